Background: an optimization exercise with open tools, aiming at small area, a short achievable clock period and few clock cycles per item. Do not read the settings as production practice.
At most, simulation tests tie the RTL to the original design; equivalence was not proved.
The runs stand in the order in which they began. Some may have run side by side, so a run need not build on the results above it, and the first need not be the original design.
Not every run is shown, and edits may drop behaviour that the tests do not exercise.
Only the layout flow was run in runs 2, 9, 11, 19 to 25 and 28; the RTL was not checked for function there.

File: design/flow/run.sh
#!/bin/bash
# synth_recipe.tcl (not shown) runs the flow's synth.tcl, then flattens the netlist and writes it again
# the make line also repeats each setting of config.mk as NAME=value (left out here)
make -C /OpenROAD-flow-scripts/flow DESIGN_CONFIG=/design/flow/config.mk WORK_HOME=/design/flow/orfs CLKGATE_MAP_FILE= SYNTH_SCRIPT=/design/flow/synth_recipe.tcl finish
File: design/flow/config.mk
export PLATFORM = sky130hd
export DESIGN_NAME = wsc_px3
export DESIGN_NICKNAME = wsc_px3
export VERILOG_FILES = /design/flow/design.v
export SDC_FILE = /design/flow/constraint.sdc
export NUM_CORES = 4
export LEC_CHECK = 0
export CAP_MARGIN = 20
export CORE_MARGIN = 2
export CORE_UTILIZATION = 40
export SLEW_MARGIN = 20
File: design/flow/constraint.sdc
create_clock -name core_clock -period 28.0 [get_ports {clk}]
set_input_delay 5.6000 -clock core_clock [delete_from_list [all_inputs] [get_ports {clk}]]
set_output_delay 5.6000 -clock core_clock [all_outputs]
set_load 0.01 [all_outputs]
File: design/flow/design.v
module wsc_px3 (
    input  wire         clk,
    input  wire         rst,
    input  wire         in_valid,
    output wire         in_ready,
    input  wire         in_op,        
    input  wire [287:0] in_win,
    output reg          out_valid,
    input  wire         out_ready,
    output reg  [31:0]  out_pix
);
    localparam [26:0] W_CORNER = 27'd7666248;     
    localparam [26:0] W_EDGE   = 27'd16744735;    
    localparam [26:0] W_CENTRE = 27'd36573796;    
    function [26:0] gt3;
        input integer i;
        begin
            case (i)
                0, 2, 6, 8: gt3 = W_CORNER;
                4:          gt3 = W_CENTRE;
                default:    gt3 = W_EDGE;
            endcase
        end
    endfunction
    function [35:0] rne24;
        input [35:0] x;
        reg [3:0]  sh;
        reg [35:0] keep;
        reg        guard, sticky;
        begin
            casez (x[35:24])
                12'b1???????????: sh = 4'd12;
                12'b01??????????: sh = 4'd11;
                12'b001?????????: sh = 4'd10;
                12'b0001????????: sh = 4'd9;
                12'b00001???????: sh = 4'd8;
                12'b000001??????: sh = 4'd7;
                12'b0000001?????: sh = 4'd6;
                12'b00000001????: sh = 4'd5;
                12'b000000001???: sh = 4'd4;
                12'b0000000001??: sh = 4'd3;
                12'b00000000001?: sh = 4'd2;
                12'b000000000001: sh = 4'd1;
                default:          sh = 4'd0;
            endcase
            keep = x >> sh;
            if (sh == 4'd0) begin
                guard  = 1'b0;
                sticky = 1'b0;
            end else begin
                guard  = x[sh - 4'd1];
                sticky = |(x & ((36'd1 << (sh - 4'd1)) - 36'd1));
            end
            if (guard && (sticky || keep[0]))
                keep = keep + 36'd1;
            rne24 = keep << sh;
        end
    endfunction
    reg [31:0] result;
    integer c, i;
    reg [7:0]  v;
    reg [11:0] box_sum;
    reg [35:0] g_sum, t_val, u_val;
    always @* begin
        result = 32'd0;
        for (c = 0; c < 4; c = c + 1) begin
            box_sum = 12'd0;
            g_sum   = 36'd0;
            for (i = 0; i < 9; i = i + 1) begin
                v       = in_win[32*i + 8*c +: 8];
                box_sum = box_sum + {4'd0, v};
                g_sum   = g_sum + v * gt3(i);
            end
            t_val = rne24(g_sum);                          
            u_val = rne24(t_val + (36'd1 << 26));          
            if (in_op)
                result[8*c +: 8] = u_val[34:27];           
            else
                result[8*c +: 8] = box_sum / 12'd9;
        end
    end
    assign in_ready = !out_valid || out_ready;
    always @(posedge clk) begin
        if (rst)
            out_valid <= 1'b0;
        else if (in_ready)
            out_valid <= in_valid;
    end
    always @(posedge clk) begin
        if (in_valid && in_ready)
            out_pix <= result;
    end
endmodule
==> flow_summary.ini, run 1 <==
[timing]
fmax_ghz = 0.03672
relSlewSlack = 0.2841
slew_viol_final = 0
min_period_over_period = 0.9726
finalHoldViolCount = 0
worst_pin_slew_ps = 1070
setup_viol = 0
clock_skew_ps = 53.13
worst_slack_ps = 766.3
period_needed_ps = 27230

[floorplan]
die_h_um = 630.9
ios = 327
fp.coreArea_um2 = 392000
dieArea_um2 = 398100
die_w_um = 630.9
initial_core_util = 0.4011
rows = 230

[synthesis]
synth_top_area_frac = 0.3565
ys_async_sr_fraction = 0
synth_area_um2 = 157200
synth_fa_ha_area_frac = 0.5374
synth_xor_area_frac = 0.03542
synth-edff-count = 32
synth_most_common_cell = inv_1
yosysSeqAreaShare = 0.006239
synth_comb_area_leader = adder cells
yosys_warnings = 1
synth_common_cells = 4144 x inv_1, 2800 x fa_1, 2258 x ha_1
ys_ff_latch = 33
synth_top_flop_cell = edfxtp_1
muxShareOfSynthArea = 0.02902
synthSimpleGateAreaFrac = 0.1115
syn_area_per_cell_um2 = 8.705
netlist_top_cells_area = fa_1 36%, ha_1 18%, inv_1 9.9%, xnor2_1 2.4%, a21oi_1 2.3%
netlist_instances = 18060
syn-num-nets = 23410
ys_types = 161
synth_compound_area_frac = 0.1660
synth_top_cell_by_area = fa_1

[worst_setup_path]
start_kind = input port
cp_slowest_cell = fa_1
arrival_ps = 27360
crit_path_frequent_cell = fa_1
worstPathBufferInverterCount = 20
cp.required_ps = 28130
rrSetupSlack_ps = 26320
slowest_delay_ps = 570
critPathTopFamily = adder cells
worst-path-max-fanout = 8
crit_path_end_kind = register
critPathKind = input port to register

[cts]
cts_tree = built
cts_root_buf = clkbuf_16
clockBufferDepth = 2
cts_buffers = 5
clk_pin_slew_worst_paths_ps = 120
cts_max_level = 2
clock_latency_ps = 410
cts.sinks = 33

[placed_design]
gp_congestion = 1.001
dpl.hpwl_um = 489000
place_ws_ps = -339.8
numPortBuffers = 326

[route]
wl_um = 555600
post_drt_via_cell_ratio = 5.512
first_iter_violations = 11990
ant_nets = 0
post-route-drc-count = 0
vias = 136600
dr.pass1.iters = 8
routedWlPerCell_um = 22.42

[global_routing]
grt_pass1_vias = 139200
grt_pass1_wl_um = 849600
grt.total_usage = 0.2766
antenna_found_initial = 16
grt.overflow.total = 0
grt_max_degree = 74

[cells_and_area]
seqCellArea_um2 = 980.9
final_core_util = 0.4574
syn2layout_area_growth_pct = 14.03
drive_above_1_share = 0.1288
nFillCells = 38640
nets = 24900
multi_input_area_um2 = 139900

[status]
status = finished clean

[min_path]
hold_class = register to register

[flow_run]
maxCapViolCount = 0
[what timing repair did]
action	in CTS	in global routing
setup endpoints to repair	0	32
resized for setup	0	378
setup buffers	0	25
hold buffers	0	0
[stage by stage]
| step | cell area, um2 | hold slack, ps | instances | setup TNS (ps) |
|---|---|---|---|---|
| 2_1_floorplan | 157500 | 593.0 | 18060 | 0 |
| 3_5_place_dp | 177300 | 522.9 | 24740 | -3257 |
| 4_1_cts | 177500 | 540.3 | 24750 | 0 |
| 5_1_grt | 179300 | 572.5 | 24780 | -1393 |
| 6_report | 179300 | 537.7 | 24780 | 0 |
| 3_3_place_gp | 177300 | 518.1 | 24740 | -2778 |
[flip-flops by register name, indices dropped and copies added (netlist names)]
signal / cells
out_pix: 32
out_valid: 1
[worst reg2reg max path, cell delays in order (launching register included)]
cell and delay, ps:
dfxtp_1 330, nand2b_1 100, and2_4 700
[routing by layer]
metal | track usage | vias to the layer above | part of all wire
met5 | 0 | - | 0.00011
met4 | 0.1031 | 10 | 0.047
met3 | 0.02982 | 916 | 0.059
met2 | 0.4574 | 4783 | 0.46
met1 | 0.3730 | 67850 | 0.43
li1 | - | 63040 | -
[path summary, 6_finish.rpt]
path / startpoint / cells past startpoint / to
max: in_win[205] / 101 / out_pix[10]
min: out_valid / 2 / out_valid
max reg2reg: out_valid / 2 / out_pix[13]
min reg2reg: out_valid / 2 / out_valid
[cell families (layout without fill, tap and decap cells)]
logic type               after synthesis  after routing
adder cells (fa/ha/maj)             5076           5076
AO/OA/AOI/OAI                       3713           3713
multiplexers                         421            421
buffers and inverters               4682           6173
XOR/XNOR                             635            635
AND/OR/NAND/NOR                     3502           3502
other                                  0              7
flip-flops                            33             33
[cell usage in the layout, fill, tap and decap left out, types with 192 or more instances in the layout]
cell / Yosys / routed
inv_1: 4144 / 4140
fa_1: 2800 / 2786
ha_1: 2258 / 2225
buf_4: 19 / 1650
nand2_1: 835 / 832
nor2_1: 846 / 832
a21oi_1: 726 / 654
o21ai_0: 535 / 507
xnor2_1: 439 / 425
nor3_1: 408 / 396
o21a_1: 352 / 348
nand3_1: 318 / 313
mux2i_1: 292 / 289
clkdlybuf4s50_1: 0 / 259
o211ai_1: 220 / 220
a21o_1: 197 / 197
xor2_1: 195 / 192
[layout make-up]
| cell class | count | share of cell area |
|---|---|---|
| diodes | 7 | 0.00009771 |
| well taps | 5220 | 0.03643 |
| flip-flops and latches | 33 | 0.005472 |
| clock buffers | 8 | 0.0007607 |
| multi-input cells | 13350 | 0.7804 |
| inverters | 4174 | 0.08746 |
| repair buffers | 1991 | 0.08941 |
Testbench counts, summed over its fixed seeds: cycles 12,008, items 12,000.
Power of run 1 is not shown: default switching activity piles up to over one toggle a cycle in this logic, so the estimate is an artifact.
==> inputs of run 2 (changes only) <==
==> design/flow/design.v (replaced) <==
module wsc_fa (input wire a, input wire b, input wire c, output wire s, output wire co);
    assign s  = a ^ b ^ c;
    assign co = (a & b) | (a & c) | (b & c);
endmodule
module wsc_ha (input wire a, input wire b, output wire s, output wire co);
    assign s  = a ^ b;
    assign co = a & b;
endmodule
module wsc_px3_ch (
    input  wire        op,
    input  wire [71:0] v,
    output wire [7:0]  res
);
    wire [7:0] v0 = v[7:0],   v1 = v[15:8],  v2 = v[23:16];
    wire [7:0] v3 = v[31:24], v4 = v[39:32], v5 = v[47:40];
    wire [7:0] v6 = v[55:48], v7 = v[63:56], v8 = v[71:64];
    wire [7:0] M = v4;
    wire opn = ~op;
    wire [7:0] Mn = ~M;
    wire s1 = ~(v0[2] ^ v2[2]);
    wire c2 = v0[2] | v2[2];
    wire s3, c4;
    wsc_fa us3 (.a(v0[3]), .b(v2[3]), .c(v6[3]), .s(s3), .co(c4));
    wire s5, c6;
    wsc_fa us5 (.a(v0[4]), .b(v2[4]), .c(v6[4]), .s(s5), .co(c6));
    wire s7, c8;
    wsc_fa us7 (.a(v0[5]), .b(v2[5]), .c(v6[5]), .s(s7), .co(c8));
    wire s9, c10;
    wsc_fa us9 (.a(v0[6]), .b(v2[6]), .c(v6[6]), .s(s9), .co(c10));
    wire s11, c12;
    wsc_fa us11 (.a(v0[7]), .b(v2[7]), .c(v6[7]), .s(s11), .co(c12));
    wire s13, c14;
    wsc_ha us13 (.a(v0[0]), .b(v2[0]), .s(s13), .co(c14));
    wire s15, c16;
    wsc_fa us15 (.a(v0[1]), .b(v2[1]), .c(v6[1]), .s(s15), .co(c16));
    wire s17, c18;
    wsc_fa us17 (.a(v6[2]), .b(v8[2]), .c(Mn[0]), .s(s17), .co(c18));
    wire s19, c20;
    wsc_fa us19 (.a(v8[3]), .b(Mn[1]), .c(c2), .s(s19), .co(c20));
    wire s21, c22;
    wsc_fa us21 (.a(v8[4]), .b(Mn[2]), .c(c4), .s(s21), .co(c22));
    wire s23, c24;
    wsc_fa us23 (.a(v8[5]), .b(Mn[3]), .c(c6), .s(s23), .co(c24));
    wire s25, c26;
    wsc_fa us25 (.a(v8[6]), .b(Mn[4]), .c(c8), .s(s25), .co(c26));
    wire s27, c28;
    wsc_fa us27 (.a(v8[7]), .b(Mn[5]), .c(c10), .s(s27), .co(c28));
    wire s29, c30;
    wsc_ha us29 (.a(v6[0]), .b(v8[0]), .s(s29), .co(c30));
    wire s31, c32;
    wsc_fa us31 (.a(v8[1]), .b(c14), .c(s15), .s(s31), .co(c32));
    wire s33, c34;
    wsc_fa us33 (.a(s1), .b(c16), .c(s17), .s(s33), .co(c34));
    wire s35, c36;
    wsc_fa us35 (.a(s3), .b(c18), .c(s19), .s(s35), .co(c36));
    wire s37, c38;
    wsc_fa us37 (.a(s5), .b(c20), .c(s21), .s(s37), .co(c38));
    wire s39, c40;
    wsc_fa us39 (.a(s7), .b(c22), .c(s23), .s(s39), .co(c40));
    wire s41, c42;
    wsc_fa us41 (.a(s9), .b(c24), .c(s25), .s(s41), .co(c42));
    wire s43, c44;
    wsc_fa us43 (.a(s11), .b(c26), .c(s27), .s(s43), .co(c44));
    wire s45, c46;
    wsc_fa us45 (.a(Mn[6]), .b(c12), .c(c28), .s(s45), .co(c46));
    wire [10:0] xs_X = {1'b0, Mn[7], c44, c42, c40, c38, c36, c34, c32, c30, s13} + {1'b0, c46, s45, s43, s41, s39, s37, s35, s33, s31, s29};
    wire s47 = ~(v1[2] ^ v3[2]);
    wire c48 = v1[2] | v3[2];
    wire s49, c50;
    wsc_fa us49 (.a(v1[3]), .b(v3[3]), .c(v5[3]), .s(s49), .co(c50));
    wire s51, c52;
    wsc_fa us51 (.a(v1[4]), .b(v3[4]), .c(v5[4]), .s(s51), .co(c52));
    wire s53, c54;
    wsc_fa us53 (.a(v1[5]), .b(v3[5]), .c(v5[5]), .s(s53), .co(c54));
    wire s55, c56;
    wsc_fa us55 (.a(v1[6]), .b(v3[6]), .c(v5[6]), .s(s55), .co(c56));
    wire s57, c58;
    wsc_fa us57 (.a(v1[7]), .b(v3[7]), .c(v5[7]), .s(s57), .co(c58));
    wire s59, c60;
    wsc_ha us59 (.a(v1[0]), .b(v3[0]), .s(s59), .co(c60));
    wire s61, c62;
    wsc_fa us61 (.a(v1[1]), .b(v3[1]), .c(v5[1]), .s(s61), .co(c62));
    wire s63, c64;
    wsc_fa us63 (.a(v5[2]), .b(v7[2]), .c(Mn[0]), .s(s63), .co(c64));
    wire s65, c66;
    wsc_fa us65 (.a(v7[3]), .b(Mn[1]), .c(c48), .s(s65), .co(c66));
    wire s67, c68;
    wsc_fa us67 (.a(v7[4]), .b(Mn[2]), .c(c50), .s(s67), .co(c68));
    wire s69, c70;
    wsc_fa us69 (.a(v7[5]), .b(Mn[3]), .c(c52), .s(s69), .co(c70));
    wire s71, c72;
    wsc_fa us71 (.a(v7[6]), .b(Mn[4]), .c(c54), .s(s71), .co(c72));
    wire s73, c74;
    wsc_fa us73 (.a(v7[7]), .b(Mn[5]), .c(c56), .s(s73), .co(c74));
    wire s75, c76;
    wsc_ha us75 (.a(v5[0]), .b(v7[0]), .s(s75), .co(c76));
    wire s77, c78;
    wsc_fa us77 (.a(v7[1]), .b(c60), .c(s61), .s(s77), .co(c78));
    wire s79, c80;
    wsc_fa us79 (.a(s47), .b(c62), .c(s63), .s(s79), .co(c80));
    wire s81, c82;
    wsc_fa us81 (.a(s49), .b(c64), .c(s65), .s(s81), .co(c82));
    wire s83, c84;
    wsc_fa us83 (.a(s51), .b(c66), .c(s67), .s(s83), .co(c84));
    wire s85, c86;
    wsc_fa us85 (.a(s53), .b(c68), .c(s69), .s(s85), .co(c86));
    wire s87, c88;
    wsc_fa us87 (.a(s55), .b(c70), .c(s71), .s(s87), .co(c88));
    wire s89, c90;
    wsc_fa us89 (.a(s57), .b(c72), .c(s73), .s(s89), .co(c90));
    wire s91, c92;
    wsc_fa us91 (.a(Mn[6]), .b(c58), .c(c74), .s(s91), .co(c92));
    wire [10:0] xs_Y = {1'b0, Mn[7], c90, c88, c86, c84, c82, c80, c78, c76, s59} + {1'b0, c92, s91, s89, s87, s85, s83, s81, s79, s77, s75};
    wire n93 = xs_X[0];
    wire n94 = xs_X[1];
    wire n95 = xs_X[2];
    wire n96 = xs_X[3];
    wire n97 = xs_X[4];
    wire n98 = xs_X[5];
    wire n99 = xs_X[6];
    wire n100 = xs_X[7];
    wire n101 = xs_X[8];
    wire n102 = xs_X[9];
    wire n103 = xs_X[10];
    wire n104 = op & xs_X[0];
    wire n105 = op ? xs_X[1] : xs_X[0];
    wire n106 = op ? xs_X[2] : xs_X[1];
    wire n107 = op ? xs_X[3] : xs_X[2];
    wire n108 = op ? xs_X[4] : xs_X[3];
    wire n109 = op ? xs_X[5] : xs_X[4];
    wire n110 = op ? xs_X[6] : xs_X[5];
    wire n111 = op ? xs_X[7] : xs_X[6];
    wire n112 = op ? xs_X[8] : xs_X[7];
    wire n113 = op ? xs_X[9] : xs_X[8];
    wire n114 = op ? xs_X[10] : xs_X[9];
    wire n115 = ~op & xs_X[10];
    wire n116 = op & ~xs_X[0];
    wire n117 = op ? ~xs_X[1] : ~xs_X[0];
    wire n118 = op ? ~xs_X[2] : ~xs_X[1];
    wire n119 = op ? ~xs_X[3] : ~xs_X[2];
    wire n120 = op ? ~xs_X[4] : ~xs_X[3];
    wire n121 = op ? ~xs_X[5] : ~xs_X[4];
    wire n122 = op ? ~xs_X[6] : ~xs_X[5];
    wire n123 = op ? ~xs_X[7] : ~xs_X[6];
    wire n124 = op ? ~xs_X[8] : ~xs_X[7];
    wire n125 = op ? ~xs_X[9] : ~xs_X[8];
    wire n126 = op ? ~xs_X[10] : ~xs_X[9];
    wire n127 = ~op & ~xs_X[10];
    wire n128 = ~op & ~xs_X[0];
    wire n129 = op ? xs_X[0] : ~xs_X[1];
    wire n130 = op ? xs_X[1] : ~xs_X[2];
    wire n131 = op ? xs_X[2] : ~xs_X[3];
    wire n132 = op ? xs_X[3] : ~xs_X[4];
    wire n133 = op ? xs_X[4] : ~xs_X[5];
    wire n134 = op ? xs_X[5] : ~xs_X[6];
    wire n135 = op ? xs_X[6] : ~xs_X[7];
    wire n136 = op ? xs_X[7] : ~xs_X[8];
    wire n137 = op ? xs_X[8] : ~xs_X[9];
    wire n138 = op ? xs_X[9] : ~xs_X[10];
    wire n139 = op & xs_X[10];
    wire n140 = op & ~xs_X[0];
    wire n141 = op ? ~xs_X[1] : xs_X[0];
    wire n142 = op ? ~xs_X[2] : xs_X[1];
    wire n143 = op ? ~xs_X[3] : xs_X[2];
    wire n144 = op ? ~xs_X[4] : xs_X[3];
    wire n145 = op ? ~xs_X[5] : xs_X[4];
    wire n146 = op ? ~xs_X[6] : xs_X[5];
    wire n147 = op ? ~xs_X[7] : xs_X[6];
    wire n148 = op ? ~xs_X[8] : xs_X[7];
    wire n149 = op ? ~xs_X[9] : xs_X[8];
    wire n150 = op ? ~xs_X[10] : xs_X[9];
    wire n151 = ~op & xs_X[10];
    wire n152 = xs_Y[0];
    wire n153 = xs_Y[1];
    wire n154 = xs_Y[2];
    wire n155 = xs_Y[3];
    wire n156 = xs_Y[4];
    wire n157 = xs_Y[5];
    wire n158 = xs_Y[6];
    wire n159 = xs_Y[7];
    wire n160 = xs_Y[8];
    wire n161 = xs_Y[9];
    wire n162 = xs_Y[10];
    wire n163 = ~xs_Y[0];
    wire n164 = ~xs_Y[1];
    wire n165 = ~xs_Y[2];
    wire n166 = ~xs_Y[3];
    wire n167 = ~xs_Y[4];
    wire n168 = ~xs_Y[5];
    wire n169 = ~xs_Y[6];
    wire n170 = ~xs_Y[7];
    wire n171 = ~xs_Y[8];
    wire n172 = ~xs_Y[9];
    wire n173 = ~xs_Y[10];
    wire n174 = op & xs_Y[0];
    wire n175 = op & xs_Y[1];
    wire n176 = op & xs_Y[2];
    wire n177 = op & xs_Y[3];
    wire n178 = op ? xs_Y[4] : xs_Y[0];
    wire n179 = op ? xs_Y[5] : xs_Y[1];
    wire n180 = op ? xs_Y[6] : xs_Y[2];
    wire n181 = op ? xs_Y[7] : xs_Y[3];
    wire n182 = op ? xs_Y[8] : xs_Y[4];
    wire n183 = op ? xs_Y[9] : xs_Y[5];
    wire n184 = op ? xs_Y[10] : xs_Y[6];
    wire n185 = ~op & xs_Y[7];
    wire n186 = ~op & xs_Y[8];
    wire n187 = ~op & xs_Y[9];
    wire n188 = ~op & xs_Y[10];
    wire n189 = op & xs_Y[0];
    wire n190 = op & xs_Y[1];
    wire n191 = op & xs_Y[2];
    wire n192 = op & xs_Y[3];
    wire n193 = op & xs_Y[4];
    wire n194 = op & xs_Y[5];
    wire n195 = op & xs_Y[6];
    wire n196 = op & xs_Y[7];
    wire n197 = op & xs_Y[8];
    wire n198 = op & xs_Y[9];
    wire n199 = op & xs_Y[10];
    wire n200 = ~op & xs_Y[0];
    wire n201 = ~op & xs_Y[1];
    wire n202 = ~op & xs_Y[2];
    wire n203 = ~op & xs_Y[3];
    wire n204 = ~op & xs_Y[4];
    wire n205 = ~op & xs_Y[5];
    wire n206 = ~op & xs_Y[6];
    wire n207 = ~op & xs_Y[7];
    wire n208 = ~op & xs_Y[8];
    wire n209 = ~op & xs_Y[9];
    wire n210 = ~op & xs_Y[10];
    wire n211 = op & ~xs_Y[0];
    wire n212 = op & ~xs_Y[1];
    wire n213 = op & ~xs_Y[2];
    wire n214 = op & ~xs_Y[3];
    wire n215 = op & ~xs_Y[4];
    wire n216 = op & ~xs_Y[5];
    wire n217 = op & ~xs_Y[6];
    wire n218 = op & ~xs_Y[7];
    wire n219 = op & ~xs_Y[8];
    wire n220 = op & ~xs_Y[9];
    wire n221 = op & ~xs_Y[10];
    wire n222 = ~op & ~xs_Y[0];
    wire n223 = ~op & ~xs_Y[1];
    wire n224 = ~op & ~xs_Y[2];
    wire n225 = ~op & ~xs_Y[3];
    wire n226 = ~op & ~xs_Y[4];
    wire n227 = ~op & ~xs_Y[5];
    wire n228 = ~op & ~xs_Y[6];
    wire n229 = ~op & ~xs_Y[7];
    wire n230 = ~op & ~xs_Y[8];
    wire n231 = ~op & ~xs_Y[9];
    wire n232 = ~op & ~xs_Y[10];
    wire n233 = op & xs_X[0];
    wire n234 = op & xs_X[1];
    wire n235 = op & xs_X[2];
    wire n236 = op ? xs_X[3] : M[0];
    wire n237 = op ? xs_X[4] : M[1];
    wire n238 = op ? xs_X[5] : M[2];
    wire n239 = op ? xs_X[6] : M[3];
    wire n240 = op ? xs_X[7] : M[4];
    wire n241 = op ? xs_X[8] : M[5];
    wire n242 = op ? xs_X[9] : M[6];
    wire n243 = op ? xs_X[10] : M[7];
    wire n244 = op & xs_X[0];
    wire n245 = op & xs_X[1];
    wire n246 = op & xs_X[2];
    wire n247 = op & xs_X[3];
    wire n248 = op & xs_X[4];
    wire n249 = op & xs_X[5];
    wire n250 = op & xs_X[6];
    wire n251 = op & xs_X[7];
    wire n252 = op & xs_X[8];
    wire n253 = op & xs_X[9];
    wire n254 = op & xs_X[10];
    wire n255 = op & xs_X[0];
    wire n256 = op & xs_X[1];
    wire n257 = op & xs_X[2];
    wire n258 = op & xs_X[3];
    wire n259 = op & xs_X[4];
    wire n260 = op & xs_X[5];
    wire n261 = op & xs_X[6];
    wire n262 = op & xs_X[7];
    wire n263 = op & xs_X[8];
    wire n264 = op & xs_X[9];
    wire n265 = op & xs_X[10];
    wire s266, c267;
    wsc_ha us266 (.a(n176), .b(n194), .s(s266), .co(c267));
    wire s268, c269;
    wsc_ha us268 (.a(n140), .b(n177), .s(s268), .co(c269));
    wire s270, c271;
    wsc_ha us270 (.a(n141), .b(n178), .s(s270), .co(c271));
    wire s272, c273;
    wsc_fa us272 (.a(n142), .b(n179), .c(n197), .s(s272), .co(c273));
    wire s274, c275;
    wsc_ha us274 (.a(n143), .b(n180), .s(s274), .co(c275));
    wire s276, c277;
    wsc_fa us276 (.a(n128), .b(n144), .c(n163), .s(s276), .co(c277));
    wire s278, c279;
    wsc_ha us278 (.a(n181), .b(n199), .s(s278), .co(c279));
    wire s280, c281;
    wsc_fa us280 (.a(n129), .b(n145), .c(n164), .s(s280), .co(c281));
    wire s282, c283;
    wsc_ha us282 (.a(n182), .b(n240), .s(s282), .co(c283));
    wire s284, c285;
    wsc_fa us284 (.a(n130), .b(n146), .c(n165), .s(s284), .co(c285));
    wire s286, c287;
    wsc_fa us286 (.a(n93), .b(n131), .c(n147), .s(s286), .co(c287));
    wire s288, c289;
    wsc_fa us288 (.a(n94), .b(n132), .c(n148), .s(s288), .co(c289));
    wire s290, c291;
    wsc_fa us290 (.a(n95), .b(n116), .c(n133), .s(s290), .co(c291));
    wire s292, c293;
    wsc_fa us292 (.a(n96), .b(n117), .c(n134), .s(s292), .co(c293));
    wire s294, c295;
    wsc_fa us294 (.a(n150), .b(n169), .c(n187), .s(s294), .co(c295));
    wire s296 = ~(n97 ^ n118);
    wire c297 = n97 | n118;
    wire s298, c299;
    wsc_fa us298 (.a(n135), .b(n151), .c(n170), .s(s298), .co(c299));
    wire s300, c301;
    wsc_ha us300 (.a(n188), .b(n204), .s(s300), .co(c301));
    wire s302, c303;
    wsc_fa us302 (.a(n98), .b(n104), .c(n119), .s(s302), .co(c303));
    wire s304, c305;
    wsc_fa us304 (.a(n136), .b(n171), .c(n205), .s(s304), .co(c305));
    wire s306, c307;
    wsc_ha us306 (.a(n224), .b(op), .s(s306), .co(c307));
    wire s308, c309;
    wsc_fa us308 (.a(n99), .b(n105), .c(n120), .s(s308), .co(c309));
    wire s310, c311;
    wsc_fa us310 (.a(n137), .b(n152), .c(n172), .s(s310), .co(c311));
    wire s312, c313;
    wsc_fa us312 (.a(n206), .b(n225), .c(op), .s(s312), .co(c313));
    wire s314, c315;
    wsc_fa us314 (.a(n100), .b(n106), .c(n121), .s(s314), .co(c315));
    wire s316, c317;
    wsc_fa us316 (.a(n138), .b(n153), .c(n173), .s(s316), .co(c317));
    wire s318, c319;
    wsc_ha us318 (.a(n207), .b(n226), .s(s318), .co(c319));
    wire s320 = ~(n101 ^ n107);
    wire c321 = n101 | n107;
    wire s322, c323;
    wsc_fa us322 (.a(n122), .b(n139), .c(n154), .s(s322), .co(c323));
    wire s324, c325;
    wsc_ha us324 (.a(n208), .b(n227), .s(s324), .co(c325));
    wire s326 = ~(n102 ^ n108);
    wire c327 = n102 | n108;
    wire s328, c329;
    wsc_fa us328 (.a(n123), .b(n155), .c(n209), .s(s328), .co(c329));
    wire s330, c331;
    wsc_ha us330 (.a(n228), .b(M[0]), .s(s330), .co(c331));
    wire s332, c333;
    wsc_fa us332 (.a(n103), .b(n109), .c(n124), .s(s332), .co(c333));
    wire s334, c335;
    wsc_fa us334 (.a(n156), .b(n210), .c(n229), .s(s334), .co(c335));
    wire s336, c337;
    wsc_ha us336 (.a(M[1]), .b(opn), .s(s336), .co(c337));
    wire s338, c339;
    wsc_fa us338 (.a(n110), .b(n125), .c(n157), .s(s338), .co(c339));
    wire s340, c341;
    wsc_ha us340 (.a(n230), .b(M[2]), .s(s340), .co(c341));
    wire s342, c343;
    wsc_fa us342 (.a(n111), .b(n126), .c(n158), .s(s342), .co(c343));
    wire n344 = ~n112;
    wire s345, c346;
    wsc_ha us345 (.a(n174), .b(n192), .s(s345), .co(c346));
    wire s347, c348;
    wsc_fa us347 (.a(n175), .b(n193), .c(n220), .s(s347), .co(c348));
    wire s349, c350;
    wsc_ha us349 (.a(n233), .b(n250), .s(s349), .co(c350));
    wire s351, c352;
    wsc_fa us351 (.a(n221), .b(n234), .c(n251), .s(s351), .co(c352));
    wire s353, c354;
    wsc_fa us353 (.a(n259), .b(op), .c(s266), .s(s353), .co(c354));
    wire s355, c356;
    wsc_fa us355 (.a(n195), .b(n235), .c(n252), .s(s355), .co(c356));
    wire s357, c358;
    wsc_fa us357 (.a(n260), .b(c267), .c(s268), .s(s357), .co(c358));
    wire s359, c360;
    wsc_fa us359 (.a(n196), .b(n236), .c(n253), .s(s359), .co(c360));
    wire s361, c362;
    wsc_fa us361 (.a(n261), .b(c269), .c(s270), .s(s361), .co(c362));
    wire s363, c364;
    wsc_fa us363 (.a(n237), .b(n254), .c(n262), .s(s363), .co(c364));
    wire s365, c366;
    wsc_fa us365 (.a(op), .b(c271), .c(s272), .s(s365), .co(c366));
    wire s367, c368;
    wsc_fa us367 (.a(n198), .b(n238), .c(n263), .s(s367), .co(c368));
    wire s369, c370;
    wsc_fa us369 (.a(op), .b(c273), .c(s274), .s(s369), .co(c370));
    wire s371, c372;
    wsc_fa us371 (.a(n239), .b(n264), .c(op), .s(s371), .co(c372));
    wire s373, c374;
    wsc_fa us373 (.a(c275), .b(s276), .c(s278), .s(s373), .co(c374));
    wire s375, c376;
    wsc_fa us375 (.a(n265), .b(opn), .c(c277), .s(s375), .co(c376));
    wire s377, c378;
    wsc_fa us377 (.a(c279), .b(s280), .c(s282), .s(s377), .co(c378));
    wire s379, c380;
    wsc_fa us379 (.a(n183), .b(n241), .c(op), .s(s379), .co(c380));
    wire s381, c382;
    wsc_fa us381 (.a(c281), .b(c283), .c(s284), .s(s381), .co(c382));
    wire s383, c384;
    wsc_fa us383 (.a(n166), .b(n184), .c(n200), .s(s383), .co(c384));
    wire s385, c386;
    wsc_fa us385 (.a(n242), .b(c285), .c(s286), .s(s385), .co(c386));
    wire s387, c388;
    wsc_fa us387 (.a(n167), .b(n185), .c(n201), .s(s387), .co(c388));
    wire s389, c390;
    wsc_fa us389 (.a(n243), .b(c287), .c(s288), .s(s389), .co(c390));
    wire s391, c392;
    wsc_fa us391 (.a(n149), .b(n168), .c(n186), .s(s391), .co(c392));
    wire s393, c394;
    wsc_fa us393 (.a(n202), .b(c289), .c(s290), .s(s393), .co(c394));
    wire s395, c396;
    wsc_fa us395 (.a(n203), .b(n222), .c(op), .s(s395), .co(c396));
    wire s397, c398;
    wsc_fa us397 (.a(c291), .b(s292), .c(s294), .s(s397), .co(c398));
    wire s399, c400;
    wsc_fa us399 (.a(n223), .b(c293), .c(c295), .s(s399), .co(c400));
    wire s401, c402;
    wsc_fa us401 (.a(s296), .b(s298), .c(s300), .s(s401), .co(c402));
    wire s403, c404;
    wsc_fa us403 (.a(c297), .b(c299), .c(c301), .s(s403), .co(c404));
    wire s405, c406;
    wsc_fa us405 (.a(s302), .b(s304), .c(s306), .s(s405), .co(c406));
    wire s407, c408;
    wsc_fa us407 (.a(c303), .b(c305), .c(c307), .s(s407), .co(c408));
    wire s409, c410;
    wsc_fa us409 (.a(s308), .b(s310), .c(s312), .s(s409), .co(c410));
    wire s411, c412;
    wsc_fa us411 (.a(c309), .b(c311), .c(c313), .s(s411), .co(c412));
    wire s413, c414;
    wsc_fa us413 (.a(s314), .b(s316), .c(s318), .s(s413), .co(c414));
    wire s415, c416;
    wsc_fa us415 (.a(c315), .b(c317), .c(c319), .s(s415), .co(c416));
    wire s417, c418;
    wsc_fa us417 (.a(s320), .b(s322), .c(s324), .s(s417), .co(c418));
    wire s419, c420;
    wsc_fa us419 (.a(c321), .b(c323), .c(c325), .s(s419), .co(c420));
    wire s421, c422;
    wsc_fa us421 (.a(s326), .b(s328), .c(s330), .s(s421), .co(c422));
    wire s423, c424;
    wsc_fa us423 (.a(c327), .b(c329), .c(c331), .s(s423), .co(c424));
    wire s425, c426;
    wsc_fa us425 (.a(s332), .b(s334), .c(s336), .s(s425), .co(c426));
    wire s427, c428;
    wsc_fa us427 (.a(op), .b(c333), .c(c335), .s(s427), .co(c428));
    wire s429, c430;
    wsc_fa us429 (.a(c337), .b(s338), .c(s340), .s(s429), .co(c430));
    wire s431, c432;
    wsc_fa us431 (.a(n231), .b(M[3]), .c(opn), .s(s431), .co(c432));
    wire s433, c434;
    wsc_fa us433 (.a(c339), .b(c341), .c(s342), .s(s433), .co(c434));
    wire s435, c436;
    wsc_fa us435 (.a(n127), .b(n159), .c(n232), .s(s435), .co(c436));
    wire s437, c438;
    wsc_fa us437 (.a(M[4]), .b(c343), .c(n344), .s(s437), .co(c438));
    wire s439, c440;
    wsc_fa us439 (.a(n113), .b(n160), .c(M[5]), .s(s439), .co(c440));
    wire s441, c442;
    wsc_ha us441 (.a(op), .b(n112), .s(s441), .co(c442));
    wire s443, c444;
    wsc_fa us443 (.a(n114), .b(n161), .c(M[6]), .s(s443), .co(c444));
    wire s445, c446;
    wsc_ha us445 (.a(n115), .b(n162), .s(s445), .co(c446));
    wire s447, c448;
    wsc_ha us447 (.a(n190), .b(n217), .s(s447), .co(c448));
    wire s449, c450;
    wsc_fa us449 (.a(n191), .b(n218), .c(n248), .s(s449), .co(c450));
    wire s451, c452;
    wsc_fa us451 (.a(n219), .b(n249), .c(n257), .s(s451), .co(c452));
    wire s453, c454;
    wsc_fa us453 (.a(n258), .b(c346), .c(s347), .s(s453), .co(c454));
    wire s455, c456;
    wsc_fa us455 (.a(c348), .b(c350), .c(s351), .s(s455), .co(c456));
    wire s457, c458;
    wsc_fa us457 (.a(c352), .b(c354), .c(s355), .s(s457), .co(c458));
    wire s459, c460;
    wsc_fa us459 (.a(c356), .b(c358), .c(s359), .s(s459), .co(c460));
    wire s461, c462;
    wsc_fa us461 (.a(c360), .b(c362), .c(s363), .s(s461), .co(c462));
    wire s463, c464;
    wsc_fa us463 (.a(c364), .b(c366), .c(s367), .s(s463), .co(c464));
    wire s465, c466;
    wsc_fa us465 (.a(c368), .b(c370), .c(s371), .s(s465), .co(c466));
    wire s467, c468;
    wsc_fa us467 (.a(c372), .b(c374), .c(s375), .s(s467), .co(c468));
    wire s469, c470;
    wsc_fa us469 (.a(c376), .b(c378), .c(s379), .s(s469), .co(c470));
    wire s471, c472;
    wsc_fa us471 (.a(c380), .b(c382), .c(s383), .s(s471), .co(c472));
    wire s473, c474;
    wsc_fa us473 (.a(c384), .b(c386), .c(s387), .s(s473), .co(c474));
    wire s475, c476;
    wsc_fa us475 (.a(c388), .b(c390), .c(s391), .s(s475), .co(c476));
    wire s477, c478;
    wsc_fa us477 (.a(c392), .b(c394), .c(s395), .s(s477), .co(c478));
    wire s479, c480;
    wsc_fa us479 (.a(c396), .b(c398), .c(s399), .s(s479), .co(c480));
    wire s481, c482;
    wsc_fa us481 (.a(c400), .b(c402), .c(s403), .s(s481), .co(c482));
    wire s483, c484;
    wsc_fa us483 (.a(c404), .b(c406), .c(s407), .s(s483), .co(c484));
    wire s485, c486;
    wsc_fa us485 (.a(c408), .b(c410), .c(s411), .s(s485), .co(c486));
    wire s487, c488;
    wsc_fa us487 (.a(c412), .b(c414), .c(s415), .s(s487), .co(c488));
    wire s489, c490;
    wsc_fa us489 (.a(c416), .b(c418), .c(s419), .s(s489), .co(c490));
    wire s491, c492;
    wsc_fa us491 (.a(c420), .b(c422), .c(s423), .s(s491), .co(c492));
    wire s493, c494;
    wsc_fa us493 (.a(c424), .b(c426), .c(s427), .s(s493), .co(c494));
    wire s495, c496;
    wsc_fa us495 (.a(c428), .b(c430), .c(s431), .s(s495), .co(c496));
    wire s497, c498;
    wsc_fa us497 (.a(c432), .b(c434), .c(s435), .s(s497), .co(c498));
    wire s499, c500;
    wsc_fa us499 (.a(c436), .b(c438), .c(s439), .s(s499), .co(c500));
    wire s501, c502;
    wsc_fa us501 (.a(opn), .b(c440), .c(c442), .s(s501), .co(c502));
    wire s503, c504;
    wsc_fa us503 (.a(M[7]), .b(opn), .c(c444), .s(s503), .co(c504));
    wire s505, c506;
    wsc_ha us505 (.a(n189), .b(n216), .s(s505), .co(c506));
    wire s507, c508;
    wsc_fa us507 (.a(n247), .b(n255), .c(s447), .s(s507), .co(c508));
    wire s509, c510;
    wsc_fa us509 (.a(n256), .b(c448), .c(s449), .s(s509), .co(c510));
    wire s511, c512;
    wsc_fa us511 (.a(s345), .b(c450), .c(s451), .s(s511), .co(c512));
    wire s513, c514;
    wsc_fa us513 (.a(s349), .b(c452), .c(s453), .s(s513), .co(c514));
    wire s515, c516;
    wsc_fa us515 (.a(s353), .b(c454), .c(s455), .s(s515), .co(c516));
    wire s517, c518;
    wsc_fa us517 (.a(s357), .b(c456), .c(s457), .s(s517), .co(c518));
    wire s519, c520;
    wsc_fa us519 (.a(s361), .b(c458), .c(s459), .s(s519), .co(c520));
    wire s521, c522;
    wsc_fa us521 (.a(s365), .b(c460), .c(s461), .s(s521), .co(c522));
    wire s523, c524;
    wsc_fa us523 (.a(s369), .b(c462), .c(s463), .s(s523), .co(c524));
    wire s525, c526;
    wsc_fa us525 (.a(s373), .b(c464), .c(s465), .s(s525), .co(c526));
    wire s527, c528;
    wsc_fa us527 (.a(s377), .b(c466), .c(s467), .s(s527), .co(c528));
    wire s529, c530;
    wsc_fa us529 (.a(s381), .b(c468), .c(s469), .s(s529), .co(c530));
    wire s531, c532;
    wsc_fa us531 (.a(s385), .b(c470), .c(s471), .s(s531), .co(c532));
    wire s533, c534;
    wsc_fa us533 (.a(s389), .b(c472), .c(s473), .s(s533), .co(c534));
    wire s535, c536;
    wsc_fa us535 (.a(s393), .b(c474), .c(s475), .s(s535), .co(c536));
    wire s537, c538;
    wsc_fa us537 (.a(s397), .b(c476), .c(s477), .s(s537), .co(c538));
    wire s539, c540;
    wsc_fa us539 (.a(s401), .b(c478), .c(s479), .s(s539), .co(c540));
    wire s541, c542;
    wsc_fa us541 (.a(s405), .b(c480), .c(s481), .s(s541), .co(c542));
    wire s543, c544;
    wsc_fa us543 (.a(s409), .b(c482), .c(s483), .s(s543), .co(c544));
    wire s545, c546;
    wsc_fa us545 (.a(s413), .b(c484), .c(s485), .s(s545), .co(c546));
    wire s547, c548;
    wsc_fa us547 (.a(s417), .b(c486), .c(s487), .s(s547), .co(c548));
    wire s549, c550;
    wsc_fa us549 (.a(s421), .b(c488), .c(s489), .s(s549), .co(c550));
    wire s551, c552;
    wsc_fa us551 (.a(s425), .b(c490), .c(s491), .s(s551), .co(c552));
    wire s553, c554;
    wsc_fa us553 (.a(s429), .b(c492), .c(s493), .s(s553), .co(c554));
    wire s555, c556;
    wsc_fa us555 (.a(s433), .b(c494), .c(s495), .s(s555), .co(c556));
    wire s557, c558;
    wsc_fa us557 (.a(s437), .b(c496), .c(s497), .s(s557), .co(c558));
    wire s559, c560;
    wsc_fa us559 (.a(s441), .b(c498), .c(s499), .s(s559), .co(c560));
    wire s561, c562;
    wsc_fa us561 (.a(s443), .b(c500), .c(s501), .s(s561), .co(c562));
    wire s563, c564;
    wsc_fa us563 (.a(s445), .b(c502), .c(s503), .s(s563), .co(c564));
    wire [34:0] A = {c562, c560, c558, c556, c554, c552, c550, c548, c546, c544, c542, c540, c538, c536, c534, c532, c530, c528, c526, c524, c522, c520, c518, c516, c514, c512, c510, c508, c506, n246, n215, n214, n213, n212, n211} + {s563, s561, s559, s557, s555, s553, s551, s549, s547, s545, s543, s541, s539, s537, s535, s533, s531, s529, s527, s525, s523, s521, s519, s517, s515, s513, s511, s509, s507, s505, n245, n244, 1'b0, 1'b0, op};
    wire [7:0]  q = A[34:27];
    reg lo_ok;
    always @* begin
        casez (q)
            8'b1???????: lo_ok = 1'b1;
            8'b01??????: lo_ok = &A[9:9];
            8'b001?????: lo_ok = &A[9:8];
            8'b0001????: lo_ok = &A[9:7];
            8'b00001???: lo_ok = &A[9:6];
            8'b000001??: lo_ok = &A[9:5];
            8'b0000001?: lo_ok = &A[9:4];
            8'b00000001: lo_ok = &A[9:3];
            default:     lo_ok = &A[9:3] & (A[2] | (A[1] & A[0]));
        endcase
    end
    wire flag = op & (&A[26:10]) & lo_ok;
    assign res = q + {7'd0, flag};
endmodule
module wsc_px3 (
    input  wire         clk,
    input  wire         rst,
    input  wire         in_valid,
    output wire         in_ready,
    input  wire         in_op,        
    input  wire [287:0] in_win,
    output reg          out_valid,
    input  wire         out_ready,
    output reg  [31:0]  out_pix
);
    wire [31:0] result;
    genvar c;
    generate
        for (c = 0; c < 4; c = c + 1) begin : ch
            wsc_px3_ch u (
                .op (in_op),
                .v  ({in_win[256+8*c +: 8], in_win[224+8*c +: 8], in_win[192+8*c +: 8],
                      in_win[160+8*c +: 8], in_win[128+8*c +: 8], in_win[96+8*c +: 8],
                      in_win[64+8*c +: 8],  in_win[32+8*c +: 8],  in_win[8*c +: 8]}),
                .res(result[8*c +: 8])
            );
        end
    endgenerate
    assign in_ready = !out_valid || out_ready;
    always @(posedge clk) begin
        if (rst)
            out_valid <= 1'b0;
        else if (in_ready)
            out_valid <= in_valid;
    end
    always @(posedge clk) begin
        if (in_valid && in_ready)
            out_pix <= result;
    end
endmodule
--- a/design/flow/config.mk
+++ b/design/flow/config.mk
@@ -9,3 +9,4 @@
 export CORE_MARGIN = 2
 export CORE_UTILIZATION = 40
 export SLEW_MARGIN = 20
+export SYNTH_HIERARCHICAL = 1
==> run 2 against run 1 <==
Net effect:
- via count decreased by 81%
- fmax rose by 80%
- final cell count down 82%
- largest cell class unchanged
- global-route usage down 3.9 points
- critical path depth down 68
- still clean
- area after synthesis is 80% lower
- first-iteration DRC count decreased by 84%
- critical endpoint is now out_pix[6]
- setup slack better by 12000 ps
- sequential share of layout area increased by 2.2 points
- design area is 80% lower
- die area is 80% lower
- highest routed layer is now met4
- sequential cell count is the same
==> flow_summary.ini, run 2 <==
[global_routing]
antenna_found_initial = 0
grt_pass1_wl_um = 147400
grt_max_degree = 151
grt_pass1_vias = 26480
grt.overflow.total = 0
grt.total_usage = 0.2373

[route]
first_iter_violations = 1891
wl_um = 93620
dr.pass1.iters = 6
routedWlPerCell_um = 20.58
ant_nets = 0
post_drt_via_cell_ratio = 5.565
post-route-drc-count = 0
vias = 25320

[min_path]
hold_class = register to register

[cells_and_area]
nFillCells = 7383
layout_commonest_cell = fa_1
seqCellArea_um2 = 980.9
multi_input_area_um2 = 28360
top_register = out_pix
syn2layout_area_growth_pct = 14.45
layout_common_cells = 676 x fa_1, 352 x nor2_1, 328 x ha_1
reg.largest.list = out_pix: 32 flops, out_valid: 1 flops
largest_register_ff_count = 32
nets = 4816
diodes = 0
drive_above_1_share = 0.02131

[synthesis]
ys_ff_latch = 33
synth_area_um2 = 30860
netlist_instances = 3265
syn-num-nets = 4562
syn_area_per_cell_um2 = 9.452
synth_top_cell_by_area = fa_1
synth_top_area_frac = 0.4385
yosys_warnings = 8
ys_types = 65
synth_most_common_cell = fa_1
synth_common_cells = 676 x fa_1, 352 x nor2_1, 328 x ha_1
yosysSeqAreaShare = 0.03179
ys_async_sr_fraction = 0
synth_top_flop_cell = edfxtp_1
synth-edff-count = 32
netlist_top_cells_area = fa_1 44%, ha_1 13%, a21oi_1 4.5%, nor2_1 4.3%, xnor2_1 4.0%

[cts]
post_cts_resized = 0
clockBufferDepth = 2
cts_buffers = 5
cts_tree = built
cts-hold-fix-buffers = 0
clock_latency_ps = 270
cts_root_buf = clkbuf_16
post_cts_buffers = 0
clk_pin_slew_worst_paths_ps = 50
cts_max_level = 2
cts.sinks = 33

[floorplan]
rows = 101
ios = 327
dieArea_um2 = 79390
initial_core_util = 0.4050
die_w_um = 281.8
fp.coreArea_um2 = 76200
die_h_um = 281.8

[timing]
clock_skew_ps = 2.247
slew_viol_final = 0
setup_viol = 0
relSlewSlack = 0.2078
worst_pin_slew_ps = 1180
finalHoldViolCount = 0
min_period_over_period = 0.5407
tns_ps = 0
rsz0062_at_grt = false
fmax_ghz = 0.06606
period_needed_ps = 15140

[worst_setup_path]
critPathKind = input port to register
cp_slowest_cell = a311oi_1
arrival_ps = 15150
slowest_delay_ps = 580
cp.required_ps = 28010
crit_path_frequent_cell = fa_1
start_kind = input port
crit_path_end_kind = register
worst-path-max-fanout = 7

[placed_design]
gp_congestion = 0.9877
dpl.hpwl_um = 83970
numPortBuffers = 326

[flow_run]
maxCapViolCount = 0

[status]
status = finished clean
[run 2: final timing paths]
kind,start,endpoint,slack [ps],cells past startpoint
worst min register to register,out_valid,out_valid,510,2
worst min-delay path,out_valid,out_valid,510,2
worst max register to register,out_valid,out_pix[27],26800,2
worst max-delay path,in_win[33],out_pix[6],12860,33
[run 2: layer usage]
| layer | GRT usage | wire (um) |
|---|---|---|
| met1 | 0.3423 | 41670 |
| met2 | 0.3888 | 44040 |
| met3 | 0.03265 | 6488 |
| met4 | 0.03219 | 1426 |
| met5 | 0 | 0 |
[run 2: worst max-delay path: cells and delay by family]
family,cells,cell delay [ps]
adders and majority gates,10,4030
and+or+nand+nor,3,710
xor gates and xnor gates,3,930
AOI/OAI and AO/OA,15,3270
buffers and inverters,2,620
[run 2: final cells by class]
type,count,area share
Sequential cell,33,0.02777
Timing Repair Buffer,339,0.09565
Tap cell,1030,0.03649
Clock buffer,5,0.003543
Clock inverter,3,0.0003543
Multi-Input combinational cell,2827,0.8029
Inverter,313,0.03326
[run 2: per-module statistics from Yosys (local to each module, per instance)]
module	times used	cells inside	flip-flops and latches
wsc_fa	668	1	0
wsc_ha	92	1	0
wsc_px3	1	37	33
wsc_px3_ch	4	617	0
[run 2: cells by family after synthesis]
family          after synthesis  synth area share
compound gates              785            0.1618
xor+xnor                    200           0.05774
fa+ha+maj                  1004            0.5715
buf+inv                     405           0.04926
flops                        33           0.03179
mux                          24          0.007785
simple gates                814            0.1201
[run 2: metrics by stage]
step / instances / util / setup WS [ps] / hold slack (ps) / cell area (um2)
after floorplan: 3265 / - / 14410 / 540.1 / 30860
after global placement: 4542 / 0.4617 / 12770 / 498.1 / 35180
after global routing: 4550 / 0.4635 / 12210 / 532.4 / 35320
after CTS: 4550 / 0.4635 / 12960 / 511.6 / 35320
after detailed placement: 4542 / 0.4617 / 12680 / 504.8 / 35180
final: 4550 / 0.4635 / 12860 / 505.3 / 35320
Power of run 2 is left out for the same reason.
==> inputs of run 3 (changes only) <==
==> design/flow/design.v (replaced) <==
module wsc_fa (input wire a, input wire b, input wire c, output wire s, output wire co);
    assign s  = a ^ b ^ c;
    assign co = (a & b) | (a & c) | (b & c);
endmodule
module wsc_ha (input wire a, input wire b, output wire s, output wire co);
    assign s  = a ^ b;
    assign co = a & b;
endmodule
module wsc_px3_pre (
    input  wire [71:0] v,
    output wire [10:0] xs_X,
    output wire [10:0] xs_Y
);
    wire [7:0] v0 = v[7:0],   v1 = v[15:8],  v2 = v[23:16];
    wire [7:0] v3 = v[31:24], v4 = v[39:32], v5 = v[47:40];
    wire [7:0] v6 = v[55:48], v7 = v[63:56], v8 = v[71:64];
    wire [7:0] Mn = ~v4;
    wire s1 = ~(v0[2] ^ v2[2]);
    wire c2 = v0[2] | v2[2];
    wire s3, c4;
    wsc_fa us3 (.a(v0[3]), .b(v2[3]), .c(v6[3]), .s(s3), .co(c4));
    wire s5, c6;
    wsc_fa us5 (.a(v0[4]), .b(v2[4]), .c(v6[4]), .s(s5), .co(c6));
    wire s7, c8;
    wsc_fa us7 (.a(v0[5]), .b(v2[5]), .c(v6[5]), .s(s7), .co(c8));
    wire s9, c10;
    wsc_fa us9 (.a(v0[6]), .b(v2[6]), .c(v6[6]), .s(s9), .co(c10));
    wire s11, c12;
    wsc_fa us11 (.a(v0[7]), .b(v2[7]), .c(v6[7]), .s(s11), .co(c12));
    wire s13, c14;
    wsc_ha us13 (.a(v0[0]), .b(v2[0]), .s(s13), .co(c14));
    wire s15, c16;
    wsc_fa us15 (.a(v0[1]), .b(v2[1]), .c(v6[1]), .s(s15), .co(c16));
    wire s17, c18;
    wsc_fa us17 (.a(v6[2]), .b(v8[2]), .c(Mn[0]), .s(s17), .co(c18));
    wire s19, c20;
    wsc_fa us19 (.a(v8[3]), .b(Mn[1]), .c(c2), .s(s19), .co(c20));
    wire s21, c22;
    wsc_fa us21 (.a(v8[4]), .b(Mn[2]), .c(c4), .s(s21), .co(c22));
    wire s23, c24;
    wsc_fa us23 (.a(v8[5]), .b(Mn[3]), .c(c6), .s(s23), .co(c24));
    wire s25, c26;
    wsc_fa us25 (.a(v8[6]), .b(Mn[4]), .c(c8), .s(s25), .co(c26));
    wire s27, c28;
    wsc_fa us27 (.a(v8[7]), .b(Mn[5]), .c(c10), .s(s27), .co(c28));
    wire s29, c30;
    wsc_ha us29 (.a(v6[0]), .b(v8[0]), .s(s29), .co(c30));
    wire s31, c32;
    wsc_fa us31 (.a(v8[1]), .b(c14), .c(s15), .s(s31), .co(c32));
    wire s33, c34;
    wsc_fa us33 (.a(s1), .b(c16), .c(s17), .s(s33), .co(c34));
    wire s35, c36;
    wsc_fa us35 (.a(s3), .b(c18), .c(s19), .s(s35), .co(c36));
    wire s37, c38;
    wsc_fa us37 (.a(s5), .b(c20), .c(s21), .s(s37), .co(c38));
    wire s39, c40;
    wsc_fa us39 (.a(s7), .b(c22), .c(s23), .s(s39), .co(c40));
    wire s41, c42;
    wsc_fa us41 (.a(s9), .b(c24), .c(s25), .s(s41), .co(c42));
    wire s43, c44;
    wsc_fa us43 (.a(s11), .b(c26), .c(s27), .s(s43), .co(c44));
    wire s45, c46;
    wsc_fa us45 (.a(Mn[6]), .b(c12), .c(c28), .s(s45), .co(c46));
    assign xs_X = {1'b0, Mn[7], c44, c42, c40, c38, c36, c34, c32, c30, s13} + {1'b0, c46, s45, s43, s41, s39, s37, s35, s33, s31, s29};
    wire s47 = ~(v1[2] ^ v3[2]);
    wire c48 = v1[2] | v3[2];
    wire s49, c50;
    wsc_fa us49 (.a(v1[3]), .b(v3[3]), .c(v5[3]), .s(s49), .co(c50));
    wire s51, c52;
    wsc_fa us51 (.a(v1[4]), .b(v3[4]), .c(v5[4]), .s(s51), .co(c52));
    wire s53, c54;
    wsc_fa us53 (.a(v1[5]), .b(v3[5]), .c(v5[5]), .s(s53), .co(c54));
    wire s55, c56;
    wsc_fa us55 (.a(v1[6]), .b(v3[6]), .c(v5[6]), .s(s55), .co(c56));
    wire s57, c58;
    wsc_fa us57 (.a(v1[7]), .b(v3[7]), .c(v5[7]), .s(s57), .co(c58));
    wire s59, c60;
    wsc_ha us59 (.a(v1[0]), .b(v3[0]), .s(s59), .co(c60));
    wire s61, c62;
    wsc_fa us61 (.a(v1[1]), .b(v3[1]), .c(v5[1]), .s(s61), .co(c62));
    wire s63, c64;
    wsc_fa us63 (.a(v5[2]), .b(v7[2]), .c(Mn[0]), .s(s63), .co(c64));
    wire s65, c66;
    wsc_fa us65 (.a(v7[3]), .b(Mn[1]), .c(c48), .s(s65), .co(c66));
    wire s67, c68;
    wsc_fa us67 (.a(v7[4]), .b(Mn[2]), .c(c50), .s(s67), .co(c68));
    wire s69, c70;
    wsc_fa us69 (.a(v7[5]), .b(Mn[3]), .c(c52), .s(s69), .co(c70));
    wire s71, c72;
    wsc_fa us71 (.a(v7[6]), .b(Mn[4]), .c(c54), .s(s71), .co(c72));
    wire s73, c74;
    wsc_fa us73 (.a(v7[7]), .b(Mn[5]), .c(c56), .s(s73), .co(c74));
    wire s75, c76;
    wsc_ha us75 (.a(v5[0]), .b(v7[0]), .s(s75), .co(c76));
    wire s77, c78;
    wsc_fa us77 (.a(v7[1]), .b(c60), .c(s61), .s(s77), .co(c78));
    wire s79, c80;
    wsc_fa us79 (.a(s47), .b(c62), .c(s63), .s(s79), .co(c80));
    wire s81, c82;
    wsc_fa us81 (.a(s49), .b(c64), .c(s65), .s(s81), .co(c82));
    wire s83, c84;
    wsc_fa us83 (.a(s51), .b(c66), .c(s67), .s(s83), .co(c84));
    wire s85, c86;
    wsc_fa us85 (.a(s53), .b(c68), .c(s69), .s(s85), .co(c86));
    wire s87, c88;
    wsc_fa us87 (.a(s55), .b(c70), .c(s71), .s(s87), .co(c88));
    wire s89, c90;
    wsc_fa us89 (.a(s57), .b(c72), .c(s73), .s(s89), .co(c90));
    wire s91, c92;
    wsc_fa us91 (.a(Mn[6]), .b(c58), .c(c74), .s(s91), .co(c92));
    assign xs_Y = {1'b0, Mn[7], c90, c88, c86, c84, c82, c80, c78, c76, s59} + {1'b0, c92, s91, s89, s87, s85, s83, s81, s79, s77, s75};
endmodule
module wsc_px3_post (
    input  wire        op,
    input  wire [10:0] xs_X,
    input  wire [10:0] xs_Y,
    input  wire [7:0]  M,
    output wire [7:0]  res
);
    wire n93 = xs_X[0];
    wire n94 = xs_X[1];
    wire n95 = xs_X[2];
    wire n96 = xs_X[3];
    wire n97 = xs_X[4];
    wire n98 = xs_X[5];
    wire n99 = xs_X[6];
    wire n100 = xs_X[7];
    wire n101 = xs_X[8];
    wire n102 = xs_X[9];
    wire n103 = xs_X[10];
    wire n104 = ~xs_Y[0];
    wire n105 = ~xs_Y[1];
    wire n106 = ~xs_Y[2];
    wire n107 = ~xs_Y[3];
    wire n108 = ~xs_Y[4];
    wire n109 = ~xs_Y[5];
    wire n110 = ~xs_Y[6];
    wire n111 = ~xs_Y[7];
    wire n112 = ~xs_Y[8];
    wire n113 = ~xs_Y[9];
    wire n114 = ~xs_Y[10];
    wire n115 = xs_Y[0];
    wire n116 = xs_Y[1];
    wire n117 = xs_Y[2];
    wire n118 = xs_Y[3];
    wire n119 = xs_Y[4];
    wire n120 = xs_Y[5];
    wire n121 = xs_Y[6];
    wire n122 = xs_Y[7];
    wire n123 = xs_Y[8];
    wire n124 = xs_Y[9];
    wire n125 = xs_Y[10];
    wire n126 = op & xs_X[0];
    wire n127 = op & xs_X[1];
    wire n128 = op & xs_X[2];
    wire n129 = op & xs_X[3];
    wire n130 = op & xs_X[4];
    wire n131 = op & xs_X[5];
    wire n132 = op ? xs_X[6] : ~xs_X[0];
    wire n133 = op ? xs_X[7] : ~xs_X[1];
    wire n134 = op ? xs_X[8] : ~xs_X[2];
    wire n135 = op ? xs_X[9] : ~xs_X[3];
    wire n136 = op ? xs_X[10] : ~xs_X[4];
    wire n137 = ~op & ~xs_X[5];
    wire n138 = ~op & ~xs_X[6];
    wire n139 = ~op & ~xs_X[7];
    wire n140 = ~op & ~xs_X[8];
    wire n141 = ~op & ~xs_X[9];
    wire n142 = ~op & ~xs_X[10];
    wire n143 = op & xs_X[0];
    wire n144 = op ? xs_X[1] : xs_X[0];
    wire n145 = op ? xs_X[2] : xs_X[1];
    wire n146 = op ? xs_X[3] : xs_X[2];
    wire n147 = op ? xs_X[4] : xs_X[3];
    wire n148 = op ? xs_X[5] : xs_X[4];
    wire n149 = op ? xs_X[6] : xs_X[5];
    wire n150 = op ? xs_X[7] : xs_X[6];
    wire n151 = op ? xs_X[8] : xs_X[7];
    wire n152 = op ? xs_X[9] : xs_X[8];
    wire n153 = op ? xs_X[10] : xs_X[9];
    wire n154 = ~op & xs_X[10];
    wire n155 = op & xs_X[0];
    wire n156 = op & xs_X[1];
    wire n157 = op ? xs_X[2] : xs_Y[0];
    wire n158 = op ? xs_X[3] : xs_Y[1];
    wire n159 = op ? xs_X[4] : xs_Y[2];
    wire n160 = op ? xs_X[5] : xs_Y[3];
    wire n161 = op ? xs_X[6] : xs_Y[4];
    wire n162 = op ? xs_X[7] : xs_Y[5];
    wire n163 = op ? xs_X[8] : xs_Y[6];
    wire n164 = op ? xs_X[9] : xs_Y[7];
    wire n165 = op ? xs_X[10] : xs_Y[8];
    wire n166 = ~op & xs_Y[9];
    wire n167 = ~op & xs_Y[10];
    wire n168 = op & ~xs_X[0];
    wire n169 = op ? ~xs_X[1] : ~xs_Y[0];
    wire n170 = op ? ~xs_X[2] : ~xs_Y[1];
    wire n171 = op ? ~xs_X[3] : ~xs_Y[2];
    wire n172 = op ? ~xs_X[4] : ~xs_Y[3];
    wire n173 = op ? ~xs_X[5] : ~xs_Y[4];
    wire n174 = op ? ~xs_X[6] : ~xs_Y[5];
    wire n175 = op ? ~xs_X[7] : ~xs_Y[6];
    wire n176 = op ? ~xs_X[8] : ~xs_Y[7];
    wire n177 = op ? ~xs_X[9] : ~xs_Y[8];
    wire n178 = op ? ~xs_X[10] : ~xs_Y[9];
    wire n179 = ~op & ~xs_Y[10];
    wire n180 = op & ~xs_X[0];
    wire n181 = op & ~xs_X[1];
    wire n182 = op & ~xs_X[2];
    wire n183 = op & ~xs_X[3];
    wire n184 = op ? ~xs_X[4] : ~M[0];
    wire n185 = op ? ~xs_X[5] : ~M[1];
    wire n186 = op ? ~xs_X[6] : ~M[2];
    wire n187 = op ? ~xs_X[7] : ~M[3];
    wire n188 = op ? ~xs_X[8] : ~M[4];
    wire n189 = op ? ~xs_X[9] : ~M[5];
    wire n190 = op ? ~xs_X[10] : ~M[6];
    wire n191 = ~op & ~M[7];
    wire n192 = op & xs_X[0];
    wire n193 = op & xs_X[1];
    wire n194 = op & xs_X[2];
    wire n195 = op & xs_X[3];
    wire n196 = op & xs_X[4];
    wire n197 = op & xs_X[5];
    wire n198 = op & xs_X[6];
    wire n199 = op & xs_X[7];
    wire n200 = op & xs_X[8];
    wire n201 = op & xs_X[9];
    wire n202 = op & xs_X[10];
    wire n203 = ~op & ~xs_X[0];
    wire n204 = ~op & ~xs_X[1];
    wire n205 = ~op & ~xs_X[2];
    wire n206 = ~op & ~xs_X[3];
    wire n207 = ~op & ~xs_X[4];
    wire n208 = ~op & ~xs_X[5];
    wire n209 = ~op & ~xs_X[6];
    wire n210 = ~op & ~xs_X[7];
    wire n211 = ~op & ~xs_X[8];
    wire n212 = ~op & ~xs_X[9];
    wire n213 = ~op & ~xs_X[10];
    wire n214 = op & xs_X[0];
    wire n215 = op & xs_X[1];
    wire n216 = op & xs_X[2];
    wire n217 = op & xs_X[3];
    wire n218 = op & xs_X[4];
    wire n219 = op & xs_X[5];
    wire n220 = op & xs_X[6];
    wire n221 = op & xs_X[7];
    wire n222 = op & xs_X[8];
    wire n223 = op & xs_X[9];
    wire n224 = op & xs_X[10];
    wire n225 = op & ~xs_Y[0];
    wire n226 = op & ~xs_Y[1];
    wire n227 = op & ~xs_Y[2];
    wire n228 = op & ~xs_Y[3];
    wire n229 = op & ~xs_Y[4];
    wire n230 = op & ~xs_Y[5];
    wire n231 = op & ~xs_Y[6];
    wire n232 = op & ~xs_Y[7];
    wire n233 = op & ~xs_Y[8];
    wire n234 = op & ~xs_Y[9];
    wire n235 = op & ~xs_Y[10];
    wire n236 = op & xs_Y[0];
    wire n237 = op & xs_Y[1];
    wire n238 = op & xs_Y[2];
    wire n239 = op & xs_Y[3];
    wire n240 = op & xs_Y[4];
    wire n241 = op & xs_Y[5];
    wire n242 = op & xs_Y[6];
    wire n243 = op & xs_Y[7];
    wire n244 = op & xs_Y[8];
    wire n245 = op & xs_Y[9];
    wire n246 = op & xs_Y[10];
    wire n247 = op & xs_Y[0];
    wire n248 = op & xs_Y[1];
    wire n249 = op & xs_Y[2];
    wire n250 = op & xs_Y[3];
    wire n251 = op & xs_Y[4];
    wire n252 = op & xs_Y[5];
    wire n253 = op & xs_Y[6];
    wire n254 = op & xs_Y[7];
    wire n255 = op & xs_Y[8];
    wire n256 = op & xs_Y[9];
    wire n257 = op & xs_Y[10];
    wire s258, c259;
    wsc_ha us258 (.a(n127), .b(n199), .s(s258), .co(c259));
    wire s260, c261;
    wsc_ha us260 (.a(n128), .b(n180), .s(s260), .co(c261));
    wire s262, c263;
    wsc_ha us262 (.a(n129), .b(n181), .s(s262), .co(c263));
    wire s264, c265;
    wsc_fa us264 (.a(n130), .b(n182), .c(n202), .s(s264), .co(c265));
    wire s266, c267;
    wsc_ha us266 (.a(n131), .b(n183), .s(s266), .co(c267));
    wire s268 = ~(n104 ^ n132);
    wire c269 = n104 | n132;
    wire s270, c271;
    wsc_fa us270 (.a(n105), .b(n133), .c(n155), .s(s270), .co(c271));
    wire s272, c273;
    wsc_ha us272 (.a(n106), .b(n134), .s(s272), .co(c273));
    wire s274, c275;
    wsc_ha us274 (.a(n93), .b(n107), .s(s274), .co(c275));
    wire s276, c277;
    wsc_fa us276 (.a(n96), .b(n110), .c(n138), .s(s276), .co(c277));
    wire s278 = ~(n97 ^ n111);
    wire c279 = n97 | n111;
    wire s280, c281;
    wsc_ha us280 (.a(n139), .b(n161), .s(s280), .co(c281));
    wire s282, c283;
    wsc_fa us282 (.a(n98), .b(n112), .c(n140), .s(s282), .co(c283));
    wire s284, c285;
    wsc_fa us284 (.a(n143), .b(n162), .c(n171), .s(s284), .co(c285));
    wire s286, c287;
    wsc_fa us286 (.a(n99), .b(n113), .c(n115), .s(s286), .co(c287));
    wire s288, c289;
    wsc_fa us288 (.a(n141), .b(n144), .c(n163), .s(s288), .co(c289));
    wire s290, c291;
    wsc_ha us290 (.a(n172), .b(n206), .s(s290), .co(c291));
    wire s292, c293;
    wsc_fa us292 (.a(n100), .b(n114), .c(n116), .s(s292), .co(c293));
    wire s294, c295;
    wsc_fa us294 (.a(n142), .b(n145), .c(n164), .s(s294), .co(c295));
    wire s296, c297;
    wsc_ha us296 (.a(n173), .b(n207), .s(s296), .co(c297));
    wire s298 = ~(n101 ^ n117);
    wire c299 = n101 | n117;
    wire s300, c301;
    wsc_fa us300 (.a(n146), .b(n165), .c(n174), .s(s300), .co(c301));
    wire s302 = ~(n102 ^ n118);
    wire c303 = n102 | n118;
    wire s304, c305;
    wsc_fa us304 (.a(n147), .b(n166), .c(n175), .s(s304), .co(c305));
    wire s306, c307;
    wsc_fa us306 (.a(n103), .b(n119), .c(n148), .s(s306), .co(c307));
    wire s308, c309;
    wsc_fa us308 (.a(n167), .b(n176), .c(n210), .s(s308), .co(c309));
    wire s310, c311;
    wsc_fa us310 (.a(n120), .b(n149), .c(n177), .s(s310), .co(c311));
    wire s312, c313;
    wsc_ha us312 (.a(n121), .b(n150), .s(s312), .co(c313));
    wire n314 = ~n122;
    wire s315, c316;
    wsc_ha us315 (.a(n195), .b(n214), .s(s315), .co(c316));
    wire s317, c318;
    wsc_ha us317 (.a(n196), .b(n215), .s(s317), .co(c318));
    wire s319, c320;
    wsc_fa us319 (.a(n197), .b(n216), .c(n233), .s(s319), .co(c320));
    wire s321, c322;
    wsc_fa us321 (.a(n126), .b(n198), .c(n217), .s(s321), .co(c322));
    wire s323, c324;
    wsc_ha us323 (.a(n234), .b(n240), .s(s323), .co(c324));
    wire s325, c326;
    wsc_fa us325 (.a(n218), .b(n235), .c(n241), .s(s325), .co(c326));
    wire s327, c328;
    wsc_fa us327 (.a(n249), .b(op), .c(s258), .s(s327), .co(c328));
    wire s329, c330;
    wsc_fa us329 (.a(n200), .b(n219), .c(n242), .s(s329), .co(c330));
    wire s331, c332;
    wsc_fa us331 (.a(n250), .b(c259), .c(s260), .s(s331), .co(c332));
    wire s333, c334;
    wsc_fa us333 (.a(n201), .b(n220), .c(n243), .s(s333), .co(c334));
    wire s335, c336;
    wsc_fa us335 (.a(n251), .b(c261), .c(s262), .s(s335), .co(c336));
    wire s337, c338;
    wsc_fa us337 (.a(n221), .b(n244), .c(n252), .s(s337), .co(c338));
    wire s339, c340;
    wsc_fa us339 (.a(op), .b(c263), .c(s264), .s(s339), .co(c340));
    wire s341, c342;
    wsc_fa us341 (.a(n222), .b(n245), .c(n253), .s(s341), .co(c342));
    wire s343, c344;
    wsc_fa us343 (.a(op), .b(c265), .c(s266), .s(s343), .co(c344));
    wire s345, c346;
    wsc_fa us345 (.a(n184), .b(n223), .c(n246), .s(s345), .co(c346));
    wire s347, c348;
    wsc_fa us347 (.a(n254), .b(c267), .c(s268), .s(s347), .co(c348));
    wire s349, c350;
    wsc_fa us349 (.a(n185), .b(n224), .c(n255), .s(s349), .co(c350));
    wire s351, c352;
    wsc_fa us351 (.a(~op), .b(c269), .c(s270), .s(s351), .co(c352));
    wire s353, c354;
    wsc_fa us353 (.a(n156), .b(n186), .c(n256), .s(s353), .co(c354));
    wire s355, c356;
    wsc_fa us355 (.a(op), .b(c271), .c(s272), .s(s355), .co(c356));
    wire s357, c358;
    wsc_fa us357 (.a(n135), .b(n157), .c(n187), .s(s357), .co(c358));
    wire s359, c360;
    wsc_fa us359 (.a(n257), .b(c273), .c(s274), .s(s359), .co(c360));
    wire s361, c362;
    wsc_fa us361 (.a(n94), .b(n108), .c(n136), .s(s361), .co(c362));
    wire s363, c364;
    wsc_fa us363 (.a(n158), .b(n188), .c(c275), .s(s363), .co(c364));
    wire s365, c366;
    wsc_fa us365 (.a(n95), .b(n109), .c(n137), .s(s365), .co(c366));
    wire s367, c368;
    wsc_fa us367 (.a(n159), .b(n168), .c(n189), .s(s367), .co(c368));
    wire s369, c370;
    wsc_fa us369 (.a(n160), .b(n169), .c(n190), .s(s369), .co(c370));
    wire s371, c372;
    wsc_fa us371 (.a(n203), .b(op), .c(s276), .s(s371), .co(c372));
    wire s373, c374;
    wsc_fa us373 (.a(n170), .b(n191), .c(n204), .s(s373), .co(c374));
    wire s375, c376;
    wsc_fa us375 (.a(c277), .b(s278), .c(s280), .s(s375), .co(c376));
    wire s377, c378;
    wsc_fa us377 (.a(n205), .b(op), .c(c279), .s(s377), .co(c378));
    wire s379, c380;
    wsc_fa us379 (.a(c281), .b(s282), .c(s284), .s(s379), .co(c380));
    wire s381, c382;
    wsc_fa us381 (.a(op), .b(c283), .c(c285), .s(s381), .co(c382));
    wire s383, c384;
    wsc_fa us383 (.a(s286), .b(s288), .c(s290), .s(s383), .co(c384));
    wire s385, c386;
    wsc_fa us385 (.a(c287), .b(c289), .c(c291), .s(s385), .co(c386));
    wire s387, c388;
    wsc_fa us387 (.a(s292), .b(s294), .c(s296), .s(s387), .co(c388));
    wire s389, c390;
    wsc_fa us389 (.a(n208), .b(c293), .c(c295), .s(s389), .co(c390));
    wire s391, c392;
    wsc_fa us391 (.a(c297), .b(s298), .c(s300), .s(s391), .co(c392));
    wire s393, c394;
    wsc_fa us393 (.a(n209), .b(M[0]), .c(c299), .s(s393), .co(c394));
    wire s395, c396;
    wsc_fa us395 (.a(c301), .b(s302), .c(s304), .s(s395), .co(c396));
    wire s397, c398;
    wsc_fa us397 (.a(M[1]), .b(~op), .c(c303), .s(s397), .co(c398));
    wire s399, c400;
    wsc_fa us399 (.a(c305), .b(s306), .c(s308), .s(s399), .co(c400));
    wire s401, c402;
    wsc_fa us401 (.a(n211), .b(M[2]), .c(op), .s(s401), .co(c402));
    wire s403, c404;
    wsc_fa us403 (.a(c307), .b(c309), .c(s310), .s(s403), .co(c404));
    wire s405, c406;
    wsc_fa us405 (.a(n178), .b(n212), .c(M[3]), .s(s405), .co(c406));
    wire s407, c408;
    wsc_fa us407 (.a(~op), .b(c311), .c(s312), .s(s407), .co(c408));
    wire s409, c410;
    wsc_fa us409 (.a(n151), .b(n179), .c(n213), .s(s409), .co(c410));
    wire s411, c412;
    wsc_fa us411 (.a(M[4]), .b(c313), .c(n314), .s(s411), .co(c412));
    wire s413, c414;
    wsc_fa us413 (.a(n123), .b(n152), .c(M[5]), .s(s413), .co(c414));
    wire s415, c416;
    wsc_ha us415 (.a(op), .b(n122), .s(s415), .co(c416));
    wire s417, c418;
    wsc_fa us417 (.a(n124), .b(n153), .c(M[6]), .s(s417), .co(c418));
    wire s419, c420;
    wsc_ha us419 (.a(n125), .b(n154), .s(s419), .co(c420));
    wire s421, c422;
    wsc_ha us421 (.a(n231), .b(n237), .s(s421), .co(c422));
    wire s423, c424;
    wsc_fa us423 (.a(n232), .b(n238), .c(c316), .s(s423), .co(c424));
    wire s425, c426;
    wsc_fa us425 (.a(n239), .b(n247), .c(c318), .s(s425), .co(c426));
    wire s427, c428;
    wsc_fa us427 (.a(n248), .b(c320), .c(s321), .s(s427), .co(c428));
    wire s429, c430;
    wsc_fa us429 (.a(c322), .b(c324), .c(s325), .s(s429), .co(c430));
    wire s431, c432;
    wsc_fa us431 (.a(c326), .b(c328), .c(s329), .s(s431), .co(c432));
    wire s433, c434;
    wsc_fa us433 (.a(c330), .b(c332), .c(s333), .s(s433), .co(c434));
    wire s435, c436;
    wsc_fa us435 (.a(c334), .b(c336), .c(s337), .s(s435), .co(c436));
    wire s437, c438;
    wsc_fa us437 (.a(c338), .b(c340), .c(s341), .s(s437), .co(c438));
    wire s439, c440;
    wsc_fa us439 (.a(c342), .b(c344), .c(s345), .s(s439), .co(c440));
    wire s441, c442;
    wsc_fa us441 (.a(c346), .b(c348), .c(s349), .s(s441), .co(c442));
    wire s443, c444;
    wsc_fa us443 (.a(c350), .b(c352), .c(s353), .s(s443), .co(c444));
    wire s445, c446;
    wsc_fa us445 (.a(c354), .b(c356), .c(s357), .s(s445), .co(c446));
    wire s447, c448;
    wsc_fa us447 (.a(c358), .b(c360), .c(s361), .s(s447), .co(c448));
    wire s449, c450;
    wsc_fa us449 (.a(c362), .b(c364), .c(s365), .s(s449), .co(c450));
    wire s451, c452;
    wsc_fa us451 (.a(c366), .b(c368), .c(s369), .s(s451), .co(c452));
    wire s453, c454;
    wsc_fa us453 (.a(c370), .b(c372), .c(s373), .s(s453), .co(c454));
    wire s455, c456;
    wsc_fa us455 (.a(c374), .b(c376), .c(s377), .s(s455), .co(c456));
    wire s457, c458;
    wsc_fa us457 (.a(c378), .b(c380), .c(s381), .s(s457), .co(c458));
    wire s459, c460;
    wsc_fa us459 (.a(c382), .b(c384), .c(s385), .s(s459), .co(c460));
    wire s461, c462;
    wsc_fa us461 (.a(c386), .b(c388), .c(s389), .s(s461), .co(c462));
    wire s463, c464;
    wsc_fa us463 (.a(c390), .b(c392), .c(s393), .s(s463), .co(c464));
    wire s465, c466;
    wsc_fa us465 (.a(c394), .b(c396), .c(s397), .s(s465), .co(c466));
    wire s467, c468;
    wsc_fa us467 (.a(c398), .b(c400), .c(s401), .s(s467), .co(c468));
    wire s469, c470;
    wsc_fa us469 (.a(c402), .b(c404), .c(s405), .s(s469), .co(c470));
    wire s471, c472;
    wsc_fa us471 (.a(c406), .b(c408), .c(s409), .s(s471), .co(c472));
    wire s473, c474;
    wsc_fa us473 (.a(c410), .b(c412), .c(s413), .s(s473), .co(c474));
    wire s475, c476;
    wsc_fa us475 (.a(~op), .b(c414), .c(c416), .s(s475), .co(c476));
    wire s477, c478;
    wsc_fa us477 (.a(M[7]), .b(~op), .c(c418), .s(s477), .co(c478));
    wire s479, c480;
    wsc_ha us479 (.a(n194), .b(n230), .s(s479), .co(c480));
    wire s481, c482;
    wsc_fa us481 (.a(op), .b(s315), .c(s421), .s(s481), .co(c482));
    wire s483, c484;
    wsc_fa us483 (.a(s317), .b(c422), .c(s423), .s(s483), .co(c484));
    wire s485, c486;
    wsc_fa us485 (.a(s319), .b(c424), .c(s425), .s(s485), .co(c486));
    wire s487, c488;
    wsc_fa us487 (.a(s323), .b(c426), .c(s427), .s(s487), .co(c488));
    wire s489, c490;
    wsc_fa us489 (.a(s327), .b(c428), .c(s429), .s(s489), .co(c490));
    wire s491, c492;
    wsc_fa us491 (.a(s331), .b(c430), .c(s431), .s(s491), .co(c492));
    wire s493, c494;
    wsc_fa us493 (.a(s335), .b(c432), .c(s433), .s(s493), .co(c494));
    wire s495, c496;
    wsc_fa us495 (.a(s339), .b(c434), .c(s435), .s(s495), .co(c496));
    wire s497, c498;
    wsc_fa us497 (.a(s343), .b(c436), .c(s437), .s(s497), .co(c498));
    wire s499, c500;
    wsc_fa us499 (.a(s347), .b(c438), .c(s439), .s(s499), .co(c500));
    wire s501, c502;
    wsc_fa us501 (.a(s351), .b(c440), .c(s441), .s(s501), .co(c502));
    wire s503, c504;
    wsc_fa us503 (.a(s355), .b(c442), .c(s443), .s(s503), .co(c504));
    wire s505, c506;
    wsc_fa us505 (.a(s359), .b(c444), .c(s445), .s(s505), .co(c506));
    wire s507, c508;
    wsc_fa us507 (.a(s363), .b(c446), .c(s447), .s(s507), .co(c508));
    wire s509, c510;
    wsc_fa us509 (.a(s367), .b(c448), .c(s449), .s(s509), .co(c510));
    wire s511, c512;
    wsc_fa us511 (.a(s371), .b(c450), .c(s451), .s(s511), .co(c512));
    wire s513, c514;
    wsc_fa us513 (.a(s375), .b(c452), .c(s453), .s(s513), .co(c514));
    wire s515, c516;
    wsc_fa us515 (.a(s379), .b(c454), .c(s455), .s(s515), .co(c516));
    wire s517, c518;
    wsc_fa us517 (.a(s383), .b(c456), .c(s457), .s(s517), .co(c518));
    wire s519, c520;
    wsc_fa us519 (.a(s387), .b(c458), .c(s459), .s(s519), .co(c520));
    wire s521, c522;
    wsc_fa us521 (.a(s391), .b(c460), .c(s461), .s(s521), .co(c522));
    wire s523, c524;
    wsc_fa us523 (.a(s395), .b(c462), .c(s463), .s(s523), .co(c524));
    wire s525, c526;
    wsc_fa us525 (.a(s399), .b(c464), .c(s465), .s(s525), .co(c526));
    wire s527, c528;
    wsc_fa us527 (.a(s403), .b(c466), .c(s467), .s(s527), .co(c528));
    wire s529, c530;
    wsc_fa us529 (.a(s407), .b(c468), .c(s469), .s(s529), .co(c530));
    wire s531, c532;
    wsc_fa us531 (.a(s411), .b(c470), .c(s471), .s(s531), .co(c532));
    wire s533, c534;
    wsc_fa us533 (.a(s415), .b(c472), .c(s473), .s(s533), .co(c534));
    wire s535, c536;
    wsc_fa us535 (.a(s417), .b(c474), .c(s475), .s(s535), .co(c536));
    wire s537, c538;
    wsc_fa us537 (.a(s419), .b(c476), .c(s477), .s(s537), .co(c538));
    wire [34:0] A = {c536, c534, c532, c530, c528, c526, c524, c522, c520, c518, c516, c514, c512, c510, c508, c506, c504, c502, c500, c498, c496, c494, c492, c490, c488, c486, c484, c482, c480, n236, 1'b0, 1'b0, 1'b0, 1'b0, 1'b0} + {s537, s535, s533, s531, s529, s527, s525, s523, s521, s519, s517, s515, s513, s511, s509, s507, s505, s503, s501, s499, s497, s495, s493, s491, s489, s487, s485, s483, s481, s479, 1'b0, 1'b0, 1'b0, 1'b0, 1'b0};
    wire [7:0]  q = A[34:27];
    reg lo_ok;
    always @* begin
        casez (q)
            8'b1???????: lo_ok = 1'b1;
            8'b01??????: lo_ok = &A[9:9];
            8'b001?????: lo_ok = &A[9:8];
            8'b0001????: lo_ok = &A[9:7];
            8'b00001???: lo_ok = &A[9:6];
            8'b000001??: lo_ok = &A[9:5];
            8'b0000001?: lo_ok = &A[9:4];
            8'b00000001: lo_ok = &A[9:3];
            default:     lo_ok = &A[9:3] & (A[2] | (A[1] & A[0]));
        endcase
    end
    wire flag = op & (&A[26:10]) & lo_ok;
    assign res = q + {7'd0, flag};
endmodule
module wsc_px3 (
    input  wire         clk,
    input  wire         rst,
    input  wire         in_valid,
    output wire         in_ready,
    input  wire         in_op,        
    input  wire [287:0] in_win,
    output reg          out_valid,
    input  wire         out_ready,
    output reg  [31:0]  out_pix
);
    wire [43:0] xsx_w, xsy_w;
    genvar c;
    generate
        for (c = 0; c < 4; c = c + 1) begin : pre
            wsc_px3_pre u (
                .v   ({in_win[256+8*c +: 8], in_win[224+8*c +: 8], in_win[192+8*c +: 8],
                       in_win[160+8*c +: 8], in_win[128+8*c +: 8], in_win[96+8*c +: 8],
                       in_win[64+8*c +: 8],  in_win[32+8*c +: 8],  in_win[8*c +: 8]}),
                .xs_X(xsx_w[11*c +: 11]),
                .xs_Y(xsy_w[11*c +: 11])
            );
        end
    endgenerate
    reg         s1_valid;
    reg         s1_op;
    reg  [43:0] s1_xsx, s1_xsy;
    reg  [31:0] s1_m;
    reg         k0_valid, k1_valid;
    reg  [31:0] k0_pix, k1_pix;
    assign in_ready = !k1_valid && !(k0_valid && s1_valid);
    wire accept = in_valid && in_ready;
    always @(posedge clk) begin
        if (rst)
            s1_valid <= 1'b0;
        else
            s1_valid <= accept;
    end
    always @(posedge clk) begin
        s1_op  <= in_op;
        s1_xsx <= xsx_w;
        s1_xsy <= xsy_w;
        s1_m   <= in_win[159:128];              
    end
    wire [31:0] res;
    generate
        for (c = 0; c < 4; c = c + 1) begin : post
            wsc_px3_post u (
                .op  (s1_op),
                .xs_X(s1_xsx[11*c +: 11]),
                .xs_Y(s1_xsy[11*c +: 11]),
                .M   (s1_m[8*c +: 8]),
                .res (res[8*c +: 8])
            );
        end
    endgenerate
    wire head_free = !out_valid || out_ready;
    always @(posedge clk) begin
        if (rst) begin
            out_valid <= 1'b0;
            k0_valid  <= 1'b0;
            k1_valid  <= 1'b0;
        end else if (head_free) begin
            out_valid <= k0_valid || s1_valid;
            k0_valid  <= k1_valid || (k0_valid && s1_valid);
            k1_valid  <= k1_valid && s1_valid;
        end else begin
            k0_valid  <= k0_valid || s1_valid;
            k1_valid  <= k1_valid || (k0_valid && s1_valid);
        end
    end
    always @(posedge clk) begin
        if (head_free)
            out_pix <= k0_valid ? k0_pix : res;
        if (head_free || !k0_valid)
            k0_pix <= (head_free && k1_valid) ? k1_pix : res;
        if (head_free || !k1_valid)
            k1_pix <= res;
    end
endmodule
==> run 3 against run 2 <==
Net effect:
- hold slack better by 23 ps
- via count down 4.1%
- critical path depth down 10
- routed wire length down 3.8%
- global-route usage down 2.9 points
- critical endpoint is now out_pix[15]
- highest routed layer unchanged
==> flow_summary.ini, run 3 <==
[status]
status = finished clean

[route]
dr.pass1.iters = 5
first_iter_violations = 1677
routedWlPerCell_um = 19.97
post_drt_via_cell_ratio = 5.383
wl_um = 90050
ant_nets = 0
post-route-drc-count = 0
vias = 24270

[cts]
cts_buffers = 28
clk_pin_slew_worst_paths_ps = 60
post_cts_buffers = 0
clock_latency_ps = 570
post_cts_resized = 0
cts_root_buf = clkbuf_16
clockBufferDepth = 3
cts-hold-fix-buffers = 0
cts_tree = built
cts.sinks = 221
cts_max_level = 1

[worst_setup_path]
reg2reg_to = out_pix[15]
start_kind = register
rr_startpoint = s1_op
cp_cell_sequence = buf_4 -> buf_4 -> nand2_1 -> inv_1 -> a21oi_1 -> fa_1 -> fa_1 -> fa_1 -> fa_1 -> ha_1 -> nand4_1 -> nor4_1 -> nand3_1 -> o21ai_0 -> a31oi_1 -> xnor2_1 -> a22o_1 -> o311a_1 -> ha_1 -> and2_1 -> nand4_1 -> xnor2_1 -> mux2_2
worst-path-max-fanout = 60
arrival_ps = 8760
worstPathBufferInverterCount = 3
crit_path_end_kind = register
crit_path_frequent_cell = fa_1
cp.required_ps = 28320
critPathTopFamily = adder cells
slowest_delay_ps = 780
rrSetupSlack_ps = 19560
reg2regPathDepth = 23
critPathKind = register to register
cp_slowest_cell = dfxtp_4

[synthesis]
synth_common_cells = 648 x fa_1, 312 x ha_1, 251 x nor2_1
synth_top_cell_by_area = fa_1
ys_ff_latch = 221
synth_area_um2 = 34120
yosys_warnings = 8
netlist_top_cells_area = fa_1 38%, ha_1 11%, edfxtp_1 8.4%, dfxtp_1 7.3%, a21oi_1 3.2%
synth_top_area_frac = 0.3802
synth-edff-count = 96
yosysSeqAreaShare = 0.1578
synth_top_flop_cell = dfxtp_1
syn_area_per_cell_um2 = 11.13
syn-num-nets = 4319
ys_async_sr_fraction = 0
netlist_instances = 3066
ys_types = 74
synth_most_common_cell = fa_1

[timing]
worst_pin_slew_ps = 974.1
tns_ps = 0
timing.hold.ws_ps = 527.9
period_needed_ps = 8435
min_period_over_period = 0.3013
relSlewSlack = 0.3497
fmax_ghz = 0.1186
setup_viol = 0
finalHoldViolCount = 0
clock_skew_ps = 25.24
rsz0062_at_grt = false
slew_viol_final = 0

[floorplan]
dieArea_um2 = 87650
die_w_um = 296.1
fp.coreArea_um2 = 84880
initial_core_util = 0.4020
ios = 327
rows = 107
die_h_um = 296.1

[cells_and_area]
nFillCells = 8034
drive_above_1_share = 0.06419
multi_input_area_um2 = 27300
diodes = 0
layout_common_cells = 648 x fa_1, 326 x clkdlybuf4s50_1, 312 x ha_1
reg.largest.list = s1_xsx: 44 flops, s1_xsy: 44 flops
syn2layout_area_growth_pct = 15.02
layout_commonest_cell = fa_1
stdcell_count = 4509
nets = 4596
seqCellArea_um2 = 5390

[min_path]
holdPathEnd = out_pix[31]
holdPathStages = 1
min_from = k0_pix[31]
hold_class = register to register

[placed_design]
dpl.hpwl_um = 77710
dpl.cell_count = 4457
gp_congestion = 0.9460
numPortBuffers = 326

[global_routing]
antenna_found_initial = 1
grt_pass1_vias = 25780
grt_max_degree = 61
grt.total_usage = 0.2080
grt.overflow.total = 0
grt_pass1_wl_um = 142100

[flow_run]
maxCapViolCount = 0
[run 3: cell type report]
type	count	area share
Sequential cell	221	0.1373
Clock buffer	42	0.02094
Timing Repair Buffer	334	0.08467
Multi-Input combinational cell	2532	0.6955
Inverter	226	0.02168
Clock inverter	10	0.003379
Tap cell	1144	0.03647
[run 3: metal layers]
| metal | part of all wire | track usage | wire length (um) | vias to the layer above |
|---|---|---|---|---|
| li1 | - | - | - | 11230 |
| met1 | 0.44 | 0.2880 | 39340 | 12120 |
| met2 | 0.47 | 0.3379 | 42430 | 798 |
| met3 | 0.059 | 0.03193 | 5332 | 128 |
| met4 | 0.033 | 0.06110 | 2951 | 0 |
| met5 | 0 | 0 | 0 | - |
[run 3: worst max path at each step]
stage | startpoint | end | slack (ps) | depth (start not counted)
6_report | s1_op | out_pix[15] | 19560 | 23
3_3_place_gp | in_win[4] | s1_xsx[10] | 19200 | 10
5_1_grt | s1_op | out_pix[15] | 19130 | 23
2_1_floorplan | in_win[4] | s1_xsx[10] | 19800 | 8
3_5_place_dp | in_win[4] | s1_xsx[10] | 19170 | 10
4_1_cts | s1_op | out_pix[15] | 19630 | 23
[run 3: cells by family (layout without fill, tap and decap cells)]
group           after synthesis  count (layout)  synth area share
simple gates                652             652           0.09127
mux                          72              72           0.02677
compound gates              684             684            0.1453
fa+ha+maj                   960             960            0.4946
xor+xnor                    164             164           0.04210
flops                       221             221            0.1578
buf+inv                     313             612           0.04217
[run 3: per-stage QoR]
| stage | setup slack, ps | utilization | cell area [um2] |
|---|---|---|---|
| 3_3_place_gp | 19200 | 0.4511 | 38290 |
| 6_report | 19560 | 0.4624 | 39250 |
| 3_5_place_dp | 19170 | 0.4511 | 38290 |
| 4_1_cts | 19630 | 0.4624 | 39250 |
| 5_1_grt | 19130 | 0.4624 | 39250 |
| 2_1_floorplan | 19800 | - | 34120 |
[run 3: Yosys stat by module, one instance, submodules excluded]
module | cells inside | area (um2)
wsc_px3 | 306 | 6390
wsc_ha | 1 | 12.51
wsc_px3_pre | 123 | 920.9
wsc_px3_post | 387 | 2566
wsc_fa | 1 | 20.02
Testbench counts for the RTL of run 3, summed over its fixed seeds: cycles 12,016, items 12,000.
Power of run 3 is left out for the same reason.
==> inputs of run 4 (changes only) <==
==> design/flow/flow/run.sh (new file) <==
#!/bin/bash
set -e
export BUFFER_PORTS_ARGS="-buffer_cell sky130_fd_sc_hd__buf_1"
bash standard.sh > standard.log 2>&1
==> design/flow/standard.sh (new file) <==
#!/bin/bash
# synth_recipe.tcl (not shown) runs the flow's synth.tcl, then flattens the netlist and writes it again
# the make line also repeats each setting of config.mk as NAME=value (left out here)
make -C /OpenROAD-flow-scripts/flow DESIGN_CONFIG=/design/flow/config.mk WORK_HOME=/design/flow/orfs CLKGATE_MAP_FILE= SYNTH_SCRIPT=/design/flow/synth_recipe.tcl "${@:-finish}"
removed: design/flow/run.sh
==> run 4 against run 3 <==
Net effect:
- routed wire length decreased by 2.2%
- core utilization is 2.4 points lower
- hold slack improved by 2.7 ps
- via count down 0.10%
- design area decreased by 5.2%
- area after synthesis unchanged
- clock skew down 4.5 ps
- synthesized cell count stayed put
- clock-buffer cell count is 6 lower
- first-iteration DRC count increased by 9.3%
- critical path type unchanged
- largest cell class unchanged
==> flow_summary.ini, run 4 <==
[cells_and_area]
nFillCells = 8172
nets = 4594
drive_above_1_share = 0.06367
layout_commonest_cell = fa_1
syn2layout_area_growth_pct = 9.098
reg.largest.list = s1_xsx: 44 flops, s1_xsy: 44 flops
layout_common_cells = 648 x fa_1, 326 x buf_1, 312 x ha_1
diodes = 0

[min_path]
min_from = k1_pix[27]
hold_class = register to register
holdPathStages = 1

[floorplan]
initial_core_util = 0.4020
rows = 107
dieArea_um2 = 87650
die_h_um = 296.1
die_w_um = 296.1
fp.coreArea_um2 = 84880
ios = 327

[worst_setup_path]
critPathKind = register to register
worst-path-max-fanout = 54
crit_path_end_kind = register
cp_cell_sequence = buf_4 -> buf_4 -> inv_2 -> nor2_1 -> nor2_1 -> fa_1 -> fa_1 -> fa_1 -> fa_1 -> ha_1 -> a21oi_1 -> o21ba_4 -> o211ai_1 -> a221o_1 -> a211o_1 -> a311o_1 -> a21oi_1 -> o311a_1 -> ha_1 -> ha_1 -> nand3_1 -> xor2_1 -> mux2_2
slowest_delay_ps = 630
reg2regPathDepth = 23
arrival_ps = 8550
cp.required_ps = 28320
crit_path_frequent_cell = fa_1
start_kind = register
cp_slowest_cell = dfxtp_4
critPathLaunch = s1_op
rr_startpoint = s1_op

[timing]
fmax_ghz = 0.1216
clock_skew_ps = 20.72
worst_pin_slew_ps = 1010
tns_ps = 0
min_period_over_period = 0.2938
relSlewSlack = 0.3268
setup_viol = 0
slew_viol_final = 0
finalHoldViolCount = 0
period_needed_ps = 8225
rsz0062_at_grt = false
worst_slack_ps = 19770

[synthesis]
syn_area_per_cell_um2 = 11.13
netlist_top_cells_area = fa_1 38%, ha_1 11%, edfxtp_1 8.4%, dfxtp_1 7.3%, a21oi_1 3.2%
synth_area_um2 = 34120
synth_top_flop_cell = dfxtp_1
synth_most_common_cell = fa_1
ys_async_sr_fraction = 0
syn-num-nets = 4319
synth_top_area_frac = 0.3802
synth-edff-count = 96
yosysSeqAreaShare = 0.1578
ys_ff_latch = 221
netlist_instances = 3066
ys_types = 74
yosys_warnings = 8
synth_common_cells = 648 x fa_1, 312 x ha_1, 251 x nor2_1
synth_top_cell_by_area = fa_1

[cts]
post_cts_resized = 0
cts.sinks = 221
cts-hold-fix-buffers = 0
post_cts_buffers = 0
cts_root_buf = clkbuf_16
cts_buffers = 28
clock_latency_ps = 580
clockBufferDepth = 3
cts_max_level = 1
cts_tree = built
clk_pin_slew_worst_paths_ps = 60

[global_routing]
antenna_found_initial = 0
grt_max_degree = 69
grt_pass1_wl_um = 139000
grt_pass1_vias = 25280
grt.total_usage = 0.2027
grt.overflow.total = 0

[route]
ant_nets = 0
post_drt_via_cell_ratio = 5.382
first_iter_violations = 1833
post-route-drc-count = 0
dr.pass1.iters = 6
wl_um = 88090
vias = 24250
routedWlPerCell_um = 19.55

[status]
status = finished clean

[placed_design]
place_ws_ps = 19520
gp_congestion = 0.9686
dpl.hpwl_um = 75760
numPortBuffers = 326

[flow_run]
maxCapViolCount = 0
## run 4: cell counts after synthesis
No cell type changed its count.
## run 4: worst paths after layout
check	end	slack [ps]
setup / recovery	out_pix[12]	19770
setup reg to reg	out_pix[12]	19770
hold reg to reg	k0_pix[27]	530
hold / removal	k0_pix[27]	530
## run 4: modules after synthesis, one instance, submodules excluded
module        cell area [um2]  times used  cells  flops+latches
wsc_px3_pre             920.9           4    123              0
wsc_fa                  20.02         636      1              0
wsc_px3_post             2566           4    387              0
wsc_ha                  12.51          84      1              0
wsc_px3                  6390           1    306            221
## run 4: area by class of cell
type,count,area [um2],area share
timing repair buffer,332,1269,0.03408
clock inverter,14,183.9,0.004941
tap,1144,1431,0.03845
clock buffer,36,803.3,0.02158
multi-input combinational,2532,27300,0.7333
inverter,226,850.8,0.02286
sequential,221,5390,0.1448
## run 4: critical path, delay by kind of cell, from the launching register on
family	cells	cell delay, ps
buffers and inverters	3	1720
XOR/XNOR	1	190
multiplexers	1	280
AO/OA/AOI/OAI	8	1920
adder cells (fa/ha/maj)	7	2620
flip-flops	1	630
AND/OR/NAND/NOR	3	540
## run 4: routing by layer
layer | global-route usage | vias to the layer above | wire length [um]
li1 | - | 11210 | -
met1 | 0.2817 | 12100 | 38840
met2 | 0.3309 | 795 | 41340
met3 | 0.02765 | 140 | 4996
met4 | 0.05851 | 0 | 2904
met5 | 0 | - | 0
## run 4: logic make-up (layout without fill, tap and decap cells)
logic type | count (synthesis) | after routing | share of synthesized area
AO/OA/AOI/OAI | 684 | 684 | 0.1453
flip-flops | 221 | 221 | 0.1578
multiplexers | 72 | 72 | 0.02677
buffers and inverters | 313 | 608 | 0.04217
adder cells (fa/ha/maj) | 960 | 960 | 0.4946
AND/OR/NAND/NOR | 652 | 652 | 0.09127
XOR/XNOR | 164 | 164 | 0.04210
## run 4: metrics by stage
step	util	std cells	hold WS, ps	area (um2)
after floorplan	-	3066	506.8	34120
after global placement	0.4269	4455	527.5	36240
after detailed placement	0.4269	4455	533.3	36240
after CTS	0.4386	4505	540.8	37230
after global routing	0.4386	4505	548.9	37230
final	0.4386	4505	530.6	37230
Power of run 4 is left out for the same reason.
==> inputs of run 5 (changes only) <==
--- a/design/flow/design.v
+++ b/design/flow/design.v
@@ -112,11 +112,29 @@
 endmodule
 module wsc_px3_post (
     input  wire        op,
+    input  wire        opn,          
     input  wire [10:0] xs_X,
     input  wire [10:0] xs_Y,
     input  wire [7:0]  M,
     output wire [7:0]  res
 );
+    function lo_ok_f;
+        input [7:0] q;
+        input [9:0] Al;
+        begin
+            casez (q)
+                8'b1???????: lo_ok_f = 1'b1;
+                8'b01??????: lo_ok_f = &Al[9:9];
+                8'b001?????: lo_ok_f = &Al[9:8];
+                8'b0001????: lo_ok_f = &Al[9:7];
+                8'b00001???: lo_ok_f = &Al[9:6];
+                8'b000001??: lo_ok_f = &Al[9:5];
+                8'b0000001?: lo_ok_f = &Al[9:4];
+                8'b00000001: lo_ok_f = &Al[9:3];
+                default:     lo_ok_f = &Al[9:3] & (Al[2] | (Al[1] & Al[0]));
+            endcase
+        end
+    endfunction
     wire n93 = xs_X[0];
     wire n94 = xs_X[1];
     wire n95 = xs_X[2];
@@ -157,65 +175,65 @@
     wire n130 = op & xs_X[4];
     wire n131 = op & xs_X[5];
     wire n132 = op ? xs_X[6] : ~xs_X[0];
-    wire n133 = op ? xs_X[7] : ~xs_X[1];
+    wire n133 = opn ? ~xs_X[1] : xs_X[7];
     wire n134 = op ? xs_X[8] : ~xs_X[2];
-    wire n135 = op ? xs_X[9] : ~xs_X[3];
+    wire n135 = opn ? ~xs_X[3] : xs_X[9];
     wire n136 = op ? xs_X[10] : ~xs_X[4];
-    wire n137 = ~op & ~xs_X[5];
-    wire n138 = ~op & ~xs_X[6];
-    wire n139 = ~op & ~xs_X[7];
-    wire n140 = ~op & ~xs_X[8];
-    wire n141 = ~op & ~xs_X[9];
-    wire n142 = ~op & ~xs_X[10];
+    wire n137 = opn & ~xs_X[5];
+    wire n138 = opn & ~xs_X[6];
+    wire n139 = opn & ~xs_X[7];
+    wire n140 = opn & ~xs_X[8];
+    wire n141 = opn & ~xs_X[9];
+    wire n142 = opn & ~xs_X[10];
     wire n143 = op & xs_X[0];
-    wire n144 = op ? xs_X[1] : xs_X[0];
+    wire n144 = opn ? xs_X[0] : xs_X[1];
     wire n145 = op ? xs_X[2] : xs_X[1];
-    wire n146 = op ? xs_X[3] : xs_X[2];
+    wire n146 = opn ? xs_X[2] : xs_X[3];
     wire n147 = op ? xs_X[4] : xs_X[3];
-    wire n148 = op ? xs_X[5] : xs_X[4];
+    wire n148 = opn ? xs_X[4] : xs_X[5];
     wire n149 = op ? xs_X[6] : xs_X[5];
-    wire n150 = op ? xs_X[7] : xs_X[6];
+    wire n150 = opn ? xs_X[6] : xs_X[7];
     wire n151 = op ? xs_X[8] : xs_X[7];
-    wire n152 = op ? xs_X[9] : xs_X[8];
+    wire n152 = opn ? xs_X[8] : xs_X[9];
     wire n153 = op ? xs_X[10] : xs_X[9];
-    wire n154 = ~op & xs_X[10];
+    wire n154 = opn & xs_X[10];
     wire n155 = op & xs_X[0];
     wire n156 = op & xs_X[1];
-    wire n157 = op ? xs_X[2] : xs_Y[0];
+    wire n157 = opn ? xs_Y[0] : xs_X[2];
     wire n158 = op ? xs_X[3] : xs_Y[1];
-    wire n159 = op ? xs_X[4] : xs_Y[2];
+    wire n159 = opn ? xs_Y[2] : xs_X[4];
     wire n160 = op ? xs_X[5] : xs_Y[3];
-    wire n161 = op ? xs_X[6] : xs_Y[4];
+    wire n161 = opn ? xs_Y[4] : xs_X[6];
     wire n162 = op ? xs_X[7] : xs_Y[5];
-    wire n163 = op ? xs_X[8] : xs_Y[6];
+    wire n163 = opn ? xs_Y[6] : xs_X[8];
     wire n164 = op ? xs_X[9] : xs_Y[7];
-    wire n165 = op ? xs_X[10] : xs_Y[8];
-    wire n166 = ~op & xs_Y[9];
-    wire n167 = ~op & xs_Y[10];
+    wire n165 = opn ? xs_Y[8] : xs_X[10];
+    wire n166 = opn & xs_Y[9];
+    wire n167 = opn & xs_Y[10];
     wire n168 = op & ~xs_X[0];
     wire n169 = op ? ~xs_X[1] : ~xs_Y[0];
-    wire n170 = op ? ~xs_X[2] : ~xs_Y[1];
+    wire n170 = opn ? ~xs_Y[1] : ~xs_X[2];
     wire n171 = op ? ~xs_X[3] : ~xs_Y[2];
-    wire n172 = op ? ~xs_X[4] : ~xs_Y[3];
+    wire n172 = opn ? ~xs_Y[3] : ~xs_X[4];
     wire n173 = op ? ~xs_X[5] : ~xs_Y[4];
-    wire n174 = op ? ~xs_X[6] : ~xs_Y[5];
+    wire n174 = opn ? ~xs_Y[5] : ~xs_X[6];
     wire n175 = op ? ~xs_X[7] : ~xs_Y[6];
-    wire n176 = op ? ~xs_X[8] : ~xs_Y[7];
+    wire n176 = opn ? ~xs_Y[7] : ~xs_X[8];
     wire n177 = op ? ~xs_X[9] : ~xs_Y[8];
-    wire n178 = op ? ~xs_X[10] : ~xs_Y[9];
-    wire n179 = ~op & ~xs_Y[10];
+    wire n178 = opn ? ~xs_Y[9] : ~xs_X[10];
+    wire n179 = opn & ~xs_Y[10];
     wire n180 = op & ~xs_X[0];
     wire n181 = op & ~xs_X[1];
     wire n182 = op & ~xs_X[2];
     wire n183 = op & ~xs_X[3];
     wire n184 = op ? ~xs_X[4] : ~M[0];
-    wire n185 = op ? ~xs_X[5] : ~M[1];
+    wire n185 = opn ? ~M[1] : ~xs_X[5];
     wire n186 = op ? ~xs_X[6] : ~M[2];
-    wire n187 = op ? ~xs_X[7] : ~M[3];
+    wire n187 = opn ? ~M[3] : ~xs_X[7];
     wire n188 = op ? ~xs_X[8] : ~M[4];
-    wire n189 = op ? ~xs_X[9] : ~M[5];
+    wire n189 = opn ? ~M[5] : ~xs_X[9];
     wire n190 = op ? ~xs_X[10] : ~M[6];
-    wire n191 = ~op & ~M[7];
+    wire n191 = opn & ~M[7];
     wire n192 = op & xs_X[0];
     wire n193 = op & xs_X[1];
     wire n194 = op & xs_X[2];
@@ -227,17 +245,17 @@
     wire n200 = op & xs_X[8];
     wire n201 = op & xs_X[9];
     wire n202 = op & xs_X[10];
-    wire n203 = ~op & ~xs_X[0];
-    wire n204 = ~op & ~xs_X[1];
-    wire n205 = ~op & ~xs_X[2];
-    wire n206 = ~op & ~xs_X[3];
-    wire n207 = ~op & ~xs_X[4];
-    wire n208 = ~op & ~xs_X[5];
-    wire n209 = ~op & ~xs_X[6];
-    wire n210 = ~op & ~xs_X[7];
-    wire n211 = ~op & ~xs_X[8];
-    wire n212 = ~op & ~xs_X[9];
-    wire n213 = ~op & ~xs_X[10];
+    wire n203 = opn & ~xs_X[0];
+    wire n204 = opn & ~xs_X[1];
+    wire n205 = opn & ~xs_X[2];
+    wire n206 = opn & ~xs_X[3];
+    wire n207 = opn & ~xs_X[4];
+    wire n208 = opn & ~xs_X[5];
+    wire n209 = opn & ~xs_X[6];
+    wire n210 = opn & ~xs_X[7];
+    wire n211 = opn & ~xs_X[8];
+    wire n212 = opn & ~xs_X[9];
+    wire n213 = opn & ~xs_X[10];
     wire n214 = op & xs_X[0];
     wire n215 = op & xs_X[1];
     wire n216 = op & xs_X[2];
@@ -376,7 +394,7 @@
     wire s349, c350;
     wsc_fa us349 (.a(n185), .b(n224), .c(n255), .s(s349), .co(c350));
     wire s351, c352;
-    wsc_fa us351 (.a(~op), .b(c269), .c(s270), .s(s351), .co(c352));
+    wsc_fa us351 (.a(opn), .b(c269), .c(s270), .s(s351), .co(c352));
     wire s353, c354;
     wsc_fa us353 (.a(n156), .b(n186), .c(n256), .s(s353), .co(c354));
     wire s355, c356;
@@ -422,7 +440,7 @@
     wire s395, c396;
     wsc_fa us395 (.a(c301), .b(s302), .c(s304), .s(s395), .co(c396));
     wire s397, c398;
-    wsc_fa us397 (.a(M[1]), .b(~op), .c(c303), .s(s397), .co(c398));
+    wsc_fa us397 (.a(M[1]), .b(opn), .c(c303), .s(s397), .co(c398));
     wire s399, c400;
     wsc_fa us399 (.a(c305), .b(s306), .c(s308), .s(s399), .co(c400));
     wire s401, c402;
@@ -432,7 +450,7 @@
     wire s405, c406;
     wsc_fa us405 (.a(n178), .b(n212), .c(M[3]), .s(s405), .co(c406));
     wire s407, c408;
-    wsc_fa us407 (.a(~op), .b(c311), .c(s312), .s(s407), .co(c408));
+    wsc_fa us407 (.a(opn), .b(c311), .c(s312), .s(s407), .co(c408));
     wire s409, c410;
     wsc_fa us409 (.a(n151), .b(n179), .c(n213), .s(s409), .co(c410));
     wire s411, c412;
@@ -500,9 +518,9 @@
     wire s473, c474;
     wsc_fa us473 (.a(c410), .b(c412), .c(s413), .s(s473), .co(c474));
     wire s475, c476;
-    wsc_fa us475 (.a(~op), .b(c414), .c(c416), .s(s475), .co(c476));
+    wsc_fa us475 (.a(opn), .b(c414), .c(c416), .s(s475), .co(c476));
     wire s477, c478;
-    wsc_fa us477 (.a(M[7]), .b(~op), .c(c418), .s(s477), .co(c478));
+    wsc_fa us477 (.a(M[7]), .b(opn), .c(c418), .s(s477), .co(c478));
     wire s479, c480;
     wsc_ha us479 (.a(n194), .b(n230), .s(s479), .co(c480));
     wire s481, c482;
@@ -563,24 +581,151 @@
     wsc_fa us535 (.a(s417), .b(c474), .c(s475), .s(s535), .co(c536));
     wire s537, c538;
     wsc_fa us537 (.a(s419), .b(c476), .c(s477), .s(s537), .co(c538));
-    wire [34:0] A = {c536, c534, c532, c530, c528, c526, c524, c522, c520, c518, c516, c514, c512, c510, c508, c506, c504, c502, c500, c498, c496, c494, c492, c490, c488, c486, c484, c482, c480, n236, 1'b0, 1'b0, 1'b0, 1'b0, 1'b0} + {s537, s535, s533, s531, s529, s527, s525, s523, s521, s519, s517, s515, s513, s511, s509, s507, s505, s503, s501, s499, s497, s495, s493, s491, s489, s487, s485, s483, s481, s479, 1'b0, 1'b0, 1'b0, 1'b0, 1'b0};
-    wire [7:0]  q = A[34:27];
-    reg lo_ok;
-    always @* begin
-        casez (q)
-            8'b1???????: lo_ok = 1'b1;
-            8'b01??????: lo_ok = &A[9:9];
-            8'b001?????: lo_ok = &A[9:8];
-            8'b0001????: lo_ok = &A[9:7];
-            8'b00001???: lo_ok = &A[9:6];
-            8'b000001??: lo_ok = &A[9:5];
-            8'b0000001?: lo_ok = &A[9:4];
-            8'b00000001: lo_ok = &A[9:3];
-            default:     lo_ok = &A[9:3] & (A[2] | (A[1] & A[0]));
-        endcase
-    end
-    wire flag = op & (&A[26:10]) & lo_ok;
-    assign res = q + {7'd0, flag};
+    wire s539, c540;
+    wsc_ha us539 (.a(n236), .b(s479), .s(s539), .co(c540));
+    wire s541, c542;
+    wsc_ha us541 (.a(c480), .b(s481), .s(s541), .co(c542));
+    wire s543, c544;
+    wsc_ha us543 (.a(c482), .b(s483), .s(s543), .co(c544));
+    wire s545, c546;
+    wsc_ha us545 (.a(c484), .b(s485), .s(s545), .co(c546));
+    wire s547, c548;
+    wsc_ha us547 (.a(c486), .b(s487), .s(s547), .co(c548));
+    wire s549, c550;
+    wsc_ha us549 (.a(c488), .b(s489), .s(s549), .co(c550));
+    wire s551, c552;
+    wsc_ha us551 (.a(c490), .b(s491), .s(s551), .co(c552));
+    wire s553, c554;
+    wsc_ha us553 (.a(c492), .b(s493), .s(s553), .co(c554));
+    wire s555, c556;
+    wsc_ha us555 (.a(c494), .b(s495), .s(s555), .co(c556));
+    wire s557, c558;
+    wsc_ha us557 (.a(c496), .b(s497), .s(s557), .co(c558));
+    wire s559, c560;
+    wsc_ha us559 (.a(c498), .b(s499), .s(s559), .co(c560));
+    wire s561, c562;
+    wsc_ha us561 (.a(c500), .b(s501), .s(s561), .co(c562));
+    wire s563, c564;
+    wsc_ha us563 (.a(c502), .b(s503), .s(s563), .co(c564));
+    wire s565, c566;
+    wsc_ha us565 (.a(c504), .b(s505), .s(s565), .co(c566));
+    wire s567, c568;
+    wsc_ha us567 (.a(c506), .b(s507), .s(s567), .co(c568));
+    wire s569, c570;
+    wsc_ha us569 (.a(c508), .b(s509), .s(s569), .co(c570));
+    wire s571, c572;
+    wsc_ha us571 (.a(c510), .b(s511), .s(s571), .co(c572));
+    wire s573, c574;
+    wsc_ha us573 (.a(c512), .b(s513), .s(s573), .co(c574));
+    wire s575, c576;
+    wsc_ha us575 (.a(c514), .b(s515), .s(s575), .co(c576));
+    wire s577, c578;
+    wsc_ha us577 (.a(c516), .b(s517), .s(s577), .co(c578));
+    wire s579, c580;
+    wsc_ha us579 (.a(c518), .b(s519), .s(s579), .co(c580));
+    wire s581, c582;
+    wsc_ha us581 (.a(c520), .b(s521), .s(s581), .co(c582));
+    wire s583, c584;
+    wsc_ha us583 (.a(c522), .b(s523), .s(s583), .co(c584));
+    wire s585, c586;
+    wsc_ha us585 (.a(c524), .b(s525), .s(s585), .co(c586));
+    wire s587, c588;
+    wsc_ha us587 (.a(c526), .b(s527), .s(s587), .co(c588));
+    wire s589, c590;
+    wsc_ha us589 (.a(c528), .b(s529), .s(s589), .co(c590));
+    wire s591, c592;
+    wsc_ha us591 (.a(c530), .b(s531), .s(s591), .co(c592));
+    wire s593, c594;
+    wsc_ha us593 (.a(c532), .b(s533), .s(s593), .co(c594));
+    wire s595, c596;
+    wsc_ha us595 (.a(c534), .b(s535), .s(s595), .co(c596));
+    wire s597, c598;
+    wsc_ha us597 (.a(c536), .b(s537), .s(s597), .co(c598));
+    wire G599 = c548 | (s547 & c546);
+    wire P600 = s547 & s545;
+    wire G601 = G599 | (P600 & c544);
+    wire P602 = P600 & s543;
+    wire G603 = c542 | (s541 & c540);
+    wire P604 = s541 & s539;
+    wire G605 = G601 | (P602 & G603);
+    wire P606 = P602 & P604;
+    wire k607 = G605;
+    wire a608 = s539 ^ 1'b0;
+    wire a609 = s541 ^ c540;
+    wire G610 = c542 | (s541 & c540);
+    wire P611 = s541 & s539;
+    wire a612 = s543 ^ G610;
+    wire G613 = c544 | (s543 & c542);
+    wire P614 = s543 & s541;
+    wire G615 = G613 | (P614 & c540);
+    wire P616 = P614 & s539;
+    wire a617 = s545 ^ G615;
+    wire G618 = c546 | (s545 & c544);
+    wire P619 = s545 & s543;
+    wire G620 = c542 | (s541 & c540);
+    wire P621 = s541 & s539;
+    wire G622 = G618 | (P619 & G620);
+    wire P623 = P619 & P621;
+    wire a624 = s547 ^ G622;
+    wire [9:0] Al = {a624, a617, a612, a609, a608, 1'b0, 1'b0, 1'b0, 1'b0, 1'b0};
+    wire G625 = c582 | (s581 & c580);
+    wire P626 = s581 & s579;
+    wire G627 = G625 | (P626 & c578);
+    wire P628 = P626 & s577;
+    wire G629 = c576 | (s575 & c574);
+    wire P630 = s575 & s573;
+    wire G631 = G627 | (P628 & G629);
+    wire P632 = P628 & P630;
+    wire G633 = c572 | (s571 & c570);
+    wire P634 = s571 & s569;
+    wire G635 = c568 | (s567 & c566);
+    wire P636 = s567 & s565;
+    wire G637 = G633 | (P634 & G635);
+    wire P638 = P634 & P636;
+    wire G639 = G631 | (P632 & G637);
+    wire P640 = P632 & P638;
+    wire G641 = c564 | (s563 & c562);
+    wire P642 = s563 & s561;
+    wire G643 = c560 | (s559 & c558);
+    wire P644 = s559 & s557;
+    wire G645 = G641 | (P642 & G643);
+    wire P646 = P642 & P644;
+    wire G647 = c556 | (s555 & c554);
+    wire P648 = s555 & s553;
+    wire G649 = c552 | (s551 & c550);
+    wire P650 = s551 & s549;
+    wire G651 = G647 | (P648 & G649);
+    wire P652 = P648 & P650;
+    wire G653 = G645 | (P646 & G651);
+    wire P654 = P646 & P652;
+    wire G655 = G639 | (P640 & G653);
+    wire P656 = P640 & P654;
+    wire k657 = G655 | (P656 & k607);
+    wire h658 = s549 ^ k607;
+    wire h659 = s551 ^ c550;
+    wire h660 = s553 ^ c552;
+    wire h661 = s555 ^ c554;
+    wire h662 = s557 ^ c556;
+    wire h663 = s559 ^ c558;
+    wire h664 = s561 ^ c560;
+    wire h665 = s563 ^ c562;
+    wire h666 = s565 ^ c564;
+    wire h667 = s567 ^ c566;
+    wire h668 = s569 ^ c568;
+    wire h669 = s571 ^ c570;
+    wire h670 = s573 ^ c572;
+    wire h671 = s575 ^ c574;
+    wire h672 = s577 ^ c576;
+    wire h673 = s579 ^ c578;
+    wire h674 = s581 ^ c580;
+    wire hi_ones = &{h674, h673, h672, h671, h670, h669, h668, h667, h666, h665, h664, h663, h662, h661, h660, h659, h658};
+    wire c27 = k657;
+    wire [7:0]  q0 = {c536, c534, c532, c530, c528, c526, c524, c522} + {s537, s535, s533, s531, s529, s527, s525, s523};
+    wire [7:0]  q1 = q0 + 8'd1;
+    wire [7:0]  q2 = q0 + 8'd2;
+    wire lo_ok = c27 ? lo_ok_f(q1, Al) : lo_ok_f(q0, Al);
+    wire flag = op & hi_ones & lo_ok;
+    assign res = c27 ? (flag ? q2 : q1) : (flag ? q1 : q0);
 endmodule
 module wsc_px3 (
     input  wire         clk,
@@ -608,6 +753,7 @@
     endgenerate
     reg         s1_valid;
     reg         s1_op;
+    reg         s1_opn;       
     reg  [43:0] s1_xsx, s1_xsy;
     reg  [31:0] s1_m;
     reg         k0_valid, k1_valid;
@@ -622,6 +768,7 @@
     end
     always @(posedge clk) begin
         s1_op  <= in_op;
+        s1_opn <= ~in_op;
         s1_xsx <= xsx_w;
         s1_xsy <= xsy_w;
         s1_m   <= in_win[159:128];              
@@ -631,6 +778,7 @@
         for (c = 0; c < 4; c = c + 1) begin : post
             wsc_px3_post u (
                 .op  (s1_op),
+                .opn (s1_opn),
                 .xs_X(s1_xsx[11*c +: 11]),
                 .xs_Y(s1_xsy[11*c +: 11]),
                 .M   (s1_m[8*c +: 8]),
==> run 5 against run 4 <==
Net effect:
- still clean
- sequential share of layout area rose by 0.29 points
- setup slack got worse by 84 ps
- register-to-register slack got worse by 80 ps
- via count fell by 4.7%
- global-route usage fell by 0.57 points
- design area fell by 1.5%
- area after synthesis fell by 2.4%
- critical path depth did not move
- critical path type unchanged
==> flow_summary.ini, run 5 <==
[status]
status = finished clean

[worst_setup_path]
slowest_delay_ps = 780
cp_cell_sequence = buf_4 -> inv_1 -> nor2_1 -> a21o_1 -> fa_1 -> fa_1 -> fa_1 -> fa_1 -> ha_1 -> fa_1 -> xnor2_1 -> inv_2 -> ha_1 -> nand2_1 -> a211o_1 -> o221ai_1 -> a221oi_1 -> a2bb2oi_1 -> a41oi_1 -> or3_1 -> a21oi_2 -> xor2_1 -> mux2_2
cp_slowest_cell = dfxtp_4
worst-path-max-fanout = 43
start_kind = register
crit_path_frequent_cell = fa_1
arrival_ps = 8640
critPathKind = register to register
cp.required_ps = 28330
crit_path_end_kind = register

[synthesis]
synth_comb_area_leader = adder cells
synth_top_flop_cell = dfxtp_1
syn_area_per_cell_um2 = 11.50
muxShareOfSynthArea = 0.04156
yosys_warnings = 8
synthSimpleGateAreaFrac = 0.09744
ys_ff_latch = 222
syn-num-nets = 4185
yosysSeqAreaShare = 0.1623
synth_xor_area_frac = 0.03893
synth_most_common_cell = fa_1
ys_async_sr_fraction = 0
synth_top_cell_by_area = fa_1
netlist_top_cells_area = fa_1 39%, ha_1 13%, edfxtp_1 8.7%, dfxtp_1 7.6%, nor2_1 2.7%
synth-edff-count = 96
synth_compound_area_frac = 0.1064
synth_fa_ha_area_frac = 0.5204
synth_common_cells = 648 x fa_1, 348 x ha_1, 239 x nor2_1
netlist_instances = 2896
synth_top_area_frac = 0.3896
synth_area_um2 = 33290
ys_types = 71

[cells_and_area]
syn2layout_area_growth_pct = 10.13
reg.largest.list = s1_xsx: 44 flops, s1_xsy: 44 flops
layout_common_cells = 648 x fa_1, 348 x ha_1, 326 x buf_1
diodes = 0
drive_above_1_share = 0.06865
nFillCells = 7773
layout_commonest_cell = fa_1
nets = 4501

[placed_design]
numPortBuffers = 326
dpl.hpwl_um = 71010
gp_congestion = 0.9313
place_ws_ps = 19530

[timing]
finalHoldViolCount = 0
tns_ps = 0
rsz0062_at_grt = false
setup_viol = 0
period_needed_ps = 8309
clock_skew_ps = 20.79
min_period_over_period = 0.2968
worst_slack_ps = 19690
slew_viol_final = 0
fmax_ghz = 0.1203
relSlewSlack = 0.3764
worst_pin_slew_ps = 935.4

[cts]
cts_tree = built
clock_latency_ps = 590
clockBufferDepth = 3
clk_pin_slew_worst_paths_ps = 60
cts_buffers = 29
post_cts_resized = 0
cts-hold-fix-buffers = 0
cts_root_buf = clkbuf_16
post_cts_buffers = 0
cts.sinks = 222
cts_max_level = 1

[route]
post_drt_via_cell_ratio = 5.368
post-route-drc-count = 0
ant_nets = 0
dr.pass1.iters = 8
routedWlPerCell_um = 19.37
first_iter_violations = 1394
vias = 23100
wl_um = 83350

[global_routing]
grt_pass1_vias = 24600
grt_pass1_wl_um = 133300
antenna_found_initial = 1
grt.overflow.total = 0
grt.total_usage = 0.1969
grt_max_degree = 44

[floorplan]
fp.coreArea_um2 = 82240
die_w_um = 292.5
ios = 327
dieArea_um2 = 85560
rows = 105
initial_core_util = 0.4048
die_h_um = 292.5

[min_path]
hold_class = register to register

[flow_run]
maxCapViolCount = 0
==> run 5: final timing paths <==
path         cells past startpoint  startpoint  slack, ps     endpoint
min reg2reg                      1  k0_pix[31]        540  out_pix[31]
min                              1  k0_pix[31]        540  out_pix[31]
max                             23       s1_op      19690  out_pix[30]
max reg2reg                     23       s1_op      19690  out_pix[30]
==> run 5: critical path: cells and delay by family (launching register included) <==
kind / cells / cell delay, ps
mux: 1 / 280
simple gates: 3 / 1200
xor+xnor: 2 / 550
flops: 1 / 780
fa+ha+maj: 7 / 2650
compound gates: 7 / 1390
buf+inv: 3 / 1180
==> run 5: stage by stage <==
step,cell area (um2),util,hold WS [ps],cells
finish,36670,0.4458,538.9,4304
global route,36670,0.4458,548.3,4304
CTS,36670,0.4458,536.6,4304
detailed placement,35680,0.4339,530.5,4251
global placement,35680,0.4339,527.5,4251
floorplan,33290,-,506.8,2896
==> run 5: metal layers <==
metal,part of all wire,track usage,up-vias
li1,-,-,10730
met1,0.44,0.2745,11590
met4,0.020,0.03977,0
met3,0.071,0.03946,84
met2,0.47,0.3193,701
met5,0,0,-
==> run 5: Yosys stat by module, one instance, submodules excluded <==
module | copies in the design | cell area (um2) | flip-flops and latches
wsc_fa | 636 | 20.02 | 0
wsc_ha | 172 | 12.51 | 0
wsc_px3_pre | 4 | 920.9 | 0
wsc_px3_post | 4 | 2078 | 0
wsc_px3 | 1 | 6414 | 222
==> run 5: area by class of cell <==
type / instances / area, um2 / share of cell area
clock buffer: 41 / 885.9 / 0.02416
inverter: 223 / 839.6 / 0.02290
sequential: 222 / 5414 / 0.1477
tap: 1070 / 1339 / 0.03651
clock inverter: 12 / 97.59 / 0.002662
multi-input combinational: 2400 / 26790 / 0.7307
timing repair buffer: 336 / 1299 / 0.03542
==> run 5: kinds of logic after synthesis <==
family,count (synthesis)
xor+xnor,148
flops,222
mux,116
simple gates,652
compound gates,488
buf+inv,274
fa+ha+maj,996
Testbench counts for the RTL of run 5, summed over its fixed seeds: cycles 12,016, items 12,000.
Power of run 5 is left out for the same reason.
==> inputs of run 6 (changes only) <==
==> design/flow/flow/run.sh (replaced) <==
#!/bin/bash
set -e
export BUFFER_PORTS_ARGS="-buffer_cell sky130_fd_sc_hd__buf_1"
export SETUP_SLACK_MARGIN=20.5
bash standard.sh > standard.log 2>&1
==> run 6 against run 5 <==
Net effect:
- core utilization is 2.1 points higher
- design area rose by 4.7%
- via count rose by 1.1%
- sequential share of layout area down 0.67 points
==> flow_summary.ini, run 6 <==
[min_path]
holdPathEnd = k0_pix[25]
hold_class = register to register
holdPathStages = 1
min_from = k1_pix[25]

[worst_setup_path]
arrival_ps = 8110
crit_path_frequent_cell = fa_1
worst-path-max-fanout = 6
cp.required_ps = 28460
start_kind = input port
rr_startpoint = s1_opn
slowest_delay_ps = 510
critPathKind = input port to register
critPathLaunch = in_win[11]
cp_cell_sequence = buf_6 -> fa_2 -> fa_1 -> fa_1 -> ha_4 -> nand3_4 -> nor2_4 -> a2111oi_4 -> o21ai_1 -> a21o_1
cp_slowest_cell = fa_1
crit_path_end_kind = register
reg2reg_to = out_pix[30]
reg2regPathDepth = 21
rrSetupSlack_ps = 20850

[timing]
worst_pin_slew_ps = 681.5
clock_skew_ps = 36.42
slew_viol_final = 0
period_needed_ps = 7654
timing.hold.ws_ps = 518.2
tns_ps = 0
finalHoldViolCount = 0
setup_viol = 0
fmax_ghz = 0.1306
rsz0062_at_grt = true
min_period_over_period = 0.2734
relSlewSlack = 0.5399

[floorplan]
rows = 105
dieArea_um2 = 85560
die_h_um = 292.5
initial_core_util = 0.4048
ios = 327
fp.coreArea_um2 = 82240
die_w_um = 292.5

[cells_and_area]
final_core_util = 0.4668
seqCellArea_um2 = 5413
nets = 4528
multi_input_area_um2 = 28120
drive_above_1_share = 0.1420
diodes = 0
layout_common_cells = 615 x fa_1, 310 x buf_1, 294 x ha_1
nFillCells = 7552
reg.largest.list = s1_xsx: 44 flops, s1_xsy: 44 flops
syn2layout_area_growth_pct = 15.32
layout_commonest_cell = fa_1
fin_area_um2 = 38390

[flow_run]
maxCapViolCount = 0

[synthesis]
netlist_top_cells_area = fa_1 39%, ha_1 13%, edfxtp_1 8.7%, dfxtp_1 7.6%, nor2_1 2.7%
yosys_warnings = 8
ys_async_sr_fraction = 0
yosysSeqAreaShare = 0.1623
synth_most_common_cell = fa_1
synth_common_cells = 648 x fa_1, 348 x ha_1, 239 x nor2_1
ys_ff_latch = 222
synth-edff-count = 96
syn-num-nets = 4185
synth_top_flop_cell = dfxtp_1
synth_top_area_frac = 0.3896
syn_area_per_cell_um2 = 11.50
synth_top_cell_by_area = fa_1
netlist_instances = 2896
ys_types = 71
synth_area_um2 = 33290

[route]
post_drt_via_cell_ratio = 5.392
dr.pass1.iters = 5
vias = 23350
ant_nets = 0
wl_um = 85010
routedWlPerCell_um = 19.63
post-route-drc-count = 0
first_iter_violations = 1201

[placed_design]
dpl_cell_area_um2 = 36500
dpl.hpwl_um = 71590
numPortBuffers = 326
gp_congestion = 0.9264

[cts]
clockBufferDepth = 3
cts_max_level = 1
cts_root_buf = clkbuf_16
cts_tree = built
clock_latency_ps = 600
cts_buffers = 28
cts.sinks = 222
clk_pin_slew_worst_paths_ps = 60

[global_routing]
grt.overflow.total = 0
grt_max_degree = 41
grt_use_met1 = 0.2711
grt_pass1_wl_um = 136000
grt_pass1_vias = 25240
globalRouteMet2Util = 0.3341
antenna_found_initial = 1
grt.busiest_layer = met2
met3_usage = 0.03809
grt.total_usage = 0.2010

[status]
status = finished clean
==> run 6: cell counts after synthesis <==
Identical to the previous run, type by type.
==> run 6: stage by stage <==
step                setup slack [ps]  instances
global placement               19700       4253
CTS                            20420       4317
floorplan                      19900       2896
finish                         20350       4330
global route                   20300       4330
detailed placement             19680       4253
==> run 6: Yosys stat by module, one instance, submodules excluded <==
module / cells / times used / cell area (um2)
wsc_fa: 1 / 636 / 20.02
wsc_ha: 1 / 172 / 12.51
wsc_px3: 308 / 1 / 6414
wsc_px3_post: 322 / 4 / 2078
wsc_px3_pre: 123 / 4 / 920.9
==> run 6: kinds of logic (layout without fill, tap and decap cells) <==
kind of cell    Yosys count  count (layout)  synth area share
compound gates          488             488            0.1064
buf+inv                 274             638           0.03296
fa+ha+maj               996             996            0.5204
simple gates            652             652           0.09744
mux                     116             116           0.04156
flops                   222             222            0.1623
xor+xnor                148             148           0.03893
==> run 6: worst max-delay path, delay by kind of cell <==
kind / cells / cell delay (ps)
adder cells (fa/ha/maj): 4 / 1610
AO/OA/AOI/OAI: 3 / 660
AND/OR/NAND/NOR: 2 / 130
buffers and inverters: 1 / 90
==> run 6: how the worst max path moves through the flow <==
stage                      end  depth (start not counted)
CTS                 s1_xsy[31]                         10
global route        s1_xsy[31]                          9
detailed placement  s1_xsy[20]                          9
finish              s1_xsx[21]                         10
global placement     s1_xsx[8]                         10
floorplan            s1_xsx[8]                          9
==> run 6: timing repair <==
item	in CTS	in global routing
hold buffers	0	0
pin swaps	40	38
hold endpoints to repair	0	0
setup buffers	13	13
resized for setup	58	89
endpoints found under the setup margin	74	100
==> run 6: area by class of cell <==
cell class,count,area share
well taps,1070,0.03487
clock buffers,37,0.02089
clock inverters,14,0.004041
repair buffers,364,0.04240
flip-flops and latches,222,0.1410
multi-input cells,2400,0.7325
inverters,223,0.02434
==> run 6: per-layer routing <==
layer	up-vias	wire (um)	part of all wire
li1	10780	-	-
met1	11750	37040	0.44
met2	710	40520	0.48
met3	107	5309	0.062
met4	0	2141	0.025
met5	-	0	0
Power of run 6 is left out for the same reason.
==> inputs of run 7 (changes only) <==
==> design/flow/flow/run.sh (replaced) <==
#!/bin/bash
set -e
export BUFFER_PORTS_ARGS="-buffer_cell sky130_fd_sc_hd__buf_1"
export SETUP_SLACK_MARGIN=20.35
bash standard.sh > standard.log 2>&1
==> run 7 against run 6 <==
Net effect:
- synthesized cell count stayed put
- core utilization decreased by 0.75 points
- via count fell by 0.87%
- global-route usage about the same
- still clean
==> flow_summary.ini, run 7 <==
[status]
status = finished clean

[worst_setup_path]
crit_path_end_kind = register
start_kind = input port
rrSetupSlack_ps = 20720
cp_cell_sequence = buf_1 -> fa_2 -> fa_1 -> fa_1 -> ha_4 -> nand3_2 -> nor2_2 -> a2111oi_4 -> o21ai_1 -> a21o_1
reg2regPathDepth = 22
cp_slowest_cell = fa_1
worst-path-max-fanout = 6
critPathKind = input port to register
crit_path_frequent_cell = fa_1
slowest_delay_ps = 540
worstPathBufferInverterCount = 1
path_depth = 10
cp.required_ps = 28490
arrival_ps = 8110
critPathTopFamily = adder cells
reg2reg_to = out_pix[6]
rr_startpoint = s1_op

[route]
routedWlPerCell_um = 19.60
wl_um = 84710
ant_nets = 0
dr.pass1.iters = 7
post-route-drc-count = 0
post_drt_via_cell_ratio = 5.355
first_iter_violations = 1213
vias = 23140

[synthesis]
synth_top_flop_cell = dfxtp_1
synth_comb_area_leader = adder cells
ys_types = 71
synth_xor_area_frac = 0.03893
netlist_instances = 2896
synth-edff-count = 96
netlist_top_cells_area = fa_1 39%, ha_1 13%, edfxtp_1 8.7%, dfxtp_1 7.6%, nor2_1 2.7%
synth_area_um2 = 33290
synth_compound_area_frac = 0.1064
ys_async_sr_fraction = 0
muxShareOfSynthArea = 0.04156
ys_ff_latch = 222
syn_area_per_cell_um2 = 11.50
yosysSeqAreaShare = 0.1623
syn-num-nets = 4185
synth_common_cells = 648 x fa_1, 348 x ha_1, 239 x nor2_1
synth_top_cell_by_area = fa_1
synth_top_area_frac = 0.3896
synth_fa_ha_area_frac = 0.5204
synthSimpleGateAreaFrac = 0.09744
synth_most_common_cell = fa_1
yosys_warnings = 8

[min_path]
holdPathEnd = k0_pix[28]
holdPathStages = 1
min_from = k1_pix[28]
hold_class = register to register

[cts]
clockBufferDepth = 3
clock_latency_ps = 610
cts_tree = built
cts_root_buf = clkbuf_16
clk_pin_slew_worst_paths_ps = 60
cts.sinks = 222
cts-hold-fix-buffers = 0
cts_max_level = 1
cts_buffers = 31

[timing]
worst_pin_slew_ps = 744.9
period_needed_ps = 7625
setup_viol = 0
finalHoldViolCount = 0
rsz0062_at_grt = true
clock_skew_ps = 25.71
relSlewSlack = 0.5015
slew_viol_final = 0
timing.hold.ws_ps = 525.7
tns_ps = 0
fmax_ghz = 0.1312
min_period_over_period = 0.2723

[cells_and_area]
reg.largest.list = s1_xsx: 44 flops, s1_xsy: 44 flops
nets = 4516
layout_commonest_cell = fa_1
diodes = 0
layout_common_cells = 621 x fa_1, 326 x buf_1, 313 x ha_1
syn2layout_area_growth_pct = 13.46
final_core_util = 0.4593
fin_area_um2 = 37780
drive_above_1_share = 0.1153

[global_routing]
grt.overflow.total = 0
grt_max_degree = 42
grt_pass1_vias = 25220
grt.total_usage = 0.2011
antenna_found_initial = 1
grt_pass1_wl_um = 136500

[floorplan]
die_w_um = 292.5
dieArea_um2 = 85560
fp.coreArea_um2 = 82240
ios = 327
die_h_um = 292.5
initial_core_util = 0.4048
rows = 105

[placed_design]
dpl_cell_area_um2 = 36420
gp_congestion = 0.9272
dpl.hpwl_um = 71360
numPortBuffers = 326

[flow_run]
maxCapViolCount = 0
run 7: cell counts after synthesis:
Identical to the previous run, type by type.
run 7: metal layers:
layer	vias to the layer above	part of all wire	GRT usage
met2	717	0.48	0.3333
met3	101	0.061	0.03430
met5	-	0	0
li1	10770	-	-
met1	11560	0.44	0.2772
met4	0	0.022	0.04240
run 7: kinds of logic (layout without fill, tap and decap cells):
logic type      count (synthesis)  in the layout
mux                           116            116
xor+xnor                      148            148
flops                         222            222
simple gates                  652            652
fa+ha+maj                     996            996
compound gates                488            488
buf+inv                       274            630
run 7: area by class of cell:
type                            count  area, um2
Clock buffer                       37      829.5
Multi-Input combinational cell   2400      27630
Timing Repair Buffer              349       1453
Fill cell                        7723      44460
Clock inverter                     21      226.5
Inverter                          223      882.1
Sequential cell                   222       5416
Tap cell                         1070       1339
run 7: repair_timing:
item | CTS | global route
endpoints found under the setup margin | 44 | 96
pin swaps | 1 | 20
resized for setup | 4 | 33
setup buffers | 1 | 12
run 7: per-module statistics from Yosys (local to each module, per instance):
module | cell area (um2) | flip-flops and latches | cells inside | copies in the design
wsc_fa | 20.02 | 0 | 1 | 636
wsc_px3_post | 2078 | 0 | 322 | 4
wsc_px3 | 6414 | 222 | 308 | 1
wsc_px3_pre | 920.9 | 0 | 123 | 4
wsc_ha | 12.51 | 0 | 1 | 172
run 7: how the worst max path moves through the flow:
stage / start / to
after global placement: in_win[4] / s1_xsx[8]
after CTS: in_win[37] / s1_xsy[9]
after detailed placement: in_win[4] / s1_xsx[8]
after floorplan: in_win[4] / s1_xsx[8]
final: in_win[27] / s1_xsx[43]
after global routing: in_win[28] / s1_xsx[43]
run 7: metrics by stage:
step           setup WS, ps  std cells
3_3_place_gp          19700       4251
4_1_cts               20360       4310
5_1_grt               20290       4322
6_report              20380       4322
2_1_floorplan         19900       2896
3_5_place_dp          19660       4251
Power of run 7 is left out for the same reason.
==> inputs of run 8 (changes only) <==
--- a/design/flow/config.mk
+++ b/design/flow/config.mk
@@ -8,5 +8,6 @@
 export CAP_MARGIN = 20
 export CORE_MARGIN = 2
 export CORE_UTILIZATION = 40
+export CTS_BUF_LIST = sky130_fd_sc_hd__clkbuf_4 sky130_fd_sc_hd__clkbuf_8
 export SLEW_MARGIN = 20
 export SYNTH_HIERARCHICAL = 1
==> run 8 against run 7 <==
Net effect:
- non-clock buffer count fell by 9
- setup slack got worse by 4.3 ps
- register-to-register slack worse by 50 ps
- sequential cell count stayed put
- area after synthesis is the same
- global-route usage up 0.17 points
- fmax barely moved
- die area unchanged
- design area decreased by 0.67%
- largest cell class unchanged
==> flow_summary.ini, run 8 <==
[status]
status = finished clean

[cts]
cts_buffers = 45
cts-hold-fix-buffers = 0
cts.sinks = 222
cts_tree = built
clockBufferDepth = 3
clock_latency_ps = 630
clk_pin_slew_worst_paths_ps = 60
cts_max_level = 2
cts_root_buf = clkbuf_8

[worst_setup_path]
rr_startpoint = s1_op
cp_cell_sequence = buf_1 -> fa_2 -> fa_1 -> fa_1 -> ha_4 -> and4_1 -> a211o_1 -> a21oi_2 -> xnor2_1
rrSetupSlack_ps = 20670
reg2regPathDepth = 23
critPathLaunch = in_win[45]
arrival_ps = 8170
reg2reg_to = out_pix[6]
cp_slowest_cell = fa_1
cp.required_ps = 28540
worst-path-max-fanout = 4
start_kind = input port
slowest_delay_ps = 560
crit_path_end_kind = register
critPathKind = input port to register
crit_path_frequent_cell = fa_1

[cells_and_area]
fin_area_um2 = 37530
nFillCells = 7774
nets = 4521
layout_common_cells = 622 x fa_1, 326 x buf_1, 315 x ha_1
layout_commonest_cell = fa_1
reg.largest.list = s1_xsx: 44 flops, s1_xsy: 44 flops
syn2layout_area_growth_pct = 12.71
drive_above_1_share = 0.1185

[synthesis]
yosys_warnings = 8
synth-edff-count = 96
synth_most_common_cell = fa_1
synth_common_cells = 648 x fa_1, 348 x ha_1, 239 x nor2_1
synth_top_cell_by_area = fa_1
ys_types = 71
ys_ff_latch = 222
synth_top_area_frac = 0.3896
ys_async_sr_fraction = 0
netlist_instances = 2896
yosysSeqAreaShare = 0.1623
synth_top_flop_cell = dfxtp_1
syn-num-nets = 4185
netlist_top_cells_area = fa_1 39%, ha_1 13%, edfxtp_1 8.7%, dfxtp_1 7.6%, nor2_1 2.7%
synth_area_um2 = 33290
syn_area_per_cell_um2 = 11.50

[min_path]
min_from = k1_pix[28]
holdPathStages = 1
hold_class = register to register
holdPathEnd = k0_pix[28]

[timing]
setup_viol = 0
min_period_over_period = 0.2725
finalHoldViolCount = 0
timing.hold.ws_ps = 521.4
period_needed_ps = 7629
relSlewSlack = 0.4838
rsz0062_at_grt = true
fmax_ghz = 0.1311
clock_skew_ps = 43.40
worst_pin_slew_ps = 771.4
slew_viol_final = 0
tns_ps = 0

[flow_run]
maxCapViolCount = 0

[placed_design]
gp_congestion = 0.9272
numPortBuffers = 326
dpl.hpwl_um = 71360
dpl_cell_area_um2 = 36420

[route]
vias = 23220
dr.pass1.iters = 5
routedWlPerCell_um = 19.57
wl_um = 84880
first_iter_violations = 1305
ant_nets = 0
post_drt_via_cell_ratio = 5.353
post-route-drc-count = 0

[floorplan]
dieArea_um2 = 85560
die_w_um = 292.5
initial_core_util = 0.4048
fp.coreArea_um2 = 82240
die_h_um = 292.5
ios = 327
rows = 105

[global_routing]
grt_pass1_wl_um = 136900
grt_pass1_vias = 25310
antenna_found_initial = 2
grt_max_degree = 42
grt.total_usage = 0.2027
grt.overflow.total = 0
==> run 8: cell types whose count changed in the layout (fill, tap and decap cells not counted), sizes merged <==
| cell | before | now |
|---|---|---|
| clkinv | 9 | 10 |
| buf | 349 | 340 |
| bufinv | 3 | 1 |
| clkbuf | 37 | 63 |
| clkinvlp | 6 | 8 |
| inv | 226 | 222 |
| diode | 0 | 1 |
==> run 8: what timing repair did <==
action,4_1_cts,5_1_grt
setup endpoints to repair,43,84
gates resized for setup,4,24
setup buffers,1,3
pin swaps,0,13
==> run 8: cell type report <==
type	instances	area [um2]	share of cell area
multi-input cells	2400	27570	0.7347
flip-flops and latches	222	5416	0.1443
repair buffers	340	1376	0.03668
well taps	1070	1339	0.03568
inverters	223	883.3	0.02354
clock buffers	63	804.5	0.02144
clock inverters	18	135.1	0.003601
diodes	1	2.502	0.00006668
==> run 8: layer usage <==
metal | vias to the layer above | GRT usage | wire length, um
met5 | - | 0 | 0
li1 | 10780 | - | -
met2 | 715 | 0.3344 | 40470
met4 | 0 | 0.04816 | 1915
met3 | 112 | 0.03650 | 5349
met1 | 11610 | 0.2775 | 37150
==> run 8: logic make-up after synthesis <==
| family | share of synthesized area |
|---|---|
| simple gates | 0.09744 |
| flops | 0.1623 |
| fa+ha+maj | 0.5204 |
| compound gates | 0.1064 |
| buf+inv | 0.03296 |
| mux | 0.04156 |
| xor+xnor | 0.03893 |
==> run 8: worst max path at each step <==
stage | to | slack (ps)
floorplan | s1_xsx[8] | 19900
global placement | s1_xsx[8] | 19700
detailed placement | s1_xsx[8] | 19660
CTS | s1_xsx[8] | 20390
global route | s1_xsx[43] | 20300
finish | s1_xsy[20] | 20370
==> run 8: worst max-delay path: cells and delay by family <==
family                     cells  cell delay [ps]
AOI/OAI and AO/OA              2              460
adders and majority gates      4             1690
and+or+nand+nor                1              220
xor gates and xnor gates       1              110
buffers and inverters          1               90
==> run 8: modules after synthesis (local to each module, per instance) <==
module / times used / flops+latches / cells
wsc_fa: 636 / 0 / 1
wsc_ha: 172 / 0 / 1
wsc_px3_pre: 4 / 0 / 123
wsc_px3_post: 4 / 0 / 322
wsc_px3: 1 / 222 / 308
==> run 8: metrics by stage <==
| step | std cells | setup WS (ps) | utilization |
|---|---|---|---|
| finish | 4337 | 20370 | 0.4563 |
| global placement | 4251 | 19700 | 0.4428 |
| global route | 4337 | 20300 | 0.4563 |
| CTS | 4333 | 20390 | 0.4546 |
| detailed placement | 4251 | 19660 | 0.4428 |
| floorplan | 2896 | 19900 | - |
Power of run 8 is left out for the same reason.
==> inputs of run 9 (changes only) <==
==> design/flow/design.v (replaced) <==
module wsc_fa (input wire a, input wire b, input wire c, output wire s, output wire co);
    assign s  = a ^ b ^ c;
    assign co = (a & b) | (a & c) | (b & c);
endmodule
module wsc_ha (input wire a, input wire b, output wire s, output wire co);
    assign s  = a ^ b;
    assign co = a & b;
endmodule
module wsc_px3_pre (
    input  wire [71:0] v,
    output wire [9:0]  cs_X,          
    output wire [9:0]  cs_Y           
);
    wire [7:0] v0 = v[7:0],   v1 = v[15:8],  v2 = v[23:16];
    wire [7:0] v3 = v[31:24], v4 = v[39:32], v5 = v[47:40];
    wire [7:0] v6 = v[55:48], v7 = v[63:56], v8 = v[71:64];
    wire s1, c2;
    wsc_ha us1 (.a(v0[0]), .b(v2[0]), .s(s1), .co(c2));
    wire s3, c4;
    wsc_fa us3 (.a(v0[1]), .b(v2[1]), .c(v6[1]), .s(s3), .co(c4));
    wire s5, c6;
    wsc_fa us5 (.a(v0[2]), .b(v2[2]), .c(v6[2]), .s(s5), .co(c6));
    wire s7, c8;
    wsc_fa us7 (.a(v0[3]), .b(v2[3]), .c(v6[3]), .s(s7), .co(c8));
    wire s9, c10;
    wsc_fa us9 (.a(v0[4]), .b(v2[4]), .c(v6[4]), .s(s9), .co(c10));
    wire s11, c12;
    wsc_fa us11 (.a(v0[5]), .b(v2[5]), .c(v6[5]), .s(s11), .co(c12));
    wire s13, c14;
    wsc_fa us13 (.a(v0[6]), .b(v2[6]), .c(v6[6]), .s(s13), .co(c14));
    wire s15, c16;
    wsc_fa us15 (.a(v0[7]), .b(v2[7]), .c(v6[7]), .s(s15), .co(c16));
    wire s17, c18;
    wsc_ha us17 (.a(v6[0]), .b(v8[0]), .s(s17), .co(c18));
    wire s19, c20;
    wsc_fa us19 (.a(v8[1]), .b(c2), .c(c18), .s(s19), .co(c20));
    wire s21, c22;
    wsc_fa us21 (.a(v8[2]), .b(c4), .c(s5), .s(s21), .co(c22));
    wire s23, c24;
    wsc_fa us23 (.a(v8[3]), .b(c6), .c(s7), .s(s23), .co(c24));
    wire s25, c26;
    wsc_fa us25 (.a(v8[4]), .b(c8), .c(s9), .s(s25), .co(c26));
    wire s27, c28;
    wsc_fa us27 (.a(v8[5]), .b(c10), .c(s11), .s(s27), .co(c28));
    wire s29, c30;
    wsc_fa us29 (.a(v8[6]), .b(c12), .c(s13), .s(s29), .co(c30));
    wire s31, c32;
    wsc_fa us31 (.a(v8[7]), .b(c14), .c(s15), .s(s31), .co(c32));
    assign cs_X = {1'b0, c16, c30, c28, c26, c24, c22, c20, s3, s1} + {1'b0, c32, s31, s29, s27, s25, s23, s21, s19, s17};
    wire s33, c34;
    wsc_ha us33 (.a(v1[0]), .b(v3[0]), .s(s33), .co(c34));
    wire s35, c36;
    wsc_fa us35 (.a(v1[1]), .b(v3[1]), .c(v5[1]), .s(s35), .co(c36));
    wire s37, c38;
    wsc_fa us37 (.a(v1[2]), .b(v3[2]), .c(v5[2]), .s(s37), .co(c38));
    wire s39, c40;
    wsc_fa us39 (.a(v1[3]), .b(v3[3]), .c(v5[3]), .s(s39), .co(c40));
    wire s41, c42;
    wsc_fa us41 (.a(v1[4]), .b(v3[4]), .c(v5[4]), .s(s41), .co(c42));
    wire s43, c44;
    wsc_fa us43 (.a(v1[5]), .b(v3[5]), .c(v5[5]), .s(s43), .co(c44));
    wire s45, c46;
    wsc_fa us45 (.a(v1[6]), .b(v3[6]), .c(v5[6]), .s(s45), .co(c46));
    wire s47, c48;
    wsc_fa us47 (.a(v1[7]), .b(v3[7]), .c(v5[7]), .s(s47), .co(c48));
    wire s49, c50;
    wsc_ha us49 (.a(v5[0]), .b(v7[0]), .s(s49), .co(c50));
    wire s51, c52;
    wsc_fa us51 (.a(v7[1]), .b(c34), .c(c50), .s(s51), .co(c52));
    wire s53, c54;
    wsc_fa us53 (.a(v7[2]), .b(c36), .c(s37), .s(s53), .co(c54));
    wire s55, c56;
    wsc_fa us55 (.a(v7[3]), .b(c38), .c(s39), .s(s55), .co(c56));
    wire s57, c58;
    wsc_fa us57 (.a(v7[4]), .b(c40), .c(s41), .s(s57), .co(c58));
    wire s59, c60;
    wsc_fa us59 (.a(v7[5]), .b(c42), .c(s43), .s(s59), .co(c60));
    wire s61, c62;
    wsc_fa us61 (.a(v7[6]), .b(c44), .c(s45), .s(s61), .co(c62));
    wire s63, c64;
    wsc_fa us63 (.a(v7[7]), .b(c46), .c(s47), .s(s63), .co(c64));
    assign cs_Y = {1'b0, c48, c62, c60, c58, c56, c54, c52, s35, s33} + {1'b0, c64, s63, s61, s59, s57, s55, s53, s51, s49};
endmodule
module wsc_px3_post (
    input  wire        op,
    input  wire        opn,          
    input  wire [9:0]  cs_X,
    input  wire [9:0]  cs_Y,
    input  wire [7:0]  M,
    output wire [7:0]  res
);
    wire [10:0] xs_X = {1'b0, cs_X} + {1'b0, ~M, 2'b00} + 11'd4;
    wire [10:0] xs_Y = {1'b0, cs_Y} + {1'b0, ~M, 2'b00} + 11'd4;
    function lo_ok_f;
        input [7:0] q;
        input [9:0] Al;
        begin
            casez (q)
                8'b1???????: lo_ok_f = 1'b1;
                8'b01??????: lo_ok_f = &Al[9:9];
                8'b001?????: lo_ok_f = &Al[9:8];
                8'b0001????: lo_ok_f = &Al[9:7];
                8'b00001???: lo_ok_f = &Al[9:6];
                8'b000001??: lo_ok_f = &Al[9:5];
                8'b0000001?: lo_ok_f = &Al[9:4];
                8'b00000001: lo_ok_f = &Al[9:3];
                default:     lo_ok_f = &Al[9:3] & (Al[2] | (Al[1] & Al[0]));
            endcase
        end
    endfunction
    wire n65 = xs_X[0];
    wire n66 = xs_X[1];
    wire n67 = xs_X[2];
    wire n68 = xs_X[3];
    wire n69 = xs_X[4];
    wire n70 = xs_X[5];
    wire n71 = xs_X[6];
    wire n72 = xs_X[7];
    wire n73 = xs_X[8];
    wire n74 = xs_X[9];
    wire n75 = xs_X[10];
    wire n76 = ~xs_Y[0];
    wire n77 = ~xs_Y[1];
    wire n78 = ~xs_Y[2];
    wire n79 = ~xs_Y[3];
    wire n80 = ~xs_Y[4];
    wire n81 = ~xs_Y[5];
    wire n82 = ~xs_Y[6];
    wire n83 = ~xs_Y[7];
    wire n84 = ~xs_Y[8];
    wire n85 = ~xs_Y[9];
    wire n86 = ~xs_Y[10];
    wire n87 = xs_Y[0];
    wire n88 = xs_Y[1];
    wire n89 = xs_Y[2];
    wire n90 = xs_Y[3];
    wire n91 = xs_Y[4];
    wire n92 = xs_Y[5];
    wire n93 = xs_Y[6];
    wire n94 = xs_Y[7];
    wire n95 = xs_Y[8];
    wire n96 = xs_Y[9];
    wire n97 = xs_Y[10];
    wire n98 = op & xs_X[0];
    wire n99 = op & xs_X[1];
    wire n100 = op & xs_X[2];
    wire n101 = op & xs_X[3];
    wire n102 = op & xs_X[4];
    wire n103 = op & xs_X[5];
    wire n104 = op ? xs_X[6] : ~xs_X[0];
    wire n105 = opn ? ~xs_X[1] : xs_X[7];
    wire n106 = op ? xs_X[8] : ~xs_X[2];
    wire n107 = opn ? ~xs_X[3] : xs_X[9];
    wire n108 = op ? xs_X[10] : ~xs_X[4];
    wire n109 = opn & ~xs_X[5];
    wire n110 = opn & ~xs_X[6];
    wire n111 = opn & ~xs_X[7];
    wire n112 = opn & ~xs_X[8];
    wire n113 = opn & ~xs_X[9];
    wire n114 = opn & ~xs_X[10];
    wire n115 = op & xs_X[0];
    wire n116 = opn ? xs_X[0] : xs_X[1];
    wire n117 = op ? xs_X[2] : xs_X[1];
    wire n118 = opn ? xs_X[2] : xs_X[3];
    wire n119 = op ? xs_X[4] : xs_X[3];
    wire n120 = opn ? xs_X[4] : xs_X[5];
    wire n121 = op ? xs_X[6] : xs_X[5];
    wire n122 = opn ? xs_X[6] : xs_X[7];
    wire n123 = op ? xs_X[8] : xs_X[7];
    wire n124 = opn ? xs_X[8] : xs_X[9];
    wire n125 = op ? xs_X[10] : xs_X[9];
    wire n126 = opn & xs_X[10];
    wire n127 = op & xs_X[0];
    wire n128 = op & xs_X[1];
    wire n129 = opn ? xs_Y[0] : xs_X[2];
    wire n130 = op ? xs_X[3] : xs_Y[1];
    wire n131 = opn ? xs_Y[2] : xs_X[4];
    wire n132 = op ? xs_X[5] : xs_Y[3];
    wire n133 = opn ? xs_Y[4] : xs_X[6];
    wire n134 = op ? xs_X[7] : xs_Y[5];
    wire n135 = opn ? xs_Y[6] : xs_X[8];
    wire n136 = op ? xs_X[9] : xs_Y[7];
    wire n137 = opn ? xs_Y[8] : xs_X[10];
    wire n138 = opn & xs_Y[9];
    wire n139 = opn & xs_Y[10];
    wire n140 = op & ~xs_X[0];
    wire n141 = op ? ~xs_X[1] : ~xs_Y[0];
    wire n142 = opn ? ~xs_Y[1] : ~xs_X[2];
    wire n143 = op ? ~xs_X[3] : ~xs_Y[2];
    wire n144 = opn ? ~xs_Y[3] : ~xs_X[4];
    wire n145 = op ? ~xs_X[5] : ~xs_Y[4];
    wire n146 = opn ? ~xs_Y[5] : ~xs_X[6];
    wire n147 = op ? ~xs_X[7] : ~xs_Y[6];
    wire n148 = opn ? ~xs_Y[7] : ~xs_X[8];
    wire n149 = op ? ~xs_X[9] : ~xs_Y[8];
    wire n150 = opn ? ~xs_Y[9] : ~xs_X[10];
    wire n151 = opn & ~xs_Y[10];
    wire n152 = op & ~xs_X[0];
    wire n153 = op & ~xs_X[1];
    wire n154 = op & ~xs_X[2];
    wire n155 = op & ~xs_X[3];
    wire n156 = op ? ~xs_X[4] : ~M[0];
    wire n157 = opn ? ~M[1] : ~xs_X[5];
    wire n158 = op ? ~xs_X[6] : ~M[2];
    wire n159 = opn ? ~M[3] : ~xs_X[7];
    wire n160 = op ? ~xs_X[8] : ~M[4];
    wire n161 = opn ? ~M[5] : ~xs_X[9];
    wire n162 = op ? ~xs_X[10] : ~M[6];
    wire n163 = opn & ~M[7];
    wire n164 = op & xs_X[0];
    wire n165 = op & xs_X[1];
    wire n166 = op & xs_X[2];
    wire n167 = op & xs_X[3];
    wire n168 = op & xs_X[4];
    wire n169 = op & xs_X[5];
    wire n170 = op & xs_X[6];
    wire n171 = op & xs_X[7];
    wire n172 = op & xs_X[8];
    wire n173 = op & xs_X[9];
    wire n174 = op & xs_X[10];
    wire n175 = opn & ~xs_X[0];
    wire n176 = opn & ~xs_X[1];
    wire n177 = opn & ~xs_X[2];
    wire n178 = opn & ~xs_X[3];
    wire n179 = opn & ~xs_X[4];
    wire n180 = opn & ~xs_X[5];
    wire n181 = opn & ~xs_X[6];
    wire n182 = opn & ~xs_X[7];
    wire n183 = opn & ~xs_X[8];
    wire n184 = opn & ~xs_X[9];
    wire n185 = opn & ~xs_X[10];
    wire n186 = op & xs_X[0];
    wire n187 = op & xs_X[1];
    wire n188 = op & xs_X[2];
    wire n189 = op & xs_X[3];
    wire n190 = op & xs_X[4];
    wire n191 = op & xs_X[5];
    wire n192 = op & xs_X[6];
    wire n193 = op & xs_X[7];
    wire n194 = op & xs_X[8];
    wire n195 = op & xs_X[9];
    wire n196 = op & xs_X[10];
    wire n197 = op & ~xs_Y[0];
    wire n198 = op & ~xs_Y[1];
    wire n199 = op & ~xs_Y[2];
    wire n200 = op & ~xs_Y[3];
    wire n201 = op & ~xs_Y[4];
    wire n202 = op & ~xs_Y[5];
    wire n203 = op & ~xs_Y[6];
    wire n204 = op & ~xs_Y[7];
    wire n205 = op & ~xs_Y[8];
    wire n206 = op & ~xs_Y[9];
    wire n207 = op & ~xs_Y[10];
    wire n208 = op & xs_Y[0];
    wire n209 = op & xs_Y[1];
    wire n210 = op & xs_Y[2];
    wire n211 = op & xs_Y[3];
    wire n212 = op & xs_Y[4];
    wire n213 = op & xs_Y[5];
    wire n214 = op & xs_Y[6];
    wire n215 = op & xs_Y[7];
    wire n216 = op & xs_Y[8];
    wire n217 = op & xs_Y[9];
    wire n218 = op & xs_Y[10];
    wire n219 = op & xs_Y[0];
    wire n220 = op & xs_Y[1];
    wire n221 = op & xs_Y[2];
    wire n222 = op & xs_Y[3];
    wire n223 = op & xs_Y[4];
    wire n224 = op & xs_Y[5];
    wire n225 = op & xs_Y[6];
    wire n226 = op & xs_Y[7];
    wire n227 = op & xs_Y[8];
    wire n228 = op & xs_Y[9];
    wire n229 = op & xs_Y[10];
    wire s230, c231;
    wsc_ha us230 (.a(op), .b(n99), .s(s230), .co(c231));
    wire s232, c233;
    wsc_ha us232 (.a(n100), .b(n152), .s(s232), .co(c233));
    wire s234, c235;
    wsc_ha us234 (.a(n101), .b(n153), .s(s234), .co(c235));
    wire s236, c237;
    wsc_fa us236 (.a(op), .b(n102), .c(n154), .s(s236), .co(c237));
    wire s238, c239;
    wsc_ha us238 (.a(op), .b(n103), .s(s238), .co(c239));
    wire s240 = ~(n76 ^ n104);
    wire c241 = n76 | n104;
    wire s242, c243;
    wsc_fa us242 (.a(n77), .b(opn), .c(n105), .s(s242), .co(c243));
    wire s244, c245;
    wsc_ha us244 (.a(n78), .b(op), .s(s244), .co(c245));
    wire s246, c247;
    wsc_ha us246 (.a(n65), .b(n79), .s(s246), .co(c247));
    wire s248, c249;
    wsc_fa us248 (.a(n68), .b(n82), .c(op), .s(s248), .co(c249));
    wire s250 = ~(n69 ^ n83);
    wire c251 = n69 | n83;
    wire s252, c253;
    wsc_ha us252 (.a(s250), .b(c249), .s(s252), .co(c253));
    wire s254, c255;
    wsc_fa us254 (.a(n70), .b(n84), .c(c251), .s(s254), .co(c255));
    wire s256, c257;
    wsc_fa us256 (.a(s254), .b(op), .c(n112), .s(s256), .co(c257));
    wire s258, c259;
    wsc_fa us258 (.a(n71), .b(n85), .c(n87), .s(s258), .co(c259));
    wire s260, c261;
    wsc_fa us260 (.a(s258), .b(c255), .c(op), .s(s260), .co(c261));
    wire s262, c263;
    wsc_ha us262 (.a(s260), .b(n113), .s(s262), .co(c263));
    wire s264, c265;
    wsc_fa us264 (.a(n72), .b(n86), .c(n88), .s(s264), .co(c265));
    wire s266, c267;
    wsc_fa us266 (.a(c259), .b(s264), .c(c261), .s(s266), .co(c267));
    wire s268, c269;
    wsc_ha us268 (.a(n114), .b(n117), .s(s268), .co(c269));
    wire s270 = ~(n73 ^ n89);
    wire c271 = n73 | n89;
    wire s272, c273;
    wsc_fa us272 (.a(s270), .b(c265), .c(n118), .s(s272), .co(c273));
    wire s274 = ~(M[0] ^ n74);
    wire c275 = M[0] | n74;
    wire s276, c277;
    wsc_fa us276 (.a(n90), .b(c271), .c(s274), .s(s276), .co(c277));
    wire s278, c279;
    wsc_fa us278 (.a(M[1]), .b(n75), .c(n91), .s(s278), .co(c279));
    wire s280, c281;
    wsc_fa us280 (.a(c275), .b(s278), .c(c277), .s(s280), .co(c281));
    wire s282, c283;
    wsc_fa us282 (.a(M[2]), .b(n92), .c(c279), .s(s282), .co(c283));
    wire s284, c285;
    wsc_ha us284 (.a(M[3]), .b(n93), .s(s284), .co(c285));
    wire n286 = ~M[4];
    wire s287, c288;
    wsc_ha us287 (.a(op), .b(n167), .s(s287), .co(c288));
    wire s289, c290;
    wsc_ha us289 (.a(n168), .b(n187), .s(s289), .co(c290));
    wire s291, c292;
    wsc_fa us291 (.a(n169), .b(n188), .c(n205), .s(s291), .co(c292));
    wire s293, c294;
    wsc_fa us293 (.a(n98), .b(n170), .c(n189), .s(s293), .co(c294));
    wire s295, c296;
    wsc_ha us295 (.a(n206), .b(n212), .s(s295), .co(c296));
    wire s297, c298;
    wsc_fa us297 (.a(n171), .b(n190), .c(n207), .s(s297), .co(c298));
    wire s299, c300;
    wsc_fa us299 (.a(n213), .b(n221), .c(c296), .s(s299), .co(c300));
    wire s301, c302;
    wsc_fa us301 (.a(n172), .b(n191), .c(n214), .s(s301), .co(c302));
    wire s303, c304;
    wsc_fa us303 (.a(n222), .b(c231), .c(s232), .s(s303), .co(c304));
    wire s305, c306;
    wsc_fa us305 (.a(n173), .b(n192), .c(n215), .s(s305), .co(c306));
    wire s307, c308;
    wsc_fa us307 (.a(n223), .b(c233), .c(s234), .s(s307), .co(c308));
    wire s309, c310;
    wsc_fa us309 (.a(n174), .b(n193), .c(n216), .s(s309), .co(c310));
    wire s311, c312;
    wsc_fa us311 (.a(n224), .b(c235), .c(c306), .s(s311), .co(c312));
    wire s313, c314;
    wsc_fa us313 (.a(n155), .b(n194), .c(n217), .s(s313), .co(c314));
    wire s315, c316;
    wsc_fa us315 (.a(n225), .b(s238), .c(c237), .s(s315), .co(c316));
    wire s317, c318;
    wsc_fa us317 (.a(n156), .b(n195), .c(n218), .s(s317), .co(c318));
    wire s319, c320;
    wsc_fa us319 (.a(n226), .b(c239), .c(s240), .s(s319), .co(c320));
    wire s321, c322;
    wsc_fa us321 (.a(n127), .b(n157), .c(n196), .s(s321), .co(c322));
    wire s323, c324;
    wsc_fa us323 (.a(n227), .b(c241), .c(c318), .s(s323), .co(c324));
    wire s325, c326;
    wsc_fa us325 (.a(s244), .b(n106), .c(n128), .s(s325), .co(c326));
    wire s327, c328;
    wsc_fa us327 (.a(n158), .b(n228), .c(c243), .s(s327), .co(c328));
    wire s329, c330;
    wsc_fa us329 (.a(s246), .b(c245), .c(n107), .s(s329), .co(c330));
    wire s331, c332;
    wsc_fa us331 (.a(n129), .b(n159), .c(n229), .s(s331), .co(c332));
    wire s333, c334;
    wsc_fa us333 (.a(n66), .b(n80), .c(c247), .s(s333), .co(c334));
    wire s335, c336;
    wsc_fa us335 (.a(s333), .b(n108), .c(n130), .s(s335), .co(c336));
    wire s337, c338;
    wsc_fa us337 (.a(n67), .b(n81), .c(c334), .s(s337), .co(c338));
    wire s339, c340;
    wsc_fa us339 (.a(s337), .b(n109), .c(n131), .s(s339), .co(c340));
    wire s341, c342;
    wsc_fa us341 (.a(c338), .b(s248), .c(n110), .s(s341), .co(c342));
    wire s343, c344;
    wsc_fa us343 (.a(n132), .b(n141), .c(n162), .s(s343), .co(c344));
    wire s345, c346;
    wsc_fa us345 (.a(n111), .b(n133), .c(n142), .s(s345), .co(c346));
    wire s347, c348;
    wsc_fa us347 (.a(n163), .b(n176), .c(s252), .s(s347), .co(c348));
    wire s349, c350;
    wsc_fa us349 (.a(n115), .b(n134), .c(n143), .s(s349), .co(c350));
    wire s351, c352;
    wsc_fa us351 (.a(n177), .b(c253), .c(c346), .s(s351), .co(c352));
    wire s353, c354;
    wsc_fa us353 (.a(n116), .b(n135), .c(n144), .s(s353), .co(c354));
    wire s355, c356;
    wsc_fa us355 (.a(n178), .b(s262), .c(c257), .s(s355), .co(c356));
    wire s357, c358;
    wsc_fa us357 (.a(n136), .b(n145), .c(n179), .s(s357), .co(c358));
    wire s359, c360;
    wsc_fa us359 (.a(c263), .b(s266), .c(s268), .s(s359), .co(c360));
    wire s361, c362;
    wsc_fa us361 (.a(n137), .b(n146), .c(n180), .s(s361), .co(c362));
    wire s363, c364;
    wsc_fa us363 (.a(c267), .b(c269), .c(c358), .s(s363), .co(c364));
    wire s365, c366;
    wsc_fa us365 (.a(s276), .b(n119), .c(n138), .s(s365), .co(c366));
    wire s367, c368;
    wsc_fa us367 (.a(n147), .b(n181), .c(c273), .s(s367), .co(c368));
    wire s369, c370;
    wsc_fa us369 (.a(opn), .b(s280), .c(n120), .s(s369), .co(c370));
    wire s371, c372;
    wsc_fa us371 (.a(n139), .b(n148), .c(n182), .s(s371), .co(c372));
    wire s373, c374;
    wsc_fa us373 (.a(s282), .b(op), .c(c281), .s(s373), .co(c374));
    wire s375, c376;
    wsc_fa us375 (.a(s373), .b(n121), .c(n149), .s(s375), .co(c376));
    wire s377, c378;
    wsc_fa us377 (.a(s284), .b(c283), .c(opn), .s(s377), .co(c378));
    wire s379, c380;
    wsc_fa us379 (.a(s377), .b(c374), .c(n122), .s(s379), .co(c380));
    wire s381, c382;
    wsc_fa us381 (.a(n94), .b(n286), .c(c285), .s(s381), .co(c382));
    wire s383, c384;
    wsc_fa us383 (.a(s381), .b(c378), .c(n123), .s(s383), .co(c384));
    wire s385, c386;
    wsc_fa us385 (.a(M[5]), .b(M[4]), .c(n95), .s(s385), .co(c386));
    wire s387, c388;
    wsc_ha us387 (.a(s385), .b(c382), .s(s387), .co(c388));
    wire s389, c390;
    wsc_fa us389 (.a(M[6]), .b(n96), .c(c386), .s(s389), .co(c390));
    wire s391, c392;
    wsc_ha us391 (.a(M[7]), .b(n97), .s(s391), .co(c392));
    wire s393, c394;
    wsc_ha us393 (.a(n186), .b(n203), .s(s393), .co(c394));
    wire s395, c396;
    wsc_fa us395 (.a(n204), .b(n210), .c(c288), .s(s395), .co(c396));
    wire s397, c398;
    wsc_fa us397 (.a(n211), .b(n219), .c(c290), .s(s397), .co(c398));
    wire s399, c400;
    wsc_fa us399 (.a(n220), .b(s295), .c(c292), .s(s399), .co(c400));
    wire s401, c402;
    wsc_fa us401 (.a(s230), .b(c294), .c(s297), .s(s401), .co(c402));
    wire s403, c404;
    wsc_fa us403 (.a(c298), .b(s301), .c(c300), .s(s403), .co(c404));
    wire s405, c406;
    wsc_fa us405 (.a(c302), .b(s305), .c(c304), .s(s405), .co(c406));
    wire s407, c408;
    wsc_fa us407 (.a(s236), .b(s309), .c(c308), .s(s407), .co(c408));
    wire s409, c410;
    wsc_fa us409 (.a(c310), .b(s313), .c(c312), .s(s409), .co(c410));
    wire s411, c412;
    wsc_fa us411 (.a(c314), .b(s317), .c(s319), .s(s411), .co(c412));
    wire s413, c414;
    wsc_fa us413 (.a(s242), .b(s321), .c(c320), .s(s413), .co(c414));
    wire s415, c416;
    wsc_fa us415 (.a(c322), .b(s325), .c(c324), .s(s415), .co(c416));
    wire s417, c418;
    wsc_fa us417 (.a(c326), .b(s329), .c(s331), .s(s417), .co(c418));
    wire s419, c420;
    wsc_fa us419 (.a(n160), .b(c330), .c(c332), .s(s419), .co(c420));
    wire s421, c422;
    wsc_fa us421 (.a(n140), .b(n161), .c(c336), .s(s421), .co(c422));
    wire s423, c424;
    wsc_fa us423 (.a(n175), .b(c340), .c(s341), .s(s423), .co(c424));
    wire s425, c426;
    wsc_fa us425 (.a(c342), .b(c344), .c(s345), .s(s425), .co(c426));
    wire s427, c428;
    wsc_fa us427 (.a(s256), .b(s349), .c(c348), .s(s427), .co(c428));
    wire s429, c430;
    wsc_fa us429 (.a(c350), .b(s353), .c(c352), .s(s429), .co(c430));
    wire s431, c432;
    wsc_fa us431 (.a(c354), .b(s357), .c(s359), .s(s431), .co(c432));
    wire s433, c434;
    wsc_fa us433 (.a(s272), .b(s361), .c(c360), .s(s433), .co(c434));
    wire s435, c436;
    wsc_fa us435 (.a(c362), .b(s365), .c(c364), .s(s435), .co(c436));
    wire s437, c438;
    wsc_fa us437 (.a(c366), .b(s369), .c(s371), .s(s437), .co(c438));
    wire s439, c440;
    wsc_fa us439 (.a(n183), .b(c370), .c(c372), .s(s439), .co(c440));
    wire s441, c442;
    wsc_fa us441 (.a(n150), .b(n184), .c(c376), .s(s441), .co(c442));
    wire s443, c444;
    wsc_fa us443 (.a(n151), .b(n185), .c(c380), .s(s443), .co(c444));
    wire s445, c446;
    wsc_fa us445 (.a(s387), .b(op), .c(n124), .s(s445), .co(c446));
    wire s447, c448;
    wsc_fa us447 (.a(s389), .b(c388), .c(opn), .s(s447), .co(c448));
    wire s449, c450;
    wsc_fa us449 (.a(s391), .b(c390), .c(opn), .s(s449), .co(c450));
    wire s451, c452;
    wsc_ha us451 (.a(n166), .b(n202), .s(s451), .co(c452));
    wire s453, c454;
    wsc_fa us453 (.a(n209), .b(c452), .c(s287), .s(s453), .co(c454));
    wire s455, c456;
    wsc_fa us455 (.a(c394), .b(s289), .c(s395), .s(s455), .co(c456));
    wire s457, c458;
    wsc_fa us457 (.a(s291), .b(c396), .c(s397), .s(s457), .co(c458));
    wire s459, c460;
    wsc_fa us459 (.a(s293), .b(c398), .c(s399), .s(s459), .co(c460));
    wire s461, c462;
    wsc_fa us461 (.a(s299), .b(c400), .c(s401), .s(s461), .co(c462));
    wire s463, c464;
    wsc_fa us463 (.a(s303), .b(c402), .c(s403), .s(s463), .co(c464));
    wire s465, c466;
    wsc_fa us465 (.a(s307), .b(c404), .c(s405), .s(s465), .co(c466));
    wire s467, c468;
    wsc_fa us467 (.a(s311), .b(c406), .c(s407), .s(s467), .co(c468));
    wire s469, c470;
    wsc_fa us469 (.a(s315), .b(c408), .c(s409), .s(s469), .co(c470));
    wire s471, c472;
    wsc_fa us471 (.a(c316), .b(s411), .c(c410), .s(s471), .co(c472));
    wire s473, c474;
    wsc_fa us473 (.a(s323), .b(c412), .c(s413), .s(s473), .co(c474));
    wire s475, c476;
    wsc_fa us475 (.a(s327), .b(c414), .c(s415), .s(s475), .co(c476));
    wire s477, c478;
    wsc_fa us477 (.a(c328), .b(s417), .c(c416), .s(s477), .co(c478));
    wire s479, c480;
    wsc_fa us479 (.a(s335), .b(c418), .c(s419), .s(s479), .co(c480));
    wire s481, c482;
    wsc_fa us481 (.a(s339), .b(c420), .c(s421), .s(s481), .co(c482));
    wire s483, c484;
    wsc_fa us483 (.a(s343), .b(c422), .c(s423), .s(s483), .co(c484));
    wire s485, c486;
    wsc_fa us485 (.a(s347), .b(c424), .c(s425), .s(s485), .co(c486));
    wire s487, c488;
    wsc_fa us487 (.a(s351), .b(c426), .c(s427), .s(s487), .co(c488));
    wire s489, c490;
    wsc_fa us489 (.a(s355), .b(c428), .c(s429), .s(s489), .co(c490));
    wire s491, c492;
    wsc_fa us491 (.a(c356), .b(s431), .c(c430), .s(s491), .co(c492));
    wire s493, c494;
    wsc_fa us493 (.a(s363), .b(c432), .c(s433), .s(s493), .co(c494));
    wire s495, c496;
    wsc_fa us495 (.a(s367), .b(c434), .c(s435), .s(s495), .co(c496));
    wire s497, c498;
    wsc_fa us497 (.a(c368), .b(s437), .c(c436), .s(s497), .co(c498));
    wire s499, c500;
    wsc_fa us499 (.a(s375), .b(c438), .c(s439), .s(s499), .co(c500));
    wire s501, c502;
    wsc_fa us501 (.a(s379), .b(c440), .c(s441), .s(s501), .co(c502));
    wire s503, c504;
    wsc_fa us503 (.a(s383), .b(c442), .c(s443), .s(s503), .co(c504));
    wire s505, c506;
    wsc_fa us505 (.a(c384), .b(s445), .c(c444), .s(s505), .co(c506));
    wire s507, c508;
    wsc_fa us507 (.a(s447), .b(n125), .c(c446), .s(s507), .co(c508));
    wire s509, c510;
    wsc_fa us509 (.a(c448), .b(s449), .c(n126), .s(s509), .co(c510));
    wire s511, c512;
    wsc_ha us511 (.a(n208), .b(s451), .s(s511), .co(c512));
    wire s513, c514;
    wsc_ha us513 (.a(s393), .b(s453), .s(s513), .co(c514));
    wire s515, c516;
    wsc_ha us515 (.a(c454), .b(s455), .s(s515), .co(c516));
    wire s517, c518;
    wsc_ha us517 (.a(c456), .b(s457), .s(s517), .co(c518));
    wire s519, c520;
    wsc_ha us519 (.a(c458), .b(s459), .s(s519), .co(c520));
    wire s521, c522;
    wsc_ha us521 (.a(c460), .b(s461), .s(s521), .co(c522));
    wire s523, c524;
    wsc_ha us523 (.a(c462), .b(s463), .s(s523), .co(c524));
    wire s525, c526;
    wsc_ha us525 (.a(c464), .b(s465), .s(s525), .co(c526));
    wire s527, c528;
    wsc_ha us527 (.a(c466), .b(s467), .s(s527), .co(c528));
    wire s529, c530;
    wsc_ha us529 (.a(c468), .b(s469), .s(s529), .co(c530));
    wire s531, c532;
    wsc_ha us531 (.a(c470), .b(s471), .s(s531), .co(c532));
    wire s533, c534;
    wsc_ha us533 (.a(c472), .b(s473), .s(s533), .co(c534));
    wire s535, c536;
    wsc_ha us535 (.a(c474), .b(s475), .s(s535), .co(c536));
    wire s537, c538;
    wsc_ha us537 (.a(c476), .b(s477), .s(s537), .co(c538));
    wire s539, c540;
    wsc_ha us539 (.a(c478), .b(s479), .s(s539), .co(c540));
    wire s541, c542;
    wsc_ha us541 (.a(c480), .b(s481), .s(s541), .co(c542));
    wire s543, c544;
    wsc_ha us543 (.a(c482), .b(s483), .s(s543), .co(c544));
    wire s545, c546;
    wsc_ha us545 (.a(c484), .b(s485), .s(s545), .co(c546));
    wire s547, c548;
    wsc_ha us547 (.a(c486), .b(s487), .s(s547), .co(c548));
    wire s549, c550;
    wsc_ha us549 (.a(c488), .b(s489), .s(s549), .co(c550));
    wire s551, c552;
    wsc_ha us551 (.a(c490), .b(s491), .s(s551), .co(c552));
    wire s553, c554;
    wsc_ha us553 (.a(c492), .b(s493), .s(s553), .co(c554));
    wire s555, c556;
    wsc_ha us555 (.a(c494), .b(s495), .s(s555), .co(c556));
    wire s557, c558;
    wsc_ha us557 (.a(c496), .b(s497), .s(s557), .co(c558));
    wire s559, c560;
    wsc_ha us559 (.a(c498), .b(s499), .s(s559), .co(c560));
    wire s561, c562;
    wsc_ha us561 (.a(c500), .b(s501), .s(s561), .co(c562));
    wire s563, c564;
    wsc_ha us563 (.a(c502), .b(s503), .s(s563), .co(c564));
    wire s565, c566;
    wsc_ha us565 (.a(c504), .b(s505), .s(s565), .co(c566));
    wire s567, c568;
    wsc_ha us567 (.a(c506), .b(s507), .s(s567), .co(c568));
    wire s569, c570;
    wsc_ha us569 (.a(c508), .b(s509), .s(s569), .co(c570));
    wire G571 = c520 | (s519 & c518);
    wire P572 = s519 & s517;
    wire G573 = G571 | (P572 & c516);
    wire P574 = P572 & s515;
    wire G575 = c514 | (s513 & c512);
    wire P576 = s513 & s511;
    wire G577 = G573 | (P574 & G575);
    wire P578 = P574 & P576;
    wire k579 = G577;
    wire a580 = s511 ^ 1'b0;
    wire a581 = s513 ^ c512;
    wire G582 = c514 | (s513 & c512);
    wire P583 = s513 & s511;
    wire a584 = s515 ^ G582;
    wire G585 = c516 | (s515 & c514);
    wire P586 = s515 & s513;
    wire G587 = G585 | (P586 & c512);
    wire P588 = P586 & s511;
    wire a589 = s517 ^ G587;
    wire G590 = c518 | (s517 & c516);
    wire P591 = s517 & s515;
    wire G592 = c514 | (s513 & c512);
    wire P593 = s513 & s511;
    wire G594 = G590 | (P591 & G592);
    wire P595 = P591 & P593;
    wire a596 = s519 ^ G594;
    wire [9:0] Al = {a596, a589, a584, a581, a580, 1'b0, 1'b0, 1'b0, 1'b0, 1'b0};
    wire G597 = c554 | (s553 & c552);
    wire P598 = s553 & s551;
    wire G599 = G597 | (P598 & c550);
    wire P600 = P598 & s549;
    wire G601 = c548 | (s547 & c546);
    wire P602 = s547 & s545;
    wire G603 = G599 | (P600 & G601);
    wire P604 = P600 & P602;
    wire G605 = c544 | (s543 & c542);
    wire P606 = s543 & s541;
    wire G607 = c540 | (s539 & c538);
    wire P608 = s539 & s537;
    wire G609 = G605 | (P606 & G607);
    wire P610 = P606 & P608;
    wire G611 = G603 | (P604 & G609);
    wire P612 = P604 & P610;
    wire G613 = c536 | (s535 & c534);
    wire P614 = s535 & s533;
    wire G615 = c532 | (s531 & c530);
    wire P616 = s531 & s529;
    wire G617 = G613 | (P614 & G615);
    wire P618 = P614 & P616;
    wire G619 = c528 | (s527 & c526);
    wire P620 = s527 & s525;
    wire G621 = c524 | (s523 & c522);
    wire P622 = s523 & s521;
    wire G623 = G619 | (P620 & G621);
    wire P624 = P620 & P622;
    wire G625 = G617 | (P618 & G623);
    wire P626 = P618 & P624;
    wire G627 = G611 | (P612 & G625);
    wire P628 = P612 & P626;
    wire k629 = G627 | (P628 & k579);
    wire h630 = s521 ^ k579;
    wire h631 = s523 ^ c522;
    wire h632 = s525 ^ c524;
    wire h633 = s527 ^ c526;
    wire h634 = s529 ^ c528;
    wire h635 = s531 ^ c530;
    wire h636 = s533 ^ c532;
    wire h637 = s535 ^ c534;
    wire h638 = s537 ^ c536;
    wire h639 = s539 ^ c538;
    wire h640 = s541 ^ c540;
    wire h641 = s543 ^ c542;
    wire h642 = s545 ^ c544;
    wire h643 = s547 ^ c546;
    wire h644 = s549 ^ c548;
    wire h645 = s551 ^ c550;
    wire h646 = s553 ^ c552;
    wire hi_ones = &{h646, h645, h644, h643, h642, h641, h640, h639, h638, h637, h636, h635, h634, h633, h632, h631, h630};
    wire c27 = k629;
    wire [7:0]  q0 = {c508, c506, c504, c502, c500, c498, c496, c494} + {s509, s507, s505, s503, s501, s499, s497, s495};
    wire [7:0]  q1 = q0 + 8'd1;
    wire [7:0]  q2 = q0 + 8'd2;
    wire lo_ok = c27 ? lo_ok_f(q1, Al) : lo_ok_f(q0, Al);
    wire flag = op & hi_ones & lo_ok;
    assign res = c27 ? (flag ? q2 : q1) : (flag ? q1 : q0);
endmodule
module wsc_px3 (
    input  wire         clk,
    input  wire         rst,
    input  wire         in_valid,
    output wire         in_ready,
    input  wire         in_op,        
    input  wire [287:0] in_win,
    output reg          out_valid,
    input  wire         out_ready,
    output reg  [31:0]  out_pix
);
    wire [39:0] csx_w, csy_w;
    genvar c;
    generate
        for (c = 0; c < 4; c = c + 1) begin : pre
            wsc_px3_pre u (
                .v   ({in_win[256+8*c +: 8], in_win[224+8*c +: 8], in_win[192+8*c +: 8],
                       in_win[160+8*c +: 8], in_win[128+8*c +: 8], in_win[96+8*c +: 8],
                       in_win[64+8*c +: 8],  in_win[32+8*c +: 8],  in_win[8*c +: 8]}),
                .cs_X(csx_w[10*c +: 10]),
                .cs_Y(csy_w[10*c +: 10])
            );
        end
    endgenerate
    reg         s1_valid;
    reg         s1_op;
    reg         s1_opn;       
    reg  [39:0] s1_csx, s1_csy;
    reg  [31:0] s1_m;
    reg         k0_valid, k1_valid;
    reg  [31:0] k0_pix, k1_pix;
    assign in_ready = !k1_valid && !(k0_valid && s1_valid);
    wire accept = in_valid && in_ready;
    always @(posedge clk) begin
        if (rst)
            s1_valid <= 1'b0;
        else
            s1_valid <= accept;
    end
    always @(posedge clk) begin
        s1_op  <= in_op;
        s1_opn <= ~in_op;
        s1_csx <= csx_w;
        s1_csy <= csy_w;
        s1_m   <= in_win[159:128];              
    end
    wire [31:0] res;
    generate
        for (c = 0; c < 4; c = c + 1) begin : post
            wsc_px3_post u (
                .op  (s1_op),
                .opn (s1_opn),
                .cs_X(s1_csx[10*c +: 10]),
                .cs_Y(s1_csy[10*c +: 10]),
                .M   (s1_m[8*c +: 8]),
                .res (res[8*c +: 8])
            );
        end
    endgenerate
    wire head_free = !out_valid || out_ready;
    always @(posedge clk) begin
        if (rst) begin
            out_valid <= 1'b0;
            k0_valid  <= 1'b0;
            k1_valid  <= 1'b0;
        end else if (head_free) begin
            out_valid <= k0_valid || s1_valid;
            k0_valid  <= k1_valid || (k0_valid && s1_valid);
            k1_valid  <= k1_valid && s1_valid;
        end else begin
            k0_valid  <= k0_valid || s1_valid;
            k1_valid  <= k1_valid || (k0_valid && s1_valid);
        end
    end
    always @(posedge clk) begin
        if (head_free)
            out_pix <= k0_valid ? k0_pix : res;
        if (head_free || !k0_valid)
            k0_pix <= (head_free && k1_valid) ? k1_pix : res;
        if (head_free || !k1_valid)
            k1_pix <= res;
    end
endmodule
==> run 9 against run 8 <==
Net effect:
- still clean
- routed wire length up 6.5%
- clock-buffer cell count is the same
- fmax is 1.4% lower
- first-iteration DRC count is 2.2% lower
- design area grew 11%
- area after synthesis up 1.9%
- global-route usage grew 0.32 points
- via count grew 7.5%
- largest cell class unchanged
==> flow_summary.ini, run 9 <==
[cells_and_area]
fin_area_um2 = 41640
drive_above_1_share = 0.2220
reg.largest.list = s1_csx: 40 flops, s1_csy: 40 flops
layout_commonest_cell = fa_1
syn2layout_area_growth_pct = 22.79
nets = 4919
layout_common_cells = 546 x fa_1, 385 x ha_1, 326 x buf_1

[route]
post_drt_via_cell_ratio = 5.270
wl_um = 90370
ant_nets = 0
dr.pass1.iters = 5
routedWlPerCell_um = 19.09
post-route-drc-count = 0
vias = 24950
first_iter_violations = 1276

[worst_setup_path]
worst-path-max-fanout = 3
crit_path_end_kind = register
arrival_ps = 8120
critPathKind = register to register
start_kind = register
cp_slowest_cell = fa_1
cp.required_ps = 28380
slowest_delay_ps = 510
crit_path_frequent_cell = fa_2

[synthesis]
netlist_top_cells_area = fa_1 36%, ha_1 17%, edfxtp_1 8.5%, dfxtp_1 7.0%, xnor2_1 3.5%
syn_area_per_cell_um2 = 11.26
yosysSeqAreaShare = 0.1547
synth_top_cell_by_area = fa_1
ys_types = 71
ys_async_sr_fraction = 0
synth_top_flop_cell = dfxtp_1
netlist_instances = 3012
syn-num-nets = 4365
yosys_warnings = 8
synth_common_cells = 608 x fa_1, 452 x ha_1, 258 x inv_1
synth-edff-count = 96
ys_ff_latch = 214
synth_top_area_frac = 0.3589
synth_most_common_cell = fa_1
synth_area_um2 = 33920

[status]
status = finished clean

[floorplan]
die_w_um = 295.2
rows = 106
ios = 327
fp.coreArea_um2 = 83820
initial_core_util = 0.4046
dieArea_um2 = 87130
die_h_um = 295.2

[placed_design]
dpl.hpwl_um = 71450
gp_congestion = 0.9087
numPortBuffers = 326
dpl_cell_area_um2 = 36800

[min_path]
hold_class = register to register

[cts]
cts_root_buf = clkbuf_8
cts.sinks = 214
cts_tree = built
clk_pin_slew_worst_paths_ps = 60
clock_latency_ps = 630
clockBufferDepth = 3
cts_max_level = 2
cts_buffers = 42
cts-hold-fix-buffers = 0

[timing]
min_period_over_period = 0.2763
fmax_ghz = 0.1293
setup_viol = 0
relSlewSlack = 0.4418
slew_viol_final = 0
finalHoldViolCount = 0
tns_ps = 0
clock_skew_ps = 12.99
rsz0062_at_grt = true
worst_pin_slew_ps = 831.3
period_needed_ps = 7737

[global_routing]
grt.total_usage = 0.2059
grt_max_degree = 67
grt.overflow.total = 0
grt_pass1_vias = 26750
grt_pass1_wl_um = 141200
antenna_found_initial = 1

[flow_run]
maxCapViolCount = 0
==> run 9: cell types whose count changed after synthesis, sizes merged, moves of 20 or more <==
cell,change
fa,-40
and3,-20
ha,+104
o21ai,+24
xnor2,+72
mux2,-20
o21bai,+32
xor2,-28
nor2b,+40
inv,+44
a211oi,-20
==> run 9: worst paths after layout <==
path | end | depth (start not counted) | from | slack (ps)
max reg2reg | out_pix[15] | 29 | s1_m[12] | 20260
max | out_pix[15] | 29 | s1_m[12] | 20260
min reg2reg | k0_pix[24] | 1 | k1_pix[24] | 540
min | k0_pix[24] | 1 | k1_pix[24] | 540
==> run 9: final cells by class <==
| type | instances | area, um2 |
|---|---|---|
| antenna | 2 | 5.005 |
| multi-input combinational | 2496 | 29990 |
| inverter | 263 | 1002 |
| timing repair buffer | 549 | 2980 |
| clock inverter | 14 | 161.4 |
| clock buffer | 63 | 798.3 |
| sequential | 214 | 5294 |
| tap | 1134 | 1419 |
| fill | 7576 | 42180 |
==> run 9: per-stage QoR <==
stage	worst slack (ps)	hold WS, ps	utilization	cells
global route	20020	540.9	0.4968	4734
global placement	19430	528.1	0.4390	4447
floorplan	20330	506.8	-	3012
detailed placement	19380	529.3	0.4390	4447
finish	20260	537.8	0.4968	4735
CTS	20350	526.4	0.4770	4658
==> run 9: modules after synthesis (local to each module, per instance) <==
module	flip-flops and latches	area, um2
wsc_fa	0	20.02
wsc_px3_pre	0	675.6
wsc_px3	214	6253
wsc_px3_post	0	2759
wsc_ha	0	12.51
==> run 9: repair_timing <==
action / CTS / global route
resized for setup: 267 / 196
endpoints found under the hold margin: 0 / 0
setup buffers: 130 / 75
setup endpoints to repair: 96 / 96
pin swaps: 169 / 223
cloned: 4 / 0
==> run 9: metal layers <==
layer | GRT usage | vias up | wire length (um)
li1 | - | 11540 | -
met1 | 0.2741 | 12550 | 38590
met2 | 0.3475 | 713 | 44060
met3 | 0.03473 | 155 | 5509
met4 | 0.05410 | 0 | 2218
met5 | 0 | - | 0
==> run 9: kinds of logic after synthesis <==
group	share of synthesized area
mux	0.03534
simple gates	0.09109
compound gates	0.1071
buf+inv	0.03575
xor+xnor	0.05047
flops	0.1547
fa+ha+maj	0.5256
==> run 9: critical path: cells and delay by family, from the launching register on <==
kind	cells	cell delay, ps
AOI/OAI and AO/OA	8	1360
xor gates and xnor gates	2	470
adders and majority gates	10	3780
buffers and inverters	5	580
DFF	1	440
muxes	1	280
and+or+nand+nor	3	560
Power of run 9 is left out for the same reason.
==> run 10: too many edits to list; what changed since run 9 <==
design/flow/design.v: 785 -> 812 lines; modules unchanged: 2
  wsc_px3_pre: edited, 75 -> 104 lines, not shown
  wsc_px3_post: edited, 619 -> 617 lines, shown in part
  wsc_px3: edited, 83 -> 83 lines, not shown
==> module wsc_px3_post as of run 10, first 28 of 617 lines <==
module wsc_px3_post (
    input  wire        op,
    input  wire        opn,          
    input  wire [10:0] xs_X,
    input  wire [10:0] xs_Y,
    input  wire [7:0]  M,
    output wire [7:0]  res
);
    function lo_ok_f;
        input [7:0] q;
        input [9:0] Al;
        begin
            casez (q)
                8'b1???????: lo_ok_f = 1'b1;
                8'b01??????: lo_ok_f = &Al[9:9];
                8'b001?????: lo_ok_f = &Al[9:8];
                8'b0001????: lo_ok_f = &Al[9:7];
                8'b00001???: lo_ok_f = &Al[9:6];
                8'b000001??: lo_ok_f = &Al[9:5];
                8'b0000001?: lo_ok_f = &Al[9:4];
                8'b00000001: lo_ok_f = &Al[9:3];
                default:     lo_ok_f = &Al[9:3] & (Al[2] | (Al[1] & Al[0]));
            endcase
        end
    endfunction
    wire n93 = xs_X[0];
    wire n94 = xs_X[1];
    wire n95 = xs_X[2];
==> run 10 against run 9 <==
Net effect:
- clock-buffer cell count grew 2
- synthesized cell count shrank 3.6%
- final cell count down 8.1%
- via count fell by 6.5%
- core utilization decreased by 4.0 points
- critical path depth shrank 20
- critical path type is now input port to register
- critical endpoint is now s1_xsy[9]
==> flow_summary.ini, run 10 <==
[timing]
clock_skew_ps = 50.93
finalHoldViolCount = 0
relSlewSlack = 0.4574
fmax_ghz = 0.1311
tns_ps = 0
min_period_over_period = 0.2724
setup_viol = 0
period_needed_ps = 7628
slew_viol_final = 0
rsz0062_at_grt = false
worst_pin_slew_ps = 810.9

[worst_setup_path]
start_kind = input port
crit_path_end = s1_xsy[9]
worst-path-max-fanout = 4
rrSetupSlack_ps = 20760
crit_path_end_kind = register
reg2regPathDepth = 23
rr_startpoint = s1_xsy[40]
critPathKind = input port to register
arrival_ps = 8180
critPathLaunch = in_win[37]
reg2reg_to = out_pix[30]
cp.required_ps = 28550

[synthesis]
synth-edff-count = 96
synth_top_cell_by_area = fa_1
synth_top_flop_cell = dfxtp_1
synth_common_cells = 648 x fa_1, 348 x ha_1, 235 x nor2_1
ys_async_sr_fraction = 0
syn_area_per_cell_um2 = 11.47
syn-num-nets = 4193
synth_most_common_cell = fa_1
yosys_warnings = 8
ys_types = 70
ys_ff_latch = 222
synth_top_area_frac = 0.3894
netlist_instances = 2904
netlist_top_cells_area = fa_1 39%, ha_1 13%, edfxtp_1 8.7%, dfxtp_1 7.6%, nor2_1 2.6%
synth_area_um2 = 33310
yosysSeqAreaShare = 0.1622

[cells_and_area]
seqCellArea_um2 = 5413
nets = 4531
syn2layout_area_growth_pct = 12.71
layout_common_cells = 629 x fa_1, 326 x buf_1, 322 x ha_1
reg.largest.list = s1_xsx: 44 flops, s1_xsy: 44 flops
layout_commonest_cell = fa_1
drive_above_1_share = 0.1107
nFillCells = 7807
multi_input_area_um2 = 27470

[cts]
cts_tree = built
clk_pin_slew_worst_paths_ps = 60
cts_root_buf = clkbuf_8
cts_buffers = 45
clockBufferDepth = 3
clock_latency_ps = 640
cts_max_level = 2
cts.sinks = 222

[min_path]
holdPathStages = 1
min_from = k0_pix[23]
hold_class = register to register

[route]
first_iter_violations = 1238
post_drt_via_cell_ratio = 5.365
vias = 23340
ant_nets = 0
dr.pass1.iters = 5
post-route-drc-count = 0
wl_um = 83190
routedWlPerCell_um = 19.12

[placed_design]
numPortBuffers = 326
gp_congestion = 0.9089
dpl.hpwl_um = 70520

[floorplan]
die_w_um = 292.6
dieArea_um2 = 85610
ios = 327
initial_core_util = 0.4051
die_h_um = 292.6
fp.coreArea_um2 = 82240
rows = 105

[flow_run]
maxCapViolCount = 0

[global_routing]
grt.busiest_layer = met2
globalRouteMet2Util = 0.3207
grt_pass1_wl_um = 133700
antenna_found_initial = 2
grt_max_degree = 53
grt_use_met1 = 0.2768
grt.total_usage = 0.1980
grt.overflow.total = 0
grt_pass1_vias = 24990
met3_usage = 0.03172

[status]
status = finished clean
-- run 10: changes by cell type in the layout (fill, tap and decap cells not counted), sizes merged, moves of 28 or more --
| cell | delta |
|---|---|
| buf | -204 |
| fa | +40 |
| ha | -104 |
| inv | -37 |
| nor2b | -40 |
| o21bai | -32 |
| xnor2 | -72 |
| xor2 | +28 |
-- run 10: worst min path at each step --
stage and end:
4_1_cts out_pix[23], 5_1_grt out_pix[23], 3_3_place_gp k0_pix[21], 6_report out_pix[23], 2_1_floorplan k1_valid, 3_5_place_dp out_pix[5]
-- run 10: routing by layer --
metal / vias up / wire length (um)
li1: 10810 / -
met1: 11660 / 37160
met2: 727 / 38830
met3: 138 / 5067
met4: 0 / 2124
met5: - / 0
-- run 10: kinds of logic after synthesis --
kind of cell    after synthesis  synth area share
buf+inv                     282           0.03384
mux                         112           0.04034
flops                       222            0.1622
simple gates                652           0.09769
fa+ha+maj                   996            0.5201
compound gates              492            0.1069
xor+xnor                    148           0.03891
-- run 10: final cells by class --
cell class | instances | area share
repair inverters | 1 | 0.0001333
diodes | 2 | 0.0001333
repair buffers | 345 | 0.03689
clock inverters | 18 | 0.006764
flip-flops and latches | 222 | 0.1441
clock buffers | 65 | 0.02183
inverters | 227 | 0.02296
well taps | 1070 | 0.03565
multi-input cells | 2400 | 0.7315
-- run 10: repair_timing --
item,in CTS,in global routing
resized for setup,0,19
endpoints found under the setup margin,0,65
setup buffers,0,8
hold buffers,0,0
-- run 10: worst max-delay path, stage by stage --
cell     delay [ps]
buf_1           100
fa_2            400
fa_1            560
fa_1            460
ha_4            280
and4_1          210
a211o_1         310
a21oi_2         150
xnor2_1         120
-- run 10: through the flow --
| step | worst slack [ps] | std cells | area (um2) | hold WS (ps) | utilization |
|---|---|---|---|---|---|
| floorplan | 19900 | 2904 | 33940 | 506.8 | - |
| global placement | 19700 | 4256 | 36310 | 527.5 | 0.4416 |
| detailed placement | 19700 | 4256 | 36310 | 532.7 | 0.4416 |
| CTS | 20390 | 4339 | 37390 | 495.8 | 0.4546 |
| global route | 20350 | 4350 | 37550 | 532.4 | 0.4566 |
| finish | 20370 | 4350 | 37550 | 508.7 | 0.4566 |
-- run 10: Yosys stat by module, one instance, submodules excluded --
module / flops+latches / cells inside / cell area, um2
wsc_px3_pre: 0 / 123 / 920.9
wsc_ha: 0 / 1 / 12.51
wsc_px3_post: 0 / 324 / 2083
wsc_fa: 0 / 1 / 20.02
wsc_px3: 222 / 308 / 6414
Testbench counts for the RTL of run 10, summed over its fixed seeds: cycles 12,016, items 12,000.
Power of run 10 is left out for the same reason.
==> inputs of run 11 (changes only) <==
--- a/design/flow/design.v
+++ b/design/flow/design.v
@@ -116,7 +116,13 @@
     input  wire [10:0] xs_X,
     input  wire [10:0] xs_Y,
     input  wire [7:0]  M,
-    output wire [7:0]  res
+    output wire [7:0]  res,
+    input  wire [7:0]  k0,
+    input  wire [7:0]  k1,
+    input  wire        k0_valid,
+    input  wire        k0_take_k1,
+    output wire [7:0]  o_next,
+    output wire [7:0]  k0_next
 );
     function lo_ok_f;
         input [7:0] q;
@@ -726,6 +732,8 @@
     wire lo_ok = c27 ? lo_ok_f(q1, Al) : lo_ok_f(q0, Al);
     wire flag = op & hi_ones & lo_ok;
     assign res = c27 ? (flag ? q2 : q1) : (flag ? q1 : q0);
+    assign o_next  = k0_valid ? k0 : res;
+    assign k0_next = k0_take_k1 ? k1 : res;
 endmodule
 module wsc_px3 (
     input  wire         clk,
@@ -773,7 +781,8 @@
         s1_xsy <= xsy_w;
         s1_m   <= in_win[159:128];              
     end
-    wire [31:0] res;
+    wire        head_free = !out_valid || out_ready;
+    wire [31:0] res, o_next, k0_next;
     generate
         for (c = 0; c < 4; c = c + 1) begin : post
             wsc_px3_post u (
@@ -782,11 +791,16 @@
                 .xs_X(s1_xsx[11*c +: 11]),
                 .xs_Y(s1_xsy[11*c +: 11]),
                 .M   (s1_m[8*c +: 8]),
-                .res (res[8*c +: 8])
+                .res (res[8*c +: 8]),
+                .k0        (k0_pix[8*c +: 8]),
+                .k1        (k1_pix[8*c +: 8]),
+                .k0_valid  (k0_valid),
+                .k0_take_k1(head_free && k1_valid),
+                .o_next    (o_next[8*c +: 8]),
+                .k0_next   (k0_next[8*c +: 8])
             );
         end
     endgenerate
-    wire head_free = !out_valid || out_ready;
     always @(posedge clk) begin
         if (rst) begin
             out_valid <= 1'b0;
@@ -803,9 +817,9 @@
     end
     always @(posedge clk) begin
         if (head_free)
-            out_pix <= k0_valid ? k0_pix : res;
+            out_pix <= o_next;              
         if (head_free || !k0_valid)
-            k0_pix <= (head_free && k1_valid) ? k1_pix : res;
+            k0_pix <= k0_next;              
         if (head_free || !k1_valid)
             k1_pix <= res;
     end
--- a/design/flow/config.mk
+++ b/design/flow/config.mk
@@ -9,5 +9,7 @@
 export CORE_MARGIN = 2
 export CORE_UTILIZATION = 40
 export CTS_BUF_LIST = sky130_fd_sc_hd__clkbuf_4 sky130_fd_sc_hd__clkbuf_8
+export CTS_CLUSTER_DIAMETER = 60
+export CTS_CLUSTER_SIZE = 20
 export SLEW_MARGIN = 20
 export SYNTH_HIERARCHICAL = 1
==> run 11 against run 10 <==
Net effect:
- hold slack about the same
- clock skew down 5.4 ps
- die area up 2.1%
- core utilization down 0.31 points
- final cell count up 5.0%
- register-to-register slack worse by 150 ps
- clock-buffer cell count down 39
- routed wire length up 5.1%
- largest cell class unchanged
- highest routed layer unchanged
==> flow_summary.ini, run 11 <==
[status]
status = finished clean

[synthesis]
netlist_top_cells_area = fa_1 38%, ha_1 13%, edfxtp_1 8.5%, dfxtp_1 7.4%, nor2_1 2.8%
ys_async_sr_fraction = 0
synth_top_area_frac = 0.3812
syn_area_per_cell_um2 = 10.95
ys_ff_latch = 222
synth_common_cells = 648 x fa_1, 348 x ha_1, 253 x nor2_1
synth_most_common_cell = fa_1
netlist_instances = 3108
syn-num-nets = 4397
synth_top_flop_cell = dfxtp_1
synth_top_cell_by_area = fa_1
yosys_warnings = 8
yosysSeqAreaShare = 0.1588
synth_area_um2 = 34030
synth-edff-count = 96
ys_types = 71

[floorplan]
dieArea_um2 = 87430
die_w_um = 295.7
ios = 327
fp.coreArea_um2 = 83950
rows = 106
die_h_um = 295.7
initial_core_util = 0.4054

[worst_setup_path]
start_kind = input port
cp_cell_sequence = buf_1 -> fa_2 -> fa_1 -> fa_1 -> ha_4 -> and4_1 -> a211o_1 -> a21oi_2 -> xnor2_1
slowest_delay_ps = 560
crit_path_end_kind = register
cp_slowest_cell = fa_1
crit_path_frequent_cell = fa_1
reg2reg_to = out_pix[12]
arrival_ps = 8160
cp.required_ps = 28540
critPathKind = input port to register
reg2regPathDepth = 23
rr_startpoint = s1_xsx[15]
critPathTopFamily = adder cells
worst-path-max-fanout = 4
rrSetupSlack_ps = 20610
worstPathBufferInverterCount = 1

[cells_and_area]
multi_input_area_um2 = 28170
drive_above_1_share = 0.08622
syn2layout_area_growth_pct = 11.86
nFillCells = 8018
nets = 4703
layout_common_cells = 627 x fa_1, 326 x buf_1, 323 x ha_1
layout_commonest_cell = fa_1
reg.largest.list = s1_xsx: 44 flops, s1_xsy: 44 flops
seqCellArea_um2 = 5430

[min_path]
holdPathEnd = out_pix[19]
holdPathStages = 2
min_from = k0_pix[19]
hold_class = register to register

[timing]
fmax_ghz = 0.1311
rsz0062_at_grt = true
worst_pin_slew_ps = 1022
setup_viol = 0
finalHoldViolCount = 0
relSlewSlack = 0.3190
period_needed_ps = 7625
tns_ps = 0
slew_viol_final = 0
min_period_over_period = 0.2723
clock_skew_ps = 45.56

[route]
wl_um = 87430
ant_nets = 0
routedWlPerCell_um = 19.14
dr.pass1.iters = 5
post-route-drc-count = 0
vias = 24700
post_drt_via_cell_ratio = 5.408
first_iter_violations = 1392

[placed_design]
dpl.hpwl_um = 72840
numPortBuffers = 326
gp_congestion = 0.9497

[cts]
cts_root_buf = clkbuf_8
cts_buffers = 25
clock_latency_ps = 640
clockBufferDepth = 3
clk_pin_slew_worst_paths_ps = 100
cts.sinks = 222
cts_max_level = 1
cts_tree = built

[global_routing]
grt_pass1_wl_um = 140600
grt_pass1_vias = 26160
met3_usage = 0.03403
grt.total_usage = 0.2035
grt_max_degree = 64
grt.overflow.total = 0
grt_use_met1 = 0.2885
antenna_found_initial = 1
globalRouteMet2Util = 0.3278
grt.busiest_layer = met2

[flow_run]
maxCapViolCount = 0
## run 11: cell types whose count changed after synthesis, sizes merged, moves of 27 or more
cell / previous run / this run
nand2: 99 / 158
mux2: 88 / 36
xor2: 80 / 48
a211oi: 49 / 21
xnor2: 68 / 96
inv: 227 / 254
## run 11: kinds of logic (layout without fill, tap and decap cells)
family / Yosys count / after routing / share of synthesized area
xor+xnor: 144 / 144 / 0.03706
fa+ha+maj: 996 / 996 / 0.5091
flops: 222 / 222 / 0.1588
compound gates: 552 / 552 / 0.1186
buf+inv: 326 / 651 / 0.03713
mux: 84 / 84 / 0.02603
simple gates: 784 / 784 / 0.1132
other cells: 0 / 1 / 0
## run 11: final cells by class
type	instances	share of cell area
clock inverters	20	0.006738
clock buffers	26	0.009236
repair buffers	349	0.03819
repair inverters	2	0.0002629
inverters	254	0.02554
well taps	1134	0.03727
flip-flops and latches	222	0.1426
multi-input cells	2560	0.7400
diodes	1	0.00006574
## run 11: modules after synthesis, one instance, submodules excluded
module / cells inside / flip-flops and latches / copies in the design
wsc_px3: 236 / 222 / 1
wsc_px3_post: 393 / 0 / 4
wsc_px3_pre: 123 / 0 / 4
wsc_fa: 1 / 0 / 636
wsc_ha: 1 / 0 / 172
## run 11: tightest hold or removal path, cell delays in order (launching register included)
cell and delay, ps:
edfxtp_1 330, nand2_1 50, o21ai_0 70
## run 11: worst max-delay path by stage
stage / from / to / slack [ps] / depth (start not counted)
global route: in_win[4] / s1_xsx[10] / 20330 / 10
floorplan: in_win[4] / s1_xsx[8] / 19900 / 9
CTS: s1_xsy[18] / out_pix[10] / 20360 / 22
finish: in_win[53] / s1_xsy[31] / 20380 / 9
detailed placement: in_win[4] / s1_xsx[8] / 19680 / 10
global placement: in_win[4] / s1_xsx[8] / 19710 / 10
## run 11: routing by layer
layer,share of wire,vias up
met5,0,-
met4,0.023,0
met3,0.059,111
met2,0.46,677
met1,0.46,12400
li1,-,11510
## run 11: stage by stage
step           cells  hold WS, ps  cell area (um2)    util  worst slack [ps]
6_report        4568        508.9            38070  0.4534             20380
5_1_grt         4568        540.9            38070  0.4534             20330
4_1_cts         4560        516.7            37790  0.4501             20360
3_5_place_dp    4513        513.9            37130  0.4422             19680
3_3_place_gp    4513        503.2            37130  0.4422             19710
2_1_floorplan   3108        497.2            34650       -             19900
## run 11: what timing repair did
item / 4_1_cts / 5_1_grt
pin swaps: 0 / 10
endpoints found under the setup margin: 59 / 107
hold buffers: 0 / 0
cloned: 0 / 2
setup buffers: 1 / 5
resized for setup: 9 / 55
Power of run 11 is left out for the same reason.
==> inputs of run 12 (changes only) <==
--- a/design/flow/design.v
+++ b/design/flow/design.v
@@ -116,13 +116,7 @@
     input  wire [10:0] xs_X,
     input  wire [10:0] xs_Y,
     input  wire [7:0]  M,
-    output wire [7:0]  res,
-    input  wire [7:0]  k0,
-    input  wire [7:0]  k1,
-    input  wire        k0_valid,
-    input  wire        k0_take_k1,
-    output wire [7:0]  o_next,
-    output wire [7:0]  k0_next
+    output wire [7:0]  res
 );
     function lo_ok_f;
         input [7:0] q;
@@ -732,8 +726,6 @@
     wire lo_ok = c27 ? lo_ok_f(q1, Al) : lo_ok_f(q0, Al);
     wire flag = op & hi_ones & lo_ok;
     assign res = c27 ? (flag ? q2 : q1) : (flag ? q1 : q0);
-    assign o_next  = k0_valid ? k0 : res;
-    assign k0_next = k0_take_k1 ? k1 : res;
 endmodule
 module wsc_px3 (
     input  wire         clk,
@@ -781,8 +773,7 @@
         s1_xsy <= xsy_w;
         s1_m   <= in_win[159:128];              
     end
-    wire        head_free = !out_valid || out_ready;
-    wire [31:0] res, o_next, k0_next;
+    wire [31:0] res;
     generate
         for (c = 0; c < 4; c = c + 1) begin : post
             wsc_px3_post u (
@@ -791,16 +782,11 @@
                 .xs_X(s1_xsx[11*c +: 11]),
                 .xs_Y(s1_xsy[11*c +: 11]),
                 .M   (s1_m[8*c +: 8]),
-                .res (res[8*c +: 8]),
-                .k0        (k0_pix[8*c +: 8]),
-                .k1        (k1_pix[8*c +: 8]),
-                .k0_valid  (k0_valid),
-                .k0_take_k1(head_free && k1_valid),
-                .o_next    (o_next[8*c +: 8]),
-                .k0_next   (k0_next[8*c +: 8])
+                .res (res[8*c +: 8])
             );
         end
     endgenerate
+    wire head_free = !out_valid || out_ready;
     always @(posedge clk) begin
         if (rst) begin
             out_valid <= 1'b0;
@@ -817,9 +803,9 @@
     end
     always @(posedge clk) begin
         if (head_free)
-            out_pix <= o_next;              
+            out_pix <= k0_valid ? k0_pix : res;
         if (head_free || !k0_valid)
-            k0_pix <= k0_next;              
+            k0_pix <= (head_free && k1_valid) ? k1_pix : res;
         if (head_free || !k1_valid)
             k1_pix <= res;
     end
--- a/design/flow/config.mk
+++ b/design/flow/config.mk
@@ -7,7 +7,7 @@
 export LEC_CHECK = 0
 export CAP_MARGIN = 20
 export CORE_MARGIN = 2
-export CORE_UTILIZATION = 40
+export CORE_UTILIZATION = 60
 export CTS_BUF_LIST = sky130_fd_sc_hd__clkbuf_4 sky130_fd_sc_hd__clkbuf_8
 export CTS_CLUSTER_DIAMETER = 60
 export CTS_CLUSTER_SIZE = 20
==> run 12 against run 11 <==
Net effect:
- synthesized cell count down 6.6%
- sequential cell count unchanged
- setup slack worse by 31 ps
- final cell count down 13%
- fmax decreased by 0.40%
- largest cell class unchanged
- clock skew shrank 11 ps
- critical path depth rose by 1
- critical endpoint is now s1_xsy[9]
- via count down 3.8%
- global-route usage up 9.9 points
- design area shrank 3.6%
- core utilization rose by 21 points
- area after synthesis is 2.1% lower
==> flow_summary.ini, run 12 <==
[synthesis]
synth_top_flop_cell = dfxtp_1
synth_top_area_frac = 0.3894
ys_types = 70
syn_area_per_cell_um2 = 11.47
netlist_instances = 2904
ys_async_sr_fraction = 0
synth_common_cells = 648 x fa_1, 348 x ha_1, 235 x nor2_1
synth-edff-count = 96
yosysSeqAreaShare = 0.1622
ys_ff_latch = 222
syn-num-nets = 4193
synth_area_um2 = 33310
netlist_top_cells_area = fa_1 39%, ha_1 13%, edfxtp_1 8.7%, dfxtp_1 7.6%, nor2_1 2.6%
yosys_warnings = 8
synth_top_cell_by_area = fa_1
synth_most_common_cell = fa_1

[cells_and_area]
multi_input_area_um2 = 27520
final_core_util = 0.6675
diodes = 0
reg.largest.list = s1_xsx: 44 flops, s1_xsy: 44 flops
layout_commonest_cell = fa_1
syn2layout_area_growth_pct = 10.17
layout_common_cells = 627 x fa_1, 325 x buf_1, 321 x ha_1
nets = 4509
nFillCells = 4325
drive_above_1_share = 0.1043
stdcell_count = 3988
seqCellArea_um2 = 5418

[worst_setup_path]
reg2regPathDepth = 22
cp_cell_sequence = buf_1 -> fa_2 -> fa_1 -> fa_1 -> ha_4 -> a211oi_2 -> nor3b_2 -> a211o_1 -> a21oi_2 -> xnor2_1
critPathKind = input port to register
critPathTopFamily = adder cells
start_kind = input port
worstPathBufferInverterCount = 1
crit_path_end_kind = register
cp.required_ps = 28550
slowest_delay_ps = 530
reg2reg_to = out_pix[30]
crit_path_frequent_cell = fa_1
arrival_ps = 8210
worst-path-max-fanout = 5
path_depth = 10
rrSetupSlack_ps = 20600
cp_slowest_cell = fa_1
rr_startpoint = s1_xsy[42]

[timing]
fmax_ghz = 0.1306
relSlewSlack = 0.4422
timing.hold.ws_ps = 533.5
finalHoldViolCount = 0
slew_viol_final = 0
setup_viol = 0
period_needed_ps = 7656
worst_pin_slew_ps = 833.6
clock_skew_ps = 34.62
min_period_over_period = 0.2734
rsz0062_at_grt = true
tns_ps = 0

[cts]
cts_buffers = 26
cts_root_buf = clkbuf_8
cts.sinks = 222
cts_tree = built
cts_max_level = 1
clk_pin_slew_worst_paths_ps = 100
cts-hold-fix-buffers = 0
clock_latency_ps = 650
clockBufferDepth = 3

[placed_design]
numPortBuffers = 326
dpl.cell_count = 3933
gp_congestion = 0.9468
dpl.hpwl_um = 71520

[min_path]
min_from = k1_pix[25]
holdPathEnd = k0_pix[25]
holdPathStages = 1
hold_class = register to register

[route]
first_iter_violations = 1427
routedWlPerCell_um = 21.23
post-route-drc-count = 0
dr.pass1.iters = 5
vias = 23770
wl_um = 84670
ant_nets = 0
post_drt_via_cell_ratio = 5.961

[floorplan]
initial_core_util = 0.6059
dieArea_um2 = 57420
fp.coreArea_um2 = 54990
die_h_um = 239.6
ios = 327
rows = 86
die_w_um = 239.6

[global_routing]
grt.total_usage = 0.3023
grt_pass1_wl_um = 134900
antenna_found_initial = 0
grt_pass1_vias = 25740
grt_max_degree = 45
grt.overflow.total = 0

[flow_run]
maxCapViolCount = 0

[status]
status = finished clean
run 12: metal layers:
layer	wire, um	global-route usage	up-vias
li1	-	-	10740
met1	36010	0.4178	12060
met2	40210	0.4927	819
met3	5769	0.05244	162
met4	2687	0.08712	0
met5	0	0	-
run 12: how the worst max path moves through the flow:
stage | from | slack [ps] | end
after floorplan | in_win[4] | 19900 | s1_xsx[8]
after global placement | in_win[4] | 19740 | s1_xsx[8]
after detailed placement | in_win[4] | 19690 | s1_xsx[8]
after CTS | s1_opn | 20380 | out_pix[14]
after global routing | in_win[52] | 20300 | s1_xsy[31]
final | in_win[35] | 20340 | s1_xsy[9]
run 12: cells by family after synthesis:
group | Yosys count | synth area share
buffers and inverters | 282 | 0.03384
XOR/XNOR | 148 | 0.03891
AO/OA/AOI/OAI | 492 | 0.1069
AND/OR/NAND/NOR | 652 | 0.09769
flip-flops | 222 | 0.1622
multiplexers | 112 | 0.04034
adder cells (fa/ha/maj) | 996 | 0.5201
run 12: area by class of cell:
class,instances,area share
well taps,748,0.02550
inverters,227,0.02338
clock inverters,19,0.005693
flip-flops and latches,222,0.1476
repair inverters,1,0.0001364
repair buffers,342,0.03750
clock buffers,29,0.01053
multi-input cells,2400,0.7496
run 12: metrics by stage:
stage | instance area (um2) | setup WS, ps
6_report | 36700 | 20340
5_1_grt | 36700 | 20300
4_1_cts | 36520 | 20380
3_5_place_dp | 35910 | 19690
3_3_place_gp | 35910 | 19740
2_1_floorplan | 33940 | 19900
run 12: repair_timing:
item                                    CTS  global route
resized for setup                         5            30
setup buffers                             0             6
cloned                                    0             1
pin swaps                                 0            17
endpoints found under the setup margin   22            71
run 12: worst reg2reg max path, stage by stage, from the launching register on:
cell and delay, ps:
dfxtp_1 500, inv_1 180, fa_1 520, fa_1 450
fa_1 410, fa_1 460, fa_1 510, fa_1 410
ha_1 250, fa_1 430, xnor2_1 230, inv_2 120
ha_1 180, nand2_1 120, a21oi_1 120, nor4b_1 620
nand3_1 180, xor2_1 210, a41oi_1 210, or3_1 450
a21oi_2 160, xor2_1 130, mux2_2 310
run 12: modules after synthesis (local to each module, per instance):
| module | cell area, um2 | flip-flops and latches |
|---|---|---|
| wsc_fa | 20.02 | 0 |
| wsc_ha | 12.51 | 0 |
| wsc_px3 | 6414 | 222 |
| wsc_px3_post | 2083 | 0 |
| wsc_px3_pre | 920.9 | 0 |
Testbench counts for the RTL of run 12, summed over its fixed seeds: cycles 12,016, items 12,000.
Power of run 12 is left out for the same reason.
==> inputs of run 13 (changes only) <==
--- a/design/flow/config.mk
+++ b/design/flow/config.mk
@@ -5,9 +5,10 @@
 export SDC_FILE = /design/flow/constraint.sdc
 export NUM_CORES = 4
 export LEC_CHECK = 0
+export ABC_AREA = 1
 export CAP_MARGIN = 20
 export CORE_MARGIN = 2
-export CORE_UTILIZATION = 60
+export CORE_UTILIZATION = 40
 export CTS_BUF_LIST = sky130_fd_sc_hd__clkbuf_4 sky130_fd_sc_hd__clkbuf_8
 export CTS_CLUSTER_DIAMETER = 60
 export CTS_CLUSTER_SIZE = 20
==> run 13 against run 12 <==
Net effect:
- core utilization fell by 22 points
- sequential share of layout area is 0.88 points lower
- setup slack better by 240 ps
- clock-buffer cell count is 1 higher
- global-route usage decreased by 9.8 points
- design area rose by 6.3%
- die area increased by 58%
- register-to-register slack better by 280 ps
- final cell count up 37%
- non-clock buffer count fell by 4
- routed wire length rose by 6.5%
- still clean on timing, DRC and antenna
==> flow_summary.ini, run 13 <==
[synthesis]
netlist_instances = 3983
syn_area_per_cell_um2 = 8.849
synth_top_area_frac = 0.3681
synth_top_cell_by_area = fa_1
ys_async_sr_fraction = 0
syn-num-nets = 5272
yosysSeqAreaShare = 0.1534
synth-edff-count = 96
synth_most_common_cell = nand2_1
ys_ff_latch = 222
ys_types = 39
synth_top_flop_cell = dfxtp_1
synth_common_cells = 936 x nand2_1, 648 x fa_1, 557 x inv_1
netlist_top_cells_area = fa_1 37%, ha_1 12%, nand2_1 10%, edfxtp_1 8.2%, dfxtp_1 7.2%
synth_area_um2 = 35250
yosys_warnings = 8

[floorplan]
rows = 108
ios = 327
initial_core_util = 0.4050
dieArea_um2 = 90500
fp.coreArea_um2 = 87020
die_h_um = 300.8
die_w_um = 300.8

[route]
first_iter_violations = 1425
wl_um = 90180
post_drt_via_cell_ratio = 4.972
dr.pass1.iters = 5
post-route-drc-count = 0
vias = 27190
ant_nets = 0
routedWlPerCell_um = 16.49

[cts]
clock_latency_ps = 680
cts.sinks = 222
cts_max_level = 1
cts_tree = built
cts_buffers = 27
post_cts_buffers = 0
post_cts_resized = 0
clk_pin_slew_worst_paths_ps = 90
cts_root_buf = clkbuf_8
clockBufferDepth = 3
cts-hold-fix-buffers = 0

[global_routing]
met3_usage = 0.02850
grt.overflow.total = 0
grt_use_met1 = 0.2904
grt.busiest_layer = met2
antenna_found_initial = 1
grt.total_usage = 0.2039
grt_pass1_vias = 28170
globalRouteMet2Util = 0.3339
grt_pass1_wl_um = 147000
grt_max_degree = 68

[timing]
period_needed_ps = 7411
min_period_over_period = 0.2647
tns_ps = 0
clock_skew_ps = 88.25
worst_slack_ps = 20590
finalHoldViolCount = 0
fmax_ghz = 0.1349
worst_pin_slew_ps = 890.5
setup_viol = 0
timing.hold.ws_ps = 510.2
relSlewSlack = 0.4057
slew_viol_final = 0
rsz0062_at_grt = false

[placed_design]
place_ws_ps = 19980
gp_congestion = 0.9107
dpl.hpwl_um = 77090
numPortBuffers = 326

[cells_and_area]
nFillCells = 8706
reg.largest.list = s1_xsx: 44 flops, s1_xsy: 44 flops
final_core_util = 0.4483
layout_commonest_cell = nand2_1
layout_common_cells = 920 x nand2_1, 620 x fa_1, 555 x inv_1
nets = 5579
syn2layout_area_growth_pct = 10.68
drive_above_1_share = 0.07168
seqCellArea_um2 = 5414
multi_input_area_um2 = 27910

[worst_setup_path]
start_kind = input port
cp.required_ps = 28500
arrival_ps = 7910
worst-path-max-fanout = 4
critPathKind = input port to register
crit_path_end_kind = register

[status]
status = finished clean

[min_path]
hold_class = register to register

[flow_run]
maxCapViolCount = 0
==> run 13: cell types whose count changed after synthesis, sizes merged, moves of 24 or more <==
cell / before / now
nand2: 99 / 979
inv: 227 / 590
nand3: 56 / 312
mux2: 88 / 0
nor2: 235 / 317
a21o: 65 / 4
and2: 56 / 0
a211oi: 49 / 0
xnor2: 68 / 20
and3: 32 / 0
nand4: 36 / 64
mux2i: 24 / 0
o21ai: 88 / 112
xor2: 80 / 56
==> run 13: final cells by class <==
| type | count | area share |
|---|---|---|
| clock inverter | 20 | 0.007569 |
| multi-input combinational | 3110 | 0.7155 |
| clock buffer | 30 | 0.01010 |
| inverter | 590 | 0.05687 |
| timing repair inverter | 1 | 0.0001283 |
| sequential | 222 | 0.1388 |
| timing repair buffer | 338 | 0.03387 |
| tap | 1155 | 0.03704 |
| antenna | 2 | 0.0001283 |
==> run 13: cell families after synthesis <==
family | count (synthesis) | synth area share
and+or+nand+nor | 1752 | 0.2199
xor gates and xnor gates | 76 | 0.01889
buffers and inverters | 651 | 0.07189
AOI/OAI and AO/OA | 286 | 0.04441
adders and majority gates | 996 | 0.4916
DFF | 222 | 0.1534
==> run 13: per-module statistics from Yosys (local to each module, per instance) <==
module,area [um2],flip-flops and latches,copies in the design,cells
wsc_ha,12.51,0,172,1
wsc_px3_pre,1046,0,4,188
wsc_px3_post,2434,0,4,492
wsc_px3,6444,222,1,455
wsc_fa,20.02,0,636,1
==> run 13: critical path, cell delays in order <==
cell and delay, ps:
buf_1 90, fa_1 430, fa_1 420, fa_1 440, ha_1 370, nand2_1 130, inv_1 50, a21oi_1 180
nand3_1 100, nand2_1 60, nand2_1 40
==> run 13: per-layer routing <==
layer | share of wire | vias to the layer above
li1 | - | 13260
met1 | 0.46 | 13070
met2 | 0.47 | 773
met3 | 0.058 | 87
met4 | 0.018 | 0
met5 | 0 | -
==> run 13: stage by stage <==
step / std cells / cell area, um2
2_1_floorplan: 3983 / 35850
3_3_place_gp: 5415 / 38300
3_5_place_dp: 5415 / 38300
4_1_cts: 5465 / 38990
5_1_grt: 5468 / 39010
6_report: 5468 / 39010
==> run 13: path summary, 6_finish.rpt <==
| kind | start | endpoint | slack (ps) | cells past startpoint |
|---|---|---|---|---|
| worst min-delay path | s1_valid | k1_valid | 510 | 2 |
| worst max-delay path | in_win[5] | s1_xsx[9] | 20590 | 11 |
| worst min register to register | s1_valid | k1_valid | 510 | 2 |
| worst max register to register | s1_opn | out_pix[2] | 20880 | 31 |
Power of run 13 is left out for the same reason.
==> inputs of run 14 (changes only) <==
==> design/flow/flow/run.sh (replaced) <==
#!/bin/bash
set -e
export BUFFER_PORTS_ARGS="-buffer_cell sky130_fd_sc_hd__buf_1"
export SETUP_SLACK_MARGIN=20.2
bash standard.sh > standard.log 2>&1
--- a/design/flow/config.mk
+++ b/design/flow/config.mk
@@ -5,7 +5,6 @@
 export SDC_FILE = /design/flow/constraint.sdc
 export NUM_CORES = 4
 export LEC_CHECK = 0
-export ABC_AREA = 1
 export CAP_MARGIN = 20
 export CORE_MARGIN = 2
 export CORE_UTILIZATION = 40
==> run 14 against run 13 <==
Net effect:
- die area down 5.4%
- highest routed layer unchanged
- register-to-register slack got worse by 270 ps
- routed wire length is 8.4% lower
==> flow_summary.ini, run 14 <==
[route]
routedWlPerCell_um = 19.19
post_drt_via_cell_ratio = 5.355
dr.pass1.iters = 5
vias = 23040
post-route-drc-count = 0
wl_um = 82560
first_iter_violations = 1322
ant_nets = 0

[cts]
cts_root_buf = clkbuf_8
cts_max_level = 1
cts_tree = built
clockBufferDepth = 3
cts_buffers = 24
clock_latency_ps = 640
cts-hold-fix-buffers = 0
cts.sinks = 222
clk_pin_slew_worst_paths_ps = 100

[placed_design]
dpl.hpwl_um = 70370
numPortBuffers = 326
gp_congestion = 0.9138
dpl_cell_area_um2 = 36340

[min_path]
holdPathStages = 1
hold_class = register to register

[floorplan]
ios = 327
rows = 105
die_w_um = 292.6
initial_core_util = 0.4051
fp.coreArea_um2 = 82240
dieArea_um2 = 85610
die_h_um = 292.6

[timing]
clock_skew_ps = 44.55
rsz0062_at_grt = false
setup_viol = 0
finalHoldViolCount = 0
period_needed_ps = 7681
slew_viol_final = 0
relSlewSlack = 0.4553
min_period_over_period = 0.2743
fmax_ghz = 0.1302
worst_pin_slew_ps = 814.1
tns_ps = 0

[cells_and_area]
syn2layout_area_growth_pct = 10.87
nFillCells = 7756
drive_above_1_share = 0.09595
reg.largest.list = s1_xsx: 44 flops, s1_xsy: 44 flops
layout_commonest_cell = fa_1
multi_input_area_um2 = 27390
nets = 4502
seqCellArea_um2 = 5413
fin_area_um2 = 36930
layout_common_cells = 633 x fa_1, 326 x buf_1, 320 x ha_1

[synthesis]
yosys_warnings = 8
yosysSeqAreaShare = 0.1622
netlist_top_cells_area = fa_1 39%, ha_1 13%, edfxtp_1 8.7%, dfxtp_1 7.6%, nor2_1 2.6%
syn-num-nets = 4193
netlist_instances = 2904
synth_area_um2 = 33310
ys_ff_latch = 222
ys_types = 70
synth_common_cells = 648 x fa_1, 348 x ha_1, 235 x nor2_1
ys_async_sr_fraction = 0
syn_area_per_cell_um2 = 11.47
synth_top_area_frac = 0.3894
synth_top_cell_by_area = fa_1
synth_most_common_cell = fa_1
synth-edff-count = 96
synth_top_flop_cell = dfxtp_1

[worst_setup_path]
reg2regPathDepth = 22
crit_path_end_kind = register
cp.required_ps = 28530
critPathKind = input port to register
start_kind = input port
arrival_ps = 8210
worst-path-max-fanout = 4

[global_routing]
grt_pass1_vias = 24880
grt_max_degree = 42
grt.overflow.total = 0
antenna_found_initial = 5
grt.total_usage = 0.1960
grt_pass1_wl_um = 133400

[flow_run]
maxCapViolCount = 0

[status]
status = finished clean
run 14: cell types whose count changed after synthesis, moves of 48 or more:
| cell | previous run | this run |
|---|---|---|
| a21o_1 | 4 | 65 |
| and2_1 | 0 | 56 |
| inv_1 | 557 | 222 |
| mux2_2 | 0 | 58 |
| nand2_1 | 936 | 98 |
| nand3_1 | 292 | 52 |
| nor2_1 | 289 | 235 |
| xnor2_1 | 20 | 68 |
run 14: final cells by class:
type | instances | share of cell area
sequential | 222 | 0.1465
clock inverter | 19 | 0.005928
clock buffer | 25 | 0.009147
tap | 1070 | 0.03625
antenna | 1 | 0.00006775
inverter | 227 | 0.02422
timing repair buffer | 338 | 0.03632
multi-input combinational | 2400 | 0.7415
run 14: layer usage:
layer	routed length, um	track usage	vias up
met1	36840	0.2719	11600
met3	4720	0.03088	95
met4	1629	0.03940	0
met2	39370	0.3259	616
met5	0	0	-
li1	-	-	10730
run 14: logic make-up after synthesis:
family / share of synthesized area
adder cells (fa/ha/maj): 0.5201
AND/OR/NAND/NOR: 0.09769
AO/OA/AOI/OAI: 0.1069
buffers and inverters: 0.03384
flip-flops: 0.1622
XOR/XNOR: 0.03891
multiplexers: 0.04034
run 14: repair_timing:
item                       CTS  global route
setup buffers                0             1
setup endpoints to repair    0            10
gates resized for setup      0             2
run 14: per-module statistics from Yosys (local to each module, per instance):
module        cell area [um2]  cells  times used  flip-flops and latches
wsc_px3                  6414    308           1                     222
wsc_px3_post             2083    324           4                       0
wsc_px3_pre             920.9    123           4                       0
wsc_fa                  20.02      1         636                       0
wsc_ha                  12.51      1         172                       0
run 14: per-stage QoR:
| step | cells | hold slack, ps | utilization | setup WS [ps] |
|---|---|---|---|---|
| 4_1_cts | 4300 | 536.2 | 0.4486 | 20380 |
| 2_1_floorplan | 2904 | 506.8 | - | 19900 |
| 3_5_place_dp | 4256 | 530.3 | 0.4419 | 19680 |
| 5_1_grt | 4302 | 543.8 | 0.4491 | 20200 |
| 3_3_place_gp | 4256 | 526.8 | 0.4419 | 19720 |
| 6_report | 4302 | 529.6 | 0.4491 | 20320 |
run 14: final timing paths:
check / start / endpoint / slack [ps]
max: in_win[128] / s1_xsy[8] / 20320
min: k0_pix[31] / out_pix[31] / 530
min reg2reg: k0_pix[31] / out_pix[31] / 530
max reg2reg: s1_opn / out_pix[6] / 20610
run 14: critical path, stage by stage:
cell      delay [ps]
buf_1             90
inv_1             70
fa_1             500
fa_1             420
ha_1             340
nor2b_1          150
o21ai_0          390
nand2_1          190
a211oi_2         310
xnor2_1          140
Power of run 14 is left out for the same reason.
==> inputs of run 15 (changes only) <==
==> design/flow/flow/run.sh (replaced) <==
#!/bin/bash
set -e
export BUFFER_PORTS_ARGS="-buffer_cell sky130_fd_sc_hd__buf_1"
export SETUP_SLACK_MARGIN=20.45
bash standard.sh > standard.log 2>&1
==> run 15 against run 14 <==
Net effect:
- global-route usage decreased by 0.065 points
- design area increased by 1.4%
- die area unchanged
==> flow_summary.ini, run 15 <==
[status]
status = finished clean

[worst_setup_path]
cp.required_ps = 28550
arrival_ps = 8180
crit_path_end = s1_xsy[20]
reg2regPathDepth = 22
reg2reg_to = out_pix[12]
critPathKind = input port to register
critPathLaunch = in_win[45]
worst-path-max-fanout = 4
rrSetupSlack_ps = 20740
start_kind = input port
crit_path_end_kind = register
rr_startpoint = s1_xsy[20]

[synthesis]
ys_async_sr_fraction = 0
synth-edff-count = 96
synth_most_common_cell = fa_1
synth_area_um2 = 33310
yosys_warnings = 8
syn_area_per_cell_um2 = 11.47
syn-num-nets = 4193
synth_top_area_frac = 0.3894
yosysSeqAreaShare = 0.1622
synth_top_flop_cell = dfxtp_1
synth_common_cells = 648 x fa_1, 348 x ha_1, 235 x nor2_1
ys_ff_latch = 222
synth_top_cell_by_area = fa_1
netlist_instances = 2904
netlist_top_cells_area = fa_1 39%, ha_1 13%, edfxtp_1 8.7%, dfxtp_1 7.6%, nor2_1 2.6%
ys_types = 70

[global_routing]
grt_pass1_wl_um = 132800
antenna_found_initial = 1
grt_pass1_vias = 24700
grt.overflow.total = 0
grt.total_usage = 0.1954
grt_max_degree = 42

[cells_and_area]
syn2layout_area_growth_pct = 12.37
reg.largest.list = s1_xsx: 44 flops, s1_xsy: 44 flops
drive_above_1_share = 0.1186
nets = 4510
layout_commonest_cell = fa_1
layout_common_cells = 627 x fa_1, 319 x buf_1, 307 x ha_1
nFillCells = 7795
stdcell_count = 4311

[route]
routedWlPerCell_um = 19.19
dr.pass1.iters = 5
wl_um = 82740
wl_met1_um = 37410
post-route-drc-count = 0
ant_nets = 0
dr_wl_met3_um = 4193
met2_length_um = 39300
post_drt_via_cell_ratio = 5.369
routed.top_layer = met4
first_iter_violations = 1215
vias = 23150

[timing]
relSlewSlack = 0.5246
finalHoldViolCount = 0
slew_viol_final = 0
period_needed_ps = 7636
worst_pin_slew_ps = 710.4
tns_ps = 0
setup_viol = 0
min_period_over_period = 0.2727
clock_skew_ps = 51.50
fmax_ghz = 0.1310
rsz0062_at_grt = true

[placed_design]
dpl.hpwl_um = 70510
numPortBuffers = 326
gp_congestion = 0.9013
dpl.cell_count = 4257

[cts]
cts_root_buf = clkbuf_8
clock_latency_ps = 630
cts_tree = built
cts.sinks = 222
cts_buffers = 24
clk_pin_slew_worst_paths_ps = 110
cts-hold-fix-buffers = 0
clockBufferDepth = 3
cts_max_level = 1

[floorplan]
rows = 105
dieArea_um2 = 85610
die_w_um = 292.6
ios = 327
die_h_um = 292.6
initial_core_util = 0.4051
fp.coreArea_um2 = 82240

[flow_run]
maxCapViolCount = 0

[min_path]
hold_class = register to register
run 15: layout make-up:
cell class | count | area [um2] | share of cell area
tap | 1070 | 1339 | 0.03576
antenna | 2 | 5.005 | 0.0001337
inverter | 227 | 939.7 | 0.02510
clock buffer | 24 | 330.3 | 0.008824
multi-input combinational | 2400 | 27750 | 0.7413
timing repair inverter | 2 | 10.01 | 0.0002674
sequential | 222 | 5415 | 0.1447
timing repair buffer | 344 | 1399 | 0.03737
clock inverter | 20 | 246.5 | 0.006584
run 15: worst max-delay path, stage by stage:
cell and delay, ps:
buf_1 90, fa_2 400, fa_1 560, fa_1 450
ha_4 280, and4_1 220, a211o_1 290, a21oi_2 160
xnor2_1 130
run 15: what timing repair did:
item	4_1_cts	5_1_grt
pin swaps	13	22
setup buffers	2	4
resized for setup	6	64
gates cloned	0	2
setup endpoints to repair	14	70
run 15: how the worst min path moves through the flow:
stage | startpoint | endpoint | slack (ps) | depth (start not counted)
after floorplan | s1_valid | k1_valid | 510 | 2
after global placement | k1_pix[0] | k0_pix[0] | 530 | 1
after detailed placement | k0_pix[26] | out_pix[26] | 530 | 1
after CTS | k0_pix[31] | out_pix[31] | 540 | 1
after global routing | k1_pix[18] | k0_pix[18] | 560 | 1
final | k0_pix[31] | out_pix[31] | 520 | 1
run 15: metal layers:
layer,vias to the layer above,global-route usage
met5,-,0
met4,0,0.04215
met3,105,0.02868
met2,598,0.3235
met1,11690,0.2724
li1,10760,-
run 15: kinds of logic (layout without fill, tap and decap cells):
group	count (synthesis)	in the layout	synth area share
buffers and inverters	282	617	0.03384
and+or+nand+nor	652	652	0.09769
AOI/OAI and AO/OA	492	492	0.1069
muxes	112	112	0.04034
other	0	2	0
xor gates and xnor gates	148	148	0.03891
adders and majority gates	996	996	0.5201
DFF	222	222	0.1622
run 15: metrics by stage:
| stage | area, um2 | utilization | hold slack [ps] | setup WS [ps] |
|---|---|---|---|---|
| 3_5_place_dp | 36470 | 0.4435 | 531.3 | 19660 |
| 5_1_grt | 37440 | 0.4552 | 555.7 | 20360 |
| 4_1_cts | 37090 | 0.4510 | 537.5 | 20410 |
| 3_3_place_gp | 36470 | 0.4435 | 527.7 | 19710 |
| 2_1_floorplan | 34090 | - | 506.8 | 19900 |
| 6_report | 37440 | 0.4552 | 518.0 | 20360 |
run 15: per-module statistics from Yosys, one instance, submodules excluded:
module        cell area [um2]  copies in the design  cells  flops+latches
wsc_px3                  6414                     1    308            222
wsc_px3_post             2083                     4    324              0
wsc_px3_pre             920.9                     4    123              0
wsc_fa                  20.02                   636      1              0
wsc_ha                  12.51                   172      1              0
Power of run 15 is left out for the same reason.
==> inputs of run 16 (changes only) <==
==> design/flow/flow/run.sh (replaced) <==
#!/bin/bash
set -e
export BUFFER_PORTS_ARGS="-buffer_cell sky130_fd_sc_hd__buf_1"
export SETUP_SLACK_MARGIN=20.35
bash standard.sh > standard.log 2>&1
--- a/design/flow/config.mk
+++ b/design/flow/config.mk
@@ -5,6 +5,7 @@
 export SDC_FILE = /design/flow/constraint.sdc
 export NUM_CORES = 4
 export LEC_CHECK = 0
+export ABC_CLOCK_PERIOD_IN_PS = 2500
 export CAP_MARGIN = 20
 export CORE_MARGIN = 2
 export CORE_UTILIZATION = 40
==> run 16 against run 15 <==
Net effect:
- still clean on timing, DRC and antenna
- sequential share of layout area grew 0.13 points
- fmax hardly changed
- sequential cell count stayed put
- routed wire length shrank 0.22%
- final cell count about the same
- highest routed layer unchanged
==> flow_summary.ini, run 16 <==
[flow_run]
maxCapViolCount = 0

[worst_setup_path]
critPathKind = input port to register
cp_cell_sequence = buf_1 -> fa_2 -> fa_1 -> fa_1 -> ha_4 -> and4_1 -> a211o_1 -> a21oi_2 -> xnor2_1
critPathTopFamily = adder cells
start_kind = input port
cp_slowest_cell = fa_1
arrival_ps = 8180
crit_path_frequent_cell = fa_1
worstPathBufferInverterCount = 1
crit_path_end_kind = register
worst-path-max-fanout = 4
cp.required_ps = 28550
slowest_delay_ps = 560

[timing]
fmax_ghz = 0.1311
setup_viol = 0
min_period_over_period = 0.2725
period_needed_ps = 7629
rsz0062_at_grt = false
relSlewSlack = 0.4775
clock_skew_ps = 58.75
finalHoldViolCount = 0
slew_viol_final = 0
tns_ps = 0
worst_pin_slew_ps = 780.8

[cts]
clock_latency_ps = 660
cts-hold-fix-buffers = 0
cts_max_level = 1
clockBufferDepth = 3
clk_pin_slew_worst_paths_ps = 90
cts_root_buf = clkbuf_8
cts.sinks = 222
cts_buffers = 27
cts_tree = built

[synthesis]
synth_common_cells = 648 x fa_1, 348 x ha_1, 235 x nor2_1
netlist_instances = 2904
synth_top_area_frac = 0.3894
ys_ff_latch = 222
synth_area_um2 = 33310
synth_top_cell_by_area = fa_1
yosysSeqAreaShare = 0.1622
yosys_warnings = 8
ys_async_sr_fraction = 0
synth_top_flop_cell = dfxtp_1
netlist_top_cells_area = fa_1 39%, ha_1 13%, edfxtp_1 8.7%, dfxtp_1 7.6%, nor2_1 2.6%
syn_area_per_cell_um2 = 11.47
syn-num-nets = 4193
ys_types = 70
synth-edff-count = 96
synth_most_common_cell = fa_1

[global_routing]
grt.overflow.total = 0
grt_pass1_vias = 24740
grt_pass1_wl_um = 132700
grt.total_usage = 0.1959
grt_max_degree = 53
antenna_found_initial = 2

[cells_and_area]
syn2layout_area_growth_pct = 11.29
nets = 4511
reg.largest.list = s1_xsx: 44 flops, s1_xsy: 44 flops
layout_commonest_cell = fa_1
final_core_util = 0.4508
layout_common_cells = 629 x fa_1, 326 x buf_1, 324 x ha_1
drive_above_1_share = 0.09991
fin_area_um2 = 37070

[route]
wl_um = 82550
first_iter_violations = 1237
post-route-drc-count = 0
post_drt_via_cell_ratio = 5.359
routedWlPerCell_um = 19.14
ant_nets = 0
vias = 23120
dr.pass1.iters = 5

[floorplan]
rows = 105
fp.coreArea_um2 = 82240
die_w_um = 292.6
ios = 327
initial_core_util = 0.4051
die_h_um = 292.6
dieArea_um2 = 85610

[placed_design]
numPortBuffers = 326
dpl_cell_area_um2 = 36310
dpl.hpwl_um = 70520
gp_congestion = 0.9089

[status]
status = finished clean

[min_path]
hold_class = register to register
[run 16: cell counts after synthesis]
Identical to the previous run, type by type.
[run 16: routing by layer]
| metal | global-route usage | vias to the layer above | part of all wire |
|---|---|---|---|
| li1 | - | 10760 | - |
| met1 | 0.2762 | 11570 | 0.45 |
| met2 | 0.3200 | 687 | 0.47 |
| met3 | 0.02747 | 103 | 0.058 |
| met4 | 0.04590 | 0 | 0.025 |
| met5 | 0 | - | 0 |
[run 16: layout make-up]
class	count	area, um2
tap	1070	1339
clock buffer	27	371.6
timing repair buffer	343	1370
fill	7834	45170
multi-input combinational	2400	27420
clock inverter	23	287.8
inverter	227	862.1
sequential	222	5413
antenna	1	2.502
timing repair inverter	1	5.005
[run 16: worst paths after layout]
path                            cells after the start  slack [ps]         end       start
worst min register to register                      1         500  k0_pix[23]  k1_pix[23]
worst max-delay path                                9       20370   s1_xsy[9]  in_win[37]
worst max register to register                     23       20800  out_pix[6]   s1_xsy[7]
worst min-delay path                                1         500  k0_pix[23]  k1_pix[23]
[run 16: metrics by stage]
step                std cells  hold WS, ps  setup WS (ps)
floorplan                2904        506.8          19900
global placement         4256        527.5          19700
detailed placement       4256        532.7          19700
CTS                      4306        521.8          20420
global route             4314        532.0          20350
finish                   4314        500.6          20370
[run 16: kinds of logic after synthesis]
family          synth area share
flops                     0.1622
xor+xnor                 0.03891
simple gates             0.09769
buf+inv                  0.03384
mux                      0.04034
fa+ha+maj                 0.5201
compound gates            0.1069
[run 16: timing repair]
item / in CTS / in global routing
gates resized for setup: 0 / 14
setup buffers: 0 / 6
endpoints found under the setup margin: 0 / 57
[run 16: per-module statistics from Yosys, one instance, submodules excluded]
module / cell area, um2 / times used
wsc_px3: 6414 / 1
wsc_px3_post: 2083 / 4
wsc_px3_pre: 920.9 / 4
wsc_fa: 20.02 / 636
wsc_ha: 12.51 / 172
Power of run 16 is left out for the same reason.
==> inputs of run 17 (changes only) <==
==> design/flow/flow/run.sh (replaced) <==
#!/bin/bash
set -e
export BUFFER_PORTS_ARGS="-buffer_cell sky130_fd_sc_hd__buf_1"
export SETUP_SLACK_MARGIN=20.55
bash standard.sh > standard.log 2>&1
--- a/design/flow/config.mk
+++ b/design/flow/config.mk
@@ -5,7 +5,7 @@
 export SDC_FILE = /design/flow/constraint.sdc
 export NUM_CORES = 4
 export LEC_CHECK = 0
-export ABC_CLOCK_PERIOD_IN_PS = 2500
+export ABC_AREA = 1
 export CAP_MARGIN = 20
 export CORE_MARGIN = 2
 export CORE_UTILIZATION = 40
==> run 17 against run 16 <==
Net effect:
- global-route usage is 0.62 points higher
- sequential cell count stayed put
- non-clock buffer count is 6 lower
- via count is 18% higher
- final cell count is 27% higher
- die area is 5.7% higher
- hold slack worse by 3.4 ps
- design area is 5.3% higher
- critical path type unchanged
- critical endpoint unchanged
- largest cell class unchanged
==> flow_summary.ini, run 17 <==
[synthesis]
synth_top_cell_by_area = fa_1
ys_async_sr_fraction = 0
synth_most_common_cell = nand2_1
netlist_top_cells_area = fa_1 37%, ha_1 12%, nand2_1 10%, edfxtp_1 8.2%, dfxtp_1 7.2%
ys_types = 39
synth_area_um2 = 35250
synth_top_area_frac = 0.3681
syn_area_per_cell_um2 = 8.849
syn-num-nets = 5272
ys_ff_latch = 222
netlist_instances = 3983
synth-edff-count = 96
yosys_warnings = 8
synth_common_cells = 936 x nand2_1, 648 x fa_1, 557 x inv_1
synth_top_flop_cell = dfxtp_1
yosysSeqAreaShare = 0.1534

[cts]
clockBufferDepth = 3
cts_buffers = 25
cts_max_level = 1
cts-hold-fix-buffers = 0
cts_root_buf = clkbuf_8
cts.sinks = 222
clk_pin_slew_worst_paths_ps = 110
clock_latency_ps = 670
cts_tree = built

[floorplan]
die_h_um = 300.8
dieArea_um2 = 90500
initial_core_util = 0.4050
ios = 327
die_w_um = 300.8
rows = 108
fp.coreArea_um2 = 87020

[cells_and_area]
layout_commonest_cell = nand2_1
stdcell_count = 5462
nets = 5576
reg.largest.list = s1_xsx: 44 flops, s1_xsy: 44 flops
drive_above_1_share = 0.07455
final_core_util = 0.4486
syn2layout_area_growth_pct = 10.76
layout_common_cells = 918 x nand2_1, 620 x fa_1, 548 x inv_1

[worst_setup_path]
start_kind = input port
worstPathBufferInverterCount = 2
cp.required_ps = 28510
cp_slowest_cell = fa_1
slowest_delay_ps = 510
crit_path_end_kind = register
worst-path-max-fanout = 5
arrival_ps = 7870
cp_cell_sequence = buf_1 -> fa_2 -> fa_1 -> fa_1 -> ha_1 -> nand2_2 -> inv_1 -> a21oi_2 -> nand3_1 -> nand2_1 -> nand2_1
critPathKind = input port to register
critPathTopFamily = adder cells

[flow_run]
maxCapViolCount = 0

[timing]
fmax_ghz = 0.1358
min_period_over_period = 0.2629
rsz0062_at_grt = true
period_needed_ps = 7363
setup_viol = 0
finalHoldViolCount = 0
worst_pin_slew_ps = 887.1
slew_viol_final = 0
relSlewSlack = 0.4079
tns_ps = 0
clock_skew_ps = 78.58

[route]
wl_um = 90280
routedWlPerCell_um = 16.53
vias = 27180
met2_length_um = 42000
dr.pass1.iters = 8
post-route-drc-count = 0
routed.top_layer = met4
dr_wl_met3_um = 5085
wl_met1_um = 41530
post_drt_via_cell_ratio = 4.975
ant_nets = 0
first_iter_violations = 1524

[global_routing]
grt_pass1_wl_um = 145800
grt_max_degree = 68
grt.overflow.total = 0
grt.total_usage = 0.2021
antenna_found_initial = 1
grt_pass1_vias = 27960

[min_path]
hold_class = register to register

[placed_design]
numPortBuffers = 326
dpl.cell_count = 5413
dpl.hpwl_um = 76990
gp_congestion = 0.9056

[status]
status = finished clean
==> run 17: changes by cell type after synthesis, sizes merged, moves of 61 or more <==
cell / previous run / this run
nor2: 235 / 317
nand2: 99 / 979
nand3: 56 / 312
mux2: 88 / 0
inv: 227 / 590
a21o: 65 / 4
==> run 17: per-module statistics from Yosys, one instance, submodules excluded <==
module | flip-flops and latches | cells | times used
wsc_px3 | 222 | 455 | 1
wsc_px3_post | 0 | 492 | 4
wsc_px3_pre | 0 | 188 | 4
wsc_fa | 0 | 1 | 636
wsc_ha | 0 | 1 | 172
==> run 17: kinds of logic after synthesis <==
group | after synthesis | synth area share
adders and majority gates | 996 | 0.4916
AOI/OAI and AO/OA | 286 | 0.04441
and+or+nand+nor | 1752 | 0.2199
DFF | 222 | 0.1534
xor gates and xnor gates | 76 | 0.01889
buffers and inverters | 651 | 0.07189
==> run 17: tightest hold or removal path: cells and delay by family, from the launching register on <==
family	cells	cell delay, ps
and+or+nand+nor	2	140
DFF	1	330
==> run 17: metrics by stage <==
step                setup WS [ps]  hold WS (ps)  instance area (um2)
CTS                         20550         506.6                39000
global route                20440         546.4                39040
detailed placement          19960         488.1                38390
floorplan                   20220         466.3                35950
finish                      20640         497.2                39040
global placement            19990         488.0                38390
==> run 17: per-layer routing <==
metal	global-route usage	vias up
li1	-	13240
met2	0.3344	764
met1	0.2860	13080
met5	0	-
met3	0.02605	90
met4	0.03743	0
==> run 17: what timing repair did <==
action,in CTS,in global routing
cloned,0,1
pin swaps,0,1
endpoints found under the setup margin,2,9
gates resized for setup,1,9
setup buffers,1,0
==> run 17: final cells by class <==
class	count	area (um2)
Antenna cell	1	2.502
Timing Repair inverter	1	5.005
Multi-Input combinational cell	3110	28020
Inverter	590	2218
Fill cell	8532	47990
Clock buffer	25	344.1
Timing Repair Buffer	337	1350
Tap cell	1155	1445
Clock inverter	21	240.2
Sequential cell	222	5414
==> run 17: worst paths after layout <==
path | startpoint | to | slack (ps) | cells after the start
worst max-delay path | in_win[166] | s1_xsy[9] | 20640 | 11
worst min-delay path | k1_pix[0] | k0_pix[0] | 500 | 2
worst max register to register | s1_opn | out_pix[16] | 20880 | 31
worst min register to register | k1_pix[0] | k0_pix[0] | 500 | 2
Power of run 17 is left out for the same reason.
==> inputs of run 18 (changes only) <==
==> design/flow/flow/run.sh (replaced) <==
#!/bin/bash
set -e
export BUFFER_PORTS_ARGS="-buffer_cell sky130_fd_sc_hd__buf_1"
export SETUP_SLACK_MARGIN=20.35
bash standard.sh > standard.log 2>&1
--- a/design/flow/config.mk
+++ b/design/flow/config.mk
@@ -5,7 +5,6 @@
 export SDC_FILE = /design/flow/constraint.sdc
 export NUM_CORES = 4
 export LEC_CHECK = 0
-export ABC_AREA = 1
 export CAP_MARGIN = 20
 export CORE_MARGIN = 2
 export CORE_UTILIZATION = 40
==> run 18 against run 17 <==
Net effect:
- still clean
- register-to-register slack worse by 80 ps
- final cell count is 21% lower
- sequential cell count unchanged
- fmax fell by 3.5%
==> flow_summary.ini, run 18 <==
[cts]
clockBufferDepth = 3
cts_tree = built
cts_root_buf = clkbuf_8
clock_latency_ps = 660
clk_pin_slew_worst_paths_ps = 90
cts.sinks = 222
cts_buffers = 27
cts_max_level = 1

[global_routing]
grt.overflow.total = 0
grt_pass1_wl_um = 132700
antenna_found_initial = 2
grt.total_usage = 0.1959
grt_pass1_vias = 24740
grt_max_degree = 53

[synthesis]
synth_xor_area_frac = 0.03891
synth_most_common_cell = fa_1
ys_ff_latch = 222
ys_types = 70
yosys_warnings = 8
synthSimpleGateAreaFrac = 0.09769
syn-num-nets = 4193
synth_comb_area_leader = adder cells
netlist_instances = 2904
syn_area_per_cell_um2 = 11.47
synth_top_area_frac = 0.3894
synth_fa_ha_area_frac = 0.5201
synth_compound_area_frac = 0.1069
yosysSeqAreaShare = 0.1622
ys_async_sr_fraction = 0
synth_top_flop_cell = dfxtp_1
synth_area_um2 = 33310
muxShareOfSynthArea = 0.04034
synth_common_cells = 648 x fa_1, 348 x ha_1, 235 x nor2_1
synth_top_cell_by_area = fa_1
synth-edff-count = 96
netlist_top_cells_area = fa_1 39%, ha_1 13%, edfxtp_1 8.7%, dfxtp_1 7.6%, nor2_1 2.6%

[min_path]
holdPathStages = 1
hold_class = register to register
min_from = k1_pix[23]
holdPathEnd = k0_pix[23]

[status]
status = finished clean

[timing]
slew_viol_final = 0
setup_viol = 0
worst_pin_slew_ps = 780.8
min_period_over_period = 0.2725
rsz0062_at_grt = false
tns_ps = 0
fmax_ghz = 0.1311
finalHoldViolCount = 0
period_needed_ps = 7629
relSlewSlack = 0.4775
clock_skew_ps = 58.75

[worst_setup_path]
worst-path-max-fanout = 4
cp_cell_sequence = buf_1 -> fa_2 -> fa_1 -> fa_1 -> ha_4 -> and4_1 -> a211o_1 -> a21oi_2 -> xnor2_1
critPathKind = input port to register
crit_path_end_kind = register
cp_slowest_cell = fa_1
arrival_ps = 8180
reg2reg_to = out_pix[6]
rr_startpoint = s1_xsy[7]
crit_path_frequent_cell = fa_1
reg2regPathDepth = 23
cp.required_ps = 28550
start_kind = input port
slowest_delay_ps = 560
critPathLaunch = in_win[37]
rrSetupSlack_ps = 20800

[route]
vias = 23120
routedWlPerCell_um = 19.14
post-route-drc-count = 0
wl_um = 82550
dr.pass1.iters = 5
first_iter_violations = 1237
post_drt_via_cell_ratio = 5.359
ant_nets = 0

[placed_design]
gp_congestion = 0.9089
dpl.hpwl_um = 70520
numPortBuffers = 326

[floorplan]
die_h_um = 292.6
die_w_um = 292.6
ios = 327
dieArea_um2 = 85610
fp.coreArea_um2 = 82240
initial_core_util = 0.4051
rows = 105

[cells_and_area]
seqCellArea_um2 = 5413
drive_above_1_share = 0.09991
reg.largest.list = s1_xsx: 44 flops, s1_xsy: 44 flops
layout_common_cells = 629 x fa_1, 326 x buf_1, 324 x ha_1
nets = 4511
layout_commonest_cell = fa_1
final_core_util = 0.4508
syn2layout_area_growth_pct = 11.29
multi_input_area_um2 = 27420
nFillCells = 7834

[flow_run]
maxCapViolCount = 0
==> run 18: cell count changes after synthesis, sizes merged, moves of 28 or more <==
cell,previous run,this run
nand3,312,56
a211oi,0,49
and3,0,32
inv,590,227
nor2,317,235
and2,0,56
a21o,4,65
xnor2,20,68
mux2,0,88
nand2,979,99
nand4,64,36
==> run 18: kinds of logic (layout without fill, tap and decap cells) <==
| kind of cell | count (synthesis) | in the layout |
|---|---|---|
| simple gates | 652 | 652 |
| flops | 222 | 222 |
| xor+xnor | 148 | 148 |
| buf+inv | 282 | 621 |
| fa+ha+maj | 996 | 996 |
| mux | 112 | 112 |
| other cells | 0 | 1 |
| compound gates | 492 | 492 |
==> run 18: Yosys stat by module (local to each module, per instance) <==
module	cell area (um2)	times used	cells
wsc_px3_pre	920.9	4	123
wsc_fa	20.02	636	1
wsc_ha	12.51	172	1
wsc_px3_post	2083	4	324
wsc_px3	6414	1	308
==> run 18: layer usage <==
| metal | global-route usage | vias up | wire length (um) |
|---|---|---|---|
| met4 | 0.04590 | 0 | 2064 |
| met1 | 0.2762 | 11570 | 36930 |
| met5 | 0 | - | 0 |
| li1 | - | 10760 | - |
| met2 | 0.3200 | 687 | 38740 |
| met3 | 0.02747 | 103 | 4816 |
==> run 18: how the worst max path moves through the flow <==
| stage | slack (ps) | endpoint |
|---|---|---|
| finish | 20370 | s1_xsy[9] |
| global route | 20350 | s1_xsy[42] |
| CTS | 20420 | s1_xsx[8] |
| detailed placement | 19700 | s1_xsx[8] |
| global placement | 19700 | s1_xsx[8] |
| floorplan | 19900 | s1_xsx[8] |
==> run 18: layout make-up <==
| cell class | count | share of cell area |
|---|---|---|
| diodes | 1 | 0.00006750 |
| clock buffers | 27 | 0.01002 |
| clock inverters | 23 | 0.007762 |
| inverters | 227 | 0.02325 |
| multi-input cells | 2400 | 0.7397 |
| flip-flops and latches | 222 | 0.1460 |
| well taps | 1070 | 0.03611 |
| repair buffers | 343 | 0.03695 |
| repair inverters | 1 | 0.0001350 |
==> run 18: critical path, delay by kind of cell <==
| family | cells | cell delay [ps] |
|---|---|---|
| adders and majority gates | 4 | 1700 |
| xor gates and xnor gates | 1 | 120 |
| and+or+nand+nor | 1 | 210 |
| buffers and inverters | 1 | 100 |
| AOI/OAI and AO/OA | 2 | 460 |
==> run 18: through the flow <==
step	cell area, um2	instances	worst slack, ps	hold slack [ps]
after floorplan	33940	2904	19900	506.8
after global placement	36310	4256	19700	527.5
after detailed placement	36310	4256	19700	532.7
after CTS	36970	4306	20420	521.8
after global routing	37070	4314	20350	532.0
final	37070	4314	20370	500.6
==> run 18: repair_timing <==
action,in CTS,in global routing
setup endpoints to repair,0,57
setup buffers,0,6
gates resized for setup,0,14
hold buffers,0,0
Power of run 18 is left out for the same reason.
==> inputs of run 19 (changes only) <==
==> design/flow/design.v (replaced) <==
module wsc_fa (input wire a, input wire b, input wire c, output wire s, output wire co);
    assign s  = a ^ b ^ c;
    assign co = (a & b) | (a & c) | (b & c);
endmodule
module wsc_ha (input wire a, input wire b, output wire s, output wire co);
    assign s  = a ^ b;
    assign co = a & b;
endmodule
module wsc_px3_pre (
    input  wire [71:0] v,
    output wire [9:0]  cs_X,          
    output wire [9:0]  cs_Y,          
    output wire [8:0]  nm             
);
    wire [7:0] v0 = v[7:0],   v1 = v[15:8],  v2 = v[23:16];
    wire [7:0] v3 = v[31:24], v4 = v[39:32], v5 = v[47:40];
    wire [7:0] v6 = v[55:48], v7 = v[63:56], v8 = v[71:64];
    assign nm = {1'b0, ~v4} + 9'd1;      
    wire s1, c2;
    wsc_ha us1 (.a(v0[0]), .b(v2[0]), .s(s1), .co(c2));
    wire s3, c4;
    wsc_fa us3 (.a(v0[1]), .b(v2[1]), .c(v6[1]), .s(s3), .co(c4));
    wire s5, c6;
    wsc_fa us5 (.a(v0[2]), .b(v2[2]), .c(v6[2]), .s(s5), .co(c6));
    wire s7, c8;
    wsc_fa us7 (.a(v0[3]), .b(v2[3]), .c(v6[3]), .s(s7), .co(c8));
    wire s9, c10;
    wsc_fa us9 (.a(v0[4]), .b(v2[4]), .c(v6[4]), .s(s9), .co(c10));
    wire s11, c12;
    wsc_fa us11 (.a(v0[5]), .b(v2[5]), .c(v6[5]), .s(s11), .co(c12));
    wire s13, c14;
    wsc_fa us13 (.a(v0[6]), .b(v2[6]), .c(v6[6]), .s(s13), .co(c14));
    wire s15, c16;
    wsc_fa us15 (.a(v0[7]), .b(v2[7]), .c(v6[7]), .s(s15), .co(c16));
    wire s17, c18;
    wsc_ha us17 (.a(v6[0]), .b(v8[0]), .s(s17), .co(c18));
    wire s19, c20;
    wsc_fa us19 (.a(v8[1]), .b(c2), .c(c18), .s(s19), .co(c20));
    wire s21, c22;
    wsc_fa us21 (.a(v8[2]), .b(c4), .c(s5), .s(s21), .co(c22));
    wire s23, c24;
    wsc_fa us23 (.a(v8[3]), .b(c6), .c(s7), .s(s23), .co(c24));
    wire s25, c26;
    wsc_fa us25 (.a(v8[4]), .b(c8), .c(s9), .s(s25), .co(c26));
    wire s27, c28;
    wsc_fa us27 (.a(v8[5]), .b(c10), .c(s11), .s(s27), .co(c28));
    wire s29, c30;
    wsc_fa us29 (.a(v8[6]), .b(c12), .c(s13), .s(s29), .co(c30));
    wire s31, c32;
    wsc_fa us31 (.a(v8[7]), .b(c14), .c(s15), .s(s31), .co(c32));
    assign cs_X = {1'b0, c16, c30, c28, c26, c24, c22, c20, s3, s1} + {1'b0, c32, s31, s29, s27, s25, s23, s21, s19, s17};
    wire s33, c34;
    wsc_ha us33 (.a(v1[0]), .b(v3[0]), .s(s33), .co(c34));
    wire s35, c36;
    wsc_fa us35 (.a(v1[1]), .b(v3[1]), .c(v5[1]), .s(s35), .co(c36));
    wire s37, c38;
    wsc_fa us37 (.a(v1[2]), .b(v3[2]), .c(v5[2]), .s(s37), .co(c38));
    wire s39, c40;
    wsc_fa us39 (.a(v1[3]), .b(v3[3]), .c(v5[3]), .s(s39), .co(c40));
    wire s41, c42;
    wsc_fa us41 (.a(v1[4]), .b(v3[4]), .c(v5[4]), .s(s41), .co(c42));
    wire s43, c44;
    wsc_fa us43 (.a(v1[5]), .b(v3[5]), .c(v5[5]), .s(s43), .co(c44));
    wire s45, c46;
    wsc_fa us45 (.a(v1[6]), .b(v3[6]), .c(v5[6]), .s(s45), .co(c46));
    wire s47, c48;
    wsc_fa us47 (.a(v1[7]), .b(v3[7]), .c(v5[7]), .s(s47), .co(c48));
    wire s49, c50;
    wsc_ha us49 (.a(v5[0]), .b(v7[0]), .s(s49), .co(c50));
    wire s51, c52;
    wsc_fa us51 (.a(v7[1]), .b(c34), .c(c50), .s(s51), .co(c52));
    wire s53, c54;
    wsc_fa us53 (.a(v7[2]), .b(c36), .c(s37), .s(s53), .co(c54));
    wire s55, c56;
    wsc_fa us55 (.a(v7[3]), .b(c38), .c(s39), .s(s55), .co(c56));
    wire s57, c58;
    wsc_fa us57 (.a(v7[4]), .b(c40), .c(s41), .s(s57), .co(c58));
    wire s59, c60;
    wsc_fa us59 (.a(v7[5]), .b(c42), .c(s43), .s(s59), .co(c60));
    wire s61, c62;
    wsc_fa us61 (.a(v7[6]), .b(c44), .c(s45), .s(s61), .co(c62));
    wire s63, c64;
    wsc_fa us63 (.a(v7[7]), .b(c46), .c(s47), .s(s63), .co(c64));
    assign cs_Y = {1'b0, c48, c62, c60, c58, c56, c54, c52, s35, s33} + {1'b0, c64, s63, s61, s59, s57, s55, s53, s51, s49};
endmodule
module wsc_px3_post (
    input  wire        op,
    input  wire        opn,          
    input  wire [9:0]  cs_X,
    input  wire [9:0]  cs_Y,
    input  wire [8:0]  nm,            
    output wire [7:0]  res
);
    wire [10:0] xs_X = {1'b0, cs_X} + {nm, 2'b00};
    wire [10:0] xs_Y = {1'b0, cs_Y} + {nm, 2'b00};
    function lo_ok_f;
        input [7:0] q;
        input [9:0] Al;
        begin
            casez (q)
                8'b1???????: lo_ok_f = 1'b1;
                8'b01??????: lo_ok_f = &Al[9:9];
                8'b001?????: lo_ok_f = &Al[9:8];
                8'b0001????: lo_ok_f = &Al[9:7];
                8'b00001???: lo_ok_f = &Al[9:6];
                8'b000001??: lo_ok_f = &Al[9:5];
                8'b0000001?: lo_ok_f = &Al[9:4];
                8'b00000001: lo_ok_f = &Al[9:3];
                default:     lo_ok_f = &Al[9:3] & (Al[2] | (Al[1] & Al[0]));
            endcase
        end
    endfunction
    wire n65 = xs_X[0];
    wire n66 = xs_X[1];
    wire n67 = xs_X[2];
    wire n68 = xs_X[3];
    wire n69 = xs_X[4];
    wire n70 = xs_X[5];
    wire n71 = xs_X[6];
    wire n72 = xs_X[7];
    wire n73 = xs_X[8];
    wire n74 = xs_X[9];
    wire n75 = xs_X[10];
    wire n76 = ~xs_Y[0];
    wire n77 = ~xs_Y[1];
    wire n78 = ~xs_Y[2];
    wire n79 = ~xs_Y[3];
    wire n80 = ~xs_Y[4];
    wire n81 = ~xs_Y[5];
    wire n82 = ~xs_Y[6];
    wire n83 = ~xs_Y[7];
    wire n84 = ~xs_Y[8];
    wire n85 = ~xs_Y[9];
    wire n86 = ~xs_Y[10];
    wire n87 = xs_Y[0];
    wire n88 = xs_Y[1];
    wire n89 = xs_Y[2];
    wire n90 = xs_Y[3];
    wire n91 = xs_Y[4];
    wire n92 = xs_Y[5];
    wire n93 = xs_Y[6];
    wire n94 = xs_Y[7];
    wire n95 = xs_Y[8];
    wire n96 = xs_Y[9];
    wire n97 = xs_Y[10];
    wire n98 = op & xs_X[0];
    wire n99 = op & xs_X[1];
    wire n100 = op & xs_X[2];
    wire n101 = op & xs_X[3];
    wire n102 = op & xs_X[4];
    wire n103 = op & xs_X[5];
    wire n104 = op ? xs_X[6] : ~xs_X[0];
    wire n105 = opn ? ~xs_X[1] : xs_X[7];
    wire n106 = op ? xs_X[8] : ~xs_X[2];
    wire n107 = opn ? ~xs_X[3] : xs_X[9];
    wire n108 = op ? xs_X[10] : ~xs_X[4];
    wire n109 = opn & ~xs_X[5];
    wire n110 = opn & ~xs_X[6];
    wire n111 = opn & ~xs_X[7];
    wire n112 = opn & ~xs_X[8];
    wire n113 = opn & ~xs_X[9];
    wire n114 = opn & ~xs_X[10];
    wire n115 = op & xs_X[0];
    wire n116 = opn ? xs_X[0] : xs_X[1];
    wire n117 = op ? xs_X[2] : xs_X[1];
    wire n118 = opn ? xs_X[2] : xs_X[3];
    wire n119 = op ? xs_X[4] : xs_X[3];
    wire n120 = opn ? xs_X[4] : xs_X[5];
    wire n121 = op ? xs_X[6] : xs_X[5];
    wire n122 = opn ? xs_X[6] : xs_X[7];
    wire n123 = op ? xs_X[8] : xs_X[7];
    wire n124 = opn ? xs_X[8] : xs_X[9];
    wire n125 = op ? xs_X[10] : xs_X[9];
    wire n126 = opn & xs_X[10];
    wire n127 = op & xs_X[0];
    wire n128 = op & xs_X[1];
    wire n129 = opn ? xs_Y[0] : xs_X[2];
    wire n130 = op ? xs_X[3] : xs_Y[1];
    wire n131 = opn ? xs_Y[2] : xs_X[4];
    wire n132 = op ? xs_X[5] : xs_Y[3];
    wire n133 = opn ? xs_Y[4] : xs_X[6];
    wire n134 = op ? xs_X[7] : xs_Y[5];
    wire n135 = opn ? xs_Y[6] : xs_X[8];
    wire n136 = op ? xs_X[9] : xs_Y[7];
    wire n137 = opn ? xs_Y[8] : xs_X[10];
    wire n138 = opn & xs_Y[9];
    wire n139 = opn & xs_Y[10];
    wire n140 = op & ~xs_X[0];
    wire n141 = op ? ~xs_X[1] : ~xs_Y[0];
    wire n142 = opn ? ~xs_Y[1] : ~xs_X[2];
    wire n143 = op ? ~xs_X[3] : ~xs_Y[2];
    wire n144 = opn ? ~xs_Y[3] : ~xs_X[4];
    wire n145 = op ? ~xs_X[5] : ~xs_Y[4];
    wire n146 = opn ? ~xs_Y[5] : ~xs_X[6];
    wire n147 = op ? ~xs_X[7] : ~xs_Y[6];
    wire n148 = opn ? ~xs_Y[7] : ~xs_X[8];
    wire n149 = op ? ~xs_X[9] : ~xs_Y[8];
    wire n150 = opn ? ~xs_Y[9] : ~xs_X[10];
    wire n151 = opn & ~xs_Y[10];
    wire n152 = op & ~xs_X[0];
    wire n153 = op & ~xs_X[1];
    wire n154 = op & ~xs_X[2];
    wire n155 = op & ~xs_X[3];
    wire n156 = op ? ~xs_X[4] : nm[0];
    wire n157 = opn ? nm[1] : ~xs_X[5];
    wire n158 = op ? ~xs_X[6] : nm[2];
    wire n159 = opn ? nm[3] : ~xs_X[7];
    wire n160 = op ? ~xs_X[8] : nm[4];
    wire n161 = opn ? nm[5] : ~xs_X[9];
    wire n162 = op ? ~xs_X[10] : nm[6];
    wire n163 = opn & nm[7];
    wire n164 = opn & nm[8];
    wire n165 = op & xs_X[0];
    wire n166 = op & xs_X[1];
    wire n167 = op & xs_X[2];
    wire n168 = op & xs_X[3];
    wire n169 = op & xs_X[4];
    wire n170 = op & xs_X[5];
    wire n171 = op & xs_X[6];
    wire n172 = op & xs_X[7];
    wire n173 = op & xs_X[8];
    wire n174 = op & xs_X[9];
    wire n175 = op & xs_X[10];
    wire n176 = opn & ~xs_X[0];
    wire n177 = opn & ~xs_X[1];
    wire n178 = opn & ~xs_X[2];
    wire n179 = opn & ~xs_X[3];
    wire n180 = opn & ~xs_X[4];
    wire n181 = opn & ~xs_X[5];
    wire n182 = opn & ~xs_X[6];
    wire n183 = opn & ~xs_X[7];
    wire n184 = opn & ~xs_X[8];
    wire n185 = opn & ~xs_X[9];
    wire n186 = opn & ~xs_X[10];
    wire n187 = op & xs_X[0];
    wire n188 = op & xs_X[1];
    wire n189 = op & xs_X[2];
    wire n190 = op & xs_X[3];
    wire n191 = op & xs_X[4];
    wire n192 = op & xs_X[5];
    wire n193 = op & xs_X[6];
    wire n194 = op & xs_X[7];
    wire n195 = op & xs_X[8];
    wire n196 = op & xs_X[9];
    wire n197 = op & xs_X[10];
    wire n198 = op & ~xs_Y[0];
    wire n199 = op & ~xs_Y[1];
    wire n200 = op & ~xs_Y[2];
    wire n201 = op & ~xs_Y[3];
    wire n202 = op & ~xs_Y[4];
    wire n203 = op & ~xs_Y[5];
    wire n204 = op & ~xs_Y[6];
    wire n205 = op & ~xs_Y[7];
    wire n206 = op & ~xs_Y[8];
    wire n207 = op & ~xs_Y[9];
    wire n208 = op & ~xs_Y[10];
    wire n209 = op & xs_Y[0];
    wire n210 = op & xs_Y[1];
    wire n211 = op & xs_Y[2];
    wire n212 = op & xs_Y[3];
    wire n213 = op & xs_Y[4];
    wire n214 = op & xs_Y[5];
    wire n215 = op & xs_Y[6];
    wire n216 = op & xs_Y[7];
    wire n217 = op & xs_Y[8];
    wire n218 = op & xs_Y[9];
    wire n219 = op & xs_Y[10];
    wire n220 = op & xs_Y[0];
    wire n221 = op & xs_Y[1];
    wire n222 = op & xs_Y[2];
    wire n223 = op & xs_Y[3];
    wire n224 = op & xs_Y[4];
    wire n225 = op & xs_Y[5];
    wire n226 = op & xs_Y[6];
    wire n227 = op & xs_Y[7];
    wire n228 = op & xs_Y[8];
    wire n229 = op & xs_Y[9];
    wire n230 = op & xs_Y[10];
    wire n231 = ~nm[0];
    wire n232 = ~nm[1];
    wire n233 = ~nm[2];
    wire n234 = ~nm[3];
    wire n235 = ~nm[4];
    wire n236 = ~nm[5];
    wire n237 = ~nm[6];
    wire n238 = ~nm[7];
    wire n239 = ~nm[8];
    wire s240, c241;
    wsc_ha us240 (.a(op), .b(n99), .s(s240), .co(c241));
    wire s242, c243;
    wsc_ha us242 (.a(n100), .b(n152), .s(s242), .co(c243));
    wire s244, c245;
    wsc_ha us244 (.a(n101), .b(n153), .s(s244), .co(c245));
    wire s246, c247;
    wsc_fa us246 (.a(op), .b(n102), .c(n154), .s(s246), .co(c247));
    wire s248, c249;
    wsc_ha us248 (.a(op), .b(n103), .s(s248), .co(c249));
    wire s250, c251;
    wsc_fa us250 (.a(n76), .b(op), .c(n104), .s(s250), .co(c251));
    wire s252, c253;
    wsc_fa us252 (.a(n77), .b(opn), .c(n105), .s(s252), .co(c253));
    wire s254, c255;
    wsc_ha us254 (.a(n78), .b(op), .s(s254), .co(c255));
    wire s256, c257;
    wsc_ha us256 (.a(n65), .b(n79), .s(s256), .co(c257));
    wire s258, c259;
    wsc_fa us258 (.a(n68), .b(n82), .c(op), .s(s258), .co(c259));
    wire s260 = ~(n69 ^ n83);
    wire c261 = n69 | n83;
    wire s262, c263;
    wsc_ha us262 (.a(s260), .b(c259), .s(s262), .co(c263));
    wire s264, c265;
    wsc_fa us264 (.a(n70), .b(n84), .c(c261), .s(s264), .co(c265));
    wire s266, c267;
    wsc_fa us266 (.a(s264), .b(op), .c(n112), .s(s266), .co(c267));
    wire s268, c269;
    wsc_ha us268 (.a(n115), .b(n134), .s(s268), .co(c269));
    wire s270, c271;
    wsc_fa us270 (.a(n71), .b(n85), .c(n87), .s(s270), .co(c271));
    wire s272, c273;
    wsc_fa us272 (.a(s270), .b(c265), .c(op), .s(s272), .co(c273));
    wire s274, c275;
    wsc_fa us274 (.a(s272), .b(n113), .c(n116), .s(s274), .co(c275));
    wire s276, c277;
    wsc_fa us276 (.a(n72), .b(n86), .c(n88), .s(s276), .co(c277));
    wire s278, c279;
    wsc_fa us278 (.a(c271), .b(s276), .c(c273), .s(s278), .co(c279));
    wire s280, c281;
    wsc_ha us280 (.a(n114), .b(n117), .s(s280), .co(c281));
    wire s282 = ~(n73 ^ n89);
    wire c283 = n73 | n89;
    wire s284, c285;
    wsc_fa us284 (.a(s282), .b(c277), .c(n118), .s(s284), .co(c285));
    wire s286, c287;
    wsc_fa us286 (.a(n74), .b(n90), .c(n231), .s(s286), .co(c287));
    wire s288, c289;
    wsc_ha us288 (.a(c283), .b(s286), .s(s288), .co(c289));
    wire s290, c291;
    wsc_fa us290 (.a(n75), .b(n91), .c(n232), .s(s290), .co(c291));
    wire s292, c293;
    wsc_fa us292 (.a(c287), .b(s290), .c(c289), .s(s292), .co(c293));
    wire s294 = ~(n92 ^ n233);
    wire c295 = n92 | n233;
    wire s296, c297;
    wsc_ha us296 (.a(n93), .b(n234), .s(s296), .co(c297));
    wire n298 = ~n94;
    wire s299, c300;
    wsc_ha us299 (.a(op), .b(n168), .s(s299), .co(c300));
    wire s301, c302;
    wsc_ha us301 (.a(n169), .b(n188), .s(s301), .co(c302));
    wire s303, c304;
    wsc_fa us303 (.a(n170), .b(n189), .c(n206), .s(s303), .co(c304));
    wire s305, c306;
    wsc_fa us305 (.a(n98), .b(n171), .c(n190), .s(s305), .co(c306));
    wire s307, c308;
    wsc_ha us307 (.a(n207), .b(n213), .s(s307), .co(c308));
    wire s309, c310;
    wsc_fa us309 (.a(n172), .b(n191), .c(n208), .s(s309), .co(c310));
    wire s311, c312;
    wsc_fa us311 (.a(n214), .b(n222), .c(c308), .s(s311), .co(c312));
    wire s313, c314;
    wsc_fa us313 (.a(n173), .b(n192), .c(n215), .s(s313), .co(c314));
    wire s315, c316;
    wsc_fa us315 (.a(n223), .b(c241), .c(s242), .s(s315), .co(c316));
    wire s317, c318;
    wsc_fa us317 (.a(n174), .b(n193), .c(n216), .s(s317), .co(c318));
    wire s319, c320;
    wsc_fa us319 (.a(n224), .b(c243), .c(s244), .s(s319), .co(c320));
    wire s321, c322;
    wsc_fa us321 (.a(n175), .b(n194), .c(n217), .s(s321), .co(c322));
    wire s323, c324;
    wsc_fa us323 (.a(n225), .b(c245), .c(c318), .s(s323), .co(c324));
    wire s325, c326;
    wsc_fa us325 (.a(n155), .b(n195), .c(n218), .s(s325), .co(c326));
    wire s327, c328;
    wsc_fa us327 (.a(n226), .b(s248), .c(c247), .s(s327), .co(c328));
    wire s329, c330;
    wsc_fa us329 (.a(n156), .b(n196), .c(n219), .s(s329), .co(c330));
    wire s331, c332;
    wsc_fa us331 (.a(n227), .b(c249), .c(c326), .s(s331), .co(c332));
    wire s333, c334;
    wsc_fa us333 (.a(n127), .b(n157), .c(n197), .s(s333), .co(c334));
    wire s335, c336;
    wsc_fa us335 (.a(n228), .b(c251), .c(c330), .s(s335), .co(c336));
    wire s337, c338;
    wsc_fa us337 (.a(s254), .b(n106), .c(n128), .s(s337), .co(c338));
    wire s339, c340;
    wsc_fa us339 (.a(n158), .b(n229), .c(c253), .s(s339), .co(c340));
    wire s341, c342;
    wsc_fa us341 (.a(s256), .b(c255), .c(n107), .s(s341), .co(c342));
    wire s343, c344;
    wsc_fa us343 (.a(n129), .b(n159), .c(n230), .s(s343), .co(c344));
    wire s345, c346;
    wsc_fa us345 (.a(n66), .b(n80), .c(c257), .s(s345), .co(c346));
    wire s347, c348;
    wsc_fa us347 (.a(s345), .b(n108), .c(n130), .s(s347), .co(c348));
    wire s349, c350;
    wsc_fa us349 (.a(n67), .b(n81), .c(c346), .s(s349), .co(c350));
    wire s351, c352;
    wsc_fa us351 (.a(s349), .b(n109), .c(n131), .s(s351), .co(c352));
    wire s353, c354;
    wsc_fa us353 (.a(c350), .b(s258), .c(n110), .s(s353), .co(c354));
    wire s355, c356;
    wsc_fa us355 (.a(n132), .b(n141), .c(n162), .s(s355), .co(c356));
    wire s357, c358;
    wsc_fa us357 (.a(n111), .b(n133), .c(n142), .s(s357), .co(c358));
    wire s359, c360;
    wsc_fa us359 (.a(n163), .b(n177), .c(s262), .s(s359), .co(c360));
    wire s361, c362;
    wsc_fa us361 (.a(n143), .b(n164), .c(n178), .s(s361), .co(c362));
    wire s363, c364;
    wsc_fa us363 (.a(c263), .b(s268), .c(c358), .s(s363), .co(c364));
    wire s365, c366;
    wsc_fa us365 (.a(n135), .b(n144), .c(n179), .s(s365), .co(c366));
    wire s367, c368;
    wsc_fa us367 (.a(c269), .b(c267), .c(c362), .s(s367), .co(c368));
    wire s369, c370;
    wsc_fa us369 (.a(n136), .b(n145), .c(n180), .s(s369), .co(c370));
    wire s371, c372;
    wsc_fa us371 (.a(s278), .b(s280), .c(c275), .s(s371), .co(c372));
    wire s373, c374;
    wsc_fa us373 (.a(n137), .b(n146), .c(n181), .s(s373), .co(c374));
    wire s375, c376;
    wsc_fa us375 (.a(c279), .b(c281), .c(c370), .s(s375), .co(c376));
    wire s377, c378;
    wsc_fa us377 (.a(s288), .b(n119), .c(n138), .s(s377), .co(c378));
    wire s379, c380;
    wsc_fa us379 (.a(n147), .b(n182), .c(c285), .s(s379), .co(c380));
    wire s381, c382;
    wsc_fa us381 (.a(op), .b(s292), .c(n120), .s(s381), .co(c382));
    wire s383, c384;
    wsc_fa us383 (.a(n139), .b(n148), .c(n183), .s(s383), .co(c384));
    wire s385, c386;
    wsc_fa us385 (.a(s294), .b(c291), .c(c293), .s(s385), .co(c386));
    wire s387, c388;
    wsc_fa us387 (.a(s385), .b(n121), .c(n149), .s(s387), .co(c388));
    wire s389, c390;
    wsc_fa us389 (.a(c295), .b(s296), .c(opn), .s(s389), .co(c390));
    wire s391, c392;
    wsc_fa us391 (.a(s389), .b(c386), .c(n122), .s(s391), .co(c392));
    wire s393, c394;
    wsc_fa us393 (.a(n235), .b(n298), .c(c297), .s(s393), .co(c394));
    wire s395, c396;
    wsc_fa us395 (.a(s393), .b(c390), .c(n123), .s(s395), .co(c396));
    wire s397, c398;
    wsc_fa us397 (.a(n95), .b(n236), .c(n94), .s(s397), .co(c398));
    wire s399, c400;
    wsc_ha us399 (.a(s397), .b(c394), .s(s399), .co(c400));
    wire s401, c402;
    wsc_fa us401 (.a(n96), .b(n237), .c(c398), .s(s401), .co(c402));
    wire s403, c404;
    wsc_ha us403 (.a(n97), .b(n238), .s(s403), .co(c404));
    wire s405, c406;
    wsc_ha us405 (.a(n187), .b(n204), .s(s405), .co(c406));
    wire s407, c408;
    wsc_fa us407 (.a(n205), .b(n211), .c(c300), .s(s407), .co(c408));
    wire s409, c410;
    wsc_fa us409 (.a(n212), .b(n220), .c(c302), .s(s409), .co(c410));
    wire s411, c412;
    wsc_fa us411 (.a(n221), .b(s307), .c(c304), .s(s411), .co(c412));
    wire s413, c414;
    wsc_fa us413 (.a(s240), .b(c306), .c(s309), .s(s413), .co(c414));
    wire s415, c416;
    wsc_fa us415 (.a(c310), .b(s313), .c(c312), .s(s415), .co(c416));
    wire s417, c418;
    wsc_fa us417 (.a(c314), .b(s317), .c(c316), .s(s417), .co(c418));
    wire s419, c420;
    wsc_fa us419 (.a(s246), .b(s321), .c(c320), .s(s419), .co(c420));
    wire s421, c422;
    wsc_fa us421 (.a(c322), .b(s325), .c(c324), .s(s421), .co(c422));
    wire s423, c424;
    wsc_fa us423 (.a(s250), .b(s329), .c(c328), .s(s423), .co(c424));
    wire s425, c426;
    wsc_fa us425 (.a(s252), .b(s333), .c(c332), .s(s425), .co(c426));
    wire s427, c428;
    wsc_fa us427 (.a(c334), .b(s337), .c(c336), .s(s427), .co(c428));
    wire s429, c430;
    wsc_fa us429 (.a(c338), .b(s341), .c(s343), .s(s429), .co(c430));
    wire s431, c432;
    wsc_fa us431 (.a(n160), .b(c342), .c(c344), .s(s431), .co(c432));
    wire s433, c434;
    wsc_fa us433 (.a(n140), .b(n161), .c(c348), .s(s433), .co(c434));
    wire s435, c436;
    wsc_fa us435 (.a(n176), .b(c352), .c(s353), .s(s435), .co(c436));
    wire s437, c438;
    wsc_fa us437 (.a(c354), .b(c356), .c(s357), .s(s437), .co(c438));
    wire s439, c440;
    wsc_fa us439 (.a(s266), .b(s361), .c(c360), .s(s439), .co(c440));
    wire s441, c442;
    wsc_fa us441 (.a(s274), .b(s365), .c(c364), .s(s441), .co(c442));
    wire s443, c444;
    wsc_fa us443 (.a(c366), .b(s369), .c(c368), .s(s443), .co(c444));
    wire s445, c446;
    wsc_fa us445 (.a(s284), .b(s373), .c(c372), .s(s445), .co(c446));
    wire s447, c448;
    wsc_fa us447 (.a(c374), .b(s377), .c(c376), .s(s447), .co(c448));
    wire s449, c450;
    wsc_fa us449 (.a(c378), .b(s381), .c(s383), .s(s449), .co(c450));
    wire s451, c452;
    wsc_fa us451 (.a(n184), .b(c382), .c(c384), .s(s451), .co(c452));
    wire s453, c454;
    wsc_fa us453 (.a(n150), .b(n185), .c(c388), .s(s453), .co(c454));
    wire s455, c456;
    wsc_fa us455 (.a(n151), .b(n186), .c(c392), .s(s455), .co(c456));
    wire s457, c458;
    wsc_fa us457 (.a(s399), .b(op), .c(n124), .s(s457), .co(c458));
    wire s459, c460;
    wsc_fa us459 (.a(s401), .b(c400), .c(opn), .s(s459), .co(c460));
    wire s461, c462;
    wsc_fa us461 (.a(s403), .b(c402), .c(opn), .s(s461), .co(c462));
    wire s463, c464;
    wsc_ha us463 (.a(n167), .b(n203), .s(s463), .co(c464));
    wire s465, c466;
    wsc_fa us465 (.a(n210), .b(c464), .c(s299), .s(s465), .co(c466));
    wire s467, c468;
    wsc_fa us467 (.a(c406), .b(s301), .c(s407), .s(s467), .co(c468));
    wire s469, c470;
    wsc_fa us469 (.a(s303), .b(c408), .c(s409), .s(s469), .co(c470));
    wire s471, c472;
    wsc_fa us471 (.a(s305), .b(c410), .c(s411), .s(s471), .co(c472));
    wire s473, c474;
    wsc_fa us473 (.a(s311), .b(c412), .c(s413), .s(s473), .co(c474));
    wire s475, c476;
    wsc_fa us475 (.a(s315), .b(c414), .c(s415), .s(s475), .co(c476));
    wire s477, c478;
    wsc_fa us477 (.a(s319), .b(c416), .c(s417), .s(s477), .co(c478));
    wire s479, c480;
    wsc_fa us479 (.a(s323), .b(c418), .c(s419), .s(s479), .co(c480));
    wire s481, c482;
    wsc_fa us481 (.a(s327), .b(c420), .c(s421), .s(s481), .co(c482));
    wire s483, c484;
    wsc_fa us483 (.a(s331), .b(c422), .c(s423), .s(s483), .co(c484));
    wire s485, c486;
    wsc_fa us485 (.a(s335), .b(c424), .c(s425), .s(s485), .co(c486));
    wire s487, c488;
    wsc_fa us487 (.a(s339), .b(c426), .c(s427), .s(s487), .co(c488));
    wire s489, c490;
    wsc_fa us489 (.a(c340), .b(s429), .c(c428), .s(s489), .co(c490));
    wire s491, c492;
    wsc_fa us491 (.a(s347), .b(c430), .c(s431), .s(s491), .co(c492));
    wire s493, c494;
    wsc_fa us493 (.a(s351), .b(c432), .c(s433), .s(s493), .co(c494));
    wire s495, c496;
    wsc_fa us495 (.a(s355), .b(c434), .c(s435), .s(s495), .co(c496));
    wire s497, c498;
    wsc_fa us497 (.a(s359), .b(c436), .c(s437), .s(s497), .co(c498));
    wire s499, c500;
    wsc_fa us499 (.a(s363), .b(c438), .c(s439), .s(s499), .co(c500));
    wire s501, c502;
    wsc_fa us501 (.a(s367), .b(c440), .c(s441), .s(s501), .co(c502));
    wire s503, c504;
    wsc_fa us503 (.a(s371), .b(c442), .c(s443), .s(s503), .co(c504));
    wire s505, c506;
    wsc_fa us505 (.a(s375), .b(c444), .c(s445), .s(s505), .co(c506));
    wire s507, c508;
    wsc_fa us507 (.a(s379), .b(c446), .c(s447), .s(s507), .co(c508));
    wire s509, c510;
    wsc_fa us509 (.a(c380), .b(s449), .c(c448), .s(s509), .co(c510));
    wire s511, c512;
    wsc_fa us511 (.a(s387), .b(c450), .c(s451), .s(s511), .co(c512));
    wire s513, c514;
    wsc_fa us513 (.a(s391), .b(c452), .c(s453), .s(s513), .co(c514));
    wire s515, c516;
    wsc_fa us515 (.a(s395), .b(c454), .c(s455), .s(s515), .co(c516));
    wire s517, c518;
    wsc_fa us517 (.a(c396), .b(s457), .c(c456), .s(s517), .co(c518));
    wire s519, c520;
    wsc_fa us519 (.a(s459), .b(n125), .c(c458), .s(s519), .co(c520));
    wire s521, c522;
    wsc_fa us521 (.a(c460), .b(s461), .c(n126), .s(s521), .co(c522));
    wire s523, c524;
    wsc_ha us523 (.a(n209), .b(s463), .s(s523), .co(c524));
    wire s525, c526;
    wsc_ha us525 (.a(s405), .b(s465), .s(s525), .co(c526));
    wire s527, c528;
    wsc_ha us527 (.a(c466), .b(s467), .s(s527), .co(c528));
    wire s529, c530;
    wsc_ha us529 (.a(c468), .b(s469), .s(s529), .co(c530));
    wire s531, c532;
    wsc_ha us531 (.a(c470), .b(s471), .s(s531), .co(c532));
    wire s533, c534;
    wsc_ha us533 (.a(c472), .b(s473), .s(s533), .co(c534));
    wire s535, c536;
    wsc_ha us535 (.a(c474), .b(s475), .s(s535), .co(c536));
    wire s537, c538;
    wsc_ha us537 (.a(c476), .b(s477), .s(s537), .co(c538));
    wire s539, c540;
    wsc_ha us539 (.a(c478), .b(s479), .s(s539), .co(c540));
    wire s541, c542;
    wsc_ha us541 (.a(c480), .b(s481), .s(s541), .co(c542));
    wire s543, c544;
    wsc_ha us543 (.a(c482), .b(s483), .s(s543), .co(c544));
    wire s545, c546;
    wsc_ha us545 (.a(c484), .b(s485), .s(s545), .co(c546));
    wire s547, c548;
    wsc_ha us547 (.a(c486), .b(s487), .s(s547), .co(c548));
    wire s549, c550;
    wsc_ha us549 (.a(c488), .b(s489), .s(s549), .co(c550));
    wire s551, c552;
    wsc_ha us551 (.a(c490), .b(s491), .s(s551), .co(c552));
    wire s553, c554;
    wsc_ha us553 (.a(c492), .b(s493), .s(s553), .co(c554));
    wire s555, c556;
    wsc_ha us555 (.a(c494), .b(s495), .s(s555), .co(c556));
    wire s557, c558;
    wsc_ha us557 (.a(c496), .b(s497), .s(s557), .co(c558));
    wire s559, c560;
    wsc_ha us559 (.a(c498), .b(s499), .s(s559), .co(c560));
    wire s561, c562;
    wsc_ha us561 (.a(c500), .b(s501), .s(s561), .co(c562));
    wire s563, c564;
    wsc_ha us563 (.a(c502), .b(s503), .s(s563), .co(c564));
    wire s565, c566;
    wsc_ha us565 (.a(c504), .b(s505), .s(s565), .co(c566));
    wire s567, c568;
    wsc_ha us567 (.a(c506), .b(s507), .s(s567), .co(c568));
    wire s569, c570;
    wsc_ha us569 (.a(c508), .b(s509), .s(s569), .co(c570));
    wire s571, c572;
    wsc_ha us571 (.a(c510), .b(s511), .s(s571), .co(c572));
    wire s573, c574;
    wsc_ha us573 (.a(c512), .b(s513), .s(s573), .co(c574));
    wire s575, c576;
    wsc_ha us575 (.a(c514), .b(s515), .s(s575), .co(c576));
    wire s577, c578;
    wsc_ha us577 (.a(c516), .b(s517), .s(s577), .co(c578));
    wire s579, c580;
    wsc_ha us579 (.a(c518), .b(s519), .s(s579), .co(c580));
    wire s581, c582;
    wsc_ha us581 (.a(c520), .b(s521), .s(s581), .co(c582));
    wire G583 = c532 | (s531 & c530);
    wire P584 = s531 & s529;
    wire G585 = G583 | (P584 & c528);
    wire P586 = P584 & s527;
    wire G587 = c526 | (s525 & c524);
    wire P588 = s525 & s523;
    wire G589 = G585 | (P586 & G587);
    wire P590 = P586 & P588;
    wire k591 = G589;
    wire a592 = s523 ^ 1'b0;
    wire a593 = s525 ^ c524;
    wire G594 = c526 | (s525 & c524);
    wire P595 = s525 & s523;
    wire a596 = s527 ^ G594;
    wire G597 = c528 | (s527 & c526);
    wire P598 = s527 & s525;
    wire G599 = G597 | (P598 & c524);
    wire P600 = P598 & s523;
    wire a601 = s529 ^ G599;
    wire G602 = c530 | (s529 & c528);
    wire P603 = s529 & s527;
    wire G604 = c526 | (s525 & c524);
    wire P605 = s525 & s523;
    wire G606 = G602 | (P603 & G604);
    wire P607 = P603 & P605;
    wire a608 = s531 ^ G606;
    wire [9:0] Al = {a608, a601, a596, a593, a592, 1'b0, 1'b0, 1'b0, 1'b0, 1'b0};
    wire G609 = c566 | (s565 & c564);
    wire P610 = s565 & s563;
    wire G611 = G609 | (P610 & c562);
    wire P612 = P610 & s561;
    wire G613 = c560 | (s559 & c558);
    wire P614 = s559 & s557;
    wire G615 = G611 | (P612 & G613);
    wire P616 = P612 & P614;
    wire G617 = c556 | (s555 & c554);
    wire P618 = s555 & s553;
    wire G619 = c552 | (s551 & c550);
    wire P620 = s551 & s549;
    wire G621 = G617 | (P618 & G619);
    wire P622 = P618 & P620;
    wire G623 = G615 | (P616 & G621);
    wire P624 = P616 & P622;
    wire G625 = c548 | (s547 & c546);
    wire P626 = s547 & s545;
    wire G627 = c544 | (s543 & c542);
    wire P628 = s543 & s541;
    wire G629 = G625 | (P626 & G627);
    wire P630 = P626 & P628;
    wire G631 = c540 | (s539 & c538);
    wire P632 = s539 & s537;
    wire G633 = c536 | (s535 & c534);
    wire P634 = s535 & s533;
    wire G635 = G631 | (P632 & G633);
    wire P636 = P632 & P634;
    wire G637 = G629 | (P630 & G635);
    wire P638 = P630 & P636;
    wire G639 = G623 | (P624 & G637);
    wire P640 = P624 & P638;
    wire k641 = G639 | (P640 & k591);
    wire h642 = s533 ^ k591;
    wire h643 = s535 ^ c534;
    wire h644 = s537 ^ c536;
    wire h645 = s539 ^ c538;
    wire h646 = s541 ^ c540;
    wire h647 = s543 ^ c542;
    wire h648 = s545 ^ c544;
    wire h649 = s547 ^ c546;
    wire h650 = s549 ^ c548;
    wire h651 = s551 ^ c550;
    wire h652 = s553 ^ c552;
    wire h653 = s555 ^ c554;
    wire h654 = s557 ^ c556;
    wire h655 = s559 ^ c558;
    wire h656 = s561 ^ c560;
    wire h657 = s563 ^ c562;
    wire h658 = s565 ^ c564;
    wire hi_ones = &{h658, h657, h656, h655, h654, h653, h652, h651, h650, h649, h648, h647, h646, h645, h644, h643, h642};
    wire c27 = k641;
    wire [7:0]  q0 = {c520, c518, c516, c514, c512, c510, c508, c506} + {s521, s519, s517, s515, s513, s511, s509, s507};
    wire [7:0]  q1 = q0 + 8'd1;
    wire [7:0]  q2 = q0 + 8'd2;
    wire lo_ok = c27 ? lo_ok_f(q1, Al) : lo_ok_f(q0, Al);
    wire flag = op & hi_ones & lo_ok;
    assign res = c27 ? (flag ? q2 : q1) : (flag ? q1 : q0);
endmodule
module wsc_px3 (
    input  wire         clk,
    input  wire         rst,
    input  wire         in_valid,
    output wire         in_ready,
    input  wire         in_op,        
    input  wire [287:0] in_win,
    output reg          out_valid,
    input  wire         out_ready,
    output reg  [31:0]  out_pix
);
    wire [39:0] csx_w, csy_w;
    wire [35:0] nm_w;
    genvar c;
    generate
        for (c = 0; c < 4; c = c + 1) begin : pre
            wsc_px3_pre u (
                .v   ({in_win[256+8*c +: 8], in_win[224+8*c +: 8], in_win[192+8*c +: 8],
                       in_win[160+8*c +: 8], in_win[128+8*c +: 8], in_win[96+8*c +: 8],
                       in_win[64+8*c +: 8],  in_win[32+8*c +: 8],  in_win[8*c +: 8]}),
                .cs_X(csx_w[10*c +: 10]),
                .cs_Y(csy_w[10*c +: 10]),
                .nm  (nm_w[9*c +: 9])
            );
        end
    endgenerate
    reg         s1_valid;
    reg         s1_op;
    reg         s1_opn;       
    reg  [39:0] s1_csx, s1_csy;
    reg  [35:0] s1_nm;
    reg         k0_valid, k1_valid;
    reg  [31:0] k0_pix, k1_pix;
    assign in_ready = !k1_valid && !(k0_valid && s1_valid);
    wire accept = in_valid && in_ready;
    always @(posedge clk) begin
        if (rst)
            s1_valid <= 1'b0;
        else
            s1_valid <= accept;
    end
    always @(posedge clk) begin
        s1_op  <= in_op;
        s1_opn <= ~in_op;
        s1_csx <= csx_w;
        s1_csy <= csy_w;
        s1_nm  <= nm_w;                        
    end
    wire [31:0] res;
    generate
        for (c = 0; c < 4; c = c + 1) begin : post
            wsc_px3_post u (
                .op  (s1_op),
                .opn (s1_opn),
                .cs_X(s1_csx[10*c +: 10]),
                .cs_Y(s1_csy[10*c +: 10]),
                .nm  (s1_nm[9*c +: 9]),
                .res (res[8*c +: 8])
            );
        end
    endgenerate
    wire head_free = !out_valid || out_ready;
    always @(posedge clk) begin
        if (rst) begin
            out_valid <= 1'b0;
            k0_valid  <= 1'b0;
            k1_valid  <= 1'b0;
        end else if (head_free) begin
            out_valid <= k0_valid || s1_valid;
            k0_valid  <= k1_valid || (k0_valid && s1_valid);
            k1_valid  <= k1_valid && s1_valid;
        end else begin
            k0_valid  <= k0_valid || s1_valid;
            k1_valid  <= k1_valid || (k0_valid && s1_valid);
        end
    end
    always @(posedge clk) begin
        if (head_free)
            out_pix <= k0_valid ? k0_pix : res;
        if (head_free || !k0_valid)
            k0_pix <= (head_free && k1_valid) ? k1_pix : res;
        if (head_free || !k1_valid)
            k1_pix <= res;
    end
endmodule
==> run 19 against run 18 <==
Net effect:
- area after synthesis increased by 1.7%
- register-to-register slack worse by 660 ps
- hold slack gained 20 ps
- clock skew down 21 ps
- highest routed layer unchanged
==> flow_summary.ini, run 19 <==
[synthesis]
netlist_top_cells_area = fa_1 36%, ha_1 15%, edfxtp_1 8.5%, dfxtp_1 7.2%, xnor2_1 3.6%
synth_common_cells = 612 x fa_1, 400 x ha_1, 226 x inv_1
synth-edff-count = 96
yosys_warnings = 8
syn_area_per_cell_um2 = 11.23
ys_types = 69
synth_top_flop_cell = dfxtp_1
synth_top_area_frac = 0.3618
yosysSeqAreaShare = 0.1572
synth_area_um2 = 33860
syn-num-nets = 4321
ys_async_sr_fraction = 0
ys_ff_latch = 218
synth_top_cell_by_area = fa_1
netlist_instances = 3016
synth_most_common_cell = fa_1

[min_path]
holdPathStages = 1
min_from = k0_pix[21]
hold_class = register to register

[global_routing]
grt.total_usage = 0.1994
grt_pass1_vias = 25530
grt_max_degree = 93
grt_pass1_wl_um = 137200
grt.overflow.total = 0
antenna_found_initial = 1

[cts]
cts_root_buf = clkbuf_8
cts_tree = built
cts_max_level = 1
clock_latency_ps = 640
cts_buffers = 26
cts.sinks = 218
cts-hold-fix-buffers = 0
clk_pin_slew_worst_paths_ps = 90
clockBufferDepth = 3

[status]
status = finished clean

[worst_setup_path]
start_kind = register
rrSetupSlack_ps = 20140
crit_path_end_kind = register
critPathKind = register to register
rr_startpoint = s1_csy[23]
worst-path-max-fanout = 6
crit_path_frequent_cell = fa_2
crit_path_end = k0_pix[20]
worstPathBufferInverterCount = 3
reg2reg_to = k0_pix[20]
slowest_delay_ps = 530
path_depth = 29
cp.required_ps = 28370
arrival_ps = 8230
critPathTopFamily = adder cells
reg2regPathDepth = 29
critPathLaunch = s1_csy[23]
cp_slowest_cell = fa_1

[route]
vias = 24300
post_drt_via_cell_ratio = 5.259
dr.pass1.iters = 5
ant_nets = 0
post-route-drc-count = 0
first_iter_violations = 1486
routedWlPerCell_um = 18.71
wl_um = 86460

[timing]
relSlewSlack = 0.2793
worst_pin_slew_ps = 1054
slew_viol_final = 0
period_needed_ps = 7858
setup_viol = 0
rsz0062_at_grt = true
clock_skew_ps = 37.73
fmax_ghz = 0.1273
finalHoldViolCount = 0
tns_ps = 0
min_period_over_period = 0.2806

[floorplan]
fp.coreArea_um2 = 83690
initial_core_util = 0.4047
ios = 327
die_h_um = 295.0
dieArea_um2 = 87010
rows = 106
die_w_um = 295.0

[placed_design]
gp_congestion = 0.9294
dpl.hpwl_um = 71020
numPortBuffers = 326

[cells_and_area]
nFillCells = 7747
reg.largest.list = s1_csx: 40 flops, s1_csy: 40 flops, s1_nm: 36 flops
nets = 4772
layout_commonest_cell = fa_1
drive_above_1_share = 0.1745
layout_common_cells = 562 x fa_1, 365 x ha_1, 326 x buf_1
syn2layout_area_growth_pct = 17.57

[flow_run]
maxCapViolCount = 0
[run 19: cell count changes in the layout (fill, tap and decap cells not counted), moves of 38 or more]
cell	change
xnor2_2	+44
nor2_1	-38
buf_4	+134
o21bai_1	+40
nor2b_1	+56
ha_1	+41
fa_1	-67
[run 19: worst min path at each step]
stage	to	slack, ps
finish	out_pix[21]	520
global route	out_pix[21]	530
CTS	k0_pix[29]	530
detailed placement	out_pix[21]	530
global placement	out_pix[1]	530
floorplan	k1_valid	510
[run 19: cell type report]
cell class | instances | area (um2) | share of cell area
Sequential cell | 218 | 5373 | 0.1349
Clock buffer | 27 | 365.4 | 0.009176
Timing Repair Buffer | 474 | 2338 | 0.05873
Tap cell | 1134 | 1419 | 0.03564
Multi-Input combinational cell | 2516 | 29160 | 0.7323
Clock inverter | 19 | 287.8 | 0.007228
Inverter | 231 | 870.8 | 0.02187
Antenna cell | 1 | 2.502 | 0.00006285
[run 19: modules after synthesis, one instance, submodules excluded]
module | area [um2] | flip-flops and latches
wsc_ha | 12.51 | 0
wsc_px3_post | 2557 | 0
wsc_px3_pre | 812.0 | 0
wsc_px3 | 6334 | 218
wsc_fa | 20.02 | 0
[run 19: stage by stage]
step / cell area, um2 / setup WS (ps) / utilization / hold slack, ps / cells
after floorplan: 34160 / 20360 / - / 506.8 / 3016
after global placement: 36660 / 19550 / 0.4381 / 526.7 / 4444
after detailed placement: 36660 / 19550 / 0.4381 / 531.7 / 4444
after CTS: 38830 / 20320 / 0.4640 / 530.0 / 4578
after global routing: 39810 / 19830 / 0.4758 / 529.7 / 4620
final: 39810 / 20140 / 0.4758 / 520.7 / 4620
[run 19: worst reg2reg max path: cells and delay by family (launching register included)]
family,cells,cell delay [ps]
muxes,1,270
buffers and inverters,3,450
xor gates and xnor gates,2,270
DFF,1,390
adders and majority gates,9,3360
and+or+nand+nor,3,670
AOI/OAI and AO/OA,11,2210
[run 19: layer usage]
metal | global-route usage | part of all wire | vias to the layer above
li1 | - | - | 11350
met1 | 0.2844 | 0.46 | 12190
met2 | 0.3246 | 0.47 | 649
met3 | 0.02751 | 0.052 | 109
met4 | 0.04044 | 0.021 | 0
met5 | 0 | 0 | -
[run 19: cell families (layout without fill, tap and decap cells)]
| logic type | Yosys count | count (layout) | share of synthesized area |
|---|---|---|---|
| xor gates and xnor gates | 216 | 216 | 0.05586 |
| AOI/OAI and AO/OA | 540 | 540 | 0.1099 |
| buffers and inverters | 282 | 751 | 0.03432 |
| adders and majority gates | 1012 | 1012 | 0.5096 |
| DFF | 218 | 218 | 0.1572 |
| other | 0 | 1 | 0 |
| muxes | 84 | 84 | 0.03081 |
| and+or+nand+nor | 664 | 664 | 0.1023 |
[run 19: timing repair]
item / 4_1_cts / 5_1_grt
setup buffers: 88 / 41
setup endpoints to repair: 96 / 96
pin swaps: 123 / 137
endpoints found under the hold margin: 0 / 0
resized for setup: 198 / 127
Power of run 19 is left out for the same reason.
==> run 20: too many edits to list; what changed since run 19 <==
design/flow/design.v: 801 -> 814 lines; modules unchanged: 2
  wsc_px3_pre: edited, 77 -> 104 lines, not shown
  wsc_px3_post: edited, 631 -> 617 lines, shown in part
  wsc_px3: edited, 85 -> 85 lines, not shown
==> module wsc_px3_post as of run 20, first 28 of 617 lines <==
module wsc_px3_post (
    input  wire        op,
    input  wire        opn,          
    input  wire [10:0] xs_X,
    input  wire [10:0] xs_Y,
    input  wire [7:0]  M,
    output wire [7:0]  res
);
    function lo_ok_f;
        input [7:0] q;
        input [9:0] Al;
        begin
            casez (q)
                8'b1???????: lo_ok_f = 1'b1;
                8'b01??????: lo_ok_f = &Al[9:9];
                8'b001?????: lo_ok_f = &Al[9:8];
                8'b0001????: lo_ok_f = &Al[9:7];
                8'b00001???: lo_ok_f = &Al[9:6];
                8'b000001??: lo_ok_f = &Al[9:5];
                8'b0000001?: lo_ok_f = &Al[9:4];
                8'b00000001: lo_ok_f = &Al[9:3];
                default:     lo_ok_f = &Al[9:3] & (Al[2] | (Al[1] & Al[0]));
            endcase
        end
    endfunction
    wire n93 = xs_X[0];
    wire n94 = xs_X[1];
    wire n95 = xs_X[2];
==> run 20 against run 19 <==
Net effect:
- fmax is 0.32% higher
- first-iteration DRC count is 2.8% lower
- setup slack better by 25 ps
- non-clock buffer count is 119 lower
- register-to-register slack improved by 550 ps
- global-route usage up 0.51 points
- synthesized cell count is 1.8% lower
- die area decreased by 1.2%
- critical path type is now register to output port
- critical endpoint is now out_pix[2]
- largest cell class unchanged
==> flow_summary.ini, run 20 <==
[worst_setup_path]
slowest_delay_ps = 720
critPathTopFamily = compound AO/OA/AOI/OAI gates
cp_cell_sequence = buf_12 -> buf_12 -> a222oi_1 -> inv_1 -> buf_1
worst-path-max-fanout = 9
reg2reg_to = q1_pix[27]
start_kind = register
cp_slowest_cell = a222oi_1
rr_startpoint = s1_xsy[42]
worstPathBufferInverterCount = 4
crit_path_end_kind = output port
reg2regPathDepth = 19
rrSetupSlack_ps = 20690
path_depth = 5
cp.required_ps = 22400
critPathKind = register to output port
arrival_ps = 2230
crit_path_frequent_cell = buf_12

[min_path]
min_from = wr_sel[2]
holdPathEnd = wr_sel[2]
hold_class = register to register
holdPathStages = 2

[timing]
finalHoldViolCount = 0
fmax_ghz = 0.1277
rsz0062_at_grt = true
setup_viol = 0
tns_ps = 0
period_needed_ps = 7833
min_period_over_period = 0.2797
slew_viol_final = 0
worst_slack_ps = 20170
worst_pin_slew_ps = 907.8
clock_skew_ps = 74.24
relSlewSlack = 0.3853

[cells_and_area]
syn2layout_area_growth_pct = 12.15
reg.largest.list = s1_xsx: 44 flops, s1_xsy: 44 flops
layout_common_cells = 629 x fa_1, 325 x ha_1, 316 x buf_1
nFillCells = 7790
final_core_util = 0.4510
drive_above_1_share = 0.09302
nets = 4579
layout_commonest_cell = fa_1

[floorplan]
dieArea_um2 = 85930
die_w_um = 293.1
initial_core_util = 0.4021
die_h_um = 293.1
fp.coreArea_um2 = 83160
ios = 327
rows = 106

[route]
dr.pass1.iters = 7
vias = 23640
met2_length_um = 42420
routed.top_layer = met4
ant_nets = 0
wl_um = 88100
routedWlPerCell_um = 20.05
dr_wl_met3_um = 4642
first_iter_violations = 1445
post-route-drc-count = 0
wl_met1_um = 38860
post_drt_via_cell_ratio = 5.380

[global_routing]
grt_max_degree = 47
antenna_found_initial = 1
grt.total_usage = 0.2046
grt_pass1_wl_um = 137600
grt_pass1_vias = 25270
grt.overflow.total = 0

[synthesis]
netlist_instances = 2962
yosysSeqAreaShare = 0.1646
synth_most_common_cell = fa_1
yosys_warnings = 8
ys_types = 73
synth_top_flop_cell = dfxtp_1
netlist_top_cells_area = fa_1 39%, ha_1 13%, edfxtp_1 8.6%, dfxtp_1 7.8%, nor2_1 3.0%
synth_area_um2 = 33440
synth_top_cell_by_area = fa_1
synth_common_cells = 648 x fa_1, 350 x ha_1, 269 x nor2_1
synth_top_area_frac = 0.3880
syn_area_per_cell_um2 = 11.29
ys_async_sr_fraction = 0
synth-edff-count = 96
syn-num-nets = 4253
ys_ff_latch = 227

[placed_design]
numPortBuffers = 326
place_ws_ps = 19670
dpl.hpwl_um = 74500
gp_congestion = 0.9222

[cts]
cts_root_buf = clkbuf_8
cts_tree = built
clk_pin_slew_worst_paths_ps = 100
clock_latency_ps = 680
cts_max_level = 1
cts.sinks = 227
clockBufferDepth = 3
cts_buffers = 29
cts-hold-fix-buffers = 0

[status]
status = finished clean

[flow_run]
maxCapViolCount = 0
==> run 20: cell types whose count changed in the layout (fill, tap and decap cells not counted), moves of 40 or more <==
| cell | change |
|---|---|
| mux2_4 | -42 |
| fa_1 | +67 |
| buf_4 | -133 |
| a21oi_2 | -42 |
| nor2_1 | +71 |
| xnor2_2 | -43 |
| ha_1 | -40 |
| o21bai_1 | -40 |
| nor2b_1 | -55 |
==> run 20: tightest hold or removal path, delay by kind of cell (launching register included) <==
kind	cells	cell delay, ps
simple gates	1	70
flops	1	340
mux	1	60
==> run 20: kinds of logic (layout without fill, tap and decap cells) <==
kind of cell / Yosys count / in the layout / share of synthesized area
AOI/OAI and AO/OA: 503 / 503 / 0.1099
muxes: 61 / 61 / 0.01931
adders and majority gates: 998 / 998 / 0.5189
other: 0 / 3 / 0
xor gates and xnor gates: 137 / 137 / 0.03854
and+or+nand+nor: 718 / 718 / 0.1092
buffers and inverters: 318 / 667 / 0.03948
DFF: 227 / 227 / 0.1646
==> run 20: area by class of cell <==
class / count / area, um2 / area share
Clock buffer: 29 / 399.1 / 0.01064
Multi-Input combinational cell: 2417 / 27280 / 0.7274
Sequential cell: 227 / 5527 / 0.1474
Antenna cell: 3 / 7.507 / 0.0002002
Tap cell: 1080 / 1351 / 0.03603
Inverter: 256 / 968.4 / 0.02582
Timing Repair inverter: 2 / 10.01 / 0.0002669
Timing Repair Buffer: 355 / 1619 / 0.04317
Clock inverter: 25 / 342.8 / 0.009142
==> run 20: through the flow <==
step / hold WS, ps / instances / instance area [um2]
6_report: 502.6 / 4394 / 37500
5_1_grt: 516.6 / 4393 / 37500
4_1_cts: 505.8 / 4380 / 37280
3_5_place_dp: 481.5 / 4318 / 36360
3_3_place_gp: 467.6 / 4318 / 36360
2_1_floorplan: 451.5 / 2962 / 34040
==> run 20: worst max path at each step <==
stage	to	start	slack, ps
global route	out_pix[20]	rd_sel[0]	20100
finish	out_pix[2]	rd_sel[0]	20170
global placement	s1_xsx[8]	in_win[4]	19700
CTS	out_pix[20]	rd_sel[0]	20190
floorplan	s1_xsx[8]	in_win[4]	19900
detailed placement	s1_xsx[8]	in_win[4]	19670
==> run 20: repair_timing <==
item | 4_1_cts | 5_1_grt
setup endpoints to repair | 47 | 113
endpoints found under the hold margin | 0 | 0
resized for setup | 20 | 31
gates cloned | 3 | 2
pin swaps | 13 | 16
setup buffers | 5 | 9
==> run 20: Yosys stat by module (local to each module, per instance) <==
module	cells	area, um2	times used	flops+latches
wsc_px3	334	6277	1	227
wsc_ha	1	12.51	172	0
wsc_px3_post	332	2143	4	0
wsc_px3_pre	123	925.9	4	0
wsc_fa	1	20.02	636	0
==> run 20: metal layers <==
layer | global-route usage | up-vias
met4 | 0.04816 | 0
li1 | - | 10960
met1 | 0.2823 | 11900
met5 | 0 | -
met2 | 0.3429 | 664
met3 | 0.02617 | 122
Power of run 20 is left out for the same reason.
==> inputs of run 21 (changes only) <==
==> design/flow/design.v (replaced) <==
module wsc_fa (input wire a, input wire b, input wire c, output wire s, output wire co);
    assign s  = a ^ b ^ c;
    assign co = (a & b) | (a & c) | (b & c);
endmodule
module wsc_ha (input wire a, input wire b, output wire s, output wire co);
    assign s  = a ^ b;
    assign co = a & b;
endmodule
module wsc_px3_pre (
    input  wire [71:0] v,
    output wire [9:0]  cs_X,          
    output wire [9:0]  cs_Y,          
    output wire [8:0]  nm             
);
    wire [7:0] v0 = v[7:0],   v1 = v[15:8],  v2 = v[23:16];
    wire [7:0] v3 = v[31:24], v4 = v[39:32], v5 = v[47:40];
    wire [7:0] v6 = v[55:48], v7 = v[63:56], v8 = v[71:64];
    assign nm = {1'b0, ~v4} + 9'd1;      
    wire s1, c2;
    wsc_ha us1 (.a(v0[0]), .b(v2[0]), .s(s1), .co(c2));
    wire s3, c4;
    wsc_fa us3 (.a(v0[1]), .b(v2[1]), .c(v6[1]), .s(s3), .co(c4));
    wire s5, c6;
    wsc_fa us5 (.a(v0[2]), .b(v2[2]), .c(v6[2]), .s(s5), .co(c6));
    wire s7, c8;
    wsc_fa us7 (.a(v0[3]), .b(v2[3]), .c(v6[3]), .s(s7), .co(c8));
    wire s9, c10;
    wsc_fa us9 (.a(v0[4]), .b(v2[4]), .c(v6[4]), .s(s9), .co(c10));
    wire s11, c12;
    wsc_fa us11 (.a(v0[5]), .b(v2[5]), .c(v6[5]), .s(s11), .co(c12));
    wire s13, c14;
    wsc_fa us13 (.a(v0[6]), .b(v2[6]), .c(v6[6]), .s(s13), .co(c14));
    wire s15, c16;
    wsc_fa us15 (.a(v0[7]), .b(v2[7]), .c(v6[7]), .s(s15), .co(c16));
    wire s17, c18;
    wsc_ha us17 (.a(v6[0]), .b(v8[0]), .s(s17), .co(c18));
    wire s19, c20;
    wsc_fa us19 (.a(v8[1]), .b(c2), .c(c18), .s(s19), .co(c20));
    wire s21, c22;
    wsc_fa us21 (.a(v8[2]), .b(c4), .c(s5), .s(s21), .co(c22));
    wire s23, c24;
    wsc_fa us23 (.a(v8[3]), .b(c6), .c(s7), .s(s23), .co(c24));
    wire s25, c26;
    wsc_fa us25 (.a(v8[4]), .b(c8), .c(s9), .s(s25), .co(c26));
    wire s27, c28;
    wsc_fa us27 (.a(v8[5]), .b(c10), .c(s11), .s(s27), .co(c28));
    wire s29, c30;
    wsc_fa us29 (.a(v8[6]), .b(c12), .c(s13), .s(s29), .co(c30));
    wire s31, c32;
    wsc_fa us31 (.a(v8[7]), .b(c14), .c(s15), .s(s31), .co(c32));
    assign cs_X = {1'b0, c16, c30, c28, c26, c24, c22, c20, s3, s1} + {1'b0, c32, s31, s29, s27, s25, s23, s21, s19, s17};
    wire s33, c34;
    wsc_ha us33 (.a(v1[0]), .b(v3[0]), .s(s33), .co(c34));
    wire s35, c36;
    wsc_fa us35 (.a(v1[1]), .b(v3[1]), .c(v5[1]), .s(s35), .co(c36));
    wire s37, c38;
    wsc_fa us37 (.a(v1[2]), .b(v3[2]), .c(v5[2]), .s(s37), .co(c38));
    wire s39, c40;
    wsc_fa us39 (.a(v1[3]), .b(v3[3]), .c(v5[3]), .s(s39), .co(c40));
    wire s41, c42;
    wsc_fa us41 (.a(v1[4]), .b(v3[4]), .c(v5[4]), .s(s41), .co(c42));
    wire s43, c44;
    wsc_fa us43 (.a(v1[5]), .b(v3[5]), .c(v5[5]), .s(s43), .co(c44));
    wire s45, c46;
    wsc_fa us45 (.a(v1[6]), .b(v3[6]), .c(v5[6]), .s(s45), .co(c46));
    wire s47, c48;
    wsc_fa us47 (.a(v1[7]), .b(v3[7]), .c(v5[7]), .s(s47), .co(c48));
    wire s49, c50;
    wsc_ha us49 (.a(v5[0]), .b(v7[0]), .s(s49), .co(c50));
    wire s51, c52;
    wsc_fa us51 (.a(v7[1]), .b(c34), .c(c50), .s(s51), .co(c52));
    wire s53, c54;
    wsc_fa us53 (.a(v7[2]), .b(c36), .c(s37), .s(s53), .co(c54));
    wire s55, c56;
    wsc_fa us55 (.a(v7[3]), .b(c38), .c(s39), .s(s55), .co(c56));
    wire s57, c58;
    wsc_fa us57 (.a(v7[4]), .b(c40), .c(s41), .s(s57), .co(c58));
    wire s59, c60;
    wsc_fa us59 (.a(v7[5]), .b(c42), .c(s43), .s(s59), .co(c60));
    wire s61, c62;
    wsc_fa us61 (.a(v7[6]), .b(c44), .c(s45), .s(s61), .co(c62));
    wire s63, c64;
    wsc_fa us63 (.a(v7[7]), .b(c46), .c(s47), .s(s63), .co(c64));
    assign cs_Y = {1'b0, c48, c62, c60, c58, c56, c54, c52, s35, s33} + {1'b0, c64, s63, s61, s59, s57, s55, s53, s51, s49};
endmodule
module wsc_px3_post (
    input  wire        op,
    input  wire        opn,          
    input  wire [9:0]  cs_X,
    input  wire [9:0]  cs_Y,
    input  wire [8:0]  nm,            
    output wire [7:0]  res
);
    wire [10:0] xs_X = {1'b0, cs_X} + {nm, 2'b00};
    wire [10:0] xs_Y = {1'b0, cs_Y} + {nm, 2'b00};
    function lo_ok_f;
        input [7:0] q;
        input [9:0] Al;
        begin
            casez (q)
                8'b1???????: lo_ok_f = 1'b1;
                8'b01??????: lo_ok_f = &Al[9:9];
                8'b001?????: lo_ok_f = &Al[9:8];
                8'b0001????: lo_ok_f = &Al[9:7];
                8'b00001???: lo_ok_f = &Al[9:6];
                8'b000001??: lo_ok_f = &Al[9:5];
                8'b0000001?: lo_ok_f = &Al[9:4];
                8'b00000001: lo_ok_f = &Al[9:3];
                default:     lo_ok_f = &Al[9:3] & (Al[2] | (Al[1] & Al[0]));
            endcase
        end
    endfunction
    wire n65 = xs_X[0];
    wire n66 = xs_X[1];
    wire n67 = xs_X[2];
    wire n68 = xs_X[3];
    wire n69 = xs_X[4];
    wire n70 = xs_X[5];
    wire n71 = xs_X[6];
    wire n72 = xs_X[7];
    wire n73 = xs_X[8];
    wire n74 = xs_X[9];
    wire n75 = xs_X[10];
    wire n76 = ~xs_Y[0];
    wire n77 = ~xs_Y[1];
    wire n78 = ~xs_Y[2];
    wire n79 = ~xs_Y[3];
    wire n80 = ~xs_Y[4];
    wire n81 = ~xs_Y[5];
    wire n82 = ~xs_Y[6];
    wire n83 = ~xs_Y[7];
    wire n84 = ~xs_Y[8];
    wire n85 = ~xs_Y[9];
    wire n86 = ~xs_Y[10];
    wire n87 = xs_Y[0];
    wire n88 = xs_Y[1];
    wire n89 = xs_Y[2];
    wire n90 = xs_Y[3];
    wire n91 = xs_Y[4];
    wire n92 = xs_Y[5];
    wire n93 = xs_Y[6];
    wire n94 = xs_Y[7];
    wire n95 = xs_Y[8];
    wire n96 = xs_Y[9];
    wire n97 = xs_Y[10];
    wire n98 = op & xs_X[0];
    wire n99 = op & xs_X[1];
    wire n100 = op & xs_X[2];
    wire n101 = op & xs_X[3];
    wire n102 = op & xs_X[4];
    wire n103 = op & xs_X[5];
    wire n104 = op ? xs_X[6] : ~xs_X[0];
    wire n105 = opn ? ~xs_X[1] : xs_X[7];
    wire n106 = op ? xs_X[8] : ~xs_X[2];
    wire n107 = opn ? ~xs_X[3] : xs_X[9];
    wire n108 = op ? xs_X[10] : ~xs_X[4];
    wire n109 = opn & ~xs_X[5];
    wire n110 = opn & ~xs_X[6];
    wire n111 = opn & ~xs_X[7];
    wire n112 = opn & ~xs_X[8];
    wire n113 = opn & ~xs_X[9];
    wire n114 = opn & ~xs_X[10];
    wire n115 = op & xs_X[0];
    wire n116 = opn ? xs_X[0] : xs_X[1];
    wire n117 = op ? xs_X[2] : xs_X[1];
    wire n118 = opn ? xs_X[2] : xs_X[3];
    wire n119 = op ? xs_X[4] : xs_X[3];
    wire n120 = opn ? xs_X[4] : xs_X[5];
    wire n121 = op ? xs_X[6] : xs_X[5];
    wire n122 = opn ? xs_X[6] : xs_X[7];
    wire n123 = op ? xs_X[8] : xs_X[7];
    wire n124 = opn ? xs_X[8] : xs_X[9];
    wire n125 = op ? xs_X[10] : xs_X[9];
    wire n126 = opn & xs_X[10];
    wire n127 = op & xs_X[0];
    wire n128 = op & xs_X[1];
    wire n129 = opn ? xs_Y[0] : xs_X[2];
    wire n130 = op ? xs_X[3] : xs_Y[1];
    wire n131 = opn ? xs_Y[2] : xs_X[4];
    wire n132 = op ? xs_X[5] : xs_Y[3];
    wire n133 = opn ? xs_Y[4] : xs_X[6];
    wire n134 = op ? xs_X[7] : xs_Y[5];
    wire n135 = opn ? xs_Y[6] : xs_X[8];
    wire n136 = op ? xs_X[9] : xs_Y[7];
    wire n137 = opn ? xs_Y[8] : xs_X[10];
    wire n138 = opn & xs_Y[9];
    wire n139 = opn & xs_Y[10];
    wire n140 = op & ~xs_X[0];
    wire n141 = op ? ~xs_X[1] : ~xs_Y[0];
    wire n142 = opn ? ~xs_Y[1] : ~xs_X[2];
    wire n143 = op ? ~xs_X[3] : ~xs_Y[2];
    wire n144 = opn ? ~xs_Y[3] : ~xs_X[4];
    wire n145 = op ? ~xs_X[5] : ~xs_Y[4];
    wire n146 = opn ? ~xs_Y[5] : ~xs_X[6];
    wire n147 = op ? ~xs_X[7] : ~xs_Y[6];
    wire n148 = opn ? ~xs_Y[7] : ~xs_X[8];
    wire n149 = op ? ~xs_X[9] : ~xs_Y[8];
    wire n150 = opn ? ~xs_Y[9] : ~xs_X[10];
    wire n151 = opn & ~xs_Y[10];
    wire n152 = op & ~xs_X[0];
    wire n153 = op & ~xs_X[1];
    wire n154 = op & ~xs_X[2];
    wire n155 = op & ~xs_X[3];
    wire n156 = op ? ~xs_X[4] : nm[0];
    wire n157 = opn ? nm[1] : ~xs_X[5];
    wire n158 = op ? ~xs_X[6] : nm[2];
    wire n159 = opn ? nm[3] : ~xs_X[7];
    wire n160 = op ? ~xs_X[8] : nm[4];
    wire n161 = opn ? nm[5] : ~xs_X[9];
    wire n162 = op ? ~xs_X[10] : nm[6];
    wire n163 = opn & nm[7];
    wire n164 = opn & nm[8];
    wire n165 = op & xs_X[0];
    wire n166 = op & xs_X[1];
    wire n167 = op & xs_X[2];
    wire n168 = op & xs_X[3];
    wire n169 = op & xs_X[4];
    wire n170 = op & xs_X[5];
    wire n171 = op & xs_X[6];
    wire n172 = op & xs_X[7];
    wire n173 = op & xs_X[8];
    wire n174 = op & xs_X[9];
    wire n175 = op & xs_X[10];
    wire n176 = opn & ~xs_X[0];
    wire n177 = opn & ~xs_X[1];
    wire n178 = opn & ~xs_X[2];
    wire n179 = opn & ~xs_X[3];
    wire n180 = opn & ~xs_X[4];
    wire n181 = opn & ~xs_X[5];
    wire n182 = opn & ~xs_X[6];
    wire n183 = opn & ~xs_X[7];
    wire n184 = opn & ~xs_X[8];
    wire n185 = opn & ~xs_X[9];
    wire n186 = opn & ~xs_X[10];
    wire n187 = op & xs_X[0];
    wire n188 = op & xs_X[1];
    wire n189 = op & xs_X[2];
    wire n190 = op & xs_X[3];
    wire n191 = op & xs_X[4];
    wire n192 = op & xs_X[5];
    wire n193 = op & xs_X[6];
    wire n194 = op & xs_X[7];
    wire n195 = op & xs_X[8];
    wire n196 = op & xs_X[9];
    wire n197 = op & xs_X[10];
    wire n198 = op & ~xs_Y[0];
    wire n199 = op & ~xs_Y[1];
    wire n200 = op & ~xs_Y[2];
    wire n201 = op & ~xs_Y[3];
    wire n202 = op & ~xs_Y[4];
    wire n203 = op & ~xs_Y[5];
    wire n204 = op & ~xs_Y[6];
    wire n205 = op & ~xs_Y[7];
    wire n206 = op & ~xs_Y[8];
    wire n207 = op & ~xs_Y[9];
    wire n208 = op & ~xs_Y[10];
    wire n209 = op & xs_Y[0];
    wire n210 = op & xs_Y[1];
    wire n211 = op & xs_Y[2];
    wire n212 = op & xs_Y[3];
    wire n213 = op & xs_Y[4];
    wire n214 = op & xs_Y[5];
    wire n215 = op & xs_Y[6];
    wire n216 = op & xs_Y[7];
    wire n217 = op & xs_Y[8];
    wire n218 = op & xs_Y[9];
    wire n219 = op & xs_Y[10];
    wire n220 = op & xs_Y[0];
    wire n221 = op & xs_Y[1];
    wire n222 = op & xs_Y[2];
    wire n223 = op & xs_Y[3];
    wire n224 = op & xs_Y[4];
    wire n225 = op & xs_Y[5];
    wire n226 = op & xs_Y[6];
    wire n227 = op & xs_Y[7];
    wire n228 = op & xs_Y[8];
    wire n229 = op & xs_Y[9];
    wire n230 = op & xs_Y[10];
    wire n231 = ~nm[0];
    wire n232 = ~nm[1];
    wire n233 = ~nm[2];
    wire n234 = ~nm[3];
    wire n235 = ~nm[4];
    wire n236 = ~nm[5];
    wire n237 = ~nm[6];
    wire n238 = ~nm[7];
    wire n239 = ~nm[8];
    wire s240, c241;
    wsc_ha us240 (.a(op), .b(n99), .s(s240), .co(c241));
    wire s242, c243;
    wsc_ha us242 (.a(n100), .b(n152), .s(s242), .co(c243));
    wire s244, c245;
    wsc_ha us244 (.a(n101), .b(n153), .s(s244), .co(c245));
    wire s246, c247;
    wsc_fa us246 (.a(op), .b(n102), .c(n154), .s(s246), .co(c247));
    wire s248, c249;
    wsc_ha us248 (.a(op), .b(n103), .s(s248), .co(c249));
    wire s250, c251;
    wsc_fa us250 (.a(n76), .b(op), .c(n104), .s(s250), .co(c251));
    wire s252, c253;
    wsc_fa us252 (.a(n77), .b(opn), .c(n105), .s(s252), .co(c253));
    wire s254, c255;
    wsc_ha us254 (.a(n78), .b(op), .s(s254), .co(c255));
    wire s256, c257;
    wsc_ha us256 (.a(n65), .b(n79), .s(s256), .co(c257));
    wire s258, c259;
    wsc_fa us258 (.a(n68), .b(n82), .c(op), .s(s258), .co(c259));
    wire s260 = ~(n69 ^ n83);
    wire c261 = n69 | n83;
    wire s262, c263;
    wsc_ha us262 (.a(s260), .b(c259), .s(s262), .co(c263));
    wire s264, c265;
    wsc_fa us264 (.a(n70), .b(n84), .c(c261), .s(s264), .co(c265));
    wire s266, c267;
    wsc_fa us266 (.a(s264), .b(op), .c(n112), .s(s266), .co(c267));
    wire s268, c269;
    wsc_ha us268 (.a(n115), .b(n134), .s(s268), .co(c269));
    wire s270, c271;
    wsc_fa us270 (.a(n71), .b(n85), .c(n87), .s(s270), .co(c271));
    wire s272, c273;
    wsc_fa us272 (.a(s270), .b(c265), .c(op), .s(s272), .co(c273));
    wire s274, c275;
    wsc_fa us274 (.a(s272), .b(n113), .c(n116), .s(s274), .co(c275));
    wire s276, c277;
    wsc_fa us276 (.a(n72), .b(n86), .c(n88), .s(s276), .co(c277));
    wire s278, c279;
    wsc_fa us278 (.a(c271), .b(s276), .c(c273), .s(s278), .co(c279));
    wire s280, c281;
    wsc_ha us280 (.a(n114), .b(n117), .s(s280), .co(c281));
    wire s282 = ~(n73 ^ n89);
    wire c283 = n73 | n89;
    wire s284, c285;
    wsc_fa us284 (.a(s282), .b(c277), .c(n118), .s(s284), .co(c285));
    wire s286, c287;
    wsc_fa us286 (.a(n74), .b(n90), .c(n231), .s(s286), .co(c287));
    wire s288, c289;
    wsc_ha us288 (.a(c283), .b(s286), .s(s288), .co(c289));
    wire s290, c291;
    wsc_fa us290 (.a(n75), .b(n91), .c(n232), .s(s290), .co(c291));
    wire s292, c293;
    wsc_fa us292 (.a(c287), .b(s290), .c(c289), .s(s292), .co(c293));
    wire s294 = ~(n92 ^ n233);
    wire c295 = n92 | n233;
    wire s296, c297;
    wsc_ha us296 (.a(n93), .b(n234), .s(s296), .co(c297));
    wire n298 = ~n94;
    wire s299, c300;
    wsc_ha us299 (.a(op), .b(n168), .s(s299), .co(c300));
    wire s301, c302;
    wsc_ha us301 (.a(n169), .b(n188), .s(s301), .co(c302));
    wire s303, c304;
    wsc_fa us303 (.a(n170), .b(n189), .c(n206), .s(s303), .co(c304));
    wire s305, c306;
    wsc_fa us305 (.a(n98), .b(n171), .c(n190), .s(s305), .co(c306));
    wire s307, c308;
    wsc_ha us307 (.a(n207), .b(n213), .s(s307), .co(c308));
    wire s309, c310;
    wsc_fa us309 (.a(n172), .b(n191), .c(n208), .s(s309), .co(c310));
    wire s311, c312;
    wsc_fa us311 (.a(n214), .b(n222), .c(c308), .s(s311), .co(c312));
    wire s313, c314;
    wsc_fa us313 (.a(n173), .b(n192), .c(n215), .s(s313), .co(c314));
    wire s315, c316;
    wsc_fa us315 (.a(n223), .b(c241), .c(s242), .s(s315), .co(c316));
    wire s317, c318;
    wsc_fa us317 (.a(n174), .b(n193), .c(n216), .s(s317), .co(c318));
    wire s319, c320;
    wsc_fa us319 (.a(n224), .b(c243), .c(s244), .s(s319), .co(c320));
    wire s321, c322;
    wsc_fa us321 (.a(n175), .b(n194), .c(n217), .s(s321), .co(c322));
    wire s323, c324;
    wsc_fa us323 (.a(n225), .b(c245), .c(c318), .s(s323), .co(c324));
    wire s325, c326;
    wsc_fa us325 (.a(n155), .b(n195), .c(n218), .s(s325), .co(c326));
    wire s327, c328;
    wsc_fa us327 (.a(n226), .b(s248), .c(c247), .s(s327), .co(c328));
    wire s329, c330;
    wsc_fa us329 (.a(n156), .b(n196), .c(n219), .s(s329), .co(c330));
    wire s331, c332;
    wsc_fa us331 (.a(n227), .b(c249), .c(c326), .s(s331), .co(c332));
    wire s333, c334;
    wsc_fa us333 (.a(n127), .b(n157), .c(n197), .s(s333), .co(c334));
    wire s335, c336;
    wsc_fa us335 (.a(n228), .b(c251), .c(c330), .s(s335), .co(c336));
    wire s337, c338;
    wsc_fa us337 (.a(s254), .b(n106), .c(n128), .s(s337), .co(c338));
    wire s339, c340;
    wsc_fa us339 (.a(n158), .b(n229), .c(c253), .s(s339), .co(c340));
    wire s341, c342;
    wsc_fa us341 (.a(s256), .b(c255), .c(n107), .s(s341), .co(c342));
    wire s343, c344;
    wsc_fa us343 (.a(n129), .b(n159), .c(n230), .s(s343), .co(c344));
    wire s345, c346;
    wsc_fa us345 (.a(n66), .b(n80), .c(c257), .s(s345), .co(c346));
    wire s347, c348;
    wsc_fa us347 (.a(s345), .b(n108), .c(n130), .s(s347), .co(c348));
    wire s349, c350;
    wsc_fa us349 (.a(n67), .b(n81), .c(c346), .s(s349), .co(c350));
    wire s351, c352;
    wsc_fa us351 (.a(s349), .b(n109), .c(n131), .s(s351), .co(c352));
    wire s353, c354;
    wsc_fa us353 (.a(c350), .b(s258), .c(n110), .s(s353), .co(c354));
    wire s355, c356;
    wsc_fa us355 (.a(n132), .b(n141), .c(n162), .s(s355), .co(c356));
    wire s357, c358;
    wsc_fa us357 (.a(n111), .b(n133), .c(n142), .s(s357), .co(c358));
    wire s359, c360;
    wsc_fa us359 (.a(n163), .b(n177), .c(s262), .s(s359), .co(c360));
    wire s361, c362;
    wsc_fa us361 (.a(n143), .b(n164), .c(n178), .s(s361), .co(c362));
    wire s363, c364;
    wsc_fa us363 (.a(c263), .b(s268), .c(c358), .s(s363), .co(c364));
    wire s365, c366;
    wsc_fa us365 (.a(n135), .b(n144), .c(n179), .s(s365), .co(c366));
    wire s367, c368;
    wsc_fa us367 (.a(c269), .b(c267), .c(c362), .s(s367), .co(c368));
    wire s369, c370;
    wsc_fa us369 (.a(n136), .b(n145), .c(n180), .s(s369), .co(c370));
    wire s371, c372;
    wsc_fa us371 (.a(s278), .b(s280), .c(c275), .s(s371), .co(c372));
    wire s373, c374;
    wsc_fa us373 (.a(n137), .b(n146), .c(n181), .s(s373), .co(c374));
    wire s375, c376;
    wsc_fa us375 (.a(c279), .b(c281), .c(c370), .s(s375), .co(c376));
    wire s377, c378;
    wsc_fa us377 (.a(s288), .b(n119), .c(n138), .s(s377), .co(c378));
    wire s379, c380;
    wsc_fa us379 (.a(n147), .b(n182), .c(c285), .s(s379), .co(c380));
    wire s381, c382;
    wsc_fa us381 (.a(op), .b(s292), .c(n120), .s(s381), .co(c382));
    wire s383, c384;
    wsc_fa us383 (.a(n139), .b(n148), .c(n183), .s(s383), .co(c384));
    wire s385, c386;
    wsc_fa us385 (.a(s294), .b(c291), .c(c293), .s(s385), .co(c386));
    wire s387, c388;
    wsc_fa us387 (.a(s385), .b(n121), .c(n149), .s(s387), .co(c388));
    wire s389, c390;
    wsc_fa us389 (.a(c295), .b(s296), .c(opn), .s(s389), .co(c390));
    wire s391, c392;
    wsc_fa us391 (.a(s389), .b(c386), .c(n122), .s(s391), .co(c392));
    wire s393, c394;
    wsc_fa us393 (.a(n235), .b(n298), .c(c297), .s(s393), .co(c394));
    wire s395, c396;
    wsc_fa us395 (.a(s393), .b(c390), .c(n123), .s(s395), .co(c396));
    wire s397, c398;
    wsc_fa us397 (.a(n95), .b(n236), .c(n94), .s(s397), .co(c398));
    wire s399, c400;
    wsc_ha us399 (.a(s397), .b(c394), .s(s399), .co(c400));
    wire s401, c402;
    wsc_fa us401 (.a(n96), .b(n237), .c(c398), .s(s401), .co(c402));
    wire s403, c404;
    wsc_ha us403 (.a(n97), .b(n238), .s(s403), .co(c404));
    wire s405, c406;
    wsc_ha us405 (.a(n187), .b(n204), .s(s405), .co(c406));
    wire s407, c408;
    wsc_fa us407 (.a(n205), .b(n211), .c(c300), .s(s407), .co(c408));
    wire s409, c410;
    wsc_fa us409 (.a(n212), .b(n220), .c(c302), .s(s409), .co(c410));
    wire s411, c412;
    wsc_fa us411 (.a(n221), .b(s307), .c(c304), .s(s411), .co(c412));
    wire s413, c414;
    wsc_fa us413 (.a(s240), .b(c306), .c(s309), .s(s413), .co(c414));
    wire s415, c416;
    wsc_fa us415 (.a(c310), .b(s313), .c(c312), .s(s415), .co(c416));
    wire s417, c418;
    wsc_fa us417 (.a(c314), .b(s317), .c(c316), .s(s417), .co(c418));
    wire s419, c420;
    wsc_fa us419 (.a(s246), .b(s321), .c(c320), .s(s419), .co(c420));
    wire s421, c422;
    wsc_fa us421 (.a(c322), .b(s325), .c(c324), .s(s421), .co(c422));
    wire s423, c424;
    wsc_fa us423 (.a(s250), .b(s329), .c(c328), .s(s423), .co(c424));
    wire s425, c426;
    wsc_fa us425 (.a(s252), .b(s333), .c(c332), .s(s425), .co(c426));
    wire s427, c428;
    wsc_fa us427 (.a(c334), .b(s337), .c(c336), .s(s427), .co(c428));
    wire s429, c430;
    wsc_fa us429 (.a(c338), .b(s341), .c(s343), .s(s429), .co(c430));
    wire s431, c432;
    wsc_fa us431 (.a(n160), .b(c342), .c(c344), .s(s431), .co(c432));
    wire s433, c434;
    wsc_fa us433 (.a(n140), .b(n161), .c(c348), .s(s433), .co(c434));
    wire s435, c436;
    wsc_fa us435 (.a(n176), .b(c352), .c(s353), .s(s435), .co(c436));
    wire s437, c438;
    wsc_fa us437 (.a(c354), .b(c356), .c(s357), .s(s437), .co(c438));
    wire s439, c440;
    wsc_fa us439 (.a(s266), .b(s361), .c(c360), .s(s439), .co(c440));
    wire s441, c442;
    wsc_fa us441 (.a(s274), .b(s365), .c(c364), .s(s441), .co(c442));
    wire s443, c444;
    wsc_fa us443 (.a(c366), .b(s369), .c(c368), .s(s443), .co(c444));
    wire s445, c446;
    wsc_fa us445 (.a(s284), .b(s373), .c(c372), .s(s445), .co(c446));
    wire s447, c448;
    wsc_fa us447 (.a(c374), .b(s377), .c(c376), .s(s447), .co(c448));
    wire s449, c450;
    wsc_fa us449 (.a(c378), .b(s381), .c(s383), .s(s449), .co(c450));
    wire s451, c452;
    wsc_fa us451 (.a(n184), .b(c382), .c(c384), .s(s451), .co(c452));
    wire s453, c454;
    wsc_fa us453 (.a(n150), .b(n185), .c(c388), .s(s453), .co(c454));
    wire s455, c456;
    wsc_fa us455 (.a(n151), .b(n186), .c(c392), .s(s455), .co(c456));
    wire s457, c458;
    wsc_fa us457 (.a(s399), .b(op), .c(n124), .s(s457), .co(c458));
    wire s459, c460;
    wsc_fa us459 (.a(s401), .b(c400), .c(opn), .s(s459), .co(c460));
    wire s461, c462;
    wsc_fa us461 (.a(s403), .b(c402), .c(opn), .s(s461), .co(c462));
    wire s463, c464;
    wsc_ha us463 (.a(n167), .b(n203), .s(s463), .co(c464));
    wire s465, c466;
    wsc_fa us465 (.a(n210), .b(c464), .c(s299), .s(s465), .co(c466));
    wire s467, c468;
    wsc_fa us467 (.a(c406), .b(s301), .c(s407), .s(s467), .co(c468));
    wire s469, c470;
    wsc_fa us469 (.a(s303), .b(c408), .c(s409), .s(s469), .co(c470));
    wire s471, c472;
    wsc_fa us471 (.a(s305), .b(c410), .c(s411), .s(s471), .co(c472));
    wire s473, c474;
    wsc_fa us473 (.a(s311), .b(c412), .c(s413), .s(s473), .co(c474));
    wire s475, c476;
    wsc_fa us475 (.a(s315), .b(c414), .c(s415), .s(s475), .co(c476));
    wire s477, c478;
    wsc_fa us477 (.a(s319), .b(c416), .c(s417), .s(s477), .co(c478));
    wire s479, c480;
    wsc_fa us479 (.a(s323), .b(c418), .c(s419), .s(s479), .co(c480));
    wire s481, c482;
    wsc_fa us481 (.a(s327), .b(c420), .c(s421), .s(s481), .co(c482));
    wire s483, c484;
    wsc_fa us483 (.a(s331), .b(c422), .c(s423), .s(s483), .co(c484));
    wire s485, c486;
    wsc_fa us485 (.a(s335), .b(c424), .c(s425), .s(s485), .co(c486));
    wire s487, c488;
    wsc_fa us487 (.a(s339), .b(c426), .c(s427), .s(s487), .co(c488));
    wire s489, c490;
    wsc_fa us489 (.a(c340), .b(s429), .c(c428), .s(s489), .co(c490));
    wire s491, c492;
    wsc_fa us491 (.a(s347), .b(c430), .c(s431), .s(s491), .co(c492));
    wire s493, c494;
    wsc_fa us493 (.a(s351), .b(c432), .c(s433), .s(s493), .co(c494));
    wire s495, c496;
    wsc_fa us495 (.a(s355), .b(c434), .c(s435), .s(s495), .co(c496));
    wire s497, c498;
    wsc_fa us497 (.a(s359), .b(c436), .c(s437), .s(s497), .co(c498));
    wire s499, c500;
    wsc_fa us499 (.a(s363), .b(c438), .c(s439), .s(s499), .co(c500));
    wire s501, c502;
    wsc_fa us501 (.a(s367), .b(c440), .c(s441), .s(s501), .co(c502));
    wire s503, c504;
    wsc_fa us503 (.a(s371), .b(c442), .c(s443), .s(s503), .co(c504));
    wire s505, c506;
    wsc_fa us505 (.a(s375), .b(c444), .c(s445), .s(s505), .co(c506));
    wire s507, c508;
    wsc_fa us507 (.a(s379), .b(c446), .c(s447), .s(s507), .co(c508));
    wire s509, c510;
    wsc_fa us509 (.a(c380), .b(s449), .c(c448), .s(s509), .co(c510));
    wire s511, c512;
    wsc_fa us511 (.a(s387), .b(c450), .c(s451), .s(s511), .co(c512));
    wire s513, c514;
    wsc_fa us513 (.a(s391), .b(c452), .c(s453), .s(s513), .co(c514));
    wire s515, c516;
    wsc_fa us515 (.a(s395), .b(c454), .c(s455), .s(s515), .co(c516));
    wire s517, c518;
    wsc_fa us517 (.a(c396), .b(s457), .c(c456), .s(s517), .co(c518));
    wire s519, c520;
    wsc_fa us519 (.a(s459), .b(n125), .c(c458), .s(s519), .co(c520));
    wire s521, c522;
    wsc_fa us521 (.a(c460), .b(s461), .c(n126), .s(s521), .co(c522));
    wire s523, c524;
    wsc_ha us523 (.a(n209), .b(s463), .s(s523), .co(c524));
    wire s525, c526;
    wsc_ha us525 (.a(s405), .b(s465), .s(s525), .co(c526));
    wire s527, c528;
    wsc_ha us527 (.a(c466), .b(s467), .s(s527), .co(c528));
    wire s529, c530;
    wsc_ha us529 (.a(c468), .b(s469), .s(s529), .co(c530));
    wire s531, c532;
    wsc_ha us531 (.a(c470), .b(s471), .s(s531), .co(c532));
    wire s533, c534;
    wsc_ha us533 (.a(c472), .b(s473), .s(s533), .co(c534));
    wire s535, c536;
    wsc_ha us535 (.a(c474), .b(s475), .s(s535), .co(c536));
    wire s537, c538;
    wsc_ha us537 (.a(c476), .b(s477), .s(s537), .co(c538));
    wire s539, c540;
    wsc_ha us539 (.a(c478), .b(s479), .s(s539), .co(c540));
    wire s541, c542;
    wsc_ha us541 (.a(c480), .b(s481), .s(s541), .co(c542));
    wire s543, c544;
    wsc_ha us543 (.a(c482), .b(s483), .s(s543), .co(c544));
    wire s545, c546;
    wsc_ha us545 (.a(c484), .b(s485), .s(s545), .co(c546));
    wire s547, c548;
    wsc_ha us547 (.a(c486), .b(s487), .s(s547), .co(c548));
    wire s549, c550;
    wsc_ha us549 (.a(c488), .b(s489), .s(s549), .co(c550));
    wire s551, c552;
    wsc_ha us551 (.a(c490), .b(s491), .s(s551), .co(c552));
    wire s553, c554;
    wsc_ha us553 (.a(c492), .b(s493), .s(s553), .co(c554));
    wire s555, c556;
    wsc_ha us555 (.a(c494), .b(s495), .s(s555), .co(c556));
    wire s557, c558;
    wsc_ha us557 (.a(c496), .b(s497), .s(s557), .co(c558));
    wire s559, c560;
    wsc_ha us559 (.a(c498), .b(s499), .s(s559), .co(c560));
    wire s561, c562;
    wsc_ha us561 (.a(c500), .b(s501), .s(s561), .co(c562));
    wire s563, c564;
    wsc_ha us563 (.a(c502), .b(s503), .s(s563), .co(c564));
    wire s565, c566;
    wsc_ha us565 (.a(c504), .b(s505), .s(s565), .co(c566));
    wire s567, c568;
    wsc_ha us567 (.a(c506), .b(s507), .s(s567), .co(c568));
    wire s569, c570;
    wsc_ha us569 (.a(c508), .b(s509), .s(s569), .co(c570));
    wire s571, c572;
    wsc_ha us571 (.a(c510), .b(s511), .s(s571), .co(c572));
    wire s573, c574;
    wsc_ha us573 (.a(c512), .b(s513), .s(s573), .co(c574));
    wire s575, c576;
    wsc_ha us575 (.a(c514), .b(s515), .s(s575), .co(c576));
    wire s577, c578;
    wsc_ha us577 (.a(c516), .b(s517), .s(s577), .co(c578));
    wire s579, c580;
    wsc_ha us579 (.a(c518), .b(s519), .s(s579), .co(c580));
    wire s581, c582;
    wsc_ha us581 (.a(c520), .b(s521), .s(s581), .co(c582));
    wire G583 = c532 | (s531 & c530);
    wire P584 = s531 & s529;
    wire G585 = G583 | (P584 & c528);
    wire P586 = P584 & s527;
    wire G587 = c526 | (s525 & c524);
    wire P588 = s525 & s523;
    wire G589 = G585 | (P586 & G587);
    wire P590 = P586 & P588;
    wire k591 = G589;
    wire a592 = s523 ^ 1'b0;
    wire a593 = s525 ^ c524;
    wire G594 = c526 | (s525 & c524);
    wire P595 = s525 & s523;
    wire a596 = s527 ^ G594;
    wire G597 = c528 | (s527 & c526);
    wire P598 = s527 & s525;
    wire G599 = G597 | (P598 & c524);
    wire P600 = P598 & s523;
    wire a601 = s529 ^ G599;
    wire G602 = c530 | (s529 & c528);
    wire P603 = s529 & s527;
    wire G604 = c526 | (s525 & c524);
    wire P605 = s525 & s523;
    wire G606 = G602 | (P603 & G604);
    wire P607 = P603 & P605;
    wire a608 = s531 ^ G606;
    wire [9:0] Al = {a608, a601, a596, a593, a592, 1'b0, 1'b0, 1'b0, 1'b0, 1'b0};
    wire G609 = c566 | (s565 & c564);
    wire P610 = s565 & s563;
    wire G611 = G609 | (P610 & c562);
    wire P612 = P610 & s561;
    wire G613 = c560 | (s559 & c558);
    wire P614 = s559 & s557;
    wire G615 = G611 | (P612 & G613);
    wire P616 = P612 & P614;
    wire G617 = c556 | (s555 & c554);
    wire P618 = s555 & s553;
    wire G619 = c552 | (s551 & c550);
    wire P620 = s551 & s549;
    wire G621 = G617 | (P618 & G619);
    wire P622 = P618 & P620;
    wire G623 = G615 | (P616 & G621);
    wire P624 = P616 & P622;
    wire G625 = c548 | (s547 & c546);
    wire P626 = s547 & s545;
    wire G627 = c544 | (s543 & c542);
    wire P628 = s543 & s541;
    wire G629 = G625 | (P626 & G627);
    wire P630 = P626 & P628;
    wire G631 = c540 | (s539 & c538);
    wire P632 = s539 & s537;
    wire G633 = c536 | (s535 & c534);
    wire P634 = s535 & s533;
    wire G635 = G631 | (P632 & G633);
    wire P636 = P632 & P634;
    wire G637 = G629 | (P630 & G635);
    wire P638 = P630 & P636;
    wire G639 = G623 | (P624 & G637);
    wire P640 = P624 & P638;
    wire k641 = G639 | (P640 & k591);
    wire h642 = s533 ^ k591;
    wire h643 = s535 ^ c534;
    wire h644 = s537 ^ c536;
    wire h645 = s539 ^ c538;
    wire h646 = s541 ^ c540;
    wire h647 = s543 ^ c542;
    wire h648 = s545 ^ c544;
    wire h649 = s547 ^ c546;
    wire h650 = s549 ^ c548;
    wire h651 = s551 ^ c550;
    wire h652 = s553 ^ c552;
    wire h653 = s555 ^ c554;
    wire h654 = s557 ^ c556;
    wire h655 = s559 ^ c558;
    wire h656 = s561 ^ c560;
    wire h657 = s563 ^ c562;
    wire h658 = s565 ^ c564;
    wire hi_ones = &{h658, h657, h656, h655, h654, h653, h652, h651, h650, h649, h648, h647, h646, h645, h644, h643, h642};
    wire c27 = k641;
    wire [7:0]  q0 = {c520, c518, c516, c514, c512, c510, c508, c506} + {s521, s519, s517, s515, s513, s511, s509, s507};
    wire [7:0]  q1 = q0 + 8'd1;
    wire [7:0]  q2 = q0 + 8'd2;
    wire lo_ok = c27 ? lo_ok_f(q1, Al) : lo_ok_f(q0, Al);
    wire flag = op & hi_ones & lo_ok;
    assign res = c27 ? (flag ? q2 : q1) : (flag ? q1 : q0);
endmodule
module wsc_px3 (
    input  wire         clk,
    input  wire         rst,
    input  wire         in_valid,
    output wire         in_ready,
    input  wire         in_op,        
    input  wire [287:0] in_win,
    output reg          out_valid,
    input  wire         out_ready,
    output reg  [31:0]  out_pix
);
    wire [39:0] csx_w, csy_w;
    wire [35:0] nm_w;
    genvar c;
    generate
        for (c = 0; c < 4; c = c + 1) begin : pre
            wsc_px3_pre u (
                .v   ({in_win[256+8*c +: 8], in_win[224+8*c +: 8], in_win[192+8*c +: 8],
                       in_win[160+8*c +: 8], in_win[128+8*c +: 8], in_win[96+8*c +: 8],
                       in_win[64+8*c +: 8],  in_win[32+8*c +: 8],  in_win[8*c +: 8]}),
                .cs_X(csx_w[10*c +: 10]),
                .cs_Y(csy_w[10*c +: 10]),
                .nm  (nm_w[9*c +: 9])
            );
        end
    endgenerate
    reg         s1_valid;
    reg         s1_op;
    reg         s1_opn;       
    reg  [39:0] s1_csx, s1_csy;
    reg  [35:0] s1_nm;
    reg  [1:0]  count;            
    reg  [2:0]  wr_sel, rd_sel;
    reg  [31:0] q0_pix, q1_pix, q2_pix;
    assign in_ready = (count == 2'd0) || (count == 2'd1) || (count == 2'd2 && !s1_valid);
    wire accept = in_valid && in_ready;
    always @(posedge clk) begin
        if (rst)
            s1_valid <= 1'b0;
        else
            s1_valid <= accept;
    end
    always @(posedge clk) begin
        s1_op  <= in_op;
        s1_opn <= ~in_op;
        s1_csx <= csx_w;
        s1_csy <= csy_w;
        s1_nm  <= nm_w;                        
    end
    wire [31:0] res;
    generate
        for (c = 0; c < 4; c = c + 1) begin : post
            wsc_px3_post u (
                .op  (s1_op),
                .opn (s1_opn),
                .cs_X(s1_csx[10*c +: 10]),
                .cs_Y(s1_csy[10*c +: 10]),
                .nm  (s1_nm[9*c +: 9]),
                .res (res[8*c +: 8])
            );
        end
    endgenerate
    wire pop = out_valid && out_ready;
    always @(posedge clk) begin
        if (rst) begin
            count  <= 2'd0;
            wr_sel <= 3'b001;
            rd_sel <= 3'b001;
        end else begin
            count <= count + {1'b0, s1_valid} - {1'b0, pop};
            if (s1_valid)
                wr_sel <= {wr_sel[1:0], wr_sel[2]};
            if (pop)
                rd_sel <= {rd_sel[1:0], rd_sel[2]};
        end
    end
    always @(posedge clk) begin
        if (s1_valid && wr_sel[0]) q0_pix <= res;
        if (s1_valid && wr_sel[1]) q1_pix <= res;
        if (s1_valid && wr_sel[2]) q2_pix <= res;
    end
    always @* begin
        out_valid = count != 2'd0;
        out_pix   = ({32{rd_sel[0]}} & q0_pix) | ({32{rd_sel[1]}} & q1_pix) |
                    ({32{rd_sel[2]}} & q2_pix);
    end
endmodule
==> run 21 against run 20 <==
Net effect:
- via count increased by 8.8%
- largest cell class unchanged
- clock skew decreased by 55 ps
- synthesized cell count increased by 7.7%
- register-to-register slack got worse by 110 ps
- core utilization increased by 2.4 points
- highest routed layer unchanged
- first-iteration DRC count increased by 14%
- area after synthesis increased by 3.7%
- routed wire length increased by 3.1%
- fmax increased by 3.3%
- clock-buffer cell count decreased by 5
- die area increased by 3.6%
==> flow_summary.ini, run 21 <==
[placed_design]
gp_congestion = 0.9303
dpl.cell_count = 4626
numPortBuffers = 326
dpl.hpwl_um = 74100
dpl_cell_area_um2 = 37290

[timing]
tns_ps = 0
worst_pin_slew_ps = 864.0
finalHoldViolCount = 0
slew_viol_final = 0
rsz0062_at_grt = true
clock_skew_ps = 19.35
relSlewSlack = 0.4199
timing.hold.ws_ps = 508.4
fmax_ghz = 0.1318
period_needed_ps = 7585
setup_viol = 0
min_period_over_period = 0.2709

[floorplan]
ios = 327
fp.coreArea_um2 = 85550
die_h_um = 298.4
initial_core_util = 0.4053
dieArea_um2 = 89050
die_w_um = 298.4
rows = 107

[cts]
clock_latency_ps = 620
cts_buffers = 23
cts_max_level = 1
cts.sinks = 223
clk_pin_slew_worst_paths_ps = 120
cts_root_buf = clkbuf_8
cts-hold-fix-buffers = 0
cts_tree = built
clockBufferDepth = 3

[synthesis]
ys_async_sr_fraction = 0
netlist_top_cells_area = fa_1 35%, ha_1 15%, edfxtp_1 8.3%, dfxtp_1 7.3%, xnor2_1 3.5%
synthSimpleGateAreaFrac = 0.1172
synth_compound_area_frac = 0.1330
synth_comb_area_leader = adder cells
muxShareOfSynthArea = 0.006207
synth_top_flop_cell = dfxtp_1
synth_common_cells = 612 x fa_1, 402 x ha_1, 249 x nor2_1
synth_top_area_frac = 0.3534
synth_most_common_cell = fa_1
syn-num-nets = 4497
synth_fa_ha_area_frac = 0.4985
synth_top_cell_by_area = fa_1
ys_ff_latch = 223
netlist_instances = 3190
yosys_warnings = 8
synth_area_um2 = 34670
syn_area_per_cell_um2 = 10.87
ys_types = 84
yosysSeqAreaShare = 0.1565
synth-edff-count = 96
synth_xor_area_frac = 0.05219

[global_routing]
grt_pass1_vias = 26800
grt.total_usage = 0.2018
grt.overflow.total = 0
grt_pass1_wl_um = 144600
grt_max_degree = 71
antenna_found_initial = 1

[worst_setup_path]
arrival_ps = 1980
worst-path-max-fanout = 13
reg2reg_to = q2_pix[12]
rrSetupSlack_ps = 20580
cp.required_ps = 22400
critPathKind = register to output port
start_kind = register
reg2regPathDepth = 23
crit_path_end_kind = output port
rr_startpoint = s1_nm[9]

[route]
dr.pass1.iters = 7
routedWlPerCell_um = 18.94
post_drt_via_cell_ratio = 5.364
wl_um = 90860
first_iter_violations = 1651
ant_nets = 0
vias = 25730
post-route-drc-count = 0

[min_path]
min_from = wr_sel[2]
holdPathStages = 2
hold_class = register to register
holdPathEnd = wr_sel[2]

[cells_and_area]
stdcell_count = 4797
layout_commonest_cell = fa_1
syn2layout_area_growth_pct = 17.14
nets = 4942
layout_common_cells = 562 x fa_1, 367 x ha_1, 324 x buf_1
fin_area_um2 = 40610
drive_above_1_share = 0.1558
nFillCells = 7993
reg.largest.list = s1_csx: 40 flops, s1_csy: 40 flops, s1_nm: 36 flops

[status]
status = finished clean

[flow_run]
maxCapViolCount = 0
run 21: cell count changes after synthesis, sizes merged, moves of 24 or more:
cell,change
fa,-36
ha,+52
mux2,-24
nand2,+24
nor2b,+56
o21bai,+44
xnor2,+44
xor2,+28
run 21: what timing repair did:
item	4_1_cts	5_1_grt
gates cloned	1	1
setup buffers	49	77
setup endpoints to repair	106	101
resized for setup	140	229
pin swaps	58	197
run 21: cell families (layout without fill, tap and decap cells):
kind of cell    after synthesis  after routing
buf+inv                     306            768
flops                       223            223
other cells                   0              1
compound gates              643            643
xor+xnor                    205            205
simple gates                778            778
fa+ha+maj                  1014           1014
mux                          21             21
run 21: how the worst max path moves through the flow:
| stage | startpoint | to | slack, ps |
|---|---|---|---|
| finish | rd_sel[0] | out_pix[13] | 20420 |
| global placement | s1_nm[10] | q0_pix[12] | 19600 |
| floorplan | in_win[42] | s1_csy[18] | 20320 |
| CTS | s1_nm[18] | q2_pix[20] | 20340 |
| global route | s1_csx[33] | q2_pix[30] | 20220 |
| detailed placement | s1_nm[10] | q0_pix[9] | 19520 |
run 21: critical path, stage by stage, from the launching register on:
cell,delay (ps)
dfxtp_4,390
buf_12,160
a222oi_1,580
inv_1,90
buf_1,150
run 21: stage by stage:
stage                     utilization  setup WS [ps]
after detailed placement       0.4359          19520
final                          0.4747          20420
after global placement         0.4359          19600
after global routing           0.4747          20220
after CTS                      0.4551          20340
after floorplan                     -          20320
run 21: Yosys stat by module (local to each module, per instance):
module	flops+latches	cells
wsc_px3	223	330
wsc_px3_pre	0	104
wsc_px3_post	0	419
wsc_fa	0	1
wsc_ha	0	1
run 21: routing by layer:
layer / part of all wire / vias to the layer above / track usage
met5: 0 / - / 0
met4: 0.018 / 0 / 0.03673
met3: 0.055 / 95 / 0.02690
met2: 0.48 / 752 / 0.3338
met1: 0.45 / 12800 / 0.2857
li1: - / 12090 / -
run 21: layout make-up:
| cell class | count | area [um2] | area share |
|---|---|---|---|
| flip-flops and latches | 223 | 5469 | 0.1347 |
| multi-input cells | 2661 | 29750 | 0.7325 |
| inverters | 244 | 915.9 | 0.02255 |
| clock inverters | 18 | 221.5 | 0.005453 |
| clock buffers | 24 | 324.1 | 0.007980 |
| diodes | 1 | 2.502 | 0.00006162 |
| well taps | 1144 | 1431 | 0.03525 |
| repair buffers | 482 | 2500 | 0.06156 |
Power of run 21 is left out for the same reason.
==> inputs of run 22 (changes only) <==
--- a/design/flow/design.v
+++ b/design/flow/design.v
@@ -296,54 +296,54 @@
     wire s248, c249;
     wsc_ha us248 (.a(op), .b(n103), .s(s248), .co(c249));
     wire s250, c251;
-    wsc_fa us250 (.a(n76), .b(op), .c(n104), .s(s250), .co(c251));
+    wsc_fa us250 (.a(op), .b(n76), .c(n104), .s(s250), .co(c251));
     wire s252, c253;
-    wsc_fa us252 (.a(n77), .b(opn), .c(n105), .s(s252), .co(c253));
+    wsc_fa us252 (.a(opn), .b(n77), .c(n105), .s(s252), .co(c253));
     wire s254, c255;
-    wsc_ha us254 (.a(n78), .b(op), .s(s254), .co(c255));
+    wsc_ha us254 (.a(op), .b(n78), .s(s254), .co(c255));
     wire s256, c257;
     wsc_ha us256 (.a(n65), .b(n79), .s(s256), .co(c257));
     wire s258, c259;
-    wsc_fa us258 (.a(n68), .b(n82), .c(op), .s(s258), .co(c259));
+    wsc_fa us258 (.a(op), .b(n68), .c(n82), .s(s258), .co(c259));
     wire s260 = ~(n69 ^ n83);
     wire c261 = n69 | n83;
     wire s262, c263;
-    wsc_ha us262 (.a(s260), .b(c259), .s(s262), .co(c263));
+    wsc_ha us262 (.a(s260), .b(n111), .s(s262), .co(c263));
     wire s264, c265;
-    wsc_fa us264 (.a(n70), .b(n84), .c(c261), .s(s264), .co(c265));
+    wsc_fa us264 (.a(op), .b(n70), .c(n84), .s(s264), .co(c265));
     wire s266, c267;
-    wsc_fa us266 (.a(s264), .b(op), .c(n112), .s(s266), .co(c267));
+    wsc_fa us266 (.a(c261), .b(n112), .c(n115), .s(s266), .co(c267));
     wire s268, c269;
-    wsc_ha us268 (.a(n115), .b(n134), .s(s268), .co(c269));
+    wsc_ha us268 (.a(n134), .b(n143), .s(s268), .co(c269));
     wire s270, c271;
-    wsc_fa us270 (.a(n71), .b(n85), .c(n87), .s(s270), .co(c271));
+    wsc_fa us270 (.a(op), .b(n71), .c(n85), .s(s270), .co(c271));
     wire s272, c273;
-    wsc_fa us272 (.a(s270), .b(c265), .c(op), .s(s272), .co(c273));
+    wsc_fa us272 (.a(n87), .b(n113), .c(n116), .s(s272), .co(c273));
     wire s274, c275;
-    wsc_fa us274 (.a(s272), .b(n113), .c(n116), .s(s274), .co(c275));
+    wsc_fa us274 (.a(n135), .b(n144), .c(n179), .s(s274), .co(c275));
     wire s276, c277;
     wsc_fa us276 (.a(n72), .b(n86), .c(n88), .s(s276), .co(c277));
     wire s278, c279;
-    wsc_fa us278 (.a(c271), .b(s276), .c(c273), .s(s278), .co(c279));
+    wsc_fa us278 (.a(n114), .b(n117), .c(n136), .s(s278), .co(c279));
     wire s280, c281;
-    wsc_ha us280 (.a(n114), .b(n117), .s(s280), .co(c281));
+    wsc_ha us280 (.a(n145), .b(n180), .s(s280), .co(c281));
     wire s282 = ~(n73 ^ n89);
     wire c283 = n73 | n89;
     wire s284, c285;
-    wsc_fa us284 (.a(s282), .b(c277), .c(n118), .s(s284), .co(c285));
+    wsc_fa us284 (.a(s282), .b(n118), .c(n137), .s(s284), .co(c285));
     wire s286, c287;
-    wsc_fa us286 (.a(n74), .b(n90), .c(n231), .s(s286), .co(c287));
+    wsc_fa us286 (.a(n231), .b(n74), .c(n90), .s(s286), .co(c287));
     wire s288, c289;
-    wsc_ha us288 (.a(c283), .b(s286), .s(s288), .co(c289));
+    wsc_ha us288 (.a(c283), .b(n119), .s(s288), .co(c289));
     wire s290, c291;
-    wsc_fa us290 (.a(n75), .b(n91), .c(n232), .s(s290), .co(c291));
+    wsc_fa us290 (.a(n232), .b(op), .c(n75), .s(s290), .co(c291));
     wire s292, c293;
-    wsc_fa us292 (.a(c287), .b(s290), .c(c289), .s(s292), .co(c293));
-    wire s294 = ~(n92 ^ n233);
-    wire c295 = n92 | n233;
+    wsc_fa us292 (.a(n91), .b(n120), .c(n139), .s(s292), .co(c293));
+    wire s294 = ~(n233 ^ n92);
+    wire c295 = n233 | n92;
     wire s296, c297;
-    wsc_ha us296 (.a(n93), .b(n234), .s(s296), .co(c297));
-    wire n298 = ~n94;
+    wsc_ha us296 (.a(n234), .b(opn), .s(s296), .co(c297));
+    wire n298 = ~n235;
     wire s299, c300;
     wsc_ha us299 (.a(op), .b(n168), .s(s299), .co(c300));
     wire s301, c302;
@@ -387,69 +387,69 @@
     wire s339, c340;
     wsc_fa us339 (.a(n158), .b(n229), .c(c253), .s(s339), .co(c340));
     wire s341, c342;
-    wsc_fa us341 (.a(s256), .b(c255), .c(n107), .s(s341), .co(c342));
+    wsc_fa us341 (.a(c255), .b(s256), .c(n107), .s(s341), .co(c342));
     wire s343, c344;
     wsc_fa us343 (.a(n129), .b(n159), .c(n230), .s(s343), .co(c344));
     wire s345, c346;
     wsc_fa us345 (.a(n66), .b(n80), .c(c257), .s(s345), .co(c346));
     wire s347, c348;
-    wsc_fa us347 (.a(s345), .b(n108), .c(n130), .s(s347), .co(c348));
+    wsc_fa us347 (.a(n108), .b(n130), .c(n160), .s(s347), .co(c348));
     wire s349, c350;
-    wsc_fa us349 (.a(n67), .b(n81), .c(c346), .s(s349), .co(c350));
+    wsc_fa us349 (.a(n67), .b(n81), .c(n109), .s(s349), .co(c350));
     wire s351, c352;
-    wsc_fa us351 (.a(s349), .b(n109), .c(n131), .s(s351), .co(c352));
+    wsc_fa us351 (.a(n131), .b(n140), .c(n161), .s(s351), .co(c352));
     wire s353, c354;
-    wsc_fa us353 (.a(c350), .b(s258), .c(n110), .s(s353), .co(c354));
+    wsc_fa us353 (.a(n110), .b(n132), .c(n141), .s(s353), .co(c354));
     wire s355, c356;
-    wsc_fa us355 (.a(n132), .b(n141), .c(n162), .s(s355), .co(c356));
+    wsc_fa us355 (.a(n162), .b(n176), .c(s258), .s(s355), .co(c356));
     wire s357, c358;
-    wsc_fa us357 (.a(n111), .b(n133), .c(n142), .s(s357), .co(c358));
+    wsc_fa us357 (.a(n133), .b(n142), .c(n163), .s(s357), .co(c358));
     wire s359, c360;
-    wsc_fa us359 (.a(n163), .b(n177), .c(s262), .s(s359), .co(c360));
+    wsc_fa us359 (.a(n177), .b(c259), .c(s262), .s(s359), .co(c360));
     wire s361, c362;
-    wsc_fa us361 (.a(n143), .b(n164), .c(n178), .s(s361), .co(c362));
+    wsc_fa us361 (.a(n164), .b(n178), .c(s264), .s(s361), .co(c362));
     wire s363, c364;
     wsc_fa us363 (.a(c263), .b(s268), .c(c358), .s(s363), .co(c364));
     wire s365, c366;
-    wsc_fa us365 (.a(n135), .b(n144), .c(n179), .s(s365), .co(c366));
+    wsc_fa us365 (.a(c265), .b(s270), .c(c269), .s(s365), .co(c366));
     wire s367, c368;
-    wsc_fa us367 (.a(c269), .b(c267), .c(c362), .s(s367), .co(c368));
+    wsc_fa us367 (.a(c267), .b(s272), .c(s274), .s(s367), .co(c368));
     wire s369, c370;
-    wsc_fa us369 (.a(n136), .b(n145), .c(n180), .s(s369), .co(c370));
+    wsc_fa us369 (.a(c271), .b(s276), .c(s280), .s(s369), .co(c370));
     wire s371, c372;
-    wsc_fa us371 (.a(s278), .b(s280), .c(c275), .s(s371), .co(c372));
+    wsc_fa us371 (.a(c273), .b(c275), .c(s278), .s(s371), .co(c372));
     wire s373, c374;
-    wsc_fa us373 (.a(n137), .b(n146), .c(n181), .s(s373), .co(c374));
+    wsc_fa us373 (.a(n146), .b(n181), .c(c277), .s(s373), .co(c374));
     wire s375, c376;
-    wsc_fa us375 (.a(c279), .b(c281), .c(c370), .s(s375), .co(c376));
+    wsc_fa us375 (.a(c281), .b(c279), .c(s284), .s(s375), .co(c376));
     wire s377, c378;
-    wsc_fa us377 (.a(s288), .b(n119), .c(n138), .s(s377), .co(c378));
+    wsc_fa us377 (.a(n138), .b(n147), .c(n182), .s(s377), .co(c378));
     wire s379, c380;
-    wsc_fa us379 (.a(n147), .b(n182), .c(c285), .s(s379), .co(c380));
+    wsc_fa us379 (.a(s286), .b(s288), .c(c285), .s(s379), .co(c380));
     wire s381, c382;
-    wsc_fa us381 (.a(op), .b(s292), .c(n120), .s(s381), .co(c382));
+    wsc_fa us381 (.a(n148), .b(n183), .c(c287), .s(s381), .co(c382));
     wire s383, c384;
-    wsc_fa us383 (.a(n139), .b(n148), .c(n183), .s(s383), .co(c384));
+    wsc_fa us383 (.a(s290), .b(c289), .c(c378), .s(s383), .co(c384));
     wire s385, c386;
-    wsc_fa us385 (.a(s294), .b(c291), .c(c293), .s(s385), .co(c386));
+    wsc_fa us385 (.a(s294), .b(n121), .c(n149), .s(s385), .co(c386));
     wire s387, c388;
-    wsc_fa us387 (.a(s385), .b(n121), .c(n149), .s(s387), .co(c388));
+    wsc_fa us387 (.a(n184), .b(c291), .c(c293), .s(s387), .co(c388));
     wire s389, c390;
-    wsc_fa us389 (.a(c295), .b(s296), .c(opn), .s(s389), .co(c390));
+    wsc_fa us389 (.a(n93), .b(s296), .c(c295), .s(s389), .co(c390));
     wire s391, c392;
-    wsc_fa us391 (.a(s389), .b(c386), .c(n122), .s(s391), .co(c392));
+    wsc_fa us391 (.a(n122), .b(n150), .c(n185), .s(s391), .co(c392));
     wire s393, c394;
-    wsc_fa us393 (.a(n235), .b(n298), .c(c297), .s(s393), .co(c394));
+    wsc_fa us393 (.a(n298), .b(c297), .c(n94), .s(s393), .co(c394));
     wire s395, c396;
-    wsc_fa us395 (.a(s393), .b(c390), .c(n123), .s(s395), .co(c396));
+    wsc_fa us395 (.a(n123), .b(n151), .c(n186), .s(s395), .co(c396));
     wire s397, c398;
-    wsc_fa us397 (.a(n95), .b(n236), .c(n94), .s(s397), .co(c398));
+    wsc_fa us397 (.a(n236), .b(n235), .c(op), .s(s397), .co(c398));
     wire s399, c400;
-    wsc_ha us399 (.a(s397), .b(c394), .s(s399), .co(c400));
+    wsc_ha us399 (.a(n95), .b(s397), .s(s399), .co(c400));
     wire s401, c402;
-    wsc_fa us401 (.a(n96), .b(n237), .c(c398), .s(s401), .co(c402));
+    wsc_fa us401 (.a(n237), .b(opn), .c(n96), .s(s401), .co(c402));
     wire s403, c404;
-    wsc_ha us403 (.a(n97), .b(n238), .s(s403), .co(c404));
+    wsc_ha us403 (.a(n238), .b(opn), .s(s403), .co(c404));
     wire s405, c406;
     wsc_ha us405 (.a(n187), .b(n204), .s(s405), .co(c406));
     wire s407, c408;
@@ -477,37 +477,37 @@
     wire s429, c430;
     wsc_fa us429 (.a(c338), .b(s341), .c(s343), .s(s429), .co(c430));
     wire s431, c432;
-    wsc_fa us431 (.a(n160), .b(c342), .c(c344), .s(s431), .co(c432));
+    wsc_fa us431 (.a(s345), .b(c342), .c(c344), .s(s431), .co(c432));
     wire s433, c434;
-    wsc_fa us433 (.a(n140), .b(n161), .c(c348), .s(s433), .co(c434));
+    wsc_fa us433 (.a(c346), .b(c348), .c(s349), .s(s433), .co(c434));
     wire s435, c436;
-    wsc_fa us435 (.a(n176), .b(c352), .c(s353), .s(s435), .co(c436));
+    wsc_fa us435 (.a(c350), .b(c352), .c(s353), .s(s435), .co(c436));
     wire s437, c438;
-    wsc_fa us437 (.a(c354), .b(c356), .c(s357), .s(s437), .co(c438));
+    wsc_fa us437 (.a(c354), .b(s357), .c(c356), .s(s437), .co(c438));
     wire s439, c440;
     wsc_fa us439 (.a(s266), .b(s361), .c(c360), .s(s439), .co(c440));
     wire s441, c442;
-    wsc_fa us441 (.a(s274), .b(s365), .c(c364), .s(s441), .co(c442));
+    wsc_fa us441 (.a(c362), .b(s365), .c(c364), .s(s441), .co(c442));
     wire s443, c444;
     wsc_fa us443 (.a(c366), .b(s369), .c(c368), .s(s443), .co(c444));
     wire s445, c446;
-    wsc_fa us445 (.a(s284), .b(s373), .c(c372), .s(s445), .co(c446));
+    wsc_fa us445 (.a(s373), .b(c370), .c(c372), .s(s445), .co(c446));
     wire s447, c448;
     wsc_fa us447 (.a(c374), .b(s377), .c(c376), .s(s447), .co(c448));
     wire s449, c450;
-    wsc_fa us449 (.a(c378), .b(s381), .c(s383), .s(s449), .co(c450));
+    wsc_fa us449 (.a(s292), .b(s381), .c(c380), .s(s449), .co(c450));
     wire s451, c452;
-    wsc_fa us451 (.a(n184), .b(c382), .c(c384), .s(s451), .co(c452));
+    wsc_fa us451 (.a(c382), .b(s385), .c(c384), .s(s451), .co(c452));
     wire s453, c454;
-    wsc_fa us453 (.a(n150), .b(n185), .c(c388), .s(s453), .co(c454));
+    wsc_fa us453 (.a(s389), .b(c386), .c(s391), .s(s453), .co(c454));
     wire s455, c456;
-    wsc_fa us455 (.a(n151), .b(n186), .c(c392), .s(s455), .co(c456));
+    wsc_fa us455 (.a(s393), .b(c390), .c(c392), .s(s455), .co(c456));
     wire s457, c458;
-    wsc_fa us457 (.a(s399), .b(op), .c(n124), .s(s457), .co(c458));
+    wsc_fa us457 (.a(n124), .b(c394), .c(s399), .s(s457), .co(c458));
     wire s459, c460;
-    wsc_fa us459 (.a(s401), .b(c400), .c(opn), .s(s459), .co(c460));
+    wsc_fa us459 (.a(c398), .b(n125), .c(c400), .s(s459), .co(c460));
     wire s461, c462;
-    wsc_fa us461 (.a(s403), .b(c402), .c(opn), .s(s461), .co(c462));
+    wsc_fa us461 (.a(n97), .b(s403), .c(n126), .s(s461), .co(c462));
     wire s463, c464;
     wsc_ha us463 (.a(n167), .b(n203), .s(s463), .co(c464));
     wire s465, c466;
@@ -555,19 +555,19 @@
     wire s507, c508;
     wsc_fa us507 (.a(s379), .b(c446), .c(s447), .s(s507), .co(c508));
     wire s509, c510;
-    wsc_fa us509 (.a(c380), .b(s449), .c(c448), .s(s509), .co(c510));
+    wsc_fa us509 (.a(s383), .b(c448), .c(s449), .s(s509), .co(c510));
     wire s511, c512;
     wsc_fa us511 (.a(s387), .b(c450), .c(s451), .s(s511), .co(c512));
     wire s513, c514;
-    wsc_fa us513 (.a(s391), .b(c452), .c(s453), .s(s513), .co(c514));
+    wsc_fa us513 (.a(c388), .b(s453), .c(c452), .s(s513), .co(c514));
     wire s515, c516;
     wsc_fa us515 (.a(s395), .b(c454), .c(s455), .s(s515), .co(c516));
     wire s517, c518;
     wsc_fa us517 (.a(c396), .b(s457), .c(c456), .s(s517), .co(c518));
     wire s519, c520;
-    wsc_fa us519 (.a(s459), .b(n125), .c(c458), .s(s519), .co(c520));
+    wsc_fa us519 (.a(s401), .b(s459), .c(c458), .s(s519), .co(c520));
     wire s521, c522;
-    wsc_fa us521 (.a(c460), .b(s461), .c(n126), .s(s521), .co(c522));
+    wsc_fa us521 (.a(c402), .b(c460), .c(s461), .s(s521), .co(c522));
     wire s523, c524;
     wsc_ha us523 (.a(n209), .b(s463), .s(s523), .co(c524));
     wire s525, c526;
@@ -745,10 +745,9 @@
     reg         s1_opn;       
     reg  [39:0] s1_csx, s1_csy;
     reg  [35:0] s1_nm;
-    reg  [1:0]  count;            
-    reg  [2:0]  wr_sel, rd_sel;
-    reg  [31:0] q0_pix, q1_pix, q2_pix;
-    assign in_ready = (count == 2'd0) || (count == 2'd1) || (count == 2'd2 && !s1_valid);
+    reg         k0_valid, k1_valid;
+    reg  [31:0] k0_pix, k1_pix;
+    assign in_ready = !k1_valid && !(k0_valid && s1_valid);
     wire accept = in_valid && in_ready;
     always @(posedge clk) begin
         if (rst)
@@ -776,28 +775,27 @@
             );
         end
     endgenerate
-    wire pop = out_valid && out_ready;
+    wire head_free = !out_valid || out_ready;
     always @(posedge clk) begin
         if (rst) begin
-            count  <= 2'd0;
-            wr_sel <= 3'b001;
-            rd_sel <= 3'b001;
+            out_valid <= 1'b0;
+            k0_valid  <= 1'b0;
+            k1_valid  <= 1'b0;
+        end else if (head_free) begin
+            out_valid <= k0_valid || s1_valid;
+            k0_valid  <= k1_valid || (k0_valid && s1_valid);
+            k1_valid  <= k1_valid && s1_valid;
         end else begin
-            count <= count + {1'b0, s1_valid} - {1'b0, pop};
-            if (s1_valid)
-                wr_sel <= {wr_sel[1:0], wr_sel[2]};
-            if (pop)
-                rd_sel <= {rd_sel[1:0], rd_sel[2]};
+            k0_valid  <= k0_valid || s1_valid;
+            k1_valid  <= k1_valid || (k0_valid && s1_valid);
         end
     end
     always @(posedge clk) begin
-        if (s1_valid && wr_sel[0]) q0_pix <= res;
-        if (s1_valid && wr_sel[1]) q1_pix <= res;
-        if (s1_valid && wr_sel[2]) q2_pix <= res;
-    end
-    always @* begin
-        out_valid = count != 2'd0;
-        out_pix   = ({32{rd_sel[0]}} & q0_pix) | ({32{rd_sel[1]}} & q1_pix) |
-                    ({32{rd_sel[2]}} & q2_pix);
+        if (head_free)
+            out_pix <= k0_valid ? k0_pix : res;
+        if (head_free || !k0_valid)
+            k0_pix <= (head_free && k1_valid) ? k1_pix : res;
+        if (head_free || !k1_valid)
+            k1_pix <= res;
     end
 endmodule
==> run 22 against run 21 <==
Net effect:
- still clean on timing, DRC and antenna
- design area is 5.1% lower
- final cell count decreased by 3.3%
- sequential cell count decreased by 5
- first-iteration DRC count shrank 19%
- core utilization fell by 2.4 points
- fmax grew 1.5%
- routed wire length shrank 4.3%
- clock skew increased by 28 ps
- sequential share of layout area grew 0.40 points
- register-to-register slack gained 40 ps
- hold slack gained 15 ps
- non-clock buffer count fell by 100
- critical endpoint is now in_ready
==> flow_summary.ini, run 22 <==
[worst_setup_path]
critPathKind = register to output port
worst-path-max-fanout = 35
cp.required_ps = 22400
crit_path_end_kind = output port
cp_cell_sequence = a21o_1 -> inv_1 -> buf_1
start_kind = register
cp_slowest_cell = dfxtp_4
rr_startpoint = s1_nm[9]
slowest_delay_ps = 700
arrival_ps = 1870
critPathLaunch = k0_valid

[synthesis]
ys_async_sr_fraction = 0
synth_most_common_cell = fa_1
yosysSeqAreaShare = 0.1536
synth_common_cells = 612 x fa_1, 400 x ha_1, 214 x inv_1
synth_area_um2 = 34660
netlist_instances = 3128
syn_area_per_cell_um2 = 11.08
ys_ff_latch = 218
ys_types = 79
syn-num-nets = 4433
synth_top_flop_cell = dfxtp_1
yosys_warnings = 8
netlist_top_cells_area = fa_1 35%, ha_1 14%, edfxtp_1 8.3%, dfxtp_1 7.0%, xnor2_1 4.3%
synth_top_cell_by_area = fa_1
synth-edff-count = 96
synth_top_area_frac = 0.3535

[cells_and_area]
layout_commonest_cell = fa_1
nets = 4781
nFillCells = 8052
reg.largest.list = s1_csx: 40 flops, s1_csy: 40 flops, s1_nm: 36 flops
fin_area_um2 = 38520
layout_common_cells = 595 x fa_1, 385 x ha_1, 326 x buf_1
syn2layout_area_growth_pct = 11.14
drive_above_1_share = 0.1085

[timing]
period_needed_ps = 7474
timing.hold.ws_ps = 523.9
relSlewSlack = 0.3517
finalHoldViolCount = 0
rsz0062_at_grt = false
setup_viol = 0
clock_skew_ps = 47.62
slew_viol_final = 0
min_period_over_period = 0.2669
tns_ps = 0
worst_pin_slew_ps = 963.5
worst_slack_ps = 20530
fmax_ghz = 0.1338

[placed_design]
place_ws_ps = 20070
dpl.hpwl_um = 73420
gp_congestion = 0.9377
dpl_cell_area_um2 = 37210
numPortBuffers = 326

[floorplan]
die_w_um = 298.4
ios = 327
die_h_um = 298.4
rows = 107
initial_core_util = 0.4052
dieArea_um2 = 89020
fp.coreArea_um2 = 85550

[min_path]
hold_class = register to register
min_from = k1_pix[1]

[cts]
cts_root_buf = clkbuf_8
clockBufferDepth = 3
cts.sinks = 218
clk_pin_slew_worst_paths_ps = 120
cts_buffers = 23
clock_latency_ps = 640
cts_tree = built
cts_max_level = 1

[route]
routedWlPerCell_um = 18.75
post_drt_via_cell_ratio = 5.300
wl_um = 86970
first_iter_violations = 1334
ant_nets = 0
vias = 24580
post-route-drc-count = 0
dr.pass1.iters = 5

[global_routing]
grt_pass1_vias = 25860
antenna_found_initial = 3
grt.total_usage = 0.1944
grt_max_degree = 66
grt_pass1_wl_um = 139000
grt.overflow.total = 0

[flow_run]
maxCapViolCount = 0

[status]
status = finished clean
## run 22: worst paths after layout
| kind | cells after the start | endpoint | slack, ps |
|---|---|---|---|
| worst max register to register | 29 | out_pix[14] | 20620 |
| worst min register to register | 1 | k0_pix[1] | 520 |
| worst max-delay path | 3 | in_ready | 20530 |
| worst min-delay path | 1 | k0_pix[1] | 520 |
## run 22: per-stage QoR
stage / util / cells
2_1_floorplan: - / 3128
3_3_place_gp: 0.4350 / 4557
3_5_place_dp: 0.4350 / 4557
4_1_cts: 0.4418 / 4599
5_1_grt: 0.4503 / 4638
6_report: 0.4503 / 4638
## run 22: logic make-up (layout without fill, tap and decap cells)
| logic type | Yosys count | count (layout) | synth area share |
|---|---|---|---|
| compound gates | 584 | 584 | 0.1154 |
| xor+xnor | 232 | 232 | 0.06151 |
| fa+ha+maj | 1012 | 1012 | 0.4979 |
| buf+inv | 278 | 643 | 0.03368 |
| flops | 218 | 218 | 0.1536 |
| mux | 88 | 88 | 0.03112 |
| other cells | 0 | 1 | 0 |
| simple gates | 716 | 716 | 0.1067 |
## run 22: timing repair
| action | CTS | global route |
|---|---|---|
| setup buffers | 0 | 38 |
| endpoints found under the setup margin | 67 | 96 |
| gates cloned | 0 | 0 |
| pin swaps | 3 | 34 |
| resized for setup | 12 | 101 |
| hold buffers | 0 | 0 |
## run 22: modules after synthesis (local to each module, per instance)
module | flops+latches | cells
wsc_fa | 0 | 1
wsc_ha | 0 | 1
wsc_px3 | 218 | 304
wsc_px3_post | 0 | 410
wsc_px3_pre | 0 | 104
## run 22: critical path: cells and delay by family (launching register included)
| family | cells | cell delay [ps] |
|---|---|---|
| buffers and inverters | 2 | 280 |
| flip-flops | 1 | 700 |
| AO/OA/AOI/OAI | 1 | 240 |
## run 22: cell type report
type	count	area [um2]	area share
antenna	1	2.502	0.00006496
clock buffer	24	324.1	0.008413
clock inverter	18	191.4	0.004970
inverter	219	824.5	0.02141
multi-input combinational	2632	28760	0.7466
sequential	218	5341	0.1387
tap	1144	1431	0.03716
timing repair buffer	382	1644	0.04268
## run 22: routing by layer
layer,wire length (um),GRT usage,vias up
li1,-,-,11560
met1,39340,0.2759,12190
met2,40140,0.3131,705
met3,4958,0.02508,130
met4,2522,0.05372,0
met5,0,0,-
Power of run 22 is left out for the same reason.
==> inputs of run 23 (changes only) <==
==> design/flow/flow/run.sh (replaced) <==
#!/bin/bash
set -e
export BUFFER_PORTS_ARGS="-buffer_cell sky130_fd_sc_hd__buf_1"
export SETUP_SLACK_MARGIN=20.0
bash standard.sh > standard.log 2>&1
==> run 23 against run 22 <==
Net effect:
- hold slack improved by 3.9 ps
- core utilization decreased by 0.48 points
- first-iteration DRC count up 4.8%
- critical path depth stayed put
- setup slack worse by 330 ps
- area after synthesis did not move
- sequential cell count is the same
- synthesized cell count is the same
- non-clock buffer count decreased by 21
- critical endpoint unchanged
- highest routed layer is now met5
==> flow_summary.ini, run 23 <==
[placed_design]
gp_congestion = 0.9266
numPortBuffers = 326
dpl.hpwl_um = 74250
dpl_cell_area_um2 = 37130
dpl.cell_count = 4559

[timing]
min_period_over_period = 0.2786
relSlewSlack = 0.3145
period_needed_ps = 7800
tns_ps = 0
rsz0062_at_grt = false
clock_skew_ps = 30.91
setup_viol = 0
fmax_ghz = 0.1282
worst_pin_slew_ps = 1019
slew_viol_final = 0
finalHoldViolCount = 0

[route]
wl_um = 87630
post-route-drc-count = 0
dr.pass1.iters = 5
routedWlPerCell_um = 18.96
first_iter_violations = 1398
ant_nets = 0
vias = 24600
post_drt_via_cell_ratio = 5.322

[floorplan]
ios = 327
rows = 107
die_w_um = 298.4
fp.coreArea_um2 = 85550
initial_core_util = 0.4052
dieArea_um2 = 89020
die_h_um = 298.4

[worst_setup_path]
reg2regPathDepth = 29
rrSetupSlack_ps = 20280
cp.required_ps = 22400
reg2reg_to = out_pix[20]
start_kind = register
worst-path-max-fanout = 35
critPathLaunch = k0_valid
arrival_ps = 2200
rr_startpoint = s1_nm[18]
crit_path_end_kind = output port
critPathKind = register to output port

[cts]
cts_max_level = 1
cts_root_buf = clkbuf_8
cts-hold-fix-buffers = 0
cts.sinks = 218
clk_pin_slew_worst_paths_ps = 110
clock_latency_ps = 650
cts_buffers = 26
clockBufferDepth = 3
cts_tree = built

[cells_and_area]
layout_common_cells = 608 x fa_1, 395 x ha_1, 326 x buf_1
reg.largest.list = s1_csx: 40 flops, s1_csy: 40 flops, s1_nm: 36 flops
syn2layout_area_growth_pct = 9.956
stdcell_count = 4623
nets = 4763
final_core_util = 0.4455
drive_above_1_share = 0.08424
nFillCells = 8175
fin_area_um2 = 38110
layout_commonest_cell = fa_1

[synthesis]
synth_area_um2 = 34660
synth_top_cell_by_area = fa_1
netlist_instances = 3128
yosysSeqAreaShare = 0.1536
ys_types = 79
synth-edff-count = 96
synth_most_common_cell = fa_1
syn-num-nets = 4433
synth_common_cells = 612 x fa_1, 400 x ha_1, 214 x inv_1
yosys_warnings = 8
ys_ff_latch = 218
syn_area_per_cell_um2 = 11.08
synth_top_flop_cell = dfxtp_1
netlist_top_cells_area = fa_1 35%, ha_1 14%, edfxtp_1 8.3%, dfxtp_1 7.0%, xnor2_1 4.3%
synth_top_area_frac = 0.3535
ys_async_sr_fraction = 0

[flow_run]
maxCapViolCount = 0

[global_routing]
grt.total_usage = 0.1970
antenna_found_initial = 4
grt.overflow.total = 0
grt_pass1_wl_um = 140200
grt_pass1_vias = 26360
grt_max_degree = 93

[min_path]
holdPathEnd = k0_pix[25]
hold_class = register to register
min_from = k1_pix[25]
holdPathStages = 1

[status]
status = finished clean
run 23: cell types whose count changed in the layout (fill, tap and decap cells not counted), sizes merged:
cell | before | now
buf | 382 | 361
clkinv | 6 | 9
inv | 226 | 228
clkinvlp | 4 | 0
bufinv | 1 | 2
clkbuf | 24 | 28
run 23: timing repair:
action	in CTS	in global routing
gates resized for setup	7	35
pin swaps	0	15
gates cloned	0	0
setup endpoints to repair	32	94
setup buffers	0	15
run 23: area by class of cell:
class,count,area (um2),share of cell area
Antenna cell,1,2.502,0.00006566
Sequential cell,218,5335,0.1400
Clock buffer,28,385.4,0.01011
Multi-Input combinational cell,2632,28370,0.7445
Inverter,219,824.5,0.02163
Tap cell,1144,1431,0.03756
Timing Repair Buffer,361,1486,0.03900
Clock inverter,20,272.8,0.007157
run 23: metrics by stage:
step / hold slack, ps / setup slack (ps)
2_1_floorplan: 506.8 / 20290
3_3_place_gp: 525.4 / 19820
3_5_place_dp: 530.5 / 19780
4_1_cts: 531.3 / 20020
5_1_grt: 552.6 / 19960
6_report: 527.8 / 20200
run 23: kinds of logic (layout without fill, tap and decap cells):
logic type,count (synthesis),after routing,share of synthesized area
adders and majority gates,1012,1012,0.4979
and+or+nand+nor,716,716,0.1067
AOI/OAI and AO/OA,584,584,0.1154
buffers and inverters,278,628,0.03368
xor gates and xnor gates,232,232,0.06151
DFF,218,218,0.1536
muxes,88,88,0.03112
other,0,1,0
run 23: worst max path at each step:
| stage | endpoint | slack, ps | depth (start not counted) |
|---|---|---|---|
| CTS | out_pix[9] | 20020 | 29 |
| global placement | out_pix[14] | 19820 | 29 |
| global route | out_pix[17] | 19960 | 29 |
| detailed placement | out_pix[9] | 19780 | 29 |
| finish | in_ready | 20200 | 3 |
| floorplan | s1_csy[18] | 20290 | 7 |
run 23: per-layer routing:
| metal | routed length, um | share of wire | up-vias | track usage |
|---|---|---|---|---|
| met4 | 2507 | 0.029 | 2 | 0.05623 |
| met5 | 17 | 0.00019 | - | 0 |
| met1 | 39250 | 0.45 | 12220 | 0.2710 |
| met3 | 5634 | 0.064 | 139 | 0.03700 |
| li1 | - | - | 11540 | - |
| met2 | 40220 | 0.46 | 700 | 0.3174 |
run 23: critical path: stages (launching register included):
cell and delay (ps):
dfxtp_2 950, a21o_1 370, inv_1 90, buf_1 150
run 23: modules after synthesis (local to each module, per instance):
module        times used  cells  flip-flops and latches
wsc_ha               176      1                       0
wsc_px3_pre            4    104                       0
wsc_px3                1    304                     218
wsc_px3_post           4    410                       0
wsc_fa               592      1                       0
Power of run 23 is left out for the same reason.
==> inputs of run 24 (changes only) <==
--- a/design/flow/design.v
+++ b/design/flow/design.v
@@ -91,8 +91,95 @@
     input  wire [8:0]  nm,            
     output wire [7:0]  res
 );
-    wire [10:0] xs_X = {1'b0, cs_X} + {nm, 2'b00};
-    wire [10:0] xs_Y = {1'b0, cs_Y} + {nm, 2'b00};
+    wire [10:0] xs_X, xs_Y;
+    assign xs_X[1:0] = cs_X[1:0];
+    assign xs_Y[1:0] = cs_Y[1:0];
+    wire Xp0 = cs_X[2] ^ nm[0], Xg0 = cs_X[2] & nm[0];
+    wire Xp1 = cs_X[3] ^ nm[1], Xg1 = cs_X[3] & nm[1];
+    wire Xp2 = cs_X[4] ^ nm[2], Xg2 = cs_X[4] & nm[2];
+    wire Xp3 = cs_X[5] ^ nm[3], Xg3 = cs_X[5] & nm[3];
+    wire Xp4 = cs_X[6] ^ nm[4], Xg4 = cs_X[6] & nm[4];
+    wire Xp5 = cs_X[7] ^ nm[5], Xg5 = cs_X[7] & nm[5];
+    wire Xp6 = cs_X[8] ^ nm[6], Xg6 = cs_X[8] & nm[6];
+    wire Xp7 = cs_X[9] ^ nm[7], Xg7 = cs_X[9] & nm[7];
+    wire XG0_1 = Xg1 | (Xp1 & Xg0);
+    wire XP0_1 = Xp1 & Xp0;
+    wire XG0_3 = Xg3 | (Xp3 & Xg2);
+    wire XP0_3 = Xp3 & Xp2;
+    wire XG0_5 = Xg5 | (Xp5 & Xg4);
+    wire XP0_5 = Xp5 & Xp4;
+    wire XG0_7 = Xg7 | (Xp7 & Xg6);
+    wire XP0_7 = Xp7 & Xp6;
+    wire XG1_2 = Xg2 | (Xp2 & XG0_1);
+    wire XP1_2 = Xp2 & XP0_1;
+    wire XG1_3 = XG0_3 | (XP0_3 & XG0_1);
+    wire XP1_3 = XP0_3 & XP0_1;
+    wire XG1_6 = Xg6 | (Xp6 & XG0_5);
+    wire XP1_6 = Xp6 & XP0_5;
+    wire XG1_7 = XG0_7 | (XP0_7 & XG0_5);
+    wire XP1_7 = XP0_7 & XP0_5;
+    wire XG2_4 = Xg4 | (Xp4 & XG1_3);
+    wire XP2_4 = Xp4 & XP1_3;
+    wire XG2_5 = XG0_5 | (XP0_5 & XG1_3);
+    wire XP2_5 = XP0_5 & XP1_3;
+    wire XG2_6 = XG1_6 | (XP1_6 & XG1_3);
+    wire XP2_6 = XP1_6 & XP1_3;
+    wire XG2_7 = XG1_7 | (XP1_7 & XG1_3);
+    wire XP2_7 = XP1_7 & XP1_3;
+    wire XG3_8 = 1'b0 | (nm[8] & XG2_7);
+    wire XP3_8 = nm[8] & XP2_7;
+    assign xs_X[2] = Xp0;
+    assign xs_X[3] = Xp1 ^ Xg0;
+    assign xs_X[4] = Xp2 ^ XG0_1;
+    assign xs_X[5] = Xp3 ^ XG1_2;
+    assign xs_X[6] = Xp4 ^ XG1_3;
+    assign xs_X[7] = Xp5 ^ XG2_4;
+    assign xs_X[8] = Xp6 ^ XG2_5;
+    assign xs_X[9] = Xp7 ^ XG2_6;
+    assign xs_X[10] = nm[8] ^ XG2_7;
+    wire Yp0 = cs_Y[2] ^ nm[0], Yg0 = cs_Y[2] & nm[0];
+    wire Yp1 = cs_Y[3] ^ nm[1], Yg1 = cs_Y[3] & nm[1];
+    wire Yp2 = cs_Y[4] ^ nm[2], Yg2 = cs_Y[4] & nm[2];
+    wire Yp3 = cs_Y[5] ^ nm[3], Yg3 = cs_Y[5] & nm[3];
+    wire Yp4 = cs_Y[6] ^ nm[4], Yg4 = cs_Y[6] & nm[4];
+    wire Yp5 = cs_Y[7] ^ nm[5], Yg5 = cs_Y[7] & nm[5];
+    wire Yp6 = cs_Y[8] ^ nm[6], Yg6 = cs_Y[8] & nm[6];
+    wire Yp7 = cs_Y[9] ^ nm[7], Yg7 = cs_Y[9] & nm[7];
+    wire YG0_1 = Yg1 | (Yp1 & Yg0);
+    wire YP0_1 = Yp1 & Yp0;
+    wire YG0_3 = Yg3 | (Yp3 & Yg2);
+    wire YP0_3 = Yp3 & Yp2;
+    wire YG0_5 = Yg5 | (Yp5 & Yg4);
+    wire YP0_5 = Yp5 & Yp4;
+    wire YG0_7 = Yg7 | (Yp7 & Yg6);
+    wire YP0_7 = Yp7 & Yp6;
+    wire YG1_2 = Yg2 | (Yp2 & YG0_1);
+    wire YP1_2 = Yp2 & YP0_1;
+    wire YG1_3 = YG0_3 | (YP0_3 & YG0_1);
+    wire YP1_3 = YP0_3 & YP0_1;
+    wire YG1_6 = Yg6 | (Yp6 & YG0_5);
+    wire YP1_6 = Yp6 & YP0_5;
+    wire YG1_7 = YG0_7 | (YP0_7 & YG0_5);
+    wire YP1_7 = YP0_7 & YP0_5;
+    wire YG2_4 = Yg4 | (Yp4 & YG1_3);
+    wire YP2_4 = Yp4 & YP1_3;
+    wire YG2_5 = YG0_5 | (YP0_5 & YG1_3);
+    wire YP2_5 = YP0_5 & YP1_3;
+    wire YG2_6 = YG1_6 | (YP1_6 & YG1_3);
+    wire YP2_6 = YP1_6 & YP1_3;
+    wire YG2_7 = YG1_7 | (YP1_7 & YG1_3);
+    wire YP2_7 = YP1_7 & YP1_3;
+    wire YG3_8 = 1'b0 | (nm[8] & YG2_7);
+    wire YP3_8 = nm[8] & YP2_7;
+    assign xs_Y[2] = Yp0;
+    assign xs_Y[3] = Yp1 ^ Yg0;
+    assign xs_Y[4] = Yp2 ^ YG0_1;
+    assign xs_Y[5] = Yp3 ^ YG1_2;
+    assign xs_Y[6] = Yp4 ^ YG1_3;
+    assign xs_Y[7] = Yp5 ^ YG2_4;
+    assign xs_Y[8] = Yp6 ^ YG2_5;
+    assign xs_Y[9] = Yp7 ^ YG2_6;
+    assign xs_Y[10] = nm[8] ^ YG2_7;
     function lo_ok_f;
         input [7:0] q;
         input [9:0] Al;
@@ -718,7 +805,7 @@
     input  wire         clk,
     input  wire         rst,
     input  wire         in_valid,
-    output wire         in_ready,
+    output reg          in_ready,
     input  wire         in_op,        
     input  wire [287:0] in_win,
     output reg          out_valid,
@@ -747,7 +834,6 @@
     reg  [35:0] s1_nm;
     reg         k0_valid, k1_valid;
     reg  [31:0] k0_pix, k1_pix;
-    assign in_ready = !k1_valid && !(k0_valid && s1_valid);
     wire accept = in_valid && in_ready;
     always @(posedge clk) begin
         if (rst)
@@ -776,18 +862,29 @@
         end
     endgenerate
     wire head_free = !out_valid || out_ready;
+    reg ov_n, k0v_n, k1v_n;
+    always @* begin
+        if (head_free) begin
+            ov_n  = k0_valid || s1_valid;
+            k0v_n = k1_valid || (k0_valid && s1_valid);
+            k1v_n = k1_valid && s1_valid;
+        end else begin
+            ov_n  = out_valid;
+            k0v_n = k0_valid || s1_valid;
+            k1v_n = k1_valid || (k0_valid && s1_valid);
+        end
+    end
     always @(posedge clk) begin
         if (rst) begin
             out_valid <= 1'b0;
             k0_valid  <= 1'b0;
             k1_valid  <= 1'b0;
-        end else if (head_free) begin
-            out_valid <= k0_valid || s1_valid;
-            k0_valid  <= k1_valid || (k0_valid && s1_valid);
-            k1_valid  <= k1_valid && s1_valid;
+            in_ready  <= 1'b1;
         end else begin
-            k0_valid  <= k0_valid || s1_valid;
-            k1_valid  <= k1_valid || (k0_valid && s1_valid);
+            out_valid <= ov_n;
+            k0_valid  <= k0v_n;
+            k1_valid  <= k1v_n;
+            in_ready  <= !k1v_n && !(k0v_n && accept);
         end
     end
     always @(posedge clk) begin
==> design/flow/flow/run.sh (replaced) <==
#!/bin/bash
set -e
export BUFFER_PORTS_ARGS="-buffer_cell sky130_fd_sc_hd__buf_1"
export SETUP_SLACK_MARGIN=20.65
bash standard.sh > standard.log 2>&1
==> run 24 against run 23 <==
Net effect:
- sequential share of layout area fell by 0.81 points
- register-to-register slack improved by 340 ps
- first-iteration DRC count rose by 3.5%
- critical path depth rose by 24
- fmax rose by 5.7%
- highest routed layer is now met4
==> flow_summary.ini, run 24 <==
[worst_setup_path]
slowest_delay_ps = 620
arrival_ps = 7770
crit_path_frequent_cell = fa_2
worst-path-max-fanout = 4
worstPathBufferInverterCount = 2
start_kind = register
crit_path_end_kind = register
reg2regPathDepth = 27
cp_slowest_cell = fa_2
rrSetupSlack_ps = 20620
critPathTopFamily = adder cells
cp.required_ps = 28390
rr_startpoint = s1_csy[2]
reg2reg_to = out_pix[4]
critPathKind = register to register

[cells_and_area]
layout_commonest_cell = fa_1
nFillCells = 7992
reg.largest.list = s1_csx: 40 flops, s1_csy: 40 flops, s1_nm: 36 flops
stdcell_count = 4659
nets = 4798
final_core_util = 0.4707
syn2layout_area_growth_pct = 17.09
drive_above_1_share = 0.1724
layout_common_cells = 595 x fa_1, 341 x ha_1, 326 x buf_1

[timing]
rsz0062_at_grt = true
relSlewSlack = 0.3279
clock_skew_ps = 58.86
tns_ps = 0
setup_viol = 0
finalHoldViolCount = 0
period_needed_ps = 7381
worst_pin_slew_ps = 1008
fmax_ghz = 0.1355
min_period_over_period = 0.2636
slew_viol_final = 0

[route]
routed.top_layer = met4
first_iter_violations = 1447
met2_length_um = 43250
routedWlPerCell_um = 19.49
vias = 25010
wl_met1_um = 40940
dr.pass1.iters = 5
dr_wl_met3_um = 4734
post-route-drc-count = 0
post_drt_via_cell_ratio = 5.368
wl_um = 90830
ant_nets = 0

[cts]
cts_max_level = 1
cts_root_buf = clkbuf_8
cts_buffers = 24
cts_tree = built
clock_latency_ps = 660
cts.sinks = 219
clk_pin_slew_worst_paths_ps = 110
clockBufferDepth = 3

[min_path]
holdPathStages = 2
holdPathEnd = s1_valid
min_from = in_ready
hold_class = register to register

[synthesis]
synth_most_common_cell = fa_1
ys_types = 83
yosysSeqAreaShare = 0.1540
synth_area_um2 = 34710
synth_top_flop_cell = dfxtp_1
syn-num-nets = 4398
yosys_warnings = 8
synth_top_cell_by_area = fa_1
synth_top_area_frac = 0.3622
syn_area_per_cell_um2 = 11.25
netlist_top_cells_area = fa_1 36%, ha_1 14%, edfxtp_1 8.3%, dfxtp_1 7.1%, xnor2_1 3.5%
ys_ff_latch = 219
netlist_instances = 3085
synth-edff-count = 96
synth_common_cells = 628 x fa_1, 392 x ha_1, 254 x nor2_1
ys_async_sr_fraction = 0

[floorplan]
dieArea_um2 = 89150
initial_core_util = 0.4020
die_w_um = 298.6
fp.coreArea_um2 = 86350
ios = 327
die_h_um = 298.6
rows = 108

[global_routing]
grt_pass1_vias = 26160
grt_pass1_wl_um = 143400
antenna_found_initial = 1
grt_max_degree = 62
grt.total_usage = 0.2009
grt.overflow.total = 0

[placed_design]
gp_congestion = 0.9361
dpl.hpwl_um = 74590
numPortBuffers = 326
dpl.cell_count = 4517

[flow_run]
maxCapViolCount = 0

[status]
status = finished clean
-- run 24: cell count changes after synthesis, sizes merged, moves of 20 or more --
cell and delta:
nor2b -64, nand2 -55, nor2 +51, a21oi -35
xnor2 -32, mux2 +20
-- run 24: what timing repair did --
item / CTS / global route
pin swaps: 65 / 74
hold buffers: 0 / 0
gates resized for setup: 112 / 181
gates cloned: 2 / 0
setup buffers: 51 / 44
endpoints found under the setup margin: 96 / 96
-- run 24: logic make-up after synthesis --
group	count (synthesis)	synth area share
compound gates	555	0.1125
buf+inv	299	0.03641
mux	104	0.03774
xor+xnor	208	0.05580
flops	219	0.1540
fa+ha+maj	1020	0.5035
simple gates	680	0.1001
-- run 24: modules after synthesis, one instance, submodules excluded --
module / times used / cells
wsc_px3_pre: 4 / 104
wsc_px3: 1 / 313
wsc_fa: 592 / 1
wsc_px3_post: 4 / 397
wsc_ha: 176 / 1
-- run 24: final cells by class --
type | instances | area, um2 | area share
Timing Repair Buffer | 439 | 2136 | 0.05255
Clock inverter | 17 | 198.9 | 0.004895
Multi-Input combinational cell | 2569 | 30270 | 0.7448
Clock buffer | 27 | 352.8 | 0.008681
Inverter | 232 | 874.6 | 0.02152
Antenna cell | 1 | 2.502 | 0.00006157
Sequential cell | 219 | 5361 | 0.1319
Tap cell | 1155 | 1445 | 0.03556
-- run 24: worst min-delay path, stage by stage, from the launching register on --
cell	delay [ps]
dfxtp_1	340
nand2_1	90
nor2_1	40
-- run 24: worst max-delay path by stage --
| stage | startpoint | endpoint | slack, ps | depth (start not counted) |
|---|---|---|---|---|
| 2_1_floorplan | in_win[45] | s1_csy[18] | 20410 | 7 |
| 3_3_place_gp | s1_nm[27] | out_pix[30] | 19950 | 27 |
| 3_5_place_dp | s1_nm[27] | out_pix[28] | 19840 | 27 |
| 4_1_cts | s1_nm[27] | out_pix[30] | 20640 | 27 |
| 5_1_grt | s1_nm[9] | k0_pix[14] | 20410 | 27 |
| 6_report | s1_csy[2] | out_pix[4] | 20620 | 27 |
-- run 24: per-layer routing --
metal,GRT usage,vias up
met5,0,-
met4,0.03996,0
met3,0.02377,114
met2,0.3291,731
met1,0.2880,12580
li1,-,11580
-- run 24: stage by stage --
stage / worst slack (ps) / hold WS, ps / instance area [um2]
2_1_floorplan: 20410 / 495.8 / 35380
6_report: 20620 / 508.2 / 40640
4_1_cts: 20640 / 508.7 / 39320
3_3_place_gp: 19950 / 493.6 / 37810
3_5_place_dp: 19840 / 492.2 / 37810
5_1_grt: 20410 / 523.7 / 40640
Power of run 24 is left out for the same reason.
==> inputs of run 25 (changes only) <==
==> design/flow/flow/run.sh (replaced) <==
#!/bin/bash
set -e
export BUFFER_PORTS_ARGS="-buffer_cell sky130_fd_sc_hd__buf_1"
export SETUP_SLACK_MARGIN=20.5
bash standard.sh > standard.log 2>&1
==> run 25 against run 24 <==
Net effect:
- clock skew down 33 ps
- fmax shrank 3.8%
- sequential share of layout area is 0.16 points higher
- register-to-register slack worse by 290 ps
- die area stayed put
- hold slack gained 28 ps
- critical path depth fell by 1
- sequential cell count is the same
- synthesized cell count is the same
- final cell count decreased by 0.26%
- routed wire length fell by 0.59%
- clock-buffer cell count grew 3
==> flow_summary.ini, run 25 <==
[status]
status = finished clean

[min_path]
min_from = in_ready
hold_class = register to register
holdPathEnd = s1_valid
holdPathStages = 2

[route]
post_drt_via_cell_ratio = 5.412
post-route-drc-count = 0
first_iter_violations = 1753
dr.pass1.iters = 8
ant_nets = 0
routedWlPerCell_um = 19.43
vias = 25150
wl_um = 90290

[worst_setup_path]
slowest_delay_ps = 590
arrival_ps = 8090
worstPathBufferInverterCount = 0
rrSetupSlack_ps = 20330
rr_startpoint = s1_nm[9]
cp_slowest_cell = fa_2
critPathTopFamily = adder cells
worst-path-max-fanout = 7
critPathKind = register to register
crit_path_end_kind = register
reg2reg_to = k0_pix[14]
start_kind = register
cp.required_ps = 28420
reg2regPathDepth = 26

[cells_and_area]
nets = 4782
stdcell_count = 4647
syn2layout_area_growth_pct = 15.76
drive_above_1_share = 0.1558
layout_commonest_cell = fa_1
layout_common_cells = 597 x fa_1, 349 x ha_1, 326 x buf_1
reg.largest.list = s1_csx: 40 flops, s1_csy: 40 flops, s1_nm: 36 flops

[timing]
relSlewSlack = 0.3568
rsz0062_at_grt = true
clock_skew_ps = 25.78
min_period_over_period = 0.2740
finalHoldViolCount = 0
worst_pin_slew_ps = 964.8
fmax_ghz = 0.1303
slew_viol_final = 0
setup_viol = 0
period_needed_ps = 7673
tns_ps = 0

[cts]
cts.sinks = 219
clockBufferDepth = 3
cts_max_level = 1
cts_buffers = 28
clock_latency_ps = 650
cts_tree = built
clk_pin_slew_worst_paths_ps = 110
cts_root_buf = clkbuf_8

[synthesis]
syn-num-nets = 4398
synth_top_cell_by_area = fa_1
netlist_instances = 3085
ys_async_sr_fraction = 0
ys_ff_latch = 219
synth_most_common_cell = fa_1
yosysSeqAreaShare = 0.1540
synth_common_cells = 628 x fa_1, 392 x ha_1, 254 x nor2_1
synth_area_um2 = 34710
netlist_top_cells_area = fa_1 36%, ha_1 14%, edfxtp_1 8.3%, dfxtp_1 7.1%, xnor2_1 3.5%
synth-edff-count = 96
syn_area_per_cell_um2 = 11.25
synth_top_flop_cell = dfxtp_1
yosys_warnings = 8
synth_top_area_frac = 0.3622
ys_types = 83

[global_routing]
grt_pass1_wl_um = 141900
antenna_found_initial = 2
grt.total_usage = 0.1994
grt_max_degree = 61
grt_pass1_vias = 26080
grt.overflow.total = 0

[placed_design]
dpl.cell_count = 4515
gp_congestion = 0.9493
dpl.hpwl_um = 74240
numPortBuffers = 326

[flow_run]
maxCapViolCount = 0

[floorplan]
fp.coreArea_um2 = 86350
ios = 327
die_w_um = 298.6
dieArea_um2 = 89150
initial_core_util = 0.4020
die_h_um = 298.6
rows = 108
## run 25: cell type report
type                            count  area, um2
Antenna cell                        1      2.502
Sequential cell                   219       5364
Clock buffer                       30      406.6
Timing Repair Buffer              416       1903
Fill cell                        7981      46160
Clock inverter                     22      290.3
Tap cell                         1155       1445
Multi-Input combinational cell   2572      29890
Inverter                          232      877.1
## run 25: Yosys stat by module, one instance, submodules excluded
module	area, um2	cells inside	flip-flops and latches
wsc_px3	6405	313	219
wsc_px3_post	2751	397	0
wsc_px3_pre	812.0	104	0
wsc_fa	20.02	1	0
wsc_ha	12.51	1	0
## run 25: cell families after synthesis
| group | after synthesis | share of synthesized area |
|---|---|---|
| and+or+nand+nor | 680 | 0.1001 |
| buffers and inverters | 299 | 0.03641 |
| muxes | 104 | 0.03774 |
| xor gates and xnor gates | 208 | 0.05580 |
| adders and majority gates | 1020 | 0.5035 |
| AOI/OAI and AO/OA | 555 | 0.1125 |
| DFF | 219 | 0.1540 |
## run 25: worst reg2reg max path: stages, from the launching register on
cell	delay [ps]
dfxtp_4	370
ha_4	150
fa_2	330
a21o_1	170
a21oi_2	140
o21bai_1	110
a21oi_2	250
o21bai_4	130
a21oi_4	220
xnor2_4	130
mux2_4	290
fa_1	450
fa_2	350
fa_1	470
fa_1	520
ha_4	200
fa_2	590
ha_4	170
xor3_1	460
a32oi_1	240
o21ai_1	120
o221ai_2	260
a221oi_2	120
o311a_4	490
nor4bb_4	320
o22ai_2	130
mux2_4	270
## run 25: what timing repair did
action                                 4_1_cts  5_1_grt
resized for setup                           92      162
setup buffers                               24       50
pin swaps                                   33      100
endpoints found under the hold margin        0        0
gates cloned                                 1        4
hold buffers                                 0        0
setup endpoints to repair                   96       96
## run 25: worst max path at each step
| stage | start | to | slack (ps) | cells after the start |
|---|---|---|---|---|
| 6_report | s1_nm[9] | k0_pix[14] | 20330 | 26 |
| 5_1_grt | s1_nm[27] | k0_pix[31] | 20200 | 28 |
| 4_1_cts | s1_nm[0] | out_pix[6] | 20500 | 26 |
| 3_5_place_dp | s1_nm[18] | out_pix[18] | 19800 | 27 |
| 3_3_place_gp | s1_nm[18] | out_pix[22] | 20010 | 27 |
| 2_1_floorplan | in_win[45] | s1_csy[18] | 20410 | 7 |
## run 25: layer usage
metal | global-route usage | vias to the layer above | routed length (um) | share of wire
met4 | 0.05252 | 0 | 2606 | 0.029
met5 | 0 | - | 0 | 0
met2 | 0.3242 | 837 | 42510 | 0.47
met3 | 0.03591 | 150 | 6083 | 0.067
li1 | - | 11570 | - | -
met1 | 0.2747 | 12590 | 39090 | 0.43
## run 25: stage by stage
stage                     utilization  setup WS (ps)  hold WS, ps  cell area, um2
after global placement         0.4349          20010        515.7           37550
after global routing           0.4654          20200        547.9           40180
after CTS                      0.4508          20500        529.9           38920
final                          0.4654          20330        536.2           40180
after detailed placement       0.4349          19800        517.0           37550
after floorplan                     -          20410        495.8           35140
Power of run 25 is left out for the same reason.
==> inputs of run 26 (changes only) <==
==> design/flow/design.v: back to that of run 10 <==
==> design/flow/flow/run.sh (replaced) <==
#!/bin/bash
set -e
export BUFFER_PORTS_ARGS="-buffer_cell sky130_fd_sc_hd__buf_1"
export SETUP_SLACK_MARGIN=20.35
bash standard.sh > standard.log 2>&1
--- a/design/flow/config.mk
+++ b/design/flow/config.mk
@@ -11,5 +11,6 @@
 export CTS_BUF_LIST = sky130_fd_sc_hd__clkbuf_4 sky130_fd_sc_hd__clkbuf_8
 export CTS_CLUSTER_DIAMETER = 60
 export CTS_CLUSTER_SIZE = 20
+export PLACE_DENSITY = 0.8
 export SLEW_MARGIN = 20
 export SYNTH_HIERARCHICAL = 1
==> run 26 against run 25 <==
Net effect:
- hold slack worse by 5.7 ps
- design area down 7.6%
- critical path depth down 16
- non-clock buffer count down 74
- still clean on timing, DRC and antenna
- critical path type is now input port to register
- routed wire length down 6.8%
- register-to-register slack better by 250 ps
==> flow_summary.ini, run 26 <==
[synthesis]
synth-edff-count = 96
yosysSeqAreaShare = 0.1622
syn-num-nets = 4193
ys_async_sr_fraction = 0
ys_types = 70
synth_top_cell_by_area = fa_1
ys_ff_latch = 222
synth_area_um2 = 33310
yosys_warnings = 8
syn_area_per_cell_um2 = 11.47
synth_most_common_cell = fa_1
netlist_instances = 2904
synth_common_cells = 648 x fa_1, 348 x ha_1, 235 x nor2_1
netlist_top_cells_area = fa_1 39%, ha_1 13%, edfxtp_1 8.7%, dfxtp_1 7.6%, nor2_1 2.6%
synth_top_flop_cell = dfxtp_1
synth_top_area_frac = 0.3894

[cells_and_area]
drive_above_1_share = 0.1025
syn2layout_area_growth_pct = 11.41
final_core_util = 0.4513
nets = 4509
fin_area_um2 = 37120
layout_commonest_cell = fa_1
reg.largest.list = s1_xsx: 44 flops, s1_xsy: 44 flops
layout_common_cells = 628 x fa_1, 326 x buf_1, 324 x ha_1

[route]
vias = 23780
first_iter_violations = 1551
post-route-drc-count = 0
wl_um = 84140
post_drt_via_cell_ratio = 5.515
routedWlPerCell_um = 19.52
ant_nets = 0
dr.pass1.iters = 6

[timing]
period_needed_ps = 7645
fmax_ghz = 0.1308
setup_viol = 0
clock_skew_ps = 25.32
worst_pin_slew_ps = 758.4
min_period_over_period = 0.2730
finalHoldViolCount = 0
rsz0062_at_grt = true
slew_viol_final = 0
relSlewSlack = 0.4925
worst_slack_ps = 20350
tns_ps = 0

[floorplan]
die_w_um = 292.6
initial_core_util = 0.4051
dieArea_um2 = 85610
rows = 105
die_h_um = 292.6
fp.coreArea_um2 = 82240
ios = 327

[worst_setup_path]
crit_path_frequent_cell = fa_1
slowest_delay_ps = 570
reg2regPathDepth = 23
reg2reg_to = out_pix[14]
crit_path_end_kind = register
rr_startpoint = s1_op
arrival_ps = 8190
rrSetupSlack_ps = 20580
cp_cell_sequence = buf_1 -> fa_2 -> fa_1 -> fa_1 -> ha_4 -> nand3_2 -> nor2_2 -> a2111oi_4 -> o21ai_1 -> a21o_1
start_kind = input port
worst-path-max-fanout = 6
cp.required_ps = 28550
cp_slowest_cell = fa_1
critPathKind = input port to register

[placed_design]
gp_congestion = 0.9616
numPortBuffers = 326
place_ws_ps = 19680
dpl_cell_area_um2 = 36320
dpl.hpwl_um = 71000

[global_routing]
grt_max_degree = 109
grt.overflow.total = 0
grt_pass1_vias = 25710
grt_pass1_wl_um = 134900
antenna_found_initial = 3
grt.total_usage = 0.1974

[cts]
cts_root_buf = clkbuf_8
cts_max_level = 1
clock_latency_ps = 650
cts.sinks = 222
cts_tree = built
cts_buffers = 26
cts-hold-fix-buffers = 0
clockBufferDepth = 3
clk_pin_slew_worst_paths_ps = 120

[min_path]
min_from = k1_pix[12]
holdPathEnd = k0_pix[12]
holdPathStages = 1
hold_class = register to register

[flow_run]
maxCapViolCount = 0

[status]
status = finished clean
[run 26: changes by cell type after synthesis, sizes merged, moves of 19 or more]
cell / before / now
and3: 12 / 32
xnor2: 140 / 68
o21bai: 36 / 0
nor2: 254 / 235
a211oi: 28 / 49
ha: 392 / 348
fa: 628 / 648
xor2: 60 / 80
[run 26: area by class of cell]
| type | count | area, um2 |
|---|---|---|
| Antenna cell | 1 | 2.502 |
| Clock buffer | 27 | 371.6 |
| Clock inverter | 21 | 290.3 |
| Fill cell | 7463 | 45130 |
| Inverter | 227 | 862.1 |
| Multi-Input combinational cell | 2400 | 27460 |
| Sequential cell | 222 | 5415 |
| Tap cell | 1070 | 1339 |
| Timing Repair Buffer | 342 | 1371 |
| Timing Repair inverter | 1 | 5.005 |
[run 26: metal layers]
metal  wire length (um)  up-vias  part of all wire  global-route usage
met1              34720    11950              0.41              0.2601
met4               2593        2             0.031             0.06041
met2              40250      917              0.48              0.3291
met5                 13        -           0.00015                   0
li1                   -    10740                 -                   -
met3               6568      167             0.078             0.03832
[run 26: stage by stage]
step / cells / hold slack (ps)
floorplan: 2904 / 506.8
global placement: 4255 / 524.4
detailed placement: 4255 / 533.6
CTS: 4303 / 537.1
global route: 4311 / 551.5
finish: 4311 / 530.5
[run 26: kinds of logic (layout without fill, tap and decap cells)]
family                     after synthesis  after routing  synth area share
AOI/OAI and AO/OA                      492            492            0.1069
xor gates and xnor gates               148            148           0.03891
adders and majority gates              996            996            0.5201
buffers and inverters                  282            618           0.03384
DFF                                    222            222            0.1622
muxes                                  112            112           0.04034
other                                    0              1                 0
and+or+nand+nor                        652            652           0.09769
[run 26: critical path: cells and delay by family]
| family | cells | cell delay (ps) |
|---|---|---|
| AOI/OAI and AO/OA | 3 | 660 |
| adders and majority gates | 4 | 1710 |
| buffers and inverters | 1 | 90 |
| and+or+nand+nor | 2 | 120 |
[run 26: modules after synthesis, one instance, submodules excluded]
module | cell area (um2) | flip-flops and latches
wsc_fa | 20.02 | 0
wsc_ha | 12.51 | 0
wsc_px3 | 6414 | 222
wsc_px3_post | 2083 | 0
wsc_px3_pre | 920.9 | 0
[run 26: repair_timing]
item / 4_1_cts / 5_1_grt
endpoints found under the setup margin: 0 / 40
gates resized for setup: 0 / 21
setup buffers: 0 / 6
[run 26: worst max-delay path by stage]
stage / endpoint / slack, ps / from / depth (start not counted)
CTS: s1_xsy[42] / 20400 / in_win[61] / 9
global placement: s1_xsx[8] / 19720 / in_win[4] / 10
floorplan: s1_xsx[8] / 19900 / in_win[4] / 9
detailed placement: s1_xsx[8] / 19680 / in_win[4] / 10
global route: out_pix[14] / 20290 / s1_op / 23
finish: s1_xsx[10] / 20350 / in_win[196] / 10
Testbench counts for the RTL of run 26, summed over its fixed seeds: cycles 12,016, items 12,000.
Power of run 26 is left out for the same reason.
==> inputs of run 27 (changes only) <==
--- a/design/flow/config.mk
+++ b/design/flow/config.mk
@@ -11,6 +11,6 @@
 export CTS_BUF_LIST = sky130_fd_sc_hd__clkbuf_4 sky130_fd_sc_hd__clkbuf_8
 export CTS_CLUSTER_DIAMETER = 60
 export CTS_CLUSTER_SIZE = 20
-export PLACE_DENSITY = 0.8
+export PLACE_DENSITY = 0.45
 export SLEW_MARGIN = 20
 export SYNTH_HIERARCHICAL = 1
==> run 27 against run 26 <==
Net effect:
- still clean on timing, DRC and antenna
- routed wire length up 7.7%
- sequential share of layout area hardly changed
- design area is 0.20% higher
- register-to-register slack gained 170 ps
- synthesized cell count stayed put
- clock skew grew 10 ps
- critical endpoint is now s1_xsy[20]
- largest cell class unchanged
==> flow_summary.ini, run 27 <==
[route]
ant_nets = 0
post-route-drc-count = 0
first_iter_violations = 1105
routedWlPerCell_um = 21.00
vias = 23060
wl_um = 90630
dr.pass1.iters = 5
post_drt_via_cell_ratio = 5.342

[synthesis]
yosys_warnings = 8
yosysSeqAreaShare = 0.1622
ys_async_sr_fraction = 0
synth_most_common_cell = fa_1
synth_top_area_frac = 0.3894
ys_ff_latch = 222
synth_area_um2 = 33310
ys_types = 70
netlist_top_cells_area = fa_1 39%, ha_1 13%, edfxtp_1 8.7%, dfxtp_1 7.6%, nor2_1 2.6%
synth_top_cell_by_area = fa_1
syn_area_per_cell_um2 = 11.47
synth-edff-count = 96
netlist_instances = 2904
syn-num-nets = 4193
synth_common_cells = 648 x fa_1, 348 x ha_1, 235 x nor2_1
synth_top_flop_cell = dfxtp_1

[worst_setup_path]
critPathLaunch = in_win[45]
arrival_ps = 8170
crit_path_frequent_cell = fa_1
cp_slowest_cell = fa_1
cp_cell_sequence = buf_1 -> fa_2 -> fa_1 -> fa_1 -> ha_4 -> and4_1 -> a211o_1 -> a21oi_2 -> xnor2_1
crit_path_end_kind = register
start_kind = input port
cp.required_ps = 28570
worst-path-max-fanout = 4
rr_startpoint = s1_xsy[18]
slowest_delay_ps = 550
critPathKind = input port to register

[cts]
clock_latency_ps = 670
cts_buffers = 30
clockBufferDepth = 3
cts.sinks = 222
cts_root_buf = clkbuf_8
cts-hold-fix-buffers = 0
cts_max_level = 1
cts_tree = built
clk_pin_slew_worst_paths_ps = 90

[floorplan]
dieArea_um2 = 85610
ios = 327
die_w_um = 292.6
initial_core_util = 0.4051
die_h_um = 292.6
fp.coreArea_um2 = 82240
rows = 105

[timing]
setup_viol = 0
relSlewSlack = 0.4232
rsz0062_at_grt = false
fmax_ghz = 0.1315
tns_ps = 0
clock_skew_ps = 35.55
min_period_over_period = 0.2716
finalHoldViolCount = 0
period_needed_ps = 7605
slew_viol_final = 0
worst_pin_slew_ps = 862.0

[placed_design]
gp_congestion = 0.8936
numPortBuffers = 326
dpl.hpwl_um = 77300

[min_path]
min_from = k1_pix[30]
hold_class = register to register

[global_routing]
antenna_found_initial = 2
grt_pass1_vias = 26060
grt_max_degree = 48
grt_pass1_wl_um = 144500
grt.total_usage = 0.2155
grt.overflow.total = 0

[flow_run]
maxCapViolCount = 0

[cells_and_area]
layout_common_cells = 628 x fa_1, 326 x buf_1, 323 x ha_1
drive_above_1_share = 0.1026
syn2layout_area_growth_pct = 11.63
layout_commonest_cell = fa_1
reg.largest.list = s1_xsx: 44 flops, s1_xsy: 44 flops
nets = 4510

[status]
status = finished clean
run 27: cell types whose count changed in the layout (fill, tap and decap cells not counted), moves of 2 or more:
cell      delta
nor2_2       -2
buf_4        -6
inv_12       -7
buf_8        +2
buf_12       +3
nor2_1       +2
clkbuf_8     +6
inv_1        +3
run 27: layout make-up:
type                       instances  area (um2)
multi-input combinational       2400       27460
clock inverter                    22       264.0
sequential                       222        5418
timing repair inverter             1       5.005
fill                            7808       45050
inverter                         227       858.3
timing repair buffer             339        1378
tap                             1070        1339
clock buffer                      34       461.7
antenna                            1       2.502
run 27: path summary, 6_finish.rpt:
kind | endpoint | slack [ps] | depth (start not counted)
max | s1_xsy[20] | 20400 | 9
min | k0_pix[30] | 520 | 1
max reg2reg | out_pix[14] | 20750 | 23
min reg2reg | k0_pix[30] | 520 | 1
run 27: kinds of logic (layout without fill, tap and decap cells):
logic type / after synthesis / in the layout / synth area share
other: 0 / 1 / 0
XOR/XNOR: 148 / 148 / 0.03891
adder cells (fa/ha/maj): 996 / 996 / 0.5201
flip-flops: 222 / 222 / 0.1622
AO/OA/AOI/OAI: 492 / 492 / 0.1069
buffers and inverters: 282 / 623 / 0.03384
AND/OR/NAND/NOR: 652 / 652 / 0.09769
multiplexers: 112 / 112 / 0.04034
run 27: worst max-delay path: cells and delay by family:
kind            cells  cell delay [ps]
simple gates        1              210
buf+inv             1               90
xor+xnor            1              130
compound gates      2              460
fa+ha+maj           4             1670
run 27: modules after synthesis (local to each module, per instance):
| module | flip-flops and latches | times used | cells |
|---|---|---|---|
| wsc_px3 | 222 | 1 | 308 |
| wsc_ha | 0 | 172 | 1 |
| wsc_px3_pre | 0 | 4 | 123 |
| wsc_px3_post | 0 | 4 | 324 |
| wsc_fa | 0 | 636 | 1 |
run 27: stage by stage:
stage               setup WS, ps  instances  area (um2)  hold WS (ps)    util
floorplan                  19900       2904       33940         506.8       -
global placement           19690       4255       36310         526.3  0.4415
detailed placement         19680       4255       36310         534.6  0.4415
CTS                        20380       4312       37070         508.1  0.4508
global route               20350       4316       37190         525.1  0.4522
finish                     20400       4316       37190         518.2  0.4522
run 27: routing by layer:
metal / wire length, um / track usage
met5: 0 / 0
met2: 43910 / 0.3652
met1: 40660 / 0.2956
met4: 2062 / 0.04590
met3: 3995 / 0.02815
run 27: timing repair:
item                                    in CTS  in global routing
pin swaps                                    0                 13
setup buffers                                0                  3
gates cloned                                 1                  0
resized for setup                            9                 15
endpoints found under the setup margin      34                 61
Power of run 27 is left out for the same reason.
==> inputs of run 28 (changes only) <==
==> design/flow/design.v (replaced) <==
module wsc_fa (input wire a, input wire b, input wire c, output wire s, output wire co);
    assign s  = a ^ b ^ c;
    assign co = (a & b) | (a & c) | (b & c);
endmodule
module wsc_ha (input wire a, input wire b, output wire s, output wire co);
    assign s  = a ^ b;
    assign co = a & b;
endmodule
module wsc_px3_pre (
    input  wire [71:0] v,
    output wire [9:0]  cs_X,          
    output wire [9:0]  cs_Y,          
    output wire [8:0]  nm             
);
    wire [7:0] v0 = v[7:0],   v1 = v[15:8],  v2 = v[23:16];
    wire [7:0] v3 = v[31:24], v4 = v[39:32], v5 = v[47:40];
    wire [7:0] v6 = v[55:48], v7 = v[63:56], v8 = v[71:64];
    assign nm = {1'b0, ~v4} + 9'd1;      
    wire s1, c2;
    wsc_ha us1 (.a(v0[0]), .b(v2[0]), .s(s1), .co(c2));
    wire s3, c4;
    wsc_fa us3 (.a(v0[1]), .b(v2[1]), .c(v6[1]), .s(s3), .co(c4));
    wire s5, c6;
    wsc_fa us5 (.a(v0[2]), .b(v2[2]), .c(v6[2]), .s(s5), .co(c6));
    wire s7, c8;
    wsc_fa us7 (.a(v0[3]), .b(v2[3]), .c(v6[3]), .s(s7), .co(c8));
    wire s9, c10;
    wsc_fa us9 (.a(v0[4]), .b(v2[4]), .c(v6[4]), .s(s9), .co(c10));
    wire s11, c12;
    wsc_fa us11 (.a(v0[5]), .b(v2[5]), .c(v6[5]), .s(s11), .co(c12));
    wire s13, c14;
    wsc_fa us13 (.a(v0[6]), .b(v2[6]), .c(v6[6]), .s(s13), .co(c14));
    wire s15, c16;
    wsc_fa us15 (.a(v0[7]), .b(v2[7]), .c(v6[7]), .s(s15), .co(c16));
    wire s17, c18;
    wsc_ha us17 (.a(v6[0]), .b(v8[0]), .s(s17), .co(c18));
    wire s19, c20;
    wsc_fa us19 (.a(v8[1]), .b(c2), .c(c18), .s(s19), .co(c20));
    wire s21, c22;
    wsc_fa us21 (.a(v8[2]), .b(c4), .c(s5), .s(s21), .co(c22));
    wire s23, c24;
    wsc_fa us23 (.a(v8[3]), .b(c6), .c(s7), .s(s23), .co(c24));
    wire s25, c26;
    wsc_fa us25 (.a(v8[4]), .b(c8), .c(s9), .s(s25), .co(c26));
    wire s27, c28;
    wsc_fa us27 (.a(v8[5]), .b(c10), .c(s11), .s(s27), .co(c28));
    wire s29, c30;
    wsc_fa us29 (.a(v8[6]), .b(c12), .c(s13), .s(s29), .co(c30));
    wire s31, c32;
    wsc_fa us31 (.a(v8[7]), .b(c14), .c(s15), .s(s31), .co(c32));
    assign cs_X = {1'b0, c16, c30, c28, c26, c24, c22, c20, s3, s1} + {1'b0, c32, s31, s29, s27, s25, s23, s21, s19, s17};
    wire s33, c34;
    wsc_ha us33 (.a(v1[0]), .b(v3[0]), .s(s33), .co(c34));
    wire s35, c36;
    wsc_fa us35 (.a(v1[1]), .b(v3[1]), .c(v5[1]), .s(s35), .co(c36));
    wire s37, c38;
    wsc_fa us37 (.a(v1[2]), .b(v3[2]), .c(v5[2]), .s(s37), .co(c38));
    wire s39, c40;
    wsc_fa us39 (.a(v1[3]), .b(v3[3]), .c(v5[3]), .s(s39), .co(c40));
    wire s41, c42;
    wsc_fa us41 (.a(v1[4]), .b(v3[4]), .c(v5[4]), .s(s41), .co(c42));
    wire s43, c44;
    wsc_fa us43 (.a(v1[5]), .b(v3[5]), .c(v5[5]), .s(s43), .co(c44));
    wire s45, c46;
    wsc_fa us45 (.a(v1[6]), .b(v3[6]), .c(v5[6]), .s(s45), .co(c46));
    wire s47, c48;
    wsc_fa us47 (.a(v1[7]), .b(v3[7]), .c(v5[7]), .s(s47), .co(c48));
    wire s49, c50;
    wsc_ha us49 (.a(v5[0]), .b(v7[0]), .s(s49), .co(c50));
    wire s51, c52;
    wsc_fa us51 (.a(v7[1]), .b(c34), .c(c50), .s(s51), .co(c52));
    wire s53, c54;
    wsc_fa us53 (.a(v7[2]), .b(c36), .c(s37), .s(s53), .co(c54));
    wire s55, c56;
    wsc_fa us55 (.a(v7[3]), .b(c38), .c(s39), .s(s55), .co(c56));
    wire s57, c58;
    wsc_fa us57 (.a(v7[4]), .b(c40), .c(s41), .s(s57), .co(c58));
    wire s59, c60;
    wsc_fa us59 (.a(v7[5]), .b(c42), .c(s43), .s(s59), .co(c60));
    wire s61, c62;
    wsc_fa us61 (.a(v7[6]), .b(c44), .c(s45), .s(s61), .co(c62));
    wire s63, c64;
    wsc_fa us63 (.a(v7[7]), .b(c46), .c(s47), .s(s63), .co(c64));
    assign cs_Y = {1'b0, c48, c62, c60, c58, c56, c54, c52, s35, s33} + {1'b0, c64, s63, s61, s59, s57, s55, s53, s51, s49};
endmodule
module wsc_px3_post (
    input  wire        op,
    input  wire        opn,          
    input  wire [9:0]  cs_X,
    input  wire [9:0]  cs_Y,
    input  wire [8:0]  nm,            
    output wire [7:0]  res
);
    wire [10:0] xs_X = {1'b0, cs_X} + {nm, 2'b00};
    wire [10:0] xs_Y = {1'b0, cs_Y} + {nm, 2'b00};
    function lo_ok_f;
        input [7:0] q;
        input [9:0] Al;
        begin
            casez (q)
                8'b1???????: lo_ok_f = 1'b1;
                8'b01??????: lo_ok_f = &Al[9:9];
                8'b001?????: lo_ok_f = &Al[9:8];
                8'b0001????: lo_ok_f = &Al[9:7];
                8'b00001???: lo_ok_f = &Al[9:6];
                8'b000001??: lo_ok_f = &Al[9:5];
                8'b0000001?: lo_ok_f = &Al[9:4];
                8'b00000001: lo_ok_f = &Al[9:3];
                default:     lo_ok_f = &Al[9:3] & (Al[2] | (Al[1] & Al[0]));
            endcase
        end
    endfunction
    wire n65 = xs_X[0];
    wire n66 = xs_X[1];
    wire n67 = xs_X[2];
    wire n68 = xs_X[3];
    wire n69 = xs_X[4];
    wire n70 = xs_X[5];
    wire n71 = xs_X[6];
    wire n72 = xs_X[7];
    wire n73 = xs_X[8];
    wire n74 = xs_X[9];
    wire n75 = xs_X[10];
    wire n76 = ~xs_Y[0];
    wire n77 = ~xs_Y[1];
    wire n78 = ~xs_Y[2];
    wire n79 = ~xs_Y[3];
    wire n80 = ~xs_Y[4];
    wire n81 = ~xs_Y[5];
    wire n82 = ~xs_Y[6];
    wire n83 = ~xs_Y[7];
    wire n84 = ~xs_Y[8];
    wire n85 = ~xs_Y[9];
    wire n86 = ~xs_Y[10];
    wire n87 = xs_Y[0];
    wire n88 = xs_Y[1];
    wire n89 = xs_Y[2];
    wire n90 = xs_Y[3];
    wire n91 = xs_Y[4];
    wire n92 = xs_Y[5];
    wire n93 = xs_Y[6];
    wire n94 = xs_Y[7];
    wire n95 = xs_Y[8];
    wire n96 = xs_Y[9];
    wire n97 = xs_Y[10];
    wire n98 = op & xs_X[0];
    wire n99 = op & xs_X[1];
    wire n100 = op & xs_X[2];
    wire n101 = op & xs_X[3];
    wire n102 = op & xs_X[4];
    wire n103 = op & xs_X[5];
    wire n104 = op ? xs_X[6] : ~xs_X[0];
    wire n105 = opn ? ~xs_X[1] : xs_X[7];
    wire n106 = op ? xs_X[8] : ~xs_X[2];
    wire n107 = opn ? ~xs_X[3] : xs_X[9];
    wire n108 = op ? xs_X[10] : ~xs_X[4];
    wire n109 = opn & ~xs_X[5];
    wire n110 = opn & ~xs_X[6];
    wire n111 = opn & ~xs_X[7];
    wire n112 = opn & ~xs_X[8];
    wire n113 = opn & ~xs_X[9];
    wire n114 = opn & ~xs_X[10];
    wire n115 = op & xs_X[0];
    wire n116 = opn ? xs_X[0] : xs_X[1];
    wire n117 = op ? xs_X[2] : xs_X[1];
    wire n118 = opn ? xs_X[2] : xs_X[3];
    wire n119 = op ? xs_X[4] : xs_X[3];
    wire n120 = opn ? xs_X[4] : xs_X[5];
    wire n121 = op ? xs_X[6] : xs_X[5];
    wire n122 = opn ? xs_X[6] : xs_X[7];
    wire n123 = op ? xs_X[8] : xs_X[7];
    wire n124 = opn ? xs_X[8] : xs_X[9];
    wire n125 = op ? xs_X[10] : xs_X[9];
    wire n126 = opn & xs_X[10];
    wire n127 = op & xs_X[0];
    wire n128 = op & xs_X[1];
    wire n129 = opn ? xs_Y[0] : xs_X[2];
    wire n130 = op ? xs_X[3] : xs_Y[1];
    wire n131 = opn ? xs_Y[2] : xs_X[4];
    wire n132 = op ? xs_X[5] : xs_Y[3];
    wire n133 = opn ? xs_Y[4] : xs_X[6];
    wire n134 = op ? xs_X[7] : xs_Y[5];
    wire n135 = opn ? xs_Y[6] : xs_X[8];
    wire n136 = op ? xs_X[9] : xs_Y[7];
    wire n137 = opn ? xs_Y[8] : xs_X[10];
    wire n138 = opn & xs_Y[9];
    wire n139 = opn & xs_Y[10];
    wire n140 = op & ~xs_X[0];
    wire n141 = op ? ~xs_X[1] : ~xs_Y[0];
    wire n142 = opn ? ~xs_Y[1] : ~xs_X[2];
    wire n143 = op ? ~xs_X[3] : ~xs_Y[2];
    wire n144 = opn ? ~xs_Y[3] : ~xs_X[4];
    wire n145 = op ? ~xs_X[5] : ~xs_Y[4];
    wire n146 = opn ? ~xs_Y[5] : ~xs_X[6];
    wire n147 = op ? ~xs_X[7] : ~xs_Y[6];
    wire n148 = opn ? ~xs_Y[7] : ~xs_X[8];
    wire n149 = op ? ~xs_X[9] : ~xs_Y[8];
    wire n150 = opn ? ~xs_Y[9] : ~xs_X[10];
    wire n151 = opn & ~xs_Y[10];
    wire n152 = op & ~xs_X[0];
    wire n153 = op & ~xs_X[1];
    wire n154 = op & ~xs_X[2];
    wire n155 = op & ~xs_X[3];
    wire n156 = op ? ~xs_X[4] : nm[0];
    wire n157 = opn ? nm[1] : ~xs_X[5];
    wire n158 = op ? ~xs_X[6] : nm[2];
    wire n159 = opn ? nm[3] : ~xs_X[7];
    wire n160 = op ? ~xs_X[8] : nm[4];
    wire n161 = opn ? nm[5] : ~xs_X[9];
    wire n162 = op ? ~xs_X[10] : nm[6];
    wire n163 = opn & nm[7];
    wire n164 = opn & nm[8];
    wire n165 = op & xs_X[0];
    wire n166 = op & xs_X[1];
    wire n167 = op & xs_X[2];
    wire n168 = op & xs_X[3];
    wire n169 = op & xs_X[4];
    wire n170 = op & xs_X[5];
    wire n171 = op & xs_X[6];
    wire n172 = op & xs_X[7];
    wire n173 = op & xs_X[8];
    wire n174 = op & xs_X[9];
    wire n175 = op & xs_X[10];
    wire n176 = opn & ~xs_X[0];
    wire n177 = opn & ~xs_X[1];
    wire n178 = opn & ~xs_X[2];
    wire n179 = opn & ~xs_X[3];
    wire n180 = opn & ~xs_X[4];
    wire n181 = opn & ~xs_X[5];
    wire n182 = opn & ~xs_X[6];
    wire n183 = opn & ~xs_X[7];
    wire n184 = opn & ~xs_X[8];
    wire n185 = opn & ~xs_X[9];
    wire n186 = opn & ~xs_X[10];
    wire n187 = op & xs_X[0];
    wire n188 = op & xs_X[1];
    wire n189 = op & xs_X[2];
    wire n190 = op & xs_X[3];
    wire n191 = op & xs_X[4];
    wire n192 = op & xs_X[5];
    wire n193 = op & xs_X[6];
    wire n194 = op & xs_X[7];
    wire n195 = op & xs_X[8];
    wire n196 = op & xs_X[9];
    wire n197 = op & xs_X[10];
    wire n198 = op & ~xs_Y[0];
    wire n199 = op & ~xs_Y[1];
    wire n200 = op & ~xs_Y[2];
    wire n201 = op & ~xs_Y[3];
    wire n202 = op & ~xs_Y[4];
    wire n203 = op & ~xs_Y[5];
    wire n204 = op & ~xs_Y[6];
    wire n205 = op & ~xs_Y[7];
    wire n206 = op & ~xs_Y[8];
    wire n207 = op & ~xs_Y[9];
    wire n208 = op & ~xs_Y[10];
    wire n209 = op & xs_Y[0];
    wire n210 = op & xs_Y[1];
    wire n211 = op & xs_Y[2];
    wire n212 = op & xs_Y[3];
    wire n213 = op & xs_Y[4];
    wire n214 = op & xs_Y[5];
    wire n215 = op & xs_Y[6];
    wire n216 = op & xs_Y[7];
    wire n217 = op & xs_Y[8];
    wire n218 = op & xs_Y[9];
    wire n219 = op & xs_Y[10];
    wire n220 = op & xs_Y[0];
    wire n221 = op & xs_Y[1];
    wire n222 = op & xs_Y[2];
    wire n223 = op & xs_Y[3];
    wire n224 = op & xs_Y[4];
    wire n225 = op & xs_Y[5];
    wire n226 = op & xs_Y[6];
    wire n227 = op & xs_Y[7];
    wire n228 = op & xs_Y[8];
    wire n229 = op & xs_Y[9];
    wire n230 = op & xs_Y[10];
    wire n231 = ~nm[0];
    wire n232 = ~nm[1];
    wire n233 = ~nm[2];
    wire n234 = ~nm[3];
    wire n235 = ~nm[4];
    wire n236 = ~nm[5];
    wire n237 = ~nm[6];
    wire n238 = ~nm[7];
    wire n239 = ~nm[8];
    wire s240, c241;
    wsc_ha us240 (.a(op), .b(n99), .s(s240), .co(c241));
    wire s242, c243;
    wsc_ha us242 (.a(n100), .b(n152), .s(s242), .co(c243));
    wire s244, c245;
    wsc_ha us244 (.a(n101), .b(n153), .s(s244), .co(c245));
    wire s246, c247;
    wsc_fa us246 (.a(op), .b(n102), .c(n154), .s(s246), .co(c247));
    wire s248, c249;
    wsc_ha us248 (.a(op), .b(n103), .s(s248), .co(c249));
    wire s250, c251;
    wsc_fa us250 (.a(op), .b(n76), .c(n104), .s(s250), .co(c251));
    wire s252, c253;
    wsc_fa us252 (.a(opn), .b(n77), .c(n105), .s(s252), .co(c253));
    wire s254, c255;
    wsc_ha us254 (.a(op), .b(n78), .s(s254), .co(c255));
    wire s256, c257;
    wsc_ha us256 (.a(n65), .b(n79), .s(s256), .co(c257));
    wire s258, c259;
    wsc_fa us258 (.a(op), .b(n68), .c(n82), .s(s258), .co(c259));
    wire s260 = ~(n69 ^ n83);
    wire c261 = n69 | n83;
    wire s262, c263;
    wsc_ha us262 (.a(s260), .b(n111), .s(s262), .co(c263));
    wire s264, c265;
    wsc_fa us264 (.a(op), .b(n70), .c(n84), .s(s264), .co(c265));
    wire s266, c267;
    wsc_fa us266 (.a(c261), .b(n112), .c(n115), .s(s266), .co(c267));
    wire s268, c269;
    wsc_ha us268 (.a(n134), .b(n143), .s(s268), .co(c269));
    wire s270, c271;
    wsc_fa us270 (.a(op), .b(n71), .c(n85), .s(s270), .co(c271));
    wire s272, c273;
    wsc_fa us272 (.a(n87), .b(n113), .c(n116), .s(s272), .co(c273));
    wire s274, c275;
    wsc_fa us274 (.a(n135), .b(n144), .c(n179), .s(s274), .co(c275));
    wire s276, c277;
    wsc_fa us276 (.a(n72), .b(n86), .c(n88), .s(s276), .co(c277));
    wire s278, c279;
    wsc_fa us278 (.a(n114), .b(n117), .c(n136), .s(s278), .co(c279));
    wire s280, c281;
    wsc_ha us280 (.a(n145), .b(n180), .s(s280), .co(c281));
    wire s282 = ~(n73 ^ n89);
    wire c283 = n73 | n89;
    wire s284, c285;
    wsc_fa us284 (.a(s282), .b(n118), .c(n137), .s(s284), .co(c285));
    wire s286, c287;
    wsc_fa us286 (.a(n231), .b(n74), .c(n90), .s(s286), .co(c287));
    wire s288, c289;
    wsc_ha us288 (.a(c283), .b(n119), .s(s288), .co(c289));
    wire s290, c291;
    wsc_fa us290 (.a(n232), .b(op), .c(n75), .s(s290), .co(c291));
    wire s292, c293;
    wsc_fa us292 (.a(n91), .b(n120), .c(n139), .s(s292), .co(c293));
    wire s294 = ~(n233 ^ n92);
    wire c295 = n233 | n92;
    wire s296, c297;
    wsc_ha us296 (.a(n234), .b(opn), .s(s296), .co(c297));
    wire n298 = ~n235;
    wire s299, c300;
    wsc_ha us299 (.a(op), .b(n168), .s(s299), .co(c300));
    wire s301, c302;
    wsc_ha us301 (.a(n169), .b(n188), .s(s301), .co(c302));
    wire s303, c304;
    wsc_fa us303 (.a(n170), .b(n189), .c(n206), .s(s303), .co(c304));
    wire s305, c306;
    wsc_fa us305 (.a(n98), .b(n171), .c(n190), .s(s305), .co(c306));
    wire s307, c308;
    wsc_ha us307 (.a(n207), .b(n213), .s(s307), .co(c308));
    wire s309, c310;
    wsc_fa us309 (.a(n172), .b(n191), .c(n208), .s(s309), .co(c310));
    wire s311, c312;
    wsc_fa us311 (.a(n214), .b(n222), .c(c308), .s(s311), .co(c312));
    wire s313, c314;
    wsc_fa us313 (.a(n173), .b(n192), .c(n215), .s(s313), .co(c314));
    wire s315, c316;
    wsc_fa us315 (.a(n223), .b(c241), .c(s242), .s(s315), .co(c316));
    wire s317, c318;
    wsc_fa us317 (.a(n174), .b(n193), .c(n216), .s(s317), .co(c318));
    wire s319, c320;
    wsc_fa us319 (.a(n224), .b(c243), .c(s244), .s(s319), .co(c320));
    wire s321, c322;
    wsc_fa us321 (.a(n175), .b(n194), .c(n217), .s(s321), .co(c322));
    wire s323, c324;
    wsc_fa us323 (.a(n225), .b(c245), .c(c318), .s(s323), .co(c324));
    wire s325, c326;
    wsc_fa us325 (.a(n155), .b(n195), .c(n218), .s(s325), .co(c326));
    wire s327, c328;
    wsc_fa us327 (.a(n226), .b(s248), .c(c247), .s(s327), .co(c328));
    wire s329, c330;
    wsc_fa us329 (.a(n156), .b(n196), .c(n219), .s(s329), .co(c330));
    wire s331, c332;
    wsc_fa us331 (.a(n227), .b(c249), .c(c326), .s(s331), .co(c332));
    wire s333, c334;
    wsc_fa us333 (.a(n127), .b(n157), .c(n197), .s(s333), .co(c334));
    wire s335, c336;
    wsc_fa us335 (.a(n228), .b(c251), .c(c330), .s(s335), .co(c336));
    wire s337, c338;
    wsc_fa us337 (.a(s254), .b(n106), .c(n128), .s(s337), .co(c338));
    wire s339, c340;
    wsc_fa us339 (.a(n158), .b(n229), .c(c253), .s(s339), .co(c340));
    wire s341, c342;
    wsc_fa us341 (.a(c255), .b(s256), .c(n107), .s(s341), .co(c342));
    wire s343, c344;
    wsc_fa us343 (.a(n129), .b(n159), .c(n230), .s(s343), .co(c344));
    wire s345, c346;
    wsc_fa us345 (.a(n66), .b(n80), .c(c257), .s(s345), .co(c346));
    wire s347, c348;
    wsc_fa us347 (.a(n108), .b(n130), .c(n160), .s(s347), .co(c348));
    wire s349, c350;
    wsc_fa us349 (.a(n67), .b(n81), .c(n109), .s(s349), .co(c350));
    wire s351, c352;
    wsc_fa us351 (.a(n131), .b(n140), .c(n161), .s(s351), .co(c352));
    wire s353, c354;
    wsc_fa us353 (.a(n110), .b(n132), .c(n141), .s(s353), .co(c354));
    wire s355, c356;
    wsc_fa us355 (.a(n162), .b(n176), .c(s258), .s(s355), .co(c356));
    wire s357, c358;
    wsc_fa us357 (.a(n133), .b(n142), .c(n163), .s(s357), .co(c358));
    wire s359, c360;
    wsc_fa us359 (.a(n177), .b(c259), .c(s262), .s(s359), .co(c360));
    wire s361, c362;
    wsc_fa us361 (.a(n164), .b(n178), .c(s264), .s(s361), .co(c362));
    wire s363, c364;
    wsc_fa us363 (.a(c263), .b(s268), .c(c358), .s(s363), .co(c364));
    wire s365, c366;
    wsc_fa us365 (.a(c265), .b(s270), .c(c269), .s(s365), .co(c366));
    wire s367, c368;
    wsc_fa us367 (.a(c267), .b(s272), .c(s274), .s(s367), .co(c368));
    wire s369, c370;
    wsc_fa us369 (.a(c271), .b(s276), .c(s280), .s(s369), .co(c370));
    wire s371, c372;
    wsc_fa us371 (.a(c273), .b(c275), .c(s278), .s(s371), .co(c372));
    wire s373, c374;
    wsc_fa us373 (.a(n146), .b(n181), .c(c277), .s(s373), .co(c374));
    wire s375, c376;
    wsc_fa us375 (.a(c281), .b(c279), .c(s284), .s(s375), .co(c376));
    wire s377, c378;
    wsc_fa us377 (.a(n138), .b(n147), .c(n182), .s(s377), .co(c378));
    wire s379, c380;
    wsc_fa us379 (.a(s286), .b(s288), .c(c285), .s(s379), .co(c380));
    wire s381, c382;
    wsc_fa us381 (.a(n148), .b(n183), .c(c287), .s(s381), .co(c382));
    wire s383, c384;
    wsc_fa us383 (.a(s290), .b(c289), .c(c378), .s(s383), .co(c384));
    wire s385, c386;
    wsc_fa us385 (.a(s294), .b(n121), .c(n149), .s(s385), .co(c386));
    wire s387, c388;
    wsc_fa us387 (.a(n184), .b(c291), .c(c293), .s(s387), .co(c388));
    wire s389, c390;
    wsc_fa us389 (.a(n93), .b(s296), .c(c295), .s(s389), .co(c390));
    wire s391, c392;
    wsc_fa us391 (.a(n122), .b(n150), .c(n185), .s(s391), .co(c392));
    wire s393, c394;
    wsc_fa us393 (.a(n298), .b(c297), .c(n94), .s(s393), .co(c394));
    wire s395, c396;
    wsc_fa us395 (.a(n123), .b(n151), .c(n186), .s(s395), .co(c396));
    wire s397, c398;
    wsc_fa us397 (.a(n236), .b(n235), .c(op), .s(s397), .co(c398));
    wire s399, c400;
    wsc_ha us399 (.a(n95), .b(s397), .s(s399), .co(c400));
    wire s401, c402;
    wsc_fa us401 (.a(n237), .b(opn), .c(n96), .s(s401), .co(c402));
    wire s403, c404;
    wsc_ha us403 (.a(n238), .b(opn), .s(s403), .co(c404));
    wire s405, c406;
    wsc_ha us405 (.a(n187), .b(n204), .s(s405), .co(c406));
    wire s407, c408;
    wsc_fa us407 (.a(n205), .b(n211), .c(c300), .s(s407), .co(c408));
    wire s409, c410;
    wsc_fa us409 (.a(n212), .b(n220), .c(c302), .s(s409), .co(c410));
    wire s411, c412;
    wsc_fa us411 (.a(n221), .b(s307), .c(c304), .s(s411), .co(c412));
    wire s413, c414;
    wsc_fa us413 (.a(s240), .b(c306), .c(s309), .s(s413), .co(c414));
    wire s415, c416;
    wsc_fa us415 (.a(c310), .b(s313), .c(c312), .s(s415), .co(c416));
    wire s417, c418;
    wsc_fa us417 (.a(c314), .b(s317), .c(c316), .s(s417), .co(c418));
    wire s419, c420;
    wsc_fa us419 (.a(s246), .b(s321), .c(c320), .s(s419), .co(c420));
    wire s421, c422;
    wsc_fa us421 (.a(c322), .b(s325), .c(c324), .s(s421), .co(c422));
    wire s423, c424;
    wsc_fa us423 (.a(s250), .b(s329), .c(c328), .s(s423), .co(c424));
    wire s425, c426;
    wsc_fa us425 (.a(s252), .b(s333), .c(c332), .s(s425), .co(c426));
    wire s427, c428;
    wsc_fa us427 (.a(c334), .b(s337), .c(c336), .s(s427), .co(c428));
    wire s429, c430;
    wsc_fa us429 (.a(c338), .b(s341), .c(s343), .s(s429), .co(c430));
    wire s431, c432;
    wsc_fa us431 (.a(s345), .b(c342), .c(c344), .s(s431), .co(c432));
    wire s433, c434;
    wsc_fa us433 (.a(c346), .b(c348), .c(s349), .s(s433), .co(c434));
    wire s435, c436;
    wsc_fa us435 (.a(c350), .b(c352), .c(s353), .s(s435), .co(c436));
    wire s437, c438;
    wsc_fa us437 (.a(c354), .b(s357), .c(c356), .s(s437), .co(c438));
    wire s439, c440;
    wsc_fa us439 (.a(s266), .b(s361), .c(c360), .s(s439), .co(c440));
    wire s441, c442;
    wsc_fa us441 (.a(c362), .b(s365), .c(c364), .s(s441), .co(c442));
    wire s443, c444;
    wsc_fa us443 (.a(c366), .b(s369), .c(c368), .s(s443), .co(c444));
    wire s445, c446;
    wsc_fa us445 (.a(s373), .b(c370), .c(c372), .s(s445), .co(c446));
    wire s447, c448;
    wsc_fa us447 (.a(c374), .b(s377), .c(c376), .s(s447), .co(c448));
    wire s449, c450;
    wsc_fa us449 (.a(s292), .b(s381), .c(c380), .s(s449), .co(c450));
    wire s451, c452;
    wsc_fa us451 (.a(c382), .b(s385), .c(c384), .s(s451), .co(c452));
    wire s453, c454;
    wsc_fa us453 (.a(s389), .b(c386), .c(s391), .s(s453), .co(c454));
    wire s455, c456;
    wsc_fa us455 (.a(s393), .b(c390), .c(c392), .s(s455), .co(c456));
    wire s457, c458;
    wsc_fa us457 (.a(n124), .b(c394), .c(s399), .s(s457), .co(c458));
    wire s459, c460;
    wsc_fa us459 (.a(c398), .b(n125), .c(c400), .s(s459), .co(c460));
    wire s461, c462;
    wsc_fa us461 (.a(n97), .b(s403), .c(n126), .s(s461), .co(c462));
    wire s463, c464;
    wsc_ha us463 (.a(n167), .b(n203), .s(s463), .co(c464));
    wire s465, c466;
    wsc_fa us465 (.a(n210), .b(c464), .c(s299), .s(s465), .co(c466));
    wire s467, c468;
    wsc_fa us467 (.a(c406), .b(s301), .c(s407), .s(s467), .co(c468));
    wire s469, c470;
    wsc_fa us469 (.a(s303), .b(c408), .c(s409), .s(s469), .co(c470));
    wire s471, c472;
    wsc_fa us471 (.a(s305), .b(c410), .c(s411), .s(s471), .co(c472));
    wire s473, c474;
    wsc_fa us473 (.a(s311), .b(c412), .c(s413), .s(s473), .co(c474));
    wire s475, c476;
    wsc_fa us475 (.a(s315), .b(c414), .c(s415), .s(s475), .co(c476));
    wire s477, c478;
    wsc_fa us477 (.a(s319), .b(c416), .c(s417), .s(s477), .co(c478));
    wire s479, c480;
    wsc_fa us479 (.a(s323), .b(c418), .c(s419), .s(s479), .co(c480));
    wire s481, c482;
    wsc_fa us481 (.a(s327), .b(c420), .c(s421), .s(s481), .co(c482));
    wire s483, c484;
    wsc_fa us483 (.a(s331), .b(c422), .c(s423), .s(s483), .co(c484));
    wire s485, c486;
    wsc_fa us485 (.a(s335), .b(c424), .c(s425), .s(s485), .co(c486));
    wire s487, c488;
    wsc_fa us487 (.a(s339), .b(c426), .c(s427), .s(s487), .co(c488));
    wire s489, c490;
    wsc_fa us489 (.a(c340), .b(s429), .c(c428), .s(s489), .co(c490));
    wire s491, c492;
    wsc_fa us491 (.a(s347), .b(c430), .c(s431), .s(s491), .co(c492));
    wire s493, c494;
    wsc_fa us493 (.a(s351), .b(c432), .c(s433), .s(s493), .co(c494));
    wire s495, c496;
    wsc_fa us495 (.a(s355), .b(c434), .c(s435), .s(s495), .co(c496));
    wire s497, c498;
    wsc_fa us497 (.a(s359), .b(c436), .c(s437), .s(s497), .co(c498));
    wire s499, c500;
    wsc_fa us499 (.a(s363), .b(c438), .c(s439), .s(s499), .co(c500));
    wire s501, c502;
    wsc_fa us501 (.a(s367), .b(c440), .c(s441), .s(s501), .co(c502));
    wire s503, c504;
    wsc_fa us503 (.a(s371), .b(c442), .c(s443), .s(s503), .co(c504));
    wire s505, c506;
    wsc_fa us505 (.a(s375), .b(c444), .c(s445), .s(s505), .co(c506));
    wire s507, c508;
    wsc_fa us507 (.a(s379), .b(c446), .c(s447), .s(s507), .co(c508));
    wire s509, c510;
    wsc_fa us509 (.a(s383), .b(c448), .c(s449), .s(s509), .co(c510));
    wire s511, c512;
    wsc_fa us511 (.a(s387), .b(c450), .c(s451), .s(s511), .co(c512));
    wire s513, c514;
    wsc_fa us513 (.a(c388), .b(s453), .c(c452), .s(s513), .co(c514));
    wire s515, c516;
    wsc_fa us515 (.a(s395), .b(c454), .c(s455), .s(s515), .co(c516));
    wire s517, c518;
    wsc_fa us517 (.a(c396), .b(s457), .c(c456), .s(s517), .co(c518));
    wire s519, c520;
    wsc_fa us519 (.a(s401), .b(s459), .c(c458), .s(s519), .co(c520));
    wire s521, c522;
    wsc_fa us521 (.a(c402), .b(c460), .c(s461), .s(s521), .co(c522));
    wire s523, c524;
    wsc_ha us523 (.a(n209), .b(s463), .s(s523), .co(c524));
    wire s525, c526;
    wsc_ha us525 (.a(s405), .b(s465), .s(s525), .co(c526));
    wire s527, c528;
    wsc_ha us527 (.a(c466), .b(s467), .s(s527), .co(c528));
    wire s529, c530;
    wsc_ha us529 (.a(c468), .b(s469), .s(s529), .co(c530));
    wire s531, c532;
    wsc_ha us531 (.a(c470), .b(s471), .s(s531), .co(c532));
    wire s533, c534;
    wsc_ha us533 (.a(c472), .b(s473), .s(s533), .co(c534));
    wire s535, c536;
    wsc_ha us535 (.a(c474), .b(s475), .s(s535), .co(c536));
    wire s537, c538;
    wsc_ha us537 (.a(c476), .b(s477), .s(s537), .co(c538));
    wire s539, c540;
    wsc_ha us539 (.a(c478), .b(s479), .s(s539), .co(c540));
    wire s541, c542;
    wsc_ha us541 (.a(c480), .b(s481), .s(s541), .co(c542));
    wire s543, c544;
    wsc_ha us543 (.a(c482), .b(s483), .s(s543), .co(c544));
    wire s545, c546;
    wsc_ha us545 (.a(c484), .b(s485), .s(s545), .co(c546));
    wire s547, c548;
    wsc_ha us547 (.a(c486), .b(s487), .s(s547), .co(c548));
    wire s549, c550;
    wsc_ha us549 (.a(c488), .b(s489), .s(s549), .co(c550));
    wire s551, c552;
    wsc_ha us551 (.a(c490), .b(s491), .s(s551), .co(c552));
    wire s553, c554;
    wsc_ha us553 (.a(c492), .b(s493), .s(s553), .co(c554));
    wire s555, c556;
    wsc_ha us555 (.a(c494), .b(s495), .s(s555), .co(c556));
    wire s557, c558;
    wsc_ha us557 (.a(c496), .b(s497), .s(s557), .co(c558));
    wire s559, c560;
    wsc_ha us559 (.a(c498), .b(s499), .s(s559), .co(c560));
    wire s561, c562;
    wsc_ha us561 (.a(c500), .b(s501), .s(s561), .co(c562));
    wire s563, c564;
    wsc_ha us563 (.a(c502), .b(s503), .s(s563), .co(c564));
    wire s565, c566;
    wsc_ha us565 (.a(c504), .b(s505), .s(s565), .co(c566));
    wire s567, c568;
    wsc_ha us567 (.a(c506), .b(s507), .s(s567), .co(c568));
    wire s569, c570;
    wsc_ha us569 (.a(c508), .b(s509), .s(s569), .co(c570));
    wire s571, c572;
    wsc_ha us571 (.a(c510), .b(s511), .s(s571), .co(c572));
    wire s573, c574;
    wsc_ha us573 (.a(c512), .b(s513), .s(s573), .co(c574));
    wire s575, c576;
    wsc_ha us575 (.a(c514), .b(s515), .s(s575), .co(c576));
    wire s577, c578;
    wsc_ha us577 (.a(c516), .b(s517), .s(s577), .co(c578));
    wire s579, c580;
    wsc_ha us579 (.a(c518), .b(s519), .s(s579), .co(c580));
    wire s581, c582;
    wsc_ha us581 (.a(c520), .b(s521), .s(s581), .co(c582));
    wire G583 = c532 | (s531 & c530);
    wire P584 = s531 & s529;
    wire G585 = G583 | (P584 & c528);
    wire P586 = P584 & s527;
    wire G587 = c526 | (s525 & c524);
    wire P588 = s525 & s523;
    wire G589 = G585 | (P586 & G587);
    wire P590 = P586 & P588;
    wire k591 = G589;
    wire a592 = s523 ^ 1'b0;
    wire a593 = s525 ^ c524;
    wire G594 = c526 | (s525 & c524);
    wire P595 = s525 & s523;
    wire a596 = s527 ^ G594;
    wire G597 = c528 | (s527 & c526);
    wire P598 = s527 & s525;
    wire G599 = G597 | (P598 & c524);
    wire P600 = P598 & s523;
    wire a601 = s529 ^ G599;
    wire G602 = c530 | (s529 & c528);
    wire P603 = s529 & s527;
    wire G604 = c526 | (s525 & c524);
    wire P605 = s525 & s523;
    wire G606 = G602 | (P603 & G604);
    wire P607 = P603 & P605;
    wire a608 = s531 ^ G606;
    wire [9:0] Al = {a608, a601, a596, a593, a592, 1'b0, 1'b0, 1'b0, 1'b0, 1'b0};
    wire G609 = c566 | (s565 & c564);
    wire P610 = s565 & s563;
    wire G611 = G609 | (P610 & c562);
    wire P612 = P610 & s561;
    wire G613 = c560 | (s559 & c558);
    wire P614 = s559 & s557;
    wire G615 = G611 | (P612 & G613);
    wire P616 = P612 & P614;
    wire G617 = c556 | (s555 & c554);
    wire P618 = s555 & s553;
    wire G619 = c552 | (s551 & c550);
    wire P620 = s551 & s549;
    wire G621 = G617 | (P618 & G619);
    wire P622 = P618 & P620;
    wire G623 = G615 | (P616 & G621);
    wire P624 = P616 & P622;
    wire G625 = c548 | (s547 & c546);
    wire P626 = s547 & s545;
    wire G627 = c544 | (s543 & c542);
    wire P628 = s543 & s541;
    wire G629 = G625 | (P626 & G627);
    wire P630 = P626 & P628;
    wire G631 = c540 | (s539 & c538);
    wire P632 = s539 & s537;
    wire G633 = c536 | (s535 & c534);
    wire P634 = s535 & s533;
    wire G635 = G631 | (P632 & G633);
    wire P636 = P632 & P634;
    wire G637 = G629 | (P630 & G635);
    wire P638 = P630 & P636;
    wire G639 = G623 | (P624 & G637);
    wire P640 = P624 & P638;
    wire k641 = G639 | (P640 & k591);
    wire h642 = s533 ^ k591;
    wire h643 = s535 ^ c534;
    wire h644 = s537 ^ c536;
    wire h645 = s539 ^ c538;
    wire h646 = s541 ^ c540;
    wire h647 = s543 ^ c542;
    wire h648 = s545 ^ c544;
    wire h649 = s547 ^ c546;
    wire h650 = s549 ^ c548;
    wire h651 = s551 ^ c550;
    wire h652 = s553 ^ c552;
    wire h653 = s555 ^ c554;
    wire h654 = s557 ^ c556;
    wire h655 = s559 ^ c558;
    wire h656 = s561 ^ c560;
    wire h657 = s563 ^ c562;
    wire h658 = s565 ^ c564;
    wire hi_ones = &{h658, h657, h656, h655, h654, h653, h652, h651, h650, h649, h648, h647, h646, h645, h644, h643, h642};
    wire c27 = k641;
    wire [7:0]  q0 = {c520, c518, c516, c514, c512, c510, c508, c506} + {s521, s519, s517, s515, s513, s511, s509, s507};
    wire [7:0]  q1 = q0 + 8'd1;
    wire [7:0]  q2 = q0 + 8'd2;
    wire lo_ok = c27 ? lo_ok_f(q1, Al) : lo_ok_f(q0, Al);
    wire flag = op & hi_ones & lo_ok;
    assign res = c27 ? (flag ? q2 : q1) : (flag ? q1 : q0);
endmodule
module wsc_px3 (
    input  wire         clk,
    input  wire         rst,
    input  wire         in_valid,
    output reg          in_ready,
    input  wire         in_op,        
    input  wire [287:0] in_win,
    output reg          out_valid,
    input  wire         out_ready,
    output reg  [31:0]  out_pix
);
    wire [39:0] csx_w, csy_w;
    wire [35:0] nm_w;
    genvar c;
    generate
        for (c = 0; c < 4; c = c + 1) begin : pre
            wsc_px3_pre u (
                .v   ({in_win[256+8*c +: 8], in_win[224+8*c +: 8], in_win[192+8*c +: 8],
                       in_win[160+8*c +: 8], in_win[128+8*c +: 8], in_win[96+8*c +: 8],
                       in_win[64+8*c +: 8],  in_win[32+8*c +: 8],  in_win[8*c +: 8]}),
                .cs_X(csx_w[10*c +: 10]),
                .cs_Y(csy_w[10*c +: 10]),
                .nm  (nm_w[9*c +: 9])
            );
        end
    endgenerate
    reg         s1_valid;
    reg         s1_op;
    reg         s1_opn;       
    reg  [39:0] s1_csx, s1_csy;
    reg  [35:0] s1_nm;
    reg         k0_valid, k1_valid;
    reg  [31:0] k0_pix, k1_pix;
    wire accept = in_valid && in_ready;
    always @(posedge clk) begin
        if (rst)
            s1_valid <= 1'b0;
        else
            s1_valid <= accept;
    end
    always @(posedge clk) begin
        s1_op  <= in_op;
        s1_opn <= ~in_op;
        s1_csx <= csx_w;
        s1_csy <= csy_w;
        s1_nm  <= nm_w;                        
    end
    wire [31:0] res;
    generate
        for (c = 0; c < 4; c = c + 1) begin : post
            wsc_px3_post u (
                .op  (s1_op),
                .opn (s1_opn),
                .cs_X(s1_csx[10*c +: 10]),
                .cs_Y(s1_csy[10*c +: 10]),
                .nm  (s1_nm[9*c +: 9]),
                .res (res[8*c +: 8])
            );
        end
    endgenerate
    wire head_free = !out_valid || out_ready;
    reg ov_n, k0v_n, k1v_n;
    always @* begin
        if (head_free) begin
            ov_n  = k0_valid || s1_valid;
            k0v_n = k1_valid || (k0_valid && s1_valid);
            k1v_n = k1_valid && s1_valid;
        end else begin
            ov_n  = out_valid;
            k0v_n = k0_valid || s1_valid;
            k1v_n = k1_valid || (k0_valid && s1_valid);
        end
    end
    always @(posedge clk) begin
        if (rst) begin
            out_valid <= 1'b0;
            k0_valid  <= 1'b0;
            k1_valid  <= 1'b0;
            in_ready  <= 1'b1;
        end else begin
            out_valid <= ov_n;
            k0_valid  <= k0v_n;
            k1_valid  <= k1v_n;
            in_ready  <= !k1v_n && !(k0v_n && accept);
        end
    end
    always @(posedge clk) begin
        if (head_free)
            out_pix <= k0_valid ? k0_pix : res;
        if (head_free || !k0_valid)
            k0_pix <= (head_free && k1_valid) ? k1_pix : res;
        if (head_free || !k1_valid)
            k1_pix <= res;
    end
endmodule
==> design/flow/flow/run.sh (replaced) <==
#!/bin/bash
set -e
export BUFFER_PORTS_ARGS="-buffer_cell sky130_fd_sc_hd__buf_1"
export SETUP_SLACK_MARGIN=20.55
bash standard.sh > standard.log 2>&1
--- a/design/flow/config.mk
+++ b/design/flow/config.mk
@@ -11,6 +11,5 @@
 export CTS_BUF_LIST = sky130_fd_sc_hd__clkbuf_4 sky130_fd_sc_hd__clkbuf_8
 export CTS_CLUSTER_DIAMETER = 60
 export CTS_CLUSTER_SIZE = 20
-export PLACE_DENSITY = 0.45
 export SLEW_MARGIN = 20
 export SYNTH_HIERARCHICAL = 1
==> run 28 against run 27 <==
Net effect:
- hold slack worse by 17 ps
- routed wire length is 2.3% lower
- fmax increased by 4.3%
- critical path depth rose by 18
- largest cell class unchanged
- synthesized cell count up 8.0%
- critical endpoint is now out_pix[14]
- critical path type is now register to register
- first-iteration DRC count grew 16%
- final cell count grew 8.6%
- non-clock buffer count grew 73
- clock-buffer cell count down 9
==> flow_summary.ini, run 28 <==
[synthesis]
synth_top_area_frac = 0.3528
syn-num-nets = 4442
yosysSeqAreaShare = 0.1539
yosys_warnings = 8
syn_area_per_cell_um2 = 11.07
ys_ff_latch = 219
ys_types = 83
synth_area_um2 = 34730
synth_top_flop_cell = dfxtp_1
synth_most_common_cell = fa_1
ys_async_sr_fraction = 0
synth_common_cells = 612 x fa_1, 400 x ha_1, 215 x inv_1
synth-edff-count = 96
netlist_instances = 3137
netlist_top_cells_area = fa_1 35%, ha_1 14%, edfxtp_1 8.3%, dfxtp_1 7.1%, xnor2_1 4.3%
synth_top_cell_by_area = fa_1

[global_routing]
grt_pass1_wl_um = 141400
grt_max_degree = 93
grt.total_usage = 0.1974
antenna_found_initial = 1
grt_pass1_vias = 26260
grt.overflow.total = 0

[timing]
slew_viol_final = 0
min_period_over_period = 0.2605
worst_pin_slew_ps = 1067
setup_viol = 0
fmax_ghz = 0.1371
rsz0062_at_grt = true
relSlewSlack = 0.2824
period_needed_ps = 7293
clock_skew_ps = 46.76
finalHoldViolCount = 0
tns_ps = 0

[cells_and_area]
layout_commonest_cell = fa_1
drive_above_1_share = 0.1441
syn2layout_area_growth_pct = 14.06
nets = 4820
reg.largest.list = s1_csx: 40 flops, s1_csy: 40 flops, s1_nm: 36 flops
layout_common_cells = 588 x fa_1, 351 x ha_1, 326 x buf_1

[floorplan]
initial_core_util = 0.4022
ios = 327
rows = 108
die_w_um = 298.7
dieArea_um2 = 89200
fp.coreArea_um2 = 86350
die_h_um = 298.7

[cts]
cts_root_buf = clkbuf_8
cts_max_level = 1
clk_pin_slew_worst_paths_ps = 110
clock_latency_ps = 640
cts_tree = built
cts_buffers = 23
cts.sinks = 219
clockBufferDepth = 3

[route]
first_iter_violations = 1281
vias = 24940
post-route-drc-count = 0
wl_um = 88570
dr.pass1.iters = 5
post_drt_via_cell_ratio = 5.319
routedWlPerCell_um = 18.89
ant_nets = 0

[worst_setup_path]
start_kind = register
arrival_ps = 7700
cp.required_ps = 28400
critPathKind = register to register
worst-path-max-fanout = 4
crit_path_end_kind = register

[placed_design]
numPortBuffers = 326
dpl.hpwl_um = 74250
gp_congestion = 0.9715

[flow_run]
maxCapViolCount = 0

[status]
status = finished clean

[min_path]
hold_class = register to register
## run 28: cell types whose count changed after synthesis, moves of 28 or more
| cell | change |
|---|---|
| ha_1 | +52 |
| and3_1 | -32 |
| nor2_1 | -37 |
| nor2b_1 | +48 |
| a21oi_1 | +41 |
| o21bai_1 | +40 |
| xor2_1 | -28 |
| xnor2_1 | +104 |
| fa_1 | -36 |
| nand2_1 | +53 |
## run 28: worst paths after layout
kind                            depth (start not counted)     start           to  slack, ps
worst max-delay path                                   27  s1_nm[9]  out_pix[14]      20710
worst min-delay path                                    2  in_ready     s1_valid        500
worst max register to register                         27  s1_nm[9]  out_pix[14]      20710
worst min register to register                          2  in_ready     s1_valid        500
## run 28: worst max-delay path: stages (launching register included)
cell       delay, ps
dfxtp_4          390
ha_4             160
fa_2             340
a21o_1           170
a21oi_2          160
o21bai_1         100
a21oi_2          180
o21bai_1          90
a21oi_2          190
xnor2_2          120
nor2b_4          150
a21o_1           220
fa_1             500
fa_2             350
fa_1             500
fa_1             420
ha_2             220
fa_2             430
a211o_4          390
a2111o_1         470
nand3_4          120
o2111ai_4        120
xnor2_2          180
nand4_1          160
and3_4           250
mux2i_1          230
xnor2_1          150
mux2_4           280
## run 28: routing by layer
metal,wire [um],up-vias,GRT usage
met4,1655,0,0.03601
met3,4506,98,0.02385
met2,41640,658,0.3244
li1,-,11670,-
met1,40770,12510,0.2827
met5,0,-,0
## run 28: per-module statistics from Yosys (local to each module, per instance)
module	copies in the design	flip-flops and latches	cells inside
wsc_px3_pre	4	0	104
wsc_px3_post	4	0	410
wsc_px3	1	219	313
wsc_fa	592	0	1
wsc_ha	176	0	1
## run 28: cell families (layout without fill, tap and decap cells)
group,Yosys count,in the layout,synth area share
buffers and inverters,279,674,0.03365
adder cells (fa/ha/maj),1012,1012,0.4968
XOR/XNOR,232,232,0.06139
AND/OR/NAND/NOR,720,720,0.1074
multiplexers,88,88,0.03094
other,0,1,0
AO/OA/AOI/OAI,587,587,0.1159
flip-flops,219,219,0.1539
## run 28: repair_timing
| item | 4_1_cts | 5_1_grt |
|---|---|---|
| hold buffers | 0 | 0 |
| resized for setup | 48 | 138 |
| setup endpoints to repair | 94 | 96 |
| setup buffers | 14 | 51 |
| pin swaps | 20 | 63 |
## run 28: per-stage QoR
step	cell area, um2	utilization	instances	setup WS [ps]	hold slack [ps]
floorplan	35290	-	3137	20370	495.8
global placement	37780	0.4376	4580	19840	485.9
finish	39620	0.4588	4688	20710	501.5
detailed placement	37780	0.4376	4580	19750	491.5
global route	39620	0.4588	4688	20460	537.9
CTS	38620	0.4473	4636	20550	502.5
## run 28: area by class of cell
class                   count  area [um2]
repair buffers            412        1873
well taps                1155        1445
clock buffers              25       331.6
inverters                 220       832.0
fillers                  8099       46730
clock inverters            17       191.4
multi-input cells        2639       29570
flip-flops and latches    219        5371
diodes                      1       2.502
Power of run 28 is left out for the same reason.

-- separate check: timing with driven ports --
Ports are ideal in the flow. The routed layouts listed here were re-timed in OpenROAD.
Step 1 assumes that a clkbuf_16 drives the clock port and a buf_2 every other input.
Step 2 also shifts input and output timing later by t, the mid clock arrival at the registers, as if the neighbouring blocks saw the same clock.
Three values: ideal ports, drivers, drivers and shift; two values: the first two.
run	shift t [ns]	setup WS [ns]	worst hold slack (ns)
run 1	0.464	0.766 / 0.826 / 0.362	0.538 / 0.538 / 0.538
run 2	0.315	12.861 / 12.868 / 12.553	0.505 / 0.505 / 0.505
run 3	0.625	19.565 / 19.565 / 19.190	0.528 / 0.528 / 0.528
run 4	0.631	19.775 / 19.775 / 19.529	0.531 / 0.531 / 0.531
run 5	0.641	19.691 / 19.691 / 19.538	0.539 / 0.539 / 0.539
run 6	0.645	20.346 / 20.375 / 19.730	0.518 / 0.518 / 0.518
run 7	0.660	20.375 / 20.415 / 19.755	0.526 / 0.526 / 0.526
run 8	0.667	20.371 / 20.411 / 19.744	0.521 / 0.521 / 0.521
run 9	0.687	20.263 / 20.263 / 19.970	0.538 / 0.538 / 0.538
run 10	0.676	20.372 / 20.411 / 19.735	0.509 / 0.509 / 0.509
run 11	0.685	20.375 / 20.419 / 19.734	0.509 / 0.509 / 0.509
run 12	0.690	20.345 / 20.382 / 19.692	0.533 / 0.533 / 0.533
run 13	0.693	20.589 / 20.568 / 19.926	0.510 / 0.510 / 0.510
run 14	0.669	20.319 / 20.347 / 19.678	0.530 / 0.530 / 0.530
run 15	0.657	20.364 / 20.398 / 19.740	0.518 / 0.518 / 0.518
run 16	0.690	20.371 / 20.404 / 19.714	0.501 / 0.501 / 0.501
run 17	0.683	20.637 / 20.669 / 19.986	0.497 / 0.497 / 0.497
run 18	0.690	20.371 / 20.404 / 19.714	0.501 / 0.501 / 0.501
run 19	0.681	20.142 / 20.142 / 19.974	0.521 / 0.521 / 0.521
run 20	0.708	20.167 / 20.100 / 19.703	0.503 / 0.503 / 0.503
run 21	0.669	20.415 / 20.357 / 20.034	0.508 / 0.508 / 0.508
run 22	0.677	20.526 / 20.467 / 20.072	0.524 / 0.524 / 0.524
run 23	0.691	20.200 / 20.141 / 20.022	0.528 / 0.528 / 0.528
run 24	0.689	20.619 / 20.619 / 20.166	0.508 / 0.508 / 0.508
run 25	0.704	20.327 / 20.327 / 20.162	0.536 / 0.536 / 0.536
run 26	0.688	20.355 / 20.384 / 19.697	0.530 / 0.530 / 0.530
run 27	0.716	20.395 / 20.440 / 19.724	0.518 / 0.518 / 0.518
run 28	0.679	20.707 / 20.707 / 20.172	0.501 / 0.501 / 0.501
After both steps setup and hold are still met in every run listed. For run 27, which loses most, drivers alone change the setup slack by +0.045 ns; drivers and shift together by -0.671 ns.
